Background: an optimization exercise with open tools, aiming at small area, a short achievable clock period and few clock cycles. Do not read the settings as production practice.
Where RTL was checked, it was by simulation tests only, not by an equivalence proof against the original.
Runs are listed by start time; runs that overlapped did not see each other's results, and the first one shown may already differ from the original design.
The series may have gaps, and a smaller design here may also do less where the tests do not look.
Only the layout flow was run in runs 7, 8 and 22; the RTL was not checked for function there.

[flow/config.mk]
export PLATFORM = sky130hd
export DESIGN_NAME = mx_chunk_rx
export DESIGN_NICKNAME = mx_chunk_rx
export VERILOG_FILES = /design/flow/design.v
export SDC_FILE = /design/flow/constraint.sdc
export NUM_CORES = 4
export LEC_CHECK = 0
export CAP_MARGIN = 20
export CORE_MARGIN = 2
export CORE_UTILIZATION = 40
export SLEW_MARGIN = 20
[flow/run.sh]
#!/bin/bash
# synth_recipe.tcl (not shown) runs the flow's synth.tcl, then flattens the netlist and writes it again
# the make line also repeats each setting of config.mk as NAME=value (left out here)
make -C /OpenROAD-flow-scripts/flow DESIGN_CONFIG=/design/flow/config.mk WORK_HOME=/design/flow/orfs CLKGATE_MAP_FILE= SYNTH_SCRIPT=/design/flow/synth_recipe.tcl finish
[flow/design.v]
`timescale 1ns/1ps
module mx_chunk_rx (
    input  wire       clk,
    input  wire       rst,
    input  wire       in_valid,
    output wire       in_ready,
    input  wire [7:0] in_data,
    input  wire       in_last,
    output reg        st_valid,
    output reg  [1:0] st_res,
    output reg  [2:0] st_cause,
    output reg        st_disc,
    output reg  [7:0] st_msg_len,
    output reg        st_msg_bin,
    output wire       st_acc,
    output wire [7:0] st_rlen,
    output wire [4:0] st_exp_sn,
    output wire       st_frame_bin,
    output wire       m_valid,
    input  wire       m_ready,
    output wire [7:0] m_data,
    output wire       m_last
);
    localparam integer MAXF     = 160;
    localparam integer MTU      = 20;
    localparam [7:0]   SENT_ENC = 8'hFE;
    localparam [31:0]  FNV_OFFSET = 32'h811C9DC5;
    localparam [2:0] E_NONE     = 3'd0;
    localparam [2:0] E_DECODE   = 3'd1;
    localparam [2:0] E_INTEGRITY= 3'd2;
    localparam [2:0] E_NOFRAME  = 3'd3;
    localparam [2:0] E_GAP      = 3'd4;
    localparam [2:0] E_FIRST    = 3'd5;
    localparam [2:0] E_OVERFLOW = 3'd6;
    localparam [2:0] E_SIZE     = 3'd7;
    localparam [1:0] S_RECV  = 2'd0;
    localparam [1:0] S_EMIT  = 2'd1;
    localparam [1:0] S_DONE  = 2'd2;
    localparam [1:0] S_DRAIN = 2'd3;
    reg        r_acc;
    reg [7:0]  r_len;
    reg [4:0]  r_exp_sn;
    reg        r_fbin;
    reg [7:0]  rbuf [0:MAXF-1];
    assign st_acc       = r_acc;
    assign st_rlen      = r_len;
    assign st_exp_sn    = r_exp_sn;
    assign st_frame_bin = r_fbin;
    reg [1:0]  state;
    reg [4:0]  wcnt;         
    reg        too_long;     
    reg        enc;          
    reg        dec_err;      
    reg        last_seen;    
    reg [1:0]  qidx;         
    reg [5:0]  q0, q1, q2;   
    reg        q2_pad;       
    reg [23:0] ebuf;         
    reg [1:0]  ecnt;
    reg [7:0]  dl0, dl1, dl2;    
    reg [1:0]  dcnt;
    reg        hdr_seen;
    reg [7:0]  hdr;
    reg [7:0]  plen;         
    reg [7:0]  wbase;        
    reg [31:0] hash;
    reg [7:0]  mlen;         
    reg [7:0]  rptr;
    function [31:0] fnv_up;
        input [31:0] h;
        input [7:0]  b;
        reg   [31:0] x;
        begin
            x = h ^ {24'd0, b};
            fnv_up = x * 32'h01000193;
        end
    endfunction
    function [6:0] b64_val;
        input [7:0] c;
        begin
            if (c >= "A" && c <= "Z")      b64_val = {1'b1, c[5:0] - 6'd1};           
            else if (c >= "a" && c <= "z") b64_val = {1'b1, c[5:0] - 6'd7};      
            else if (c >= "0" && c <= "9") b64_val = {1'b1, c[5:0] + 6'd4};      
            else if (c == "+")             b64_val = {1'b1, 6'd62};
            else if (c == "/")             b64_val = {1'b1, 6'd63};
            else                           b64_val = 7'd0;
        end
    endfunction
    wire       in_fire  = in_valid && in_ready;
    assign     in_ready = (state == S_RECV);
    wire [6:0] sym      = b64_val(in_data);
    wire       sym_ok   = sym[6];
    wire [5:0] sym_v    = sym[5:0];
    wire       sym_pad  = (in_data == 8'h3D);
    reg        push;
    reg [7:0]  push_byte;
    always @(*) begin
        push      = 1'b0;
        push_byte = in_data;
        if (state == S_EMIT) begin
            push      = 1'b1;
            push_byte = ebuf[23:16];
        end else if (state == S_RECV && in_fire && !enc && !too_long &&
                     !(wcnt == 5'd0 && in_data == SENT_ENC) && wcnt != MTU[4:0]) begin
            push      = 1'b1;
            push_byte = in_data;
        end
    end
    wire [23:0] q_v   = {q0, q1, (q2_pad ? 6'd0 : q2), (sym_pad ? 6'd0 : sym_v)};
    wire [1:0]  q_pad = q2_pad ? 2'd2 : (sym_pad ? 2'd1 : 2'd0);
    wire        is_sym = in_fire && enc && !too_long && wcnt != MTU[4:0];
    reg         q_bad;
    always @(*) begin
        case (qidx)
        2'd0, 2'd1: q_bad = !sym_ok;
        2'd2:       q_bad = !sym_ok && !sym_pad;
        default:    q_bad = (!sym_ok && !sym_pad) || (q2_pad && !sym_pad) ||
                            (q_pad != 2'd0 && !in_last);
        endcase
    end
    wire        q_emit = is_sym && qidx == 2'd3 && !q_bad && !dec_err;
    wire        tag_ok  = hdr_seen && dcnt == 2'd3 &&
                          dl2 == hash[7:0] && dl1 == hash[15:8] &&
                          dl0 == (hash[23:16] ^ hash[31:24]);
    wire [4:0]  h_sn    = hdr[4:0];
    wire        h_bin   = hdr[5];
    wire        h_first = hdr[6];
    wire        h_last  = hdr[7];
    wire [8:0]  new_len = (h_first ? 9'd0 : {1'b0, r_len}) + {1'b0, plen};
    wire        fits    = new_len <= MAXF;
    wire [8:0]  wr_idx = {1'b0, wbase} + {1'b0, plen};
    wire        wr_en  = push && dcnt == 2'd3 && hdr_seen && wr_idx < MAXF;
    always @(posedge clk) begin
        if (wr_en)
            rbuf[wr_idx[7:0]] <= dl2;
    end
    always @(posedge clk) begin
        if (rst) begin
            r_acc      <= 1'b0;
            r_len      <= 8'd0;
            r_exp_sn   <= 5'd0;
            r_fbin     <= 1'b0;
            state      <= S_RECV;
            wcnt       <= 5'd0;
            too_long   <= 1'b0;
            enc        <= 1'b0;
            dec_err    <= 1'b0;
            last_seen  <= 1'b0;
            qidx       <= 2'd0;
            q0         <= 6'd0;
            q1         <= 6'd0;
            q2         <= 6'd0;
            q2_pad     <= 1'b0;
            ebuf       <= 24'd0;
            ecnt       <= 2'd0;
            dl0        <= 8'd0;
            dl1        <= 8'd0;
            dl2        <= 8'd0;
            dcnt       <= 2'd0;
            hdr_seen   <= 1'b0;
            hdr        <= 8'd0;
            plen       <= 8'd0;
            wbase      <= 8'd0;
            hash       <= FNV_OFFSET;
            mlen       <= 8'd0;
            rptr       <= 8'd0;
            st_valid   <= 1'b0;
            st_res     <= 2'd0;
            st_cause   <= 3'd0;
            st_disc    <= 1'b0;
            st_msg_len <= 8'd0;
            st_msg_bin <= 1'b0;
        end else begin
            st_valid <= 1'b0;
            if (push) begin
                dl0 <= push_byte;
                dl1 <= dl0;
                dl2 <= dl1;
                if (dcnt != 2'd3) begin
                    dcnt <= dcnt + 2'd1;
                end else begin
                    hash <= fnv_up(hash, dl2);
                    if (!hdr_seen) begin
                        hdr_seen <= 1'b1;
                        hdr      <= dl2;
                        wbase    <= dl2[6] ? 8'd0 : r_len;
                    end else begin
                        plen <= plen + 8'd1;
                    end
                end
            end
            case (state)
            S_RECV: begin
                if (in_fire) begin
                    if (wcnt == MTU[4:0])
                        too_long <= 1'b1;
                    else
                        wcnt <= wcnt + 5'd1;
                    if (wcnt == 5'd0 && in_data == SENT_ENC) begin
                        enc <= 1'b1;
                    end else if (is_sym) begin
                        case (qidx)
                        2'd0:    q0 <= sym_v;
                        2'd1:    q1 <= sym_v;
                        2'd2:    begin q2 <= sym_v; q2_pad <= sym_pad; end
                        default: ;
                        endcase
                        if (q_bad) dec_err <= 1'b1;
                        if (q_emit) begin
                            ebuf  <= q_v;
                            ecnt  <= 2'd3 - q_pad;
                            state <= S_EMIT;
                        end
                        qidx <= qidx + 2'd1;
                    end
                    if (in_last) begin
                        last_seen <= 1'b1;
                        if (enc && qidx != 2'd3) dec_err <= 1'b1;
                        if (!q_emit) state <= S_DONE;
                    end
                end
            end
            S_EMIT: begin
                ebuf <= {ebuf[15:0], 8'd0};
                ecnt <= ecnt - 2'd1;
                if (ecnt == 2'd1)
                    state <= last_seen ? S_DONE : S_RECV;
            end
            S_DONE: begin
                st_valid   <= 1'b1;
                st_res     <= 2'd0;
                st_disc    <= 1'b0;
                st_msg_len <= 8'd0;
                st_msg_bin <= 1'b0;
                state      <= S_RECV;
                if (too_long || dec_err || !tag_ok) begin
                    st_cause <= too_long ? E_SIZE : (dec_err ? E_DECODE : E_INTEGRITY);
                    st_disc  <= r_acc;
                    r_acc    <= 1'b0;
                    r_len    <= 8'd0;
                end else if (h_first) begin
                    st_disc <= r_acc;
                    r_acc   <= 1'b0;
                    r_len   <= 8'd0;
                    if (h_sn != 5'd0) begin
                        st_cause <= E_FIRST;
                    end else if (!fits) begin
                        st_cause <= E_OVERFLOW;
                    end else begin
                        st_cause <= E_NONE;
                        r_exp_sn <= 5'd1;
                        if (h_last) begin
                            st_res     <= 2'd2;
                            st_msg_len <= plen;
                            st_msg_bin <= h_bin;
                            mlen       <= plen;
                            rptr       <= 8'd0;
                            r_fbin     <= h_bin;
                            if (plen != 8'd0) state <= S_DRAIN;
                        end else begin
                            st_res <= 2'd1;
                            r_acc  <= 1'b1;
                            r_len  <= plen;
                            r_fbin <= h_bin;
                        end
                    end
                end else if (!r_acc) begin
                    st_cause <= E_NOFRAME;
                end else if (h_sn != r_exp_sn || !fits) begin
                    st_cause <= (h_sn != r_exp_sn) ? E_GAP : E_OVERFLOW;
                    st_disc  <= 1'b1;
                    r_acc    <= 1'b0;
                    r_len    <= 8'd0;
                end else begin
                    st_cause <= E_NONE;
                    r_exp_sn <= r_exp_sn + 5'd1;
                    r_fbin   <= r_fbin | h_bin;
                    if (h_last) begin
                        st_res     <= 2'd2;
                        st_msg_len <= new_len[7:0];
                        st_msg_bin <= r_fbin | h_bin;
                        mlen       <= new_len[7:0];
                        rptr       <= 8'd0;
                        r_acc      <= 1'b0;
                        r_len      <= 8'd0;
                        if (new_len != 9'd0) state <= S_DRAIN;
                    end else begin
                        st_res <= 2'd1;
                        r_len  <= new_len[7:0];
                    end
                end
                wcnt      <= 5'd0;
                too_long  <= 1'b0;
                enc       <= 1'b0;
                dec_err   <= 1'b0;
                last_seen <= 1'b0;
                qidx      <= 2'd0;
                q2_pad    <= 1'b0;
                dcnt      <= 2'd0;
                hdr_seen  <= 1'b0;
                plen      <= 8'd0;
                hash      <= FNV_OFFSET;
            end
            default: begin
                if (m_ready) begin
                    rptr <= rptr + 8'd1;
                    if (rptr == mlen - 8'd1)
                        state <= S_RECV;
                end
            end
            endcase
        end
    end
    assign m_valid = (state == S_DRAIN);
    assign m_data  = rbuf[rptr];
    assign m_last  = (state == S_DRAIN) && (rptr == mlen - 8'd1);
endmodule
[flow/constraint.sdc]
create_clock -name core_clock -period 10.0 [get_ports {clk}]
set_input_delay 2.0000 -clock core_clock [delete_from_list [all_inputs] [get_ports {clk}]]
set_output_delay 2.0000 -clock core_clock [all_outputs]
set_load 0.01 [all_outputs]
==> results of run 1 <==
## path summary, 6_finish.rpt
path / from / cells after the start / end / slack [ns]
max: register / 7 / m_data[2] / 2.79
min: ebuf[0] / 2 / ebuf[0] / 0.45
max reg2reg: dl2[3] / 19 / hash[31] / 3.48
min reg2reg: ebuf[0] / 2 / ebuf[0] / 0.45
## cells by family (layout without fill, tap and decap cells)
kind of cell,Yosys count,after routing,synth area share (%)
compound gates,421,421,4.19
xor+xnor,110,110,1.60
fa+ha+maj,301,301,6.64
buf+inv,423,607,2.49
flops,1475,1475,64.8
mux,451,451,14.9
other cells,0,1,0
simple gates,751,751,5.36
## registers in the layout (all words and copies together), names as in the netlist, 8 cells and up, named ones only
register / flops
dl0: 8
dl1: 8
dl2: 8
ebuf: 24
hash: 32
hdr: 8
mlen: 8
plen: 8
r_len: 8
rbuf: 1280
rptr: 8
st_msg_len: 8
wbase: 8
## layout make-up
type	count	area [um2]
multi-input combinational	2034	21400
fill	14100	89100
clock buffer	199	4140
inverter	219	822
timing repair buffer	107	988
tap	2175	2720
sequential	1475	42400
clock inverter	82	842
antenna	1	2.50
## stage by stage
step / utilization [%] / setup WS (ns) / area [um2] / cells / hold WS [ns]
2_1_floorplan: - / 2.66 / 65300 / 3932 / 0.431
3_3_place_gp: 42.1 / 3.18 / 68300 / 6008 / 0.440
3_5_place_dp: 42.1 / 3.04 / 68300 / 6008 / 0.448
4_1_cts: 45.1 / 2.75 / 73300 / 6289 / 0.456
5_1_grt: 45.2 / 2.64 / 73300 / 6291 / 0.465
6_report: 45.2 / 2.79 / 73300 / 6292 / 0.454
## layer usage
metal / share of wire [%] / up-vias / routed length (um)
met5: 0 / - / 0
met4: 1.9 / 0 / 3000
met3: 5.8 / 179 / 8980
met2: 48 / 1018 / 74300
met1: 45 / 18300 / 69700
li1: - / 15500 / -
## worst max-delay path, stage by stage (launching register included)
cell	delay, ns
dfxtp_4	0.92
buf_12	0.43
mux4_2	0.47
mux4_2	0.55
mux4_2	0.57
a22oi_1	0.49
nand2_1	0.11
clkdlybuf4s50_1	0.51
## synthesized netlist by cell type, types with 10 or more instances
cell / number / area share, %
a211oi_1: 44 / 0.51
nand3b_1: 14 / 0.16
and2_1: 14 / 0.13
inv_1: 218 / 1.3
o21ai_0: 57 / 0.44
nor2_1: 293 / 1.7
nor2b_1: 19 / 0.18
ha_1: 225 / 4.3
nor4_1: 10 / 0.096
o211ai_1: 28 / 0.32
nand4_1: 57 / 0.55
xor2_1: 33 / 0.44
nand2_1: 205 / 1.2
mux2i_1: 35 / 0.54
edfxtp_1: 1280 / 59
buf_1: 36 / 0.21
clkbuf_1: 144 / 0.83
nand2b_1: 10 / 0.096
a22oi_1: 12 / 0.14
mux4_2: 416 / 14
and3_1: 17 / 0.16
a21oi_1: 148 / 1.1
xnor2_1: 71 / 0.95
buf_2: 22 / 0.17
nor3_1: 26 / 0.20
a32oi_1: 12 / 0.16
dfxtp_1: 195 / 6.0
a21o_1: 19 / 0.22
a31oi_1: 20 / 0.19
fa_1: 76 / 2.3
nand3_1: 39 / 0.30
==> metrics.sh, run 1 <==
HPWL_UM=99400
FINALSETUPVIOLATIONS=0
NUMPORTBUFFERS=54
LAYOUT_WORST_PATH_CYCLE_SHARE_PCT=72.1
YOSYS_SYNTHESIS_WARNING_COUNT=1
FINALWIRELENGTH_UM=156000
SYN_NETS=4246
WORST-ENDPOINT-ARRIVAL_NS=5.21
DETAILROUTE.VIA_COUNT=35000
TRITONCTS_CLOCK_TREE='built'
MOST-COMMON-LAYOUT-CELLS='edfxtp_1 (1280), mux4_2 (416), nor2_1 (289), ha_1 (224), inv_1 (218)'
LEVEL_COUNT_OF_THE_CLOCK_H_TREE=4
GRT_USE_MET3_PCT=3.15
WIRE_PER_INST_UM=24.8
IO_PINS=55
CLK_ROOT_BUFFER_CELL='clkbuf_16'
GRT_FIRST_PASS_WIRELENGTH_UM=233000
FIRST_GLOBAL_VIAS=34700
SYNTH-ASYNC-RESET-RATIO_PCT=0
DRT_PASS1_ITERATIONS=5
WORSTSETUPSTARTPOINTTYPE='register'
ROW_CNT=148
DRV.MAX_CAP_VIOLATION_COUNT=0
MEAN_INSTANCE_SIZE_IN_THE_SYNTHESIZED_NETLIST_UM2=16.6
MOSTFREQUENTLAYOUTCELL='edfxtp_1'
CRITPATHREQUIREDTIME_NS=8.00
TIMING.CRITICAL_PATH.TO_TYPE='output pin'
SEQ_AREA_FRAC_SYNTH_PCT=64.8
COREAREA_UM2=162000
RUN_STATUS='no timing/DRC/antenna violations'
TIGHTEST_SLEW_NS=1.20
FINALCRITICALPERIOD_NS=7.21
TIMING_HOLD_VIOLATIONS_FINAL=0
CLK_PIN_SLEW_NS=0.06
INITIAL_CORE_UTIL_PCT=40.2
DIE_AREA_UM2=167000
DIE_W_UM=408
PATH_CLASS='reg2out'
DOMINANTREGCELLSYNTH='edfxtp_1'
CTS_SETUP_BUFFERS=0
GLOBAL_ROUTE.USAGE.MET2_PCT=29.5
GRT_OVERFLOW_TOTAL=0
SLEW-LIMIT-HEADROOM_PCT=20.1
NETLIST_INSTANCES=3932
CTS_HOLD_BUFFERS=0
CLASSIFICATION_OF_THE_WORST_SLACK_HOLD_PATH='reg2reg'
ANT_NETS=0
TIMING.CRITICAL_PATH.FANOUT_MAX=104
CLOCK_PATH_BUFFERS=3
GRT_USE_TOTAL_PCT=18.6
DRT_DRC_VIOLATIONS_LEFT=0
CTS_RESIZED=0
MAX_CLOCK_FREQ_GHz=0.139
PINS_OVER_SLEW_LIMIT=0
SYNTH_ENABLE_FLOP_CELLS=1280
CLOCK_LATENCY_NS=0.82
CLOCK_SINK_COUNT=1475
WORST_CLOCK_SKEW_NS=0.0598
SYNTH.LIB_CELLS_USED.DISTINCT=78
SYNTH.CELL_AREA_UM2=65300
VIAS_PER_INST=5.56
FINALNETCOUNT=4303
AREAGROWTHSYNTHTOFINISH_PCT=12.3
TOTAL_CLOCK_BUFFERS_CREATED_BY_CTS=152
PIN_COUNT_OF_THE_BIGGEST_NET_ENTERING_GLOBAL_ROUTING=114
SYNTH-SEQ-CELLS=1475
DETAILEDROUTE.FIRSTITERATIONVIOLATIONS=3366
MOST_CROWDED_LAYER_AFTER_GLOBAL_ROUTING='met2'
ANTENNA_FOUND_INITIAL=5
GLOBAL_ROUTING_USAGE_ON_MET1_PCT=27.0
GLOBALPLACE.CONGESTION=0.817
GRT_SETUP_UNREPAIRED='false'
FP.DIEH_UM=408
FINALSETUPTNS_NS=0
DRIVE_ABOVE_1_SHARE_PCT=17.9
Testbench counts, summed over its fixed seeds: cycles 39,836.
Power of run 1 is not shown: the default activity estimate is doubtful for this run.
==> run 2: changes to the inputs <==
==> flow/design.v (replaced) <==
`timescale 1ns/1ps
module mx_chunk_rx (
    input  wire       clk,
    input  wire       rst,
    input  wire       in_valid,
    output wire       in_ready,
    input  wire [7:0] in_data,
    input  wire       in_last,
    output reg        st_valid,
    output reg  [1:0] st_res,
    output reg  [2:0] st_cause,
    output reg        st_disc,
    output reg  [7:0] st_msg_len,
    output reg        st_msg_bin,
    output wire       st_acc,
    output wire [7:0] st_rlen,
    output wire [4:0] st_exp_sn,
    output wire       st_frame_bin,
    output wire       m_valid,
    input  wire       m_ready,
    output wire [7:0] m_data,
    output wire       m_last
);
    localparam integer MAXF     = 160;
    localparam integer MTU      = 20;
    localparam integer QD       = 3;         
    localparam [7:0]   SENT_ENC = 8'hFE;
    localparam [31:0]  FNV_OFFSET = 32'h811C9DC5;
    localparam [2:0] E_NONE     = 3'd0;
    localparam [2:0] E_DECODE   = 3'd1;
    localparam [2:0] E_INTEGRITY= 3'd2;
    localparam [2:0] E_NOFRAME  = 3'd3;
    localparam [2:0] E_GAP      = 3'd4;
    localparam [2:0] E_FIRST    = 3'd5;
    localparam [2:0] E_OVERFLOW = 3'd6;
    localparam [2:0] E_SIZE     = 3'd7;
    reg        r_acc;
    reg [7:0]  r_len;
    reg [4:0]  r_exp_sn;
    reg        r_fbin;
    reg [7:0]  rbuf [0:MAXF-1];
    assign st_acc       = r_acc;
    assign st_rlen      = r_len;
    assign st_exp_sn    = r_exp_sn;
    assign st_frame_bin = r_fbin;
    reg [7:0]  tail;         
    reg [7:0]  fend;         
    reg [7:0]  freec;        
    reg [7:0]  rptr;         
    reg        rd_done;      
    reg        ib_v;
    reg [7:0]  ib_d;
    reg        ib_l;
    reg        dec_pend;     
    reg [4:0]  wcnt;         
    reg        too_long;     
    reg        enc;          
    reg        dec_err;      
    reg [1:0]  qidx;         
    reg [5:0]  qprev;        
    reg        q2_pad;       
    reg [7:0]  dl0, dl1, dl2;    
    reg [1:0]  dcnt;
    reg        hdr_seen;
    reg [7:0]  hdr;
    reg [7:0]  woff;         
    reg [7:0]  wp;           
    reg [31:0] hash;
    reg [7:0]  mq [0:QD-1];
    reg [1:0]  mqn;
    reg        mv_r;
    reg [7:0]  md_r;
    reg        ml_r;
    function [31:0] fnv_up;
        input [31:0] h;
        input [7:0]  b;
        reg   [31:0] x;
        begin
            x = h ^ {24'd0, b};
            fnv_up = x + {x[30:0], 1'b0} + {x[27:0], 4'd0} + {x[24:0], 7'd0} +
                     {x[23:0], 8'd0} + {x[7:0], 24'd0};
        end
    endfunction
    function [6:0] b64_val;
        input [7:0] c;
        begin
            if (c >= "A" && c <= "Z")      b64_val = {1'b1, c[5:0] - 6'd1};
            else if (c >= "a" && c <= "z") b64_val = {1'b1, c[5:0] - 6'd7};
            else if (c >= "0" && c <= "9") b64_val = {1'b1, c[5:0] + 6'd4};
            else if (c == "+")             b64_val = {1'b1, 6'd62};
            else if (c == "/")             b64_val = {1'b1, 6'd63};
            else                           b64_val = 7'd0;
        end
    endfunction
    function [7:0] inc160;
        input [7:0] a;
        begin
            inc160 = (a == MAXF - 1) ? 8'd0 : a + 8'd1;
        end
    endfunction
    wire       wr_due   = hdr_seen && woff < MAXF;
    wire       wconf    = wr_due && woff >= freec;
    wire       take     = ib_v && !dec_pend && !wconf;
    assign     in_ready = !ib_v || take;
    wire [6:0] sym      = b64_val(ib_d);
    wire       sym_ok   = sym[6];
    wire [5:0] sym_v    = sym[5:0];
    wire       sym_pad  = (ib_d == 8'h3D);
    wire       w_sent   = wcnt == 5'd0 && ib_d == SENT_ENC;
    wire       w_over   = too_long || wcnt == MTU[4:0];
    wire       is_sym   = enc && !w_over;
    reg        q_bad;
    always @(*) begin
        case (qidx)
        2'd0, 2'd1: q_bad = !sym_ok;
        2'd2:       q_bad = !sym_ok && !sym_pad;
        default:    q_bad = (!sym_ok && !sym_pad) || (q2_pad && !sym_pad) ||
                            ((q2_pad || sym_pad) && !ib_l);
        endcase
    end
    reg        p_has;
    reg [7:0]  p_byte;
    always @(*) begin
        p_has  = 1'b0;
        p_byte = ib_d;
        if (!enc) begin
            p_has = !w_over && !w_sent;
        end else begin
            case (qidx)
            2'd1: begin p_has = 1'b1;     p_byte = {qprev, sym_v[5:4]}; end
            2'd2: begin p_has = !sym_pad; p_byte = {qprev[3:0], sym_v[5:2]}; end
            2'd3: begin p_has = !sym_pad; p_byte = {qprev[1:0], sym_v}; end
            default: ;
            endcase
            p_has = p_has && !w_over;
        end
    end
    wire       push = take && p_has;
    wire       wr_en = push && wr_due;
    always @(posedge clk) begin
        if (wr_en)
            rbuf[wp] <= dl2;
    end
    wire        tag_ok  = hdr_seen &&
                          dl2 == hash[7:0] && dl1 == hash[15:8] &&
                          dl0 == (hash[23:16] ^ hash[31:24]);
    wire [4:0]  h_sn    = hdr[4:0];
    wire        h_bin   = hdr[5];
    wire        h_first = hdr[6];
    wire        h_last  = hdr[7];
    wire        fits    = woff <= MAXF;      
    wire        mq_full = (mqn == QD);
    wire        decide  = dec_pend && !(h_last && mq_full);
    wire        has_msg = (mqn != 2'd0);
    wire        load    = has_msg && (!mv_r || m_ready);
    wire        pop     = load && mq[0] == 8'd1;
    wire        deliver = decide && !too_long && !dec_err && tag_ok && h_last && fits &&
                          (h_first ? h_sn == 5'd0 : (r_acc && h_sn == r_exp_sn));
    wire        enq     = deliver && woff != 8'd0;
    integer i;
    always @(posedge clk) begin
        if (rst) begin
            r_acc      <= 1'b0;
            r_len      <= 8'd0;
            r_exp_sn   <= 5'd0;
            r_fbin     <= 1'b0;
            tail       <= 8'd0;
            fend       <= 8'd0;
            freec      <= MAXF[7:0];
            rptr       <= 8'd0;
            rd_done    <= 1'b0;
            ib_v       <= 1'b0;
            ib_d       <= 8'd0;
            ib_l       <= 1'b0;
            dec_pend   <= 1'b0;
            wcnt       <= 5'd0;
            too_long   <= 1'b0;
            enc        <= 1'b0;
            dec_err    <= 1'b0;
            qidx       <= 2'd0;
            qprev      <= 6'd0;
            q2_pad     <= 1'b0;
            dl0        <= 8'd0;
            dl1        <= 8'd0;
            dl2        <= 8'd0;
            dcnt       <= 2'd0;
            hdr_seen   <= 1'b0;
            hdr        <= 8'd0;
            woff       <= 8'd0;
            wp         <= 8'd0;
            hash       <= FNV_OFFSET;
            for (i = 0; i < QD; i = i + 1) mq[i] <= 8'd0;
            mqn        <= 2'd0;
            mv_r       <= 1'b0;
            md_r       <= 8'd0;
            ml_r       <= 1'b0;
            st_valid   <= 1'b0;
            st_res     <= 2'd0;
            st_cause   <= 3'd0;
            st_disc    <= 1'b0;
            st_msg_len <= 8'd0;
            st_msg_bin <= 1'b0;
        end else begin
            st_valid <= 1'b0;
            if (in_valid && in_ready) begin
                ib_v <= 1'b1;
                ib_d <= in_data;
                ib_l <= in_last;
            end else if (take) begin
                ib_v <= 1'b0;
            end
            if (take) begin
                if (wcnt == MTU[4:0])
                    too_long <= 1'b1;
                else
                    wcnt <= wcnt + 5'd1;
                if (w_sent) begin
                    enc <= 1'b1;
                end else if (is_sym) begin
                    qprev <= sym_v;
                    if (qidx == 2'd2) q2_pad <= sym_pad;
                    if (q_bad) dec_err <= 1'b1;
                    qidx <= qidx + 2'd1;
                end
                if (ib_l) begin
                    dec_pend <= 1'b1;
                    if (enc && qidx != 2'd3) dec_err <= 1'b1;
                end
            end
            if (push) begin
                dl0 <= p_byte;
                dl1 <= dl0;
                dl2 <= dl1;
                if (dcnt != 2'd3) begin
                    dcnt <= dcnt + 2'd1;
                end else begin
                    hash <= fnv_up(hash, dl2);
                    if (!hdr_seen) begin
                        hdr_seen <= 1'b1;
                        hdr      <= dl2;
                        woff     <= dl2[6] ? 8'd0 : r_len;
                        wp       <= dl2[6] ? tail : fend;
                    end else begin
                        woff <= woff + 8'd1;
                        wp   <= inc160(wp);
                    end
                end
            end
            if (decide) begin
                dec_pend   <= 1'b0;
                st_valid   <= 1'b1;
                st_res     <= 2'd0;
                st_disc    <= 1'b0;
                st_msg_len <= 8'd0;
                st_msg_bin <= 1'b0;
                if (too_long || dec_err || !tag_ok) begin
                    st_cause <= too_long ? E_SIZE : (dec_err ? E_DECODE : E_INTEGRITY);
                    st_disc  <= r_acc;
                    r_acc    <= 1'b0;
                    r_len    <= 8'd0;
                    fend     <= tail;
                end else if (h_first) begin
                    st_disc <= r_acc;
                    r_acc   <= 1'b0;
                    r_len   <= 8'd0;
                    fend    <= tail;
                    if (h_sn != 5'd0) begin
                        st_cause <= E_FIRST;
                    end else if (!fits) begin
                        st_cause <= E_OVERFLOW;
                    end else begin
                        st_cause <= E_NONE;
                        r_exp_sn <= 5'd1;
                        r_fbin   <= h_bin;
                        if (h_last) begin
                            st_res     <= 2'd2;
                            st_msg_len <= woff;
                            st_msg_bin <= h_bin;
                        end else begin
                            st_res <= 2'd1;
                            r_acc  <= 1'b1;
                            r_len  <= woff;
                            fend   <= wp;
                        end
                    end
                end else if (!r_acc) begin
                    st_cause <= E_NOFRAME;
                end else if (h_sn != r_exp_sn || !fits) begin
                    st_cause <= (h_sn != r_exp_sn) ? E_GAP : E_OVERFLOW;
                    st_disc  <= 1'b1;
                    r_acc    <= 1'b0;
                    r_len    <= 8'd0;
                    fend     <= tail;
                end else begin
                    st_cause <= E_NONE;
                    r_exp_sn <= r_exp_sn + 5'd1;
                    r_fbin   <= r_fbin | h_bin;
                    if (h_last) begin
                        st_res     <= 2'd2;
                        st_msg_len <= woff;
                        st_msg_bin <= r_fbin | h_bin;
                        r_acc      <= 1'b0;
                        r_len      <= 8'd0;
                    end else begin
                        st_res <= 2'd1;
                        r_len  <= woff;
                        fend   <= wp;
                    end
                end
                if (deliver) begin
                    tail <= wp;
                    fend <= wp;
                end
                wcnt      <= 5'd0;
                too_long  <= 1'b0;
                enc       <= 1'b0;
                dec_err   <= 1'b0;
                qidx      <= 2'd0;
                q2_pad    <= 1'b0;
                dcnt      <= 2'd0;
                hdr_seen  <= 1'b0;
                woff      <= 8'd0;
                hash      <= FNV_OFFSET;
            end
            rd_done <= load;
            freec   <= freec + {7'd0, rd_done} - (deliver ? woff : 8'd0);
            if (load) begin
                mv_r <= 1'b1;
                md_r <= rbuf[rptr];
                ml_r <= (mq[0] == 8'd1);
                rptr <= inc160(rptr);
            end else if (m_ready) begin
                mv_r <= 1'b0;
            end
            if (pop) begin
                for (i = 0; i < QD - 1; i = i + 1) mq[i] <= mq[i+1];
                mq[QD-1] <= 8'd0;
            end else if (load) begin
                mq[0] <= mq[0] - 8'd1;
            end
            if (enq)
                mq[pop ? mqn - 2'd1 : mqn] <= woff;
            mqn <= mqn + (enq ? 2'd1 : 2'd0) - (pop ? 2'd1 : 2'd0);
        end
    end
    assign m_valid = mv_r;
    assign m_data  = md_r;
    assign m_last  = ml_r;
endmodule
==> run 2 against run 1 <==
Global-route usage is 0.30 points higher. Highest routed layer unchanged. Maximum frequency up 17%. Sequential share of layout area increased by 2.2 points. Area after synthesis fell by 2.5%. First-iteration DRC count decreased by 17%. Synthesized cell count fell by 5.2%. Critical path depth grew 10. Clock-buffer cell count up 5. Critical endpoint is now hash[30]. Still clean. Hold slack worse by 0.0062 ns. Routed wire length down 1.8%.
==> metrics.sh, run 2 <==
SYNTH_ENABLE_FLOP_CELLS=1304  # was 1280
GRT_USE_TOTAL_PCT=19.0  # was 18.6%
FINALNETCOUNT=4000  # was 4303
NUMPORTBUFFERS=54  # unchanged
SYNTH-SEQ-CELLS=1490  # was 1475
AREAGROWTHSYNTHTOFINISH_PCT=12.5  # was 12.3%
GLOBALPLACE.CONGESTION=0.812  # was 0.817
CTS_HOLD_BUFFERS=0  # unchanged
MEAN_INSTANCE_SIZE_IN_THE_SYNTHESIZED_NETLIST_UM2=17.1  # was 16.6 um2
SYNTH.LIB_CELLS_USED.DISTINCT=78  # unchanged
DOMINANTREGCELLSYNTH='edfxtp_1'  # unchanged
CRIT_CHAIN='xnor2_1 -> clkinv_1 -> xnor2_1 -> ha_1 -> inv_1 -> fa_1 -> inv_1 -> fa_1 -> ha_1 -> a21oi_1 -> nand2_1 -> a221oi_2 -> o311ai_1 -> o41ai_1 -> nand2b_1 -> mux2_2 -> o22ai_1'  # was buf_12 -> mux4_2 -> mux4_2 -> mux4_2 -> a22oi_1 -> nand2_1 -> clkdlybuf4s50_1
CRITICAL_PATH.MAX_STAGE_DELAY_NS=0.69  # was 0.92 ns
GRT_OVERFLOW_TOTAL=0  # unchanged
DRT_PASS1_ITERATIONS=7  # was 5
TIMING_HOLD_VIOLATIONS_FINAL=0  # unchanged
CRITICAL-PATH-TOP-DELAY-FAMILY='compound AO/OA/AOI/OAI gates'  # was multiplexers
SYNTH.CELL_AREA_UM2=63600  # was 65300 um2
DRIVE_ABOVE_1_SHARE_PCT=18.3  # was 17.9%
FINALSETUPVIOLATIONS=0  # unchanged
CLK_ROOT_BUFFER_CELL='clkbuf_16'  # unchanged
WORST_CLOCK_SKEW_NS=0.0412  # was 0.0598 ns
VIAS_PER_INST=5.58  # was 5.56
SYN_NETS=3922  # was 4246
ROW_CNT=146  # was 148
TOTAL_CLOCK_BUFFERS_CREATED_BY_CTS=157  # was 152
CRIT_CELLS=17  # was 7
CPMAXSTAGEDELAYCELL='o41ai_1'  # was dfxtp_4
YOSYS.AREA.TOP_TYPE_SHARE_PCT=61.5  # was 58.9%
PATH_CLASS='reg2reg'  # was reg2out
IO_PINS=55  # unchanged
INITIAL_CORE_UTIL_PCT=40.2  # about the same
CTS_RESIZED=0  # unchanged
ANTENNA_FOUND_INITIAL=5  # unchanged
YOSYS_SYNTHESIS_WARNING_COUNT=1  # unchanged
PINS_OVER_SLEW_LIMIT=0  # unchanged
TRITONCTS_CLOCK_TREE='built'  # unchanged
DRV.MAX_CAP_VIOLATION_COUNT=0  # unchanged
LEVEL_COUNT_OF_THE_CLOCK_H_TREE=4  # unchanged
POST_SYNTH_MAIN_AREA_CONTRIBUTORS='edfxtp_1 (62%), mux4_2 (14%), dfxtp_1 (5.9%)'  # was edfxtp_1 (59%), mux4_2 (14%), dfxtp_1 (6.0%)
MOST-COMMON-LAYOUT-CELLS='edfxtp_1 (1304), mux4_2 (407), nor2_1 (283), nand2_1 (227), dfxtp_1 (173)'  # was edfxtp_1 (1280), mux4_2 (416), nor2_1 (289), ha_1 (224), inv_1 (218)
DETAILROUTE.VIA_COUNT=33500  # was 35000
MOSTFREQUENTLAYOUTCELL='edfxtp_1'  # unchanged
CRITPATHREQUIREDTIME_NS=10.72  # was 8.00 ns
HPWL_UM=95000  # was 99400 um
CLK_PIN_SLEW_NS=0.06  # about the same
SEQ_AREA_FRAC_SYNTH_PCT=67.4  # was 64.8%
WORSTSETUPSTARTPOINTTYPE='register'  # unchanged
REG2REG_SETUP_SLACK_NS=3.85  # was 3.48 ns
CLOCK_LATENCY_NS=0.80  # was 0.82 ns
NETLIST_INSTANCES=3726  # was 3932
SYNTH-ASYNC-RESET-RATIO_PCT=0  # unchanged
DETAILEDROUTE.FIRSTITERATIONVIOLATIONS=2783  # was 3366
HOLDPATHSTAGES=2  # unchanged
DIE_W_UM=403  # was 408 um
FINALSETUPTNS_NS=0  # unchanged
TIGHTEST_SLEW_NS=1.10  # was 1.20 ns
ANT_NETS=0  # unchanged
POST-SYNTH-TOP-AREA-CELL='edfxtp_1'  # unchanged
LARGEST_REGISTER_FFS=1280  # unchanged
LAYOUT_WORST_PATH_CYCLE_SHARE_PCT=61.5  # was 72.1%
MAX_CLOCK_FREQ_GHz=0.163  # was 0.139 GHz
WORST-ENDPOINT-ARRIVAL_NS=6.87  # was 5.21 ns
CLOCK_SINK_COUNT=1490  # was 1475
CLOCK_PATH_BUFFERS=3  # unchanged
COMMONEST_CELLS_POST_SYNTH='edfxtp_1 (1304), mux4_2 (407), nor2_1 (284), nand2_1 (228), dfxtp_1 (186)'  # was edfxtp_1 (1280), mux4_2 (416), nor2_1 (293), ha_1 (225), inv_1 (218)
DRT_DRC_VIOLATIONS_LEFT=0  # unchanged
GRT_SETUP_UNREPAIRED='false'  # unchanged
COREAREA_UM2=158000  # was 162000 um2
PIN_COUNT_OF_THE_BIGGEST_NET_ENTERING_GLOBAL_ROUTING=148  # was 114
RUN_STATUS='no timing/DRC/antenna violations'  # unchanged
SLEW-LIMIT-HEADROOM_PCT=26.6  # was 20.1%
CP_NUM_BUF_INV=3  # was 2
TIMING.CRITICAL_PATH.TO_TYPE='register'  # was output pin
FIRST_GLOBAL_VIAS=33800  # was 34700
FINALWIRELENGTH_UM=153000  # was 156000 um
FP.DIEH_UM=403  # was 408 um
CTS_SETUP_BUFFERS=0  # unchanged
DIE_AREA_UM2=162000  # was 167000 um2
WORST-R2R-CELL-COUNT=17  # was 19
DIODES=0  # was 1
FINALCRITICALPERIOD_NS=6.15  # was 7.21 ns
CLASSIFICATION_OF_THE_WORST_SLACK_HOLD_PATH='reg2reg'  # unchanged
TIMING.CRITICAL_PATH.FANOUT_MAX=46  # was 104
GRT_FIRST_PASS_WIRELENGTH_UM=229000  # was 233000 um
WIRE_PER_INST_UM=25.5  # was 24.8 um
SYNTH.MOST_COMMON_CELL='edfxtp_1'  # unchanged
## run 2: layout make-up
cell class / instances / area [um2]
timing repair buffer: 113 / 1020
fill: 13600 / 86600
clock buffer: 204 / 4180
multi-input combinational: 1871 / 19300
clock inverter: 86 / 876
sequential: 1490 / 42900
inverter: 171 / 642
tap: 2072 / 2590
## run 2: kinds of logic after synthesis
family / synth area share (%)
DFF: 67.4
AOI/OAI and AO/OA: 3.99
muxes: 15.2
and+or+nand+nor: 5.17
xor gates and xnor gates: 1.57
adders and majority gates: 4.41
buffers and inverters: 2.26
## run 2: worst reg2reg max path: cells and delay by family (launching register included)
family	cells	cell delay, ns
muxes	1	0.33
xor gates and xnor gates	2	0.92
and+or+nand+nor	2	0.31
adders and majority gates	4	1.61
buffers and inverters	3	0.59
DFF	1	0.50
AOI/OAI and AO/OA	5	1.82
## run 2: per-layer routing
metal	part of all wire, %	up-vias	global-route usage [%]
met5	0	-	0
met4	2.2	0	4.98
met3	5.6	191	3.03
met2	49	952	30.9
met1	43	17600	26.6
li1	-	14700	-
## run 2: stage by stage
stage               utilization, %  hold WS (ns)  area, um2  setup WS (ns)  cells
detailed placement            42.1         0.437      66500           3.87   5717
CTS                           45.2         0.447      71600           3.84   6007
finish                        45.2         0.448      71600           3.85   6007
global placement              42.1         0.436      66500           3.99   5717
global route                  45.2         0.477      71600           3.35   6007
floorplan                        -         0.421      63600           2.83   3726
## run 2: path summary, 6_finish.rpt
check	startpoint	end
max	dl2[6]	hash[30]
min	st_res[1]	st_res[1]
max reg2reg	dl2[6]	hash[30]
min reg2reg	st_res[1]	st_res[1]
Testbench counts for the RTL of run 2, summed over its fixed seeds: cycles 30,578.
Power of run 2 is not shown: the default activity estimate is doubtful for this run.
==> run 3: changes to the inputs <==
--- a/flow/design.v
+++ b/flow/design.v
@@ -24,6 +24,7 @@
     localparam integer MAXF     = 160;
     localparam integer MTU      = 20;
     localparam integer QD       = 3;         
+    localparam integer NR       = 20;        
     localparam [7:0]   SENT_ENC = 8'hFE;
     localparam [31:0]  FNV_OFFSET = 32'h811C9DC5;
     localparam [2:0] E_NONE     = 3'd0;
@@ -38,16 +39,16 @@
     reg [7:0]  r_len;
     reg [4:0]  r_exp_sn;
     reg        r_fbin;
-    reg [7:0]  rbuf [0:MAXF-1];
     assign st_acc       = r_acc;
     assign st_rlen      = r_len;
     assign st_exp_sn    = r_exp_sn;
     assign st_frame_bin = r_fbin;
-    reg [7:0]  tail;         
-    reg [7:0]  fend;         
-    reg [7:0]  freec;        
-    reg [7:0]  rptr;         
-    reg        rd_done;      
+    reg [4:0]  tail;         
+    reg [4:0]  fend;         
+    reg [4:0]  freer;        
+    reg [4:0]  rrow;         
+    reg [2:0]  rsh;          
+    reg        row_done;     
     reg        ib_v;
     reg [7:0]  ib_d;
     reg        ib_l;
@@ -64,13 +65,16 @@
     reg        hdr_seen;
     reg [7:0]  hdr;
     reg [7:0]  woff;         
-    reg [7:0]  wp;           
+    reg [4:0]  wrow;         
     reg [31:0] hash;
     reg [7:0]  mq [0:QD-1];
     reg [1:0]  mqn;
     reg        mv_r;
     reg [7:0]  md_r;
     reg        ml_r;
+    reg        sk_v;         
+    reg [7:0]  sk_d;
+    reg        sk_l;
     function [31:0] fnv_up;
         input [31:0] h;
         input [7:0]  b;
@@ -92,14 +96,14 @@
             else                           b64_val = 7'd0;
         end
     endfunction
-    function [7:0] inc160;
-        input [7:0] a;
+    function [4:0] inc_row;
+        input [4:0] a;
         begin
-            inc160 = (a == MAXF - 1) ? 8'd0 : a + 8'd1;
+            inc_row = (a == NR - 1) ? 5'd0 : a + 5'd1;
         end
     endfunction
     wire       wr_due   = hdr_seen && woff < MAXF;
-    wire       wconf    = wr_due && woff >= freec;
+    wire       wconf    = wr_due && woff[7:3] >= freer;
     wire       take     = ib_v && !dec_pend && !wconf;
     assign     in_ready = !ib_v || take;
     wire [6:0] sym      = b64_val(ib_d);
@@ -137,10 +141,19 @@
     end
     wire       push = take && p_has;
     wire       wr_en = push && wr_due;
-    always @(posedge clk) begin
-        if (wr_en)
-            rbuf[wp] <= dl2;
-    end
+    wire        rstep;           
+    wire [7:0]  row_top [0:NR-1];
+    genvar g;
+    generate
+        for (g = 0; g < NR; g = g + 1) begin : row
+            reg [63:0] q;
+            always @(posedge clk) begin
+                if ((wr_en && wrow == g) || (rstep && rrow == g))
+                    q <= {q[55:0], dl2};
+            end
+            assign row_top[g] = q[63:56];
+        end
+    endgenerate
     wire        tag_ok  = hdr_seen &&
                           dl2 == hash[7:0] && dl1 == hash[15:8] &&
                           dl0 == (hash[23:16] ^ hash[31:24]);
@@ -152,11 +165,19 @@
     wire        mq_full = (mqn == QD);
     wire        decide  = dec_pend && !(h_last && mq_full);
     wire        has_msg = (mqn != 2'd0);
-    wire        load    = has_msg && (!mv_r || m_ready);
+    wire [3:0]  r_room  = {1'b0, mq[0][2:0]} + {1'b0, rsh};
+    wire        r_byte  = mq[0][7:3] != 5'd0 || r_room[3];
+    assign      rstep   = has_msg && (!r_byte || !sk_v);
+    wire        load    = rstep && r_byte;
     wire        pop     = load && mq[0] == 8'd1;
+    wire [7:0]  rd_byte = row_top[rrow];
+    wire        rd_last = mq[0] == 8'd1;
+    wire        out_mv  = !mv_r || m_ready;      
     wire        deliver = decide && !too_long && !dec_err && tag_ok && h_last && fits &&
                           (h_first ? h_sn == 5'd0 : (r_acc && h_sn == r_exp_sn));
     wire        enq     = deliver && woff != 8'd0;
+    wire [4:0]  d_rows  = woff[7:3] + {4'd0, woff[2:0] != 3'd0};
+    wire [4:0]  d_tail  = (woff[2:0] == 3'd0) ? wrow : inc_row(wrow);
     integer i;
     always @(posedge clk) begin
         if (rst) begin
@@ -164,11 +185,12 @@
             r_len      <= 8'd0;
             r_exp_sn   <= 5'd0;
             r_fbin     <= 1'b0;
-            tail       <= 8'd0;
-            fend       <= 8'd0;
-            freec      <= MAXF[7:0];
-            rptr       <= 8'd0;
-            rd_done    <= 1'b0;
+            tail       <= 5'd0;
+            fend       <= 5'd0;
+            freer      <= NR[4:0];
+            rrow       <= 5'd0;
+            rsh        <= 3'd0;
+            row_done   <= 1'b0;
             ib_v       <= 1'b0;
             ib_d       <= 8'd0;
             ib_l       <= 1'b0;
@@ -187,13 +209,16 @@
             hdr_seen   <= 1'b0;
             hdr        <= 8'd0;
             woff       <= 8'd0;
-            wp         <= 8'd0;
+            wrow       <= 5'd0;
             hash       <= FNV_OFFSET;
             for (i = 0; i < QD; i = i + 1) mq[i] <= 8'd0;
             mqn        <= 2'd0;
             mv_r       <= 1'b0;
             md_r       <= 8'd0;
             ml_r       <= 1'b0;
+            sk_v       <= 1'b0;
+            sk_d       <= 8'd0;
+            sk_l       <= 1'b0;
             st_valid   <= 1'b0;
             st_res     <= 2'd0;
             st_cause   <= 3'd0;
@@ -239,10 +264,10 @@
                         hdr_seen <= 1'b1;
                         hdr      <= dl2;
                         woff     <= dl2[6] ? 8'd0 : r_len;
-                        wp       <= dl2[6] ? tail : fend;
+                        wrow     <= dl2[6] ? tail : fend;
                     end else begin
                         woff <= woff + 8'd1;
-                        wp   <= inc160(wp);
+                        if (woff[2:0] == 3'd7) wrow <= inc_row(wrow);
                     end
                 end
             end
@@ -280,7 +305,7 @@
                             st_res <= 2'd1;
                             r_acc  <= 1'b1;
                             r_len  <= woff;
-                            fend   <= wp;
+                            fend   <= wrow;
                         end
                     end
                 end else if (!r_acc) begin
@@ -304,12 +329,12 @@
                     end else begin
                         st_res <= 2'd1;
                         r_len  <= woff;
-                        fend   <= wp;
+                        fend   <= wrow;
                     end
                 end
                 if (deliver) begin
-                    tail <= wp;
-                    fend <= wp;
+                    tail <= d_tail;
+                    fend <= d_tail;
                 end
                 wcnt      <= 5'd0;
                 too_long  <= 1'b0;
@@ -322,15 +347,29 @@
                 woff      <= 8'd0;
                 hash      <= FNV_OFFSET;
             end
-            rd_done <= load;
-            freec   <= freec + {7'd0, rd_done} - (deliver ? woff : 8'd0);
-            if (load) begin
-                mv_r <= 1'b1;
-                md_r <= rbuf[rptr];
-                ml_r <= (mq[0] == 8'd1);
-                rptr <= inc160(rptr);
-            end else if (m_ready) begin
-                mv_r <= 1'b0;
+            row_done <= rstep && rsh == 3'd7;
+            freer    <= freer + {4'd0, row_done} - (deliver ? d_rows : 5'd0);
+            if (rstep) begin
+                rsh <= rsh + 3'd1;
+                if (rsh == 3'd7) rrow <= inc_row(rrow);
+            end
+            if (out_mv) begin
+                if (sk_v) begin
+                    mv_r <= 1'b1;
+                    md_r <= sk_d;
+                    ml_r <= sk_l;
+                end else begin
+                    mv_r <= load;
+                    md_r <= rd_byte;
+                    ml_r <= rd_last;
+                end
+            end
+            if (out_mv ? (sk_v && load) : load) begin
+                sk_v <= 1'b1;
+                sk_d <= rd_byte;
+                sk_l <= rd_last;
+            end else if (out_mv) begin
+                sk_v <= 1'b0;
             end
             if (pop) begin
                 for (i = 0; i < QD - 1; i = i + 1) mq[i] <= mq[i+1];
==> run 3 against run 2 <==
Still clean on timing, DRC and antenna. Cell area decreased by 13%. Global-route usage is 4.7 points lower. Die area shrank 14%. Routed wire length decreased by 35%. Clock skew down 0.0097 ns. Critical endpoint is now hash[29].
==> metrics.sh, run 3 <==
RUN_STATUS='no timing/DRC/antenna violations'  # unchanged
MOST-COMMON-LAYOUT-CELLS='edfxtp_1 (1304), inv_1 (202), dfxtp_1 (182), nand2_1 (169), nor2_1 (149)'  # was edfxtp_1 (1304), mux4_2 (407), nor2_1 (283), nand2_1 (227), dfxtp_1 (173)
FINALSETUPTNS_NS=0  # unchanged
PIN_COUNT_OF_THE_BIGGEST_NET_ENTERING_GLOBAL_ROUTING=65  # was 148
CLOCK_SINK_COUNT=1488  # was 1490
CTS_SETUP_BUFFERS=0  # unchanged
MEAN_INSTANCE_SIZE_IN_THE_SYNTHESIZED_NETLIST_UM2=17.1  # about the same
DRT_PASS1_ITERATIONS=7  # unchanged
FP.DIEH_UM=373  # was 403 um
HPWL_UM=61100  # was 95000 um
CLOCK_PATH_BUFFERS=3  # unchanged
AREAGROWTHSYNTHTOFINISH_PCT=13.9  # was 12.5%
SYNTH.CELL_AREA_UM2=54500  # was 63600 um2
YOSYS.AREA.TOP_TYPE_SHARE_PCT=71.9  # was 61.5%
TIMING_HOLD_VIOLATIONS_FINAL=0  # unchanged
SYNTH.MOST_COMMON_CELL='edfxtp_1'  # unchanged
WORST_CLOCK_SKEW_NS=0.0314  # was 0.0412 ns
COREAREA_UM2=135000  # was 158000 um2
CTS_RESIZED=0  # unchanged
TIMING.CRITICAL_PATH.TO_TYPE='register'  # unchanged
POST_SYNTH_MAIN_AREA_CONTRIBUTORS='edfxtp_1 (72%), dfxtp_1 (6.8%), ha_1 (2.7%)'  # was edfxtp_1 (62%), mux4_2 (14%), dfxtp_1 (5.9%)
FINALNETCOUNT=3530  # was 4000
FINAL_CRITICAL_PATH_SETUP_SLACK_NS=4.62  # was 3.85 ns
ANT_NETS=0  # unchanged
ANTENNA_FOUND_INITIAL=7  # was 5
GRT_SETUP_UNREPAIRED='false'  # unchanged
MULTI_INPUT_AREA_UM2=10800  # was 19300 um2
PATH_CLASS='reg2reg'  # unchanged
SYNTH-ASYNC-RESET-RATIO_PCT=0  # unchanged
SYNTH_ENABLE_FLOP_CELLS=1304  # unchanged
TOTAL_CLOCK_BUFFERS_CREATED_BY_CTS=146  # was 157
DIE_W_UM=373  # was 403 um
DETAILROUTE.VIA_COUNT=26000  # was 33500
PRE_CTS_WS_NS=4.62  # was 3.87 ns
COMMONEST_CELLS_POST_SYNTH='edfxtp_1 (1304), inv_1 (202), dfxtp_1 (184), nand2_1 (169), nor2_1 (151)'  # was edfxtp_1 (1304), mux4_2 (407), nor2_1 (284), nand2_1 (228), dfxtp_1 (186)
DRT_DRC_VIOLATIONS_LEFT=0  # unchanged
TRITONCTS_CLOCK_TREE='built'  # unchanged
POST-SYNTH-TOP-AREA-CELL='edfxtp_1'  # unchanged
FINALWIRELENGTH_UM=99600  # was 153000 um
FINALSETUPVIOLATIONS=0  # unchanged
VIAS_PER_INST=4.97  # was 5.58
SYN_NETS=3386  # was 3922
MOSTFREQUENTLAYOUTCELL='edfxtp_1'  # unchanged
GRT_USE_TOTAL_PCT=14.3  # was 19.0%
WIRE_PER_INST_UM=19.0  # was 25.5 um
WORST-ENDPOINT-ARRIVAL_NS=6.04  # was 6.87 ns
LAYOUT_WORST_PATH_CYCLE_SHARE_PCT=53.8  # was 61.5%
SYNTH-SEQ-CELLS=1488  # was 1490
CTS_HOLD_BUFFERS=0  # unchanged
TIMING.CRITICAL_PATH.FANOUT_MAX=35  # was 46
FIRST_GLOBAL_VIAS=25600  # was 33800
LARGEST_REGISTER_FFS=1280  # unchanged
SLEW-LIMIT-HEADROOM_PCT=25.8  # was 26.6%
FINALCRITICALPERIOD_NS=5.38  # was 6.15 ns
LEVEL_COUNT_OF_THE_CLOCK_H_TREE=4  # unchanged
NUMPORTBUFFERS=54  # unchanged
DRV.MAX_CAP_VIOLATION_COUNT=0  # unchanged
SYNTH.LIB_CELLS_USED.DISTINCT=83  # was 78
GLOBALPLACE.CONGESTION=0.836  # was 0.812
CLK_PIN_SLEW_NS=0.06  # about the same
SEQ_AREA_FRAC_SYNTH_PCT=78.6  # was 67.4%
DIE_AREA_UM2=139000  # was 162000 um2
PINS_OVER_SLEW_LIMIT=0  # unchanged
WORSTSETUPSTARTPOINTTYPE='register'  # unchanged
TIGHTEST_SLEW_NS=1.11  # was 1.10 ns
DETAILEDROUTE.FIRSTITERATIONVIOLATIONS=2647  # was 2783
HOLD_SLACK_NS=0.397  # was 0.448 ns
FF_LATCH_AREA_UM2=42800  # was 42900 um2
GRT_FIRST_PASS_WIRELENGTH_UM=153000  # was 229000 um
FILLER_CELL_COUNT=11500  # was 13600
NETLIST_INSTANCES=3187  # was 3726
DOMINANTREGCELLSYNTH='edfxtp_1'  # unchanged
INITIAL_CORE_UTIL_PCT=40.3  # was 40.2%
CLASSIFICATION_OF_THE_WORST_SLACK_HOLD_PATH='reg2reg'  # unchanged
GRT_OVERFLOW_TOTAL=0  # unchanged
MAX_CLOCK_FREQ_GHz=0.186  # was 0.163 GHz
CLK_ROOT_BUFFER_CELL='clkbuf_16'  # unchanged
DRIVE_ABOVE_1_SHARE_PCT=8.99  # was 18.3%
IO_PINS=55  # unchanged
YOSYS_SYNTHESIS_WARNING_COUNT=1  # unchanged
CLOCK_LATENCY_NS=0.74  # was 0.80 ns
ROW_CNT=135  # was 146
CRITPATHREQUIREDTIME_NS=10.66  # was 10.72 ns
[run 3: critical path, cell delays in order (launching register included)]
cell and delay [ns]:
dfxtp_2 0.96, xnor2_1 0.42, inv_2 0.24, xnor2_1 0.21, ha_1 0.21, a21oi_1 0.17, fa_1 0.47, fa_1 0.54
inv_1 0.04, ha_1 0.38, a21oi_1 0.26, o21ai_0 0.23, a32oi_1 0.31, nand4_1 0.20, a41oi_1 0.29, xnor2_1 0.14
nand2_1 0.07, a21oi_1 0.14
[run 3: metrics by stage]
| step | util [%] | instance area (um2) | instances |
|---|---|---|---|
| floorplan | - | 54500 | 3187 |
| global placement | 42.5 | 57500 | 4964 |
| detailed placement | 42.5 | 57500 | 4964 |
| CTS | 45.9 | 62000 | 5229 |
| global route | 45.9 | 62100 | 5229 |
| finish | 45.9 | 62100 | 5230 |
[run 3: final cells by class]
cell class	instances	share of cell area, %
Clock buffer	191	6.27
Clock inverter	74	1.00
Tap cell	1781	3.59
Antenna cell	1	0.00403
Timing Repair Buffer	100	1.42
Sequential cell	1488	69.0
Multi-Input combinational cell	1390	17.4
Inverter	205	1.24
[run 3: routing by layer]
metal,track usage (%),share of wire [%]
met1,19.7,45
met2,22.0,46
met3,2.57,4.7
met4,6.57,3.6
met5,0,0
[run 3: cell families after synthesis]
family	share of synthesized area, %
compound gates	5.88
xor+xnor	1.87
fa+ha+maj	5.22
buf+inv	2.16
flops	78.6
mux	1.03
simple gates	5.21
[run 3: final timing paths]
| path | slack, ns | startpoint | endpoint | depth (start not counted) |
|---|---|---|---|---|
| hold reg to reg | 0.40 | row[2].q[7] | row[2].q[15] | 0 |
| hold / removal | 0.40 | row[2].q[7] | row[2].q[15] | 0 |
| setup reg to reg | 4.62 | dl2[6] | hash[29] | 17 |
| setup / recovery | 4.62 | dl2[6] | hash[29] | 17 |
Testbench counts for the RTL of run 3, summed over its fixed seeds: cycles 30,658.
Power of run 3 is not shown: the default activity estimate is doubtful for this run.
==> run 4: changes to the inputs <==
--- a/flow/design.v
+++ b/flow/design.v
@@ -43,16 +43,21 @@
     assign st_rlen      = r_len;
     assign st_exp_sn    = r_exp_sn;
     assign st_frame_bin = r_fbin;
-    reg [4:0]  tail;         
-    reg [4:0]  fend;         
-    reg [4:0]  freer;        
-    reg [4:0]  rrow;         
-    reg [2:0]  rsh;          
-    reg        row_done;     
+    reg [7:0]  tail;         
+    reg [7:0]  fend;         
+    reg [7:0]  freec;        
+    reg [7:0]  ra;           
+    reg        rd_done;      
+    reg [2:0]  ph;           
+    reg [7:0]  stg [0:7];
+    reg [7:0]  wa;
+    reg [7:0]  ea;
+    reg [3:0]  pc;           
     reg        ib_v;
     reg [7:0]  ib_d;
     reg        ib_l;
     reg        dec_pend;     
+    reg        wblk;         
     reg [4:0]  wcnt;         
     reg        too_long;     
     reg        enc;          
@@ -65,7 +70,6 @@
     reg        hdr_seen;
     reg [7:0]  hdr;
     reg [7:0]  woff;         
-    reg [4:0]  wrow;         
     reg [31:0] hash;
     reg [7:0]  mq [0:QD-1];
     reg [1:0]  mqn;
@@ -96,16 +100,14 @@
             else                           b64_val = 7'd0;
         end
     endfunction
-    function [4:0] inc_row;
-        input [4:0] a;
+    function [7:0] inc160;
+        input [7:0] a;
         begin
-            inc_row = (a == NR - 1) ? 5'd0 : a + 5'd1;
+            inc160 = (a == MAXF - 1) ? 8'd0 : a + 8'd1;
         end
     endfunction
-    wire       wr_due   = hdr_seen && woff < MAXF;
-    wire       wconf    = wr_due && woff[7:3] >= freer;
-    wire       take     = ib_v && !dec_pend && !wconf;
-    assign     in_ready = !ib_v || take;
+    wire       take     = ib_v && !dec_pend && !wblk;
+    assign     in_ready = !ib_v || (!dec_pend && !wblk);
     wire [6:0] sym      = b64_val(ib_d);
     wire       sym_ok   = sym[6];
     wire [5:0] sym_v    = sym[5:0];
@@ -139,21 +141,10 @@
             p_has = p_has && !w_over;
         end
     end
-    wire       push = take && p_has;
-    wire       wr_en = push && wr_due;
-    wire        rstep;           
-    wire [7:0]  row_top [0:NR-1];
-    genvar g;
-    generate
-        for (g = 0; g < NR; g = g + 1) begin : row
-            reg [63:0] q;
-            always @(posedge clk) begin
-                if ((wr_en && wrow == g) || (rstep && rrow == g))
-                    q <= {q[55:0], dl2};
-            end
-            assign row_top[g] = q[63:56];
-        end
-    endgenerate
+    wire       push    = take && p_has;
+    wire       hdr_in  = push && dcnt == 2'd3 && !hdr_seen;    
+    wire       wr_due  = hdr_seen && woff < MAXF;
+    wire       wr_en   = push && wr_due;                      
     wire        tag_ok  = hdr_seen &&
                           dl2 == hash[7:0] && dl1 == hash[15:8] &&
                           dl0 == (hash[23:16] ^ hash[31:24]);
@@ -164,20 +155,56 @@
     wire        fits    = woff <= MAXF;      
     wire        mq_full = (mqn == QD);
     wire        decide  = dec_pend && !(h_last && mq_full);
+    wire        accept  = !too_long && !dec_err && tag_ok && fits &&
+                          (h_first ? h_sn == 5'd0 : (r_acc && h_sn == r_exp_sn));
+    wire        deliver = decide && accept && h_last;
+    wire        enq     = deliver && woff != 8'd0;
+    wire        d_drop  = decide && !accept;
+    wire        h_drop  = hdr_in && dl2[6] && r_acc;
+    wire [7:0]  jn      = h_drop ? r_len : (hdr_seen ? woff : r_len);
+    wire        drop    = d_drop || h_drop;
+    wire        drop_all = pc <= jn;
+    wire        rw_en   = pc != 4'd0 && ph == wa[2:0];   
+    wire [7:0]  rw_byte = stg[ph];
+    wire [7:0]  ring_top [0:NR-1];
+    genvar g;
+    generate
+        for (g = 0; g < NR; g = g + 1) begin : ring
+            reg [63:0] q;
+            always @(posedge clk) begin
+                q <= {q[55:0], (rw_en && wa[7:3] == g) ? rw_byte : q[63:56]};
+            end
+            assign ring_top[g] = q[63:56];
+        end
+    endgenerate
+    always @(posedge clk) begin
+        if (wr_en)
+            stg[ea[2:0]] <= dl2;
+    end
     wire        has_msg = (mqn != 2'd0);
-    wire [3:0]  r_room  = {1'b0, mq[0][2:0]} + {1'b0, rsh};
-    wire        r_byte  = mq[0][7:3] != 5'd0 || r_room[3];
-    assign      rstep   = has_msg && (!r_byte || !sk_v);
-    wire        load    = rstep && r_byte;
+    wire        load    = has_msg && !sk_v && ph == ra[2:0];
     wire        pop     = load && mq[0] == 8'd1;
-    wire [7:0]  rd_byte = row_top[rrow];
+    wire [7:0]  rd_byte = (pc != 4'd0 && ra == wa) ? rw_byte : ring_top[ra[7:3]];
     wire        rd_last = mq[0] == 8'd1;
     wire        out_mv  = !mv_r || m_ready;      
-    wire        deliver = decide && !too_long && !dec_err && tag_ok && h_last && fits &&
-                          (h_first ? h_sn == 5'd0 : (r_acc && h_sn == r_exp_sn));
-    wire        enq     = deliver && woff != 8'd0;
-    wire [4:0]  d_rows  = woff[7:3] + {4'd0, woff[2:0] != 3'd0};
-    wire [4:0]  d_tail  = (woff[2:0] == 3'd0) ? wrow : inc_row(wrow);
+    reg         hdr_seen_n;
+    reg  [7:0]  woff_n;
+    reg  [7:0]  freec_n;
+    always @(*) begin
+        hdr_seen_n = hdr_seen;
+        woff_n     = woff;
+        if (hdr_in) begin
+            hdr_seen_n = 1'b1;
+            woff_n     = dl2[6] ? 8'd0 : r_len;
+        end else if (push && hdr_seen) begin
+            woff_n     = woff + 8'd1;
+        end
+        if (decide) begin
+            hdr_seen_n = 1'b0;
+            woff_n     = 8'd0;
+        end
+        freec_n = freec + {7'd0, rd_done} - (deliver ? woff : 8'd0);
+    end
     integer i;
     always @(posedge clk) begin
         if (rst) begin
@@ -185,16 +212,20 @@
             r_len      <= 8'd0;
             r_exp_sn   <= 5'd0;
             r_fbin     <= 1'b0;
-            tail       <= 5'd0;
-            fend       <= 5'd0;
-            freer      <= NR[4:0];
-            rrow       <= 5'd0;
-            rsh        <= 3'd0;
-            row_done   <= 1'b0;
+            tail       <= 8'd0;
+            fend       <= 8'd0;
+            freec      <= MAXF[7:0];
+            ra         <= 8'd0;
+            rd_done    <= 1'b0;
+            ph         <= 3'd0;
+            wa         <= 8'd0;
+            ea         <= 8'd0;
+            pc         <= 4'd0;
             ib_v       <= 1'b0;
             ib_d       <= 8'd0;
             ib_l       <= 1'b0;
             dec_pend   <= 1'b0;
+            wblk       <= 1'b0;
             wcnt       <= 5'd0;
             too_long   <= 1'b0;
             enc        <= 1'b0;
@@ -209,7 +240,6 @@
             hdr_seen   <= 1'b0;
             hdr        <= 8'd0;
             woff       <= 8'd0;
-            wrow       <= 5'd0;
             hash       <= FNV_OFFSET;
             for (i = 0; i < QD; i = i + 1) mq[i] <= 8'd0;
             mqn        <= 2'd0;
@@ -227,6 +257,7 @@
             st_msg_bin <= 1'b0;
         end else begin
             st_valid <= 1'b0;
+            ph       <= ph + 3'd1;
             if (in_valid && in_ready) begin
                 ib_v <= 1'b1;
                 ib_d <= in_data;
@@ -252,6 +283,10 @@
                     if (enc && qidx != 2'd3) dec_err <= 1'b1;
                 end
             end
+            hdr_seen <= hdr_seen_n;
+            woff     <= woff_n;
+            freec    <= freec_n;
+            wblk     <= hdr_seen_n && woff_n < MAXF && woff_n >= freec_n;
             if (push) begin
                 dl0 <= p_byte;
                 dl1 <= dl0;
@@ -260,17 +295,24 @@
                     dcnt <= dcnt + 2'd1;
                 end else begin
                     hash <= fnv_up(hash, dl2);
-                    if (!hdr_seen) begin
-                        hdr_seen <= 1'b1;
-                        hdr      <= dl2;
-                        woff     <= dl2[6] ? 8'd0 : r_len;
-                        wrow     <= dl2[6] ? tail : fend;
-                    end else begin
-                        woff <= woff + 8'd1;
-                        if (woff[2:0] == 3'd7) wrow <= inc_row(wrow);
-                    end
+                    if (!hdr_seen)
+                        hdr <= dl2;
                 end
             end
+            if (drop) begin
+                ea <= tail;
+                if (drop_all) begin
+                    wa <= tail;
+                    pc <= 4'd0;
+                end else begin
+                    if (rw_en) wa <= inc160(wa);
+                    pc <= pc - jn[3:0] - {3'd0, rw_en};
+                end
+            end else begin
+                if (wr_en) ea <= inc160(ea);
+                if (rw_en) wa <= inc160(wa);
+                pc <= pc + {3'd0, wr_en} - {3'd0, rw_en};
+            end
             if (decide) begin
                 dec_pend   <= 1'b0;
                 st_valid   <= 1'b1;
@@ -305,7 +347,7 @@
                             st_res <= 2'd1;
                             r_acc  <= 1'b1;
                             r_len  <= woff;
-                            fend   <= wrow;
+                            fend   <= ea;
                         end
                     end
                 end else if (!r_acc) begin
@@ -329,12 +371,12 @@
                     end else begin
                         st_res <= 2'd1;
                         r_len  <= woff;
-                        fend   <= wrow;
+                        fend   <= ea;
                     end
                 end
                 if (deliver) begin
-                    tail <= d_tail;
-                    fend <= d_tail;
+                    tail <= ea;
+                    fend <= ea;
                 end
                 wcnt      <= 5'd0;
                 too_long  <= 1'b0;
@@ -343,16 +385,10 @@
                 qidx      <= 2'd0;
                 q2_pad    <= 1'b0;
                 dcnt      <= 2'd0;
-                hdr_seen  <= 1'b0;
-                woff      <= 8'd0;
                 hash      <= FNV_OFFSET;
             end
-            row_done <= rstep && rsh == 3'd7;
-            freer    <= freer + {4'd0, row_done} - (deliver ? d_rows : 5'd0);
-            if (rstep) begin
-                rsh <= rsh + 3'd1;
-                if (rsh == 3'd7) rrow <= inc_row(rrow);
-            end
+            rd_done <= load;
+            if (load) ra <= inc160(ra);
             if (out_mv) begin
                 if (sk_v) begin
                     mv_r <= 1'b1;
@@ -364,7 +400,7 @@
                     ml_r <= rd_last;
                 end
             end
-            if (out_mv ? (sk_v && load) : load) begin
+            if (!out_mv && load) begin
                 sk_v <= 1'b1;
                 sk_d <= rd_byte;
                 sk_l <= rd_last;
==> run 4 against run 3 <==
Routed wire length fell by 2.9%. Die area fell by 15%. Sequential share of layout area fell by 8.9 points. Via count fell by 1.6%. Sequential cell count rose by 84. Setup slack got worse by 0.17 ns. Final cell count rose by 2.9%. Area after synthesis fell by 15%. Cell area fell by 13%. Register-to-register slack got worse by 0.17 ns. Non-clock buffer count fell by 2.
==> metrics.sh, run 4 <==
DIE_W_UM=344  # was 373 um
SYNTH.LIB_CELLS_USED.DISTINCT=86  # was 83
CLOCK_SINK_COUNT=1572  # was 1488
TRITONCTS_CLOCK_TREE='built'  # unchanged
LAYOUT_WORST_PATH_CYCLE_SHARE_PCT=55.5  # was 53.8%
SYN_NETS=3869  # was 3386
GRT_USE_TOTAL_PCT=16.5  # was 14.3%
FINALSETUPVIOLATIONS=0  # unchanged
POST_ROUTE_DESIGN_AREA_UM2=53800  # was 62100 um2
COMMONEST_CELLS_POST_SYNTH='dfxtp_1 (1484), nand2_1 (307), nor2_1 (270), a21oi_1 (232), o21ai_0 (128)'  # was edfxtp_1 (1304), inv_1 (202), dfxtp_1 (184), nand2_1 (169), nor2_1 (151)
FINALWIRELENGTH_UM=96700  # was 99600 um
CRITICAL-PATH-TOP-DELAY-FAMILY='simple AND/OR/NAND/NOR gates'  # was adder cells
SYNTH-ASYNC-RESET-RATIO_PCT=0  # unchanged
MOSTFREQUENTLAYOUTCELL='dfxtp_1'  # was edfxtp_1
AREAGROWTHSYNTHTOFINISH_PCT=16.3  # was 13.9%
SYNTH.MOST_COMMON_CELL='dfxtp_1'  # was edfxtp_1
FP.DIEH_UM=344  # was 373 um
NETLIST_INSTANCES=3645  # was 3187
FINALNETCOUNT=3977  # was 3530
PIN_COUNT_OF_THE_BIGGEST_NET_ENTERING_GLOBAL_ROUTING=75  # was 65
DRV.MAX_CAP_VIOLATION_COUNT=0  # unchanged
PRE_CTS_WS_NS=4.45  # was 4.62 ns
WORST-ENDPOINT-ARRIVAL_NS=6.19  # was 6.04 ns
DOMINANTREGCELLSYNTH='dfxtp_1'  # was edfxtp_1
INITIAL_CORE_UTIL_PCT=40.4  # was 40.3%
DRT_PASS1_ITERATIONS=6  # was 7
DP.CELLS=5116  # was 4964
DIODES=0  # was 1
ANT_NETS=0  # unchanged
SYNTH-SEQ-CELLS=1572  # was 1488
NUMPORTBUFFERS=54  # unchanged
IO_PINS=55  # unchanged
CTS_HOLD_BUFFERS=0  # unchanged
YOSYS.AREA.TOP_TYPE_SHARE_PCT=64.2  # was 71.9%
CLK_ROOT_BUFFER_CELL='clkbuf_16'  # unchanged
CTS_RESIZED=0  # unchanged
VIAS_PER_INST=4.76  # was 4.97
WORSTSETUPSTARTPOINTTYPE='register'  # unchanged
TOTAL_CLOCK_BUFFERS_CREATED_BY_CTS=147  # was 146
CPMAXSTAGEDELAYCELL='and2_1'  # was dfxtp_2
DIE_AREA_UM2=118000  # was 139000 um2
SLEW-LIMIT-HEADROOM_PCT=23.7  # was 25.8%
LARGEST_REGISTER_FFS=1280  # unchanged
LEVEL_COUNT_OF_THE_CLOCK_H_TREE=4  # unchanged
MEAN_INSTANCE_SIZE_IN_THE_SYNTHESIZED_NETLIST_UM2=12.7  # was 17.1 um2
DETAILROUTE.VIA_COUNT=25600  # was 26000
GRT_FIRST_PASS_WIRELENGTH_UM=149000  # was 153000 um
FIRST_GLOBAL_VIAS=25200  # was 25600
TIMING_HOLD_VIOLATIONS_FINAL=0  # unchanged
SYNTH_ENABLE_FLOP_CELLS=88  # was 1304
ROW_CNT=124  # was 135
FINAL_CRITICAL_PATH_SETUP_SLACK_NS=4.45  # was 4.62 ns
GRT_OVERFLOW_TOTAL=0  # unchanged
MOST-COMMON-LAYOUT-CELLS='dfxtp_1 (1484), nand2_1 (307), nor2_1 (262), a21oi_1 (232), clkbuf_16 (150)'  # was edfxtp_1 (1304), inv_1 (202), dfxtp_1 (182), nand2_1 (169), nor2_1 (149)
POST-SYNTH-TOP-AREA-CELL='dfxtp_1'  # was edfxtp_1
FINALCRITICALPERIOD_NS=5.55  # was 5.38 ns
SEQ_AREA_FRAC_SYNTH_PCT=69.9  # was 78.6%
RUN_STATUS='no timing/DRC/antenna violations'  # unchanged
GLOBALPLACE.CONGESTION=0.852  # was 0.836
PATH_CLASS='reg2reg'  # unchanged
DRIVE_ABOVE_1_SHARE_PCT=9.35  # was 8.99%
WIRE_PER_INST_UM=18.0  # was 19.0 um
MAX_CLOCK_FREQ_GHz=0.180  # was 0.186 GHz
CRITPATHREQUIREDTIME_NS=10.64  # was 10.66 ns
ANTENNA_FOUND_INITIAL=0  # was 7
PLACE_AREA_UM2=48600  # was 57500 um2
WORST_CLOCK_SKEW_NS=0.0450  # was 0.0314 ns
COREAREA_UM2=115000  # was 135000 um2
CTS_SETUP_BUFFERS=0  # unchanged
SYNTH.CELL_AREA_UM2=46300  # was 54500 um2
TIGHTEST_SLEW_NS=1.14  # was 1.11 ns
YOSYS_SYNTHESIS_WARNING_COUNT=1  # unchanged
CLASSIFICATION_OF_THE_WORST_SLACK_HOLD_PATH='reg2reg'  # unchanged
CLK_PIN_SLEW_NS=0.06  # about the same
FINALSETUPTNS_NS=0  # unchanged
PINS_OVER_SLEW_LIMIT=0  # unchanged
TIMING.CRITICAL_PATH.TO_TYPE='register'  # unchanged
CRITICAL_PATH.MAX_STAGE_DELAY_NS=0.59  # was 0.96 ns
TIMING.CRITICAL_PATH.FANOUT_MAX=15  # was 35
POST_LAYOUT_NONFILLER_INSTANCES=5382  # was 5230
DRT_DRC_VIOLATIONS_LEFT=0  # unchanged
POST_SYNTH_MAIN_AREA_CONTRIBUTORS='dfxtp_1 (64%), edfxtp_1 (5.7%), fa_1 (3.7%)'  # was edfxtp_1 (72%), dfxtp_1 (6.8%), ha_1 (2.7%)
CLOCK_LATENCY_NS=0.75  # was 0.74 ns
DETAILEDROUTE.FIRSTITERATIONVIOLATIONS=1753  # was 2647
CP_NUM_BUF_INV=0  # was 2
CLOCK_PATH_BUFFERS=3  # unchanged
CRIT_CHAIN='xnor3_1 -> nand2_1 -> nor4_1 -> nand3_1 -> nor4_4 -> and2_1 -> nand2_1 -> ha_1 -> ha_1 -> a21o_1 -> a21oi_1 -> o21bai_1 -> a21oi_1 -> o21ai_0 -> xnor2_1 -> xnor2_1 -> ha_1 -> o21ai_0 -> a21oi_1 -> o221a_2'  # was xnor2_1 -> inv_2 -> xnor2_1 -> ha_1 -> a21oi_1 -> fa_1 -> fa_1 -> inv_1 -> ha_1 -> a21oi_1 -> o21ai_0 -> a32oi_1 -> nand4_1 -> a41oi_1 -> xnor2_1 -> nand2_1 -> a21oi_1
GRT_SETUP_UNREPAIRED='false'  # unchanged
HPWL_UM=64400  # was 61100 um
[run 4: routing by layer]
layer	part of all wire, %	track usage, %	vias up
met3	3.7	2.90	144
met1	48	22.5	12400
met5	0	0	-
li1	-	-	12700
met4	2.6	5.80	0
met2	46	26.4	453
[run 4: final cells by class]
cell class              instances  area, um2
fillers                     10200      60700
inverters                      76        285
well taps                    1512       1890
repair buffers                 98        868
flip-flops and latches       1572      32400
clock buffers                 210       4300
clock inverters                56        906
multi-input cells            1858      13200
[run 4: worst paths after layout]
kind                  from        endpoint  slack (ns)  cells after the start
max reg2reg       hash[18]            wblk        4.45                     20
max               hash[18]            wblk        4.45                     20
min          ring[11].q[2]  ring[11].q[10]        0.29                      0
min reg2reg  ring[11].q[2]  ring[11].q[10]        0.29                      0
[run 4: worst register-to-register path: stages (launching register included)]
cell and delay [ns]:
dfxtp_1 0.55, xnor3_1 0.29, nand2_1 0.07, nor4_1 0.46, nand3_1 0.46, nor4_4 0.42
and2_1 0.59, nand2_1 0.13, ha_1 0.33, ha_1 0.30, a21o_1 0.18, a21oi_1 0.22
o21bai_1 0.09, a21oi_1 0.21, o21ai_0 0.15, xnor2_1 0.16, xnor2_1 0.22, ha_1 0.26
o21ai_0 0.07, a21oi_1 0.06, o221a_2 0.25
[run 4: cells by family (layout without fill, tap and decap cells)]
group	after synthesis	in the layout	share of synthesized area, %
flip-flops	1572	1572	69.9
multiplexers	70	70	1.96
buffers and inverters	215	440	1.89
XOR/XNOR	119	119	2.40
adder cells (fa/ha/maj)	211	211	7.08
AND/OR/NAND/NOR	835	835	8.34
AO/OA/AOI/OAI	623	623	8.44
[run 4: metrics by stage]
step / hold WS, ns / util, %
after detailed placement: 0.312 / 42.5
final: 0.285 / 47.0
after floorplan: 0.310 / -
after CTS: 0.288 / 47.0
after global placement: 0.310 / 42.5
after global routing: 0.287 / 47.0
Testbench counts for the RTL of run 4, summed over its fixed seeds: cycles 30,631.
Power of run 4 is not shown: the default activity estimate is doubtful for this run.
==> run 5: changes to the inputs <==
--- a/flow/config.mk
+++ b/flow/config.mk
@@ -8,4 +8,5 @@
 export CAP_MARGIN = 20
 export CORE_MARGIN = 2
 export CORE_UTILIZATION = 40
+export SETUP_SLACK_MARGIN = 5
 export SLEW_MARGIN = 20
==> run 5 against run 4 <==
Sequential share of layout area fell by 0.12 points. Hold slack improved by 0.0019 ns. Synthesized cell count unchanged. Global-route usage hardly changed. Still clean. Register-to-register slack better by 0.80 ns. Core utilization up 0.11 points. Critical path depth increased by 5. Non-clock buffer count grew 7. Routed wire length is 0.25% higher. Area after synthesis is the same. Clock-buffer cell count unchanged. Critical endpoint unchanged. Final cell count increased by 0.13%.
==> metrics.sh, run 5 <==
RUN_STATUS='no timing/DRC/antenna violations'  # unchanged
DETAILROUTE.VIA_COUNT=25700  # was 25600
PIN_COUNT_OF_THE_BIGGEST_NET_ENTERING_GLOBAL_ROUTING=75  # unchanged
SYNTH-ASYNC-RESET-RATIO_PCT=0  # unchanged
DIE_W_UM=344  # unchanged
PINS_OVER_SLEW_LIMIT=0  # unchanged
CLOCK_LATENCY_NS=0.75  # about the same
WIRE_PER_INST_UM=18.0  # about the same
DOMINANTREGCELLSYNTH='dfxtp_1'  # unchanged
MOSTFREQUENTLAYOUTCELL='dfxtp_1'  # unchanged
HPWL_UM=64400  # unchanged
SYNTH-SEQ-CELLS=1572  # unchanged
CLOCK_SINK_COUNT=1572  # unchanged
GRT_SETUP_UNREPAIRED='true'  # was false
SYN_NETS=3869  # unchanged
SYNTH.CELL_AREA_UM2=46300  # unchanged
FIRST_GLOBAL_VIAS=25200  # about the same
GRT_USE_TOTAL_PCT=16.5  # about the same
CLK_ROOT_BUFFER_CELL='clkbuf_16'  # unchanged
YOSYS_SYNTHESIS_WARNING_COUNT=1  # unchanged
MEAN_INSTANCE_SIZE_IN_THE_SYNTHESIZED_NETLIST_UM2=12.7  # unchanged
ANTENNA_FOUND_INITIAL=0  # unchanged
DRV.MAX_CAP_VIOLATION_COUNT=0  # unchanged
SYNTH.MOST_COMMON_CELL='dfxtp_1'  # unchanged
SEQ_AREA_FRAC_SYNTH_PCT=69.9  # unchanged
AREAGROWTHSYNTHTOFINISH_PCT=16.6  # was 16.3%
LARGEST_REGISTER_FFS=1280  # unchanged
SYNTH.LIB_CELLS_USED.DISTINCT=86  # unchanged
SLEW-LIMIT-HEADROOM_PCT=23.8  # was 23.7%
CLASSIFICATION_OF_THE_WORST_SLACK_HOLD_PATH='reg2reg'  # unchanged
WORST_CLOCK_SKEW_NS=0.0434  # was 0.0450 ns
YOSYS.AREA.TOP_TYPE_SHARE_PCT=64.2  # unchanged
TIMING_HOLD_VIOLATIONS_FINAL=0  # unchanged
IO_PINS=55  # unchanged
CLOCK_PATH_BUFFERS=3  # unchanged
DRT_DRC_VIOLATIONS_LEFT=0  # unchanged
TIMING.CRITICAL_PATH.FANOUT_MAX=8  # was 15
DRIVE_ABOVE_1_SHARE_PCT=10.3  # was 9.35%
CLK_PIN_SLEW_NS=0.06  # about the same
CRITPATHREQUIREDTIME_NS=10.64  # about the same
FINALSETUPVIOLATIONS=0  # unchanged
DIE_AREA_UM2=118000  # unchanged
SYNTH_ENABLE_FLOP_CELLS=88  # unchanged
DETAILEDROUTE.FIRSTITERATIONVIOLATIONS=1709  # was 1753
TIGHTEST_SLEW_NS=1.14  # about the same
WORST-ENDPOINT-ARRIVAL_NS=5.39  # was 6.19 ns
GRT_OVERFLOW_TOTAL=0  # unchanged
ROW_CNT=124  # unchanged
POST-SYNTH-TOP-AREA-CELL='dfxtp_1'  # unchanged
COREAREA_UM2=115000  # unchanged
LEVEL_COUNT_OF_THE_CLOCK_H_TREE=4  # unchanged
FINALWIRELENGTH_UM=96900  # was 96700 um
MAX_CLOCK_FREQ_GHz=0.210  # was 0.180 GHz
FINALCRITICALPERIOD_NS=4.75  # was 5.55 ns
TOTAL_CLOCK_BUFFERS_CREATED_BY_CTS=147  # unchanged
COMMONEST_CELLS_POST_SYNTH='dfxtp_1 (1484), nand2_1 (307), nor2_1 (270), a21oi_1 (232), o21ai_0 (128)'  # unchanged
DRT_PASS1_ITERATIONS=7  # was 6
TIMING.CRITICAL_PATH.TO_TYPE='register'  # unchanged
PATH_CLASS='reg2reg'  # unchanged
DIODES=0  # unchanged
GLOBALPLACE.CONGESTION=0.852  # unchanged
VIAS_PER_INST=4.77  # was 4.76
MOST-COMMON-LAYOUT-CELLS='dfxtp_1 (1475), nand2_1 (306), nor2_1 (261), a21oi_1 (230), clkbuf_16 (150)'  # was dfxtp_1 (1484), nand2_1 (307), nor2_1 (262), a21oi_1 (232), clkbuf_16 (150)
GRT_FIRST_PASS_WIRELENGTH_UM=149000  # about the same
INITIAL_CORE_UTIL_PCT=40.4  # unchanged
REG2REG_SETUP_SLACK_NS=5.25  # was 4.45 ns
FINALSETUPTNS_NS=0  # unchanged
FP.DIEH_UM=344  # unchanged
NETLIST_INSTANCES=3645  # unchanged
LAYOUT_WORST_PATH_CYCLE_SHARE_PCT=47.5  # was 55.5%
POST_SYNTH_MAIN_AREA_CONTRIBUTORS='dfxtp_1 (64%), edfxtp_1 (5.7%), fa_1 (3.7%)'  # unchanged
TRITONCTS_CLOCK_TREE='built'  # unchanged
FINALNETCOUNT=3984  # was 3977
ANT_NETS=0  # unchanged
WORSTSETUPSTARTPOINTTYPE='register'  # unchanged
CTS_HOLD_BUFFERS=0  # unchanged
NUMPORTBUFFERS=54  # unchanged
[run 5: cell families (layout without fill, tap and decap cells)]
kind of cell	count (synthesis)	count (layout)	synth area share, %
flip-flops	1572	1572	69.9
AO/OA/AOI/OAI	623	623	8.44
AND/OR/NAND/NOR	835	835	8.34
XOR/XNOR	119	119	2.40
multiplexers	70	70	1.96
adder cells (fa/ha/maj)	211	211	7.08
buffers and inverters	215	447	1.89
[run 5: through the flow]
stage | instances | hold WS, ns | setup WS, ns | utilization, % | instance area [um2]
floorplan | 3645 | 0.310 | 5.19 | - | 46300
global placement | 5116 | 0.310 | 4.54 | 42.5 | 48600
detailed placement | 5116 | 0.312 | 4.45 | 42.5 | 48600
CTS | 5383 | 0.288 | 5.01 | 47.0 | 53900
global route | 5389 | 0.287 | 4.94 | 47.1 | 54000
finish | 5389 | 0.287 | 5.25 | 47.1 | 54000
[run 5: worst max-delay path, cell delays in order, from the launching register on]
cell and delay [ns]:
dfxtp_1 0.38, inv_2 0.13, ha_1 0.16, or3b_1 0.40
o21a_1 0.20, o21a_1 0.19, a21o_2 0.26, nor4_4 0.25
buf_4 0.18, nand2_4 0.06, nor2_2 0.11, ha_1 0.23
inv_1 0.06, ha_1 0.16, inv_1 0.06, fa_1 0.39
inv_1 0.07, a21oi_1 0.07, o21bai_2 0.16, a21o_1 0.13
a21oi_1 0.07, xor2_1 0.20, ha_1 0.26, o21ai_0 0.15
a21oi_1 0.06, o221a_2 0.25
[run 5: area by class of cell]
class,count,area [um2]
fillers,10200,60500
flip-flops and latches,1572,32400
multi-input cells,1858,13300
clock buffers,210,4300
well taps,1512,1890
repair buffers,105,921
clock inverters,56,906
inverters,76,285
[run 5: final timing paths]
path	from	end	cells past startpoint
min reg2reg	ring[8].q[43]	ring[8].q[51]	0
max reg2reg	woff[0]	wblk	25
max	woff[0]	wblk	25
min	ring[8].q[43]	ring[8].q[51]	0
[run 5: timing repair]
item / 4_1_cts / 5_1_grt
gates resized for setup: 8 / 28
pin swaps: 1 / 3
endpoints found under the setup margin: 8 / 9
setup buffers: 1 / 6
[run 5: routing by layer]
metal | up-vias | global-route usage, % | share of wire [%]
met4 | 0 | 5.80 | 2.6
met1 | 12400 | 22.5 | 48
li1 | 12700 | - | -
met3 | 145 | 2.90 | 3.9
met5 | - | 0 | 0
met2 | 495 | 26.4 | 46
Power of run 5 is not shown: the default activity estimate is doubtful for this run.
==> run 6: changes to the inputs <==
==> flow/flow/run.sh (new file) <==
#!/bin/bash
cp standard.sh standard_copy.txt
export SETUP_SLACK_MARGIN=7
bash standard.sh > standard.log 2>&1
==> flow/standard.sh (new file) <==
#!/bin/bash
# synth_recipe.tcl (not shown) runs the flow's synth.tcl, then flattens the netlist and writes it again
# the make line also repeats each setting of config.mk as NAME=value (left out here)
make -C /OpenROAD-flow-scripts/flow DESIGN_CONFIG=/design/flow/config.mk WORK_HOME=/design/flow/orfs CLKGATE_MAP_FILE= SYNTH_SCRIPT=/design/flow/synth_recipe.tcl "${@:-finish}"
--- a/flow/config.mk
+++ b/flow/config.mk
@@ -8,5 +8,4 @@
 export CAP_MARGIN = 20
 export CORE_MARGIN = 2
 export CORE_UTILIZATION = 40
-export SETUP_SLACK_MARGIN = 5
 export SLEW_MARGIN = 20
removed: flow/run.sh
==> run 6 against run 5 <==
Still clean. Sequential cell count unchanged. Routed wire length rose by 7.2%. Maximum frequency rose by 6.9%. Cell area rose by 6.1%. Sequential share of layout area is 3.1 points lower. Global-route usage is 1.1 points higher. Hold slack gained 0.023 ns. Final cell count grew 2.9%. Setup slack improved by 0.31 ns. Die area is the same. Area after synthesis unchanged. Non-clock buffer count is 141 higher. Largest cell class unchanged.
==> metrics.sh, run 6 <==
RUN_STATUS='no timing/DRC/antenna violations'  # unchanged
TIMING_HOLD_VIOLATIONS_FINAL=0  # unchanged
DIE_AREA_UM2=118000  # unchanged
VIAS_PER_INST=4.84  # was 4.77
TRITONCTS_CLOCK_TREE='built'  # unchanged
TIMING.CRITICAL_PATH.TO_TYPE='register'  # unchanged
GRT_USE_MET3_PCT=3.61  # was 2.90%
SYNTH-ASYNC-RESET-RATIO_PCT=0  # unchanged
MEAN_INSTANCE_SIZE_IN_THE_SYNTHESIZED_NETLIST_UM2=12.7  # unchanged
REG2REG_SETUP_SLACK_NS=5.55  # was 5.25 ns
CRITICAL_PATH.MAX_STAGE_DELAY_NS=0.38  # was 0.40 ns
TIGHTEST_SLEW_NS=1.07  # was 1.14 ns
GLOBAL_ROUTE.USAGE.MET2_PCT=27.5  # was 26.4%
ANTENNA_FOUND_INITIAL=1  # was 0
SYN_NETS=3869  # unchanged
CLOCK_SINK_COUNT=1572  # unchanged
COREAREA_UM2=115000  # unchanged
GRT_FIRST_PASS_WIRELENGTH_UM=158000  # was 149000 um
YOSYS.AREA.TOP_TYPE_SHARE_PCT=64.2  # unchanged
SLEW-LIMIT-HEADROOM_PCT=28.6  # was 23.8%
DP.CELLS=5111  # was 5116
CTS_HOLD_BUFFERS=0  # unchanged
POST_ROUTE_DESIGN_AREA_UM2=57300  # was 54000 um2
FINALSETUPTNS_NS=0  # unchanged
INITIAL_CORE_UTIL_PCT=40.4  # unchanged
CLOCK_PATH_BUFFERS=3  # unchanged
LAYOUT_WORST_PATH_CYCLE_SHARE_PCT=44.5  # was 47.5%
WORST_R2R_ENDPOINT='mqn[0]'  # was wblk
MAX_CLOCK_FREQ_GHz=0.225  # was 0.210 GHz
GLOBALPLACE.CONGESTION=0.842  # was 0.852
WIRE_PER_INST_UM=18.7  # was 18.0 um
DRT_DRC_VIOLATIONS_LEFT=0  # unchanged
DIODES=0  # unchanged
WORSTSETUPSTARTPOINTTYPE='register'  # unchanged
LARGEST_REGISTER_FFS=1280  # unchanged
GLOBAL_ROUTING_USAGE_ON_MET1_PCT=24.0  # was 22.5%
ROW_CNT=124  # unchanged
POST_LAYOUT_NONFILLER_INSTANCES=5544  # was 5389
MOST_CROWDED_LAYER_AFTER_GLOBAL_ROUTING='met2'  # unchanged
CLK_PIN_SLEW_NS=0.06  # about the same
PLACE_AREA_UM2=49200  # was 48600 um2
WORST-ENDPOINT-ARRIVAL_NS=5.06  # was 5.39 ns
YOSYS_SYNTHESIS_WARNING_COUNT=1  # unchanged
FINALNETCOUNT=4129  # was 3984
SYNTH.MOST_COMMON_CELL='dfxtp_1'  # unchanged
PINS_OVER_SLEW_LIMIT=0  # unchanged
GRT_SETUP_UNREPAIRED='true'  # unchanged
DIE_W_UM=344  # unchanged
PIN_COUNT_OF_THE_BIGGEST_NET_ENTERING_GLOBAL_ROUTING=62  # was 75
WORST_CLOCK_SKEW_NS=0.0279  # was 0.0434 ns
DRIVE_ABOVE_1_SHARE_PCT=22.2  # was 10.3%
IO_PINS=55  # unchanged
FINALSETUPVIOLATIONS=0  # unchanged
MOST-COMMON-LAYOUT-CELLS='dfxtp_1 (1390), nand2_1 (288), nor2_1 (252), a21oi_1 (198), clkbuf_16 (153)'  # was dfxtp_1 (1475), nand2_1 (306), nor2_1 (261), a21oi_1 (230), clkbuf_16 (150)
MOSTFREQUENTLAYOUTCELL='dfxtp_1'  # unchanged
GRT_OVERFLOW_TOTAL=0  # unchanged
FIRST_GLOBAL_VIAS=26500  # was 25200
CRIT_TOP_CELL='buf_6'  # was ha_1
CLASSIFICATION_OF_THE_WORST_SLACK_HOLD_PATH='reg2reg'  # unchanged
DOMINANTREGCELLSYNTH='dfxtp_1'  # unchanged
FINALWIRELENGTH_UM=104000  # was 96900 um
ANT_NETS=0  # unchanged
HPWL_UM=66400  # was 64400 um
FINALCRITICALPERIOD_NS=4.45  # was 4.75 ns
CLK_ROOT_BUFFER_CELL='clkbuf_16'  # unchanged
SYNTH_ENABLE_FLOP_CELLS=88  # unchanged
MIN_FROM='ring[14].q[13]'  # was ring[8].q[43]
HOLDPATHSTAGES=0  # unchanged
DETAILEDROUTE.FIRSTITERATIONVIOLATIONS=1710  # was 1709
CRITPATHREQUIREDTIME_NS=10.61  # was 10.64 ns
SEQ_AREA_FRAC_SYNTH_PCT=69.9  # unchanged
FP.DIEH_UM=344  # unchanged
CLOCK_LATENCY_NS=0.75  # about the same
NUMPORTBUFFERS=54  # unchanged
DRT_PASS1_ITERATIONS=5  # was 7
REGTOREGSTARTPOINT='woff[0]'  # unchanged
PATH_CLASS='reg2reg'  # unchanged
TIMING.CRITICAL_PATH.FANOUT_MAX=5  # was 8
SYNTH-SEQ-CELLS=1572  # unchanged
CPMAXSTAGEDELAYCELL='or3b_4'  # was or3b_1
POST-SYNTH-TOP-AREA-CELL='dfxtp_1'  # unchanged
SYNTH.LIB_CELLS_USED.DISTINCT=86  # unchanged
DRV.MAX_CAP_VIOLATION_COUNT=0  # unchanged
AREAGROWTHSYNTHTOFINISH_PCT=23.7  # was 16.6%
NETLIST_INSTANCES=3645  # unchanged
DETAILROUTE.VIA_COUNT=26800  # was 25700
LEVEL_COUNT_OF_THE_CLOCK_H_TREE=4  # unchanged
TOTAL_CLOCK_BUFFERS_CREATED_BY_CTS=149  # was 147
GRT_USE_TOTAL_PCT=17.6  # was 16.5%
WORST-R2R-CELL-COUNT=32  # was 25
SYNTH.CELL_AREA_UM2=46300  # unchanged
COMMONEST_CELLS_POST_SYNTH='dfxtp_1 (1484), nand2_1 (307), nor2_1 (270), a21oi_1 (232), o21ai_0 (128)'  # unchanged
POST_SYNTH_MAIN_AREA_CONTRIBUTORS='dfxtp_1 (64%), edfxtp_1 (5.7%), fa_1 (3.7%)'  # unchanged
WORST_HOLD_PATH.ENDPOINT='ring[14].q[21]'  # was ring[8].q[51]
run 6: cell counts after synthesis:
No cell type changed its count.
run 6: area by class of cell:
class / instances / area, um2
Sequential cell: 1572 / 32600
Tap cell: 1512 / 1890
Timing Repair Buffer: 246 / 2350
Fill cell: 9764 / 57200
Multi-Input combinational cell: 1860 / 14900
Clock buffer: 222 / 4450
Clock inverter: 56 / 736
Inverter: 76 / 333
run 6: repair_timing:
| action | CTS | global route |
|---|---|---|
| pin swaps | 108 | 53 |
| endpoints found under the setup margin | 435 | 278 |
| cloned | 2 | 0 |
| gates resized for setup | 539 | 88 |
| setup buffers | 119 | 34 |
run 6: per-layer routing:
layer  share of wire (%)  vias up
li1                    -    13000
met1                  46    13000
met2                  45      671
met3                 5.3      218
met4                 3.8        0
met5                   0        -
run 6: worst max path at each step:
stage / depth (start not counted) / slack [ns] / end / from
after floorplan: 25 / 5.62 / wblk / woff[1]
after global placement: 18 / 4.87 / wblk / hash[21]
after detailed placement: 18 / 4.77 / wblk / hash[21]
after CTS: 24 / 5.59 / wblk / woff[0]
after global routing: 23 / 5.43 / wblk / woff[0]
final: 32 / 5.55 / mqn[0] / woff[0]
run 6: per-stage QoR:
step	util [%]	hold slack, ns	setup WS [ns]
2_1_floorplan	-	0.310	5.62
3_3_place_gp	42.9	0.310	4.87
3_5_place_dp	43.0	0.312	4.77
4_1_cts	49.4	0.304	5.59
5_1_grt	50.0	0.314	5.43
6_report	50.0	0.310	5.55
run 6: worst max-delay path, delay by kind of cell (launching register included):
family,cells,cell delay [ns]
AOI/OAI and AO/OA,4,0.63
adders and majority gates,3,0.64
buffers and inverters,21,1.80
DFF,1,0.35
and+or+nand+nor,4,0.86
run 6: kinds of logic (layout without fill, tap and decap cells):
kind of cell    count (synthesis)  after routing  share of synthesized area (%)
flops                        1572           1572                           69.9
simple gates                  835            835                           8.34
compound gates                623            624                           8.44
buf+inv                       215            600                           1.89
fa+ha+maj                     211            211                           7.08
xor+xnor                      119            119                           2.40
mux                            70             71                           1.96
Power of run 6 is not shown: the default activity estimate is doubtful for this run.
==> run 7: changes to the inputs <==
--- a/flow/design.v
+++ b/flow/design.v
@@ -3,15 +3,15 @@
     input  wire       clk,
     input  wire       rst,
     input  wire       in_valid,
-    output wire       in_ready,
+    output reg        in_ready,
     input  wire [7:0] in_data,
     input  wire       in_last,
     output reg        st_valid,
     output reg  [1:0] st_res,
     output reg  [2:0] st_cause,
     output reg        st_disc,
-    output reg  [7:0] st_msg_len,
-    output reg        st_msg_bin,
+    output wire [7:0] st_msg_len,
+    output wire       st_msg_bin,
     output wire       st_acc,
     output wire [7:0] st_rlen,
     output wire [4:0] st_exp_sn,
@@ -57,6 +57,10 @@
     reg [7:0]  ib_d;
     reg        ib_l;
     reg        dec_pend;     
+    reg        ap_acc;       
+    reg        ap_dlv;       
+    reg        ap_drop;      
+    reg [3:0]  ap_jn;        
     reg        wblk;         
     reg [4:0]  wcnt;         
     reg        too_long;     
@@ -82,11 +86,25 @@
     function [31:0] fnv_up;
         input [31:0] h;
         input [7:0]  b;
-        reg   [31:0] x;
+        reg   [31:0] x, t0, t1, t2, t3, t4, t5, s1, s2, s3, s4;
+        reg   [32:0] c1, c2, c3, c4;
         begin
             x = h ^ {24'd0, b};
-            fnv_up = x + {x[30:0], 1'b0} + {x[27:0], 4'd0} + {x[24:0], 7'd0} +
-                     {x[23:0], 8'd0} + {x[7:0], 24'd0};
+            t0 = x;
+            t1 = {x[30:0], 1'b0};
+            t2 = {x[27:0], 4'd0};
+            t3 = {x[24:0], 7'd0};
+            t4 = {x[23:0], 8'd0};
+            t5 = {x[7:0], 24'd0};
+            s1 = t0 ^ t1 ^ t2;
+            c1 = {((t0 & t1) | (t0 & t2) | (t1 & t2)), 1'b0};
+            s2 = t3 ^ t4 ^ t5;
+            c2 = {((t3 & t4) | (t3 & t5) | (t4 & t5)), 1'b0};
+            s3 = s1 ^ c1 ^ s2;
+            c3 = {((s1 & c1) | (s1 & s2) | (c1 & s2)), 1'b0};
+            s4 = s3 ^ c3 ^ c2;
+            c4 = {((s3 & c3) | (s3 & c2) | (c3 & c2)), 1'b0};
+            fnv_up = s4 + c4;
         end
     endfunction
     function [6:0] b64_val;
@@ -107,7 +125,6 @@
         end
     endfunction
     wire       take     = ib_v && !dec_pend && !wblk;
-    assign     in_ready = !ib_v || (!dec_pend && !wblk);
     wire [6:0] sym      = b64_val(ib_d);
     wire       sym_ok   = sym[6];
     wire [5:0] sym_v    = sym[5:0];
@@ -157,12 +174,11 @@
     wire        decide  = dec_pend && !(h_last && mq_full);
     wire        accept  = !too_long && !dec_err && tag_ok && fits &&
                           (h_first ? h_sn == 5'd0 : (r_acc && h_sn == r_exp_sn));
-    wire        deliver = decide && accept && h_last;
-    wire        enq     = deliver && woff != 8'd0;
-    wire        d_drop  = decide && !accept;
+    wire        enq     = ap_dlv && woff != 8'd0;
+    wire [7:0]  d_jn    = hdr_seen ? woff : r_len;
     wire        h_drop  = hdr_in && dl2[6] && r_acc;
-    wire [7:0]  jn      = h_drop ? r_len : (hdr_seen ? woff : r_len);
-    wire        drop    = d_drop || h_drop;
+    wire [3:0]  jn      = h_drop ? (r_len[7:3] != 5'd0 ? 4'd8 : {1'b0, r_len[2:0]}) : ap_jn;
+    wire        drop    = ap_drop || h_drop;
     wire        drop_all = pc <= jn;
     wire        rw_en   = pc != 4'd0 && ph == wa[2:0];   
     wire [7:0]  rw_byte = stg[ph];
@@ -199,12 +215,14 @@
         end else if (push && hdr_seen) begin
             woff_n     = woff + 8'd1;
         end
-        if (decide) begin
+        if (decide)
             hdr_seen_n = 1'b0;
-            woff_n     = 8'd0;
-        end
-        freec_n = freec + {7'd0, rd_done} - (deliver ? woff : 8'd0);
+        freec_n = freec + {7'd0, rd_done} - (ap_dlv ? woff : 8'd0);
     end
+    wire        wblk_n  = hdr_seen_n && woff_n < MAXF &&
+                          (rd_done ? woff_n > freec : woff_n >= freec);
+    wire        ib_v_n  = (in_valid && in_ready) || (ib_v && !take);
+    wire        dec_pend_n = (take && ib_l) || (dec_pend && !decide);
     integer i;
     always @(posedge clk) begin
         if (rst) begin
@@ -225,6 +243,11 @@
             ib_d       <= 8'd0;
             ib_l       <= 1'b0;
             dec_pend   <= 1'b0;
+            ap_acc     <= 1'b0;
+            ap_dlv     <= 1'b0;
+            ap_drop    <= 1'b0;
+            ap_jn      <= 4'd0;
+            in_ready   <= 1'b1;
             wblk       <= 1'b0;
             wcnt       <= 5'd0;
             too_long   <= 1'b0;
@@ -253,8 +276,6 @@
             st_res     <= 2'd0;
             st_cause   <= 3'd0;
             st_disc    <= 1'b0;
-            st_msg_len <= 8'd0;
-            st_msg_bin <= 1'b0;
         end else begin
             st_valid <= 1'b0;
             ph       <= ph + 3'd1;
@@ -286,7 +307,8 @@
             hdr_seen <= hdr_seen_n;
             woff     <= woff_n;
             freec    <= freec_n;
-            wblk     <= hdr_seen_n && woff_n < MAXF && woff_n >= freec_n;
+            wblk     <= wblk_n;
+            in_ready <= !ib_v_n || (!dec_pend_n && !wblk_n);
             if (push) begin
                 dl0 <= p_byte;
                 dl1 <= dl0;
@@ -306,31 +328,39 @@
                     pc <= 4'd0;
                 end else begin
                     if (rw_en) wa <= inc160(wa);
-                    pc <= pc - jn[3:0] - {3'd0, rw_en};
+                    pc <= pc - jn - {3'd0, rw_en};
                 end
             end else begin
                 if (wr_en) ea <= inc160(ea);
                 if (rw_en) wa <= inc160(wa);
                 pc <= pc + {3'd0, wr_en} - {3'd0, rw_en};
             end
+            ap_acc  <= decide && accept && !h_last;
+            ap_dlv  <= decide && accept && h_last;
+            ap_drop <= decide && !accept;
+            ap_jn   <= (d_jn[7:3] != 5'd0) ? 4'd8 : {1'b0, d_jn[2:0]};
+            if (ap_acc)
+                fend <= ea;
+            if (ap_dlv) begin
+                tail <= ea;
+                fend <= ea;
+            end
+            if (ap_drop)
+                fend <= tail;
             if (decide) begin
                 dec_pend   <= 1'b0;
                 st_valid   <= 1'b1;
                 st_res     <= 2'd0;
                 st_disc    <= 1'b0;
-                st_msg_len <= 8'd0;
-                st_msg_bin <= 1'b0;
                 if (too_long || dec_err || !tag_ok) begin
                     st_cause <= too_long ? E_SIZE : (dec_err ? E_DECODE : E_INTEGRITY);
                     st_disc  <= r_acc;
                     r_acc    <= 1'b0;
                     r_len    <= 8'd0;
-                    fend     <= tail;
                 end else if (h_first) begin
                     st_disc <= r_acc;
                     r_acc   <= 1'b0;
                     r_len   <= 8'd0;
-                    fend    <= tail;
                     if (h_sn != 5'd0) begin
                         st_cause <= E_FIRST;
                     end else if (!fits) begin
@@ -341,13 +371,10 @@
                         r_fbin   <= h_bin;
                         if (h_last) begin
                             st_res     <= 2'd2;
-                            st_msg_len <= woff;
-                            st_msg_bin <= h_bin;
                         end else begin
                             st_res <= 2'd1;
                             r_acc  <= 1'b1;
                             r_len  <= woff;
-                            fend   <= ea;
                         end
                     end
                 end else if (!r_acc) begin
@@ -357,27 +384,19 @@
                     st_disc  <= 1'b1;
                     r_acc    <= 1'b0;
                     r_len    <= 8'd0;
-                    fend     <= tail;
                 end else begin
                     st_cause <= E_NONE;
                     r_exp_sn <= r_exp_sn + 5'd1;
                     r_fbin   <= r_fbin | h_bin;
                     if (h_last) begin
                         st_res     <= 2'd2;
-                        st_msg_len <= woff;
-                        st_msg_bin <= r_fbin | h_bin;
                         r_acc      <= 1'b0;
                         r_len      <= 8'd0;
                     end else begin
                         st_res <= 2'd1;
                         r_len  <= woff;
-                        fend   <= ea;
                     end
                 end
-                if (deliver) begin
-                    tail <= ea;
-                    fend <= ea;
-                end
                 wcnt      <= 5'd0;
                 too_long  <= 1'b0;
                 enc       <= 1'b0;
@@ -418,6 +437,8 @@
             mqn <= mqn + (enq ? 2'd1 : 2'd0) - (pop ? 2'd1 : 2'd0);
         end
     end
+    assign st_msg_len = st_res[1] ? woff : 8'd0;
+    assign st_msg_bin = st_res[1] & r_fbin;
     assign m_valid = mv_r;
     assign m_data  = md_r;
     assign m_last  = ml_r;
==> flow/run.sh (new file) <==
#!/bin/bash
# synth_recipe.tcl (not shown) runs the flow's synth.tcl, then flattens the netlist and writes it again
# the make line also repeats each setting of config.mk as NAME=value (left out here)
make -C /OpenROAD-flow-scripts/flow DESIGN_CONFIG=/design/flow/config.mk WORK_HOME=/design/flow/orfs CLKGATE_MAP_FILE= SYNTH_SCRIPT=/design/flow/synth_recipe.tcl finish
--- a/flow/config.mk
+++ b/flow/config.mk
@@ -8,4 +8,5 @@
 export CAP_MARGIN = 20
 export CORE_MARGIN = 2
 export CORE_UTILIZATION = 40
+export SETUP_SLACK_MARGIN = 5
 export SLEW_MARGIN = 20
removed: flow/flow/run.sh
removed: flow/standard.sh
==> run 7 against run 6 <==
Core utilization shrank 3.3 points. Routed wire length shrank 3.9%. Clock skew grew 0.034 ns. Critical path depth shrank 15. First-iteration DRC count grew 9.5%.
==> metrics.sh, run 7 <==
REGTOREGSTARTPOINT='dl2[7]'  # was woff[0]
CLASSIFICATION_OF_THE_WORST_SLACK_HOLD_PATH='reg2reg'  # unchanged
LARGEST_REGISTER_FFS=1280  # unchanged
PIN_COUNT_OF_THE_BIGGEST_NET_ENTERING_GLOBAL_ROUTING=74  # was 62
SLEW-LIMIT-HEADROOM_PCT=23.4  # was 28.6%
VIAS_PER_INST=4.78  # was 4.84
FP.DIEH_UM=345  # was 344 um
TRITONCTS_CLOCK_TREE='built'  # unchanged
CLK_PIN_SLEW_NS=0.06  # about the same
POST_SYNTH_MAIN_AREA_CONTRIBUTORS='dfxtp_1 (64%), edfxtp_1 (5.7%), fa_1 (3.6%)'  # was dfxtp_1 (64%), edfxtp_1 (5.7%), fa_1 (3.7%)
WIRE_PER_INST_UM=18.0  # was 18.7 um
DETAILROUTE.VIA_COUNT=26500  # was 26800
WORST_CLOCK_SKEW_NS=0.0619  # was 0.0279 ns
YOSYS.AREA.TOP_TYPE_SHARE_PCT=63.8  # was 64.2%
GRT_USE_TOTAL_PCT=16.8  # was 17.6%
MIN_FROM='ring[16].q[23]'  # was ring[14].q[13]
CLOCK_LATENCY_NS=0.78  # was 0.75 ns
LEVEL_COUNT_OF_THE_CLOCK_H_TREE=4  # unchanged
NUMPORTBUFFERS=54  # unchanged
YOSYS_SYNTHESIS_WARNING_COUNT=1  # unchanged
ANTENNA_FOUND_INITIAL=4  # was 1
WORSTSETUPSTARTPOINTTYPE='register'  # unchanged
DRV.MAX_CAP_VIOLATION_COUNT=0  # unchanged
CRITICAL_PATH.STARTPOINT='dl2[7]'  # was woff[0]
DIE_AREA_UM2=119000  # was 118000 um2
CRITICAL_PATH.MAX_STAGE_DELAY_NS=0.54  # was 0.38 ns
SYNTH-ASYNC-RESET-RATIO_PCT=0  # unchanged
CRITPATHREQUIREDTIME_NS=10.69  # was 10.61 ns
ANT_NETS=0  # unchanged
TIMING.CRITICAL_PATH.FANOUT_MAX=11  # was 5
GRT_FIRST_PASS_WIRELENGTH_UM=155000  # was 158000 um
PATH_CLASS='reg2reg'  # unchanged
DRT_DRC_VIOLATIONS_LEFT=0  # unchanged
COREAREA_UM2=116000  # was 115000 um2
WORST-ENDPOINT-ARRIVAL_NS=5.38  # was 5.06 ns
DRT_PASS1_ITERATIONS=8  # was 5
DETAILEDROUTE.FIRSTITERATIONVIOLATIONS=1872  # was 1710
TIMING_HOLD_VIOLATIONS_FINAL=0  # unchanged
CRIT_CHAIN='xnor2_4 -> inv_1 -> fa_1 -> inv_1 -> fa_1 -> fa_1 -> inv_1 -> ha_1 -> o21ai_1 -> o21ai_0 -> o2111ai_2 -> o211a_1 -> nor2_2 -> o221a_2 -> mux2i_1 -> a21oi_1 -> a31oi_1'
DIODES=0  # unchanged
COMMONEST_CELLS_POST_SYNTH='dfxtp_1 (1482), nand2_1 (372), nor2_1 (227), o21ai_0 (192), a21oi_1 (190)'  # was dfxtp_1 (1484), nand2_1 (307), nor2_1 (270), a21oi_1 (232), o21ai_0 (128)
AREAGROWTHSYNTHTOFINISH_PCT=16.2  # was 23.7%
SYNTH_ENABLE_FLOP_CELLS=88  # unchanged
FINALSETUPTNS_NS=0  # unchanged
MOSTFREQUENTLAYOUTCELL='dfxtp_1'  # unchanged
CLOCK_SINK_COUNT=1570  # was 1572
ROW_CNT=125  # was 124
SYNTH.MOST_COMMON_CELL='dfxtp_1'  # unchanged
DIE_W_UM=345  # was 344 um
NETLIST_INSTANCES=3798  # was 3645
SEQ_AREA_FRAC_SYNTH_PCT=69.4  # was 69.9%
GRT_SETUP_UNREPAIRED='false'  # was true
CLK_ROOT_BUFFER_CELL='clkbuf_16'  # unchanged
RUN_STATUS='no timing/DRC/antenna violations'  # unchanged
TOTAL_CLOCK_BUFFERS_CREATED_BY_CTS=150  # was 149
GLOBALPLACE.CONGESTION=0.853  # was 0.842
FINALWIRELENGTH_UM=99900  # was 104000 um
SYNTH-SEQ-CELLS=1570  # was 1572
PINS_OVER_SLEW_LIMIT=0  # unchanged
INITIAL_CORE_UTIL_PCT=40.2  # was 40.4%
POST-SYNTH-TOP-AREA-CELL='dfxtp_1'  # unchanged
TIMING.CRITICAL_PATH.TO_TYPE='register'  # unchanged
TIGHTEST_SLEW_NS=1.14  # was 1.07 ns
CLOCK_PATH_BUFFERS=3  # unchanged
CPMAXSTAGEDELAYCELL='fa_1'  # was or3b_4
MEAN_INSTANCE_SIZE_IN_THE_SYNTHESIZED_NETLIST_UM2=12.3  # was 12.7 um2
LAYOUT_WORST_PATH_CYCLE_SHARE_PCT=46.9  # was 44.5%
FINALCRITICALPERIOD_NS=4.69  # was 4.45 ns
FIRST_GLOBAL_VIAS=25900  # was 26500
FINALSETUPVIOLATIONS=0  # unchanged
GRT_OVERFLOW_TOTAL=0  # unchanged
SYN_NETS=4017  # was 3869
SYNTH.CELL_AREA_UM2=46500  # was 46300 um2
FINALNETCOUNT=4123  # was 4129
MOST-COMMON-LAYOUT-CELLS='dfxtp_1 (1474), nand2_1 (372), nor2_1 (224), a21oi_1 (190), o21ai_0 (190)'  # was dfxtp_1 (1390), nand2_1 (288), nor2_1 (252), a21oi_1 (198), clkbuf_16 (153)
FILLER_CELL_COUNT=10300  # was 9764
DOMINANTREGCELLSYNTH='dfxtp_1'  # unchanged
HPWL_UM=66700  # was 66400 um
DRIVE_ABOVE_1_SHARE_PCT=8.99  # was 22.2%
IO_PINS=55  # unchanged
MAX_CLOCK_FREQ_GHz=0.213  # was 0.225 GHz
SYNTH.LIB_CELLS_USED.DISTINCT=84  # was 86
run 7: path summary, 6_finish.rpt:
check | to | slack, ns | cells after the start
setup / recovery | hash[31] | 5.31 | 17
hold / removal | ring[16].q[31] | 0.28 | 0
setup reg to reg | hash[31] | 5.31 | 17
hold reg to reg | ring[16].q[31] | 0.28 | 0
run 7: layout make-up:
class                      instances  area, um2  area share [%]
multi-input combinational       1900      13200            24.5
inverter                         188        706            1.31
clock buffer                     220       4290            7.93
sequential                      1570      32300            59.8
clock inverter                    55        769            1.42
tap                             1524       1910            3.53
timing repair buffer              94        838            1.55
run 7: metal layers:
layer | track usage, % | share of wire, %
met5 | 0 | 0.024
met4 | 5.64 | 2.6
met3 | 3.16 | 4.7
met2 | 25.1 | 43
met1 | 24.4 | 50
run 7: cells by family (layout without fill, tap and decap cells):
kind of cell | count (synthesis) | in the layout | share of synthesized area (%)
AO/OA/AOI/OAI | 623 | 623 | 8.16
AND/OR/NAND/NOR | 901 | 901 | 9.01
multiplexers | 45 | 45 | 1.41
XOR/XNOR | 125 | 125 | 2.35
adder cells (fa/ha/maj) | 206 | 206 | 6.88
buffers and inverters | 328 | 557 | 2.75
flip-flops | 1570 | 1570 | 69.4
run 7: critical path, delay by kind of cell, from the launching register on:
family / cells / cell delay (ns)
multiplexers: 1 / 0.23
buffers and inverters: 3 / 0.24
AND/OR/NAND/NOR: 1 / 0.21
AO/OA/AOI/OAI: 7 / 1.39
XOR/XNOR: 1 / 0.18
adder cells (fa/ha/maj): 4 / 1.89
flip-flops: 1 / 0.47
run 7: timing repair:
action	CTS	global route
gates resized for setup	11	18
endpoints found under the setup margin	10	11
hold buffers	0	0
setup buffers	0	2
pin swaps	0	1
hold endpoints to repair	0	0
run 7: per-stage QoR:
step	instance area, um2	cells	worst slack, ns	util, %	hold slack (ns)
finish	54100	5551	5.31	46.7	0.279
global route	54100	5551	5.02	46.7	0.290
CTS	54000	5549	4.95	46.6	0.282
detailed placement	48800	5274	4.65	42.2	0.312
global placement	48800	5274	4.74	42.2	0.309
floorplan	46500	3798	5.49	-	0.310
Power of run 7 is not shown: the default activity estimate is doubtful for this run.
==> run 8: changes to the inputs <==
==> flow/flow/run.sh (new file) <==
#!/bin/bash
cp standard.sh standard_copy.txt
export SETUP_SLACK_MARGIN=7
bash standard.sh > standard.log 2>&1
==> flow/standard.sh (new file) <==
#!/bin/bash
# synth_recipe.tcl (not shown) runs the flow's synth.tcl, then flattens the netlist and writes it again
# the make line also repeats each setting of config.mk as NAME=value (left out here)
make -C /OpenROAD-flow-scripts/flow DESIGN_CONFIG=/design/flow/config.mk WORK_HOME=/design/flow/orfs CLKGATE_MAP_FILE= SYNTH_SCRIPT=/design/flow/synth_recipe.tcl "${@:-finish}"
--- a/flow/config.mk
+++ b/flow/config.mk
@@ -8,5 +8,4 @@
 export CAP_MARGIN = 20
 export CORE_MARGIN = 2
 export CORE_UTILIZATION = 40
-export SETUP_SLACK_MARGIN = 5
 export SLEW_MARGIN = 20
removed: flow/run.sh
==> run 8 against run 7 <==
Non-clock buffer count up 163. Global-route usage up 0.67 points. Core utilization up 3.0 points. Routed wire length up 6.1%. First-iteration DRC count up 15%. Still clean on timing, DRC and antenna. Largest cell class unchanged. Setup slack better by 0.54 ns. Sequential share of layout area down 3.2 points. Register-to-register slack better by 0.54 ns. Sequential cell count unchanged. Critical path depth unchanged.
==> metrics.sh, run 8 <==
FINALSETUPVIOLATIONS=0  # unchanged
WORSTSETUPSTARTPOINTTYPE='register'  # unchanged
LARGEST_REGISTER_FFS=1280  # unchanged
POST_LAYOUT_NONFILLER_INSTANCES=5721  # was 5551
REG2REG_SETUP_SLACK_NS=5.85  # was 5.31 ns
NETLIST_INSTANCES=3798  # unchanged
CLOCK_LATENCY_NS=0.75  # was 0.78 ns
DETAILROUTE.VIA_COUNT=27600  # was 26500
CRITPATHREQUIREDTIME_NS=10.69  # about the same
POST_SYNTH_MAIN_AREA_CONTRIBUTORS='dfxtp_1 (64%), edfxtp_1 (5.7%), fa_1 (3.6%)'  # unchanged
SYNTH.CELL_AREA_UM2=46500  # unchanged
PATH_CLASS='reg2reg'  # unchanged
PINS_OVER_SLEW_LIMIT=0  # unchanged
FILLER_CELL_COUNT=9985  # was 10300
POST-SYNTH-TOP-AREA-CELL='dfxtp_1'  # unchanged
GRT_OVERFLOW_TOTAL=0  # unchanged
ROW_CNT=125  # unchanged
SYNTH-ASYNC-RESET-RATIO_PCT=0  # unchanged
RUN_STATUS='no timing/DRC/antenna violations'  # unchanged
GLOBALPLACE.CONGESTION=0.878  # was 0.853
VIAS_PER_INST=4.83  # was 4.78
FIRST_GLOBAL_VIAS=26800  # was 25900
HOLDPATHSTAGES=0  # unchanged
FINALNETCOUNT=4292  # was 4123
PLACE_AREA_UM2=49300  # was 48800 um2
DETAILEDROUTE.FIRSTITERATIONVIOLATIONS=2160  # was 1872
WORST_R2R_ENDPOINT='hash[28]'  # was hash[31]
MOSTFREQUENTLAYOUTCELL='dfxtp_1'  # unchanged
HPWL_UM=67800  # was 66700 um
LAYOUT_WORST_PATH_CYCLE_SHARE_PCT=41.5  # was 46.9%
SLEW-LIMIT-HEADROOM_PCT=26.0  # was 23.4%
COMMONEST_CELLS_POST_SYNTH='dfxtp_1 (1482), nand2_1 (372), nor2_1 (227), o21ai_0 (192), a21oi_1 (190)'  # unchanged
ANTENNA_FOUND_INITIAL=4  # unchanged
GRT_SETUP_UNREPAIRED='true'  # was false
AREAGROWTHSYNTHTOFINISH_PCT=23.5  # was 16.2%
TOTAL_CLOCK_BUFFERS_CREATED_BY_CTS=149  # was 150
DRIVE_ABOVE_1_SHARE_PCT=20.9  # was 8.99%
INITIAL_CORE_UTIL_PCT=40.2  # unchanged
WORST-ENDPOINT-ARRIVAL_NS=4.84  # was 5.38 ns
CLASSIFICATION_OF_THE_WORST_SLACK_HOLD_PATH='reg2reg'  # unchanged
NUMPORTBUFFERS=54  # unchanged
GRT_USE_TOTAL_PCT=17.5  # was 16.8%
SEQ_AREA_FRAC_SYNTH_PCT=69.4  # unchanged
FINALCRITICALPERIOD_NS=4.15  # was 4.69 ns
GRT_FIRST_PASS_WIRELENGTH_UM=160000  # was 155000 um
POST_ROUTE_DESIGN_AREA_UM2=57500  # was 54100 um2
MOST-COMMON-LAYOUT-CELLS='dfxtp_1 (1401), nand2_1 (351), nor2_1 (206), a21oi_1 (175), o21ai_0 (172)'  # was dfxtp_1 (1474), nand2_1 (372), nor2_1 (224), a21oi_1 (190), o21ai_0 (190)
IO_PINS=55  # unchanged
DIE_W_UM=345  # unchanged
SYNTH_ENABLE_FLOP_CELLS=88  # unchanged
FINALSETUPTNS_NS=0  # unchanged
TIMING.CRITICAL_PATH.FANOUT_MAX=4  # was 11
SYNTH.MOST_COMMON_CELL='dfxtp_1'  # unchanged
YOSYS_SYNTHESIS_WARNING_COUNT=1  # unchanged
SYNTH-SEQ-CELLS=1570  # unchanged
HOLD_SLACK_NS=0.281  # was 0.279 ns
TIMING_HOLD_VIOLATIONS_FINAL=0  # unchanged
DOMINANTREGCELLSYNTH='dfxtp_1'  # unchanged
SYN_NETS=4017  # unchanged
DRT_DRC_VIOLATIONS_LEFT=0  # unchanged
CLK_PIN_SLEW_NS=0.06  # about the same
MEAN_INSTANCE_SIZE_IN_THE_SYNTHESIZED_NETLIST_UM2=12.3  # unchanged
CLOCK_SINK_COUNT=1570  # unchanged
PIN_COUNT_OF_THE_BIGGEST_NET_ENTERING_GLOBAL_ROUTING=68  # was 74
TIMING.CRITICAL_PATH.TO_TYPE='register'  # unchanged
YOSYS.AREA.TOP_TYPE_SHARE_PCT=63.8  # unchanged
LEVEL_COUNT_OF_THE_CLOCK_H_TREE=4  # unchanged
CLOCK_PATH_BUFFERS=3  # unchanged
DRT_PASS1_ITERATIONS=6  # was 8
SYNTH.LIB_CELLS_USED.DISTINCT=84  # unchanged
FINALWIRELENGTH_UM=106000  # was 99900 um
MAX_CLOCK_FREQ_GHz=0.241  # was 0.213 GHz
WORST-R2R-CELL-COUNT=17  # unchanged
MIN_FROM='ring[1].q[27]'  # was ring[16].q[23]
DIE_AREA_UM2=119000  # unchanged
WORST_HOLD_PATH.ENDPOINT='ring[1].q[35]'  # was ring[16].q[31]
COREAREA_UM2=116000  # unchanged
ANT_NETS=0  # unchanged
WORST_CLOCK_SKEW_NS=0.0483  # was 0.0619 ns
DP.CELLS=5277  # was 5274
TRITONCTS_CLOCK_TREE='built'  # unchanged
CLK_ROOT_BUFFER_CELL='clkbuf_16'  # unchanged
DRV.MAX_CAP_VIOLATION_COUNT=0  # unchanged
REGTOREGSTARTPOINT='dl2[7]'  # unchanged
FP.DIEH_UM=345  # unchanged
CTS_HOLD_BUFFERS=0  # unchanged
WIRE_PER_INST_UM=18.5  # was 18.0 um
TIGHTEST_SLEW_NS=1.09  # was 1.14 ns
[run 8: cell counts after synthesis]
Identical to the previous run, type by type.
[run 8: per-layer routing]
metal | share of wire (%) | vias up | track usage (%) | wire length [um]
met5 | 0 | - | 0 | 0
met4 | 2.5 | 0 | 5.53 | 2650
met3 | 6.2 | 180 | 4.12 | 6620
met2 | 42 | 758 | 25.4 | 44800
met1 | 49 | 13400 | 25.6 | 51900
li1 | - | 13300 | - | -
[run 8: layout make-up]
type / instances / area, um2 / share of cell area [%]
Antenna cell: 1 / 2.50 / 0.00435
Timing Repair Buffer: 257 / 2430 / 4.23
Sequential cell: 1570 / 32500 / 56.6
Clock inverter: 59 / 766 / 1.33
Tap cell: 1524 / 1910 / 3.32
Multi-Input combinational cell: 1907 / 14800 / 25.7
Inverter: 188 / 731 / 1.27
Clock buffer: 215 / 4300 / 7.48
[run 8: cell families after synthesis]
| group | after synthesis | synth area share, % |
|---|---|---|
| and+or+nand+nor | 901 | 9.01 |
| muxes | 45 | 1.41 |
| adders and majority gates | 206 | 6.88 |
| AOI/OAI and AO/OA | 623 | 8.16 |
| DFF | 1570 | 69.4 |
| xor gates and xnor gates | 125 | 2.35 |
| buffers and inverters | 328 | 2.75 |
[run 8: how the worst max path moves through the flow]
stage | from | endpoint | slack, ns | cells after the start
after floorplan | dl2[7] | hash[31] | 6.00 | 17
after global placement | dl2[6] | hash[31] | 5.30 | 17
after detailed placement | dl2[6] | hash[28] | 5.21 | 17
after CTS | dl2[6] | hash[28] | 5.85 | 16
after global routing | dl2[7] | hash[28] | 5.66 | 17
final | dl2[7] | hash[28] | 5.85 | 17
[run 8: what timing repair did]
action | 4_1_cts | 5_1_grt
gates cloned | 8 | 1
pin swaps | 83 | 62
setup endpoints to repair | 374 | 250
setup buffers | 97 | 62
resized for setup | 504 | 121
[run 8: per-stage QoR]
stage                     util [%]  setup WS [ns]
after global placement        42.6           5.30
after floorplan                  -           6.00
final                         49.7           5.85
after global routing          49.7           5.66
after detailed placement      42.6           5.21
after CTS                     48.7           5.85
[run 8: worst max-delay path, stage by stage (launching register included)]
cell	delay, ns
dfxtp_4	0.36
xnor2_4	0.18
inv_2	0.08
fa_1	0.50
inv_2	0.04
fa_1	0.48
fa_1	0.55
inv_2	0.05
ha_4	0.23
o21ai_4	0.17
o21bai_4	0.11
a21o_1	0.20
a31oi_4	0.25
o211ai_1	0.23
and3_1	0.26
o31ai_1	0.19
nand3b_1	0.11
a21oi_1	0.12
Power of run 8 is not shown: the default activity estimate is doubtful for this run.
==> run 9: changes to the inputs <==
--- a/flow/design.v
+++ b/flow/design.v
@@ -80,9 +80,6 @@
     reg        mv_r;
     reg [7:0]  md_r;
     reg        ml_r;
-    reg        sk_v;         
-    reg [7:0]  sk_d;
-    reg        sk_l;
     function [31:0] fnv_up;
         input [31:0] h;
         input [7:0]  b;
@@ -198,11 +195,10 @@
             stg[ea[2:0]] <= dl2;
     end
     wire        has_msg = (mqn != 2'd0);
-    wire        load    = has_msg && !sk_v && ph == ra[2:0];
+    wire        load    = has_msg && ph == ra[2:0] && (!mv_r || m_ready);
     wire        pop     = load && mq[0] == 8'd1;
     wire [7:0]  rd_byte = (pc != 4'd0 && ra == wa) ? rw_byte : ring_top[ra[7:3]];
     wire        rd_last = mq[0] == 8'd1;
-    wire        out_mv  = !mv_r || m_ready;      
     reg         hdr_seen_n;
     reg  [7:0]  woff_n;
     reg  [7:0]  freec_n;
@@ -219,8 +215,22 @@
             hdr_seen_n = 1'b0;
         freec_n = freec + {7'd0, rd_done} - (ap_dlv ? woff : 8'd0);
     end
-    wire        wblk_n  = hdr_seen_n && woff_n < MAXF &&
-                          (rd_done ? woff_n > freec : woff_n >= freec);
+    reg         hs_p;
+    reg  [7:0]  wo_p;
+    always @(*) begin
+        hs_p = hdr_seen;
+        wo_p = woff;
+        if (take && dcnt == 2'd3 && !hdr_seen) begin
+            hs_p = 1'b1;
+            wo_p = dl2[6] ? 8'd0 : r_len;
+        end else if (take && hdr_seen) begin
+            wo_p = woff + 8'd1;
+        end
+        if (decide)
+            hs_p = 1'b0;
+    end
+    wire        wblk_n  = hs_p && wo_p < MAXF &&
+                          (rd_done ? wo_p > freec : wo_p >= freec);
     wire        ib_v_n  = (in_valid && in_ready) || (ib_v && !take);
     wire        dec_pend_n = (take && ib_l) || (dec_pend && !decide);
     integer i;
@@ -240,8 +250,6 @@
             ea         <= 8'd0;
             pc         <= 4'd0;
             ib_v       <= 1'b0;
-            ib_d       <= 8'd0;
-            ib_l       <= 1'b0;
             dec_pend   <= 1'b0;
             ap_acc     <= 1'b0;
             ap_dlv     <= 1'b0;
@@ -254,24 +262,12 @@
             enc        <= 1'b0;
             dec_err    <= 1'b0;
             qidx       <= 2'd0;
-            qprev      <= 6'd0;
             q2_pad     <= 1'b0;
-            dl0        <= 8'd0;
-            dl1        <= 8'd0;
-            dl2        <= 8'd0;
             dcnt       <= 2'd0;
             hdr_seen   <= 1'b0;
-            hdr        <= 8'd0;
-            woff       <= 8'd0;
             hash       <= FNV_OFFSET;
-            for (i = 0; i < QD; i = i + 1) mq[i] <= 8'd0;
             mqn        <= 2'd0;
             mv_r       <= 1'b0;
-            md_r       <= 8'd0;
-            ml_r       <= 1'b0;
-            sk_v       <= 1'b0;
-            sk_d       <= 8'd0;
-            sk_l       <= 1'b0;
             st_valid   <= 1'b0;
             st_res     <= 2'd0;
             st_cause   <= 3'd0;
@@ -281,8 +277,6 @@
             ph       <= ph + 3'd1;
             if (in_valid && in_ready) begin
                 ib_v <= 1'b1;
-                ib_d <= in_data;
-                ib_l <= in_last;
             end else if (take) begin
                 ib_v <= 1'b0;
             end
@@ -294,7 +288,6 @@
                 if (w_sent) begin
                     enc <= 1'b1;
                 end else if (is_sym) begin
-                    qprev <= sym_v;
                     if (qidx == 2'd2) q2_pad <= sym_pad;
                     if (q_bad) dec_err <= 1'b1;
                     qidx <= qidx + 2'd1;
@@ -305,21 +298,14 @@
                 end
             end
             hdr_seen <= hdr_seen_n;
-            woff     <= woff_n;
             freec    <= freec_n;
             wblk     <= wblk_n;
             in_ready <= !ib_v_n || (!dec_pend_n && !wblk_n);
             if (push) begin
-                dl0 <= p_byte;
-                dl1 <= dl0;
-                dl2 <= dl1;
-                if (dcnt != 2'd3) begin
+                if (dcnt != 2'd3)
                     dcnt <= dcnt + 2'd1;
-                end else begin
+                else
                     hash <= fnv_up(hash, dl2);
-                    if (!hdr_seen)
-                        hdr <= dl2;
-                end
             end
             if (drop) begin
                 ea <= tail;
@@ -408,35 +394,41 @@
             end
             rd_done <= load;
             if (load) ra <= inc160(ra);
-            if (out_mv) begin
-                if (sk_v) begin
-                    mv_r <= 1'b1;
-                    md_r <= sk_d;
-                    ml_r <= sk_l;
-                end else begin
-                    mv_r <= load;
-                    md_r <= rd_byte;
-                    ml_r <= rd_last;
-                end
-            end
-            if (!out_mv && load) begin
-                sk_v <= 1'b1;
-                sk_d <= rd_byte;
-                sk_l <= rd_last;
-            end else if (out_mv) begin
-                sk_v <= 1'b0;
-            end
-            if (pop) begin
-                for (i = 0; i < QD - 1; i = i + 1) mq[i] <= mq[i+1];
-                mq[QD-1] <= 8'd0;
-            end else if (load) begin
-                mq[0] <= mq[0] - 8'd1;
-            end
-            if (enq)
-                mq[pop ? mqn - 2'd1 : mqn] <= woff;
+            if (load)
+                mv_r <= 1'b1;
+            else if (m_ready)
+                mv_r <= 1'b0;
             mqn <= mqn + (enq ? 2'd1 : 2'd0) - (pop ? 2'd1 : 2'd0);
         end
     end
+    always @(posedge clk) begin
+        if (in_valid && in_ready) begin
+            ib_d <= in_data;
+            ib_l <= in_last;
+        end
+        if (take && !w_sent && is_sym)
+            qprev <= sym_v;
+        if (push) begin
+            dl0 <= p_byte;
+            dl1 <= dl0;
+            dl2 <= dl1;
+        end
+        if (hdr_in)
+            hdr <= dl2;
+        woff <= woff_n;
+        if (load) begin
+            md_r <= rd_byte;
+            ml_r <= rd_last;
+        end
+        if (pop) begin
+            for (i = 0; i < QD - 1; i = i + 1) mq[i] <= mq[i+1];
+            mq[QD-1] <= 8'd0;
+        end else if (load) begin
+            mq[0] <= mq[0] - 8'd1;
+        end
+        if (enq)
+            mq[pop ? mqn - 2'd1 : mqn] <= woff;
+    end
     assign st_msg_len = st_res[1] ? woff : 8'd0;
     assign st_msg_bin = st_res[1] & r_fbin;
     assign m_valid = mv_r;
==> flow/run.sh (new file) <==
#!/bin/bash
# synth_recipe.tcl (not shown) runs the flow's synth.tcl, then flattens the netlist and writes it again
# the make line also repeats each setting of config.mk as NAME=value (left out here)
make -C /OpenROAD-flow-scripts/flow DESIGN_CONFIG=/design/flow/config.mk WORK_HOME=/design/flow/orfs CLKGATE_MAP_FILE= SYNTH_SCRIPT=/design/flow/synth_recipe.tcl finish
--- a/flow/config.mk
+++ b/flow/config.mk
@@ -8,4 +8,5 @@
 export CAP_MARGIN = 20
 export CORE_MARGIN = 2
 export CORE_UTILIZATION = 40
+export SETUP_SLACK_MARGIN = 5
 export SLEW_MARGIN = 20
removed: flow/flow/run.sh
removed: flow/standard.sh
==> run 9 against run 8 <==
Maximum frequency is 11% lower. Clock skew is 0.0061 ns higher. Core utilization is 2.8 points lower. Final cell count is 7.1% lower. Critical path depth is 2 lower. Sequential cell count is 10 lower. Setup slack worse by 0.50 ns. Critical path type unchanged.
==> metrics.sh, run 9 <==
RUN_STATUS='no timing/DRC/antenna violations'  # unchanged
NETLIST_INSTANCES=3567  # was 3798
YOSYS.AREA.TOP_TYPE_SHARE_PCT=61.1  # was 63.8%
SYNTH_XOR_XNOR_AREA_SHARE_PCT=2.47  # was 2.35%
DRT_DRC_VIOLATIONS_LEFT=0  # unchanged
HPWL_UM=60900  # was 67800 um
PINS_OVER_SLEW_LIMIT=0  # unchanged
CLOCK_PATH_BUFFERS=3  # unchanged
MUXSHAREOFSYNTHAREA_PCT=2.08  # was 1.41%
MOST-COMMON-LAYOUT-CELLS='dfxtp_1 (1407), nand2_1 (260), nor2_1 (190), inv_1 (183), o21ai_0 (175)'  # was dfxtp_1 (1401), nand2_1 (351), nor2_1 (206), a21oi_1 (175), o21ai_0 (172)
FP.DIEH_UM=344  # was 345 um
SYNTH_ENABLE_FLOP_CELLS=152  # was 88
WIRE_PER_INST_UM=17.3  # was 18.5 um
WORST_R2R_ENDPOINT='hash[16]'  # was hash[28]
SYN_NETS=3785  # was 4017
CLOCK_SINK_COUNT=1560  # was 1570
CRITICAL_PATH.STARTPOINT='dl2[2]'  # was dl2[7]
FINALSETUPVIOLATIONS=0  # unchanged
DETAILEDROUTE.FIRSTITERATIONVIOLATIONS=1822  # was 2160
DIE_AREA_UM2=118000  # was 119000 um2
CLOCK_LATENCY_NS=0.73  # was 0.75 ns
NUMPORTBUFFERS=54  # unchanged
POST-SYNTH-TOP-AREA-CELL='dfxtp_1'  # unchanged
GRT_USE_TOTAL_PCT=15.7  # was 17.5%
TIMING.CRITICAL_PATH.TO_TYPE='register'  # unchanged
CP_NUM_BUF_INV=2  # was 3
GRT_FIRST_PASS_WIRELENGTH_UM=142000  # was 160000 um
VIAS_PER_INST=4.67  # was 4.83
POST_SYNTH_MAIN_AREA_CONTRIBUTORS='dfxtp_1 (61%), edfxtp_1 (9.9%), fa_1 (3.6%)'  # was dfxtp_1 (64%), edfxtp_1 (5.7%), fa_1 (3.6%)
TOTAL_CLOCK_BUFFERS_CREATED_BY_CTS=142  # was 149
WORSTSETUPSTARTPOINTTYPE='register'  # unchanged
YOSYS_SYNTHESIS_WARNING_COUNT=1  # unchanged
CLK_PIN_SLEW_NS=0.06  # about the same
SYNTH.MOST_COMMON_CELL='dfxtp_1'  # unchanged
CLK_ROOT_BUFFER_CELL='clkbuf_16'  # unchanged
MEAN_INSTANCE_SIZE_IN_THE_SYNTHESIZED_NETLIST_UM2=12.9  # was 12.3 um2
WORST-ENDPOINT-ARRIVAL_NS=5.19  # was 4.84 ns
LARGEST_REGISTER_FFS=1280  # unchanged
TRITONCTS_CLOCK_TREE='built'  # unchanged
AREAGROWTHSYNTHTOFINISH_PCT=16.1  # was 23.5%
TIMING_HOLD_VIOLATIONS_FINAL=0  # unchanged
PIN_COUNT_OF_THE_BIGGEST_NET_ENTERING_GLOBAL_ROUTING=71  # was 68
COMMONEST_CELLS_POST_SYNTH='dfxtp_1 (1408), nand2_1 (261), nor2_1 (191), inv_1 (184), o21ai_0 (177)'  # was dfxtp_1 (1482), nand2_1 (372), nor2_1 (227), o21ai_0 (192), a21oi_1 (190)
LAYOUT_WORST_PATH_CYCLE_SHARE_PCT=46.5  # was 41.5%
CPMAXSTAGEDELAYCELL='edfxtp_1'  # was fa_1
SYNTH.CELL_AREA_UM2=46200  # was 46500 um2
ANT_NETS=0  # unchanged
DRV.MAX_CAP_VIOLATION_COUNT=0  # unchanged
FINALWIRELENGTH_UM=92100  # was 106000 um
CRIT_CELLS=15  # was 17
SYNTH_COMPOUND_AREA_SHARE_PCT=7.25  # was 8.16%
WORST_CLOCK_SKEW_NS=0.0544  # was 0.0483 ns
DETAILROUTE.VIA_COUNT=24800  # was 27600
CRITICAL_PATH.MAX_STAGE_DELAY_NS=0.54  # was 0.55 ns
CLASSIFICATION_OF_THE_WORST_SLACK_HOLD_PATH='reg2reg'  # unchanged
MAX_CLOCK_FREQ_GHz=0.215  # was 0.241 GHz
FINALSETUPTNS_NS=0  # unchanged
FINALNETCOUNT=3901  # was 4292
GRT_OVERFLOW_TOTAL=0  # unchanged
TIMING.CRITICAL_PATH.FANOUT_MAX=10  # was 4
ANTENNA_FOUND_INITIAL=0  # was 4
DIODES=0  # was 1
SYNTH-SEQ-CELLS=1560  # was 1570
DIE_W_UM=344  # was 345 um
INITIAL_CORE_UTIL_PCT=40.4  # was 40.2%
REG2REG_SETUP_SLACK_NS=5.35  # was 5.85 ns
DOMINANTREGCELLSYNTH='dfxtp_1'  # unchanged
PATH_CLASS='reg2reg'  # unchanged
TIGHTEST_SLEW_NS=1.15  # was 1.09 ns
FIRST_GLOBAL_VIAS=24100  # was 26800
SYNTH-ADDER-AREA-SHARE_PCT=6.91  # was 6.88%
CRITICAL-PATH-TOP-DELAY-FAMILY='adder cells'  # unchanged
SYNTH_SIMPLE_GATE_AREA_SHARE_PCT=7.67  # was 9.01%
SEQ_AREA_FRAC_SYNTH_PCT=70.9  # was 69.4%
SYNTH_COMB_AREA_LEADER='simple AND/OR/NAND/NOR gates'  # unchanged
SYNTH.LIB_CELLS_USED.DISTINCT=83  # was 84
MOSTFREQUENTLAYOUTCELL='dfxtp_1'  # unchanged
IO_PINS=55  # unchanged
COREAREA_UM2=114000  # was 116000 um2
CTS_HOLD_BUFFERS=0  # unchanged
FINALCRITICALPERIOD_NS=4.65  # was 4.15 ns
DRIVE_ABOVE_1_SHARE_PCT=9.63  # was 20.9%
REGTOREGSTARTPOINT='dl2[2]'  # was dl2[7]
CRITPATHREQUIREDTIME_NS=10.54  # was 10.69 ns
SLEW-LIMIT-HEADROOM_PCT=23.0  # was 26.0%
DRT_PASS1_ITERATIONS=5  # was 6
ROW_CNT=124  # was 125
LEVEL_COUNT_OF_THE_CLOCK_H_TREE=4  # unchanged
GLOBALPLACE.CONGESTION=0.831  # was 0.878
WORST-R2R-CELL-COUNT=15  # was 17
CRIT_CHAIN='xor2_1 -> inv_1 -> fa_1 -> fa_1 -> inv_1 -> ha_1 -> ha_1 -> a21o_1 -> a21oi_1 -> a21oi_1 -> a41oi_1 -> nor2b_1 -> o21ai_0 -> mux2i_1 -> o311ai_0'  # was xnor2_4 -> inv_2 -> fa_1 -> inv_2 -> fa_1 -> fa_1 -> inv_2 -> ha_4 -> o21ai_4 -> o21bai_4 -> a21o_1 -> a31oi_4 -> o211ai_1 -> and3_1 -> o31ai_1 -> nand3b_1 -> a21oi_1
SYNTH-ASYNC-RESET-RATIO_PCT=0  # unchanged
TIMING.CRITICAL_PATH.TO='hash[16]'  # was hash[28]
GRT_SETUP_UNREPAIRED='false'  # was true
## run 9: worst reg2reg max path, cell delays in order (launching register included)
cell,delay (ns)
edfxtp_1,0.54
xor2_1,0.38
inv_1,0.20
fa_1,0.48
fa_1,0.52
inv_1,0.06
ha_1,0.19
ha_1,0.35
a21o_1,0.19
a21oi_1,0.34
a21oi_1,0.18
a41oi_1,0.33
nor2b_1,0.09
o21ai_0,0.30
mux2i_1,0.21
o311ai_0,0.15
## run 9: repair_timing
action / in CTS / in global routing
endpoints found under the hold margin: 0 / 0
endpoints found under the setup margin: 12 / 18
setup buffers: 0 / 6
resized for setup: 10 / 13
pin swaps: 0 / 0
## run 9: cells by family (layout without fill, tap and decap cells)
family,Yosys count,count (layout)
DFF,1560,1560
and+or+nand+nor,744,744
buffers and inverters,314,549
adders and majority gates,205,205
muxes,74,74
xor gates and xnor gates,130,130
AOI/OAI and AO/OA,540,540
## run 9: worst min path at each step
| stage | startpoint | endpoint | cells past startpoint |
|---|---|---|---|
| 3_5_place_dp | ring[10].q[48] | ring[10].q[56] | 0 |
| 3_3_place_gp | ring[9].q[47] | ring[9].q[55] | 0 |
| 5_1_grt | ring[4].q[21] | ring[4].q[29] | 0 |
| 4_1_cts | ring[4].q[21] | ring[4].q[29] | 0 |
| 6_report | ring[4].q[21] | ring[4].q[29] | 0 |
| 2_1_floorplan | ring[0].q[2] | ring[0].q[10] | 0 |
## run 9: layout make-up
type / instances / area, um2
fill: 10000 / 60700
sequential: 1560 / 32800
multi-input combinational: 1693 / 12400
clock buffer: 203 / 4110
tap: 1512 / 1890
timing repair buffer: 100 / 885
clock inverter: 60 / 867
inverter: 186 / 702
## run 9: routing by layer
layer	GRT usage (%)	wire (um)	up-vias
met5	0	0	-
met4	4.93	2100	0
met3	2.69	4000	139
met2	24.3	41000	556
met1	22.4	45000	11900
li1	-	-	12300
## run 9: per-stage QoR
stage	utilization, %	cells	instance area [um2]	hold slack, ns	setup WS [ns]
final	46.9	5314	53600	0.301	5.35
after global routing	46.9	5314	53600	0.298	5.01
after CTS	46.8	5308	53500	0.290	5.03
after detailed placement	42.4	5045	48500	0.312	4.47
after global placement	42.4	5045	48500	0.310	4.58
after floorplan	-	3567	46200	0.310	5.37
Testbench counts for the RTL of run 9, summed over its fixed seeds: cycles 30,639.
Power of run 9 is not shown: the default activity estimate is doubtful for this run.
==> run 10: changes to the inputs <==
==> flow/flow/run.sh (new file) <==
#!/bin/bash
export SETUP_SLACK_MARGIN=7
bash standard.sh > standard.log 2>&1
==> flow/standard.sh (new file) <==
#!/bin/bash
# synth_recipe.tcl (not shown) runs the flow's synth.tcl, then flattens the netlist and writes it again
# the make line also repeats each setting of config.mk as NAME=value (left out here)
make -C /OpenROAD-flow-scripts/flow DESIGN_CONFIG=/design/flow/config.mk WORK_HOME=/design/flow/orfs CLKGATE_MAP_FILE= SYNTH_SCRIPT=/design/flow/synth_recipe.tcl "${@:-finish}"
--- a/flow/config.mk
+++ b/flow/config.mk
@@ -8,5 +8,4 @@
 export CAP_MARGIN = 20
 export CORE_MARGIN = 2
 export CORE_UTILIZATION = 40
-export SETUP_SLACK_MARGIN = 5
 export SLEW_MARGIN = 20
removed: flow/run.sh
==> run 10 against run 9 <==
Still clean. Via count up 3.6%. Sequential cell count stayed put. Non-clock buffer count increased by 147. Setup slack better by 0.41 ns. Maximum frequency rose by 9.8%. Sequential share of layout area is 3.2 points lower.
==> metrics.sh, run 10 <==
DIE_W_UM=344  # unchanged
TIGHTEST_SLEW_NS=1.11  # was 1.15 ns
TRITONCTS_CLOCK_TREE='built'  # unchanged
SYNTH_XOR_XNOR_AREA_SHARE_PCT=2.47  # unchanged
TIMING.CRITICAL_PATH.FANOUT_MAX=3  # was 10
CRITICAL_PATH.MAX_STAGE_DELAY_NS=0.53  # was 0.54 ns
YOSYS.AREA.TOP_TYPE_SHARE_PCT=61.1  # unchanged
CLK_ROOT_BUFFER_CELL='clkbuf_16'  # unchanged
WORST-ENDPOINT-ARRIVAL_NS=4.86  # was 5.19 ns
GRT_SETUP_UNREPAIRED='true'  # was false
SYNTH-ADDER-AREA-SHARE_PCT=6.91  # unchanged
TIMING.CRITICAL_PATH.TO_TYPE='register'  # unchanged
MEAN_INSTANCE_SIZE_IN_THE_SYNTHESIZED_NETLIST_UM2=12.9  # unchanged
SYNTH_ENABLE_FLOP_CELLS=152  # unchanged
DETAILROUTE.VIA_COUNT=25700  # was 24800
PATH_CLASS='reg2reg'  # unchanged
GRT_USE_TOTAL_PCT=16.6  # was 15.7%
WORST_CLOCK_SKEW_NS=0.0554  # was 0.0544 ns
SYN_NETS=3785  # unchanged
DOMINANTREGCELLSYNTH='dfxtp_1'  # unchanged
CRITPATHREQUIREDTIME_NS=10.62  # was 10.54 ns
CRITICAL-PATH-TOP-DELAY-FAMILY='adder cells'  # unchanged
CRIT_TOP_CELL='fa_1'
CTS_HOLD_BUFFERS=0  # unchanged
PRE_CTS_WS_NS=5.22  # was 4.47 ns
FINALCRITICALPERIOD_NS=4.24  # was 4.65 ns
LARGEST_REGISTER_FFS=1280  # unchanged
AREAGROWTHSYNTHTOFINISH_PCT=22.9  # was 16.1%
CLK_PIN_SLEW_NS=0.06  # about the same
DRV.MAX_CAP_VIOLATION_COUNT=0  # unchanged
ROW_CNT=124  # unchanged
REG2REG_SETUP_SLACK_NS=5.76  # was 5.35 ns
SYNTH_SIMPLE_GATE_AREA_SHARE_PCT=7.67  # unchanged
VIAS_PER_INST=4.71  # was 4.67
FP.DIEH_UM=344  # unchanged
WORST_R2R_ENDPOINT='hash[30]'  # was hash[16]
FINALNETCOUNT=4052  # was 3901
DRIVE_ABOVE_1_SHARE_PCT=20.3  # was 9.63%
WORST-R2R-CELL-COUNT=14  # was 15
GRT_FIRST_PASS_WIRELENGTH_UM=150000  # was 142000 um
GLOBALPLACE.CONGESTION=0.870  # was 0.831
SEQ_AREA_FRAC_SYNTH_PCT=70.9  # unchanged
IO_PINS=55  # unchanged
SYNTH-SEQ-CELLS=1560  # unchanged
CPMAXSTAGEDELAYCELL='fa_1'  # was edfxtp_1
HPWL_UM=61900  # was 60900 um
WORST_HOLD_PATH.ENDPOINT='ring[7].q[9]'  # was ring[4].q[29]
CLOCK_PATH_BUFFERS=3  # unchanged
FINALWIRELENGTH_UM=98800  # was 92100 um
LAYOUT_WORST_PATH_CYCLE_SHARE_PCT=42.4  # was 46.5%
MIN_FROM='ring[7].q[1]'  # was ring[4].q[21]
CLOCK_SINK_COUNT=1560  # unchanged
SLEW-LIMIT-HEADROOM_PCT=24.4  # was 23.0%
MOST-COMMON-LAYOUT-CELLS='dfxtp_1 (1370), nand2_1 (248), nor2_1 (179), inv_1 (159), buf_4 (153)'  # was dfxtp_1 (1407), nand2_1 (260), nor2_1 (190), inv_1 (183), o21ai_0 (175)
LEVEL_COUNT_OF_THE_CLOCK_H_TREE=4  # unchanged
SYNTH.MOST_COMMON_CELL='dfxtp_1'  # unchanged
RUN_STATUS='no timing/DRC/antenna violations'  # unchanged
SYNTH_COMB_AREA_LEADER='simple AND/OR/NAND/NOR gates'  # unchanged
CLOCK_LATENCY_NS=0.75  # was 0.73 ns
ANTENNA_FOUND_INITIAL=0  # unchanged
DRT_DRC_VIOLATIONS_LEFT=0  # unchanged
DIE_AREA_UM2=118000  # unchanged
YOSYS_SYNTHESIS_WARNING_COUNT=1  # unchanged
FIRST_GLOBAL_VIAS=25400  # was 24100
FINALSETUPVIOLATIONS=0  # unchanged
SYNTH.CELL_AREA_UM2=46200  # unchanged
PINS_OVER_SLEW_LIMIT=0  # unchanged
SYNTH.LIB_CELLS_USED.DISTINCT=83  # unchanged
WIRE_PER_INST_UM=18.1  # was 17.3 um
TIMING_HOLD_VIOLATIONS_FINAL=0  # unchanged
REGTOREGSTARTPOINT='dl2[5]'  # was dl2[2]
NUMPORTBUFFERS=54  # unchanged
DRT_PASS1_ITERATIONS=6  # was 5
NETLIST_INSTANCES=3567  # unchanged
GRT_OVERFLOW_TOTAL=0  # unchanged
FINALSETUPTNS_NS=0  # unchanged
HOLD_SLACK_NS=0.287  # was 0.301 ns
WORSTSETUPSTARTPOINTTYPE='register'  # unchanged
MOSTFREQUENTLAYOUTCELL='dfxtp_1'  # unchanged
CLASSIFICATION_OF_THE_WORST_SLACK_HOLD_PATH='reg2reg'  # unchanged
SYNTH-ASYNC-RESET-RATIO_PCT=0  # unchanged
CRITICAL_PATH.STARTPOINT='dl2[5]'  # was dl2[2]
POST_SYNTH_MAIN_AREA_CONTRIBUTORS='dfxtp_1 (61%), edfxtp_1 (9.9%), fa_1 (3.6%)'  # unchanged
PIN_COUNT_OF_THE_BIGGEST_NET_ENTERING_GLOBAL_ROUTING=71  # unchanged
SYNTH_COMPOUND_AREA_SHARE_PCT=7.25  # unchanged
ANT_NETS=0  # unchanged
FINAL_CRITICAL_PATH_SETUP_SLACK_NS=5.76  # was 5.35 ns
CRIT_CHAIN='xor2_4 -> fa_1 -> inv_2 -> fa_1 -> fa_1 -> inv_2 -> ha_4 -> nand4b_1 -> a2111oi_4 -> o311ai_4 -> a21oi_4 -> o22a_1 -> xnor2_1 -> o21ai_1'  # was xor2_1 -> inv_1 -> fa_1 -> fa_1 -> inv_1 -> ha_1 -> ha_1 -> a21o_1 -> a21oi_1 -> a21oi_1 -> a41oi_1 -> nor2b_1 -> o21ai_0 -> mux2i_1 -> o311ai_0
TOTAL_CLOCK_BUFFERS_CREATED_BY_CTS=145  # was 142
CP_NUM_BUF_INV=2  # unchanged
MAX_CLOCK_FREQ_GHz=0.236  # was 0.215 GHz
COREAREA_UM2=114000  # unchanged
DETAILEDROUTE.FIRSTITERATIONVIOLATIONS=1585  # was 1822
POST-SYNTH-TOP-AREA-CELL='dfxtp_1'  # unchanged
INITIAL_CORE_UTIL_PCT=40.4  # unchanged
FINAL_CORE_UTILIZATION_PCT=49.6  # was 46.9%
HOLDPATHSTAGES=0  # unchanged
COMMONEST_CELLS_POST_SYNTH='dfxtp_1 (1408), nand2_1 (261), nor2_1 (191), inv_1 (184), o21ai_0 (177)'  # unchanged
MUXSHAREOFSYNTHAREA_PCT=2.08  # unchanged
run 10: cell types whose count changed in the layout (fill, tap and decap cells not counted), sizes merged:
cell           change
dlygate4sd2        +1
bufbuf             +2
bufinv             +6
clkbuf             -6
buf              +186
clkdlybuf4s50     -43
inv                +2
diode              +1
clkinvlp           -4
nor2               +1
clkinv             -1
run 10: worst max path at each step:
stage | to | depth (start not counted) | slack, ns
final | hash[30] | 14 | 5.76
after global routing | hash[30] | 14 | 5.58
after CTS | hash[30] | 14 | 5.72
after detailed placement | hash[29] | 15 | 5.22
after global placement | hash[29] | 15 | 5.31
after floorplan | hash[29] | 16 | 5.88
run 10: logic make-up (layout without fill, tap and decap cells):
family	Yosys count	count (layout)
flip-flops	1560	1560
XOR/XNOR	130	130
AND/OR/NAND/NOR	744	745
multiplexers	74	74
buffers and inverters	314	692
adder cells (fa/ha/maj)	205	205
other	0	1
AO/OA/AOI/OAI	540	540
run 10: metal layers:
metal	vias up	share of wire, %	track usage [%]
li1	12600	-	-
met5	-	0	0
met4	0	2.9	5.56
met1	12400	47	22.4
met3	191	4.1	3.16
met2	535	46	26.9
run 10: layout make-up:
| class | instances | area (um2) |
|---|---|---|
| Fill cell | 9719 | 57600 |
| Sequential cell | 1560 | 32900 |
| Multi-Input combinational cell | 1694 | 13900 |
| Clock buffer | 196 | 4060 |
| Timing Repair Buffer | 247 | 2280 |
| Tap cell | 1512 | 1890 |
| Clock inverter | 63 | 1020 |
| Inverter | 186 | 714 |
| Antenna cell | 1 | 2.50 |
run 10: timing repair:
item	in CTS	in global routing
resized for setup	360	182
gates cloned	3	0
setup buffers	101	53
endpoints found under the setup margin	381	250
pin swaps	77	90
run 10: through the flow:
stage / std cells / area (um2)
final: 5459 / 56700
after global routing: 5458 / 56700
after CTS: 5404 / 55500
after detailed placement: 5041 / 48900
after global placement: 5040 / 48900
after floorplan: 3567 / 46700
Power of run 10 is not shown: the default activity estimate is doubtful for this run.
==> run 11: changes to the inputs <==
==> flow/flow/run.sh (replaced) <==
#!/bin/bash
export SETUP_SLACK_MARGIN=8
bash standard.sh > standard.log 2>&1
==> run 11 against run 10 <==
Still clean. Non-clock buffer count up 294. Synthesized cell count unchanged. Sequential cell count unchanged. Area after synthesis unchanged. Cell area up 12%. Setup slack worse by 0.19 ns. Critical path type unchanged. Largest cell class unchanged. Highest routed layer is now met5.
==> metrics.sh, run 11 <==
RUN_STATUS='no timing/DRC/antenna violations'  # unchanged
TIGHTEST_SLEW_NS=0.795  # was 1.11 ns
WIRE_PER_INST_UM=21.1  # was 18.1 um
CLOCK_SINK_COUNT=1560  # unchanged
SYNTH.CELL_AREA_UM2=46200  # unchanged
VIAS_PER_INST=4.92  # was 4.71
MEAN_INSTANCE_SIZE_IN_THE_SYNTHESIZED_NETLIST_UM2=12.9  # unchanged
FINAL_CORE_UTILIZATION_PCT=55.4  # was 49.6%
CLASSIFICATION_OF_THE_WORST_SLACK_HOLD_PATH='reg2reg'  # unchanged
FIRST_GLOBAL_VIAS=27200  # was 25400
SYNTH-ASYNC-RESET-RATIO_PCT=0  # unchanged
GLOBALPLACE.CONGESTION=0.830  # was 0.870
TRITONCTS_CLOCK_TREE='built'  # unchanged
POST_SYNTH_MAIN_AREA_CONTRIBUTORS='dfxtp_1 (61%), edfxtp_1 (9.9%), fa_1 (3.6%)'  # unchanged
DRT_PASS1_ITERATIONS=5  # was 6
IO_PINS=55  # unchanged
HPWL_UM=62300  # was 61900 um
SYNTH_XOR_XNOR_AREA_SHARE_PCT=2.47  # unchanged
CRITPATHREQUIREDTIME_NS=10.66  # was 10.62 ns
DRT_DRC_VIOLATIONS_LEFT=0  # unchanged
GRT_USE_TOTAL_PCT=18.4  # was 16.6%
GRT_OVERFLOW_TOTAL=0  # unchanged
SLEW-LIMIT-HEADROOM_PCT=46.9  # was 24.4%
TIMING.CRITICAL_PATH.TO_TYPE='register'  # unchanged
FINALSETUPVIOLATIONS=0  # unchanged
ANT_NETS=0  # unchanged
LEVEL_COUNT_OF_THE_CLOCK_H_TREE=4  # unchanged
LAYOUT_WORST_PATH_CYCLE_SHARE_PCT=44.3  # was 42.4%
FINALWIRELENGTH_UM=122000  # was 98800 um
SEQ_AREA_FRAC_SYNTH_PCT=70.9  # unchanged
FINALSETUPTNS_NS=0  # unchanged
SYN_NETS=3785  # unchanged
SYNTH-ADDER-AREA-SHARE_PCT=6.91  # unchanged
FP.DIEH_UM=344  # unchanged
MET3_WIRELENGTH_UM=6660  # was 4090 um
MOSTFREQUENTLAYOUTCELL='dfxtp_1'  # unchanged
MOST-COMMON-LAYOUT-CELLS='dfxtp_1 (1355), buf_4 (250), clkbuf_16 (162), buf_6 (160), edfxtp_1 (152)'  # was dfxtp_1 (1370), nand2_1 (248), nor2_1 (179), inv_1 (159), buf_4 (153)
YOSYS_SYNTHESIS_WARNING_COUNT=1  # unchanged
TOTAL_CLOCK_BUFFERS_CREATED_BY_CTS=146  # was 145
SYNTH_COMB_AREA_LEADER='simple AND/OR/NAND/NOR gates'  # unchanged
SYNTH_ENABLE_FLOP_CELLS=152  # unchanged
FINALNETCOUNT=4369  # was 4052
WORST-ENDPOINT-ARRIVAL_NS=5.09  # was 4.86 ns
SYNTH_SIMPLE_GATE_AREA_SHARE_PCT=7.67  # unchanged
SYNTH-SEQ-CELLS=1560  # unchanged
TIMING.CRITICAL_PATH.FANOUT_MAX=3  # unchanged
CLK_ROOT_BUFFER_CELL='clkbuf_16'  # unchanged
PIN_COUNT_OF_THE_BIGGEST_NET_ENTERING_GLOBAL_ROUTING=34  # was 71
POST-SYNTH-TOP-AREA-CELL='dfxtp_1'  # unchanged
ROUTEDLENGTHMET1_UM=53100  # was 46000 um
GRT_FIRST_PASS_WIRELENGTH_UM=164000  # was 150000 um
DETAILROUTE.VIA_COUNT=28500  # was 25700
CLOCK_LATENCY_NS=0.76  # was 0.75 ns
AREAGROWTHSYNTHTOFINISH_PCT=37.2  # was 22.9%
DRIVE_ABOVE_1_SHARE_PCT=35.7  # was 20.3%
DETAILEDROUTE.FIRSTITERATIONVIOLATIONS=2269  # was 1585
DIE_AREA_UM2=118000  # unchanged
INITIAL_CORE_UTIL_PCT=40.4  # unchanged
MAX_CLOCK_FREQ_GHz=0.226  # was 0.236 GHz
MUXSHAREOFSYNTHAREA_PCT=2.08  # unchanged
FINALCRITICALPERIOD_NS=4.43  # was 4.24 ns
YOSYS.AREA.TOP_TYPE_SHARE_PCT=61.1  # unchanged
SYNTH.LIB_CELLS_USED.DISTINCT=83  # unchanged
PINS_OVER_SLEW_LIMIT=0  # unchanged
CLOCK_PATH_BUFFERS=3  # unchanged
ROUTE.TOP_LAYER_USED='met5'  # was met4
DRV.MAX_CAP_VIOLATION_COUNT=0  # unchanged
TIMING_HOLD_VIOLATIONS_FINAL=0  # unchanged
COREAREA_UM2=114000  # unchanged
LARGEST_REGISTER_FFS=1280  # unchanged
PATH_CLASS='reg2reg'  # unchanged
CLK_PIN_SLEW_NS=0.06  # about the same
DIE_W_UM=344  # unchanged
NUMPORTBUFFERS=54  # unchanged
GRT_SETUP_UNREPAIRED='true'  # unchanged
WORSTSETUPSTARTPOINTTYPE='register'  # unchanged
ANTENNA_FOUND_INITIAL=1  # was 0
DR_WL_MET2_UM=57900  # was 45800 um
ROW_CNT=124  # unchanged
NETLIST_INSTANCES=3567  # unchanged
SYNTH_COMPOUND_AREA_SHARE_PCT=7.25  # unchanged
DOMINANTREGCELLSYNTH='dfxtp_1'  # unchanged
COMMONEST_CELLS_POST_SYNTH='dfxtp_1 (1408), nand2_1 (261), nor2_1 (191), inv_1 (184), o21ai_0 (177)'  # unchanged
WORST_CLOCK_SKEW_NS=0.0518  # was 0.0554 ns
SYNTH.MOST_COMMON_CELL='dfxtp_1'  # unchanged
==> run 11: timing repair <==
action / in CTS / in global routing
pin swaps: 191 / 233
setup buffers: 274 / 157
hold buffers: 0 / 0
gates resized for setup: 736 / 524
gates cloned: 26 / 23
setup endpoints to repair: 531 / 519
==> run 11: worst max-delay path: stages (launching register included) <==
cell	delay, ns
edfxtp_1	0.51
xor2_4	0.24
buf_12	0.15
ha_4	0.25
inv_2	0.03
fa_1	0.48
inv_2	0.04
fa_1	0.56
ha_4	0.23
a211oi_2	0.22
nor2_2	0.09
o41ai_2	0.23
buf_4	0.20
o2111ai_4	0.15
a311o_1	0.44
a2111oi_4	0.35
nand3b_1	0.14
==> run 11: worst paths after layout <==
check,from,to,slack [ns],cells past startpoint
max,dl2[5],hash[29],5.57,16
min,ring[1].q[49],ring[1].q[57],0.28,0
max reg2reg,dl2[5],hash[29],5.57,16
min reg2reg,ring[1].q[49],ring[1].q[57],0.28,0
==> run 11: cell type report <==
type                            count  area (um2)
Clock buffer                      207        4170
Antenna cell                        1        2.50
Inverter                          186         769
Clock inverter                     61         786
Multi-Input combinational cell   1716       16700
Sequential cell                  1560       32900
Tap cell                         1512        1890
Fill cell                        8844       51000
Timing Repair Buffer              541        6190
==> run 11: logic make-up (layout without fill, tap and decap cells) <==
kind of cell | after synthesis | after routing
AO/OA/AOI/OAI | 540 | 540
XOR/XNOR | 130 | 130
adder cells (fa/ha/maj) | 205 | 205
buffers and inverters | 314 | 995
flip-flops | 1560 | 1560
multiplexers | 74 | 76
other | 0 | 1
AND/OR/NAND/NOR | 744 | 765
==> run 11: per-layer routing <==
layer  up-vias  track usage [%]
met3       247             3.37
met4         2             6.52
met2       902             29.9
met5         -                0
li1      13300                -
met1     14100             24.6
==> run 11: stage by stage <==
stage / hold slack, ns / setup WS [ns] / area (um2) / std cells
floorplan: 0.310 / 5.88 / 47800 / 3567
global placement: 0.310 / 5.24 / 49500 / 5035
detailed placement: 0.312 / 5.16 / 49500 / 5035
CTS: 0.281 / 5.70 / 59500 / 5603
global route: 0.289 / 5.46 / 63300 / 5783
finish: 0.284 / 5.57 / 63400 / 5784
Power of run 11 is not shown: the default activity estimate is doubtful for this run.
==> run 12: changes to the inputs <==
--- a/flow/design.v
+++ b/flow/design.v
@@ -55,6 +55,10 @@
     reg [3:0]  pc;           
     reg        ib_v;
     reg [7:0]  ib_d;
+    reg [5:0]  ib_sv;        
+    reg        ib_sok;
+    reg        ib_spad;
+    reg        ib_fe;
     reg        ib_l;
     reg        dec_pend;     
     reg        ap_acc;       
@@ -74,36 +78,18 @@
     reg        hdr_seen;
     reg [7:0]  hdr;
     reg [7:0]  woff;         
-    reg [31:0] hash;
+    reg [7:0]  hl0, hl1, hl2, hl3;   
+    reg [7:0]  xd0, xd0b, xd0c;      
+    reg [7:0]  xd1, xd2;             
+    reg [1:0]  hc0;                  
+    reg [2:0]  hc1, hc2;
+    reg        tm0, tm1, tm2;        
+    reg [7:0]  hl2s;                 
     reg [7:0]  mq [0:QD-1];
     reg [1:0]  mqn;
     reg        mv_r;
     reg [7:0]  md_r;
     reg        ml_r;
-    function [31:0] fnv_up;
-        input [31:0] h;
-        input [7:0]  b;
-        reg   [31:0] x, t0, t1, t2, t3, t4, t5, s1, s2, s3, s4;
-        reg   [32:0] c1, c2, c3, c4;
-        begin
-            x = h ^ {24'd0, b};
-            t0 = x;
-            t1 = {x[30:0], 1'b0};
-            t2 = {x[27:0], 4'd0};
-            t3 = {x[24:0], 7'd0};
-            t4 = {x[23:0], 8'd0};
-            t5 = {x[7:0], 24'd0};
-            s1 = t0 ^ t1 ^ t2;
-            c1 = {((t0 & t1) | (t0 & t2) | (t1 & t2)), 1'b0};
-            s2 = t3 ^ t4 ^ t5;
-            c2 = {((t3 & t4) | (t3 & t5) | (t4 & t5)), 1'b0};
-            s3 = s1 ^ c1 ^ s2;
-            c3 = {((s1 & c1) | (s1 & s2) | (c1 & s2)), 1'b0};
-            s4 = s3 ^ c3 ^ c2;
-            c4 = {((s3 & c3) | (s3 & c2) | (c3 & c2)), 1'b0};
-            fnv_up = s4 + c4;
-        end
-    endfunction
     function [6:0] b64_val;
         input [7:0] c;
         begin
@@ -122,11 +108,11 @@
         end
     endfunction
     wire       take     = ib_v && !dec_pend && !wblk;
-    wire [6:0] sym      = b64_val(ib_d);
-    wire       sym_ok   = sym[6];
-    wire [5:0] sym_v    = sym[5:0];
-    wire       sym_pad  = (ib_d == 8'h3D);
-    wire       w_sent   = wcnt == 5'd0 && ib_d == SENT_ENC;
+    wire [6:0] in_sym   = b64_val(in_data);
+    wire       sym_ok   = ib_sok;
+    wire [5:0] sym_v    = ib_sv;
+    wire       sym_pad  = ib_spad;
+    wire       w_sent   = wcnt == 5'd0 && ib_fe;
     wire       w_over   = too_long || wcnt == MTU[4:0];
     wire       is_sym   = enc && !w_over;
     reg        q_bad;
@@ -159,9 +145,7 @@
     wire       hdr_in  = push && dcnt == 2'd3 && !hdr_seen;    
     wire       wr_due  = hdr_seen && woff < MAXF;
     wire       wr_en   = push && wr_due;                      
-    wire        tag_ok  = hdr_seen &&
-                          dl2 == hash[7:0] && dl1 == hash[15:8] &&
-                          dl0 == (hash[23:16] ^ hash[31:24]);
+    wire        tag_ok  = hdr_seen && tm2 && dl0 == (hl2s ^ hl3);
     wire [4:0]  h_sn    = hdr[4:0];
     wire        h_bin   = hdr[5];
     wire        h_first = hdr[6];
@@ -177,6 +161,15 @@
     wire [3:0]  jn      = h_drop ? (r_len[7:3] != 5'd0 ? 4'd8 : {1'b0, r_len[2:0]}) : ap_jn;
     wire        drop    = ap_drop || h_drop;
     wire        drop_all = pc <= jn;
+    wire [7:0]  hx0 = hl0 ^ p_byte;
+    wire [9:0]  hs0 = {2'd0, hx0} + {2'd0, hx0[6:0], 1'b0} + {2'd0, hx0[3:0], 4'd0} +
+                      {2'd0, hx0[0], 7'd0};
+    wire [10:0] hs1 = {3'd0, hl1} + {3'd0, hl1[6:0], xd0[7]} + {3'd0, hl1[3:0], xd0[7:4]} +
+                      {3'd0, hl1[0], xd0[7:1]} + {3'd0, xd0} + {8'd0, hc0};
+    wire [10:0] hs2 = {3'd0, hl2} + {3'd0, hl2[6:0], xd1[7]} + {3'd0, hl2[3:0], xd1[7:4]} +
+                      {3'd0, hl2[0], xd1[7:1]} + {3'd0, xd1} + {8'd0, hc1};
+    wire [7:0]  hs3 = hl3 + {hl3[6:0], xd2[7]} + {hl3[3:0], xd2[7:4]} +
+                      {hl3[0], xd2[7:1]} + xd2 + xd0c + {5'd0, hc2};
     wire        rw_en   = pc != 4'd0 && ph == wa[2:0];   
     wire [7:0]  rw_byte = stg[ph];
     wire [7:0]  ring_top [0:NR-1];
@@ -265,7 +258,10 @@
             q2_pad     <= 1'b0;
             dcnt       <= 2'd0;
             hdr_seen   <= 1'b0;
-            hash       <= FNV_OFFSET;
+            hl0        <= FNV_OFFSET[7:0];
+            hl1        <= FNV_OFFSET[15:8];
+            hl2        <= FNV_OFFSET[23:16];
+            hl3        <= FNV_OFFSET[31:24];
             mqn        <= 2'd0;
             mv_r       <= 1'b0;
             st_valid   <= 1'b0;
@@ -304,8 +300,18 @@
             if (push) begin
                 if (dcnt != 2'd3)
                     dcnt <= dcnt + 2'd1;
-                else
-                    hash <= fnv_up(hash, dl2);
+                hl0 <= hs0[7:0];
+                hc0 <= hs0[9:8];
+                if (dcnt != 2'd0) begin
+                    hl1 <= hs1[7:0];
+                    hc1 <= hs1[10:8];
+                end
+                if (dcnt[1]) begin
+                    hl2 <= hs2[7:0];
+                    hc2 <= hs2[10:8];
+                end
+                if (dcnt == 2'd3)
+                    hl3 <= hs3;
             end
             if (drop) begin
                 ea <= tail;
@@ -390,7 +396,10 @@
                 qidx      <= 2'd0;
                 q2_pad    <= 1'b0;
                 dcnt      <= 2'd0;
-                hash      <= FNV_OFFSET;
+                hl0       <= FNV_OFFSET[7:0];
+                hl1       <= FNV_OFFSET[15:8];
+                hl2       <= FNV_OFFSET[23:16];
+                hl3       <= FNV_OFFSET[31:24];
             end
             rd_done <= load;
             if (load) ra <= inc160(ra);
@@ -403,15 +412,28 @@
     end
     always @(posedge clk) begin
         if (in_valid && in_ready) begin
-            ib_d <= in_data;
-            ib_l <= in_last;
+            ib_d    <= in_data;
+            ib_l    <= in_last;
+            ib_sv   <= in_sym[5:0];
+            ib_sok  <= in_sym[6];
+            ib_spad <= in_data == 8'h3D;
+            ib_fe   <= in_data == SENT_ENC;
         end
         if (take && !w_sent && is_sym)
             qprev <= sym_v;
         if (push) begin
-            dl0 <= p_byte;
-            dl1 <= dl0;
-            dl2 <= dl1;
+            dl0  <= p_byte;
+            dl1  <= dl0;
+            dl2  <= dl1;
+            xd0  <= hx0;
+            xd0b <= xd0;
+            xd0c <= xd0b;
+            xd1  <= hl1;
+            xd2  <= hl2;
+            hl2s <= hl2;
+            tm0  <= p_byte == hl0;
+            tm1  <= tm0 && p_byte == hl1;
+            tm2  <= tm1;
         end
         if (hdr_in)
             hdr <= dl2;
==> flow/flow/run.sh (replaced) <==
#!/bin/bash
export SETUP_SLACK_MARGIN=7
bash standard.sh > standard.log 2>&1
==> run 12 against run 11 <==
First-iteration DRC count shrank 17%. Core utilization shrank 6.6 points. Maximum frequency grew 16%. Area after synthesis grew 4.0%. Final cell count shrank 4.0%. Die area grew 4.0%. Hold slack lost 0.0010 ns. Critical path depth shrank 3. Synthesized cell count shrank 0.36%. Setup slack gained 0.63 ns. Via count shrank 8.0%. Clock skew shrank 0.0021 ns.
==> metrics.sh, run 12 <==
RUN_STATUS='no timing/DRC/antenna violations'  # unchanged
AREAGROWTHSYNTHTOFINISH_PCT=21.5  # was 37.2%
DRT_DRC_VIOLATIONS_LEFT=0  # unchanged
DRIVE_ABOVE_1_SHARE_PCT=21.1  # was 35.7%
PIN_COUNT_OF_THE_BIGGEST_NET_ENTERING_GLOBAL_ROUTING=42  # was 34
TIMING.CRITICAL_PATH.FANOUT_MAX=4  # was 3
FINALSETUPTNS_NS=0  # unchanged
DOMINANTREGCELLSYNTH='dfxtp_1'  # unchanged
WIRE_PER_INST_UM=18.3  # was 21.1 um
SYNTH_ENABLE_FLOP_CELLS=212  # was 152
CLK_ROOT_BUFFER_CELL='clkbuf_16'  # unchanged
DIE_AREA_UM2=123000  # was 118000 um2
NUMPORTBUFFERS=54  # unchanged
DIODES=0  # was 1
CLOCK_PATH_BUFFERS=3  # unchanged
GLOBALPLACE.CONGESTION=0.816  # was 0.830
POST_SYNTH_MAIN_AREA_CONTRIBUTORS='dfxtp_1 (59%), edfxtp_1 (13%), fa_1 (3.8%)'  # was dfxtp_1 (61%), edfxtp_1 (9.9%), fa_1 (3.6%)
ANTENNA_FOUND_INITIAL=2  # was 1
DRV.MAX_CAP_VIOLATION_COUNT=0  # unchanged
MAX_CLOCK_FREQ_GHz=0.263  # was 0.226 GHz
DIE_W_UM=350  # was 344 um
GRT_FIRST_PASS_WIRELENGTH_UM=154000  # was 164000 um
VIAS_PER_INST=4.71  # was 4.92
POST-SYNTH-TOP-AREA-CELL='dfxtp_1'  # unchanged
FINALWIRELENGTH_UM=102000  # was 122000 um
GRT_OVERFLOW_TOTAL=0  # unchanged
YOSYS_SYNTHESIS_WARNING_COUNT=1  # unchanged
TIMING_HOLD_VIOLATIONS_FINAL=0  # unchanged
NETLIST_INSTANCES=3554  # was 3567
SYNTH.LIB_CELLS_USED.DISTINCT=98  # was 83
MEAN_INSTANCE_SIZE_IN_THE_SYNTHESIZED_NETLIST_UM2=13.5  # was 12.9 um2
TIGHTEST_SLEW_NS=1.02  # was 0.795 ns
INITIAL_CORE_UTIL_PCT=40.2  # was 40.4%
FINALNETCOUNT=4048  # was 4369
COREAREA_UM2=119000  # was 114000 um2
TOTAL_CLOCK_BUFFERS_CREATED_BY_CTS=149  # was 146
CLOCK_LATENCY_NS=0.75  # was 0.76 ns
FP.DIEH_UM=350  # was 344 um
FINALCRITICALPERIOD_NS=3.80  # was 4.43 ns
WORST-ENDPOINT-ARRIVAL_NS=4.42  # was 5.09 ns
WORSTSETUPSTARTPOINTTYPE='register'  # unchanged
FIRST_GLOBAL_VIAS=26000  # was 27200
CLASSIFICATION_OF_THE_WORST_SLACK_HOLD_PATH='reg2reg'  # unchanged
LARGEST_REGISTER_FFS=1280  # unchanged
FINALSETUPVIOLATIONS=0  # unchanged
ANT_NETS=0  # unchanged
SEQ_AREA_FRAC_SYNTH_PCT=72.0  # was 70.9%
TIMING.CRITICAL_PATH.TO_TYPE='register'  # unchanged
SYN_NETS=3777  # was 3785
YOSYS.AREA.TOP_TYPE_SHARE_PCT=58.7  # was 61.1%
LEVEL_COUNT_OF_THE_CLOCK_H_TREE=4  # unchanged
CLK_PIN_SLEW_NS=0.06  # about the same
HPWL_UM=64600  # was 62300 um
CLOCK_SINK_COUNT=1620  # was 1560
IO_PINS=55  # unchanged
CTS_HOLD_BUFFERS=0  # unchanged
SYNTH-SEQ-CELLS=1620  # was 1560
PINS_OVER_SLEW_LIMIT=0  # unchanged
MOST-COMMON-LAYOUT-CELLS='dfxtp_1 (1364), nand2_1 (237), edfxtp_1 (212), nor2_1 (166), buf_4 (164)'  # was dfxtp_1 (1355), buf_4 (250), clkbuf_16 (162), buf_6 (160), edfxtp_1 (152)
CRITPATHREQUIREDTIME_NS=10.62  # was 10.66 ns
DETAILROUTE.VIA_COUNT=26200  # was 28500
SYNTH-ASYNC-RESET-RATIO_PCT=0  # unchanged
DRT_PASS1_ITERATIONS=8  # was 5
SYNTH.MOST_COMMON_CELL='dfxtp_1'  # unchanged
ROW_CNT=127  # was 124
MOSTFREQUENTLAYOUTCELL='dfxtp_1'  # unchanged
SLEW-LIMIT-HEADROOM_PCT=31.9  # was 46.9%
GRT_SETUP_UNREPAIRED='true'  # unchanged
DETAILEDROUTE.FIRSTITERATIONVIOLATIONS=1891  # was 2269
SYNTH.CELL_AREA_UM2=48000  # was 46200 um2
LAYOUT_WORST_PATH_CYCLE_SHARE_PCT=38.0  # was 44.3%
TRITONCTS_CLOCK_TREE='built'  # unchanged
GRT_USE_TOTAL_PCT=16.5  # was 18.4%
WORST_CLOCK_SKEW_NS=0.0497  # was 0.0518 ns
PATH_CLASS='reg2reg'  # unchanged
COMMONEST_CELLS_POST_SYNTH='dfxtp_1 (1408), nand2_1 (251), edfxtp_1 (212), nor2_1 (171), o21ai_0 (155)'  # was dfxtp_1 (1408), nand2_1 (261), nor2_1 (191), inv_1 (184), o21ai_0 (177)
-- run 12: kinds of logic (layout without fill, tap and decap cells) --
group                    after synthesis  after routing  synth area share, %
XOR/XNOR                             110            110                 2.24
multiplexers                          68             68                 1.87
AO/OA/AOI/OAI                        538            538                 7.24
flip-flops                          1620           1620                 72.0
buffers and inverters                282            671                 2.39
adder cells (fa/ha/maj)              210            210                 6.88
AND/OR/NAND/NOR                      726            726                 7.41
-- run 12: worst paths after layout --
kind / end / depth (start not counted) / startpoint / slack, ns
worst max register to register: hl3[7] / 13 / hl2s[3] / 6.20
worst min-delay path: ring[10].q[36] / 0 / ring[10].q[28] / 0.28
worst min register to register: ring[10].q[36] / 0 / ring[10].q[28] / 0.28
worst max-delay path: hl3[7] / 13 / hl2s[3] / 6.20
-- run 12: metrics by stage --
| step | hold slack, ns | cells | worst slack, ns | util, % | instance area (um2) |
|---|---|---|---|---|---|
| 2_1_floorplan | 0.310 | 3554 | 6.34 | - | 48500 |
| 3_3_place_gp | 0.309 | 5119 | 4.97 | 42.5 | 50800 |
| 3_5_place_dp | 0.312 | 5120 | 4.90 | 42.5 | 50800 |
| 4_1_cts | 0.288 | 5502 | 6.18 | 48.0 | 57300 |
| 5_1_grt | 0.291 | 5555 | 6.08 | 48.8 | 58300 |
| 6_report | 0.283 | 5555 | 6.20 | 48.8 | 58300 |
-- run 12: area by class of cell --
type / instances / area, um2
clock inverter: 71 / 820
fill: 10400 / 61200
inverter: 142 / 577
sequential: 1620 / 34700
multi-input combinational: 1652 / 13800
timing repair buffer: 260 / 2350
clock buffer: 198 / 4110
tap: 1612 / 2020
-- run 12: critical path, stage by stage (launching register included) --
cell      delay (ns)
edfxtp_1        0.41
buf_4           0.17
fa_1            0.52
inv_1           0.05
fa_1            0.47
fa_1            0.54
inv_1           0.04
ha_1            0.32
ha_4            0.32
a211oi_2        0.08
o21bai_1        0.15
a21oi_2         0.09
or4_1           0.41
o311a_1         0.13
-- run 12: layer usage --
metal | track usage, % | vias up | share of wire (%)
met5 | 0 | - | 0
met4 | 5.79 | 0 | 2.8
met3 | 3.11 | 182 | 3.9
met1 | 22.1 | 12800 | 47
li1 | - | 12700 | -
met2 | 26.6 | 522 | 46
-- run 12: repair_timing --
| action | 4_1_cts | 5_1_grt |
|---|---|---|
| setup buffers | 111 | 51 |
| pin swaps | 83 | 92 |
| endpoints found under the setup margin | 351 | 184 |
| resized for setup | 435 | 130 |
| hold endpoints to repair | 0 | 0 |
| cloned | 2 | 2 |
Testbench counts for the RTL of run 12, summed over its fixed seeds: cycles 30,639.
Power of run 12 is not shown: the default activity estimate is doubtful for this run.
==> run 13: changes to the inputs <==
--- a/flow/config.mk
+++ b/flow/config.mk
@@ -7,5 +7,5 @@
 export LEC_CHECK = 0
 export CAP_MARGIN = 20
 export CORE_MARGIN = 2
-export CORE_UTILIZATION = 40
+export CORE_UTILIZATION = 60
 export SLEW_MARGIN = 20
==> run 13 against run 12 <==
Still clean. Die area decreased by 33%. Synthesized cell count is the same. Sequential cell count did not move. Area after synthesis stayed put. Core utilization up 24 points. Global-route usage rose by 9.0 points. Critical path type unchanged. Highest routed layer unchanged.
==> metrics.sh, run 13 <==
RUN_STATUS='no timing/DRC/antenna violations'  # unchanged
DIE_W_UM=287  # was 350 um
MOSTFREQUENTLAYOUTCELL='dfxtp_1'  # unchanged
DIE_AREA_UM2=82300  # was 123000 um2
VIAS_PER_INST=5.34  # was 4.71
SYNTH-SEQ-CELLS=1620  # unchanged
CLASSIFICATION_OF_THE_WORST_SLACK_HOLD_PATH='reg2reg'  # unchanged
NUMPORTBUFFERS=54  # unchanged
ANTENNA_FOUND_INITIAL=0  # was 2
TIMING_HOLD_VIOLATIONS_FINAL=0  # unchanged
GLOBALPLACE.CONGESTION=0.848  # was 0.816
INITIAL_CORE_UTIL_PCT=60.7  # was 40.2%
AREAGROWTHSYNTHTOFINISH_PCT=19.6  # was 21.5%
MOST-COMMON-LAYOUT-CELLS='dfxtp_1 (1367), nand2_1 (233), edfxtp_1 (212), nor2_1 (164), buf_4 (156)'  # was dfxtp_1 (1364), nand2_1 (237), edfxtp_1 (212), nor2_1 (166), buf_4 (164)
POST-SYNTH-TOP-AREA-CELL='dfxtp_1'  # unchanged
GRT_FIRST_PASS_WIRELENGTH_UM=160000  # was 154000 um
CLK_ROOT_BUFFER_CELL='clkbuf_16'  # unchanged
FINALWIRELENGTH_UM=104000  # was 102000 um
DETAILROUTE.VIA_COUNT=26600  # was 26200
DRIVE_ABOVE_1_SHARE_PCT=20.7  # was 21.1%
SYN_NETS=3777  # unchanged
ROW_CNT=103  # was 127
HPWL_UM=65800  # was 64600 um
REGTOREGSTARTPOINT='hl2s[4]'  # was hl2s[3]
SEQ_AREA_FRAC_SYNTH_PCT=72.0  # unchanged
YOSYS.AREA.TOP_TYPE_SHARE_PCT=58.7  # unchanged
ANT_NETS=0  # unchanged
TOTAL_CLOCK_BUFFERS_CREATED_BY_CTS=149  # unchanged
CLOCK_PATH_BUFFERS=3  # unchanged
SLEW-LIMIT-HEADROOM_PCT=29.3  # was 31.9%
COMMONEST_CELLS_POST_SYNTH='dfxtp_1 (1408), nand2_1 (251), edfxtp_1 (212), nor2_1 (171), o21ai_0 (155)'  # unchanged
CLOCK_LATENCY_NS=0.77  # was 0.75 ns
SYNTH-ASYNC-RESET-RATIO_PCT=0  # unchanged
COREAREA_UM2=79100  # was 119000 um2
CLK_PIN_SLEW_NS=0.06  # about the same
DRV.MAX_CAP_VIOLATION_COUNT=0  # unchanged
LEVEL_COUNT_OF_THE_CLOCK_H_TREE=4  # unchanged
WIRE_PER_INST_UM=20.9  # was 18.3 um
MULTI_INPUT_AREA_UM2=13700  # was 13800 um2
CRITPATHREQUIREDTIME_NS=10.64  # was 10.62 ns
WORSTSETUPSTARTPOINTTYPE='register'  # unchanged
GRT_SETUP_UNREPAIRED='true'  # unchanged
TIMING.CRITICAL_PATH.TO='hl3[7]'  # unchanged
MEAN_INSTANCE_SIZE_IN_THE_SYNTHESIZED_NETLIST_UM2=13.5  # unchanged
REG2REG_SETUP_SLACK_NS=6.07  # was 6.20 ns
LARGEST_REGISTER_FFS=1280  # unchanged
FINALSETUPVIOLATIONS=0  # unchanged
IO_PINS=55  # unchanged
GRT_USE_TOTAL_PCT=25.5  # was 16.5%
CRITICAL_PATH.STARTPOINT='hl2s[4]'  # was hl2s[3]
WORST-ENDPOINT-ARRIVAL_NS=4.57  # was 4.42 ns
SYNTH.MOST_COMMON_CELL='dfxtp_1'  # unchanged
WORST-R2R-CELL-COUNT=12  # was 13
WORST_R2R_ENDPOINT='hl3[7]'  # unchanged
SYNTH.LIB_CELLS_USED.DISTINCT=98  # unchanged
SYNTH.CELL_AREA_UM2=48000  # unchanged
PINS_OVER_SLEW_LIMIT=0  # unchanged
SYNTH_ENABLE_FLOP_CELLS=212  # unchanged
CLOCK_SINK_COUNT=1620  # unchanged
FP.DIEH_UM=287  # was 350 um
TRITONCTS_CLOCK_TREE='built'  # unchanged
PIN_COUNT_OF_THE_BIGGEST_NET_ENTERING_GLOBAL_ROUTING=66  # was 42
TIGHTEST_SLEW_NS=1.06  # was 1.02 ns
FF_LATCH_AREA_UM2=34700  # about the same
GRT_OVERFLOW_TOTAL=0  # unchanged
DETAILEDROUTE.FIRSTITERATIONVIOLATIONS=1870  # was 1891
NETLIST_INSTANCES=3554  # unchanged
FINALNETCOUNT=4031  # was 4048
TIMING.CRITICAL_PATH.TO_TYPE='register'  # unchanged
YOSYS_SYNTHESIS_WARNING_COUNT=1  # unchanged
DRT_DRC_VIOLATIONS_LEFT=0  # unchanged
CTS_HOLD_BUFFERS=0  # unchanged
FINALSETUPTNS_NS=0  # unchanged
PATH_CLASS='reg2reg'  # unchanged
WORST_CLOCK_SKEW_NS=0.0835  # was 0.0497 ns
FIRST_GLOBAL_VIAS=27500  # was 26000
TIMING.CRITICAL_PATH.FANOUT_MAX=4  # unchanged
FINALCRITICALPERIOD_NS=3.93  # was 3.80 ns
POST_SYNTH_MAIN_AREA_CONTRIBUTORS='dfxtp_1 (59%), edfxtp_1 (13%), fa_1 (3.8%)'  # unchanged
FILLER_CELL_COUNT=5182  # was 10400
DRT_PASS1_ITERATIONS=7  # was 8
LAYOUT_WORST_PATH_CYCLE_SHARE_PCT=39.3  # was 38.0%
DOMINANTREGCELLSYNTH='dfxtp_1'  # unchanged
MAX_CLOCK_FREQ_GHz=0.255  # was 0.263 GHz
[run 13: how the worst min path moves through the flow]
| stage | start | endpoint | slack (ns) | depth (start not counted) |
|---|---|---|---|---|
| 2_1_floorplan | ring[0].q[2] | ring[0].q[10] | 0.31 | 0 |
| 3_3_place_gp | ring[5].q[17] | ring[5].q[25] | 0.31 | 0 |
| 3_5_place_dp | ring[0].q[50] | ring[0].q[58] | 0.31 | 0 |
| 4_1_cts | ring[13].q[47] | ring[13].q[55] | 0.29 | 0 |
| 5_1_grt | ring[13].q[47] | ring[13].q[55] | 0.30 | 0 |
| 6_report | ring[16].q[46] | ring[16].q[54] | 0.29 | 0 |
[run 13: kinds of logic (layout without fill, tap and decap cells)]
kind of cell	after synthesis	after routing	synth area share, %
buf+inv	282	657	2.39
other cells	0	1	0
simple gates	726	726	7.41
flops	1620	1620	72.0
mux	68	68	1.87
compound gates	538	538	7.24
xor+xnor	110	110	2.24
fa+ha+maj	210	210	6.88
[run 13: worst max-delay path: stages (launching register included)]
cell and delay [ns]:
edfxtp_1 0.52, fa_1 0.56, inv_1 0.05, fa_1 0.47, fa_1 0.54, inv_1 0.04, ha_1 0.29, ha_1 0.38
a211oi_2 0.11, o21bai_1 0.20, a21oi_2 0.09, or4_1 0.42, o311a_1 0.14
[run 13: through the flow]
step	area (um2)	worst slack, ns	hold slack (ns)	utilization (%)	std cells
CTS	56700	6.09	0.290	71.6	4946
global placement	50000	4.49	0.310	63.2	4556
global route	57400	5.89	0.297	72.5	4979
floorplan	48500	6.34	0.310	-	3554
detailed placement	50000	4.93	0.312	63.2	4556
finish	57400	6.07	0.294	72.5	4980
[run 13: per-layer routing]
layer / vias to the layer above / global-route usage, % / part of all wire, %
met2: 628 / 43.9 / 50
met3: 191 / 4.01 / 4.0
li1: 12600 / - / -
met4: 0 / 8.92 / 3.1
met1: 13100 / 32.7 / 43
met5: - / 0 / 0
[run 13: layout make-up]
class,count,share of cell area [%]
Tap cell,1050,2.29
Antenna cell,1,0.00436
Clock buffer,211,7.55
Multi-Input combinational cell,1652,23.8
Inverter,142,1.00
Sequential cell,1620,60.4
Timing Repair Buffer,243,3.69
Clock inverter,61,1.27
[run 13: timing repair]
item / CTS / global route
endpoints found under the setup margin: 406 / 205
setup buffers: 118 / 30
resized for setup: 417 / 116
cloned: 0 / 3
pin swaps: 68 / 88
Power of run 13 is not shown: the default activity estimate is doubtful for this run.
==> run 14: changes to the inputs <==
==> flow/flow/run.sh (replaced) <==
#!/bin/bash
export SETUP_SLACK_MARGIN=6.5
bash standard.sh > standard.log 2>&1
--- a/flow/config.mk
+++ b/flow/config.mk
@@ -7,5 +7,5 @@
 export LEC_CHECK = 0
 export CAP_MARGIN = 20
 export CORE_MARGIN = 2
-export CORE_UTILIZATION = 60
+export CORE_UTILIZATION = 40
 export SLEW_MARGIN = 20
==> run 14 against run 13 <==
Clock skew shrank 0.033 ns. Critical path depth grew 1. Sequential cell count is the same. Still clean on timing, DRC and antenna. Routed wire length shrank 5.8%. Hold slack lost 0.0017 ns. Via count shrank 3.3%. Largest cell class unchanged. Critical path type unchanged. Highest routed layer unchanged. First-iteration DRC count shrank 8.0%. Sequential share of layout area grew 0.62 points. Critical endpoint unchanged.
==> metrics.sh, run 14 <==
CLOCK_PATH_BUFFERS=3  # unchanged
SYNTH-SEQ-CELLS=1620  # unchanged
IO_PINS=55  # unchanged
MOST-COMMON-LAYOUT-CELLS='dfxtp_1 (1375), nand2_1 (250), edfxtp_1 (212), nor2_1 (171), clkbuf_16 (155)'  # was dfxtp_1 (1367), nand2_1 (233), edfxtp_1 (212), nor2_1 (164), buf_4 (156)
GRT_OVERFLOW_TOTAL=0  # unchanged
POST-SYNTH-TOP-AREA-CELL='dfxtp_1'  # unchanged
GRT_SETUP_UNREPAIRED='true'  # unchanged
CLOCK_SINK_COUNT=1620  # unchanged
TRITONCTS_CLOCK_TREE='built'  # unchanged
AREAGROWTHSYNTHTOFINISH_PCT=18.2  # was 19.6%
SYNTH.MOST_COMMON_CELL='dfxtp_1'  # unchanged
MOSTFREQUENTLAYOUTCELL='dfxtp_1'  # unchanged
YOSYS_SYNTHESIS_WARNING_COUNT=1  # unchanged
FINAL_CRITICAL_PATH_SETUP_SLACK_NS=6.16  # was 6.07 ns
INITIAL_CORE_UTIL_PCT=40.2  # was 60.7%
FINALSETUPVIOLATIONS=0  # unchanged
COMMONEST_CELLS_POST_SYNTH='dfxtp_1 (1408), nand2_1 (251), edfxtp_1 (212), nor2_1 (171), o21ai_0 (155)'  # unchanged
LEVEL_COUNT_OF_THE_CLOCK_H_TREE=4  # unchanged
TIMING_HOLD_VIOLATIONS_FINAL=0  # unchanged
SEQ_AREA_FRAC_SYNTH_PCT=72.0  # unchanged
ROW_CNT=127  # was 103
TIMING.CRITICAL_PATH.FANOUT_MAX=3  # was 4
CLK_ROOT_BUFFER_CELL='clkbuf_16'  # unchanged
SYNTH-ASYNC-RESET-RATIO_PCT=0  # unchanged
HOLDPATHSTAGES=0  # unchanged
NUMPORTBUFFERS=54  # unchanged
CLASSIFICATION_OF_THE_WORST_SLACK_HOLD_PATH='reg2reg'  # unchanged
FP.DIEH_UM=350  # was 287 um
WIRE_PER_INST_UM=17.9  # was 20.9 um
GRT_USE_TOTAL_PCT=15.9  # was 25.5%
RUN_STATUS='no timing/DRC/antenna violations'  # unchanged
FIRST_GLOBAL_VIAS=25400  # was 27500
REGTOREGSTARTPOINT='hl2s[2]'  # was hl2s[4]
LARGEST_REGISTER_FFS=1280  # unchanged
LAYOUT_WORST_PATH_CYCLE_SHARE_PCT=38.4  # was 39.3%
FINALNETCOUNT=3965  # was 4031
GRT_FIRST_PASS_WIRELENGTH_UM=149000  # was 160000 um
CRITPATHREQUIREDTIME_NS=10.63  # was 10.64 ns
SYNTH.CELL_AREA_UM2=48000  # unchanged
DIE_W_UM=350  # was 287 um
PINS_OVER_SLEW_LIMIT=0  # unchanged
DETAILEDROUTE.FIRSTITERATIONVIOLATIONS=1721  # was 1870
PATH_CLASS='reg2reg'  # unchanged
DRV.MAX_CAP_VIOLATION_COUNT=0  # unchanged
VIAS_PER_INST=4.70  # was 5.34
TIGHTEST_SLEW_NS=1.10  # was 1.06 ns
PRE_CTS_WS_NS=5.10  # was 4.93 ns
CLOCK_LATENCY_NS=0.75  # was 0.77 ns
DRT_PASS1_ITERATIONS=6  # was 7
SLEW-LIMIT-HEADROOM_PCT=25.3  # was 29.3%
WORST-R2R-CELL-COUNT=13  # was 12
WORST-ENDPOINT-ARRIVAL_NS=4.48  # was 4.57 ns
MAX_CLOCK_FREQ_GHz=0.260  # was 0.255 GHz
TIMING.CRITICAL_PATH.TO_TYPE='register'  # unchanged
FINALWIRELENGTH_UM=98100  # was 104000 um
TOTAL_CLOCK_BUFFERS_CREATED_BY_CTS=150  # was 149
PIN_COUNT_OF_THE_BIGGEST_NET_ENTERING_GLOBAL_ROUTING=54  # was 66
REG2REG_SETUP_SLACK_NS=6.16  # was 6.07 ns
ANT_NETS=0  # unchanged
FINALSETUPTNS_NS=0  # unchanged
POST_SYNTH_MAIN_AREA_CONTRIBUTORS='dfxtp_1 (59%), edfxtp_1 (13%), fa_1 (3.8%)'  # unchanged
DRIVE_ABOVE_1_SHARE_PCT=15.3  # was 20.7%
WORST_CLOCK_SKEW_NS=0.0501  # was 0.0835 ns
SYN_NETS=3777  # unchanged
DETAILROUTE.VIA_COUNT=25700  # was 26600
DIE_AREA_UM2=123000  # was 82300 um2
SYNTH.LIB_CELLS_USED.DISTINCT=98  # unchanged
WORSTSETUPSTARTPOINTTYPE='register'  # unchanged
HPWL_UM=63300  # was 65800 um
DOMINANTREGCELLSYNTH='dfxtp_1'  # unchanged
MEAN_INSTANCE_SIZE_IN_THE_SYNTHESIZED_NETLIST_UM2=13.5  # unchanged
WORST_HOLD_PATH.ENDPOINT='ring[10].q[10]'  # was ring[16].q[54]
FILLER_CELL_COUNT=10500  # was 5182
WORST_R2R_ENDPOINT='hl3[7]'  # unchanged
ANTENNA_FOUND_INITIAL=2  # was 0
NETLIST_INSTANCES=3554  # unchanged
CLK_PIN_SLEW_NS=0.06  # about the same
GLOBALPLACE.CONGESTION=0.839  # was 0.848
MIN_FROM='ring[10].q[2]'  # was ring[16].q[46]
FINALCRITICALPERIOD_NS=3.84  # was 3.93 ns
YOSYS.AREA.TOP_TYPE_SHARE_PCT=58.7  # unchanged
SYNTH_ENABLE_FLOP_CELLS=212  # unchanged
COREAREA_UM2=119000  # was 79100 um2
DRT_DRC_VIOLATIONS_LEFT=0  # unchanged
run 14: cell counts after synthesis:
Identical to the previous run, type by type.
run 14: area by class of cell:
cell class | count | area, um2 | area share, %
tap | 1612 | 2020 | 3.55
sequential | 1620 | 34600 | 61.0
inverter | 142 | 543 | 0.957
antenna | 1 | 2.50 | 0.00441
clock buffer | 218 | 4360 | 7.68
multi-input combinational | 1652 | 13100 | 23.0
clock inverter | 51 | 696 | 1.23
timing repair buffer | 176 | 1460 | 2.57
run 14: metrics by stage:
step                cells  hold slack (ns)  cell area (um2)  util [%]
global route         5471            0.293            56700      47.5
detailed placement   5121            0.312            50500      42.3
CTS                  5439            0.292            56300      47.1
floorplan            3554            0.310            48200         -
global placement     5121            0.310            50500      42.3
finish               5472            0.293            56700      47.5
run 14: routing by layer:
metal	track usage [%]	share of wire, %	up-vias
li1	-	-	12500
met1	21.6	47	12500
met2	25.4	46	547
met3	3.01	4.0	172
met4	5.87	2.9	0
met5	0	0	-
run 14: worst max-delay path by stage:
stage	startpoint	endpoint	slack, ns	depth (start not counted)
global placement	in_data[2]	ib_sv[3]	5.09	9
floorplan	hl2s[3]	hl3[6]	6.33	13
global route	hl2s[4]	hl3[7]	6.00	11
CTS	woff[5]	st_msg_len[5]	6.10	2
detailed placement	in_data[2]	ib_sv[3]	5.10	9
finish	hl2s[2]	hl3[7]	6.16	13
run 14: timing repair:
action / 4_1_cts / 5_1_grt
resized for setup: 192 / 77
endpoints found under the setup margin: 139 / 74
hold buffers: 0 / 0
pin swaps: 44 / 69
setup buffers: 49 / 32
run 14: kinds of logic after synthesis:
group | synth area share (%)
XOR/XNOR | 2.24
AO/OA/AOI/OAI | 7.24
AND/OR/NAND/NOR | 7.41
flip-flops | 72.0
multiplexers | 1.87
buffers and inverters | 2.39
adder cells (fa/ha/maj) | 6.88
run 14: critical path, stage by stage, from the launching register on:
cell      delay, ns
edfxtp_1       0.41
buf_6          0.14
fa_1           0.51
fa_1           0.43
fa_1           0.49
inv_1          0.05
fa_1           0.44
inv_2          0.09
fa_2           0.23
a211oi_2       0.08
o21bai_1       0.19
a21oi_2        0.08
or4_1          0.46
o311a_1        0.12
Power of run 14 is not shown: the default activity estimate is doubtful for this run.
==> run 15: changes to the inputs <==
==> flow/flow/run.sh (replaced) <==
#!/bin/bash
export SETUP_SLACK_MARGIN=6
bash standard.sh > standard.log 2>&1
==> run 15 against run 14 <==
Via count shrank 0.92%. Largest cell class unchanged. Global-route usage is essentially flat. Area after synthesis is the same. Critical path depth shrank 5. Synthesized cell count is the same. Core utilization shrank 0.41 points. Maximum frequency shrank 2.9%. Hold slack lost 0.0061 ns. Clock-buffer cell count shrank 2. Still clean on timing, DRC and antenna.
==> metrics.sh, run 15 <==
WORST-ENDPOINT-ARRIVAL_NS=4.44  # was 4.48 ns
GRT_SETUP_UNREPAIRED='true'  # unchanged
FINALNETCOUNT=3908  # was 3965
FIRST_GLOBAL_VIAS=25500  # was 25400
INITIAL_CORE_UTIL_PCT=40.2  # unchanged
CRIT_CHAIN='clkdlybuf4s50_1 -> ha_1 -> a21oi_1 -> o311ai_0 -> nor3_2 -> buf_4 -> a221o_1 -> a221o_1'  # was buf_6 -> fa_1 -> fa_1 -> fa_1 -> inv_1 -> fa_1 -> inv_2 -> fa_2 -> a211oi_2 -> o21bai_1 -> a21oi_2 -> or4_1 -> o311a_1
LARGEST_REGISTER_FFS=1280  # unchanged
ANTENNA_FOUND_INITIAL=0  # was 2
TIMING.CRITICAL_PATH.TO_TYPE='register'  # unchanged
SYNTH-ASYNC-RESET-RATIO_PCT=0  # unchanged
YOSYS_SYNTHESIS_WARNING_COUNT=1  # unchanged
SYNTH_XOR_XNOR_AREA_SHARE_PCT=2.24  # unchanged
AREAGROWTHSYNTHTOFINISH_PCT=17.2  # was 18.2%
TRITONCTS_CLOCK_TREE='built'  # unchanged
WORSTSETUPSTARTPOINTTYPE='input pin'  # was register
MEAN_INSTANCE_SIZE_IN_THE_SYNTHESIZED_NETLIST_UM2=13.5  # unchanged
GLOBAL_ROUTING_USAGE_ON_MET1_PCT=22.2  # was 21.6%
SLEW-LIMIT-HEADROOM_PCT=23.8  # was 25.3%
FINALCRITICALPERIOD_NS=3.96  # was 3.84 ns
SYNTH.CELL_AREA_UM2=48000  # unchanged
MUXSHAREOFSYNTHAREA_PCT=1.87  # unchanged
WORST_CLOCK_SKEW_NS=0.0446  # was 0.0501 ns
SEQ_AREA_FRAC_SYNTH_PCT=72.0  # unchanged
WIRE_PER_INST_UM=17.9  # about the same
GRT_FIRST_PASS_WIRELENGTH_UM=150000  # was 149000 um
FINALWIRELENGTH_UM=96900  # was 98100 um
HPWL_UM=62900  # was 63300 um
FILLER_CELL_COUNT=10500  # about the same
GLOBAL_ROUTE.USAGE.MET2_PCT=25.1  # was 25.4%
CTS_HOLD_BUFFERS=0  # unchanged
RUN_STATUS='no timing/DRC/antenna violations'  # unchanged
DRT_PASS1_ITERATIONS=7  # was 6
SYNTH-ADDER-AREA-SHARE_PCT=6.88  # unchanged
CLOCK_PATH_BUFFERS=3  # unchanged
NETLIST_INSTANCES=3554  # unchanged
CLOCK_SINK_COUNT=1620  # unchanged
TIGHTEST_SLEW_NS=1.14  # was 1.10 ns
CRITPATHREQUIREDTIME_NS=10.48  # was 10.63 ns
MAX_CLOCK_FREQ_GHz=0.253  # was 0.260 GHz
SYN_NETS=3777  # unchanged
CLK_PIN_SLEW_NS=0.06  # about the same
PINS_OVER_SLEW_LIMIT=0  # unchanged
GRT_USE_MET3_PCT=2.58  # was 3.01%
POST_SYNTH_MAIN_AREA_CONTRIBUTORS='dfxtp_1 (59%), edfxtp_1 (13%), fa_1 (3.8%)'  # unchanged
POST-SYNTH-TOP-AREA-CELL='dfxtp_1'  # unchanged
SYNTH.MOST_COMMON_CELL='dfxtp_1'  # unchanged
ANT_NETS=0  # unchanged
TIMING_HOLD_VIOLATIONS_FINAL=0  # unchanged
SYNTH-SEQ-CELLS=1620  # unchanged
MOST-COMMON-LAYOUT-CELLS='dfxtp_1 (1397), nand2_1 (250), edfxtp_1 (212), nor2_1 (170), clkbuf_16 (160)'  # was dfxtp_1 (1375), nand2_1 (250), edfxtp_1 (212), nor2_1 (171), clkbuf_16 (155)
CLOCK_LATENCY_NS=0.76  # was 0.75 ns
GLOBALPLACE.CONGESTION=0.848  # was 0.839
TOTAL_CLOCK_BUFFERS_CREATED_BY_CTS=151  # was 150
DETAILEDROUTE.FIRSTITERATIONVIOLATIONS=1843  # was 1721
DRIVE_ABOVE_1_SHARE_PCT=11.5  # was 15.3%
CRIT_TOP_CELL='a221o_1'  # was fa_1
CPMAXSTAGEDELAYCELL='clkdlybuf4s50_1'  # was fa_1
LEVEL_COUNT_OF_THE_CLOCK_H_TREE=4  # unchanged
ROW_CNT=127  # unchanged
DIE_W_UM=350  # unchanged
FP.DIEH_UM=350  # unchanged
IO_PINS=55  # unchanged
DRT_DRC_VIOLATIONS_LEFT=0  # unchanged
LAYOUT_WORST_PATH_CYCLE_SHARE_PCT=39.6  # was 38.4%
NUMPORTBUFFERS=54  # unchanged
SYNTH_ENABLE_FLOP_CELLS=212  # unchanged
GRT_USE_TOTAL_PCT=15.9  # about the same
DETAILROUTE.VIA_COUNT=25500  # was 25700
SYNTH_SIMPLE_GATE_AREA_SHARE_PCT=7.41  # unchanged
CLK_ROOT_BUFFER_CELL='clkbuf_16'  # unchanged
SYNTH_COMB_AREA_LEADER='simple AND/OR/NAND/NOR gates'  # unchanged
FINALSETUPTNS_NS=0  # unchanged
TIMING.CRITICAL_PATH.FANOUT_MAX=8  # was 3
MOSTFREQUENTLAYOUTCELL='dfxtp_1'  # unchanged
COREAREA_UM2=119000  # unchanged
PATH_CLASS='in2reg'  # was reg2reg
DOMINANTREGCELLSYNTH='dfxtp_1'  # unchanged
VIAS_PER_INST=4.70  # about the same
SYNTH.LIB_CELLS_USED.DISTINCT=98  # unchanged
FINALSETUPVIOLATIONS=0  # unchanged
PIN_COUNT_OF_THE_BIGGEST_NET_ENTERING_GLOBAL_ROUTING=66  # was 54
DRV.MAX_CAP_VIOLATION_COUNT=0  # unchanged
YOSYS.AREA.TOP_TYPE_SHARE_PCT=58.7  # unchanged
SYNTH_COMPOUND_AREA_SHARE_PCT=7.24  # unchanged
CRITICAL_PATH.MAX_STAGE_DELAY_NS=0.64  # was 0.51 ns
COMMONEST_CELLS_POST_SYNTH='dfxtp_1 (1408), nand2_1 (251), edfxtp_1 (212), nor2_1 (171), o21ai_0 (155)'  # unchanged
MOST_CROWDED_LAYER_AFTER_GLOBAL_ROUTING='met2'  # unchanged
GRT_OVERFLOW_TOTAL=0  # unchanged
DIE_AREA_UM2=123000  # unchanged
CLASSIFICATION_OF_THE_WORST_SLACK_HOLD_PATH='reg2reg'  # unchanged
-- run 15: cell count changes in the layout (fill, tap and decap cells not counted), sizes merged --
cell / before / now
dlygate4sd2: 27 / 1
bufinv: 8 / 17
clkdlybuf4s50: 6 / 50
inv: 151 / 147
clkdlybuf4s15: 5 / 0
dlymetal6s2s: 0 / 2
clkinvlp: 5 / 4
clkinv: 29 / 36
clkbuf: 223 / 216
buf: 133 / 65
-- run 15: path summary, 6_finish.rpt --
check	start	cells after the start	end	slack, ns
worst min-delay path	ring[17].q[24]	0	ring[17].q[32]	0.29
worst max-delay path	in_data[3]	8	ib_sv[4]	6.04
worst max register to register	qidx[0]	15	hc0[1]	6.14
worst min register to register	ring[17].q[24]	0	ring[17].q[32]	0.29
-- run 15: cells by family after synthesis --
family,count (synthesis)
multiplexers,68
flip-flops,1620
buffers and inverters,282
XOR/XNOR,110
AND/OR/NAND/NOR,726
AO/OA/AOI/OAI,538
adder cells (fa/ha/maj),210
-- run 15: area by class of cell --
class	instances	area (um2)	area share, %
clock buffer	216	4520	8.04
tap	1612	2020	3.59
inverter	142	533	0.947
antenna	1	2.50	0.00445
timing repair buffer	118	1030	1.83
multi-input combinational	1652	12600	22.4
clock inverter	62	975	1.73
sequential	1620	34600	61.5
-- run 15: routing by layer --
metal | part of all wire [%] | vias up
met5 | 0 | -
li1 | - | 12400
met4 | 2.7 | 0
met2 | 45 | 598
met3 | 4.4 | 185
met1 | 48 | 12300
-- run 15: metrics by stage --
| step | setup slack [ns] | hold slack [ns] | util (%) | instances | area [um2] |
|---|---|---|---|---|---|
| 3_5_place_dp | 5.07 | 0.312 | 42.2 | 5124 | 50400 |
| 3_3_place_gp | 5.11 | 0.310 | 42.2 | 5124 | 50400 |
| 5_1_grt | 5.93 | 0.291 | 47.1 | 5422 | 56300 |
| 6_report | 6.04 | 0.287 | 47.1 | 5423 | 56300 |
| 4_1_cts | 6.00 | 0.280 | 46.9 | 5417 | 56100 |
| 2_1_floorplan | 6.08 | 0.310 | - | 3554 | 48000 |
-- run 15: what timing repair did --
action                                  4_1_cts  5_1_grt
pin swaps                                     3       13
setup buffers                                15        5
gates resized for setup                      29       36
endpoints found under the setup margin       28       28
-- run 15: worst max-delay path: cells and delay by family --
| family | cells | cell delay [ns] |
|---|---|---|
| compound gates | 4 | 1.17 |
| fa+ha+maj | 1 | 0.32 |
| simple gates | 1 | 0.12 |
| buf+inv | 2 | 0.83 |
Power of run 15 is not shown: the default activity estimate is doubtful for this run.
==> run 16: changes to the inputs <==
==> flow/flow/run.sh (replaced) <==
#!/bin/bash
export SETUP_SLACK_MARGIN=6.5
bash standard.sh > standard.log 2>&1
--- a/flow/config.mk
+++ b/flow/config.mk
@@ -8,4 +8,6 @@
 export CAP_MARGIN = 20
 export CORE_MARGIN = 2
 export CORE_UTILIZATION = 40
+export CTS_CLUSTER_DIAMETER = 80
+export CTS_CLUSTER_SIZE = 28
 export SLEW_MARGIN = 20
==> run 16 against run 15 <==
Hold slack improved by 0.012 ns. Cell area fell by 4.4%. Non-clock buffer count rose by 54. Critical path type is now reg2reg. Via count fell by 1.5%. Register-to-register slack improved by 0.04 ns. Sequential cell count did not move. Critical path depth rose by 7. Still clean. First-iteration DRC count fell by 6.3%. Final cell count fell by 2.2%. Global-route usage fell by 0.48 points.
==> metrics.sh, run 16 <==
WORST_CLOCK_SKEW_NS=0.0468  # was 0.0446 ns
CLOCK_LATENCY_NS=0.68  # was 0.76 ns
HOLDPATHSTAGES=0  # unchanged
FINAL_CRITICAL_PATH_SETUP_SLACK_NS=6.18  # was 6.04 ns
PIN_COUNT_OF_THE_BIGGEST_NET_ENTERING_GLOBAL_ROUTING=54  # was 66
HPWL_UM=63300  # was 62900 um
GRT_OVERFLOW_TOTAL=0  # unchanged
SYN_NETS=3777  # unchanged
CTS_HOLD_BUFFERS=0  # unchanged
WORST_HOLD_PATH.ENDPOINT='ring[8].q[26]'  # was ring[17].q[32]
YOSYS.AREA.TOP_TYPE_SHARE_PCT=58.7  # unchanged
FINALCRITICALPERIOD_NS=3.82  # was 3.96 ns
TOTAL_CLOCK_BUFFERS_CREATED_BY_CTS=73  # was 151
MIN_FROM='ring[8].q[18]'  # was ring[17].q[24]
DRIVE_ABOVE_1_SHARE_PCT=11.9  # was 11.5%
TRITONCTS_CLOCK_TREE='built'  # unchanged
GRT_SETUP_UNREPAIRED='true'  # unchanged
SYNTH-SEQ-CELLS=1620  # unchanged
LARGEST_REGISTER_FFS=1280  # unchanged
CLASSIFICATION_OF_THE_WORST_SLACK_HOLD_PATH='reg2reg'  # unchanged
GRT_FIRST_PASS_WIRELENGTH_UM=146000  # was 150000 um
WORSTSETUPSTARTPOINTTYPE='register'  # was input pin
CRIT_CHAIN='inv_2 -> fa_1 -> inv_1 -> fa_1 -> inv_2 -> fa_2 -> inv_1 -> ha_4 -> ha_4 -> fa_2 -> a211oi_2 -> o21bai_1 -> a21oi_2 -> nand4_1 -> o311a_1'  # was clkdlybuf4s50_1 -> ha_1 -> a21oi_1 -> o311ai_0 -> nor3_2 -> buf_4 -> a221o_1 -> a221o_1
ANTENNA_FOUND_INITIAL=3  # was 0
NUMPORTBUFFERS=54  # unchanged
YOSYS_SYNTHESIS_WARNING_COUNT=1  # unchanged
FP.DIEH_UM=350  # unchanged
COMMONEST_CELLS_POST_SYNTH='dfxtp_1 (1408), nand2_1 (251), edfxtp_1 (212), nor2_1 (171), o21ai_0 (155)'  # unchanged
INITIAL_CORE_UTIL_PCT=40.2  # unchanged
DRV.MAX_CAP_VIOLATION_COUNT=0  # unchanged
TIGHTEST_SLEW_NS=1.08  # was 1.14 ns
DIE_AREA_UM2=123000  # unchanged
SEQ_AREA_FRAC_SYNTH_PCT=72.0  # unchanged
DRT_DRC_VIOLATIONS_LEFT=0  # unchanged
REGTOREGSTARTPOINT='hl2s[1]'  # was qidx[0]
TIMING.CRITICAL_PATH.FANOUT_MAX=3  # was 8
WORST_R2R_ENDPOINT='hl3[7]'  # was hc0[1]
DOMINANTREGCELLSYNTH='dfxtp_1'  # unchanged
LEVEL_COUNT_OF_THE_CLOCK_H_TREE=3  # was 4
TIMING.CRITICAL_PATH.TO_TYPE='register'  # unchanged
FIRST_GLOBAL_VIAS=24300  # was 25500
FINALSETUPVIOLATIONS=0  # unchanged
FINALWIRELENGTH_UM=95800  # was 96900 um
SYNTH.LIB_CELLS_USED.DISTINCT=98  # unchanged
SLEW-LIMIT-HEADROOM_PCT=26.4  # was 23.8%
POST_LAYOUT_NONFILLER_INSTANCES=5301  # was 5423
MAX_CLOCK_FREQ_GHz=0.262  # was 0.253 GHz
POST_SYNTH_MAIN_AREA_CONTRIBUTORS='dfxtp_1 (59%), edfxtp_1 (13%), fa_1 (3.8%)'  # unchanged
VIAS_PER_INST=4.73  # was 4.70
FINAL_CORE_UTILIZATION_PCT=45.0  # was 47.1%
DIE_W_UM=350  # unchanged
WORST-ENDPOINT-ARRIVAL_NS=4.39  # was 4.44 ns
POST-SYNTH-TOP-AREA-CELL='dfxtp_1'  # unchanged
DETAILEDROUTE.FIRSTITERATIONVIOLATIONS=1726  # was 1843
CLOCK_PATH_BUFFERS=3  # unchanged
PINS_OVER_SLEW_LIMIT=0  # unchanged
COREAREA_UM2=119000  # unchanged
SYNTH-ASYNC-RESET-RATIO_PCT=0  # unchanged
PATH_CLASS='reg2reg'  # was in2reg
SYNTH_ENABLE_FLOP_CELLS=212  # unchanged
WIRE_PER_INST_UM=18.1  # was 17.9 um
RUN_STATUS='no timing/DRC/antenna violations'  # unchanged
MOST-COMMON-LAYOUT-CELLS='dfxtp_1 (1376), nand2_1 (250), edfxtp_1 (212), nor2_1 (170), o21ai_0 (141)'  # was dfxtp_1 (1397), nand2_1 (250), edfxtp_1 (212), nor2_1 (170), clkbuf_16 (160)
FINALSETUPTNS_NS=0  # unchanged
AREAGROWTHSYNTHTOFINISH_PCT=12.1  # was 17.2%
SYNTH.MOST_COMMON_CELL='dfxtp_1'  # unchanged
MOSTFREQUENTLAYOUTCELL='dfxtp_1'  # unchanged
ANT_NETS=0  # unchanged
GRT_USE_TOTAL_PCT=15.5  # was 15.9%
IO_PINS=55  # unchanged
CPMAXSTAGEDELAYCELL='fa_2'  # was clkdlybuf4s50_1
MEAN_INSTANCE_SIZE_IN_THE_SYNTHESIZED_NETLIST_UM2=13.5  # unchanged
DIODES=0  # was 1
PRE_CTS_WS_NS=5.10  # was 5.07 ns
CRITICAL_PATH.MAX_STAGE_DELAY_NS=0.55  # was 0.64 ns
SYNTH.CELL_AREA_UM2=48000  # unchanged
DP.CELLS=5121  # was 5124
CLK_PIN_SLEW_NS=0.10  # was 0.06 ns
REG2REG_SETUP_SLACK_NS=6.18  # was 6.14 ns
FILLER_CELL_COUNT=10800  # was 10500
DETAILROUTE.VIA_COUNT=25100  # was 25500
NETLIST_INSTANCES=3554  # unchanged
FINALNETCOUNT=3884  # was 3908
DRT_PASS1_ITERATIONS=5  # was 7
TIMING_HOLD_VIOLATIONS_FINAL=0  # unchanged
LAYOUT_WORST_PATH_CYCLE_SHARE_PCT=38.2  # was 39.6%
CRITPATHREQUIREDTIME_NS=10.57  # was 10.48 ns
GLOBALPLACE.CONGESTION=0.839  # was 0.848
CLOCK_SINK_COUNT=1620  # unchanged
CLK_ROOT_BUFFER_CELL='clkbuf_16'  # unchanged
WORST-R2R-CELL-COUNT=15  # unchanged
ROW_CNT=127  # unchanged
## run 16: logic make-up after synthesis
group / after synthesis / synth area share [%]
fa+ha+maj: 210 / 6.88
mux: 68 / 1.87
xor+xnor: 110 / 2.24
compound gates: 538 / 7.24
flops: 1620 / 72.0
buf+inv: 282 / 2.39
simple gates: 726 / 7.41
## run 16: cell type report
| cell class | count | area [um2] | area share [%] |
|---|---|---|---|
| inverters | 142 | 543 | 1.01 |
| multi-input cells | 1652 | 13000 | 24.2 |
| repair buffers | 172 | 1360 | 2.53 |
| well taps | 1612 | 2020 | 3.75 |
| clock inverters | 16 | 263 | 0.488 |
| flip-flops and latches | 1620 | 34600 | 64.3 |
| clock buffers | 87 | 1960 | 3.65 |
## run 16: worst max-delay path by stage
stage | startpoint | to | slack, ns | depth (start not counted)
2_1_floorplan | hl2s[3] | hl3[6] | 6.33 | 13
3_3_place_gp | in_data[2] | ib_sv[3] | 5.09 | 9
3_5_place_dp | in_data[2] | ib_sv[3] | 5.10 | 9
4_1_cts | hl2s[1] | hl3[7] | 6.13 | 15
5_1_grt | hl2s[1] | hl3[7] | 6.04 | 15
6_report | hl2s[1] | hl3[7] | 6.18 | 15
## run 16: critical path, delay by kind of cell (launching register included)
kind / cells / cell delay, ns
adder cells (fa/ha/maj): 6 / 2.33
AO/OA/AOI/OAI: 4 / 0.68
flip-flops: 1 / 0.41
AND/OR/NAND/NOR: 1 / 0.09
buffers and inverters: 4 / 0.23
## run 16: timing repair
| item | in CTS | in global routing |
|---|---|---|
| setup buffers | 55 | 22 |
| setup endpoints to repair | 158 | 90 |
| resized for setup | 162 | 66 |
| pin swaps | 51 | 48 |
## run 16: layer usage
metal	vias to the layer above	global-route usage (%)	wire (um)
met4	0	4.64	2600
li1	12300	-	-
met5	-	0	0
met1	12200	21.6	45900
met3	140	2.08	3550
met2	503	25.0	43700
## run 16: stage by stage
stage                     cell area, um2  hold WS (ns)
after floorplan                    48200         0.310
after CTS                          53500         0.301
after detailed placement           50500         0.312
after global routing               53800         0.294
final                              53800         0.299
after global placement             50500         0.310
Power of run 16 is not shown: the default activity estimate is doubtful for this run.
==> run 17: changes to the inputs <==
--- a/flow/config.mk
+++ b/flow/config.mk
@@ -8,6 +8,6 @@
 export CAP_MARGIN = 20
 export CORE_MARGIN = 2
 export CORE_UTILIZATION = 40
-export CTS_CLUSTER_DIAMETER = 80
-export CTS_CLUSTER_SIZE = 28
+export CTS_CLUSTER_DIAMETER = 60
+export CTS_CLUSTER_SIZE = 24
 export SLEW_MARGIN = 20
==> run 17 against run 16 <==
Clock-buffer cell count increased by 22. Register-to-register slack improved by 0.02 ns. Area after synthesis is the same. Hold slack lost 0.016 ns. Final cell count up 1.0%. Synthesized cell count did not move. Setup slack gained 0.025 ns. First-iteration DRC count up 6.4%. Sequential share of layout area decreased by 1.2 points. Via count up 1.1%. Maximum frequency increased by 0.65%.
==> metrics.sh, run 17 <==
DOMINANTREGCELLSYNTH='dfxtp_1'  # unchanged
IO_PINS=55  # unchanged
REG2REG_SETUP_SLACK_NS=6.20  # was 6.18 ns
FINALSETUPTNS_NS=0  # unchanged
RUN_STATUS='no timing/DRC/antenna violations'  # unchanged
MOSTFREQUENTLAYOUTCELL='dfxtp_1'  # unchanged
HOLDPATHSTAGES=0  # unchanged
REGTOREGSTARTPOINT='hl2s[4]'  # was hl2s[1]
PINS_OVER_SLEW_LIMIT=0  # unchanged
DRT_PASS1_ITERATIONS=8  # was 5
AREAGROWTHSYNTHTOFINISH_PCT=14.3  # was 12.1%
COMMONEST_CELLS_POST_SYNTH='dfxtp_1 (1408), nand2_1 (251), edfxtp_1 (212), nor2_1 (171), o21ai_0 (155)'  # unchanged
WORST-ENDPOINT-ARRIVAL_NS=4.41  # was 4.39 ns
CPMAXSTAGEDELAYCELL='fa_1'  # was fa_2
MEAN_INSTANCE_SIZE_IN_THE_SYNTHESIZED_NETLIST_UM2=13.5  # unchanged
POST_SYNTH_MAIN_AREA_CONTRIBUTORS='dfxtp_1 (59%), edfxtp_1 (13%), fa_1 (3.8%)'  # unchanged
FIRST_GLOBAL_VIAS=24700  # was 24300
WIRE_PER_INST_UM=18.1  # about the same
WORST_CLOCK_SKEW_NS=0.0577  # was 0.0468 ns
POST-SYNTH-TOP-AREA-CELL='dfxtp_1'  # unchanged
CLOCK_SINK_COUNT=1620  # unchanged
DIE_W_UM=350  # unchanged
CLK_ROOT_BUFFER_CELL='clkbuf_16'  # unchanged
PIN_COUNT_OF_THE_BIGGEST_NET_ENTERING_GLOBAL_ROUTING=54  # unchanged
TIMING.CRITICAL_PATH.FANOUT_MAX=3  # unchanged
YOSYS_SYNTHESIS_WARNING_COUNT=1  # unchanged
MOST-COMMON-LAYOUT-CELLS='dfxtp_1 (1375), nand2_1 (250), edfxtp_1 (212), nor2_1 (171), o21ai_0 (142)'  # was dfxtp_1 (1376), nand2_1 (250), edfxtp_1 (212), nor2_1 (170), o21ai_0 (141)
WORST_HOLD_PATH.ENDPOINT='ring[15].q[12]'  # was ring[8].q[26]
SYNTH-SEQ-CELLS=1620  # unchanged
WORSTSETUPSTARTPOINTTYPE='register'  # unchanged
INITIAL_CORE_UTIL_PCT=40.2  # unchanged
DRT_DRC_VIOLATIONS_LEFT=0  # unchanged
SYNTH.MOST_COMMON_CELL='dfxtp_1'  # unchanged
SYNTH.CELL_AREA_UM2=48000  # unchanged
SYNTH.LIB_CELLS_USED.DISTINCT=98  # unchanged
LARGEST_REGISTER_FFS=1280  # unchanged
FP.DIEH_UM=350  # unchanged
NUMPORTBUFFERS=54  # unchanged
GRT_OVERFLOW_TOTAL=0  # unchanged
TIMING.CRITICAL_PATH.TO_TYPE='register'  # unchanged
MIN_FROM='ring[15].q[4]'  # was ring[8].q[18]
WORST-R2R-CELL-COUNT=11  # was 15
SLEW-LIMIT-HEADROOM_PCT=23.6  # was 26.4%
CLOCK_PATH_BUFFERS=3  # unchanged
FINALNETCOUNT=3910  # was 3884
FINALSETUPVIOLATIONS=0  # unchanged
LAYOUT_WORST_PATH_CYCLE_SHARE_PCT=38.0  # was 38.2%
CRITPATHREQUIREDTIME_NS=10.61  # was 10.57 ns
SYNTH-ASYNC-RESET-RATIO_PCT=0  # unchanged
DETAILROUTE.VIA_COUNT=25400  # was 25100
MAX_CLOCK_FREQ_GHz=0.263  # was 0.262 GHz
SYN_NETS=3777  # unchanged
ANT_NETS=0  # unchanged
CRIT_CHAIN='buf_4 -> fa_1 -> fa_1 -> fa_1 -> ha_1 -> ha_1 -> o21ai_0 -> o21bai_1 -> a21oi_2 -> or4_1 -> o311a_1'  # was inv_2 -> fa_1 -> inv_1 -> fa_1 -> inv_2 -> fa_2 -> inv_1 -> ha_4 -> ha_4 -> fa_2 -> a211oi_2 -> o21bai_1 -> a21oi_2 -> nand4_1 -> o311a_1
CLOCK_LATENCY_NS=0.72  # was 0.68 ns
YOSYS.AREA.TOP_TYPE_SHARE_PCT=58.7  # unchanged
CRIT_TOP_CELL='fa_1'
LEVEL_COUNT_OF_THE_CLOCK_H_TREE=3  # unchanged
DIODES=0  # unchanged
FILLER_CELL_COUNT=10700  # was 10800
FINALWIRELENGTH_UM=96700  # was 95800 um
DETAILEDROUTE.FIRSTITERATIONVIOLATIONS=1836  # was 1726
ANTENNA_FOUND_INITIAL=2  # was 3
GRT_FIRST_PASS_WIRELENGTH_UM=147000  # was 146000 um
ROW_CNT=127  # unchanged
GLOBALPLACE.CONGESTION=0.839  # unchanged
GRT_SETUP_UNREPAIRED='true'  # unchanged
SYNTH_ENABLE_FLOP_CELLS=212  # unchanged
TIMING_HOLD_VIOLATIONS_FINAL=0  # unchanged
HPWL_UM=63300  # unchanged
WORST_R2R_ENDPOINT='hl3[7]'  # unchanged
NETLIST_INSTANCES=3554  # unchanged
CRITICAL_PATH.MAX_STAGE_DELAY_NS=0.51  # was 0.55 ns
DRV.MAX_CAP_VIOLATION_COUNT=0  # unchanged
GRT_USE_TOTAL_PCT=15.7  # was 15.5%
PATH_CLASS='reg2reg'  # unchanged
CTS_HOLD_BUFFERS=0  # unchanged
CLK_PIN_SLEW_NS=0.09  # was 0.10 ns
FINALCRITICALPERIOD_NS=3.80  # was 3.82 ns
TOTAL_CLOCK_BUFFERS_CREATED_BY_CTS=96  # was 73
DRIVE_ABOVE_1_SHARE_PCT=13.5  # was 11.9%
TIGHTEST_SLEW_NS=1.12  # was 1.08 ns
COREAREA_UM2=119000  # unchanged
DIE_AREA_UM2=123000  # unchanged
CLASSIFICATION_OF_THE_WORST_SLACK_HOLD_PATH='reg2reg'  # unchanged
VIAS_PER_INST=4.74  # was 4.73
TRITONCTS_CLOCK_TREE='built'  # unchanged
SEQ_AREA_FRAC_SYNTH_PCT=72.0  # unchanged
==> run 17: cell families (layout without fill, tap and decap cells) <==
logic type	Yosys count	in the layout	synth area share, %
AO/OA/AOI/OAI	538	538	7.24
XOR/XNOR	110	110	2.24
adder cells (fa/ha/maj)	210	210	6.88
buffers and inverters	282	472	2.39
flip-flops	1620	1620	72.0
multiplexers	68	68	1.87
AND/OR/NAND/NOR	726	726	7.41
==> run 17: critical path, delay by kind of cell (launching register included) <==
kind	cells	cell delay, ns
AOI/OAI and AO/OA	4	0.55
and+or+nand+nor	1	0.39
adders and majority gates	5	2.10
DFF	1	0.46
buffers and inverters	1	0.18
==> run 17: worst max-delay path by stage <==
| stage | from | to |
|---|---|---|
| after floorplan | hl2s[3] | hl3[6] |
| after global placement | in_data[2] | ib_sv[3] |
| after detailed placement | in_data[2] | ib_sv[3] |
| after CTS | hl2s[1] | hl3[7] |
| after global routing | hl2s[3] | hl3[7] |
| final | hl2s[4] | hl3[7] |
==> run 17: layer usage <==
layer	part of all wire [%]	wire, um	global-route usage (%)	vias to the layer above
met5	0	0	0	-
met4	2.7	2650	4.92	0
met3	3.8	3700	2.36	170
met2	46	44500	25.3	537
met1	47	45900	21.7	12300
li1	-	-	-	12400
==> run 17: repair_timing <==
action / in CTS / in global routing
setup endpoints to repair: 130 / 67
setup buffers: 55 / 25
pin swaps: 47 / 57
resized for setup: 198 / 65
==> run 17: per-stage QoR <==
step           util [%]  setup WS, ns  area [um2]  hold slack [ns]  cells
2_1_floorplan         -          6.33       48200            0.310   3554
3_3_place_gp       42.3          5.09       50500            0.310   5121
3_5_place_dp       42.3          5.10       50500            0.312   5121
4_1_cts            45.6          6.15       54500            0.292   5331
5_1_grt            45.9          6.06       54900            0.295   5356
6_report           45.9          6.20       54900            0.283   5356
==> run 17: final cells by class <==
cell class | count | area, um2 | share of cell area, %
clock inverters | 46 | 714 | 1.30
clock buffers | 109 | 2500 | 4.56
multi-input cells | 1652 | 13000 | 23.8
well taps | 1612 | 2020 | 3.68
inverters | 142 | 543 | 0.990
repair buffers | 175 | 1440 | 2.62
flip-flops and latches | 1620 | 34600 | 63.1
Power of run 17 is not shown: the default activity estimate is doubtful for this run.
==> run 18: changes to the inputs <==
--- a/flow/design.v
+++ b/flow/design.v
@@ -79,8 +79,9 @@
     reg [7:0]  hdr;
     reg [7:0]  woff;         
     reg [7:0]  hl0, hl1, hl2, hl3;   
-    reg [7:0]  xd0, xd0b, xd0c;      
-    reg [7:0]  xd1, xd2;             
+    reg [7:0]  xd0, xd0b;            
+    reg [7:0]  xd1;                  
+    reg [7:0]  r3;                   
     reg [1:0]  hc0;                  
     reg [2:0]  hc1, hc2;
     reg        tm0, tm1, tm2;        
@@ -168,8 +169,9 @@
                       {3'd0, hl1[0], xd0[7:1]} + {3'd0, xd0} + {8'd0, hc0};
     wire [10:0] hs2 = {3'd0, hl2} + {3'd0, hl2[6:0], xd1[7]} + {3'd0, hl2[3:0], xd1[7:4]} +
                       {3'd0, hl2[0], xd1[7:1]} + {3'd0, xd1} + {8'd0, hc1};
-    wire [7:0]  hs3 = hl3 + {hl3[6:0], xd2[7]} + {hl3[3:0], xd2[7:4]} +
-                      {hl3[0], xd2[7:1]} + xd2 + xd0c + {5'd0, hc2};
+    wire [7:0]  r3_n = {7'd0, hl2[7]} + {4'd0, hl2[7:4]} + {1'b0, hl2[7:1]} + hl2 + xd0b;
+    wire [7:0]  hs3 = hl3 + {hl3[6:0], 1'b0} + {hl3[3:0], 4'd0} + {hl3[0], 7'd0} +
+                      r3 + {5'd0, hc2};
     wire        rw_en   = pc != 4'd0 && ph == wa[2:0];   
     wire [7:0]  rw_byte = stg[ph];
     wire [7:0]  ring_top [0:NR-1];
@@ -427,9 +429,8 @@
             dl2  <= dl1;
             xd0  <= hx0;
             xd0b <= xd0;
-            xd0c <= xd0b;
             xd1  <= hl1;
-            xd2  <= hl2;
+            r3   <= r3_n;
             hl2s <= hl2;
             tm0  <= p_byte == hl0;
             tm1  <= tm0 && p_byte == hl1;
==> flow/flow/run.sh (replaced) <==
#!/bin/bash
export SETUP_SLACK_MARGIN=6.5
export CTS_ARGS="-sink_clustering_enable -repair_clock_nets -sink_clustering_size 28 -sink_clustering_max_diameter 80 -dont_use_dummy_load"
bash standard.sh > standard.log 2>&1
--- a/flow/config.mk
+++ b/flow/config.mk
@@ -8,6 +8,6 @@
 export CAP_MARGIN = 20
 export CORE_MARGIN = 2
 export CORE_UTILIZATION = 40
-export CTS_CLUSTER_DIAMETER = 60
-export CTS_CLUSTER_SIZE = 24
+export CTS_CLUSTER_DIAMETER = 80
+export CTS_CLUSTER_SIZE = 28
 export SLEW_MARGIN = 20
==> run 18 against run 17 <==
Critical endpoint is now hc1[2]. Sequential cell count unchanged. Maximum frequency increased by 4.6%. Final cell count decreased by 1.0%. Clock skew increased by 0.072 ns. Die area increased by 0.11%. Clock-buffer cell count decreased by 35. Global-route usage decreased by 0.13 points. First-iteration DRC count increased by 3.7%. Register-to-register slack improved by 0.17 ns. Non-clock buffer count decreased by 2. Synthesized cell count increased by 0.56%. Sequential share of layout area increased by 1.3 points.
==> metrics.sh, run 18 <==
RUN_STATUS='no timing/DRC/antenna violations'  # unchanged
WIRE_PER_INST_UM=18.1  # about the same
FILLER_CELL_COUNT=10800  # was 10700
FINALSETUPVIOLATIONS=0  # unchanged
CRITPATHREQUIREDTIME_NS=10.47  # was 10.61 ns
GRT_FIRST_PASS_WIRELENGTH_UM=146000  # was 147000 um
GLOBALPLACE.CONGESTION=0.840  # was 0.839
DRT_DRC_VIOLATIONS_LEFT=0  # unchanged
SYNTH_COMPOUND_AREA_SHARE_PCT=6.94  # was 7.24%
DOMINANTREGCELLSYNTH='dfxtp_1'  # unchanged
FINALWIRELENGTH_UM=96100  # was 96700 um
HPWL_UM=62200  # was 63300 um
TIGHTEST_SLEW_NS=1.09  # was 1.12 ns
WORSTSETUPSTARTPOINTTYPE='register'  # unchanged
MUXSHAREOFSYNTHAREA_PCT=1.95  # was 1.87%
COREAREA_UM2=119000  # unchanged
SYNTH_ENABLE_FLOP_CELLS=212  # unchanged
WORST_CLOCK_SKEW_NS=0.130  # was 0.0577 ns
WORST_R2R_ENDPOINT='hc1[2]'  # was hl3[7]
MIN_FROM='ring[15].q[28]'  # was ring[15].q[4]
CP_NUM_BUF_INV=2  # was 1
GRT_USE_TOTAL_PCT=15.5  # was 15.7%
SYNTH-ASYNC-RESET-RATIO_PCT=0  # unchanged
DRV.MAX_CAP_VIOLATION_COUNT=0  # unchanged
MAX_CLOCK_FREQ_GHz=0.276  # was 0.263 GHz
INITIAL_CORE_UTIL_PCT=40.2  # about the same
CLK_PIN_SLEW_NS=0.10  # was 0.09 ns
POST-SYNTH-TOP-AREA-CELL='dfxtp_1'  # unchanged
SYN_NETS=3800  # was 3777
SYNTH_XOR_XNOR_AREA_SHARE_PCT=2.38  # was 2.24%
SEQ_AREA_FRAC_SYNTH_PCT=71.9  # was 72.0%
CLOCK_PATH_BUFFERS=3  # unchanged
CRIT_TOP_CELL='fa_1'  # unchanged
LEVEL_COUNT_OF_THE_CLOCK_H_TREE=3  # unchanged
CRIT_CHAIN='buf_4 -> fa_1 -> fa_1 -> fa_1 -> inv_1 -> fa_2 -> nor2b_4 -> o21ai_4 -> a21oi_4 -> o31ai_4 -> a211oi_2 -> o21a_1'  # was buf_4 -> fa_1 -> fa_1 -> fa_1 -> ha_1 -> ha_1 -> o21ai_0 -> o21bai_1 -> a21oi_2 -> or4_1 -> o311a_1
CLOCK_LATENCY_NS=0.70  # was 0.72 ns
TIMING.CRITICAL_PATH.FANOUT_MAX=3  # unchanged
VIAS_PER_INST=4.77  # was 4.74
PINS_OVER_SLEW_LIMIT=0  # unchanged
PATH_CLASS='reg2reg'  # unchanged
SYNTH.LIB_CELLS_USED.DISTINCT=86  # was 98
REGTOREGSTARTPOINT='xd0[1]'  # was hl2s[4]
YOSYS_SYNTHESIS_WARNING_COUNT=1  # unchanged
CRITICAL-PATH-TOP-DELAY-FAMILY='adder cells'  # unchanged
HOLDPATHSTAGES=0  # unchanged
FINALSETUPTNS_NS=0  # unchanged
PIN_COUNT_OF_THE_BIGGEST_NET_ENTERING_GLOBAL_ROUTING=60  # was 54
ANT_NETS=0  # unchanged
WORST-R2R-CELL-COUNT=12  # was 11
WORST_HOLD_PATH.ENDPOINT='ring[15].q[36]'  # was ring[15].q[12]
GRT_OVERFLOW_TOTAL=0  # unchanged
GRT_SETUP_UNREPAIRED='true'  # unchanged
SYNTH-SEQ-CELLS=1620  # unchanged
TOTAL_CLOCK_BUFFERS_CREATED_BY_CTS=74  # was 96
NUMPORTBUFFERS=54  # unchanged
CLASSIFICATION_OF_THE_WORST_SLACK_HOLD_PATH='reg2reg'  # unchanged
DIODES=0  # unchanged
LAYOUT_WORST_PATH_CYCLE_SHARE_PCT=36.3  # was 38.0%
DRT_PASS1_ITERATIONS=9  # was 8
MOST-COMMON-LAYOUT-CELLS='dfxtp_1 (1377), edfxtp_1 (212), nor2_1 (210), nand2_1 (198), a21oi_1 (169)'  # was dfxtp_1 (1375), nand2_1 (250), edfxtp_1 (212), nor2_1 (171), o21ai_0 (142)
POST_SYNTH_MAIN_AREA_CONTRIBUTORS='dfxtp_1 (59%), edfxtp_1 (13%), fa_1 (3.6%)'  # was dfxtp_1 (59%), edfxtp_1 (13%), fa_1 (3.8%)
MOSTFREQUENTLAYOUTCELL='dfxtp_1'  # unchanged
DIE_W_UM=351  # was 350 um
WORST-ENDPOINT-ARRIVAL_NS=4.10  # was 4.41 ns
FINALCRITICALPERIOD_NS=3.63  # was 3.80 ns
SYNTH_SIMPLE_GATE_AREA_SHARE_PCT=7.72  # was 7.41%
YOSYS.AREA.TOP_TYPE_SHARE_PCT=58.6  # was 58.7%
CTS_HOLD_BUFFERS=0  # unchanged
ANTENNA_FOUND_INITIAL=2  # unchanged
SYNTH-ADDER-AREA-SHARE_PCT=6.90  # was 6.88%
CPMAXSTAGEDELAYCELL='fa_1'  # unchanged
FINALNETCOUNT=3917  # was 3910
AREAGROWTHSYNTHTOFINISH_PCT=11.8  # was 14.3%
MEAN_INSTANCE_SIZE_IN_THE_SYNTHESIZED_NETLIST_UM2=13.5  # about the same
DIE_AREA_UM2=123000  # about the same
FP.DIEH_UM=351  # was 350 um
DETAILROUTE.VIA_COUNT=25300  # was 25400
NETLIST_INSTANCES=3574  # was 3554
ROW_CNT=127  # unchanged
SYNTH.CELL_AREA_UM2=48100  # was 48000 um2
DRIVE_ABOVE_1_SHARE_PCT=11.8  # was 13.5%
SYNTH_COMB_AREA_LEADER='simple AND/OR/NAND/NOR gates'  # unchanged
DETAILEDROUTE.FIRSTITERATIONVIOLATIONS=1904  # was 1836
LARGEST_REGISTER_FFS=1280  # unchanged
TIMING.CRITICAL_PATH.TO_TYPE='register'  # unchanged
FIRST_GLOBAL_VIAS=24400  # was 24700
CRITICAL_PATH.MAX_STAGE_DELAY_NS=0.53  # was 0.51 ns
COMMONEST_CELLS_POST_SYNTH='dfxtp_1 (1408), nor2_1 (215), edfxtp_1 (212), nand2_1 (202), a21oi_1 (181)'  # was dfxtp_1 (1408), nand2_1 (251), edfxtp_1 (212), nor2_1 (171), o21ai_0 (155)
SLEW-LIMIT-HEADROOM_PCT=26.8  # was 23.6%
CLOCK_SINK_COUNT=1620  # unchanged
IO_PINS=55  # unchanged
REG2REG_SETUP_SLACK_NS=6.37  # was 6.20 ns
TIMING_HOLD_VIOLATIONS_FINAL=0  # unchanged
TRITONCTS_CLOCK_TREE='built'  # unchanged
CLK_ROOT_BUFFER_CELL='clkbuf_16'  # unchanged
SYNTH.MOST_COMMON_CELL='dfxtp_1'  # unchanged
## run 18: cell count changes after synthesis, moves of 15 or more
cell      previous run  this run
a21oi_1            132       181
nand2_1            251       202
nor2_1             171       215
o21ai_0            155       123
clkbuf_1            96       112
nand3_1             40        55
## run 18: cell type report
type / count / area [um2] / area share [%]
timing repair inverter: 1 / 5.00 / 0.00931
sequential: 1620 / 34600 / 64.4
timing repair buffer: 173 / 1410 / 2.63
clock buffer: 74 / 1850 / 3.44
inverter: 134 / 523 / 0.973
tap: 1612 / 2020 / 3.75
multi-input combinational: 1687 / 13300 / 24.8
## run 18: repair_timing
item                                   4_1_cts  5_1_grt
cloned                                       0        4
endpoints found under the hold margin        0        0
setup buffers                               47       15
pin swaps                                   51       57
setup endpoints to repair                  170      123
gates resized for setup                    173       89
## run 18: layer usage
metal | routed length (um) | GRT usage [%] | share of wire [%] | up-vias
met5 | 0 | 0 | 0 | -
met4 | 2710 | 4.87 | 2.8 | 0
met3 | 4450 | 2.47 | 4.6 | 136
met2 | 42500 | 24.1 | 44 | 535
met1 | 46500 | 22.3 | 48 | 12300
li1 | - | - | - | 12300
## run 18: through the flow
| stage | instances | hold slack (ns) | worst slack (ns) | cell area, um2 | utilization (%) |
|---|---|---|---|---|---|
| 2_1_floorplan | 3574 | 0.310 | 6.35 | 48300 | - |
| 3_3_place_gp | 5160 | 0.310 | 5.26 | 50800 | 42.5 |
| 3_5_place_dp | 5161 | 0.312 | 5.17 | 50800 | 42.5 |
| 4_1_cts | 5282 | 0.269 | 6.15 | 53300 | 44.6 |
| 5_1_grt | 5301 | 0.279 | 6.23 | 53800 | 45.0 |
| 6_report | 5301 | 0.272 | 6.37 | 53800 | 45.0 |
## run 18: worst reg2reg max path, stage by stage, from the launching register on
cell and delay, ns:
edfxtp_1 0.44, buf_4 0.17, fa_1 0.49, fa_1 0.46, fa_1 0.53, inv_1 0.07
fa_2 0.42, nor2b_4 0.16, o21ai_4 0.08, a21oi_4 0.21, o31ai_4 0.09, a211oi_2 0.18
o21a_1 0.15
## run 18: worst max-delay path by stage
| stage | startpoint | to | cells past startpoint |
|---|---|---|---|
| after global placement | in_data[2] | ib_sv[3] | 8 |
| after global routing | xd0[1] | hc1[2] | 14 |
| after detailed placement | in_data[2] | ib_sv[3] | 8 |
| after floorplan | in_data[2] | ib_sv[3] | 9 |
| final | xd0[1] | hc1[2] | 12 |
| after CTS | st_res[1] | st_msg_len[5] | 3 |
## run 18: cell families (layout without fill, tap and decap cells)
kind of cell	Yosys count	count (layout)
mux	72	72
buf+inv	269	382
compound gates	533	534
xor+xnor	118	118
flops	1620	1620
fa+ha+maj	213	213
simple gates	749	750
Testbench counts for the RTL of run 18, summed over its fixed seeds: cycles 30,639.
Power of run 18 is not shown: the default activity estimate is doubtful for this run.
==> run 19: changes to the inputs <==
==> flow/flow/run.sh (replaced) <==
#!/bin/bash
export SETUP_SLACK_MARGIN=6.5
bash standard.sh > standard.log 2>&1
==> run 19 against run 18 <==
Still clean on timing, DRC and antenna. Register-to-register slack gained 0.03 ns. Non-clock buffer count grew 4. Global-route usage about the same. Sequential share of layout area is 0.54 points lower. Area after synthesis did not move. Via count decreased by 0.14%. Core utilization is 0.39 points higher. Routed wire length fell by 0.25%. First-iteration DRC count shrank 2.7%. Critical path depth unchanged. Critical path type unchanged.
==> metrics.sh, run 19 <==
FINAL_CRITICAL_PATH_SETUP_SLACK_NS=6.40  # was 6.37 ns
FP.DIEH_UM=351  # unchanged
WORST-ENDPOINT-ARRIVAL_NS=4.13  # was 4.10 ns
YOSYS_SYNTHESIS_WARNING_COUNT=1  # unchanged
WORSTSETUPSTARTPOINTTYPE='register'  # unchanged
IO_PINS=55  # unchanged
DETAILEDROUTE.FIRSTITERATIONVIOLATIONS=1852  # was 1904
DIODES=0  # unchanged
SYNTH.LIB_CELLS_USED.DISTINCT=86  # unchanged
HOLD_SLACK_NS=0.309  # was 0.272 ns
MOST-COMMON-LAYOUT-CELLS='dfxtp_1 (1377), edfxtp_1 (212), nor2_1 (210), nand2_1 (199), a21oi_1 (170)'  # was dfxtp_1 (1377), edfxtp_1 (212), nor2_1 (210), nand2_1 (198), a21oi_1 (169)
LARGEST_REGISTER_FFS=1280  # unchanged
SYNTH_SIMPLE_GATE_AREA_SHARE_PCT=7.72  # unchanged
FIRST_GLOBAL_VIAS=24500  # was 24400
ROW_CNT=127  # unchanged
COREAREA_UM2=119000  # unchanged
FINALNETCOUNT=3921  # was 3917
DIE_W_UM=351  # unchanged
COMMONEST_CELLS_POST_SYNTH='dfxtp_1 (1408), nor2_1 (215), edfxtp_1 (212), nand2_1 (202), a21oi_1 (181)'  # unchanged
DETAILROUTE.VIA_COUNT=25200  # was 25300
SYNTH_XOR_XNOR_AREA_SHARE_PCT=2.38  # unchanged
SYNTH-ADDER-AREA-SHARE_PCT=6.90  # unchanged
DOMINANTREGCELLSYNTH='dfxtp_1'  # unchanged
INITIAL_CORE_UTIL_PCT=40.2  # unchanged
SYNTH.MOST_COMMON_CELL='dfxtp_1'  # unchanged
CTS_HOLD_BUFFERS=0  # unchanged
LAYOUT_WORST_PATH_CYCLE_SHARE_PCT=36.0  # was 36.3%
FILLER_CELL_COUNT=10700  # was 10800
DRT_PASS1_ITERATIONS=8  # was 9
ANT_NETS=0  # unchanged
GRT_SETUP_UNREPAIRED='true'  # unchanged
LEVEL_COUNT_OF_THE_CLOCK_H_TREE=3  # unchanged
CP_NUM_BUF_INV=2  # unchanged
ANTENNA_FOUND_INITIAL=2  # unchanged
TIMING_HOLD_VIOLATIONS_FINAL=0  # unchanged
GRT_OVERFLOW_TOTAL=0  # unchanged
DRIVE_ABOVE_1_SHARE_PCT=12.5  # was 11.8%
CLK_ROOT_BUFFER_CELL='clkbuf_16'  # unchanged
YOSYS.AREA.TOP_TYPE_SHARE_PCT=58.6  # unchanged
PATH_CLASS='reg2reg'  # unchanged
SYNTH-SEQ-CELLS=1620  # unchanged
SLEW-LIMIT-HEADROOM_PCT=25.3  # was 26.8%
POST_SYNTH_MAIN_AREA_CONTRIBUTORS='dfxtp_1 (59%), edfxtp_1 (13%), fa_1 (3.6%)'  # unchanged
SYNTH_COMPOUND_AREA_SHARE_PCT=6.94  # unchanged
SYNTH.CELL_AREA_UM2=48100  # unchanged
GLOBALPLACE.CONGESTION=0.840  # unchanged
GRT_FIRST_PASS_WIRELENGTH_UM=146000  # about the same
MOSTFREQUENTLAYOUTCELL='dfxtp_1'  # unchanged
HPWL_UM=62200  # unchanged
TRITONCTS_CLOCK_TREE='built'  # unchanged
FINAL_CORE_UTILIZATION_PCT=45.4  # was 45.0%
SYN_NETS=3800  # unchanged
CRIT_CHAIN='buf_4 -> fa_1 -> fa_1 -> fa_1 -> inv_1 -> fa_2 -> nor2b_4 -> o21ai_4 -> a21oi_4 -> o31ai_4 -> a211oi_2 -> o21a_1'  # unchanged
TIMING.CRITICAL_PATH.FANOUT_MAX=3  # unchanged
SYNTH_ENABLE_FLOP_CELLS=212  # unchanged
REG2REG_SETUP_SLACK_NS=6.40  # was 6.37 ns
NETLIST_INSTANCES=3574  # unchanged
PINS_OVER_SLEW_LIMIT=0  # unchanged
CLOCK_SINK_COUNT=1620  # unchanged
FINALCRITICALPERIOD_NS=3.60  # was 3.63 ns
DRV.MAX_CAP_VIOLATION_COUNT=0  # unchanged
DIE_AREA_UM2=123000  # unchanged
CLOCK_PATH_BUFFERS=3  # unchanged
RUN_STATUS='no timing/DRC/antenna violations'  # unchanged
WIRE_PER_INST_UM=18.0  # was 18.1 um
CRIT_TOP_CELL='fa_1'  # unchanged
PRE_CTS_WS_NS=5.17  # unchanged
CRITICAL_PATH.MAX_STAGE_DELAY_NS=0.53  # about the same
AREAGROWTHSYNTHTOFINISH_PCT=12.8  # was 11.8%
SYNTH-ASYNC-RESET-RATIO_PCT=0  # unchanged
PIN_COUNT_OF_THE_BIGGEST_NET_ENTERING_GLOBAL_ROUTING=60  # unchanged
CRITPATHREQUIREDTIME_NS=10.53  # was 10.47 ns
FINALSETUPVIOLATIONS=0  # unchanged
FINALWIRELENGTH_UM=95900  # was 96100 um
SYNTH_COMB_AREA_LEADER='simple AND/OR/NAND/NOR gates'  # unchanged
GRT_USE_TOTAL_PCT=15.6  # was 15.5%
FINALSETUPTNS_NS=0  # unchanged
MEAN_INSTANCE_SIZE_IN_THE_SYNTHESIZED_NETLIST_UM2=13.5  # unchanged
MUXSHAREOFSYNTHAREA_PCT=1.95  # unchanged
NUMPORTBUFFERS=54  # unchanged
CPMAXSTAGEDELAYCELL='fa_1'  # unchanged
DRT_DRC_VIOLATIONS_LEFT=0  # unchanged
TIGHTEST_SLEW_NS=1.11  # was 1.09 ns
CLK_PIN_SLEW_NS=0.10  # about the same
CLOCK_LATENCY_NS=0.70  # about the same
TIMING.CRITICAL_PATH.TO_TYPE='register'  # unchanged
WORST_CLOCK_SKEW_NS=0.0584  # was 0.130 ns
CRITICAL-PATH-TOP-DELAY-FAMILY='adder cells'  # unchanged
TOTAL_CLOCK_BUFFERS_CREATED_BY_CTS=74  # unchanged
MAX_CLOCK_FREQ_GHz=0.278  # was 0.276 GHz
CLASSIFICATION_OF_THE_WORST_SLACK_HOLD_PATH='reg2reg'  # unchanged
POST-SYNTH-TOP-AREA-CELL='dfxtp_1'  # unchanged
SEQ_AREA_FRAC_SYNTH_PCT=71.9  # unchanged
VIAS_PER_INST=4.73  # was 4.77
run 19: final timing paths:
| check | start | to | cells after the start |
|---|---|---|---|
| min | ring[11].q[15] | ring[11].q[23] | 0 |
| max | xd0[1] | hc1[2] | 12 |
| min reg2reg | ring[11].q[15] | ring[11].q[23] | 0 |
| max reg2reg | xd0[1] | hc1[2] | 12 |
run 19: repair_timing:
item	in CTS	in global routing
resized for setup	178	106
setup buffers	47	20
endpoints found under the setup margin	162	152
endpoints found under the hold margin	0	0
gates cloned	0	3
pin swaps	51	53
run 19: worst register-to-register path, delay by kind of cell (launching register included):
kind | cells | cell delay, ns
buffers and inverters | 2 | 0.23
adders and majority gates | 4 | 1.90
DFF | 1 | 0.45
and+or+nand+nor | 1 | 0.15
AOI/OAI and AO/OA | 5 | 0.70
run 19: through the flow:
stage / std cells / area (um2)
floorplan: 3574 / 48300
global placement: 5160 / 50800
detailed placement: 5161 / 50800
CTS: 5312 / 53700
global route: 5335 / 54200
finish: 5335 / 54200
run 19: cells by family after synthesis:
| logic type | after synthesis |
|---|---|
| flip-flops | 1620 |
| AND/OR/NAND/NOR | 749 |
| AO/OA/AOI/OAI | 533 |
| buffers and inverters | 269 |
| adder cells (fa/ha/maj) | 213 |
| XOR/XNOR | 118 |
| multiplexers | 72 |
run 19: per-layer routing:
metal	vias up	wire [um]	global-route usage (%)
met5	-	0	0
met4	0	2550	4.80
met3	136	4240	2.51
met2	497	42600	24.2
met1	12300	46400	22.3
li1	12400	-	-
run 19: final cells by class:
class	count	area [um2]	share of cell area, %
Timing Repair inverter	1	5.00	0.00923
Tap cell	1612	2020	3.72
Clock inverter	22	393	0.724
Timing Repair Buffer	177	1460	2.70
Sequential cell	1620	34600	63.9
Inverter	134	523	0.964
Multi-Input combinational cell	1687	13300	24.6
Clock buffer	82	1880	3.47
Power of run 19 is not shown: the default activity estimate is doubtful for this run.
==> run 20: changes to the inputs <==
--- a/flow/config.mk
+++ b/flow/config.mk
@@ -5,6 +5,7 @@
 export SDC_FILE = /design/flow/constraint.sdc
 export NUM_CORES = 4
 export LEC_CHECK = 0
+export ABC_AREA = 1
 export CAP_MARGIN = 20
 export CORE_MARGIN = 2
 export CORE_UTILIZATION = 40
==> run 20 against run 19 <==
Synthesized cell count rose by 16%. Core utilization down 0.25 points. Sequential share of layout area is 0.65 points lower. Critical path type unchanged. Largest cell class unchanged. Highest routed layer unchanged.
==> metrics.sh, run 20 <==
SYNTH_ENABLE_FLOP_CELLS=212  # unchanged
MOSTFREQUENTLAYOUTCELL='dfxtp_1'  # unchanged
WORSTSETUPSTARTPOINTTYPE='register'  # unchanged
SEQ_AREA_FRAC_SYNTH_PCT=70.8  # was 71.9%
DETAILEDROUTE.FIRSTITERATIONVIOLATIONS=2016  # was 1852
TIMING_HOLD_VIOLATIONS_FINAL=0  # unchanged
LEVEL_COUNT_OF_THE_CLOCK_H_TREE=3  # unchanged
SYNTH-SEQ-CELLS=1620  # unchanged
CP_NUM_BUF_INV=7  # was 2
GRT_OVERFLOW_TOTAL=0  # unchanged
NETLIST_INSTANCES=4134  # was 3574
CLOCK_SINK_COUNT=1620  # unchanged
DRV.MAX_CAP_VIOLATION_COUNT=0  # unchanged
CRITICAL_PATH.STARTPOINT='qidx[1]'  # was xd0[1]
CRIT_CHAIN='buf_6 -> ha_4 -> clkinvlp_4 -> buf_6 -> buf_6 -> o2111ai_4 -> o21ai_4 -> xor2_4 -> buf_4 -> fa_1 -> inv_2 -> ha_4 -> ha_4 -> inv_2 -> nor2_1 -> o21ai_1 -> nand2_1 -> xor2_1'  # was buf_4 -> fa_1 -> fa_1 -> fa_1 -> inv_1 -> fa_2 -> nor2b_4 -> o21ai_4 -> a21oi_4 -> o31ai_4 -> a211oi_2 -> o21a_1
REGTOREGSTARTPOINT='qidx[1]'  # was xd0[1]
SYNTH.MOST_COMMON_CELL='dfxtp_1'  # unchanged
DIODES=0  # unchanged
DETAILROUTE.VIA_COUNT=27300  # was 25200
DIE_W_UM=353  # was 351 um
YOSYS.AREA.TOP_TYPE_SHARE_PCT=57.8  # was 58.6%
DRIVE_ABOVE_1_SHARE_PCT=10.4  # was 12.5%
CRITPATHREQUIREDTIME_NS=10.45  # was 10.53 ns
RUN_STATUS='no timing/DRC/antenna violations'  # unchanged
IO_PINS=55  # unchanged
VIAS_PER_INST=4.59  # was 4.73
WORST_CLOCK_SKEW_NS=0.0497  # was 0.0584 ns
GRT_USE_TOTAL_PCT=15.9  # was 15.6%
CRITICAL_PATH.MAX_STAGE_DELAY_NS=0.51  # was 0.53 ns
WIRE_PER_INST_UM=16.9  # was 18.0 um
MOST-COMMON-LAYOUT-CELLS='dfxtp_1 (1379), nand2_1 (555), inv_1 (376), o21ai_0 (308), nor2_1 (285)'  # was dfxtp_1 (1377), edfxtp_1 (212), nor2_1 (210), nand2_1 (199), a21oi_1 (170)
CPMAXSTAGEDELAYCELL='fa_1'  # unchanged
COMMONEST_CELLS_POST_SYNTH='dfxtp_1 (1408), nand2_1 (563), inv_1 (400), o21ai_0 (331), nor2_1 (294)'  # was dfxtp_1 (1408), nor2_1 (215), edfxtp_1 (212), nand2_1 (202), a21oi_1 (181)
NUMPORTBUFFERS=54  # unchanged
CLK_PIN_SLEW_NS=0.11  # was 0.10 ns
HPWL_UM=67800  # was 62200 um
SYNTH.CELL_AREA_UM2=48800  # was 48100 um2
FP.DIEH_UM=353  # was 351 um
CLK_ROOT_BUFFER_CELL='clkbuf_16'  # unchanged
CRITICAL-PATH-TOP-DELAY-FAMILY='adder cells'  # unchanged
FINALSETUPTNS_NS=0  # unchanged
CLASSIFICATION_OF_THE_WORST_SLACK_HOLD_PATH='reg2reg'  # unchanged
POST_SYNTH_MAIN_AREA_CONTRIBUTORS='dfxtp_1 (58%), edfxtp_1 (13%), nand2_1 (4.3%)'  # was dfxtp_1 (59%), edfxtp_1 (13%), fa_1 (3.6%)
CTS_HOLD_BUFFERS=0  # unchanged
SLEW-LIMIT-HEADROOM_PCT=28.9  # was 25.3%
YOSYS_SYNTHESIS_WARNING_COUNT=1  # unchanged
DOMINANTREGCELLSYNTH='dfxtp_1'  # unchanged
PATH_CLASS='reg2reg'  # unchanged
TIMING.CRITICAL_PATH.TO_TYPE='register'  # unchanged
PIN_COUNT_OF_THE_BIGGEST_NET_ENTERING_GLOBAL_ROUTING=62  # was 60
DRT_DRC_VIOLATIONS_LEFT=0  # unchanged
ROW_CNT=128  # was 127
PINS_OVER_SLEW_LIMIT=0  # unchanged
SYNTH-ASYNC-RESET-RATIO_PCT=0  # unchanged
POST-SYNTH-TOP-AREA-CELL='dfxtp_1'  # unchanged
AREAGROWTHSYNTHTOFINISH_PCT=12.3  # was 12.8%
LAYOUT_WORST_PATH_CYCLE_SHARE_PCT=35.4  # was 36.0%
COREAREA_UM2=121000  # was 119000 um2
TIMING.CRITICAL_PATH.FANOUT_MAX=5  # was 3
FINALWIRELENGTH_UM=100000  # was 95900 um
TRITONCTS_CLOCK_TREE='built'  # unchanged
MAX_CLOCK_FREQ_GHz=0.283  # was 0.278 GHz
DRT_PASS1_ITERATIONS=7  # was 8
GRT_SETUP_UNREPAIRED='true'  # unchanged
FINALSETUPVIOLATIONS=0  # unchanged
SYN_NETS=4360  # was 3800
CLOCK_PATH_BUFFERS=3  # unchanged
TIGHTEST_SLEW_NS=1.07  # was 1.11 ns
MEAN_INSTANCE_SIZE_IN_THE_SYNTHESIZED_NETLIST_UM2=11.8  # was 13.5 um2
FINALNETCOUNT=4520  # was 3921
INITIAL_CORE_UTIL_PCT=40.2  # about the same
SYNTH.LIB_CELLS_USED.DISTINCT=63  # was 86
GLOBALPLACE.CONGESTION=0.842  # was 0.840
ANT_NETS=0  # unchanged
GRT_FIRST_PASS_WIRELENGTH_UM=154000  # was 146000 um
MIN_FROM='ring[3].q[42]'  # was ring[11].q[15]
FIRST_GLOBAL_VIAS=26000  # was 24500
FINALCRITICALPERIOD_NS=3.54  # was 3.60 ns
ANTENNA_FOUND_INITIAL=0  # was 2
CLOCK_LATENCY_NS=0.70  # about the same
LARGEST_REGISTER_FFS=1280  # unchanged
DIE_AREA_UM2=125000  # was 123000 um2
TOTAL_CLOCK_BUFFERS_CREATED_BY_CTS=74  # unchanged
WORST-ENDPOINT-ARRIVAL_NS=3.99  # was 4.13 ns
==> run 20: layout make-up <==
cell class                      instances  area, um2
Clock buffer                           83       1900
Clock inverter                         24        377
Fill cell                           11200      66600
Inverter                              418       1600
Multi-Input combinational cell       2006      12800
Sequential cell                      1620      34600
Tap cell                             1625       2030
Timing Repair Buffer                  174       1440
==> run 20: cell families after synthesis <==
kind of cell / count (synthesis) / synth area share [%]
AOI/OAI and AO/OA: 623 / 7.09
xor gates and xnor gates: 88 / 1.58
adders and majority gates: 213 / 6.80
buffers and inverters: 509 / 4.23
DFF: 1620 / 70.8
muxes: 2 / 0.0410
and+or+nand+nor: 1079 / 9.44
==> run 20: path summary, 6_finish.rpt <==
path / to / slack (ns) / cells past startpoint
hold reg to reg: ring[3].q[50] / 0.31 / 0
setup / recovery: hc0[0] / 6.46 / 18
hold / removal: ring[3].q[50] / 0.31 / 0
setup reg to reg: hc0[0] / 6.46 / 18
==> run 20: what timing repair did <==
item	in CTS	in global routing
gates cloned	0	1
gates resized for setup	174	98
endpoints found under the setup margin	125	81
pin swaps	25	70
setup buffers	50	38
==> run 20: routing by layer <==
metal  vias up  wire, um  track usage, %  share of wire [%]
li1      13600         -               -                  -
met5         -         0               0                  0
met4         0      2310            4.37                2.3
met3       131      3940            2.17                3.9
met1     13100     50000            23.5                 50
met2       511     44100            24.4                 44
==> run 20: stage by stage <==
step | area (um2) | util, % | hold slack, ns | std cells | setup WS [ns]
finish | 54800 | 45.1 | 0.311 | 5950 | 6.46
global placement | 51200 | 42.2 | 0.309 | 5754 | 5.35
floorplan | 48900 | - | 0.310 | 4134 | 6.51
CTS | 54100 | 44.6 | 0.302 | 5911 | 6.41
detailed placement | 51200 | 42.2 | 0.312 | 5754 | 5.28
global route | 54800 | 45.1 | 0.303 | 5950 | 6.28
Power of run 20 is not shown: the default activity estimate is doubtful for this run.
==> run 21: changes to the inputs <==
==> flow/flow/run.sh (replaced) <==
#!/bin/bash
export SETUP_SLACK_MARGIN=7
bash standard.sh > standard.log 2>&1
--- a/flow/config.mk
+++ b/flow/config.mk
@@ -5,7 +5,6 @@
 export SDC_FILE = /design/flow/constraint.sdc
 export NUM_CORES = 4
 export LEC_CHECK = 0
-export ABC_AREA = 1
 export CAP_MARGIN = 20
 export CORE_MARGIN = 2
 export CORE_UTILIZATION = 40
==> run 21 against run 20 <==
Setup slack got worse by 0.085 ns. Sequential cell count unchanged. Die area shrank 1.5%. Clock-buffer cell count grew 2. Non-clock buffer count increased by 71.
==> metrics.sh, run 21 <==
CLASSIFICATION_OF_THE_WORST_SLACK_HOLD_PATH='reg2reg'  # unchanged
TRITONCTS_CLOCK_TREE='built'  # unchanged
SYN_NETS=3800  # was 4360
DIE_W_UM=351  # was 353 um
LEVEL_COUNT_OF_THE_CLOCK_H_TREE=3  # unchanged
MULTI_INPUT_AREA_UM2=14100  # was 12800 um2
FF_LATCH_AREA_UM2=34700  # was 34600 um2
GRT_OVERFLOW_TOTAL=0  # unchanged
POST_SYNTH_MAIN_AREA_CONTRIBUTORS='dfxtp_1 (59%), edfxtp_1 (13%), fa_1 (3.6%)'  # was dfxtp_1 (58%), edfxtp_1 (13%), nand2_1 (4.3%)
WORST_CLOCK_SKEW_NS=0.0524  # was 0.0497 ns
CTS_HOLD_BUFFERS=0  # unchanged
GLOBALPLACE.CONGESTION=0.834  # was 0.842
CRIT_CELLS=12  # was 18
SEQ_AREA_FRAC_SYNTH_PCT=71.9  # was 70.8%
DRIVE_ABOVE_1_SHARE_PCT=18.4  # was 10.4%
PATH_CLASS='reg2reg'  # unchanged
PIN_COUNT_OF_THE_BIGGEST_NET_ENTERING_GLOBAL_ROUTING=72  # was 62
MOST-COMMON-LAYOUT-CELLS='dfxtp_1 (1353), edfxtp_1 (212), nor2_1 (205), nand2_1 (193), a21oi_1 (158)'  # was dfxtp_1 (1379), nand2_1 (555), inv_1 (376), o21ai_0 (308), nor2_1 (285)
DETAILROUTE.VIA_COUNT=25800  # was 27300
WORSTSETUPSTARTPOINTTYPE='register'  # unchanged
CRIT_CHAIN='buf_6 -> fa_1 -> fa_1 -> fa_1 -> inv_1 -> fa_2 -> nor2b_2 -> o21ai_2 -> a21oi_2 -> o31ai_4 -> a211oi_2 -> o21a_1'  # was buf_6 -> ha_4 -> clkinvlp_4 -> buf_6 -> buf_6 -> o2111ai_4 -> o21ai_4 -> xor2_4 -> buf_4 -> fa_1 -> inv_2 -> ha_4 -> ha_4 -> inv_2 -> nor2_1 -> o21ai_1 -> nand2_1 -> xor2_1
SLEW-LIMIT-HEADROOM_PCT=27.3  # was 28.9%
TOTAL_CLOCK_BUFFERS_CREATED_BY_CTS=73  # was 74
DOMINANTREGCELLSYNTH='dfxtp_1'  # unchanged
REG2REG_SETUP_SLACK_NS=6.38  # was 6.46 ns
COREAREA_UM2=119000  # was 121000 um2
CRITPATHREQUIREDTIME_NS=10.52  # was 10.45 ns
CLK_ROOT_BUFFER_CELL='clkbuf_16'  # unchanged
HPWL_UM=62700  # was 67800 um
CLOCK_PATH_BUFFERS=3  # unchanged
CPMAXSTAGEDELAYCELL='fa_1'  # unchanged
COMMONEST_CELLS_POST_SYNTH='dfxtp_1 (1408), nor2_1 (215), edfxtp_1 (212), nand2_1 (202), a21oi_1 (181)'  # was dfxtp_1 (1408), nand2_1 (563), inv_1 (400), o21ai_0 (331), nor2_1 (294)
FP.DIEH_UM=351  # was 353 um
DETAILEDROUTE.FIRSTITERATIONVIOLATIONS=1932  # was 2016
CRIT_TOP_CELL='fa_1'
GRT_USE_TOTAL_PCT=15.9  # about the same
WORST_R2R_ENDPOINT='hc1[2]'  # was hc0[0]
SYNTH_ENABLE_FLOP_CELLS=212  # unchanged
WORST-ENDPOINT-ARRIVAL_NS=4.14  # was 3.99 ns
LAYOUT_WORST_PATH_CYCLE_SHARE_PCT=36.2  # was 35.4%
TIGHTEST_SLEW_NS=1.08  # was 1.07 ns
WORST-R2R-CELL-COUNT=12  # was 18
ANTENNA_FOUND_INITIAL=1  # was 0
MEAN_INSTANCE_SIZE_IN_THE_SYNTHESIZED_NETLIST_UM2=13.5  # was 11.8 um2
PLACE_AREA_UM2=50900  # was 51200 um2
REGTOREGSTARTPOINT='xd0[1]'  # was qidx[1]
TIMING.CRITICAL_PATH.TO_TYPE='register'  # unchanged
TIMING.CRITICAL_PATH.TO='hc1[2]'  # was hc0[0]
INITIAL_CORE_UTIL_PCT=40.2  # about the same
MOSTFREQUENTLAYOUTCELL='dfxtp_1'  # unchanged
SYNTH.MOST_COMMON_CELL='dfxtp_1'  # unchanged
YOSYS_SYNTHESIS_WARNING_COUNT=1  # unchanged
VIAS_PER_INST=4.78  # was 4.59
CP_NUM_BUF_INV=2  # was 7
CRITICAL-PATH-TOP-DELAY-FAMILY='adder cells'  # unchanged
GRT_SETUP_UNREPAIRED='true'  # unchanged
CLOCK_LATENCY_NS=0.68  # was 0.70 ns
TIMING_HOLD_VIOLATIONS_FINAL=0  # unchanged
FILLER_CELL_COUNT=10700  # was 11200
IO_PINS=55  # unchanged
DRT_DRC_VIOLATIONS_LEFT=0  # unchanged
DRT_PASS1_ITERATIONS=8  # was 7
FINALSETUPVIOLATIONS=0  # unchanged
CLOCK_SINK_COUNT=1620  # unchanged
SYNTH-SEQ-CELLS=1620  # unchanged
PINS_OVER_SLEW_LIMIT=0  # unchanged
FINALNETCOUNT=3988  # was 4520
CRITICAL_PATH.STARTPOINT='xd0[1]'  # was qidx[1]
SYNTH.CELL_AREA_UM2=48100  # was 48800 um2
TIMING.CRITICAL_PATH.FANOUT_MAX=3  # was 5
FINALSETUPTNS_NS=0  # unchanged
SYNTH.LIB_CELLS_USED.DISTINCT=86  # was 63
SYNTH-ASYNC-RESET-RATIO_PCT=0  # unchanged
POST-SYNTH-TOP-AREA-CELL='dfxtp_1'  # unchanged
ANT_NETS=0  # unchanged
FINALCRITICALPERIOD_NS=3.62  # was 3.54 ns
GRT_FIRST_PASS_WIRELENGTH_UM=151000  # was 154000 um
MAX_CLOCK_FREQ_GHz=0.276  # was 0.283 GHz
FINALWIRELENGTH_UM=98600  # was 100000 um
FIRST_GLOBAL_VIAS=25300  # was 26000
MIN_FROM='ring[18].q[13]'  # was ring[3].q[42]
CLK_PIN_SLEW_NS=0.09  # was 0.11 ns
DRV.MAX_CAP_VIOLATION_COUNT=0  # unchanged
DIE_AREA_UM2=123000  # was 125000 um2
ROW_CNT=127  # was 128
POST_ROUTE_DESIGN_AREA_UM2=55700  # was 54800 um2
NUMPORTBUFFERS=54  # unchanged
NETLIST_INSTANCES=3574  # was 4134
WIRE_PER_INST_UM=18.2  # was 16.9 um
RUN_STATUS='no timing/DRC/antenna violations'  # unchanged
AREAGROWTHSYNTHTOFINISH_PCT=15.9  # was 12.3%
CRITICAL_PATH.MAX_STAGE_DELAY_NS=0.58  # was 0.51 ns
LARGEST_REGISTER_FFS=1280  # unchanged
YOSYS.AREA.TOP_TYPE_SHARE_PCT=58.6  # was 57.8%
[run 21: metrics by stage]
step                util [%]  instances  worst slack [ns]  hold slack [ns]
finish                  46.6       5405              6.38            0.288
global route            46.6       5404              6.21            0.302
CTS                     45.9       5365              6.37            0.285
detailed placement      42.6       5153              4.81            0.312
global placement        42.6       5153              5.04            0.309
floorplan                  -       3574              6.43            0.310
[run 21: final cells by class]
type / count / share of cell area (%)
diodes: 1 / 0.00449
clock inverters: 20 / 0.523
repair buffers: 245 / 3.97
clock buffers: 85 / 3.43
inverters: 134 / 0.950
multi-input cells: 1688 / 25.2
flip-flops and latches: 1620 / 62.3
well taps: 1612 / 3.62
[run 21: routing by layer]
layer	track usage (%)	vias to the layer above	wire, um
met5	0	-	13
met4	4.09	2	2060
met3	2.34	125	4190
met2	25.0	542	44300
met1	23.0	12700	48000
li1	-	12500	-
[run 21: repair_timing]
item,CTS,global route
gates cloned,3,3
gates resized for setup,456,154
setup buffers,104,36
endpoints found under the setup margin,294,183
pin swaps,79,77
[run 21: worst min path at each step]
stage | end | slack [ns] | cells past startpoint
detailed placement | ring[12].q[56] | 0.31 | 0
global route | ring[8].q[38] | 0.30 | 0
floorplan | ring[0].q[10] | 0.31 | 0
finish | ring[18].q[21] | 0.29 | 0
CTS | ring[18].q[21] | 0.29 | 0
global placement | ring[12].q[38] | 0.31 | 0
[run 21: kinds of logic after synthesis]
| group | share of synthesized area [%] |
|---|---|
| flops | 71.9 |
| simple gates | 7.72 |
| compound gates | 6.94 |
| buf+inv | 2.22 |
| fa+ha+maj | 6.90 |
| xor+xnor | 2.38 |
| mux | 1.95 |
[run 21: worst register-to-register path: stages, from the launching register on]
cell	delay, ns
edfxtp_1	0.44
buf_6	0.15
fa_1	0.51
fa_1	0.47
fa_1	0.58
inv_1	0.09
fa_2	0.40
nor2b_2	0.14
o21ai_2	0.08
a21oi_2	0.22
o31ai_4	0.09
a211oi_2	0.20
o21a_1	0.13
Power of run 21 is not shown: the default activity estimate is doubtful for this run.
==> run 22: changes to the inputs <==
--- a/flow/design.v
+++ b/flow/design.v
@@ -80,7 +80,7 @@
     reg [7:0]  woff;         
     reg [7:0]  hl0, hl1, hl2, hl3;   
     reg [7:0]  xd0, xd0b;            
-    reg [7:0]  xd1;                  
+    reg [8:0]  r1, r2;               
     reg [7:0]  r3;                   
     reg [1:0]  hc0;                  
     reg [2:0]  hc1, hc2;
@@ -165,10 +165,16 @@
     wire [7:0]  hx0 = hl0 ^ p_byte;
     wire [9:0]  hs0 = {2'd0, hx0} + {2'd0, hx0[6:0], 1'b0} + {2'd0, hx0[3:0], 4'd0} +
                       {2'd0, hx0[0], 7'd0};
-    wire [10:0] hs1 = {3'd0, hl1} + {3'd0, hl1[6:0], xd0[7]} + {3'd0, hl1[3:0], xd0[7:4]} +
-                      {3'd0, hl1[0], xd0[7:1]} + {3'd0, xd0} + {8'd0, hc0};
-    wire [10:0] hs2 = {3'd0, hl2} + {3'd0, hl2[6:0], xd1[7]} + {3'd0, hl2[3:0], xd1[7:4]} +
-                      {3'd0, hl2[0], xd1[7:1]} + {3'd0, xd1} + {8'd0, hc1};
+    function [8:0] up_terms;
+        input [7:0] x;
+        begin
+            up_terms = {8'd0, x[7]} + {5'd0, x[7:4]} + {2'd0, x[7:1]} + {1'b0, x};
+        end
+    endfunction
+    wire [10:0] hs1 = {3'd0, hl1} + {3'd0, hl1[6:0], 1'b0} + {3'd0, hl1[3:0], 4'd0} +
+                      {3'd0, hl1[0], 7'd0} + {2'd0, r1} + {9'd0, hc0};
+    wire [10:0] hs2 = {3'd0, hl2} + {3'd0, hl2[6:0], 1'b0} + {3'd0, hl2[3:0], 4'd0} +
+                      {3'd0, hl2[0], 7'd0} + {2'd0, r2} + {8'd0, hc1};
     wire [7:0]  r3_n = {7'd0, hl2[7]} + {4'd0, hl2[7:4]} + {1'b0, hl2[7:1]} + hl2 + xd0b;
     wire [7:0]  hs3 = hl3 + {hl3[6:0], 1'b0} + {hl3[3:0], 4'd0} + {hl3[0], 7'd0} +
                       r3 + {5'd0, hc2};
@@ -429,7 +435,8 @@
             dl2  <= dl1;
             xd0  <= hx0;
             xd0b <= xd0;
-            xd1  <= hl1;
+            r1   <= up_terms(hx0);
+            r2   <= up_terms(hl1);
             r3   <= r3_n;
             hl2s <= hl2;
             tm0  <= p_byte == hl0;
==> flow/flow/run.sh (replaced) <==
#!/bin/bash
export SETUP_SLACK_MARGIN=6.5
bash standard.sh > standard.log 2>&1
==> run 22 against run 21 <==
Still clean. Core utilization decreased by 1.5 points. Maximum frequency is 2.6% lower. Global-route usage shrank 0.30 points. Hold slack gained 0.019 ns. Setup slack got worse by 0.095 ns. Critical path depth grew 2. Final cell count down 0.56%. First-iteration DRC count is 4.8% lower. Cell area is 1.6% lower. Area after synthesis rose by 1.4%. Sequential cell count is 10 higher. Die area is 1.4% higher.
==> metrics.sh, run 22 <==
FINAL_CRITICAL_PATH_SETUP_SLACK_NS=6.28  # was 6.38 ns
MOSTFREQUENTLAYOUTCELL='dfxtp_1'  # unchanged
CRITICAL_PATH.MAX_STAGE_DELAY_NS=0.49  # was 0.58 ns
DIE_W_UM=353  # was 351 um
CLOCK_LATENCY_NS=0.67  # was 0.68 ns
LEVEL_COUNT_OF_THE_CLOCK_H_TREE=3  # unchanged
POST-SYNTH-TOP-AREA-CELL='dfxtp_1'  # unchanged
FILLER_CELL_COUNT=10900  # was 10700
GRT_USE_TOTAL_PCT=15.6  # was 15.9%
WORSTSETUPSTARTPOINTTYPE='register'  # unchanged
PLACE_AREA_UM2=51500  # was 50900 um2
WORST-ENDPOINT-ARRIVAL_NS=4.13  # was 4.14 ns
VIAS_PER_INST=4.74  # was 4.78
GLOBALPLACE.CONGESTION=0.812  # was 0.834
ANTENNA_FOUND_INITIAL=1  # unchanged
DRV.MAX_CAP_VIOLATION_COUNT=0  # unchanged
POST_ROUTE_DESIGN_AREA_UM2=54800  # was 55700 um2
TIMING.CRITICAL_PATH.FANOUT_MAX=6  # was 3
TIGHTEST_SLEW_NS=1.09  # was 1.08 ns
CP_NUM_BUF_INV=2  # unchanged
COREAREA_UM2=121000  # was 119000 um2
TIMING_HOLD_VIOLATIONS_FINAL=0  # unchanged
SYNTH_ENABLE_FLOP_CELLS=222  # was 212
SYN_NETS=3853  # was 3800
CLK_PIN_SLEW_NS=0.10  # was 0.09 ns
LARGEST_REGISTER_FFS=1280  # unchanged
FP.DIEH_UM=353  # was 351 um
ROW_CNT=128  # was 127
AREAGROWTHSYNTHTOFINISH_PCT=12.5  # was 15.9%
DRT_DRC_VIOLATIONS_LEFT=0  # unchanged
CLK_ROOT_BUFFER_CELL='clkbuf_16'  # unchanged
PINS_OVER_SLEW_LIMIT=0  # unchanged
SYNTH.LIB_CELLS_USED.DISTINCT=90  # was 86
CPMAXSTAGEDELAYCELL='a222oi_1'  # was fa_1
HPWL_UM=65000  # was 62700 um
WIRE_PER_INST_UM=18.4  # was 18.2 um
IO_PINS=55  # unchanged
DRIVE_ABOVE_1_SHARE_PCT=11.9  # was 18.4%
MEAN_INSTANCE_SIZE_IN_THE_SYNTHESIZED_NETLIST_UM2=13.5  # about the same
MOST-COMMON-LAYOUT-CELLS='dfxtp_1 (1376), nand2_1 (255), edfxtp_1 (222), nor2_1 (153), o21ai_0 (150)'  # was dfxtp_1 (1353), edfxtp_1 (212), nor2_1 (205), nand2_1 (193), a21oi_1 (158)
CLASSIFICATION_OF_THE_WORST_SLACK_HOLD_PATH='reg2reg'  # unchanged
GRT_SETUP_UNREPAIRED='true'  # unchanged
INITIAL_CORE_UTIL_PCT=40.2  # about the same
SYNTH.MOST_COMMON_CELL='dfxtp_1'  # unchanged
FINALCRITICALPERIOD_NS=3.72  # was 3.62 ns
DETAILEDROUTE.FIRSTITERATIONVIOLATIONS=1840  # was 1932
CRITICAL-PATH-TOP-DELAY-FAMILY='compound AO/OA/AOI/OAI gates'  # was adder cells
YOSYS.AREA.TOP_TYPE_SHARE_PCT=57.8  # was 58.6%
COMMONEST_CELLS_POST_SYNTH='dfxtp_1 (1408), nand2_1 (257), edfxtp_1 (222), o21ai_0 (163)'  # was dfxtp_1 (1408), nor2_1 (215), edfxtp_1 (212), nand2_1 (202), a21oi_1 (181)
SYNTH-ASYNC-RESET-RATIO_PCT=0  # unchanged
ANT_NETS=0  # unchanged
SYNTH.CELL_AREA_UM2=48700  # was 48100 um2
RUN_STATUS='no timing/DRC/antenna violations'  # unchanged
PATH_CLASS='reg2reg'  # unchanged
FINALWIRELENGTH_UM=98900  # was 98600 um
NUMPORTBUFFERS=54  # unchanged
TOTAL_CLOCK_BUFFERS_CREATED_BY_CTS=73  # unchanged
PIN_COUNT_OF_THE_BIGGEST_NET_ENTERING_GLOBAL_ROUTING=67  # was 72
DOMINANTREGCELLSYNTH='dfxtp_1'  # unchanged
FIRST_GLOBAL_VIAS=24800  # was 25300
CLOCK_SINK_COUNT=1630  # was 1620
TRITONCTS_CLOCK_TREE='built'  # unchanged
DIE_AREA_UM2=125000  # was 123000 um2
SYNTH-SEQ-CELLS=1630  # was 1620
TIMING.CRITICAL_PATH.TO_TYPE='register'  # unchanged
FF_LATCH_AREA_UM2=34900  # was 34700 um2
SLEW-LIMIT-HEADROOM_PCT=25.6  # was 27.3%
HOLD_SLACK_NS=0.307  # was 0.288 ns
YOSYS_SYNTHESIS_WARNING_COUNT=1  # unchanged
MAX_CLOCK_FREQ_GHz=0.269  # was 0.276 GHz
FINALSETUPTNS_NS=0  # unchanged
DRT_PASS1_ITERATIONS=6  # was 8
CRIT_TOP_CELL='buf_6'  # was fa_1
LAYOUT_WORST_PATH_CYCLE_SHARE_PCT=37.2  # was 36.2%
CRITPATHREQUIREDTIME_NS=10.41  # was 10.52 ns
DETAILROUTE.VIA_COUNT=25500  # was 25800
FINALNETCOUNT=3972  # was 3988
GRT_FIRST_PASS_WIRELENGTH_UM=150000  # was 151000 um
POST_SYNTH_MAIN_AREA_CONTRIBUTORS='dfxtp_1 (58%), edfxtp_1 (14%), ha_1 (4.1%)'  # was dfxtp_1 (59%), edfxtp_1 (13%), fa_1 (3.6%)
CRIT_CHAIN='buf_6 -> ha_4 -> a222oi_1 -> o21ai_4 -> xor2_2 -> buf_6 -> fa_1 -> ha_1 -> a21o_1 -> a21oi_2 -> nor2b_1 -> o21a_1 -> o41ai_2 -> xnor2_1'  # was buf_6 -> fa_1 -> fa_1 -> fa_1 -> inv_1 -> fa_2 -> nor2b_2 -> o21ai_2 -> a21oi_2 -> o31ai_4 -> a211oi_2 -> o21a_1
FINALSETUPVIOLATIONS=0  # unchanged
GRT_OVERFLOW_TOTAL=0  # unchanged
WORST_CLOCK_SKEW_NS=0.0351  # was 0.0524 ns
NETLIST_INSTANCES=3603  # was 3574
SEQ_AREA_FRAC_SYNTH_PCT=71.5  # was 71.9%
PRE_CTS_WS_NS=5.25  # was 4.81 ns
CLOCK_PATH_BUFFERS=3  # unchanged
MULTI_INPUT_AREA_UM2=13700  # was 14100 um2
[run 22: cell types whose count changed after synthesis, sizes merged, moves of 33 or more]
cell / before / now
a21oi: 183 / 132
ha: 126 / 159
nand2: 202 / 257
nor2: 218 / 161
o21ai: 132 / 165
[run 22: path summary, 6_finish.rpt]
check,to,slack [ns],from,cells after the start
worst max-delay path,r1[7],6.28,qidx[1],14
worst min register to register,ring[14].q[35],0.31,ring[14].q[27],0
worst min-delay path,ring[14].q[35],0.31,ring[14].q[27],0
worst max register to register,r1[7],6.28,qidx[1],14
[run 22: final cells by class]
| class | count | area share [%] |
|---|---|---|
| Sequential cell | 1630 | 63.7 |
| Multi-Input combinational cell | 1723 | 25.0 |
| Tap cell | 1625 | 3.71 |
| Clock buffer | 84 | 3.50 |
| Timing Repair Buffer | 174 | 2.72 |
| Inverter | 120 | 0.844 |
| Clock inverter | 18 | 0.495 |
| Antenna cell | 1 | 0.00456 |
[run 22: cell families (layout without fill, tap and decap cells)]
| group | count (synthesis) | count (layout) | synth area share (%) |
|---|---|---|---|
| multiplexers | 75 | 75 | 2.04 |
| AND/OR/NAND/NOR | 748 | 749 | 7.52 |
| flip-flops | 1630 | 1630 | 71.5 |
| AO/OA/AOI/OAI | 528 | 528 | 6.96 |
| buffers and inverters | 251 | 396 | 2.06 |
| other | 0 | 1 | 0 |
| adder cells (fa/ha/maj) | 237 | 237 | 7.28 |
| XOR/XNOR | 134 | 134 | 2.64 |
[run 22: per-stage QoR]
| stage | utilization [%] | cells |
|---|---|---|
| 5_1_grt | 45.2 | 5374 |
| 3_5_place_dp | 42.4 | 5200 |
| 6_report | 45.2 | 5375 |
| 3_3_place_gp | 42.4 | 5200 |
| 4_1_cts | 44.7 | 5347 |
| 2_1_floorplan | - | 3603 |
[run 22: routing by layer]
layer / global-route usage [%] / part of all wire (%)
met1: 21.9 / 48
met2: 25.7 / 47
met3: 2.19 / 3.4
met4: 3.74 / 2.1
met5: 0 / 0
[run 22: what timing repair did]
item / CTS / global route
hold buffers: 0 / 0
endpoints found under the hold margin: 0 / 0
endpoints found under the setup margin: 134 / 91
setup buffers: 45 / 25
pin swaps: 32 / 57
gates resized for setup: 176 / 85
cloned: 0 / 1
Power of run 22 is not shown: the default activity estimate is doubtful for this run.
==> run 23: changes to the inputs <==
--- a/flow/design.v
+++ b/flow/design.v
@@ -80,7 +80,7 @@
     reg [7:0]  woff;         
     reg [7:0]  hl0, hl1, hl2, hl3;   
     reg [7:0]  xd0, xd0b;            
-    reg [8:0]  r1, r2;               
+    reg [7:0]  xd1;                  
     reg [7:0]  r3;                   
     reg [1:0]  hc0;                  
     reg [2:0]  hc1, hc2;
@@ -165,16 +165,10 @@
     wire [7:0]  hx0 = hl0 ^ p_byte;
     wire [9:0]  hs0 = {2'd0, hx0} + {2'd0, hx0[6:0], 1'b0} + {2'd0, hx0[3:0], 4'd0} +
                       {2'd0, hx0[0], 7'd0};
-    function [8:0] up_terms;
-        input [7:0] x;
-        begin
-            up_terms = {8'd0, x[7]} + {5'd0, x[7:4]} + {2'd0, x[7:1]} + {1'b0, x};
-        end
-    endfunction
-    wire [10:0] hs1 = {3'd0, hl1} + {3'd0, hl1[6:0], 1'b0} + {3'd0, hl1[3:0], 4'd0} +
-                      {3'd0, hl1[0], 7'd0} + {2'd0, r1} + {9'd0, hc0};
-    wire [10:0] hs2 = {3'd0, hl2} + {3'd0, hl2[6:0], 1'b0} + {3'd0, hl2[3:0], 4'd0} +
-                      {3'd0, hl2[0], 7'd0} + {2'd0, r2} + {8'd0, hc1};
+    wire [10:0] hs1 = {3'd0, hl1} + {3'd0, hl1[6:0], xd0[7]} + {3'd0, hl1[3:0], xd0[7:4]} +
+                      {3'd0, hl1[0], xd0[7:1]} + {3'd0, xd0} + {8'd0, hc0};
+    wire [10:0] hs2 = {3'd0, hl2} + {3'd0, hl2[6:0], xd1[7]} + {3'd0, hl2[3:0], xd1[7:4]} +
+                      {3'd0, hl2[0], xd1[7:1]} + {3'd0, xd1} + {8'd0, hc1};
     wire [7:0]  r3_n = {7'd0, hl2[7]} + {4'd0, hl2[7:4]} + {1'b0, hl2[7:1]} + hl2 + xd0b;
     wire [7:0]  hs3 = hl3 + {hl3[6:0], 1'b0} + {hl3[3:0], 4'd0} + {hl3[0], 7'd0} +
                       r3 + {5'd0, hc2};
@@ -435,8 +429,7 @@
             dl2  <= dl1;
             xd0  <= hx0;
             xd0b <= xd0;
-            r1   <= up_terms(hx0);
-            r2   <= up_terms(hl1);
+            xd1  <= hl1;
             r3   <= r3_n;
             hl2s <= hl2;
             tm0  <= p_byte == hl0;
==> flow/flow/run.sh (replaced) <==
#!/bin/bash
export SETUP_SLACK_MARGIN=6.5
export CTS_ARGS="-sink_clustering_enable -repair_clock_nets -sink_clustering_size 28 -sink_clustering_max_diameter 80 -dont_use_dummy_load"
bash standard.sh > standard.log 2>&1
--- a/flow/config.mk
+++ b/flow/config.mk
@@ -5,6 +5,7 @@
 export SDC_FILE = /design/flow/constraint.sdc
 export NUM_CORES = 4
 export LEC_CHECK = 0
+export ABC_AREA = 1
 export CAP_MARGIN = 20
 export CORE_MARGIN = 2
 export CORE_UTILIZATION = 40
==> run 23 against run 22 <==
Clock skew rose by 0.059 ns. Core utilization fell by 0.47 points. Hold slack got worse by 0.036 ns. First-iteration DRC count rose by 9.6%. Sequential share of layout area rose by 0.15 points. Synthesized cell count rose by 15%. Sequential cell count fell by 10. Routed wire length rose by 1.6%. Global-route usage rose by 0.19 points. Still clean on timing, DRC and antenna.
==> metrics.sh, run 23 <==
CLOCK_LATENCY_NS=0.69  # was 0.67 ns
POST-SYNTH-TOP-AREA-CELL='dfxtp_1'  # unchanged
WORSTSETUPSTARTPOINTTYPE='register'  # unchanged
REG2REG_SETUP_SLACK_NS=6.47  # was 6.28 ns
FINALSETUPVIOLATIONS=0  # unchanged
VIAS_PER_INST=4.61  # was 4.74
TRITONCTS_CLOCK_TREE='built'  # unchanged
FINALCRITICALPERIOD_NS=3.53  # was 3.72 ns
SYNTH-SEQ-CELLS=1620  # was 1630
WORST-R2R-CELL-COUNT=18  # was 14
SYNTH_ENABLE_FLOP_CELLS=212  # was 222
CRITICAL_PATH.STARTPOINT='hl1[0]'  # was qidx[1]
DRIVE_ABOVE_1_SHARE_PCT=9.71  # was 11.9%
CLOCK_PATH_BUFFERS=3  # unchanged
TIMING.CRITICAL_PATH.TO='hc1[2]'  # was r1[7]
YOSYS.AREA.TOP_TYPE_SHARE_PCT=57.8  # about the same
DRT_PASS1_ITERATIONS=7  # was 6
DIE_W_UM=353  # about the same
MUXSHAREOFSYNTHAREA_PCT=0.0410  # was 2.04%
DIODES=0  # was 1
YOSYS_SYNTHESIS_WARNING_COUNT=1  # unchanged
LAYOUT_WORST_PATH_CYCLE_SHARE_PCT=35.3  # was 37.2%
POST_SYNTH_MAIN_AREA_CONTRIBUTORS='dfxtp_1 (58%), edfxtp_1 (13%), nand2_1 (4.3%)'  # was dfxtp_1 (58%), edfxtp_1 (14%), ha_1 (4.1%)
CLK_PIN_SLEW_NS=0.10  # about the same
DETAILEDROUTE.FIRSTITERATIONVIOLATIONS=2016  # was 1840
FINALSETUPTNS_NS=0  # unchanged
WIRE_PER_INST_UM=17.0  # was 18.4 um
NUMPORTBUFFERS=54  # unchanged
TIMING_HOLD_VIOLATIONS_FINAL=0  # unchanged
ANT_NETS=0  # unchanged
MAX_CLOCK_FREQ_GHz=0.284  # was 0.269 GHz
WORST_CLOCK_SKEW_NS=0.0941  # was 0.0351 ns
SYNTH.LIB_CELLS_USED.DISTINCT=63  # was 90
REGTOREGSTARTPOINT='hl1[0]'  # was qidx[1]
CLOCK_SINK_COUNT=1620  # was 1630
LEVEL_COUNT_OF_THE_CLOCK_H_TREE=3  # unchanged
CRITPATHREQUIREDTIME_NS=10.49  # was 10.41 ns
HPWL_UM=67800  # was 65000 um
FILLER_CELL_COUNT=11200  # was 10900
GRT_SETUP_UNREPAIRED='true'  # unchanged
MEAN_INSTANCE_SIZE_IN_THE_SYNTHESIZED_NETLIST_UM2=11.8  # was 13.5 um2
TOTAL_CLOCK_BUFFERS_CREATED_BY_CTS=74  # was 73
AREAGROWTHSYNTHTOFINISH_PCT=11.2  # was 12.5%
COREAREA_UM2=121000  # unchanged
TIMING.CRITICAL_PATH.FANOUT_MAX=8  # was 6
SYNTH.MOST_COMMON_CELL='dfxtp_1'  # unchanged
DOMINANTREGCELLSYNTH='dfxtp_1'  # unchanged
WORST_R2R_ENDPOINT='hc1[2]'  # was r1[7]
CLK_ROOT_BUFFER_CELL='clkbuf_16'  # unchanged
WORST-ENDPOINT-ARRIVAL_NS=4.02  # was 4.13 ns
DETAILROUTE.VIA_COUNT=27300  # was 25500
FP.DIEH_UM=353  # about the same
INITIAL_CORE_UTIL_PCT=40.2  # about the same
GLOBALPLACE.CONGESTION=0.842  # was 0.812
SYNTH_COMB_AREA_LEADER='simple AND/OR/NAND/NOR gates'  # unchanged
FINALNETCOUNT=4522  # was 3972
IO_PINS=55  # unchanged
SYNTH.CELL_AREA_UM2=48800  # was 48700 um2
ANTENNA_FOUND_INITIAL=0  # was 1
DRV.MAX_CAP_VIOLATION_COUNT=0  # unchanged
SYNTH_SIMPLE_GATE_AREA_SHARE_PCT=9.44  # was 7.52%
COMMONEST_CELLS_POST_SYNTH='dfxtp_1 (1408), nand2_1 (563), inv_1 (400), o21ai_0 (331), nor2_1 (294)'  # was dfxtp_1 (1408), nand2_1 (257), edfxtp_1 (222), o21ai_0 (163)
RUN_STATUS='no timing/DRC/antenna violations'  # unchanged
CTS_HOLD_BUFFERS=0  # unchanged
NETLIST_INSTANCES=4134  # was 3603
DRT_DRC_VIOLATIONS_LEFT=0  # unchanged
SYNTH-ADDER-AREA-SHARE_PCT=6.80  # was 7.28%
LARGEST_REGISTER_FFS=1280  # unchanged
CLASSIFICATION_OF_THE_WORST_SLACK_HOLD_PATH='reg2reg'  # unchanged
PATH_CLASS='reg2reg'  # unchanged
SYNTH_XOR_XNOR_AREA_SHARE_PCT=1.58  # was 2.64%
SYNTH-ASYNC-RESET-RATIO_PCT=0  # unchanged
FIRST_GLOBAL_VIAS=25800  # was 24800
DIE_AREA_UM2=125000  # about the same
ROW_CNT=128  # unchanged
FINALWIRELENGTH_UM=100000  # was 98900 um
PIN_COUNT_OF_THE_BIGGEST_NET_ENTERING_GLOBAL_ROUTING=62  # was 67
TIGHTEST_SLEW_NS=1.04  # was 1.09 ns
SYNTH_COMPOUND_AREA_SHARE_PCT=7.09  # was 6.96%
GRT_USE_TOTAL_PCT=15.8  # was 15.6%
TIMING.CRITICAL_PATH.TO_TYPE='register'  # unchanged
SEQ_AREA_FRAC_SYNTH_PCT=70.8  # was 71.5%
SYN_NETS=4360  # was 3853
MOST-COMMON-LAYOUT-CELLS='dfxtp_1 (1379), nand2_1 (555), inv_1 (382), o21ai_0 (308), nor2_1 (286)'  # was dfxtp_1 (1376), nand2_1 (255), edfxtp_1 (222), nor2_1 (153), o21ai_0 (150)
PINS_OVER_SLEW_LIMIT=0  # unchanged
GRT_FIRST_PASS_WIRELENGTH_UM=152000  # was 150000 um
SLEW-LIMIT-HEADROOM_PCT=30.6  # was 25.6%
MOSTFREQUENTLAYOUTCELL='dfxtp_1'  # unchanged
GRT_OVERFLOW_TOTAL=0  # unchanged
[run 23: changes by cell type after synthesis, sizes merged, moves of 33 or more]
cell / change
mux2i: -37
a22oi: -39
inv: +294
o21ai: +201
and2: -35
clkbuf: -61
ha: -33
nand3: +58
xnor2: -45
nor2: +152
nand2: +315
o22ai: +39
[run 23: area by class of cell]
type / count / area [um2] / share of cell area (%)
Timing Repair Buffer: 174 / 1410 / 2.59
Tap cell: 1625 / 2030 / 3.75
Multi-Input combinational cell: 2008 / 12700 / 23.5
Sequential cell: 1620 / 34600 / 63.8
Clock buffer: 74 / 1850 / 3.41
Inverter: 418 / 1590 / 2.94
[run 23: cells by family (layout without fill, tap and decap cells)]
| kind of cell | after synthesis | in the layout |
|---|---|---|
| DFF | 1620 | 1620 |
| and+or+nand+nor | 1079 | 1082 |
| AOI/OAI and AO/OA | 623 | 623 |
| buffers and inverters | 509 | 666 |
| adders and majority gates | 213 | 213 |
| xor gates and xnor gates | 88 | 88 |
| muxes | 2 | 2 |
[run 23: critical path, cell delays in order, from the launching register on]
cell,delay [ns]
dfxtp_4,0.41
fa_1,0.58
inv_2,0.04
fa_1,0.49
fa_1,0.40
inv_1,0.07
ha_2,0.18
inv_2,0.04
fa_2,0.36
nor2_2,0.12
o21ai_2,0.06
nand2_1,0.07
nand2_2,0.05
nand2_1,0.05
a21o_1,0.14
nand3_2,0.07
nand2_2,0.08
nand2_1,0.06
a21oi_2,0.10
[run 23: per-stage QoR]
step / setup slack [ns] / area [um2] / hold slack (ns) / std cells / utilization, %
2_1_floorplan: 6.51 / 48900 / 0.310 / 4134 / -
3_3_place_gp: 5.35 / 51200 / 0.309 / 5754 / 42.2
3_5_place_dp: 5.28 / 51200 / 0.312 / 5754 / 42.2
4_1_cts: 6.41 / 53600 / 0.261 / 5870 / 44.2
5_1_grt: 6.27 / 54200 / 0.261 / 5919 / 44.7
6_report: 6.47 / 54200 / 0.270 / 5919 / 44.7
[run 23: worst min-delay path by stage]
stage,from,to,slack [ns],cells past startpoint
after floorplan,ring[0].q[2],ring[0].q[10],0.31,0
after global placement,ring[17].q[31],ring[17].q[39],0.31,0
after detailed placement,ring[9].q[49],ring[9].q[57],0.31,0
after CTS,ring[11].q[37],ring[11].q[45],0.26,0
after global routing,ring[3].q[42],ring[3].q[50],0.26,0
final,ring[11].q[37],ring[11].q[45],0.27,0
[run 23: routing by layer]
layer / vias up / global-route usage [%] / routed length (um)
li1: 13600 / - / -
met1: 13000 / 23.3 / 49600
met2: 526 / 24.1 / 43800
met3: 136 / 2.20 / 4400
met4: 0 / 4.83 / 2660
met5: - / 0 / 0
[run 23: what timing repair did]
| action | in CTS | in global routing |
|---|---|---|
| endpoints found under the setup margin | 129 | 72 |
| gates resized for setup | 151 | 89 |
| endpoints found under the hold margin | 0 | 0 |
| pin swaps | 23 | 56 |
| cloned | 0 | 4 |
| setup buffers | 42 | 45 |
Testbench counts for the RTL of run 23, summed over its fixed seeds: cycles 30,639.
Power of run 23 is not shown: the default activity estimate is doubtful for this run.
==> run 24: changes to the inputs <==
--- a/flow/config.mk
+++ b/flow/config.mk
@@ -12,3 +12,4 @@
 export CTS_CLUSTER_DIAMETER = 80
 export CTS_CLUSTER_SIZE = 28
 export SLEW_MARGIN = 20
+export TNS_END_PERCENT = 10
==> run 24 against run 23 <==
Still clean. Critical path depth is 17 lower. First-iteration DRC count is 1.1% lower. Synthesized cell count stayed put. Die area stayed put. Cell area is 0.87% lower. Setup slack worse by 0.16 ns. Global-route usage is 0.20 points higher. Hold slack better by 0.012 ns. Clock-buffer cell count is 1 lower. Largest cell class unchanged. Highest routed layer unchanged.
==> metrics.sh, run 24 <==
RUN_STATUS='no timing/DRC/antenna violations'  # unchanged
SYNTH-ASYNC-RESET-RATIO_PCT=0  # unchanged
INITIAL_CORE_UTIL_PCT=40.2  # unchanged
CRITPATHREQUIREDTIME_NS=8.00  # was 10.49 ns
FINALNETCOUNT=4485  # was 4522
DOMINANTREGCELLSYNTH='dfxtp_1'  # unchanged
HPWL_UM=68800  # was 67800 um
ANT_NETS=0  # unchanged
LEVEL_COUNT_OF_THE_CLOCK_H_TREE=3  # unchanged
YOSYS_SYNTHESIS_WARNING_COUNT=1  # unchanged
YOSYS.AREA.TOP_TYPE_SHARE_PCT=57.8  # unchanged
DRT_PASS1_ITERATIONS=6  # was 7
DIE_AREA_UM2=125000  # unchanged
NETLIST_INSTANCES=4134  # unchanged
HOLD_SLACK_NS=0.282  # was 0.270 ns
DRIVE_ABOVE_1_SHARE_PCT=7.96  # was 9.71%
MIN_FROM='ring[13].q[55]'  # was ring[11].q[37]
SYNTH.LIB_CELLS_USED.DISTINCT=63  # unchanged
VIAS_PER_INST=4.65  # was 4.61
PATH_CLASS='reg2out'  # was reg2reg
WORST-ENDPOINT-ARRIVAL_NS=1.69  # was 4.02 ns
MEAN_INSTANCE_SIZE_IN_THE_SYNTHESIZED_NETLIST_UM2=11.8  # unchanged
POST_SYNTH_MAIN_AREA_CONTRIBUTORS='dfxtp_1 (58%), edfxtp_1 (13%), nand2_1 (4.3%)'  # unchanged
FINAL_CORE_UTILIZATION_PCT=44.3  # was 44.7%
CPMAXSTAGEDELAYCELL='clkdlybuf4s50_1'  # was fa_1
IO_PINS=55  # unchanged
CP_NUM_BUF_INV=1  # was 3
ANTENNA_FOUND_INITIAL=1  # was 0
SYNTH.MOST_COMMON_CELL='dfxtp_1'  # unchanged
ROW_CNT=128  # unchanged
CRIT_CHAIN='clkdlybuf4s50_1'  # was fa_1 -> inv_2 -> fa_1 -> fa_1 -> inv_1 -> ha_2 -> inv_2 -> fa_2 -> nor2_2 -> o21ai_2 -> nand2_1 -> nand2_2 -> nand2_1 -> a21o_1 -> nand3_2 -> nand2_2 -> nand2_1 -> a21oi_2
GRT_SETUP_UNREPAIRED='true'  # unchanged
SLEW-LIMIT-HEADROOM_PCT=26.7  # was 30.6%
NUMPORTBUFFERS=54  # unchanged
POST_ROUTE_DESIGN_AREA_UM2=53800  # was 54200 um2
SYNTH-SEQ-CELLS=1620  # unchanged
CRITICAL_PATH.MAX_STAGE_DELAY_NS=0.58  # about the same
DETAILROUTE.VIA_COUNT=27400  # was 27300
COMMONEST_CELLS_POST_SYNTH='dfxtp_1 (1408), nand2_1 (563), inv_1 (400), o21ai_0 (331), nor2_1 (294)'  # unchanged
CLOCK_SINK_COUNT=1620  # unchanged
CRIT_CELLS=1  # was 18
TIMING.CRITICAL_PATH.FANOUT_MAX=8  # unchanged
FP.DIEH_UM=353  # unchanged
CLOCK_PATH_BUFFERS=3  # unchanged
MOSTFREQUENTLAYOUTCELL='dfxtp_1'  # unchanged
TRITONCTS_CLOCK_TREE='built'  # unchanged
WORST_CLOCK_SKEW_NS=0.0841  # was 0.0941 ns
DRT_DRC_VIOLATIONS_LEFT=0  # unchanged
DETAILEDROUTE.FIRSTITERATIONVIOLATIONS=1993  # was 2016
MOST-COMMON-LAYOUT-CELLS='dfxtp_1 (1387), nand2_1 (555), inv_1 (391), o21ai_0 (311), nor2_1 (289)'  # was dfxtp_1 (1379), nand2_1 (555), inv_1 (382), o21ai_0 (308), nor2_1 (286)
CLOCK_LATENCY_NS=0.65  # was 0.69 ns
SYNTH_ENABLE_FLOP_CELLS=212  # unchanged
LARGEST_REGISTER_FFS=1280  # unchanged
GLOBALPLACE.CONGESTION=0.867  # was 0.842
LAYOUT_WORST_PATH_CYCLE_SHARE_PCT=36.9  # was 35.3%
FINALSETUPTNS_NS=0  # unchanged
GRT_USE_TOTAL_PCT=16.0  # was 15.8%
WORST-R2R-CELL-COUNT=17  # was 18
CLK_ROOT_BUFFER_CELL='clkbuf_16'  # unchanged
CRITICAL-PATH-TOP-DELAY-FAMILY='buffers and inverters'  # was adder cells
DIE_W_UM=353  # unchanged
GRT_OVERFLOW_TOTAL=0  # unchanged
FIRST_GLOBAL_VIAS=26300  # was 25800
POST-SYNTH-TOP-AREA-CELL='dfxtp_1'  # unchanged
HOLDPATHSTAGES=0  # unchanged
AREAGROWTHSYNTHTOFINISH_PCT=10.2  # was 11.2%
TIMING.CRITICAL_PATH.TO_TYPE='output pin'  # was register
PLACE_AREA_UM2=51200  # about the same
REGTOREGSTARTPOINT='hl1[0]'  # unchanged
GRT_FIRST_PASS_WIRELENGTH_UM=155000  # was 152000 um
PIN_COUNT_OF_THE_BIGGEST_NET_ENTERING_GLOBAL_ROUTING=73  # was 62
COREAREA_UM2=121000  # unchanged
TIMING_HOLD_VIOLATIONS_FINAL=0  # unchanged
CLASSIFICATION_OF_THE_WORST_SLACK_HOLD_PATH='reg2reg'  # unchanged
FINALWIRELENGTH_UM=101000  # was 100000 um
FINALSETUPVIOLATIONS=0  # unchanged
CLK_PIN_SLEW_NS=0.11  # was 0.10 ns
MAX_CLOCK_FREQ_GHz=0.271  # was 0.284 GHz
WIRE_PER_INST_UM=17.1  # was 17.0 um
SYN_NETS=4360  # unchanged
PINS_OVER_SLEW_LIMIT=0  # unchanged
DIODES=0  # unchanged
FINALCRITICALPERIOD_NS=3.69  # was 3.53 ns
TIGHTEST_SLEW_NS=1.10  # was 1.04 ns
SYNTH.CELL_AREA_UM2=48800  # unchanged
CRITICAL_PATH.STARTPOINT='st_res[0]'  # was hl1[0]
WORSTSETUPSTARTPOINTTYPE='register'  # unchanged
SEQ_AREA_FRAC_SYNTH_PCT=70.8  # unchanged
DRV.MAX_CAP_VIOLATION_COUNT=0  # unchanged
TOTAL_CLOCK_BUFFERS_CREATED_BY_CTS=73  # was 74
[run 24: final cells by class]
type / instances / area [um2]
fill: 11300 / 67600
sequential: 1620 / 34600
multi-input combinational: 2006 / 12500
tap: 1625 / 2030
clock buffer: 73 / 1830
inverter: 418 / 1580
timing repair buffer: 140 / 1220
[run 24: logic make-up after synthesis]
kind of cell    after synthesis  share of synthesized area (%)
buf+inv                     509                           4.23
xor+xnor                     88                           1.58
simple gates               1079                           9.44
flops                      1620                           70.8
mux                           2                         0.0410
fa+ha+maj                   213                           6.80
compound gates              623                           7.09
[run 24: worst paths after layout]
check	end	slack (ns)
max	st_res[0]	6.31
min	ring[13].q[63]	0.28
max reg2reg	hc1[0]	6.41
min reg2reg	ring[13].q[63]	0.28
[run 24: metrics by stage]
stage               std cells  worst slack, ns
finish                   5882             6.31
global route             5882             6.22
CTS                      5858             6.26
detailed placement       5751             5.35
global placement         5751             5.37
floorplan                4134             6.48
[run 24: what timing repair did]
| item | CTS | global route |
|---|---|---|
| endpoints found under the setup margin | 129 | 127 |
| setup buffers | 33 | 24 |
| pin swaps | 11 | 27 |
| hold buffers | 0 | 0 |
| resized for setup | 89 | 40 |
| gates cloned | 1 | 0 |
[run 24: layer usage]
layer | part of all wire, % | global-route usage (%) | vias to the layer above
li1 | - | - | 13500
met1 | 49 | 23.4 | 13100
met2 | 43 | 24.4 | 607
met3 | 5.0 | 2.47 | 149
met4 | 2.8 | 4.89 | 0
met5 | 0 | 0 | -
Power of run 24 is not shown: the default activity estimate is doubtful for this run.
==> run 25: changes to the inputs <==
--- a/flow/config.mk
+++ b/flow/config.mk
@@ -12,4 +12,4 @@
 export CTS_CLUSTER_DIAMETER = 80
 export CTS_CLUSTER_SIZE = 28
 export SLEW_MARGIN = 20
-export TNS_END_PERCENT = 10
+export TNS_END_PERCENT = 40
==> run 25 against run 24 <==
Still clean on timing, DRC and antenna. Via count fell by 0.61%. Area after synthesis did not move. Setup slack improved by 0.080 ns. Sequential share of layout area fell by 0.16 points. Register-to-register slack improved by 0.05 ns. Clock-buffer cell count fell by 1. Non-clock buffer count rose by 5. Synthesized cell count did not move. Critical path depth did not move. Critical endpoint is now m_data[2].
==> metrics.sh, run 25 <==
TIMING_HOLD_VIOLATIONS_FINAL=0  # unchanged
SEQ_AREA_FRAC_SYNTH_PCT=70.8  # unchanged
CLOCK_PATH_BUFFERS=3  # unchanged
TIGHTEST_SLEW_NS=0.982  # was 1.10 ns
SYNTH-SEQ-CELLS=1620  # unchanged
DOMINANTREGCELLSYNTH='dfxtp_1'  # unchanged
CTS_HOLD_BUFFERS=0  # unchanged
YOSYS.AREA.TOP_TYPE_SHARE_PCT=57.8  # unchanged
GRT_USE_TOTAL_PCT=15.9  # was 16.0%
IO_PINS=55  # unchanged
WORST-ENDPOINT-ARRIVAL_NS=1.61  # was 1.69 ns
DRIVE_ABOVE_1_SHARE_PCT=8.35  # was 7.96%
NETLIST_INSTANCES=4134  # unchanged
WORST_CLOCK_SKEW_NS=0.0615  # was 0.0841 ns
MEAN_INSTANCE_SIZE_IN_THE_SYNTHESIZED_NETLIST_UM2=11.8  # unchanged
VIAS_PER_INST=4.62  # was 4.65
TIMING.CRITICAL_PATH.FANOUT_MAX=1  # was 8
COMMONEST_CELLS_POST_SYNTH='dfxtp_1 (1408), nand2_1 (563), inv_1 (400), o21ai_0 (331), nor2_1 (294)'  # unchanged
FINALWIRELENGTH_UM=100000  # was 101000 um
DETAILEDROUTE.FIRSTITERATIONVIOLATIONS=2040  # was 1993
SLEW-LIMIT-HEADROOM_PCT=34.5  # was 26.7%
WORSTSETUPSTARTPOINTTYPE='register'  # unchanged
CPMAXSTAGEDELAYCELL='clkdlybuf4s50_1'  # unchanged
PINS_OVER_SLEW_LIMIT=0  # unchanged
SYNTH.MOST_COMMON_CELL='dfxtp_1'  # unchanged
FINALSETUPTNS_NS=0  # unchanged
LEVEL_COUNT_OF_THE_CLOCK_H_TREE=3  # unchanged
SYNTH.LIB_CELLS_USED.DISTINCT=63  # unchanged
CLK_PIN_SLEW_NS=0.10  # was 0.11 ns
TRITONCTS_CLOCK_TREE='built'  # unchanged
SYNTH-ASYNC-RESET-RATIO_PCT=0  # unchanged
CLOCK_LATENCY_NS=0.68  # was 0.65 ns
YOSYS_SYNTHESIS_WARNING_COUNT=1  # unchanged
DIE_W_UM=353  # unchanged
NUMPORTBUFFERS=54  # unchanged
WIRE_PER_INST_UM=17.0  # was 17.1 um
CLOCK_SINK_COUNT=1620  # unchanged
MOST-COMMON-LAYOUT-CELLS='dfxtp_1 (1383), nand2_1 (554), inv_1 (387), o21ai_0 (314), nor2_1 (289)'  # was dfxtp_1 (1387), nand2_1 (555), inv_1 (391), o21ai_0 (311), nor2_1 (289)
MOSTFREQUENTLAYOUTCELL='dfxtp_1'  # unchanged
FINALCRITICALPERIOD_NS=3.61  # was 3.69 ns
CLASSIFICATION_OF_THE_WORST_SLACK_HOLD_PATH='reg2reg'  # unchanged
CRITICAL_PATH.MAX_STAGE_DELAY_NS=0.56  # was 0.58 ns
PLACE_AREA_UM2=51200  # about the same
SYNTH_ENABLE_FLOP_CELLS=212  # unchanged
DIODES=0  # unchanged
CRITPATHREQUIREDTIME_NS=8.00  # about the same
INITIAL_CORE_UTIL_PCT=40.2  # unchanged
AREAGROWTHSYNTHTOFINISH_PCT=10.6  # was 10.2%
POST-SYNTH-TOP-AREA-CELL='dfxtp_1'  # unchanged
ANTENNA_FOUND_INITIAL=4  # was 1
CRIT_CHAIN='clkdlybuf4s50_1'  # unchanged
PIN_COUNT_OF_THE_BIGGEST_NET_ENTERING_GLOBAL_ROUTING=62  # was 73
ANT_NETS=0  # unchanged
GLOBALPLACE.CONGESTION=0.873  # was 0.867
CP_NUM_BUF_INV=1  # unchanged
SYN_NETS=4360  # unchanged
GRT_SETUP_UNREPAIRED='true'  # unchanged
LAYOUT_WORST_PATH_CYCLE_SHARE_PCT=36.1  # was 36.9%
CLK_ROOT_BUFFER_CELL='clkbuf_16'  # unchanged
PATH_CLASS='reg2out'  # unchanged
SYNTH.CELL_AREA_UM2=48800  # unchanged
TIMING.CRITICAL_PATH.TO_TYPE='output pin'  # unchanged
GRT_OVERFLOW_TOTAL=0  # unchanged
POST_SYNTH_MAIN_AREA_CONTRIBUTORS='dfxtp_1 (58%), edfxtp_1 (13%), nand2_1 (4.3%)'  # unchanged
FINALSETUPVIOLATIONS=0  # unchanged
ROW_CNT=128  # unchanged
RUN_STATUS='no timing/DRC/antenna violations'  # unchanged
DRV.MAX_CAP_VIOLATION_COUNT=0  # unchanged
DRT_PASS1_ITERATIONS=6  # unchanged
DETAILROUTE.VIA_COUNT=27200  # was 27400
DIE_AREA_UM2=125000  # unchanged
CRITICAL-PATH-TOP-DELAY-FAMILY='buffers and inverters'  # unchanged
FIRST_GLOBAL_VIAS=26000  # was 26300
COREAREA_UM2=121000  # unchanged
HPWL_UM=68200  # was 68800 um
DRT_DRC_VIOLATIONS_LEFT=0  # unchanged
FINAL_CORE_UTILIZATION_PCT=44.4  # was 44.3%
FINALNETCOUNT=4489  # was 4485
LARGEST_REGISTER_FFS=1280  # unchanged
REG2REG_SETUP_SLACK_NS=6.46  # was 6.41 ns
MAX_CLOCK_FREQ_GHz=0.277  # was 0.271 GHz
TOTAL_CLOCK_BUFFERS_CREATED_BY_CTS=72  # was 73
FP.DIEH_UM=353  # unchanged
GRT_FIRST_PASS_WIRELENGTH_UM=153000  # was 155000 um
POST_ROUTE_DESIGN_AREA_UM2=54000  # was 53800 um2
-- run 25: cell type report --
type / instances / area, um2
Multi-Input combinational cell: 2006 / 12600
Sequential cell: 1620 / 34600
Fill cell: 11300 / 67400
Timing Repair Buffer: 145 / 1310
Clock buffer: 72 / 1800
Tap cell: 1625 / 2030
Inverter: 418 / 1590
-- run 25: through the flow --
stage,cells,worst slack [ns],hold slack [ns]
global placement,5750,5.35,0.310
CTS,5865,6.27,0.281
detailed placement,5750,5.30,0.312
finish,5886,6.39,0.270
floorplan,4134,6.49,0.310
global route,5886,6.24,0.269
-- run 25: worst paths after layout --
| path | cells after the start | end | from |
|---|---|---|---|
| max | 1 | m_data[2] | md_r[2] |
| min | 0 | ring[15].q[54] | ring[15].q[46] |
| max reg2reg | 15 | hc2[1] | hl2[0] |
| min reg2reg | 0 | ring[15].q[54] | ring[15].q[46] |
-- run 25: timing repair --
action | CTS | global route
cloned | 2 | 0
endpoints found under the setup margin | 128 | 118
setup buffers | 41 | 21
pin swaps | 27 | 32
gates resized for setup | 129 | 62
-- run 25: logic make-up after synthesis --
kind of cell,after synthesis,synth area share [%]
DFF,1620,70.8
AOI/OAI and AO/OA,623,7.09
xor gates and xnor gates,88,1.58
muxes,2,0.0410
and+or+nand+nor,1079,9.44
buffers and inverters,509,4.23
adders and majority gates,213,6.80
-- run 25: per-layer routing --
layer  part of all wire (%)  GRT usage (%)
met5                  0.025              0
met3                    5.1           2.72
met4                    2.9           5.05
met1                     49           23.1
met2                     43           24.1
Power of run 25 is not shown: the default activity estimate is doubtful for this run.

-- port drivers added, routing unchanged --
No port has a modelled driver above. Below, the same layouts with a new extraction and two added sets of constraints.
Step 1 sets driving cells, clkbuf_16 on the clock port and buf_2 on the other inputs (assumed; they add their load-dependent delay and slew).
Step 2 also shifts input and output timing later by t, the mid clock arrival at the registers, as if the neighbouring blocks saw the same clock.
a / b / c = ideal / step 1 / step 2; a / b = the first two.
run	t (ns)	setup slack, ns	pins driven straight from the clock port
run 1	0.869	2.792 / 2.713 / 3.108	1
run 2	0.865	3.855 / 3.855 / 3.855	1
run 3	0.797	4.620 / 4.620 / 4.620	1
run 4	0.798	4.450 / 4.450 / 4.450	1
run 5	0.799	5.248 / 5.248 / 5.248	1
run 6	0.798	5.555 / 5.555 / 5.555	1
run 7	0.812	5.310 / 5.310 / 5.028	1
run 8	0.797	5.847 / 5.847 / 5.847	1
run 9	0.772	5.350 / 5.350 / 5.350	1
run 10	0.788	5.763 / 5.763 / 5.763	1
run 11	0.802	5.574 / 5.574 / 5.574	1
run 12	0.801	6.201 / 6.201 / 6.074	1
run 13	0.785	6.072 / 6.072 / 6.072	1
run 14	0.792	6.156 / 6.156 / 5.809	1
run 15	0.804	6.042 / 6.013 / 5.280	1
run 16	0.720	6.179 / 6.179 / 5.873	1
run 17	0.762	6.204 / 6.204 / 5.839	1
run 18	0.697	6.372 / 6.372 / 5.861	1
run 19	0.734	6.397 / 6.381 / 5.810	1
run 20	0.748	6.462 / 6.435 / 5.966	1
run 21	0.716	6.377 / 6.377 / 6.237	1
run 22	0.726	6.282 / 6.282 / 5.827	1
run 23	0.709	6.475 / 6.475 / 5.902	1
run 24	0.702	6.313 / 6.240 / 5.764	1
run 25	0.714	6.393 / 6.320 / 5.928	1
After both steps setup and hold are still met in every run listed. For run 15, which loses most, drivers alone change the setup slack by -0.029 ns; drivers and shift together by -0.762 ns.
